Context: an optimization exercise on an open-source flow, tuned for small area and a short achievable clock period. The choices shown serve that exercise and are no tape-out recipe.
RTL that was checked went through simulation tests only; none was proved equivalent to the original.
Order is by start time. A run may have started before the one above it ended, and the first run may already hold edits.
Some runs may be left out. An edit can pass the tests and still lose a function that they never use.
Only the layout flow was run in runs 7 to 11, 14, 20 to 23, 30, 31 and 35; the RTL was not checked for function there.
No activity file was given, so power comes from the tool's default toggle rates.

**design/flow/run.sh**
```bash
#!/bin/bash
# synth_recipe.tcl (not shown) runs the flow's synth.tcl, then flattens the netlist and writes it again
# the make line also repeats each setting of config.mk as NAME=value (left out here)
make -C /OpenROAD-flow-scripts/flow DESIGN_CONFIG=/design/flow/config.mk WORK_HOME=/design/flow/orfs CLKGATE_MAP_FILE= SYNTH_SCRIPT=/design/flow/synth_recipe.tcl finish
```
**design/flow/design.v**
```verilog
module fdc_pll (
    input  wire clk,
    input  wire rst,
    input  wire start,       
    input  wire step,        
    input  wire flux,        
    output reg  bit_valid,   
    output reg  bit_value    
);
    localparam [7:0] INC_RESET = 8'd146;
    localparam [7:0] INC_MIN   = 8'd134;
    localparam [7:0] INC_MAX   = 8'd159;
    localparam [11:0] RATE_FAST = 12'd258;
    localparam [11:0] RATE_SLOW = 12'd34;
    reg [11:0] counter;
    reg [7:0]  increment;
    reg [1:0]  history;
    reg [7:0]  phase_add, phase_sub, freq_add, freq_sub;
    reg [4:0]  slot;
    reg        latch_valid;
    reg [11:0] latch_phase;
    reg        lat_v_n;
    reg [11:0] lat_p_n;
    reg [11:0] addend;
    reg [11:0] counter_sum;
    reg [7:0]  inc_n;
    reg        in_window;
    reg [2:0]  slot_idx;
    always @* begin
        lat_v_n = latch_valid;
        lat_p_n = latch_phase;
        if (!latch_valid && flux) begin
            lat_v_n = 1'b1;
            lat_p_n = counter;
        end
        in_window = (slot < 5'd8);
        slot_idx  = slot[2:0];
        if (in_window && phase_add[slot_idx])
            addend = RATE_FAST;
        else if (in_window && phase_sub[slot_idx])
            addend = RATE_SLOW;
        else
            addend = {4'd0, increment};
        counter_sum = counter + addend;
        inc_n = increment;
        if (in_window) begin
            if (freq_add[slot_idx] && increment < INC_MAX)
                inc_n = increment + 8'd1;
            else if (freq_sub[slot_idx] && increment > INC_MIN)
                inc_n = increment - 8'd1;
        end
        bit_valid = step && counter_sum[11];
        bit_value = lat_v_n;
    end
    wire [2:0] cell_off = lat_p_n[10:8];
    wire       way      = lat_p_n[10];
    reg  [7:0] pha_v, phs_v, fra_v, frs_v;
    always @* begin
        case (cell_off)
            3'd0: pha_v = 8'h0F;
            3'd1: pha_v = 8'h07;
            3'd2: pha_v = 8'h03;
            3'd3: pha_v = 8'h01;
            default: pha_v = 8'h00;
        endcase
        case (cell_off)
            3'd4: phs_v = 8'h01;
            3'd5: phs_v = 8'h03;
            3'd6: phs_v = 8'h07;
            3'd7: phs_v = 8'h0F;
            default: phs_v = 8'h00;
        endcase
        case (history)
            2'd0: case (cell_off)
                      3'd0: fra_v = 8'h0F;
                      3'd1: fra_v = 8'h07;
                      3'd2: fra_v = 8'h03;
                      3'd3: fra_v = 8'h01;
                      default: fra_v = 8'h00;
                  endcase
            2'd1, 2'd2: case (cell_off)
                      3'd0: fra_v = 8'h07;
                      3'd1: fra_v = 8'h03;
                      3'd2: fra_v = 8'h01;
                      default: fra_v = 8'h00;
                  endcase
            default: fra_v = 8'h00;
        endcase
        case (history)
            2'd0: frs_v = 8'h00;
            2'd1, 2'd2: case (cell_off)
                      3'd5: frs_v = 8'h01;
                      3'd6: frs_v = 8'h03;
                      3'd7: frs_v = 8'h07;
                      default: frs_v = 8'h00;
                  endcase
            default: case (cell_off)
                      3'd4: frs_v = 8'h01;
                      3'd5: frs_v = 8'h03;
                      3'd6: frs_v = 8'h07;
                      3'd7: frs_v = 8'h0F;
                      default: frs_v = 8'h00;
                  endcase
        endcase
    end
    always @(posedge clk) begin
        if (rst || start) begin
            counter     <= 12'd0;
            increment   <= INC_RESET;
            history     <= 2'd0;
            phase_add   <= 8'd0;
            phase_sub   <= 8'd0;
            freq_add    <= 8'd0;
            freq_sub    <= 8'd0;
            slot        <= 5'd0;
            latch_valid <= 1'b0;
            latch_phase <= 12'd0;
        end else if (step) begin
            increment <= inc_n;
            if (counter_sum[11]) begin
                if (lat_v_n) begin
                    phase_add <= pha_v;
                    phase_sub <= phs_v;
                    freq_add  <= fra_v;
                    freq_sub  <= frs_v;
                    history   <= {way, history[1]};
                end else begin
                    phase_add <= 8'd0;
                    phase_sub <= 8'd0;
                    freq_add  <= 8'd0;
                    freq_sub  <= 8'd0;
                end
                counter     <= {1'b0, counter_sum[10:0]};
                slot        <= 5'd0;
                latch_valid <= 1'b0;
            end else begin
                counter     <= counter_sum;
                slot        <= slot + 5'd1;
                latch_valid <= lat_v_n;
                latch_phase <= lat_p_n;
            end
        end
    end
endmodule
module fdc_live (
    input  wire        clk,
    input  wire        rst,
    input  wire        start,         
    input  wire        bit_valid,     
    input  wire        bit_value,
    input  wire [15:0] sync_pattern,
    input  wire        dma_on_sync,   
    input  wire        dma_waiting,   
    input  wire        status_rd,     
    output reg         sp_match,      
    output reg         sp_sync_start, 
    output reg         sp_byte,       
    output wire [7:0]  sp_byte_value,
    output reg         st_sync,       
    output reg         st_ready,      
    output reg  [7:0]  st_data        
);
    reg [15:0] shift;
    reg [3:0]  bit_count;
    reg [15:0] shift_n;
    reg [3:0]  count_n;
    reg        match;
    reg        due;
    reg [3:0]  count_sp;
    assign sp_byte_value = shift_n[7:0];
    always @* begin
        shift_n       = {shift[14:0], bit_value};
        count_n       = bit_count + 4'd1;
        match         = (shift_n == sync_pattern);
        due           = (count_n == 4'd8) || (st_sync ? !match : match);
        sp_match      = 1'b0;
        sp_sync_start = 1'b0;
        sp_byte       = 1'b0;
        count_sp      = count_n;
        if (bit_valid && due) begin
            if (match) begin
                sp_match = 1'b1;
                if (dma_on_sync && dma_waiting) begin
                    sp_sync_start = 1'b1;
                    count_sp      = 4'd0;
                end
            end
            if (count_sp == 4'd8) begin
                sp_byte  = 1'b1;
                count_sp = 4'd0;
            end
        end
    end
    always @(posedge clk) begin
        if (rst) begin
            shift     <= 16'd0;
            bit_count <= 4'd0;
            st_sync   <= 1'b0;
            st_ready  <= 1'b0;
            st_data   <= 8'd0;
        end else begin
            if (start) begin
                shift     <= 16'd0;
                bit_count <= 4'd0;
            end else if (bit_valid) begin
                shift     <= shift_n;
                bit_count <= count_sp;
                if (due)
                    st_sync <= match;
            end
            if (sp_byte) begin
                st_data  <= sp_byte_value;
                st_ready <= 1'b1;
            end else if (status_rd) begin
                st_ready <= 1'b0;
            end
        end
    end
endmodule
module fdc_dma (
    input  wire        clk,
    input  wire        rst,
    input  wire        sp_sync_start,
    input  wire        sp_byte,
    input  wire [7:0]  sp_byte_value,
    input  wire        wr_en,
    input  wire [2:0]  wr_port,
    input  wire [15:0] wr_data,
    output wire [15:0] sync_pattern,
    output wire        dma_on_sync,
    output wire        dma_waiting,
    output wire        dma_active,
    output reg         mem_we,
    output reg  [31:0] mem_addr,
    output reg  [15:0] mem_wdata,
    output reg         irq_done
);
    localparam [2:0] P_LEN = 3'd0, P_SYNC = 3'd1, P_CTL = 3'd2, P_DMAEN = 3'd3,
                     P_PTRH = 3'd5, P_PTRL = 3'd6;
    localparam [1:0] S_IDLE = 2'd0, S_WAIT = 2'd1, S_BYTE0 = 2'd2, S_BYTE1 = 2'd3;
    reg [15:0] len, len_pending, sync_r, ctl, dmaen;
    reg [31:0] ptr;
    reg [1:0]  state;
    reg [15:0] dma_word;
    assign sync_pattern = sync_r;
    assign dma_on_sync  = ctl[10];
    assign dma_waiting  = (state == S_WAIT);
    assign dma_active   = (state != S_IDLE);
    reg [1:0]  state_s;
    reg [31:0] ptr_s;
    reg [15:0] len_s;
    reg [15:0] word_s;
    reg        word_done;
    reg        xfer_done;
    always @* begin
        state_s   = state;
        ptr_s     = ptr;
        len_s     = len;
        word_s    = dma_word;
        word_done = 1'b0;
        xfer_done = 1'b0;
        if (sp_sync_start)
            state_s = S_BYTE0;
        if (sp_byte) begin
            case (state_s)
                S_BYTE0: begin
                    word_s  = {sp_byte_value, 8'd0};
                    state_s = S_BYTE1;
                end
                S_BYTE1: begin
                    word_s    = dma_word | {8'd0, sp_byte_value};
                    word_done = 1'b1;
                    ptr_s     = ptr + 32'd2;
                    len_s     = {len[15:14], len[13:0] - 14'd1};
                    if (len_s[13:0] == 14'd0) begin
                        state_s   = S_IDLE;
                        xfer_done = 1'b1;
                    end else begin
                        state_s   = S_BYTE0;
                    end
                end
                default: ;
            endcase
        end
    end
    reg        port_ok;
    reg [15:0] len_w, pend_w, sync_w, ctl_w, dmaen_w;
    reg [31:0] ptr_w;
    reg [1:0]  state_w;
    reg        enabled;
    always @* begin
        len_w   = len_s;
        pend_w  = len_pending;
        sync_w  = sync_r;
        ctl_w   = ctl;
        dmaen_w = dmaen;
        ptr_w   = ptr_s;
        state_w = state_s;
        port_ok = 1'b0;
        if (wr_en) begin
            port_ok = 1'b1;
            case (wr_port)
                P_LEN: begin
                    if (!wr_data[15] || wr_data == len_pending)
                        len_w = wr_data;
                    pend_w = wr_data;
                end
                P_SYNC:  sync_w = wr_data;
                P_CTL:   ctl_w = wr_data;
                P_DMAEN: dmaen_w = wr_data;
                P_PTRH:  ptr_w = {wr_data, ptr_s[15:0]};
                P_PTRL:  ptr_w = {ptr_s[31:16], wr_data};
                default: port_ok = 1'b0;    
            endcase
        end
        enabled = len_w[15] && dmaen_w[9] && dmaen_w[4];
        if (port_ok) begin
            if (enabled && len_w[13:0] != 14'd0) begin
                if (state_s == S_IDLE)
                    state_w = ctl_w[10] ? S_WAIT : S_BYTE0;
            end else begin
                state_w = S_IDLE;
            end
        end
    end
    always @(posedge clk) begin
        if (rst) begin
            len         <= 16'd0;
            len_pending <= 16'd0;
            sync_r      <= 16'd0;
            ctl         <= 16'd0;
            dmaen       <= 16'd0;
            ptr         <= 32'd0;
            state       <= S_IDLE;
            dma_word    <= 16'd0;
            mem_we      <= 1'b0;
            mem_addr    <= 32'd0;
            mem_wdata   <= 16'd0;
            irq_done    <= 1'b0;
        end else begin
            len         <= len_w;
            len_pending <= pend_w;
            sync_r      <= sync_w;
            ctl         <= ctl_w;
            dmaen       <= dmaen_w;
            ptr         <= ptr_w;
            state       <= state_w;
            dma_word    <= word_s;
            mem_we      <= word_done;
            if (word_done) begin
                mem_addr  <= ptr;
                mem_wdata <= word_s;
            end
            irq_done    <= xfer_done;
        end
    end
endmodule
module fdc_read (
    input  wire        clk,
    input  wire        rst,           
    input  wire        drive_active,  
    input  wire        flux,          
    input  wire        wr_en,         
    input  wire [2:0]  wr_port,
    input  wire [15:0] wr_data,
    input  wire        rd_en,         
    output wire [15:0] status,        
    output wire        mem_we,
    output wire [31:0] mem_addr,
    output wire [15:0] mem_wdata,
    output reg         irq_sync,
    output wire        irq_done
);
    reg running;    
    wire start = drive_active && !running;
    wire        bit_valid, bit_value;
    wire [15:0] sync_pattern;
    wire        dma_on_sync, dma_waiting, dma_active;
    wire        sp_match, sp_sync_start, sp_byte;
    wire [7:0]  sp_byte_value;
    wire        st_sync, st_ready;
    wire [7:0]  st_data;
    always @(posedge clk) begin
        if (rst) begin
            running  <= drive_active;
            irq_sync <= 1'b0;
        end else begin
            running  <= drive_active;
            irq_sync <= sp_match;
        end
    end
    fdc_pll u_pll (
        .clk(clk), .rst(rst), .start(start), .step(running), .flux(flux),
        .bit_valid(bit_valid), .bit_value(bit_value)
    );
    fdc_live u_live (
        .clk(clk), .rst(rst), .start(start),
        .bit_valid(bit_valid), .bit_value(bit_value),
        .sync_pattern(sync_pattern), .dma_on_sync(dma_on_sync), .dma_waiting(dma_waiting),
        .status_rd(rd_en && running),
        .sp_match(sp_match), .sp_sync_start(sp_sync_start), .sp_byte(sp_byte),
        .sp_byte_value(sp_byte_value),
        .st_sync(st_sync), .st_ready(st_ready), .st_data(st_data)
    );
    fdc_dma u_dma (
        .clk(clk), .rst(rst),
        .sp_sync_start(sp_sync_start), .sp_byte(sp_byte), .sp_byte_value(sp_byte_value),
        .wr_en(wr_en), .wr_port(wr_port), .wr_data(wr_data),
        .sync_pattern(sync_pattern), .dma_on_sync(dma_on_sync),
        .dma_waiting(dma_waiting), .dma_active(dma_active),
        .mem_we(mem_we), .mem_addr(mem_addr), .mem_wdata(mem_wdata), .irq_done(irq_done)
    );
    assign status = running ? {st_ready, dma_active, 1'b0, st_sync, 4'd0, st_data} : 16'd0;
endmodule
```
**design/flow/constraint.sdc**
```tcl
create_clock -name core_clock -period 7.0 [get_ports {clk}]
set_input_delay 1.4000 -clock core_clock [delete_from_list [all_inputs] [get_ports {clk}]]
set_output_delay 1.4000 -clock core_clock [all_outputs]
set_load 0.01 [all_outputs]
```
**design/flow/config.mk**
```make
export PLATFORM = sky130hd
export DESIGN_NAME = fdc_read
export DESIGN_NICKNAME = fdc_read
export VERILOG_FILES = /design/flow/design.v
export SDC_FILE = /design/flow/constraint.sdc
export NUM_CORES = 4
export LEC_CHECK = 0
export CAP_MARGIN = 20
export CORE_MARGIN = 2
export CORE_UTILIZATION = 40
export SLEW_MARGIN = 20
```
==> results of run 1 <==
## per-stage QoR
stage | instance area [sq um] | hold WS [ns]
after floorplan | 10800 | 0.429
after global placement | 11800 | 0.443
after detailed placement | 11800 | 0.448
after CTS | 12700 | 0.457
after global routing | 12700 | 0.475
final | 12700 | 0.453
## flip-flops by register name, summed over array words and instances, names as in the netlist, 5 cells and up
register and flops:
u_live.shift 15, u_pll.increment 8, u_live.st_data 8, u_dma.mem_wdata 16, u_dma.sync_r 16, u_pll.counter 11
u_dma.mem_addr 32, u_dma.len 15, u_dma.dma_word 16, u_dma.len_pending 16, u_dma.ptr 32, u_pll.slot 5
## power groups by stage
stage / Combinational, mW / Sequential, mW / Clock, mW
5_1_grt: 0.170 / 1.33 / 1.49
3_3_place_gp: 0.153 / 1.36 / 0
4_1_cts: 0.155 / 1.33 / 1.43
2_1_floorplan: 0.110 / 1.35 / 0
6_report: 0.155 / 1.33 / 1.41
3_5_place_dp: 0.154 / 1.36 / 0
## cell families after synthesis
kind of cell / count (synthesis) / share of synthesized area [%]
mux: 29 / 3.19
flops: 227 / 42.1
other cells: 1 / 0.0348
compound gates: 297 / 17.0
fa+ha+maj: 28 / 3.39
simple gates: 550 / 22.8
xor+xnor: 88 / 7.14
buf+inv: 116 / 4.29
## tightest hold or removal path, stage by stage, from the launching register on
cell,delay [ns]
dfxtp_1,0.31
nand2_1,0.05
a21oi_1,0.05
## per-layer routing
metal  share of wire [%]  global-route usage [%]
met3                 4.6                    2.99
met4                 2.8                    6.67
met1                  48                    27.3
met5                   0                       0
met2                  45                    32.8
## placed cells by master (no fill, tap or decap), drive strengths merged, types with 3 or more instances in the layout
cell | netlist | layout
a211oi | 53 | 53
a21boi | 3 | 3
a21o | 6 | 6
a21oi | 155 | 155
a22oi | 6 | 6
a311oi | 5 | 5
a31oi | 5 | 5
and2 | 18 | 18
and3 | 11 | 11
and3b | 4 | 4
buf | 16 | 11
clkbuf | 79 | 36
clkdlybuf4s50 | 0 | 85
clkinv | 1 | 10
conb | 1 | 5
dfxtp | 227 | 227
ha | 26 | 26
inv | 20 | 21
mux2 | 3 | 3
mux2i | 22 | 22
mux4 | 4 | 4
nand2 | 228 | 228
nand2b | 6 | 6
nand3 | 38 | 38
nand4 | 14 | 14
nor2 | 162 | 162
nor2b | 8 | 8
nor3 | 23 | 23
nor3b | 4 | 4
nor4 | 14 | 14
o2111ai | 3 | 3
o211ai | 5 | 5
o21a | 4 | 4
o21ai | 29 | 29
o21bai | 3 | 3
or2 | 4 | 4
or3 | 6 | 6
xnor2 | 34 | 34
xor2 | 54 | 54
## final cells by class
type,instances,area (sq um)
Tap cell,341,427
Inverter,21,78.8
Timing Repair Buffer,96,941
Clock buffer,36,779
Fill cell,2656,14000
Multi-Input combinational cell,997,5820
Clock inverter,12,118
Sequential cell,227,4540
## final timing paths
| kind | slack [ns] | cells after the start | endpoint |
|---|---|---|---|
| max | 1.89 | 13 | u_dma.mem_wdata[8] |
| min | 0.45 | 2 | u_dma.mem_addr[24] |
| max reg2reg | 1.89 | 13 | u_dma.mem_wdata[8] |
| min reg2reg | 0.45 | 2 | u_dma.mem_addr[24] |
==> flow_summary.toml, run 1 <==
[status]
status = "timing/DRC/antenna clean"

[sta]
setup_viol = 0
fmax_mhz = 196
tns_ns = 0
min_period_over_period_pct = 73.0
hold_viol_final = 0
worst_pin_slew_ns = 1.03
relSlewSlack_pct = 31.4
worst_slack_ns = 1.89
finClkSkew_ns = 0.0115
min_period_ns = 5.11
rsz0062_at_grt = "no"
slew_violations = 0

[synth]
synthTopCellsByCount = "nand2_1 (228), dfxtp_1 (227), nor2_1 (162)"
yosysWarnings = 4
syn_area_sq_um = 10800
syn_avg_cell_area_sq_um = 8.07
ys_ff_latch = 227
synth_edf_count = 0
ys.flop_type = "dfxtp_1"
synth_area_leader_cell = "dfxtp_1"
ys_types = 70
ys_top_cells_by_area = "dfxtp_1 (42%), nand2_1 (7.9%), a21oi_1 (7.1%)"
postSynthCellCount = 1336
async_reset_ff_share_pct = 0
yosysMostFrequentCell = "nand2_1"
synth_top_area_share_pct = 42.1
yosysSeqAreaShare_pct = 42.1

[global_route]
grt_start_max_net_pins = 84
grt_pass1_wl_um = 46800
grt_remaining_overflow = 0
antenna_found_initial = 0
grt_usage_pct = 20.1
grt_pass1_vias = 8788

[power_and_ir_drop]
p_clk_share_pct = 48.7
leakage_nw = 4.58
seqPwrFrac_pct = 46.0
netSwitchingFraction_pct = 23.3
p_total_mw = 2.89
ir_drop_mv = 0.203
p_int_mw = 2.22
power.switching_uw = 673
power.share.combinational_pct = 5.4
p_per_area_nw_per_um2 = 227

[final_layout]
final_cells = 1730
nets = 1423
drive_gt1_share_pct = 6.12
syn2layout_area_growth_pct = 17.8
n_antenna_cell = 0
final_util_pct = 47.6

[critical_path]
path_max_fanout = 21
cp.arrival_ns = 5.56
startpoint = "u_pll.slot[0]"
slowest_stage = "o2111a_1"
slowest_delay_ns = 0.77
r2r-start = "u_pll.slot[0]"
end_kind = "register"
cp_common_cell = "o21ai_0"
crit_family = "compound AO/OA/AOI/OAI gates"
crit_chain = "mux4_2, and3b_1, nor2_1, and2_1, ha_1, o21ai_0, nor3_1, o211a_1, o2111a_1, o21ai_2, nor3_2, o21ai_0, a21oi_1"
required_ns = 7.45
setup.worst_path.class = "register to register"
path_buf_inv = 0
cp-start-kind = "register"

[detailed_routing]
routed-via-count = 9251
initialDrtViolationCount = 574
routed_wl_um = 28800
drc_errors = 0
viasPerCell = 5.35
final_antenna_net_count = 0
firstDrtPassIters = 5
wl_per_cell_um = 16.7

[floorplanning]
dieWidth_um = 168
die_h_um = 168
num_io_pins = 92
rows = 60
core-area_sq_um = 26700
start_util_pct = 40.4
fp.dieArea_sq_um = 28300

[clock_tree]
cts_root_buf = "clkbuf_16"
clkTransAtPathRegs_ns = 0.06
cts_resized = 0
clk_path_buf_depth = 3
cts_hold_buffers = 0
cts_setup_buffers = 0
clock_sinks = 227
clkLatencyLatePin_ns = 0.53
cts_htree_levels = 1
cts_buffers = 27
tritoncts = "done"

[hold_path]
worstHoldStart = "u_dma.mem_addr[24]"
hold_class = "register to register"

[placed_design]
post-dp-hpwl_um = 19200
dpl_worst_slack_ns = 1.80
numPortBuffers = 86
place_inst = 1681
gp_congestion = 0.850

[run]
maxCapViolations = 0
==> inputs of run 2 (changes only) <==
==> design/flow/design.v (replaced) <==
module fdc_read (
    input  wire        clk,
    input  wire        rst,
    input  wire        drive_active,
    input  wire        flux,
    input  wire        wr_en,
    input  wire [2:0]  wr_port,
    input  wire [15:0] wr_data,
    input  wire        rd_en,
    output wire [15:0] status,
    output reg         mem_we,
    output wire [31:0] mem_addr,
    output wire [15:0] mem_wdata,
    output reg         irq_sync,
    output reg         irq_done
);
    localparam [1:0] S_IDLE = 2'd0, S_WAIT = 2'd1, S_BYTE0 = 2'd2, S_BYTE1 = 2'd3;
    localparam [1:0] F_NONE = 2'd0, F_SAME = 2'd1, F_M1 = 2'd2;
    localparam [1:0] H_NONE = 2'd0, H_HI = 2'd1, H_LO = 2'd2;
    reg running;
    reg [11:0] sum;       
    reg [2:0]  cur_hi;    
    reg [4:0]  inc5;      
    reg [1:0]  hist;
    reg [2:0]  pcnt;      
    reg [1:0]  fcls;      
    reg        dir;       
    reg        lat_v;
    reg [2:0]  lat_c;
    reg [15:0] shift;
    reg [2:0]  bcnt;
    reg        st_sync, st_ready;
    reg [7:0]  st_data;
    reg [15:0] len;       
    reg [15:0] pend;
    reg [15:0] sync_r;
    reg        ctl10;
    reg        dmaen;     
    reg [1:0]  state;
    reg [7:0]  hi;
    reg [31:0] A;
    reg        F;
    reg [15:0] B;
    reg [1:0]  H;
    wire start = drive_active && !running;
    wire       ended = sum[11];
    wire       v     = lat_v | flux;             
    wire [2:0] cT    = lat_v ? lat_c : cur_hi;   
    wire fact = (fcls == F_SAME && pcnt != 3'd0) || (fcls == F_M1 && pcnt > 3'd1);
    reg [4:0] inc5_n;
    always @* begin
        inc5_n = inc5;
        if (fact && !dir && inc5 != 5'd31)     inc5_n = inc5 + 5'd1;
        else if (fact && dir && inc5 != 5'd6)  inc5_n = inc5 - 5'd1;
    end
    wire [2:0] pcnt_dec = (pcnt == 3'd0) ? 3'd0 : pcnt - 3'd1;
    wire [1:0] qT      = cT[2] ? cT[1:0] : ~cT[1:0];
    wire [2:0] pcnt_T  = {1'b0, qT} + 3'd1;
    wire [1:0] fcls_T  = ((hist == 2'd0 && !cT[2]) || (hist == 2'd3 && cT[2])) ? F_SAME :
                         (hist == 2'd1 || hist == 2'd2) ? F_M1 : F_NONE;
    wire [11:0] ctr  = {1'b0, sum[10:0]};
    wire [11:0] s258 = ctr + 12'd258;
    wire [11:0] s34  = ctr + 12'd34;
    wire [11:0] sN   = ctr + {4'b0000, 3'b100, inc5_n};
    wire [11:0] sT   = cT[2] ? s34 : s258;
    wire [11:0] sC   = (pcnt_dec != 3'd0) ? (dir ? s34 : s258) : sN;
    wire [11:0] sum_n = ended ? (v ? sT : sN) : sC;
    wire bv     = running & ended;
    wire hi_eq  = (shift[14:0] == sync_r[15:1]);
    wire match  = hi_eq & (sync_r[0] == v);
    wire c8     = (bcnt == 3'd7);
    wire sp_match = bv & match & (c8 | !st_sync);
    wire sps    = sp_match & ctl10 & (state == S_WAIT);
    wire spb    = bv & c8 & !sps;
    wire [7:0] byte_v = {shift[6:0], v};
    wire wd   = spb & (state == S_BYTE1);
    wire [13:0] len_dec = len[13:0] - 14'd1;
    wire xfer = wd & (len_dec == 14'd0);
    reg  [1:0] state_s;
    always @* begin
        state_s = state;
        if (sps) state_s = S_BYTE0;
        else if (spb) begin
            if (state == S_BYTE0) state_s = S_BYTE1;
            else if (state == S_BYTE1) state_s = xfer ? S_IDLE : S_BYTE0;
        end
    end
    wire [15:0] len_s = wd ? {len[15:14], len_dec} : len;
    wire wr_len  = wr_en && wr_port == 3'd0;
    wire wr_sync = wr_en && wr_port == 3'd1;
    wire wr_ctl  = wr_en && wr_port == 3'd2;
    wire wr_den  = wr_en && wr_port == 3'd3;
    wire wr_ph   = wr_en && wr_port == 3'd5;
    wire wr_pl   = wr_en && wr_port == 3'd6;
    wire port_ok = wr_en && wr_port != 3'd4 && wr_port != 3'd7;
    wire len_acc = wr_len && (!wr_data[15] || wr_data == pend);
    wire [15:0] len_w  = len_acc ? wr_data : len_s;
    wire ctl_w   = wr_ctl ? wr_data[10] : ctl10;
    wire den_w   = wr_den ? (wr_data[9] & wr_data[4]) : dmaen;
    wire enabled = len_w[15] && den_w && len_w[13:0] != 14'd0;
    reg  [1:0] state_w;
    always @* begin
        state_w = state_s;
        if (port_ok) begin
            if (enabled) begin
                if (state_s == S_IDLE) state_w = ctl_w ? S_WAIT : S_BYTE0;
            end else
                state_w = S_IDLE;
        end
    end
    wire [31:0] Ainc = A + {30'd0, F, 1'b0};
    wire [31:0] L    = {H == H_HI ? B : Ainc[31:16], H == H_LO ? B : Ainc[15:0]};
    always @(posedge clk) begin
        running <= drive_active;
        B <= wr_data;
        if (rst) begin
            sum <= 12'd146; cur_hi <= 3'd0; inc5 <= 5'd18; hist <= 2'd0;
            pcnt <= 3'd0; fcls <= F_NONE; dir <= 1'b0; lat_v <= 1'b0;
            shift <= 16'd0; bcnt <= 3'd0; st_sync <= 1'b0; st_ready <= 1'b0; st_data <= 8'd0;
            len <= 16'd0; pend <= 16'd0; sync_r <= 16'd0; ctl10 <= 1'b0; dmaen <= 1'b0;
            state <= S_IDLE;
            A <= 32'd0; F <= 1'b0; H <= H_NONE;
            mem_we <= 1'b0; irq_sync <= 1'b0; irq_done <= 1'b0;
        end else begin
            if (start) begin
                sum <= 12'd146; cur_hi <= 3'd0; inc5 <= 5'd18; hist <= 2'd0;
                pcnt <= 3'd0; fcls <= F_NONE; dir <= 1'b0; lat_v <= 1'b0;
            end else if (running) begin
                sum    <= sum_n;
                cur_hi <= sum[10:8];
                inc5   <= inc5_n;
                if (ended) begin
                    lat_v <= 1'b0;
                    if (v) begin
                        pcnt <= pcnt_T; fcls <= fcls_T; dir <= cT[2];
                        hist <= {cT[2], hist[1]};
                    end else begin
                        pcnt <= 3'd0; fcls <= F_NONE;
                    end
                end else begin
                    lat_v <= v;
                    lat_c <= cT;
                    pcnt  <= pcnt_dec;
                end
            end
            if (start) begin
                shift <= 16'd0; bcnt <= 3'd0;
            end else if (bv) begin
                shift <= {shift[14:0], v};
                bcnt  <= (sps || c8) ? 3'd0 : bcnt + 3'd1;
                if (c8 || (st_sync ? !match : match))
                    st_sync <= match;
            end
            if (spb) begin
                st_data  <= byte_v;
                st_ready <= 1'b1;
            end else if (rd_en && running)
                st_ready <= 1'b0;
            if (spb && state == S_BYTE0)
                hi <= byte_v;
            len   <= len_w;
            if (wr_len) pend <= wr_data;
            if (wr_sync) sync_r <= wr_data;
            ctl10 <= ctl_w;
            dmaen <= den_w;
            state <= state_w;
            if (wd) begin
                A <= L;
                F <= 1'b1;
                H <= wr_ph ? H_HI : wr_pl ? H_LO : H_NONE;
            end else begin
                A <= {wr_ph ? wr_data : L[31:16], wr_pl ? wr_data : L[15:0]};
                F <= 1'b0;
                H <= H_NONE;
            end
            mem_we   <= wd;
            irq_sync <= sp_match;
            irq_done <= xfer;
        end
    end
    assign mem_addr  = A;
    assign mem_wdata = {hi, st_data};
    assign status = running ? {st_ready, state != S_IDLE, 1'b0, st_sync, 4'd0, st_data} : 16'd0;
endmodule
==> flow_summary.toml, run 2 <==
[clock_tree]
clkTransAtPathRegs_ns = 0.06
cts_resized = 0
cts_setup_buffers = 0
clock_sinks = 172
clkLatencyLatePin_ns = 0.44
cts_hold_buffers = 0
clk_path_buf_depth = 2
cts_root_buf = "clkbuf_16"
tritoncts = "done"
cts_htree_levels = 4
cts_buffers = 17

[power_and_ir_drop]
leakage_nw = 3.89
seqPwrFrac_pct = 49.1
p_per_area_nw_per_um2 = 201
ir_drop_mv = 0.142
p_int_mw = 1.55
p_clk_share_pct = 41.5
netSwitchingFraction_pct = 26.4
power.share.combinational_pct = 9.4
power.switching_uw = 559

[synth]
ys_types = 79
postSynthCellCount = 1105
syn_area_sq_um = 9000
synth_top_area_share_pct = 35.8
synth_comb_area_leader = "simple AND/OR/NAND/NOR gates"
ys_top_cells_by_area = "dfxtp_1 (36%), nand2_1 (6.4%), a21oi_1 (6.3%)"
synth_area_leader_cell = "dfxtp_1"
yosysSeqAreaShare_pct = 39.5
async_reset_ff_share_pct = 0
ys_ff_latch = 172
synth_mux_area_share_pct = 2.75
yosysWarnings = 1
synth-adder-area-share_pct = 3.53
synth_compound_area_share_pct = 18.7
synth_xor_area_share_pct = 7.58
yosys.area_share.simple_pct = 23.1
syn_avg_cell_area_sq_um = 8.14
synthTopCellsByCount = "dfxtp_1 (161), nand2_1 (153), nor2_1 (143)"
yosysMostFrequentCell = "dfxtp_1"
synth_edf_count = 11
ys.flop_type = "dfxtp_1"

[placed_design]
gp_congestion = 0.917
post-dp-hpwl_um = 16700
numPortBuffers = 86
dpl_worst_slack_ns = 2.37
postPlaceCellArea_sq_um = 9960
place_inst = 1409

[sta]
worst_slack_ns = 2.75
relSlewSlack_pct = 26.1
tns_ns = 0
finClkSkew_ns = 0.0158
fmax_mhz = 236
min_period_ns = 4.25
setup_viol = 0
worst_pin_slew_ns = 1.10
hold_viol_final = 0
rsz0062_at_grt = "no"
slew_violations = 0
min_period_over_period_pct = 60.6

[final_layout]
final_cell_mix = "dfxtp_1 (161), nand2_1 (153), nor2_1 (141)"
nets = 1197
post-route-cell-area_sq_um = 10500
final_cells = 1441
syn2layout_area_growth_pct = 16.7
layout_commonest_cell = "dfxtp_1"
drive_gt1_share_pct = 6.37
fillers = 2162
largest-register = "A"
n_antenna_cell = 0
largest_reg_flops = 32

[global_route]
grt_start_max_net_pins = 92
grt_usage_pct = 20.2
grt.met1_usage_pct = 30.8
grt_remaining_overflow = 0
grt_pass1_wl_um = 38300
antenna_found_initial = 0
grt_pass1_vias = 7023
gr-usage-met2_pct = 29.2
busiest_layer = "met1"
use_met3_pct = 3.75

[status]
status = "timing/DRC/antenna clean"

[critical_path]
cp.arrival_ns = 4.53
required_ns = 7.28
cp-start-kind = "input pin"
setup.worst_path.class = "input pin to register"
end_kind = "register"
path_max_fanout = 21

[floorplanning]
fp.dieArea_sq_um = 23700
rows = 54
die_h_um = 154
core-area_sq_um = 22000
dieWidth_um = 154
start_util_pct = 41.0
num_io_pins = 92

[detailed_routing]
final_antenna_net_count = 0
viasPerCell = 5.47
routed-via-count = 7879
routed_wl_um = 24100
drc_errors = 0
wl_per_cell_um = 16.7
initialDrtViolationCount = 495
firstDrtPassIters = 5

[hold_path]
hold_class = "register to register"

[run]
maxCapViolations = 0
run 2: logic make-up after synthesis:
group,Yosys count
buffers and inverters,97
multiplexers,24
flip-flops,172
AND/OR/NAND/NOR,444
AO/OA/AOI/OAI,265
XOR/XNOR,77
other,1
adder cells (fa/ha/maj),25
run 2: path summary, 6_finish.rpt:
| check | start | to | slack [ns] | cells after the start |
|---|---|---|---|---|
| hold / removal | bcnt[2] | bcnt[2] | 0.46 | 2 |
| setup / recovery | wr_data[4] | state[0] | 2.75 | 10 |
| hold reg to reg | bcnt[2] | bcnt[2] | 0.46 | 2 |
| setup reg to reg | running | state[0] | 2.97 | 9 |
run 2: critical path, stage by stage:
cell and delay [ns]:
clkdlybuf4s50_1 0.81, xor2_1 0.20, nor4_1 0.09, nand4_1 0.15, a21o_1 0.57, nand4_1 0.25
a211oi_1 0.35, nand4_1 0.16, nor4_2 0.44, nor4b_2 0.10
run 2: power by group through the flow:
| stage | logic, mW | clock network, mW | registers [mW] |
|---|---|---|---|
| after detailed placement | 0.196 | 0 | 1.06 |
| after global routing | 0.217 | 0.933 | 1.04 |
| after floorplan | 0.137 | 0 | 1.05 |
| final | 0.198 | 0.877 | 1.04 |
| after global placement | 0.195 | 0 | 1.06 |
| after CTS | 0.197 | 0.891 | 1.04 |
run 2: metal layers:
layer | vias up | routed length, um
li1 | 3945 | -
met1 | 3657 | 12200
met2 | 255 | 10300
met3 | 22 | 1390
met4 | 0 | 286
met5 | - | 0
run 2: cell type report:
type                       count  area (sq um)  area share [%]
tap                          280           350            3.34
timing repair buffer          95           926            8.82
multi-input combinational    840          5060            48.2
inverter                      22          82.6           0.786
clock inverter                12          86.3           0.822
sequential                   172          3550            33.8
clock buffer                  20           447            4.25
run 2: metrics by stage:
step / total power, mW / util, % / hold WS (ns)
after floorplan: 1.19 / - / 0.436
after global placement: 1.25 / 45.3 / 0.443
after detailed placement: 1.26 / 45.4 / 0.452
after CTS: 2.13 / 47.8 / 0.459
after global routing: 2.19 / 47.8 / 0.486
final: 2.11 / 47.8 / 0.459
==> inputs of run 3 (changes only) <==
--- a/design/flow/config.mk
+++ b/design/flow/config.mk
@@ -5,6 +5,7 @@
 export SDC_FILE = /design/flow/constraint.sdc
 export NUM_CORES = 4
 export LEC_CHECK = 0
+export ABC_AREA = 1
 export CAP_MARGIN = 20
 export CORE_MARGIN = 2
 export CORE_UTILIZATION = 40
==> flow_summary.toml, run 3 <==
[global_route]
antenna_found_initial = 1
grt.met1_usage_pct = 28.4
grt_usage_pct = 21.6
gr-usage-met2_pct = 35.5
use_met3_pct = 3.50
grt_remaining_overflow = 0
busiest_layer = "met2"
grt_pass1_wl_um = 40900
grt_start_max_net_pins = 39
grt_pass1_vias = 7784

[synth]
postSynthCellCount = 1272
syn_avg_cell_area_sq_um = 7.13
yosysMostFrequentCell = "nand2_1"
synthTopCellsByCount = "nand2_1 (239), dfxtp_1 (161), inv_1 (152)"
ys_top_cells_by_area = "dfxtp_1 (36%), nand2_1 (9.9%), o21ai_0 (7.0%)"
ys_ff_latch = 172
syn_area_sq_um = 9070
synth_area_leader_cell = "dfxtp_1"
synth_edf_count = 11
yosysWarnings = 1
yosysSeqAreaShare_pct = 39.2
ys.flop_type = "dfxtp_1"
ys_types = 51
synth_top_area_share_pct = 35.5
async_reset_ff_share_pct = 0

[clock_tree]
cts_buffers = 17
cts_root_buf = "clkbuf_16"
cts_hold_buffers = 0
cts_resized = 0
cts_setup_buffers = 0
clkLatencyLatePin_ns = 0.44
clk_path_buf_depth = 2
clock_sinks = 172
clkTransAtPathRegs_ns = 0.07
cts_htree_levels = 4
tritoncts = "done"

[final_layout]
largest_reg_flops = 32
largest-register = "A"
drive_gt1_share_pct = 4.45
layout_commonest_cell = "nand2_1"
final_util_pct = 47.8
syn2layout_area_growth_pct = 18.2
final_cell_mix = "nand2_1 (239), dfxtp_1 (161), inv_1 (152)"
n_antenna_cell = 0
fillers = 2287
nets = 1384

[sta]
finClkSkew_ns = 0.0108
min_period_ns = 4.18
tns_ns = 0
min_period_over_period_pct = 59.7
relSlewSlack_pct = 46.9
hold_viol_final = 0
setup_viol = 0
slew_violations = 0
worst_pin_slew_ns = 0.796
rsz0062_at_grt = "no"
fmax_mhz = 239

[status]
status = "timing/DRC/antenna clean"

[floorplanning]
fp.dieArea_sq_um = 23900
num_io_pins = 92
rows = 55
start_util_pct = 40.4
core-area_sq_um = 22400
dieWidth_um = 155
die_h_um = 155

[placed_design]
gp_congestion = 0.881
numPortBuffers = 86
post-dp-hpwl_um = 18500

[critical_path]
path_max_fanout = 23
cp.arrival_ns = 4.48
end_kind = "register"
setup.worst_path.class = "input pin to register"
required_ns = 7.31
cp-start-kind = "input pin"

[run]
maxCapViolations = 0

[detailed_routing]
drc_errors = 0
wl_per_cell_um = 15.6
firstDrtPassIters = 5
routed_wl_um = 25500
initialDrtViolationCount = 551
final_antenna_net_count = 0
routed-via-count = 8407
viasPerCell = 5.15

[power_and_ir_drop]
ir_drop_mv = 0.167
leakage_nw = 4.45
p_per_area_nw_per_um2 = 211

[hold_path]
hold_class = "register to register"
-- run 3: critical path: stages --
cell and delay [ns]:
clkdlybuf4s50_1 0.47, inv_1 0.05, nor2_1 0.18, nand2_1 0.25, inv_1 0.54, nand2_1 0.55
inv_1 0.44, nand2_1 0.10, nand2_1 0.10, nand3_1 0.08, nor2_1 0.10, nand2_1 0.06
nand2_1 0.08, a21oi_1 0.07
-- run 3: per-layer routing --
metal | vias up | share of wire [%]
li1 | 4317 | -
met5 | - | 0
met3 | 39 | 5.3
met4 | 0 | 3.0
met2 | 250 | 46
met1 | 3801 | 46
-- run 3: final cells by class --
class | count | area, sq um | area share [%]
tap | 285 | 357 | 3.33
clock buffer | 17 | 425 | 3.97
sequential | 172 | 3550 | 33.1
timing repair buffer | 92 | 906 | 8.45
clock inverter | 15 | 191 | 1.79
inverter | 158 | 593 | 5.53
multi-input combinational | 894 | 4700 | 43.8
-- run 3: kinds of logic (layout without fill, tap and decap cells) --
| family | after synthesis | after routing | share of synthesized area (%) |
|---|---|---|---|
| AO/OA/AOI/OAI | 296 | 296 | 17.6 |
| AND/OR/NAND/NOR | 504 | 504 | 24.2 |
| adder cells (fa/ha/maj) | 24 | 24 | 3.39 |
| other | 1 | 5 | 0.0414 |
| XOR/XNOR | 64 | 64 | 6.18 |
| buffers and inverters | 210 | 282 | 9.23 |
| flip-flops | 172 | 172 | 39.2 |
| multiplexers | 1 | 1 | 0.110 |
-- run 3: worst paths after layout --
| kind | start | to | slack [ns] | cells past startpoint |
|---|---|---|---|---|
| max | wr_en | state[1] | 2.82 | 14 |
| min | shift[1] | hi[2] | 0.47 | 0 |
| max reg2reg | inc5[0] | sum[10] | 3.04 | 23 |
| min reg2reg | shift[1] | hi[2] | 0.47 | 0 |
-- run 3: per-stage QoR --
step	setup slack, ns	instance area (sq um)	total power, mW	hold slack [ns]	std cells
4_1_cts	2.87	10700	2.27	0.471	1632
2_1_floorplan	3.71	9080	1.22	0.425	1276
6_report	2.82	10700	2.26	0.467	1633
5_1_grt	2.53	10700	2.35	0.485	1633
3_3_place_gp	2.49	10100	1.31	0.448	1600
3_5_place_dp	2.40	10100	1.31	0.452	1600
-- run 3: power breakdown --
group	internal, mW	switching [mW]
Sequential	1.02	0.0307
Combinational	0.0911	0.151
Clock	0.489	0.479
Total	1.60	0.660
==> inputs of run 4 (changes only) <==
==> design/flow/flow/run.sh (new file) <==
#!/bin/bash
# Standard ORFS layout (standard.sh), with the port buffers made of
# sky130_fd_sc_hd__buf_1 instead of the resizer's default choice.
set -euo pipefail
export BUFFER_PORTS_ARGS="-buffer_cell sky130_fd_sc_hd__buf_1"
bash standard.sh finish > standard_flow.log 2>&1
==> design/flow/standard.sh (new file) <==
#!/bin/bash
# synth_recipe.tcl (not shown) runs the flow's synth.tcl, then flattens the netlist and writes it again
# the make line also repeats each setting of config.mk as NAME=value (left out here)
make -C /OpenROAD-flow-scripts/flow DESIGN_CONFIG=/design/flow/config.mk WORK_HOME=/design/flow/orfs CLKGATE_MAP_FILE= SYNTH_SCRIPT=/design/flow/synth_recipe.tcl "${@:-finish}"
--- a/design/flow/config.mk
+++ b/design/flow/config.mk
@@ -5,7 +5,6 @@
 export SDC_FILE = /design/flow/constraint.sdc
 export NUM_CORES = 4
 export LEC_CHECK = 0
-export ABC_AREA = 1
 export CAP_MARGIN = 20
 export CORE_MARGIN = 2
 export CORE_UTILIZATION = 40
removed: design/flow/run.sh
==> flow_summary.toml, run 4 <==
[final_layout]
final_cell_mix = "dfxtp_1 (161), nand2_1 (153), nor2_1 (140)"
drive_gt1_share_pct = 6.71
largest_reg_flops = 32
fillers = 2175
nets = 1199
post-route-cell-area_sq_um = 10100
syn2layout_area_growth_pct = 11.8
final_util_pct = 45.8
final_cells = 1444
layout_commonest_cell = "dfxtp_1"
largest-register = "A"

[synth]
synth_area_leader_cell = "dfxtp_1"
ys_types = 79
synthTopCellsByCount = "dfxtp_1 (161), nand2_1 (153), nor2_1 (143)"
synth_edf_count = 11
yosysMostFrequentCell = "dfxtp_1"
ys.flop_type = "dfxtp_1"
syn_avg_cell_area_sq_um = 8.14
async_reset_ff_share_pct = 0
ys_top_cells_by_area = "dfxtp_1 (36%), nand2_1 (6.4%), a21oi_1 (6.3%)"
yosysSeqAreaShare_pct = 39.5
syn_area_sq_um = 9000
postSynthCellCount = 1105
synth_top_area_share_pct = 35.8
ys_ff_latch = 172
yosysWarnings = 1

[clock_tree]
cts_htree_levels = 4
clkLatencyLatePin_ns = 0.44
cts_setup_buffers = 0
tritoncts = "done"
cts_root_buf = "clkbuf_16"
clkTransAtPathRegs_ns = 0.07
clk_path_buf_depth = 2
cts_hold_buffers = 0
clock_sinks = 172
cts_buffers = 17
cts_resized = 0

[power_and_ir_drop]
leakage_nw = 3.72
p_clk_share_pct = 44.6
p_total_mw = 2.21
netSwitchingFraction_pct = 26.1
ir_drop_mv = 0.138
p_int_mw = 1.63
power.share.combinational_pct = 8.3
seqPwrFrac_pct = 47.1
power.switching_uw = 577
p_per_area_nw_per_um2 = 219

[sta]
setup_viol = 0
min_period_over_period_pct = 56.7
fmax_mhz = 252
hold_viol_final = 0
rsz0062_at_grt = "no"
relSlewSlack_pct = 35.3
worst_pin_slew_ns = 0.962
slew_violations = 0
finClkSkew_ns = 0.0157
tns_ns = 0
min_period_ns = 3.97

[detailed_routing]
wl_met1_um = 11800
firstDrtPassIters = 5
viasPerCell = 5.45
drc_errors = 0
routed-via-count = 7864
route.met2.wl_um = 10500
met3_length_um = 1270
final_antenna_net_count = 0
routed_wl_um = 24000
wl_per_cell_um = 16.6
initialDrtViolationCount = 594
maxUsedRoutingLayer = "met4"

[critical_path]
cp.arrival_ns = 4.33
slowest_stage = "nor3_1"
path_buf_inv = 0
cp-start-kind = "register"
end_kind = "register"
cp_common_cell = "ha_1"
slowest_delay_ns = 0.49
path_max_fanout = 7
setup.worst_path.class = "register to register"
crit_family = "compound AO/OA/AOI/OAI gates"
crit_chain = "ha_1, and3_1, ha_1, nor3_1, nor2b_1, xnor2_1, ha_1, fa_1, a21o_1, a21oi_1, nor2b_1, o21a_1, a21oi_1, nor2_1, a31o_2, a211oi_1"
required_ns = 7.36

[global_route]
grt_usage_pct = 20.3
grt_pass1_vias = 7089
grt_start_max_net_pins = 89
grt_remaining_overflow = 0
grt_pass1_wl_um = 38300
antenna_found_initial = 0

[floorplanning]
die_h_um = 154
start_util_pct = 41.0
dieWidth_um = 154
fp.dieArea_sq_um = 23700
rows = 54
core-area_sq_um = 22000
num_io_pins = 92

[placed_design]
place_inst = 1411
gp_congestion = 0.933
post-dp-hpwl_um = 16600
postPlaceCellArea_sq_um = 9450
numPortBuffers = 86

[status]
status = "timing/DRC/antenna clean"

[hold_path]
hold_class = "register to register"

[run]
maxCapViolations = 0
==> run 4: power groups by stage <==
stage / clock network (mW) / logic (mW) / registers (mW)
after floorplan: 0 / 0.137 / 1.05
after global placement: 0 / 0.181 / 1.06
after detailed placement: 0 / 0.182 / 1.06
after CTS: 0.999 / 0.183 / 1.04
after global routing: 1.04 / 0.205 / 1.04
final: 0.983 / 0.184 / 1.04
==> run 4: area by class of cell <==
class	count	area (sq um)	share of cell area (%)
Timing Repair Buffer	97	409	4.07
Clock buffer	19	453	4.50
Tap cell	280	350	3.48
Clock inverter	13	151	1.50
Multi-Input combinational cell	840	5060	50.3
Antenna cell	1	2.50	0.0249
Inverter	22	82.6	0.821
Sequential cell	172	3550	35.3
==> run 4: cell families (layout without fill, tap and decap cells) <==
kind of cell	count (synthesis)	after routing	share of synthesized area, %
adders and majority gates	25	25	3.53
xor gates and xnor gates	77	77	7.58
other	1	6	0.0417
DFF	172	172	39.5
buffers and inverters	97	151	4.76
and+or+nand+nor	444	444	23.1
muxes	24	24	2.75
AOI/OAI and AO/OA	265	265	18.7
==> run 4: per-layer routing <==
| layer | GRT usage [%] | up-vias |
|---|---|---|
| li1 | - | 3946 |
| met1 | 29.6 | 3613 |
| met2 | 30.7 | 273 |
| met3 | 3.61 | 32 |
| met4 | 5.87 | 0 |
| met5 | 0 | - |
==> run 4: stage by stage <==
stage,setup slack [ns],hold slack [ns]
after CTS,3.01,0.464
after global routing,2.60,0.489
after floorplan,3.52,0.436
final,3.03,0.461
after global placement,2.82,0.443
after detailed placement,2.80,0.454
==> run 4: worst register-to-register path: stages (launching register included) <==
cell and delay (ns):
dfxtp_1 0.37, ha_1 0.22, and3_1 0.18, ha_1 0.20
nor3_1 0.49, nor2b_1 0.13, xnor2_1 0.18, ha_1 0.23
fa_1 0.40, a21o_1 0.20, a21oi_1 0.17, nor2b_1 0.08
o21a_1 0.20, a21oi_1 0.30, nor2_1 0.07, a31o_2 0.25
a211oi_1 0.21
==> run 4: path summary, 6_finish.rpt <==
path	start	endpoint	slack, ns	cells after the start
setup / recovery	inc5[1]	sum[10]	3.03	16
hold / removal	bcnt[2]	bcnt[2]	0.46	2
setup reg to reg	inc5[1]	sum[10]	3.03	16
hold reg to reg	bcnt[2]	bcnt[2]	0.46	2
==> inputs of run 5 (changes only) <==
--- a/design/flow/config.mk
+++ b/design/flow/config.mk
@@ -8,4 +8,5 @@
 export CAP_MARGIN = 20
 export CORE_MARGIN = 2
 export CORE_UTILIZATION = 40
+export SETUP_SLACK_MARGIN = 4.2
 export SLEW_MARGIN = 20
==> flow_summary.toml, run 5 <==
[sta]
rsz0062_at_grt = "yes"
min_period_ns = 3.25
finClkSkew_ns = 0.0131
hold_viol_final = 0
setup_viol = 0
worst_pin_slew_ns = 0.993
relSlewSlack_pct = 33.2
fmax_mhz = 308
tns_ns = 0
slew_violations = 0
min_period_over_period_pct = 46.4

[synth]
yosysWarnings = 1
async_reset_ff_share_pct = 0
postSynthCellCount = 1105
ys_types = 79
ys.flop_type = "dfxtp_1"
synthTopCellsByCount = "dfxtp_1 (161), nand2_1 (153), nor2_1 (143)"
yosysMostFrequentCell = "dfxtp_1"
ys_ff_latch = 172
synth_top_area_share_pct = 35.8
yosysSeqAreaShare_pct = 39.5
synth_edf_count = 11
synth_area_leader_cell = "dfxtp_1"
ys_top_cells_by_area = "dfxtp_1 (36%), nand2_1 (6.4%), a21oi_1 (6.3%)"
syn_area_sq_um = 9000
syn_avg_cell_area_sq_um = 8.14

[clock_tree]
tritoncts = "done"
cts_buffers = 17
cts_root_buf = "clkbuf_16"
clk_path_buf_depth = 2
clkTransAtPathRegs_ns = 0.07
clkLatencyLatePin_ns = 0.44
cts_hold_buffers = 0
clock_sinks = 172
cts_htree_levels = 4

[detailed_routing]
viasPerCell = 5.60
final_antenna_net_count = 0
routed-via-count = 8343
initialDrtViolationCount = 639
routed_wl_um = 26500
firstDrtPassIters = 5
wl_per_cell_um = 17.8
drc_errors = 0

[critical_path]
end_kind = "register"
crit_chain = "ha_4, and3_4, ha_4, nor3_4, nand2b_1, nand3_1, o211ai_1, buf_4, fa_2, a21o_1, a21oi_2, nor2b_1, o21a_1, a21oi_2, nor2_1, a31o_2, a211oi_2"
path_max_fanout = 5
cp.arrival_ns = 3.60
required_ns = 7.35
setup.worst_path.class = "register to register"
slowest_delay_ns = 0.37
cp-start-kind = "register"
slowest_stage = "dfxtp_4"

[hold_path]
hold_class = "register to register"

[placed_design]
numPortBuffers = 86
post-dp-hpwl_um = 17100
gp_congestion = 0.894

[global_route]
grt_start_max_net_pins = 87
grt_pass1_wl_um = 41100
antenna_found_initial = 0
grt_remaining_overflow = 0
grt_usage_pct = 21.8
grt_pass1_vias = 7496

[final_layout]
fillers = 2067
syn2layout_area_growth_pct = 24.6
nets = 1247
drive_gt1_share_pct = 19.1
largest_reg_flops = 32
multi_input_area_sq_um = 5590
largest-register = "A"
n_antenna_cell = 0
final_util_pct = 51.1
layout_commonest_cell = "nand2_1"
final_cell_mix = "nand2_1 (153), dfxtp_1 (152), nor2_1 (134)"
regArea_sq_um = 3580

[floorplanning]
rows = 54
fp.dieArea_sq_um = 23700
die_h_um = 154
dieWidth_um = 154
start_util_pct = 41.0
core-area_sq_um = 22000
num_io_pins = 92

[power_and_ir_drop]
p_per_area_nw_per_um2 = 197
ir_drop_mv = 0.147
leakage_nw = 4.18

[run]
maxCapViolations = 0

[status]
status = "timing/DRC/antenna clean"
-- run 5: cell counts after synthesis --
Identical to the previous run, type by type.
-- run 5: area by class of cell --
class,count,area share (%)
Tap cell,280,3.12
Multi-Input combinational cell,843,49.9
Clock inverter,14,1.26
Timing Repair Buffer,142,9.16
Sequential cell,172,31.9
Inverter,22,0.770
Clock buffer,18,3.92
-- run 5: critical path, delay by kind of cell (launching register included) --
kind,cells,cell delay (ns)
AOI/OAI and AO/OA,7,1.22
and+or+nand+nor,6,0.74
adders and majority gates,3,0.67
DFF,1,0.37
buffers and inverters,1,0.17
-- run 5: cells by family (layout without fill, tap and decap cells) --
kind of cell / Yosys count / in the layout / share of synthesized area (%)
other: 1 / 5 / 0.0417
xor gates and xnor gates: 77 / 77 / 7.58
AOI/OAI and AO/OA: 265 / 266 / 18.7
buffers and inverters: 97 / 196 / 4.76
and+or+nand+nor: 444 / 446 / 23.1
muxes: 24 / 24 / 2.75
adders and majority gates: 25 / 25 / 3.53
DFF: 172 / 172 / 39.5
-- run 5: per-stage QoR --
| step | worst slack (ns) | cells | hold slack [ns] | power [mW] | instance area (sq um) |
|---|---|---|---|---|---|
| after global routing | 3.58 | 1491 | 0.483 | 2.30 | 11200 |
| after CTS | 3.72 | 1469 | 0.461 | 2.21 | 10700 |
| after global placement | 3.04 | 1409 | 0.443 | 1.24 | 9580 |
| after detailed placement | 2.90 | 1409 | 0.452 | 1.24 | 9580 |
| after floorplan | 3.77 | 1109 | 0.436 | 1.19 | 9230 |
| final | 3.75 | 1491 | 0.459 | 2.21 | 11200 |
-- run 5: per-layer routing --
layer / wire length (um) / global-route usage (%)
met5: 0 / 0
met4: 493 / 6.76
met3: 1720 / 5.33
met2: 11800 / 32.9
met1: 12500 / 30.7
-- run 5: power by group --
group | total, mW | switching [mW] | internal [mW]
Clock | 0.945 | 0.459 | 0.485
Sequential | 1.04 | 0.0297 | 1.01
Combinational | 0.232 | 0.135 | 0.0967
-- run 5: repair_timing --
item                                    4_1_cts  5_1_grt
gates cloned                                  5        2
resized for setup                            78       85
pin swaps                                    37       31
setup buffers                                23       20
endpoints found under the setup margin       87       47
-- run 5: final timing paths --
path / startpoint / end / slack, ns / depth (start not counted)
max reg2reg: inc5[1] / sum[10] / 3.75 / 17
max: inc5[1] / sum[10] / 3.75 / 17
min reg2reg: bcnt[2] / bcnt[2] / 0.46 / 2
min: bcnt[2] / bcnt[2] / 0.46 / 2
==> inputs of run 6 (changes only) <==
--- a/design/flow/config.mk
+++ b/design/flow/config.mk
@@ -5,8 +5,9 @@
 export SDC_FILE = /design/flow/constraint.sdc
 export NUM_CORES = 4
 export LEC_CHECK = 0
+export ABC_CLOCK_PERIOD_IN_PS = 2500
 export CAP_MARGIN = 20
 export CORE_MARGIN = 2
 export CORE_UTILIZATION = 40
-export SETUP_SLACK_MARGIN = 4.2
+export CTS_BUF_LIST = sky130_fd_sc_hd__clkbuf_8
 export SLEW_MARGIN = 20
==> flow_summary.toml, run 6 <==
[sta]
rsz0062_at_grt = "no"
finClkSkew_ns = 0.0227
min_period_ns = 3.98
relSlewSlack_pct = 35.0
setup_viol = 0
min_period_over_period_pct = 56.9
tns_ns = 0
hold_viol_final = 0
slew_violations = 0
worst_pin_slew_ns = 0.967
fmax_mhz = 251

[synth]
yosysSeqAreaShare_pct = 39.5
ys_ff_latch = 172
synth_area_leader_cell = "dfxtp_1"
synth_top_area_share_pct = 35.8
ys.flop_type = "dfxtp_1"
ys_top_cells_by_area = "dfxtp_1 (36%), nand2_1 (6.4%), a21oi_1 (6.3%)"
syn_avg_cell_area_sq_um = 8.14
synth_edf_count = 11
async_reset_ff_share_pct = 0
syn_area_sq_um = 9000
yosysMostFrequentCell = "dfxtp_1"
synthTopCellsByCount = "dfxtp_1 (161), nand2_1 (153), nor2_1 (143)"
ys_types = 79
postSynthCellCount = 1105
yosysWarnings = 1

[detailed_routing]
firstDrtPassIters = 5
final_antenna_net_count = 0
initialDrtViolationCount = 613
viasPerCell = 5.45
wl_per_cell_um = 16.6
routed-via-count = 7863
routed_wl_um = 23900
drc_errors = 0

[critical_path]
cp.arrival_ns = 4.38
r2r-end = "sum[10]"
r2r_slack_ns = 3.02
r2r-start = "inc5[1]"
end_kind = "register"
cp-start-kind = "register"
r2r_cells = 16
path_max_fanout = 7
setup.worst_path.class = "register to register"
required_ns = 7.40

[placed_design]
gp_congestion = 0.933
numPortBuffers = 86
postPlaceCellArea_sq_um = 9450
post-dp-hpwl_um = 16600

[final_layout]
post-route-cell-area_sq_um = 9870
n_antenna_cell = 0
largest_reg_flops = 32
nets = 1199
largest-register = "A"
drive_gt1_share_pct = 6.71
layout_commonest_cell = "dfxtp_1"
final_cell_mix = "dfxtp_1 (161), nand2_1 (153), nor2_1 (140)"
syn2layout_area_growth_pct = 9.65

[floorplanning]
rows = 54
die_h_um = 154
dieWidth_um = 154
num_io_pins = 92
core-area_sq_um = 22000
fp.dieArea_sq_um = 23700
start_util_pct = 41.0

[clock_tree]
cts_hold_buffers = 0
cts_htree_levels = 4
clk_path_buf_depth = 2
tritoncts = "done"
cts_buffers = 17
clkTransAtPathRegs_ns = 0.10
cts_resized = 0
clkLatencyLatePin_ns = 0.48
cts_setup_buffers = 0
cts_root_buf = "clkbuf_8"
clock_sinks = 172

[global_route]
antenna_found_initial = 0
grt_remaining_overflow = 0
grt_pass1_vias = 7067
grt_start_max_net_pins = 89
grt_pass1_wl_um = 38100
grt_usage_pct = 20.2

[power_and_ir_drop]
leakage_nw = 3.63
ir_drop_mv = 0.0923
p_per_area_nw_per_um2 = 199

[hold_path]
hold_end = "bcnt[2]"
whs_path_depth = 2
hold_class = "register to register"
worstHoldStart = "bcnt[2]"

[status]
status = "timing/DRC/antenna clean"

[run]
maxCapViolations = 0
[run 6: cell count changes in the layout (fill, tap and decap cells not counted), sizes merged]
cell,delta
buf,-41
clkinv,-4
bufbuf,-2
bufinv,+2
clkinvlp,+2
nor2,-2
a21o,-1
clkbuf,-1
inv,-1
[run 6: through the flow]
| step | cells | setup WS (ns) | total power [mW] | hold WS, ns | util, % |
|---|---|---|---|---|---|
| after floorplan | 1109 | 3.52 | 1.19 | 0.436 | - |
| after detailed placement | 1411 | 2.80 | 1.24 | 0.454 | 43.0 |
| after CTS | 1443 | 3.00 | 1.98 | 0.467 | 44.9 |
| after global routing | 1443 | 2.60 | 2.04 | 0.494 | 44.9 |
| after global placement | 1411 | 2.82 | 1.24 | 0.443 | 43.0 |
| final | 1443 | 3.02 | 1.96 | 0.465 | 44.9 |
[run 6: cell families (layout without fill, tap and decap cells)]
kind of cell             count (synthesis)  in the layout  share of synthesized area (%)
other                                    1              5                         0.0417
multiplexers                            24             24                           2.75
AND/OR/NAND/NOR                        444            444                           23.1
flip-flops                             172            172                           39.5
XOR/XNOR                                77             77                           7.58
AO/OA/AOI/OAI                          265            265                           18.7
buffers and inverters                   97            151                           4.76
adder cells (fa/ha/maj)                 25             25                           3.53
[run 6: layout make-up]
| cell class | count | area, sq um |
|---|---|---|
| well taps | 280 | 350 |
| repair buffers | 97 | 409 |
| fillers | 2203 | 12100 |
| clock inverters | 13 | 151 |
| multi-input cells | 840 | 5060 |
| clock buffers | 19 | 262 |
| flip-flops and latches | 172 | 3550 |
| inverters | 22 | 82.6 |
[run 6: worst max-delay path by stage]
stage | slack, ns | endpoint | startpoint | depth (start not counted)
5_1_grt | 2.60 | sum[10] | inc5[0] | 16
6_report | 3.02 | sum[10] | inc5[1] | 16
4_1_cts | 3.00 | sum[10] | inc5[1] | 16
2_1_floorplan | 3.52 | sum[10] | inc5[0] | 16
3_3_place_gp | 2.82 | state[0] | flux | 9
3_5_place_dp | 2.80 | state[0] | flux | 9
[run 6: worst max-delay path, stage by stage (launching register included)]
cell and delay [ns]:
dfxtp_1 0.38, ha_1 0.22, and3_1 0.18, ha_1 0.20
nor3_1 0.49, nor2b_1 0.13, xnor2_1 0.18, ha_1 0.22
fa_1 0.40, a21o_1 0.20, a21oi_1 0.17, nor2b_1 0.08
o21a_1 0.20, a21oi_1 0.32, nor2_1 0.08, a31o_2 0.25
a211oi_1 0.21
[run 6: power breakdown]
| group | leakage, nW | internal [mW] | switching [mW] |
|---|---|---|---|
| logic | 2.02 | 0.0651 | 0.119 |
| clock network | 0.204 | 0.345 | 0.398 |
| registers | 1.41 | 1.01 | 0.0279 |
| total | 3.63 | 1.42 | 0.545 |
[run 6: per-layer routing]
metal | global-route usage, % | wire, um | vias to the layer above
met5 | 0 | 0 | -
met4 | 4.94 | 308 | 0
met3 | 3.58 | 1340 | 20
met2 | 30.5 | 10500 | 285
met1 | 29.7 | 11800 | 3607
li1 | - | - | 3951
==> inputs of run 7 (changes only) <==
--- a/design/flow/design.v
+++ b/design/flow/design.v
@@ -18,8 +18,7 @@
     localparam [1:0] F_NONE = 2'd0, F_SAME = 2'd1, F_M1 = 2'd2;
     localparam [1:0] H_NONE = 2'd0, H_HI = 2'd1, H_LO = 2'd2;
     reg running;
-    reg [11:0] sum;       
-    reg [2:0]  cur_hi;    
+    reg [10:0] counter;   
     reg [4:0]  inc5;      
     reg [1:0]  hist;
     reg [2:0]  pcnt;      
@@ -43,9 +42,15 @@
     reg [15:0] B;
     reg [1:0]  H;
     wire start = drive_active && !running;
-    wire       ended = sum[11];
-    wire       v     = lat_v | flux;             
-    wire [2:0] cT    = lat_v ? lat_c : cur_hi;   
+    wire [11:0] addend = (pcnt != 3'd0) ? (dir ? 12'd34 : 12'd258) : {4'b0000, 3'b100, inc5};
+    wire [11:0] csum   = {1'b0, counter} + addend;
+    wire [5:0] lo_sum = {1'b0, counter[4:0]} + {1'b0, inc5};
+    wire end_fast = counter >= 11'd1790;
+    wire end_slow = counter >= 11'd2014;
+    wire end_inc  = (counter[10:7] == 4'b1111) || (counter[10:5] == 6'b111011 && lo_sum[5]);
+    wire ended = (pcnt != 3'd0) ? (dir ? end_slow : end_fast) : end_inc;
+    wire       v     = lat_v | flux;                   
+    wire [2:0] cT    = lat_v ? lat_c : counter[10:8];  
     wire fact = (fcls == F_SAME && pcnt != 3'd0) || (fcls == F_M1 && pcnt > 3'd1);
     reg [4:0] inc5_n;
     always @* begin
@@ -58,13 +63,6 @@
     wire [2:0] pcnt_T  = {1'b0, qT} + 3'd1;
     wire [1:0] fcls_T  = ((hist == 2'd0 && !cT[2]) || (hist == 2'd3 && cT[2])) ? F_SAME :
                          (hist == 2'd1 || hist == 2'd2) ? F_M1 : F_NONE;
-    wire [11:0] ctr  = {1'b0, sum[10:0]};
-    wire [11:0] s258 = ctr + 12'd258;
-    wire [11:0] s34  = ctr + 12'd34;
-    wire [11:0] sN   = ctr + {4'b0000, 3'b100, inc5_n};
-    wire [11:0] sT   = cT[2] ? s34 : s258;
-    wire [11:0] sC   = (pcnt_dec != 3'd0) ? (dir ? s34 : s258) : sN;
-    wire [11:0] sum_n = ended ? (v ? sT : sN) : sC;
     wire bv     = running & ended;
     wire hi_eq  = (shift[14:0] == sync_r[15:1]);
     wire match  = hi_eq & (sync_r[0] == v);
@@ -114,7 +112,7 @@
         running <= drive_active;
         B <= wr_data;
         if (rst) begin
-            sum <= 12'd146; cur_hi <= 3'd0; inc5 <= 5'd18; hist <= 2'd0;
+            counter <= 11'd0; inc5 <= 5'd18; hist <= 2'd0;
             pcnt <= 3'd0; fcls <= F_NONE; dir <= 1'b0; lat_v <= 1'b0;
             shift <= 16'd0; bcnt <= 3'd0; st_sync <= 1'b0; st_ready <= 1'b0; st_data <= 8'd0;
             len <= 16'd0; pend <= 16'd0; sync_r <= 16'd0; ctl10 <= 1'b0; dmaen <= 1'b0;
@@ -123,11 +121,10 @@
             mem_we <= 1'b0; irq_sync <= 1'b0; irq_done <= 1'b0;
         end else begin
             if (start) begin
-                sum <= 12'd146; cur_hi <= 3'd0; inc5 <= 5'd18; hist <= 2'd0;
+                counter <= 11'd0; inc5 <= 5'd18; hist <= 2'd0;
                 pcnt <= 3'd0; fcls <= F_NONE; dir <= 1'b0; lat_v <= 1'b0;
             end else if (running) begin
-                sum    <= sum_n;
-                cur_hi <= sum[10:8];
+                counter <= csum[10:0];
                 inc5   <= inc5_n;
                 if (ended) begin
                     lat_v <= 1'b0;
--- a/design/flow/config.mk
+++ b/design/flow/config.mk
@@ -5,9 +5,9 @@
 export SDC_FILE = /design/flow/constraint.sdc
 export NUM_CORES = 4
 export LEC_CHECK = 0
-export ABC_CLOCK_PERIOD_IN_PS = 2500
 export CAP_MARGIN = 20
 export CORE_MARGIN = 2
 export CORE_UTILIZATION = 40
 export CTS_BUF_LIST = sky130_fd_sc_hd__clkbuf_8
+export SETUP_SLACK_MARGIN = 4.5
 export SLEW_MARGIN = 20
==> flow_summary.toml, run 7 <==
[clock_tree]
clk_path_buf_depth = 2
clkLatencyLatePin_ns = 0.47
tritoncts = "done"
cts_hold_buffers = 0
cts_buffers = 17
cts_htree_levels = 4
clock_sinks = 168
clkTransAtPathRegs_ns = 0.09
cts_root_buf = "clkbuf_8"

[synth]
ys_types = 80
synth_edf_count = 11
ys.flop_type = "dfxtp_1"
synth_area_leader_cell = "dfxtp_1"
synth_top_area_share_pct = 36.0
postSynthCellCount = 1024
yosysSeqAreaShare_pct = 39.8
yosysWarnings = 1
ys_ff_latch = 168
ys_top_cells_by_area = "dfxtp_1 (36%), nor2_1 (6.5%), a21oi_1 (5.2%)"
yosysMostFrequentCell = "dfxtp_1"
syn_area_sq_um = 8720
async_reset_ff_share_pct = 0
syn_avg_cell_area_sq_um = 8.52
synthTopCellsByCount = "dfxtp_1 (157), nor2_1 (152), nand2_1 (105)"

[global_route]
grt_remaining_overflow = 0
grt_start_max_net_pins = 65
antenna_found_initial = 2
grt_pass1_wl_um = 38600
grt_pass1_vias = 7164
grt_usage_pct = 21.5

[critical_path]
cp.arrival_ns = 3.48
required_ns = 7.36
cp-start-kind = "input pin"
crit_family = "simple AND/OR/NAND/NOR gates"
crit_chain = "buf_8, xor2_2, nor4_2, nand4_1, a21oi_4, buf_6, or2b_1, o31ai_2, o211a_1, a41oi_2, and3b_1"
slowest_delay_ns = 0.29
path_buf_inv = 2
slowest_stage = "nor4_2"
r2r_slack_ns = 4.19
end_kind = "register"
path_max_fanout = 8
setup.worst_path.class = "input pin to register"

[power_and_ir_drop]
leakage_nw = 4.34
p_per_area_nw_per_um2 = 186
ir_drop_mv = 0.139

[floorplanning]
fp.dieArea_sq_um = 23000
start_util_pct = 40.3
die_h_um = 152
core-area_sq_um = 21600
num_io_pins = 92
rows = 54
dieWidth_um = 152

[sta]
finClkSkew_ns = 0.0151
relSlewSlack_pct = 39.4
worst_slack_ns = 3.88
rsz0062_at_grt = "yes"
fmax_mhz = 321
slew_violations = 0
tns_ns = 0
hold_viol_final = 0
whs_ns = 0.471
setup_viol = 0
min_period_ns = 3.12
worst_pin_slew_ns = 0.909
min_period_over_period_pct = 44.5

[detailed_routing]
routed-via-count = 7780
wl_per_cell_um = 17.3
initialDrtViolationCount = 541
viasPerCell = 5.38
final_antenna_net_count = 0
routed_wl_um = 25000
firstDrtPassIters = 5
drc_errors = 0

[status]
status = "timing/DRC/antenna clean"

[final_layout]
largest_reg_flops = 32
largest-register = "A"
drive_gt1_share_pct = 25.8
nets = 1209
fillers = 1971
syn2layout_area_growth_pct = 30.1
layout_commonest_cell = "nor2_1"
final_cell_mix = "nor2_1 (141), dfxtp_1 (126), nand2_1 (102)"

[placed_design]
dpl_worst_slack_ns = 2.80
gp_congestion = 0.843
numPortBuffers = 86
post-dp-hpwl_um = 15300

[run]
maxCapViolations = 0

[hold_path]
hold_class = "register to register"
==> run 7: cell type report <==
cell class | count | area, sq um | area share (%)
Multi-Input combinational cell | 777 | 5450 | 48.0
Sequential cell | 168 | 3520 | 31.1
Timing Repair Buffer | 168 | 1450 | 12.7
Tap cell | 280 | 350 | 3.09
Clock inverter | 15 | 260 | 2.29
Clock buffer | 17 | 234 | 2.06
Inverter | 20 | 78.8 | 0.695
Antenna cell | 2 | 5.00 | 0.0441
==> run 7: where the power goes <==
group	switching, mW	internal (mW)
Combinational	0.127	0.105
Clock	0.400	0.470
Sequential	0.0222	0.984
Total	0.549	1.56
==> run 7: cells by family after synthesis <==
group	synth area share, %
multiplexers	3.36
AO/OA/AOI/OAI	15.1
AND/OR/NAND/NOR	23.7
XOR/XNOR	8.53
buffers and inverters	4.72
flip-flops	39.8
other	0.0430
adder cells (fa/ha/maj)	4.76
==> run 7: final timing paths <==
check | cells past startpoint | start | endpoint
hold / removal | 2 | sync_r[14] | sync_r[14]
setup / recovery | 11 | wr_data[8] | state[0]
setup reg to reg | 10 | counter[2] | state[0]
hold reg to reg | 2 | sync_r[14] | sync_r[14]
==> run 7: metal layers <==
layer  global-route usage [%]  vias to the layer above  routed length (um)  share of wire, %
met5                        0                        -                   0                 0
met4                     6.71                        0                 420               1.7
met3                     4.58                       34                1430               5.7
met2                     33.6                      240               11600                46
met1                     29.9                     3713               11500                46
li1                         -                     3793                   -                 -
==> run 7: what timing repair did <==
action / CTS / global route
gates cloned: 4 / 2
setup buffers: 51 / 22
gates resized for setup: 135 / 103
pin swaps: 56 / 30
setup endpoints to repair: 107 / 105
==> run 7: worst reg2reg max path: cells and delay by family (launching register included) <==
family	cells	cell delay, ns
DFF	1	0.39
AOI/OAI and AO/OA	4	1.05
adders and majority gates	1	0.32
and+or+nand+nor	5	0.96
==> run 7: stage by stage <==
stage                     cells  utilization [%]  area (sq um)  power [mW]
after CTS                  1421             49.8         10800        2.10
after floorplan            1028                -          8960        1.15
after global placement     1334             42.9          9280        1.19
after global routing       1446             52.5         11300        2.19
after detailed placement   1334             42.9          9280        1.20
final                      1447             52.5         11300        2.11
==> inputs of run 8 (changes only) <==
--- a/design/flow/config.mk
+++ b/design/flow/config.mk
@@ -9,5 +9,5 @@
 export CORE_MARGIN = 2
 export CORE_UTILIZATION = 40
 export CTS_BUF_LIST = sky130_fd_sc_hd__clkbuf_8
-export SETUP_SLACK_MARGIN = 4.5
+export SETUP_SLACK_MARGIN = 4.0
 export SLEW_MARGIN = 20
==> flow_summary.toml, run 8 <==
[final_layout]
multi_input_area_sq_um = 5060
largest-register = "A"
syn2layout_area_growth_pct = 15.7
nets = 1159
final_util_pct = 46.7
n_antenna_cell = 0
largest_reg_flops = 32
regArea_sq_um = 3480
fillers = 2139
layout_commonest_cell = "dfxtp_1"
post-route-cell-area_sq_um = 10100
drive_gt1_share_pct = 12.9
final_cell_mix = "dfxtp_1 (154), nor2_1 (148), nand2_1 (103)"

[clock_tree]
cts_root_buf = "clkbuf_8"
cts_hold_buffers = 0
clk_path_buf_depth = 2
cts_htree_levels = 4
clock_sinks = 168
tritoncts = "done"
cts_buffers = 17
clkTransAtPathRegs_ns = 0.10
clkLatencyLatePin_ns = 0.47

[sta]
slew_violations = 0
worst_pin_slew_ns = 0.957
tns_ns = 0
setup_viol = 0
hold_viol_final = 0
worst_slack_ns = 3.89
rsz0062_at_grt = "yes"
min_period_over_period_pct = 44.4
fmax_mhz = 322
min_period_ns = 3.11
finClkSkew_ns = 0.0228
relSlewSlack_pct = 36.2

[detailed_routing]
routed-via-count = 7448
initialDrtViolationCount = 457
drc_errors = 0
routed_wl_um = 23200
viasPerCell = 5.34
firstDrtPassIters = 5
final_antenna_net_count = 0
wl_per_cell_um = 16.7

[placed_design]
post-dp-hpwl_um = 15600
postPlaceCellArea_sq_um = 9180
dpl_worst_slack_ns = 2.68
gp_congestion = 0.854
numPortBuffers = 86

[synth]
synth_compound_area_share_pct = 15.1
yosysSeqAreaShare_pct = 39.8
ys.flop_type = "dfxtp_1"
syn_avg_cell_area_sq_um = 8.52
postSynthCellCount = 1024
synth_comb_area_leader = "simple AND/OR/NAND/NOR gates"
synth_edf_count = 11
synth_xor_area_share_pct = 8.53
syn_area_sq_um = 8720
ys_top_cells_by_area = "dfxtp_1 (36%), nor2_1 (6.5%), a21oi_1 (5.2%)"
async_reset_ff_share_pct = 0
yosysWarnings = 1
synth-adder-area-share_pct = 4.76
yosys.area_share.simple_pct = 23.7
synthTopCellsByCount = "dfxtp_1 (157), nor2_1 (152), nand2_1 (105)"
yosysMostFrequentCell = "dfxtp_1"
synth_area_leader_cell = "dfxtp_1"
synth_top_area_share_pct = 36.0
synth_mux_area_share_pct = 3.36
ys_ff_latch = 168
ys_types = 80

[critical_path]
r2r_cells = 10
cp-start-kind = "input pin"
crit_family = "simple AND/OR/NAND/NOR gates"
cp_common_cell = "buf_4"
setup.worst_path.class = "input pin to register"
end_kind = "register"
cp.arrival_ns = 3.51
r2r_slack_ns = 4.13
crit_chain = "clkbuf_4, xor2_1, nor4_2, nand4_1, a21oi_4, buf_6, buf_4, buf_4, nand2_2, nand3_2, nor4_4, a41oi_2, a21boi_2"
r2r-end = "state[1]"
slowest_delay_ns = 0.28
slowest_stage = "nor4_2"
path_max_fanout = 8
path_buf_inv = 4
required_ns = 7.40
r2r-start = "inc5[2]"

[floorplanning]
start_util_pct = 40.3
fp.dieArea_sq_um = 23000
core-area_sq_um = 21600
dieWidth_um = 152
rows = 54
die_h_um = 152
num_io_pins = 92

[power_and_ir_drop]
seqPwrFrac_pct = 53.4
power.switching_uw = 556
p_clk_share_pct = 36.4
ir_drop_mv = 0.120
p_total_mw = 1.89
power.share.combinational_pct = 10.2
netSwitchingFraction_pct = 29.5
p_per_area_nw_per_um2 = 187
p_int_mw = 1.33
leakage_nw = 3.83

[global_route]
antenna_found_initial = 0
grt_usage_pct = 20.7
grt_remaining_overflow = 0
grt_pass1_wl_um = 37300
grt_pass1_vias = 7003
grt_start_max_net_pins = 88

[run]
maxCapViolations = 0

[hold_path]
whs_path_depth = 2
hold_class = "register to register"
worstHoldStart = "pend[2]"
hold_end = "pend[2]"

[status]
status = "timing/DRC/antenna clean"
[run 8: repair_timing]
| item | in CTS | in global routing |
|---|---|---|
| pin swaps | 19 | 9 |
| setup endpoints to repair | 59 | 26 |
| gates cloned | 1 | 1 |
| setup buffers | 18 | 6 |
| gates resized for setup | 52 | 30 |
[run 8: per-stage QoR]
step	instances	hold WS (ns)
5_1_grt	1395	0.496
6_report	1395	0.472
2_1_floorplan	1028	0.448
4_1_cts	1388	0.473
3_3_place_gp	1337	0.456
3_5_place_dp	1337	0.459
[run 8: cell type report]
cell class,count,area share [%]
clock buffers,17,2.32
clock inverters,15,1.50
inverters,20,0.781
multi-input cells,774,50.2
flip-flops and latches,168,34.5
well taps,280,3.47
repair buffers,121,7.30
[run 8: power groups by stage]
stage / Sequential, mW / Clock [mW] / Combinational (mW)
after floorplan: 1.02 / 0 / 0.126
after global placement: 1.03 / 0 / 0.165
after detailed placement: 1.03 / 0 / 0.167
after CTS: 1.01 / 0.703 / 0.183
after global routing: 1.01 / 0.747 / 0.211
final: 1.01 / 0.686 / 0.192
[run 8: logic make-up (layout without fill, tap and decap cells)]
kind of cell,after synthesis,in the layout
xor+xnor,85,85
flops,168,168
compound gates,200,200
other cells,1,5
mux,29,29
buf+inv,87,173
simple gates,422,423
fa+ha+maj,32,32
[run 8: how the worst max path moves through the flow]
stage                           from       end  slack (ns)  cells after the start
final                     wr_data[4]  state[1]        3.89                     13
after global routing      wr_data[4]  state[1]        3.81                     13
after CTS                 wr_data[3]  state[1]        3.91                     11
after detailed placement  wr_data[6]  state[1]        2.68                     10
after global placement    wr_data[6]  state[1]        2.77                     10
after floorplan           wr_data[6]  state[0]        3.68                     11
[run 8: per-layer routing]
| metal | share of wire (%) | up-vias | track usage, % |
|---|---|---|---|
| li1 | - | 3704 | - |
| met5 | 0 | - | 0 |
| met4 | 1.7 | 0 | 6.48 |
| met2 | 46 | 219 | 33.5 |
| met3 | 5.9 | 23 | 3.71 |
| met1 | 47 | 3502 | 28.0 |
[run 8: tightest hold or removal path, delay by kind of cell (launching register included)]
kind | cells | cell delay, ns
flops | 1 | 0.33
simple gates | 1 | 0.05
compound gates | 1 | 0.05
==> inputs of run 9 (changes only) <==
--- a/design/flow/design.v
+++ b/design/flow/design.v
@@ -31,7 +31,8 @@
     reg        st_sync, st_ready;
     reg [7:0]  st_data;
     reg [15:0] len;       
-    reg [15:0] pend;
+    reg [15:0] pend;      
+    reg        pz;
     reg [15:0] sync_r;
     reg        ctl10;
     reg        dmaen;     
@@ -71,7 +72,7 @@
     wire sps    = sp_match & ctl10 & (state == S_WAIT);
     wire spb    = bv & c8 & !sps;
     wire [7:0] byte_v = {shift[6:0], v};
-    wire wd   = spb & (state == S_BYTE1);
+    wire wd   = bv & c8 & (state == S_BYTE1);    
     wire [13:0] len_dec = len[13:0] - 14'd1;
     wire xfer = wd & (len_dec == 14'd0);
     reg  [1:0] state_s;
@@ -91,11 +92,21 @@
     wire wr_ph   = wr_en && wr_port == 3'd5;
     wire wr_pl   = wr_en && wr_port == 3'd6;
     wire port_ok = wr_en && wr_port != 3'd4 && wr_port != 3'd7;
-    wire len_acc = wr_len && (!wr_data[15] || wr_data == pend);
+    wire len_eq  = !pz && wr_data == pend;
+    wire len_acc = wr_len && (!wr_data[15] || len_eq);
     wire [15:0] len_w  = len_acc ? wr_data : len_s;
     wire ctl_w   = wr_ctl ? wr_data[10] : ctl10;
     wire den_w   = wr_den ? (wr_data[9] & wr_data[4]) : dmaen;
-    wire enabled = len_w[15] && den_w && len_w[13:0] != 14'd0;
+    wire lens_nz = wd ? (len[13:0] != 14'd1) : (len[13:0] != 14'd0);
+    wire en_s    = len[15] && dmaen && lens_nz;
+    reg  enabled;
+    always @* begin
+        case (wr_port)
+            3'd0:    enabled = wr_data[15] && (len_eq ? (dmaen && wr_data[13:0] != 14'd0) : en_s);
+            3'd3:    enabled = len[15] && wr_data[9] && wr_data[4] && lens_nz;
+            default: enabled = en_s;
+        endcase
+    end
     reg  [1:0] state_w;
     always @* begin
         state_w = state_s;
@@ -115,7 +126,7 @@
             counter <= 11'd0; inc5 <= 5'd18; hist <= 2'd0;
             pcnt <= 3'd0; fcls <= F_NONE; dir <= 1'b0; lat_v <= 1'b0;
             shift <= 16'd0; bcnt <= 3'd0; st_sync <= 1'b0; st_ready <= 1'b0; st_data <= 8'd0;
-            len <= 16'd0; pend <= 16'd0; sync_r <= 16'd0; ctl10 <= 1'b0; dmaen <= 1'b0;
+            len <= 16'd0; pz <= 1'b1; sync_r <= 16'd0; ctl10 <= 1'b0; dmaen <= 1'b0;
             state <= S_IDLE;
             A <= 32'd0; F <= 1'b0; H <= H_NONE;
             mem_we <= 1'b0; irq_sync <= 1'b0; irq_done <= 1'b0;
@@ -153,10 +164,10 @@
                 st_ready <= 1'b1;
             end else if (rd_en && running)
                 st_ready <= 1'b0;
-            if (spb && state == S_BYTE0)
+            if (bv && c8 && state == S_BYTE0)
                 hi <= byte_v;
             len   <= len_w;
-            if (wr_len) pend <= wr_data;
+            if (wr_len) begin pend <= wr_data; pz <= 1'b0; end
             if (wr_sync) sync_r <= wr_data;
             ctl10 <= ctl_w;
             dmaen <= den_w;
==> flow_summary.toml, run 9 <==
[sta]
fmax_mhz = 339
hold_viol_final = 0
slew_violations = 0
worst_slack_ns = 4.05
finClkSkew_ns = 0.0136
relSlewSlack_pct = 35.0
worst_pin_slew_ns = 0.975
min_period_over_period_pct = 42.1
tns_ns = 0
setup_viol = 0
rsz0062_at_grt = "yes"
min_period_ns = 2.95

[detailed_routing]
routed-via-count = 7493
viasPerCell = 5.46
routed_wl_um = 23100
final_antenna_net_count = 0
initialDrtViolationCount = 652
firstDrtPassIters = 6
wl_per_cell_um = 16.8
drc_errors = 0

[critical_path]
slowest_delay_ns = 0.35
cp-start-kind = "register"
crit_family = "compound AO/OA/AOI/OAI gates"
path_buf_inv = 2
crit_chain = "or2_4, inv_2, ha_4, buf_4, and2_4, ha_4, fa_2, a21oi_2, o21bai_2, a21o_1, a21o_1, a31oi_4, mux2_4, a31o_2"
cp.arrival_ns = 3.32
required_ns = 7.37
slowest_stage = "fa_2"
setup.worst_path.class = "register to register"
end_kind = "register"
path_max_fanout = 4

[final_layout]
final_cell_mix = "dfxtp_1 (138), nand2_1 (138), nor2_1 (85)"
drive_gt1_share_pct = 10.5
largest-register = "A"
nets = 1137
syn2layout_area_growth_pct = 13.4
largest_reg_flops = 32
fillers = 2147
n_antenna_cell = 0
final_cells = 1373

[clock_tree]
cts_buffers = 17
tritoncts = "done"
clkLatencyLatePin_ns = 0.47
clkTransAtPathRegs_ns = 0.10
cts_htree_levels = 4
clock_sinks = 169
cts_root_buf = "clkbuf_8"
clk_path_buf_depth = 2
cts_hold_buffers = 0

[synth]
synth_top_area_share_pct = 32.2
synthTopCellsByCount = "dfxtp_1 (142), nand2_1 (138), nor2_1 (87)"
synth_edf_count = 27
postSynthCellCount = 1012
yosysWarnings = 1
syn_avg_cell_area_sq_um = 8.73
yosysSeqAreaShare_pct = 41.4
ys_top_cells_by_area = "dfxtp_1 (32%), edfxtp_1 (9.2%), nand2_1 (5.9%)"
syn_area_sq_um = 8830
ys_types = 73
ys_ff_latch = 169
ys.flop_type = "dfxtp_1"
async_reset_ff_share_pct = 0
yosysMostFrequentCell = "dfxtp_1"
synth_area_leader_cell = "dfxtp_1"

[global_route]
grt_start_max_net_pins = 54
grt_pass1_vias = 7026
grt_pass1_wl_um = 37300
grt_remaining_overflow = 0
antenna_found_initial = 0
grt_usage_pct = 19.6

[floorplanning]
rows = 54
core-area_sq_um = 21800
die_h_um = 153
dieWidth_um = 153
start_util_pct = 40.6
num_io_pins = 92
fp.dieArea_sq_um = 23300

[power_and_ir_drop]
power.switching_uw = 550
leakage_nw = 3.57
ir_drop_mv = 0.150
p_int_mw = 1.45
p_per_area_nw_per_um2 = 200
power.share.combinational_pct = 9.6
p_clk_share_pct = 38.8
seqPwrFrac_pct = 51.6
netSwitchingFraction_pct = 27.4

[placed_design]
post-dp-hpwl_um = 15600
gp_congestion = 0.807
numPortBuffers = 86
dpl_worst_slack_ns = 3.43
place_inst = 1327

[run]
maxCapViolations = 0

[hold_path]
hold_class = "register to register"

[status]
status = "timing/DRC/antenna clean"
run 9: cell types whose count changed in the layout (fill, tap and decap cells not counted), moves of 14 or more:
cell | previous run | this run
a211oi_1 | 37 | 18
a21oi_1 | 90 | 74
dfxtp_1 | 154 | 138
edfxtp_1 | 11 | 27
nand2_1 | 103 | 138
nor2_1 | 148 | 85
nor3_1 | 13 | 27
o211ai_1 | 3 | 22
xnor2_1 | 36 | 58
xor2_1 | 42 | 26
run 9: worst reg2reg max path, cell delays in order, from the launching register on:
cell and delay, ns:
dfxtp_2 0.34, or2_4 0.12, inv_2 0.05, ha_4 0.16, buf_4 0.14, and2_4 0.17
ha_4 0.16, fa_2 0.35, a21oi_2 0.18, o21bai_2 0.10, a21o_1 0.18, a21o_1 0.19
a31oi_4 0.20, mux2_4 0.32, a31o_2 0.20
run 9: worst paths after layout:
kind / startpoint / endpoint / slack (ns) / cells after the start
min reg2reg: pz / pz / 0.47 / 1
max reg2reg: pcnt[0] / counter[8] / 4.05 / 14
min: pz / pz / 0.47 / 1
max: pcnt[0] / counter[8] / 4.05 / 14
run 9: final cells by class:
type	instances	area, sq um	area share [%]
Inverter	24	95.1	0.949
Clock buffer	17	234	2.33
Multi-Input combinational cell	758	4910	49.0
Clock inverter	15	208	2.07
Sequential cell	169	3660	36.5
Timing Repair Buffer	110	563	5.62
Tap cell	280	350	3.50
run 9: what timing repair did:
item                       CTS  global route
pin swaps                    6             6
setup buffers                7             7
setup endpoints to repair   70            47
gates resized for setup     18            21
run 9: per-stage QoR:
step                instance area (sq um)  power (mW)  utilization, %  hold WS (ns)
CTS                                  9900        2.01            45.5         0.477
global route                        10000        2.08            46.1         0.501
global placement                     9310        1.23            42.8         0.455
finish                              10000        2.00            46.1         0.470
floorplan                            8870        1.18               -         0.428
detailed placement                   9310        1.23            42.8         0.453
run 9: per-layer routing:
layer | up-vias | track usage, % | routed length, um | share of wire (%)
met5 | - | 0 | 0 | 0
met4 | 0 | 6.48 | 441 | 1.9
met3 | 30 | 3.75 | 1120 | 4.8
met2 | 217 | 30.4 | 10500 | 46
met1 | 3549 | 27.4 | 11000 | 48
li1 | 3697 | - | - | -
run 9: cells by family after synthesis:
group,share of synthesized area (%)
flops,41.4
fa+ha+maj,4.70
compound gates,14.2
mux,2.92
other cells,0.0424
buf+inv,4.50
xor+xnor,8.33
simple gates,24.0
run 9: power by group through the flow:
stage	Combinational (mW)	Sequential (mW)	Clock [mW]
6_report	0.192	1.03	0.778
5_1_grt	0.215	1.04	0.830
4_1_cts	0.183	1.03	0.799
3_5_place_dp	0.176	1.06	0
3_3_place_gp	0.174	1.05	0
2_1_floorplan	0.128	1.05	0
==> inputs of run 10 (changes only) <==
--- a/design/flow/config.mk
+++ b/design/flow/config.mk
@@ -7,7 +7,7 @@
 export LEC_CHECK = 0
 export CAP_MARGIN = 20
 export CORE_MARGIN = 2
-export CORE_UTILIZATION = 40
+export CORE_UTILIZATION = 60
 export CTS_BUF_LIST = sky130_fd_sc_hd__clkbuf_8
 export SETUP_SLACK_MARGIN = 4.0
 export SLEW_MARGIN = 20
==> flow_summary.toml, run 10 <==
[critical_path]
end_kind = "register"
path_max_fanout = 7
r2r-start = "pcnt[0]"
slowest_stage = "fa_2"
r2r-end = "counter[8]"
required_ns = 7.37
slowest_delay_ns = 0.38
crit_cells = 13
crit_family = "compound AO/OA/AOI/OAI gates"
cp.arrival_ns = 3.28
path_buf_inv = 1
cp_common_cell = "a21o_1"
r2r_cells = 13
r2r_slack_ns = 4.08
crit_path_end = "counter[8]"
setup.worst_path.class = "register to register"
startpoint = "pcnt[0]"
cp-start-kind = "register"
crit_chain = "or2_2, inv_2, ha_4, and2_1, ha_2, fa_2, a21oi_2, o21bai_1, a21o_1, a21o_1, a31oi_4, mux2_4, a31o_2"

[floorplanning]
start_util_pct = 61.0
fp.dieArea_sq_um = 15700
num_io_pins = 92
dieWidth_um = 125
core-area_sq_um = 14500
die_h_um = 125
rows = 44

[placed_design]
gp_congestion = 0.813
place_inst = 1233
post-dp-hpwl_um = 15100
dpl_worst_slack_ns = 3.43
numPortBuffers = 86
postPlaceCellArea_sq_um = 9200

[final_layout]
syn2layout_area_growth_pct = 10.8
layout_commonest_cell = "nand2_1"
largest-register = "A"
n_antenna_cell = 0
final_cell_mix = "nand2_1 (138), dfxtp_1 (137), nor2_1 (85)"
nets = 1133
final_cells = 1273
final_util_pct = 67.6
post-route-cell-area_sq_um = 9790
drive_gt1_share_pct = 9.92
fillers = 1276
largest_reg_flops = 32

[detailed_routing]
drc_errors = 0
firstDrtPassIters = 5
viasPerCell = 5.84
final_antenna_net_count = 0
initialDrtViolationCount = 512
routed-via-count = 7437
wl_per_cell_um = 17.3
routed_wl_um = 22000

[synth]
synth_edf_count = 27
ys_types = 73
postSynthCellCount = 1012
synth_top_area_share_pct = 32.2
syn_area_sq_um = 8830
synth-adder-area-share_pct = 4.70
ys.flop_type = "dfxtp_1"
synth_area_leader_cell = "dfxtp_1"
yosysMostFrequentCell = "dfxtp_1"
syn_avg_cell_area_sq_um = 8.73
synth_mux_area_share_pct = 2.92
synth_compound_area_share_pct = 14.2
synth_comb_area_leader = "simple AND/OR/NAND/NOR gates"
yosysWarnings = 1
ys_top_cells_by_area = "dfxtp_1 (32%), edfxtp_1 (9.2%), nand2_1 (5.9%)"
yosys.area_share.simple_pct = 24.0
ys_ff_latch = 169
async_reset_ff_share_pct = 0
synthTopCellsByCount = "dfxtp_1 (142), nand2_1 (138), nor2_1 (87)"
yosysSeqAreaShare_pct = 41.4
synth_xor_area_share_pct = 8.33

[global_route]
antenna_found_initial = 0
grt_pass1_wl_um = 36400
grt_pass1_vias = 7156
grt_usage_pct = 28.6
grt_remaining_overflow = 0
grt_start_max_net_pins = 51

[run]
maxCapViolations = 0

[clock_tree]
clkTransAtPathRegs_ns = 0.11
tritoncts = "done"
cts_buffers = 17
cts_htree_levels = 4
clk_path_buf_depth = 2
cts_root_buf = "clkbuf_8"
clock_sinks = 169
clkLatencyLatePin_ns = 0.46

[sta]
tns_ns = 0
min_period_over_period_pct = 41.6
hold_viol_final = 0
rsz0062_at_grt = "no"
worst_slack_ns = 4.08
fmax_mhz = 343
slew_violations = 0
finClkSkew_ns = 0.0143
setup_viol = 0
whs_ns = 0.477
min_period_ns = 2.92
relSlewSlack_pct = 41.6
worst_pin_slew_ns = 0.876

[power_and_ir_drop]
p_per_area_nw_per_um2 = 196
leakage_nw = 3.50
p_total_mw = 1.92
ir_drop_mv = 0.158

[hold_path]
hold_class = "register to register"

[status]
status = "timing/DRC/antenna clean"
-- run 10: cell count changes in the layout (fill, tap and decap cells not counted), moves of 3 or more --
cell	change
buf_4	-4
inv_6	-3
buf_1	+3
clkbuf_2	-4
inv_8	+4
bufinv_16	-3
buf_12	-3
-- run 10: power breakdown --
part	internal [mW]	leakage (nW)	switching, mW
combinational	0.0731	1.90	0.117
clock	0.274	0.206	0.421
sequential	1.01	1.40	0.0245
-- run 10: layout make-up --
class                           count  area [sq um]  area share, %
Inverter                           24          95.1          0.971
Sequential cell                   169          3660           37.4
Multi-Input combinational cell    758          4890           50.0
Clock inverter                     15           174           1.78
Clock buffer                       17           234           2.39
Tap cell                          184           230           2.35
Timing Repair Buffer              106           503           5.14
-- run 10: worst min path at each step --
stage	start	to	slack, ns	cells after the start
global placement	pz	pz	0.46	1
finish	sync_r[11]	sync_r[11]	0.48	2
floorplan	pz	pz	0.43	1
detailed placement	pz	pz	0.45	1
CTS	pz	pz	0.48	1
global route	pz	pz	0.51	1
-- run 10: worst register-to-register path, stage by stage (launching register included) --
cell and delay (ns):
dfxtp_2 0.36, or2_2 0.13, inv_2 0.05, ha_4 0.18
and2_1 0.16, ha_2 0.18, fa_2 0.38, a21oi_2 0.14
o21bai_1 0.11, a21o_1 0.19, a21o_1 0.20, a31oi_4 0.22
mux2_4 0.31, a31o_2 0.21
-- run 10: repair_timing --
item | CTS | global route
setup buffers | 4 | 4
gates cloned | 0 | 0
pin swaps | 2 | 4
endpoints found under the setup margin | 67 | 56
hold buffers | 0 | 0
resized for setup | 19 | 15
-- run 10: kinds of logic after synthesis --
| logic type | count (synthesis) |
|---|---|
| simple gates | 419 |
| compound gates | 193 |
| flops | 169 |
| buf+inv | 89 |
| xor+xnor | 84 |
| fa+ha+maj | 32 |
| mux | 25 |
| other cells | 1 |
-- run 10: per-layer routing --
metal  GRT usage, %  part of all wire [%]  up-vias
li1               -                     -     3680
met1           38.8                    47     3524
met2           46.6                    47      198
met3           5.01                   4.2       35
met4           9.61                   2.1        0
met5              0                     0        -
==> inputs of run 11 (changes only) <==
--- a/design/flow/design.v
+++ b/design/flow/design.v
@@ -18,7 +18,9 @@
     localparam [1:0] F_NONE = 2'd0, F_SAME = 2'd1, F_M1 = 2'd2;
     localparam [1:0] H_NONE = 2'd0, H_HI = 2'd1, H_LO = 2'd2;
     reg running;
+    reg run_st;     
     reg [10:0] counter;   
+    reg        ended_r;   
     reg [4:0]  inc5;      
     reg [1:0]  hist;
     reg [2:0]  pcnt;      
@@ -45,11 +47,15 @@
     wire start = drive_active && !running;
     wire [11:0] addend = (pcnt != 3'd0) ? (dir ? 12'd34 : 12'd258) : {4'b0000, 3'b100, inc5};
     wire [11:0] csum   = {1'b0, counter} + addend;
-    wire [5:0] lo_sum = {1'b0, counter[4:0]} + {1'b0, inc5};
-    wire end_fast = counter >= 11'd1790;
-    wire end_slow = counter >= 11'd2014;
-    wire end_inc  = (counter[10:7] == 4'b1111) || (counter[10:5] == 6'b111011 && lo_sum[5]);
-    wire ended = (pcnt != 3'd0) ? (dir ? end_slow : end_fast) : end_inc;
+    function end_at(input [10:0] c, input [2:0] p, input d, input [4:0] i5);
+        reg [5:0] lo;
+        begin
+            lo = {1'b0, c[4:0]} + {1'b0, i5};
+            if (p != 3'd0) end_at = d ? (c >= 11'd2014) : (c >= 11'd1790);
+            else           end_at = (c[10:7] == 4'b1111) || (c[10:5] == 6'b111011 && lo[5]);
+        end
+    endfunction
+    wire       ended = ended_r;
     wire       v     = lat_v | flux;                   
     wire [2:0] cT    = lat_v ? lat_c : counter[10:8];  
     wire fact = (fcls == F_SAME && pcnt != 3'd0) || (fcls == F_M1 && pcnt > 3'd1);
@@ -64,6 +70,11 @@
     wire [2:0] pcnt_T  = {1'b0, qT} + 3'd1;
     wire [1:0] fcls_T  = ((hist == 2'd0 && !cT[2]) || (hist == 2'd3 && cT[2])) ? F_SAME :
                          (hist == 2'd1 || hist == 2'd2) ? F_M1 : F_NONE;
+    wire [10:0] cnext = csum[10:0];
+    wire end_nT = cT[2] ? (cnext >= 11'd2014) : (cnext >= 11'd1790);   
+    wire end_nN = end_at(cnext, 3'd0, 1'b0, inc5_n);                   
+    wire end_nC = end_at(cnext, pcnt_dec, dir, inc5_n);                
+    wire ended_n = ended ? (v ? end_nT : end_nN) : end_nC;
     wire bv     = running & ended;
     wire hi_eq  = (shift[14:0] == sync_r[15:1]);
     wire match  = hi_eq & (sync_r[0] == v);
@@ -121,9 +132,10 @@
     wire [31:0] L    = {H == H_HI ? B : Ainc[31:16], H == H_LO ? B : Ainc[15:0]};
     always @(posedge clk) begin
         running <= drive_active;
+        run_st  <= drive_active && !rst;    
         B <= wr_data;
         if (rst) begin
-            counter <= 11'd0; inc5 <= 5'd18; hist <= 2'd0;
+            counter <= 11'd0; ended_r <= 1'b0; inc5 <= 5'd18; hist <= 2'd0;
             pcnt <= 3'd0; fcls <= F_NONE; dir <= 1'b0; lat_v <= 1'b0;
             shift <= 16'd0; bcnt <= 3'd0; st_sync <= 1'b0; st_ready <= 1'b0; st_data <= 8'd0;
             len <= 16'd0; pz <= 1'b1; sync_r <= 16'd0; ctl10 <= 1'b0; dmaen <= 1'b0;
@@ -132,10 +144,11 @@
             mem_we <= 1'b0; irq_sync <= 1'b0; irq_done <= 1'b0;
         end else begin
             if (start) begin
-                counter <= 11'd0; inc5 <= 5'd18; hist <= 2'd0;
+                counter <= 11'd0; ended_r <= 1'b0; inc5 <= 5'd18; hist <= 2'd0;
                 pcnt <= 3'd0; fcls <= F_NONE; dir <= 1'b0; lat_v <= 1'b0;
             end else if (running) begin
                 counter <= csum[10:0];
+                ended_r <= ended_n;
                 inc5   <= inc5_n;
                 if (ended) begin
                     lat_v <= 1'b0;
@@ -188,5 +201,5 @@
     end
     assign mem_addr  = A;
     assign mem_wdata = {hi, st_data};
-    assign status = running ? {st_ready, state != S_IDLE, 1'b0, st_sync, 4'd0, st_data} : 16'd0;
+    assign status = run_st ? {st_ready, state != S_IDLE, 1'b0, st_sync, 4'd0, st_data} : 16'd0;
 endmodule
==> flow_summary.toml, run 11 <==
[status]
status = "timing/DRC/antenna clean"

[sta]
min_period_over_period_pct = 45.9
min_period_ns = 3.21
hold_viol_final = 0
worst_pin_slew_ns = 0.959
finClkSkew_ns = 0.0157
rsz0062_at_grt = "yes"
fmax_mhz = 311
tns_ns = 0
slew_violations = 0
relSlewSlack_pct = 36.1
setup_viol = 0
whs_ns = 0.476

[synth]
synth_comb_area_leader = "simple AND/OR/NAND/NOR gates"
ys.flop_type = "dfxtp_1"
ys_types = 79
synth_xor_area_share_pct = 9.36
ys_ff_latch = 171
synth_mux_area_share_pct = 2.76
synth_top_area_share_pct = 32.8
syn_avg_cell_area_sq_um = 8.79
synth_edf_count = 27
postSynthCellCount = 999
synth_compound_area_share_pct = 15.0
synth-adder-area-share_pct = 4.34
async_reset_ff_share_pct = 0
yosysMostFrequentCell = "nor2_1"
syn_area_sq_um = 8780
yosysWarnings = 1
yosys.area_share.simple_pct = 22.5
yosysSeqAreaShare_pct = 42.0
synth_area_leader_cell = "dfxtp_1"
synthTopCellsByCount = "nor2_1 (146), dfxtp_1 (144), nand2_1 (101)"
ys_top_cells_by_area = "dfxtp_1 (33%), edfxtp_1 (9.2%), xnor2_1 (6.9%)"

[final_layout]
syn2layout_area_growth_pct = 11.1
nets = 1123
largest-register = "A"
drive_gt1_share_pct = 12.6
largest_reg_flops = 32
final_util_pct = 67.7
layout_commonest_cell = "nor2_1"
final_cell_mix = "nor2_1 (141), dfxtp_1 (136), nand2_1 (101)"
n_antenna_cell = 0
post-route-cell-area_sq_um = 9760

[clock_tree]
cts_htree_levels = 4
clk_path_buf_depth = 2
cts_buffers = 17
cts_root_buf = "clkbuf_8"
clkTransAtPathRegs_ns = 0.10
clkLatencyLatePin_ns = 0.47
clock_sinks = 171
tritoncts = "done"

[floorplanning]
dieWidth_um = 125
fp.dieArea_sq_um = 15600
core-area_sq_um = 14400
num_io_pins = 92
rows = 44
start_util_pct = 60.9
die_h_um = 125

[global_route]
grt_start_max_net_pins = 68
antenna_found_initial = 0
grt_usage_pct = 28.1
grt_pass1_wl_um = 35500
grt_pass1_vias = 6810
grt_remaining_overflow = 0

[run]
maxCapViolations = 0

[power_and_ir_drop]
ir_drop_mv = 0.149
power.switching_uw = 531
netSwitchingFraction_pct = 28.3
leakage_nw = 3.60
seqPwrFrac_pct = 55.2
p_int_mw = 1.34
power.share.combinational_pct = 8.8
p_clk_share_pct = 36.1
p_per_area_nw_per_um2 = 192

[placed_design]
post-dp-hpwl_um = 14900
postPlaceCellArea_sq_um = 9170
numPortBuffers = 86
gp_congestion = 0.865

[critical_path]
cp.arrival_ns = 3.59
setup.worst_path.class = "register to register"
required_ns = 7.38
cp-start-kind = "register"
end_kind = "register"
path_max_fanout = 6

[detailed_routing]
routed-via-count = 7311
wl_per_cell_um = 17.3
firstDrtPassIters = 5
initialDrtViolationCount = 561
viasPerCell = 5.77
routed_wl_um = 22000
final_antenna_net_count = 0
drc_errors = 0

[hold_path]
hold_class = "register to register"
run 11: changes by cell type after synthesis, moves of 12 or more:
cell	previous run	this run
a21oi_1	75	89
nor2_1	87	146
nand2b_1	18	6
o21ai_0	25	13
o211ai_1	22	2
a211oi_1	18	41
nand2_1	138	101
run 11: logic make-up after synthesis:
kind of cell,Yosys count
muxes,24
buffers and inverters,83
adders and majority gates,30
and+or+nand+nor,400
AOI/OAI and AO/OA,197
xor gates and xnor gates,93
DFF,171
other,1
run 11: power groups by stage:
stage / sequential, mW / clock (mW) / combinational [mW]
2_1_floorplan: 1.05 / 0 / 0.111
3_3_place_gp: 1.06 / 0 / 0.155
5_1_grt: 1.04 / 0.722 / 0.181
6_report: 1.03 / 0.676 / 0.164
3_5_place_dp: 1.06 / 0 / 0.157
4_1_cts: 1.03 / 0.687 / 0.162
run 11: layout make-up:
class                   count  area, sq um
flip-flops and latches    171         3710
multi-input cells         750         4860
clock buffers              18          248
inverters                  26          100
repair buffers            103          470
clock inverters            14          134
fillers                  1276         4660
well taps                 184          230
run 11: worst paths after layout:
kind                start       to  slack [ns]  cells after the start
setup reg to reg  pcnt[0]  ended_r        3.79                     14
hold / removal    st_sync  st_sync        0.48                      2
hold reg to reg   st_sync  st_sync        0.48                      2
setup / recovery  pcnt[0]  ended_r        3.79                     14
run 11: through the flow:
step	total power, mW	setup WS [ns]	std cells
global placement	1.21	3.42	1221
CTS	1.88	3.82	1258
floorplan	1.17	3.96	1003
global route	1.94	3.63	1266
detailed placement	1.21	3.32	1222
finish	1.87	3.79	1266
run 11: what timing repair did:
item / 4_1_cts / 5_1_grt
hold buffers: 0 / 0
setup buffers: 4 / 7
gates cloned: 0 / 1
resized for setup: 16 / 28
endpoints found under the setup margin: 24 / 28
pin swaps: 3 / 18
run 11: worst max-delay path: stages (launching register included):
cell,delay (ns)
dfxtp_4,0.38
or3_4,0.42
nor2_2,0.10
ha_2,0.22
fa_2,0.24
a21oi_2,0.08
o21bai_2,0.15
xor2_2,0.24
ha_1,0.30
nand3_1,0.09
mux2i_1,0.07
o31a_1,0.32
o21ai_2,0.19
a32oi_1,0.07
a41o_1,0.25
run 11: per-layer routing:
metal | vias to the layer above | routed length (um) | GRT usage, %
met3 | 32 | 893 | 5.18
met2 | 159 | 10300 | 44.7
met4 | 0 | 367 | 7.97
met5 | - | 0 | 0
li1 | 3626 | - | -
met1 | 3494 | 10400 | 39.5
==> inputs of run 12 (changes only) <==
--- a/design/flow/design.v
+++ b/design/flow/design.v
@@ -16,7 +16,7 @@
 );
     localparam [1:0] S_IDLE = 2'd0, S_WAIT = 2'd1, S_BYTE0 = 2'd2, S_BYTE1 = 2'd3;
     localparam [1:0] F_NONE = 2'd0, F_SAME = 2'd1, F_M1 = 2'd2;
-    localparam [1:0] H_NONE = 2'd0, H_HI = 2'd1, H_LO = 2'd2;
+    localparam [1:0] H_NONE = 2'd0, H_HI = 2'd1, H_LO = 2'd2, H_ZERO = 2'd3;
     reg running;
     reg run_st;     
     reg [10:0] counter;   
@@ -129,23 +129,25 @@
         end
     end
     wire [31:0] Ainc = A + {30'd0, F, 1'b0};
-    wire [31:0] L    = {H == H_HI ? B : Ainc[31:16], H == H_LO ? B : Ainc[15:0]};
+    wire [31:0] L    = {H == H_HI ? B : H == H_ZERO ? 16'd0 : Ainc[31:16],
+                        H == H_LO ? B : H == H_ZERO ? 16'd0 : Ainc[15:0]};
     always @(posedge clk) begin
         running <= drive_active;
         run_st  <= drive_active && !rst;    
         B <= wr_data;
+        A <= L;         
         if (rst) begin
             counter <= 11'd0; ended_r <= 1'b0; inc5 <= 5'd18; hist <= 2'd0;
-            pcnt <= 3'd0; fcls <= F_NONE; dir <= 1'b0; lat_v <= 1'b0;
+            pcnt <= 3'd0; lat_v <= 1'b0;
             shift <= 16'd0; bcnt <= 3'd0; st_sync <= 1'b0; st_ready <= 1'b0; st_data <= 8'd0;
             len <= 16'd0; pz <= 1'b1; sync_r <= 16'd0; ctl10 <= 1'b0; dmaen <= 1'b0;
             state <= S_IDLE;
-            A <= 32'd0; F <= 1'b0; H <= H_NONE;
+            F <= 1'b0; H <= H_ZERO;
             mem_we <= 1'b0; irq_sync <= 1'b0; irq_done <= 1'b0;
         end else begin
             if (start) begin
                 counter <= 11'd0; ended_r <= 1'b0; inc5 <= 5'd18; hist <= 2'd0;
-                pcnt <= 3'd0; fcls <= F_NONE; dir <= 1'b0; lat_v <= 1'b0;
+                pcnt <= 3'd0; lat_v <= 1'b0;
             end else if (running) begin
                 counter <= csum[10:0];
                 ended_r <= ended_n;
@@ -156,7 +158,7 @@
                         pcnt <= pcnt_T; fcls <= fcls_T; dir <= cT[2];
                         hist <= {cT[2], hist[1]};
                     end else begin
-                        pcnt <= 3'd0; fcls <= F_NONE;
+                        pcnt <= 3'd0;
                     end
                 end else begin
                     lat_v <= v;
@@ -185,15 +187,8 @@
             ctl10 <= ctl_w;
             dmaen <= den_w;
             state <= state_w;
-            if (wd) begin
-                A <= L;
-                F <= 1'b1;
-                H <= wr_ph ? H_HI : wr_pl ? H_LO : H_NONE;
-            end else begin
-                A <= {wr_ph ? wr_data : L[31:16], wr_pl ? wr_data : L[15:0]};
-                F <= 1'b0;
-                H <= H_NONE;
-            end
+            F <= wd;
+            H <= wr_ph ? H_HI : wr_pl ? H_LO : H_NONE;
             mem_we   <= wd;
             irq_sync <= sp_match;
             irq_done <= xfer;
==> flow_summary.toml, run 12 <==
[status]
status = "timing/DRC/antenna clean"

[detailed_routing]
drc_errors = 0
wl_per_cell_um = 16.5
initialDrtViolationCount = 476
routed_wl_um = 19700
firstDrtPassIters = 5
final_antenna_net_count = 0
routed-via-count = 6783
viasPerCell = 5.68

[power_and_ir_drop]
leakage_nw = 3.45
p_per_area_nw_per_um2 = 219
ir_drop_mv = 0.140

[sta]
whs_ns = 0.454
slew_violations = 0
tns_ns = 0
fmax_mhz = 297
worst_pin_slew_ns = 1.06
min_period_over_period_pct = 48.0
finClkSkew_ns = 0.0101
hold_viol_final = 0
relSlewSlack_pct = 29.1
setup_viol = 0
rsz0062_at_grt = "yes"
min_period_ns = 3.36
worst_slack_ns = 3.64

[synth]
syn_area_sq_um = 8320
ys_top_cells_by_area = "dfxtp_1 (34%), edfxtp_1 (11%), nand2_1 (6.2%)"
yosysSeqAreaShare_pct = 45.1
yosysMostFrequentCell = "dfxtp_1"
postSynthCellCount = 928
ys.flop_type = "dfxtp_1"
synth_area_leader_cell = "dfxtp_1"
ys_ff_latch = 172
yosysWarnings = 1
synth_top_area_share_pct = 33.9
syn_avg_cell_area_sq_um = 8.96
async_reset_ff_share_pct = 0
synth_edf_count = 31
synthTopCellsByCount = "dfxtp_1 (141), nand2_1 (137), nor2_1 (92)"
ys_types = 76

[final_layout]
final_cell_mix = "dfxtp_1 (136), nand2_1 (136), nor2_1 (90)"
nets = 1055
regArea_sq_um = 3760
fillers = 1121
largest-register = "A"
multi_input_area_sq_um = 4370
largest_reg_flops = 32
post-route-cell-area_sq_um = 9340
drive_gt1_share_pct = 10.7
syn2layout_area_growth_pct = 12.3
n_antenna_cell = 0

[critical_path]
crit_family = "simple AND/OR/NAND/NOR gates"
setup.worst_path.class = "register to register"
slowest_stage = "dfxtp_2"
required_ns = 7.39
cp.arrival_ns = 3.75
slowest_delay_ns = 0.36
cp-start-kind = "register"
path_max_fanout = 5
path_buf_inv = 0
crit_chain = "nor3_4, nand2_1, ha_1, a211oi_2, nor2_1, xor2_1, ha_1, and4_1, and3_1, nand4_1, and3b_1, o31ai_2, nand2_1, a21boi_1, o21ai_1, a211oi_2"
end_kind = "register"

[run]
maxCapViolations = 0

[global_route]
grt_remaining_overflow = 0
grt_start_max_net_pins = 66
grt_pass1_wl_um = 31500
grt_usage_pct = 27.2
antenna_found_initial = 0
grt_pass1_vias = 6338

[floorplanning]
num_io_pins = 92
die_h_um = 122
start_util_pct = 60.6
rows = 43
fp.dieArea_sq_um = 14800
core-area_sq_um = 13700
dieWidth_um = 122

[clock_tree]
cts_buffers = 17
cts_htree_levels = 4
cts_root_buf = "clkbuf_8"
cts_hold_buffers = 0
tritoncts = "done"
clk_path_buf_depth = 2
clkTransAtPathRegs_ns = 0.09
clock_sinks = 172
clkLatencyLatePin_ns = 0.46

[placed_design]
gp_congestion = 0.902
dpl_worst_slack_ns = 3.27
postPlaceCellArea_sq_um = 8740
post-dp-hpwl_um = 14200
numPortBuffers = 86

[hold_path]
hold_class = "register to register"
## run 12: cell count changes in the layout (fill, tap and decap cells not counted), sizes merged, moves of 24 or more
cell / previous run / this run
a211oi: 43 / 19
xor2: 23 / 52
xnor2: 70 / 41
nor2: 148 / 95
a21oi: 92 / 60
nand2: 101 / 137
o21ai: 18 / 53
## run 12: report_power, final
group          total (mW)  internal, mW  switching (mW)
sequential           1.07          1.04          0.0361
combinational       0.171        0.0636           0.107
clock               0.805         0.414           0.391
total                2.05          1.52           0.535
## run 12: kinds of logic after synthesis
family                   count (synthesis)  share of synthesized area [%]
buffers and inverters                   74                           3.79
multiplexers                            18                           2.21
XOR/XNOR                                93                           9.79
other                                    1                         0.0451
AO/OA/AOI/OAI                          176                           12.9
AND/OR/NAND/NOR                        364                           21.6
flip-flops                             172                           45.1
adder cells (fa/ha/maj)                 30                           4.57
## run 12: final timing paths
path           start       to  slack, ns  cells after the start
min            B[15]    A[31]       0.45                      2
max reg2reg  pcnt[2]  ended_r       3.64                     16
max          pcnt[2]  ended_r       3.64                     16
min reg2reg    B[15]    A[31]       0.45                      2
## run 12: stage by stage
step,utilization (%),instances,total power [mW]
after detailed placement,63.7,1155,1.26
after floorplan,-,932,1.20
after global placement,63.7,1155,1.26
final,68.1,1194,2.05
after global routing,68.1,1194,2.12
after CTS,67.8,1192,2.06
## run 12: cell type report
cell class                      count  share of cell area, %
Timing Repair Buffer               97                   4.47
Sequential cell                   172                   40.3
Clock inverter                     14                   2.37
Tap cell                          180                   2.41
Clock buffer                       18                   2.65
Inverter                           27                   1.08
Multi-Input combinational cell    686                   46.7
## run 12: repair_timing
item / in CTS / in global routing
endpoints found under the setup margin: 15 / 19
gates resized for setup: 17 / 11
pin swaps: 11 / 2
setup buffers: 5 / 2
## run 12: worst register-to-register path, delay by kind of cell, from the launching register on
family	cells	cell delay, ns
compound gates	5	0.90
flops	1	0.36
fa+ha+maj	2	0.61
xor+xnor	1	0.19
simple gates	8	1.23
## run 12: per-layer routing
layer	global-route usage, %	wire [um]	vias to the layer above
met4	9.34	373	0
met2	47.8	9980	193
met5	0	0	-
met1	33.6	8430	3230
li1	-	-	3330
met3	4.92	883	30
==> inputs of run 13 (changes only) <==
--- a/design/flow/config.mk
+++ b/design/flow/config.mk
@@ -9,5 +9,5 @@
 export CORE_MARGIN = 2
 export CORE_UTILIZATION = 60
 export CTS_BUF_LIST = sky130_fd_sc_hd__clkbuf_8
-export SETUP_SLACK_MARGIN = 4.0
+export SETUP_SLACK_MARGIN = 4.3
 export SLEW_MARGIN = 20
==> flow_summary.toml, run 13 <==
[floorplanning]
start_util_pct = 60.6
die_h_um = 122
num_io_pins = 92
rows = 43
core-area_sq_um = 13700
fp.dieArea_sq_um = 14800
dieWidth_um = 122

[final_layout]
n_antenna_cell = 0
final_cell_mix = "nand2_1 (136), dfxtp_1 (134), nor2_1 (83)"
drive_gt1_share_pct = 15.3
layout_commonest_cell = "nand2_1"
syn2layout_area_growth_pct = 15.7
largest_reg_flops = 32
largest-register = "A"
nets = 1063

[critical_path]
path_max_fanout = 4
slowest_stage = "dfxtp_2"
r2r-start = "pcnt[2]"
setup.worst_path.class = "register to register"
cp.arrival_ns = 3.84
required_ns = 7.38
startpoint = "pcnt[2]"
crit_chain = "nor3_4, nand2_1, ha_1, a211oi_2, nor2_1, xor2_1, ha_1, and4_1, and3_1, nand4_1, and3b_1, o31ai_2, nand2_1, a21boi_2, o21ai_1, a211oi_2"
end_kind = "register"
slowest_delay_ns = 0.36
cp-start-kind = "register"

[sta]
tns_ns = 0
fmax_mhz = 289
min_period_ns = 3.46
slew_violations = 0
worst_pin_slew_ns = 1.11
hold_viol_final = 0
relSlewSlack_pct = 25.7
finClkSkew_ns = 0.0140
min_period_over_period_pct = 49.4
rsz0062_at_grt = "yes"
setup_viol = 0
worst_slack_ns = 3.54

[power_and_ir_drop]
p_total_mw = 1.98
ir_drop_mv = 0.177
leakage_nw = 3.53
p_per_area_nw_per_um2 = 206

[synth]
ys_top_cells_by_area = "dfxtp_1 (34%), edfxtp_1 (11%), nand2_1 (6.2%)"
postSynthCellCount = 928
synth_area_leader_cell = "dfxtp_1"
ys_ff_latch = 172
ys_types = 76
async_reset_ff_share_pct = 0
yosysMostFrequentCell = "dfxtp_1"
syn_area_sq_um = 8320
ys.flop_type = "dfxtp_1"
synthTopCellsByCount = "dfxtp_1 (141), nand2_1 (137), nor2_1 (92)"
yosysSeqAreaShare_pct = 45.1
yosysWarnings = 1
syn_avg_cell_area_sq_um = 8.96
synth_top_area_share_pct = 33.9
synth_edf_count = 31

[clock_tree]
clkTransAtPathRegs_ns = 0.08
cts_root_buf = "clkbuf_8"
clkLatencyLatePin_ns = 0.47
cts_htree_levels = 4
clock_sinks = 172
cts_hold_buffers = 0
cts_buffers = 17
tritoncts = "done"
clk_path_buf_depth = 2

[detailed_routing]
routed-via-count = 6914
route.met2.wl_um = 10500
drc_errors = 0
met3_length_um = 987
maxUsedRoutingLayer = "met4"
firstDrtPassIters = 6
final_antenna_net_count = 0
routed_wl_um = 20600
viasPerCell = 5.75
wl_met1_um = 8590
initialDrtViolationCount = 401
wl_per_cell_um = 17.1

[status]
status = "timing/DRC/antenna clean"

[global_route]
grt_start_max_net_pins = 67
grt_remaining_overflow = 0
grt_pass1_wl_um = 32700
grt_pass1_vias = 6633
antenna_found_initial = 0
grt_usage_pct = 28.1

[placed_design]
gp_congestion = 0.900
post-dp-hpwl_um = 14200
dpl_worst_slack_ns = 3.25
numPortBuffers = 86

[hold_path]
worstHoldStart = "B[0]"
hold_class = "register to register"

[run]
maxCapViolations = 0
## run 13: cell counts after synthesis
Identical to the previous run, type by type.
## run 13: path summary, 6_finish.rpt
kind / end / slack (ns) / cells past startpoint
worst min-delay path: A[16] / 0.46 / 2
worst max-delay path: ended_r / 3.54 / 16
worst min register to register: A[16] / 0.46 / 2
worst max register to register: ended_r / 3.54 / 16
## run 13: metal layers
metal,track usage [%],vias up
met4,8.05,0
met3,5.76,33
met2,50.8,207
met5,0,-
met1,33.8,3320
li1,-,3354
## run 13: kinds of logic (layout without fill, tap and decap cells)
group	count (synthesis)	in the layout	synth area share (%)
multiplexers	18	18	2.21
other	1	5	0.0451
adder cells (fa/ha/maj)	30	30	4.57
AND/OR/NAND/NOR	364	367	21.6
flip-flops	172	172	45.1
buffers and inverters	74	161	3.79
XOR/XNOR	93	93	9.79
AO/OA/AOI/OAI	176	176	12.9
## run 13: repair_timing
item                       4_1_cts  5_1_grt
setup buffers                    9        4
resized for setup               69       25
pin swaps                       28        9
gates cloned                     2        1
setup endpoints to repair       48       43
## run 13: final cells by class
| type | count | area, sq um |
|---|---|---|
| Clock buffer | 19 | 262 |
| Clock inverter | 13 | 149 |
| Fill cell | 1102 | 4090 |
| Inverter | 27 | 101 |
| Multi-Input combinational cell | 689 | 4580 |
| Sequential cell | 172 | 3770 |
| Tap cell | 180 | 225 |
| Timing Repair Buffer | 102 | 539 |
## run 13: power by group
| group | internal [mW] | leakage [nW] | switching [mW] |
|---|---|---|---|
| clock network | 0.344 | 0.209 | 0.374 |
| registers | 1.04 | 1.44 | 0.0375 |
| logic | 0.0769 | 1.88 | 0.113 |
| total | 1.46 | 3.53 | 0.524 |
## run 13: through the flow
| stage | utilization, % | cells | hold slack, ns | instance area, sq um |
|---|---|---|---|---|
| final | 70.2 | 1202 | 0.462 | 9630 |
| after global routing | 70.2 | 1202 | 0.492 | 9630 |
| after CTS | 69.1 | 1197 | 0.463 | 9480 |
| after detailed placement | 64.0 | 1154 | 0.442 | 8780 |
| after global placement | 64.0 | 1154 | 0.431 | 8780 |
| after floorplan | - | 932 | 0.417 | 8450 |
## run 13: worst max-delay path: cells and delay by family (launching register included)
kind	cells	cell delay [ns]
AO/OA/AOI/OAI	5	0.87
XOR/XNOR	1	0.19
adder cells (fa/ha/maj)	2	0.64
flip-flops	1	0.36
AND/OR/NAND/NOR	8	1.33
==> inputs of run 14 (changes only) <==
--- a/design/flow/design.v
+++ b/design/flow/design.v
@@ -45,43 +45,49 @@
     reg [15:0] B;
     reg [1:0]  H;
     wire start = drive_active && !running;
-    wire [11:0] addend = (pcnt != 3'd0) ? (dir ? 12'd34 : 12'd258) : {4'b0000, 3'b100, inc5};
-    wire [11:0] csum   = {1'b0, counter} + addend;
-    function end_at(input [10:0] c, input [2:0] p, input d, input [4:0] i5);
-        reg [5:0] lo;
-        begin
-            lo = {1'b0, c[4:0]} + {1'b0, i5};
-            if (p != 3'd0) end_at = d ? (c >= 11'd2014) : (c >= 11'd1790);
-            else           end_at = (c[10:7] == 4'b1111) || (c[10:5] == 6'b111011 && lo[5]);
-        end
-    endfunction
+    wire [10:0] s_fast = counter + 11'd258;
+    wire [10:0] s_slow = counter + 11'd34;
+    wire [10:0] s_inc  = counter + {3'b100, inc5};
+    wire [10:0] cnext  = pnz ? (dir ? s_slow : s_fast) : s_inc;
     wire       ended = ended_r;
     wire       v     = lat_v | flux;                   
     wire [2:0] cT    = lat_v ? lat_c : counter[10:8];  
-    wire fact = (fcls == F_SAME && pcnt != 3'd0) || (fcls == F_M1 && pcnt > 3'd1);
-    reg [4:0] inc5_n;
-    always @* begin
-        inc5_n = inc5;
-        if (fact && !dir && inc5 != 5'd31)     inc5_n = inc5 + 5'd1;
-        else if (fact && dir && inc5 != 5'd6)  inc5_n = inc5 - 5'd1;
-    end
-    wire [2:0] pcnt_dec = (pcnt == 3'd0) ? 3'd0 : pcnt - 3'd1;
+    wire pnz  = pcnt != 3'd0;
+    wire pgt1 = pcnt[2] | pcnt[1];
+    wire fact = (fcls == F_SAME && pnz) || (fcls == F_M1 && pgt1);
+    wire f_up = fact && !dir && inc5 != 5'd31;
+    wire f_dn = fact &&  dir && inc5 != 5'd6;
+    wire [4:0] inc5_n = inc5 + {{4{f_dn}}, f_up | f_dn};
+    wire [2:0] pcnt_dec = pnz ? pcnt - 3'd1 : 3'd0;
     wire [1:0] qT      = cT[2] ? cT[1:0] : ~cT[1:0];
     wire [2:0] pcnt_T  = {1'b0, qT} + 3'd1;
     wire [1:0] fcls_T  = ((hist == 2'd0 && !cT[2]) || (hist == 2'd3 && cT[2])) ? F_SAME :
                          (hist == 2'd1 || hist == 2'd2) ? F_M1 : F_NONE;
-    wire [10:0] cnext = csum[10:0];
-    wire end_nT = cT[2] ? (cnext >= 11'd2014) : (cnext >= 11'd1790);   
-    wire end_nN = end_at(cnext, 3'd0, 1'b0, inc5_n);                   
-    wire end_nC = end_at(cnext, pcnt_dec, dir, inc5_n);                
-    wire ended_n = ended ? (v ? end_nT : end_nN) : end_nC;
+    wire [11:0] u = {1'b0, counter} + {7'd0, inc5};
+    wire [11:0] w = {1'b0, counter} + {6'd0, inc5, 1'b0};
+    wire fup = (fcls == F_SAME) && !dir && inc5 != 5'd31;
+    wire fdn = (fcls == F_SAME) &&  dir && inc5 != 5'd6;
+    reg  end_pre;
+    always @* begin
+        if (pgt1)   end_pre = dir ? (counter >= 11'd1980) : (counter >= 11'd1532);
+        else if (pcnt[0])         end_pre = dir ? (fdn ? u >= 12'd1887 : u >= 12'd1886)
+                                                : (fup ? u >= 12'd1661 : u >= 12'd1662);
+        else                      end_pre = w >= 12'd1792;
+    end
+    wire ended_n = !ended && end_pre;
     wire bv     = running & ended;
     wire hi_eq  = (shift[14:0] == sync_r[15:1]);
-    wire match  = hi_eq & (sync_r[0] == v);
+    wire m1     = hi_eq &  sync_r[0];
+    wire m0     = hi_eq & ~sync_r[0];
+    wire match  = v ? m1 : m0;
     wire c8     = (bcnt == 3'd7);
+    wire bv8    = bv & c8;
+    wire sw     = bv & ctl10 & (state == S_WAIT);
+    wire sps1   = sw & m1 & (c8 | !st_sync);
+    wire sps0   = sw & m0 & (c8 | !st_sync);
     wire sp_match = bv & match & (c8 | !st_sync);
-    wire sps    = sp_match & ctl10 & (state == S_WAIT);
-    wire spb    = bv & c8 & !sps;
+    wire sps    = v ? sps1 : sps0;
+    wire spb    = bv8 & ~(v ? sps1 : sps0);
     wire [7:0] byte_v = {shift[6:0], v};
     wire wd   = bv & c8 & (state == S_BYTE1);    
     wire [13:0] len_dec = len[13:0] - 14'd1;
@@ -149,7 +155,7 @@
                 counter <= 11'd0; ended_r <= 1'b0; inc5 <= 5'd18; hist <= 2'd0;
                 pcnt <= 3'd0; lat_v <= 1'b0;
             end else if (running) begin
-                counter <= csum[10:0];
+                counter <= cnext;
                 ended_r <= ended_n;
                 inc5   <= inc5_n;
                 if (ended) begin
==> flow_summary.toml, run 14 <==
[status]
status = "timing/DRC/antenna clean"

[sta]
min_period_ns = 2.70
worst_pin_slew_ns = 0.877
finClkSkew_ns = 0.0123
tns_ns = 0
setup_viol = 0
worst_slack_ns = 4.30
hold_viol_final = 0
relSlewSlack_pct = 41.4
min_period_over_period_pct = 38.5
slew_violations = 0
fmax_mhz = 371
rsz0062_at_grt = "yes"

[clock_tree]
clkLatencyLatePin_ns = 0.46
cts_root_buf = "clkbuf_8"
clock_sinks = 172
cts_hold_buffers = 0
cts_htree_levels = 4
tritoncts = "done"
clk_path_buf_depth = 2
cts_buffers = 17
clkTransAtPathRegs_ns = 0.10

[power_and_ir_drop]
power.switching_uw = 538
seqPwrFrac_pct = 55.0
p_total_mw = 1.97
p_clk_share_pct = 35.7
power.share.combinational_pct = 9.2
p_int_mw = 1.43
ir_drop_mv = 0.200
p_per_area_nw_per_um2 = 207
leakage_nw = 3.60
netSwitchingFraction_pct = 27.3

[floorplanning]
die_h_um = 123
num_io_pins = 92
dieWidth_um = 123
start_util_pct = 61.4
core-area_sq_um = 13900
rows = 43
fp.dieArea_sq_um = 15200

[critical_path]
path_max_fanout = 13
cp.arrival_ns = 3.03
setup.worst_path.class = "input pin to register"
cp-start-kind = "input pin"
end_kind = "register"
required_ns = 7.33

[synth]
yosysMostFrequentCell = "dfxtp_1"
synth_top_area_share_pct = 33.1
postSynthCellCount = 972
ys_types = 64
ys_top_cells_by_area = "dfxtp_1 (33%), edfxtp_1 (11%), nand2_1 (6.0%)"
synthTopCellsByCount = "dfxtp_1 (141), nand2_1 (137), nor2_1 (97)"
yosysSeqAreaShare_pct = 44.0
synth_edf_count = 31
synth_area_leader_cell = "dfxtp_1"
async_reset_ff_share_pct = 0
ys_ff_latch = 172
yosysWarnings = 1
syn_avg_cell_area_sq_um = 8.77
ys.flop_type = "dfxtp_1"
syn_area_sq_um = 8520

[detailed_routing]
routed_wl_um = 21100
routed-via-count = 7029
viasPerCell = 5.71
initialDrtViolationCount = 453
wl_per_cell_um = 17.2
firstDrtPassIters = 5
drc_errors = 0
final_antenna_net_count = 0

[final_layout]
final_cell_mix = "nand2_1 (135), dfxtp_1 (134), nor2_1 (93)"
syn2layout_area_growth_pct = 11.6
n_antenna_cell = 0
fillers = 1181
nets = 1097
drive_gt1_share_pct = 9.24
layout_commonest_cell = "nand2_1"
largest_reg_flops = 32
largest-register = "A"

[placed_design]
post-dp-hpwl_um = 14900
gp_congestion = 0.900
dpl_worst_slack_ns = 3.52
numPortBuffers = 86

[global_route]
grt_start_max_net_pins = 58
grt_pass1_wl_um = 32400
antenna_found_initial = 0
grt_pass1_vias = 6279
grt_usage_pct = 27.8
grt_remaining_overflow = 0

[run]
maxCapViolations = 0

[hold_path]
hold_class = "register to register"
run 14: changes by cell type after synthesis, moves of 5 or more:
cell,before,now
o21ai_1,11,1
clkbuf_1,26,41
nor3b_1,10,5
nand3_1,18,29
o21ai_0,42,50
and4_1,3,10
nand4_1,18,13
nand2b_1,5,10
nor2_1,92,97
run 14: repair_timing:
action | CTS | global route
resized for setup | 17 | 27
endpoints found under the setup margin | 27 | 62
cloned | 0 | 1
setup buffers | 2 | 6
pin swaps | 0 | 3
run 14: metal layers:
layer  routed length [um]  part of all wire, %  vias up  GRT usage [%]
li1                     -                    -     3492              -
met1                 9500                   45     3302           35.9
met2                10300                   49      208           47.9
met3                 1040                  4.9       27           4.52
met4                  298                  1.4        0           8.03
met5                    0                    0        -              0
run 14: cell families (layout without fill, tap and decap cells):
| logic type | after synthesis | in the layout | synth area share [%] |
|---|---|---|---|
| and+or+nand+nor | 380 | 381 | 21.1 |
| AOI/OAI and AO/OA | 183 | 183 | 13.2 |
| DFF | 172 | 172 | 44.0 |
| xor gates and xnor gates | 94 | 94 | 9.66 |
| buffers and inverters | 87 | 160 | 4.21 |
| adders and majority gates | 35 | 35 | 5.40 |
| muxes | 20 | 20 | 2.36 |
| other | 1 | 5 | 0.0440 |
run 14: per-stage QoR:
step / cell area, sq um / cells / hold WS [ns] / util [%]
final: 9510 / 1230 / 0.468 / 68.5
after CTS: 9360 / 1223 / 0.467 / 67.5
after detailed placement: 8910 / 1189 / 0.442 / 64.2
after floorplan: 8590 / 976 / 0.417 / -
after global routing: 9510 / 1230 / 0.493 / 68.5
after global placement: 8910 / 1189 / 0.453 / 64.2
run 14: path summary, 6_finish.rpt:
| check | slack (ns) | from | depth (start not counted) | endpoint |
|---|---|---|---|---|
| worst max-delay path | 4.30 | wr_data[2] | 9 | len[8] |
| worst min-delay path | 0.47 | B[5] | 2 | A[5] |
| worst max register to register | 4.39 | pcnt[0] | 15 | inc5[4] |
| worst min register to register | 0.47 | B[5] | 2 | A[5] |
run 14: power groups by stage:
stage | Sequential (mW) | Clock, mW | Combinational, mW
after floorplan | 1.10 | 0 | 0.124
after global placement | 1.11 | 0 | 0.171
after detailed placement | 1.11 | 0 | 0.173
after CTS | 1.08 | 0.714 | 0.177
after global routing | 1.09 | 0.748 | 0.203
final | 1.09 | 0.705 | 0.182
run 14: worst max-delay path, cell delays in order:
cell and delay, ns:
buf_1 0.28, xor2_1 0.12, nor4_1 0.26, nand3_1 0.11, buf_4 0.18, o21ai_4 0.22
nand3_4 0.20, mux2i_1 0.20, nor2_1 0.05
run 14: final cells by class:
| cell class | instances | area (sq um) | area share [%] |
|---|---|---|---|
| clock buffer | 17 | 234 | 2.46 |
| clock inverter | 15 | 161 | 1.70 |
| inverter | 30 | 115 | 1.21 |
| multi-input combinational | 718 | 4560 | 47.9 |
| sequential | 172 | 3770 | 39.6 |
| tap | 180 | 225 | 2.37 |
| timing repair buffer | 98 | 449 | 4.72 |
==> inputs of run 15 (changes only) <==
--- a/design/flow/design.v
+++ b/design/flow/design.v
@@ -45,9 +45,13 @@
     reg [15:0] B;
     reg [1:0]  H;
     wire start = drive_active && !running;
-    wire [10:0] s_fast = counter + 11'd258;
-    wire [10:0] s_slow = counter + 11'd34;
-    wire [10:0] s_inc  = counter + {3'b100, inc5};
+    wire [5:0] c_hi = counter[10:5];
+    wire [5:0] r1   = {1'b0, counter[4:0]} + {1'b0, inc5};        
+    wire [6:0] r2   = {2'b0, counter[4:0]} + {1'b0, inc5, 1'b0};  
+    wire [5:0] l2   = {1'b0, counter[4:0]} + 6'd2;
+    wire [10:0] s_fast = {c_hi + 6'd8 + {5'd0, l2[5]}, l2[4:0]};    
+    wire [10:0] s_slow = {c_hi + 6'd1 + {5'd0, l2[5]}, l2[4:0]};    
+    wire [10:0] s_inc  = {c_hi + 6'd4 + {5'd0, r1[5]}, r1[4:0]};    
     wire [10:0] cnext  = pnz ? (dir ? s_slow : s_fast) : s_inc;
     wire       ended = ended_r;
     wire       v     = lat_v | flux;                   
@@ -57,22 +61,32 @@
     wire fact = (fcls == F_SAME && pnz) || (fcls == F_M1 && pgt1);
     wire f_up = fact && !dir && inc5 != 5'd31;
     wire f_dn = fact &&  dir && inc5 != 5'd6;
-    wire [4:0] inc5_n = inc5 + {{4{f_dn}}, f_up | f_dn};
+    wire [4:0] inc_up = (inc5 == 5'd31) ? inc5 : inc5 + 5'd1;
+    wire [4:0] inc_dn = (inc5 == 5'd6)  ? inc5 : inc5 - 5'd1;
+    wire [4:0] inc5_n = fact ? (dir ? inc_dn : inc_up) : inc5;
     wire [2:0] pcnt_dec = pnz ? pcnt - 3'd1 : 3'd0;
     wire [1:0] qT      = cT[2] ? cT[1:0] : ~cT[1:0];
     wire [2:0] pcnt_T  = {1'b0, qT} + 3'd1;
     wire [1:0] fcls_T  = ((hist == 2'd0 && !cT[2]) || (hist == 2'd3 && cT[2])) ? F_SAME :
                          (hist == 2'd1 || hist == 2'd2) ? F_M1 : F_NONE;
-    wire [11:0] u = {1'b0, counter} + {7'd0, inc5};
-    wire [11:0] w = {1'b0, counter} + {6'd0, inc5, 1'b0};
+    function ge_split(input [5:0] ch, input [6:0] r, input [10:0] t);
+        begin
+            ge_split = (ch > t[10:5]) ||
+                       (ch == t[10:5]         && r >= {2'b00, t[4:0]}) ||
+                       (ch == t[10:5] - 6'd1  && r >= {2'b00, t[4:0]} + 7'd32) ||
+                       (ch == t[10:5] - 6'd2  && r >= {2'b00, t[4:0]} + 7'd64) ||
+                       (ch == t[10:5] - 6'd3  && r >= {2'b00, t[4:0]} + 7'd96);
+        end
+    endfunction
     wire fup = (fcls == F_SAME) && !dir && inc5 != 5'd31;
     wire fdn = (fcls == F_SAME) &&  dir && inc5 != 5'd6;
+    wire [6:0] r1x = {1'b0, r1};
     reg  end_pre;
     always @* begin
-        if (pgt1)   end_pre = dir ? (counter >= 11'd1980) : (counter >= 11'd1532);
-        else if (pcnt[0])         end_pre = dir ? (fdn ? u >= 12'd1887 : u >= 12'd1886)
-                                                : (fup ? u >= 12'd1661 : u >= 12'd1662);
-        else                      end_pre = w >= 12'd1792;
+        if (pgt1)          end_pre = dir ? (counter >= 11'd1980) : (counter >= 11'd1532);
+        else if (pcnt[0])  end_pre = dir ? (fdn ? ge_split(c_hi, r1x, 11'd1887) : ge_split(c_hi, r1x, 11'd1886))
+                                         : (fup ? ge_split(c_hi, r1x, 11'd1661) : ge_split(c_hi, r1x, 11'd1662));
+        else               end_pre = ge_split(c_hi, r2, 11'd1792);
     end
     wire ended_n = !ended && end_pre;
     wire bv     = running & ended;
--- a/design/flow/config.mk
+++ b/design/flow/config.mk
@@ -9,5 +9,5 @@
 export CORE_MARGIN = 2
 export CORE_UTILIZATION = 60
 export CTS_BUF_LIST = sky130_fd_sc_hd__clkbuf_8
-export SETUP_SLACK_MARGIN = 4.3
+export SETUP_SLACK_MARGIN = 4.4
 export SLEW_MARGIN = 20
==> flow_summary.toml, run 15 <==
[synth]
ys_top_cells_by_area = "dfxtp_1 (33%), edfxtp_1 (11%), xor2_1 (6.5%)"
yosysSeqAreaShare_pct = 43.7
ys_types = 63
ys_ff_latch = 172
synth_edf_count = 31
yosys.area_share.simple_pct = 22.1
synth_compound_area_share_pct = 13.2
syn_avg_cell_area_sq_um = 8.92
syn_area_sq_um = 8600
yosysWarnings = 1
synth_area_leader_cell = "dfxtp_1"
synth_top_area_share_pct = 32.8
synth-adder-area-share_pct = 5.65
synth_mux_area_share_pct = 2.26
yosysMostFrequentCell = "dfxtp_1"
synthTopCellsByCount = "dfxtp_1 (141), nand2_1 (138), xor2_1 (64)"
ys.flop_type = "dfxtp_1"
synth_comb_area_leader = "simple AND/OR/NAND/NOR gates"
synth_xor_area_share_pct = 9.27
async_reset_ff_share_pct = 0
postSynthCellCount = 964

[placed_design]
gp_congestion = 0.883
postPlaceCellArea_sq_um = 9030
post-dp-hpwl_um = 14300
numPortBuffers = 86

[status]
status = "timing/DRC/antenna clean"

[clock_tree]
clkLatencyLatePin_ns = 0.45
clk_path_buf_depth = 2
clkTransAtPathRegs_ns = 0.09
cts_buffers = 17
clock_sinks = 172
cts_htree_levels = 4
cts_root_buf = "clkbuf_8"
tritoncts = "done"

[detailed_routing]
initialDrtViolationCount = 526
drc_errors = 0
routed-via-count = 7069
wl_per_cell_um = 16.4
firstDrtPassIters = 5
routed_wl_um = 20100
final_antenna_net_count = 0
viasPerCell = 5.75

[final_layout]
syn2layout_area_growth_pct = 13.0
largest-register = "A"
post-route-cell-area_sq_um = 9720
drive_gt1_share_pct = 11.8
nets = 1098
final_util_pct = 69.7
layout_commonest_cell = "nand2_1"
fillers = 1169
n_antenna_cell = 0
final_cell_mix = "nand2_1 (135), dfxtp_1 (132), buf_1 (65)"
largest_reg_flops = 32

[power_and_ir_drop]
leakage_nw = 3.62
p_int_mw = 1.47
p_clk_share_pct = 36.9
power.switching_uw = 506
seqPwrFrac_pct = 54.6
p_per_area_nw_per_um2 = 203
p_total_mw = 1.98
netSwitchingFraction_pct = 25.6
power.share.combinational_pct = 8.5
ir_drop_mv = 0.130

[critical_path]
setup.worst_path.class = "input pin to register"
crit_family = "simple AND/OR/NAND/NOR gates"
slowest_stage = "or3_1"
required_ns = 7.39
path_max_fanout = 6
cp.arrival_ns = 3.04
cp-start-kind = "input pin"
path_buf_inv = 1
crit_chain = "buf_1, xor2_1, nor3_1, nand3_1, or3_1, a31oi_2, and4b_1"
slowest_delay_ns = 0.39
r2r_slack_ns = 4.49
end_kind = "register"

[sta]
min_period_ns = 2.66
setup_viol = 0
slew_violations = 0
relSlewSlack_pct = 50.4
worst_pin_slew_ns = 0.737
fmax_mhz = 376
rsz0062_at_grt = "yes"
finClkSkew_ns = 0.00960
whs_ns = 0.464
hold_viol_final = 0
min_period_over_period_pct = 38.0
tns_ns = 0

[global_route]
grt_usage_pct = 27.0
grt_start_max_net_pins = 65
grt_remaining_overflow = 0
grt_pass1_wl_um = 31900
antenna_found_initial = 0
grt_pass1_vias = 6259

[floorplanning]
start_util_pct = 61.7
fp.dieArea_sq_um = 15300
dieWidth_um = 124
num_io_pins = 92
rows = 43
die_h_um = 124
core-area_sq_um = 13900

[hold_path]
hold_class = "register to register"

[run]
maxCapViolations = 0
==> run 15: cell types whose count changed after synthesis, sizes merged, moves of 5 or more <==
cell,before,now
xor2,53,64
and4,10,4
nand3,29,34
nor2b,8,15
clkbuf,41,31
nor3,15,35
nand4,13,22
nand2b,10,16
xnor2,41,27
nor2,98,55
and3,5,10
==> run 15: stage by stage <==
| stage | setup slack [ns] | cells |
|---|---|---|
| finish | 4.34 | 1229 |
| global route | 4.31 | 1229 |
| CTS | 4.35 | 1225 |
| detailed placement | 3.60 | 1190 |
| global placement | 3.66 | 1189 |
| floorplan | 4.15 | 968 |
==> run 15: layer usage <==
layer	global-route usage (%)	share of wire [%]	vias up
met3	4.40	5.1	26
met4	8.81	1.5	0
li1	-	-	3516
met2	40.9	45	171
met5	0	0	-
met1	39.2	48	3356
==> run 15: cell type report <==
class	count	area (sq um)	area share (%)
clock buffers	18	248	2.55
clock inverters	14	169	1.74
inverters	30	115	1.18
multi-input cells	717	4710	48.5
flip-flops and latches	172	3770	38.8
well taps	180	225	2.32
repair buffers	98	479	4.93
==> run 15: timing repair <==
action | CTS | global route
gates resized for setup | 45 | 33
hold buffers | 0 | 0
setup endpoints to repair | 29 | 50
pin swaps | 11 | 2
cloned | 0 | 0
setup buffers | 3 | 4
==> run 15: kinds of logic (layout without fill, tap and decap cells) <==
group | count (synthesis) | after routing
and+or+nand+nor | 385 | 385
AOI/OAI and AO/OA | 180 | 180
DFF | 172 | 172
xor gates and xnor gates | 91 | 91
buffers and inverters | 79 | 160
adders and majority gates | 37 | 37
muxes | 19 | 19
other | 1 | 5
==> run 15: worst register-to-register path: stages, from the launching register on <==
cell       delay (ns)
dfxtp_2          0.40
ha_2             0.23
inv_1            0.06
fa_1             0.56
and3_1           0.18
a22oi_1          0.07
o2111ai_1        0.11
nor3_1           0.07
or4b_4           0.53
a32o_1           0.21
==> run 15: power groups by stage <==
stage / Clock, mW / Sequential (mW) / Combinational [mW]
after floorplan: 0 / 1.09 / 0.109
after global placement: 0 / 1.10 / 0.153
after global routing: 0.780 / 1.08 / 0.185
after CTS: 0.738 / 1.08 / 0.162
after detailed placement: 0 / 1.10 / 0.155
final: 0.729 / 1.08 / 0.167
==> run 15: worst paths after layout <==
check              to  depth (start not counted)        from
min reg2reg  st_ready                          2    st_ready
max          state[0]                          7  wr_data[5]
max reg2reg   ended_r                          9     inc5[0]
min          st_ready                          2    st_ready
==> inputs of run 16 (changes only) <==
--- a/design/flow/config.mk
+++ b/design/flow/config.mk
@@ -9,5 +9,5 @@
 export CORE_MARGIN = 2
 export CORE_UTILIZATION = 60
 export CTS_BUF_LIST = sky130_fd_sc_hd__clkbuf_8
-export SETUP_SLACK_MARGIN = 4.4
+export SETUP_SLACK_MARGIN = 4.7
 export SLEW_MARGIN = 20
==> flow_summary.toml, run 16 <==
[status]
status = "timing/DRC/antenna clean"

[clock_tree]
clk_path_buf_depth = 2
clkLatencyLatePin_ns = 0.49
tritoncts = "done"
cts_hold_buffers = 0
cts_root_buf = "clkbuf_8"
clock_sinks = 172
cts_buffers = 17
cts_htree_levels = 4
clkTransAtPathRegs_ns = 0.10

[floorplanning]
dieWidth_um = 124
fp.dieArea_sq_um = 15300
rows = 43
num_io_pins = 92
start_util_pct = 61.7
core-area_sq_um = 13900
die_h_um = 124

[global_route]
antenna_found_initial = 1
use_met3_pct = 6.32
grt.met1_usage_pct = 44.9
grt_remaining_overflow = 0
busiest_layer = "met2"
grt_pass1_vias = 7124
grt_start_max_net_pins = 33
gr-usage-met2_pct = 49.2
grt_usage_pct = 31.9
grt_pass1_wl_um = 37300

[critical_path]
r2r-start = "bcnt[0]"
r2r_slack_ns = 4.57
r2r-end = "state[1]"
crit_path_end = "status[14]"
required_ns = 5.60
path_max_fanout = 3
crit_cells = 4
slowest_stage = "dfxtp_2"
slowest_delay_ns = 0.37
startpoint = "state[0]"
crit_chain = "inv_2, ha_4, nor2b_2, buf_2"
end_kind = "output port"
crit_family = "flip-flops"
r2r_cells = 8
setup.worst_path.class = "register to output port"
path_buf_inv = 2
cp.arrival_ns = 1.30
cp-start-kind = "register"

[sta]
hold_viol_final = 0
finClkSkew_ns = 0.0216
slew_violations = 0
tns_ns = 0
min_period_over_period_pct = 38.6
setup_viol = 0
relSlewSlack_pct = 40.6
worst_slack_ns = 4.30
worst_pin_slew_ns = 0.884
rsz0062_at_grt = "yes"
min_period_ns = 2.70
fmax_mhz = 370
whs_ns = 0.471

[synth]
postSynthCellCount = 964
synth_area_leader_cell = "dfxtp_1"
ys_top_cells_by_area = "dfxtp_1 (33%), edfxtp_1 (11%), xor2_1 (6.5%)"
ys_ff_latch = 172
yosysMostFrequentCell = "dfxtp_1"
yosysSeqAreaShare_pct = 43.7
ys.flop_type = "dfxtp_1"
syn_area_sq_um = 8600
synth_edf_count = 31
syn_avg_cell_area_sq_um = 8.92
synth_top_area_share_pct = 32.8
ys_types = 63
synthTopCellsByCount = "dfxtp_1 (141), nand2_1 (138), xor2_1 (64)"
yosysWarnings = 1
async_reset_ff_share_pct = 0

[power_and_ir_drop]
seqPwrFrac_pct = 52.7
ir_drop_mv = 0.140
p_per_area_nw_per_um2 = 178
netSwitchingFraction_pct = 29.7
p_clk_share_pct = 34.1
power.switching_uw = 605
p_int_mw = 1.44
power.share.combinational_pct = 13.2
p_total_mw = 2.04
leakage_nw = 4.45

[placed_design]
dpl_worst_slack_ns = 3.61
post-dp-hpwl_um = 14600
numPortBuffers = 86
gp_congestion = 0.886

[final_layout]
final_util_pct = 82.2
nets = 1171
syn2layout_area_growth_pct = 33.3
largest_reg_flops = 32
largest-register = "A"
fillers = 850
n_antenna_cell = 0
final_cell_mix = "nand2_1 (132), dfxtp_1 (85), buf_4 (69)"
layout_commonest_cell = "nand2_1"
drive_gt1_share_pct = 33.5

[detailed_routing]
routed-via-count = 7788
viasPerCell = 5.98
routed_wl_um = 25300
wl_per_cell_um = 19.4
initialDrtViolationCount = 721
firstDrtPassIters = 7
drc_errors = 0
final_antenna_net_count = 0

[hold_path]
hold_class = "register to register"

[run]
maxCapViolations = 0
run 16: how the worst min path moves through the flow:
stage / start / end / slack [ns] / cells past startpoint
3_3_place_gp: pz / pz / 0.43 / 1
4_1_cts: st_ready / st_ready / 0.47 / 2
5_1_grt: bcnt[0] / bcnt[0] / 0.49 / 2
3_5_place_dp: pz / pz / 0.45 / 1
6_report: shift[14] / shift[14] / 0.47 / 2
2_1_floorplan: B[0] / A[16] / 0.42 / 2
run 16: layer usage:
metal | routed length [um] | vias to the layer above
met2 | 12100 | 284
met4 | 555 | 2
li1 | - | 3677
met5 | 13 | -
met3 | 1850 | 52
met1 | 10800 | 3773
run 16: cell families after synthesis:
group | count (synthesis) | synth area share, %
and+or+nand+nor | 385 | 22.1
buffers and inverters | 79 | 3.87
other | 1 | 0.0436
AOI/OAI and AO/OA | 180 | 13.2
xor gates and xnor gates | 91 | 9.27
DFF | 172 | 43.7
adders and majority gates | 37 | 5.65
muxes | 19 | 2.26
run 16: repair_timing:
item	in CTS	in global routing
endpoints found under the setup margin	151	139
gates cloned	4	0
gates resized for setup	254	106
setup buffers	59	19
pin swaps	48	22
run 16: worst reg2reg max path, stage by stage (launching register included):
cell,delay [ns]
dfxtp_2,0.36
ha_2,0.20
ha_4,0.18
and4_4,0.26
nand4_1,0.16
a2111oi_4,0.36
nand4_1,0.26
o31a_1,0.30
o31a_1,0.26
run 16: stage by stage:
step / instances / area (sq um)
after floorplan: 968 / 8890
after global placement: 1188 / 9130
after detailed placement: 1188 / 9130
after CTS: 1283 / 10800
after global routing: 1302 / 11500
final: 1302 / 11500
run 16: area by class of cell:
class	instances	area, sq um	share of cell area [%]
Inverter	30	113	0.983
Timing Repair Buffer	169	1600	13.9
Clock inverter	15	150	1.31
Tap cell	180	225	1.97
Multi-Input combinational cell	719	5270	46.0
Sequential cell	172	3860	33.7
Clock buffer	17	234	2.04
run 16: power groups by stage:
stage / Combinational (mW) / Sequential [mW] / Clock (mW)
after CTS: 0.241 / 1.07 / 0.690
after global routing: 0.289 / 1.08 / 0.733
after detailed placement: 0.158 / 1.10 / 0
after floorplan: 0.114 / 1.09 / 0
final: 0.270 / 1.08 / 0.695
after global placement: 0.155 / 1.10 / 0
==> inputs of run 17 (changes only) <==
==> design/flow/flow/run.sh (replaced) <==
#!/bin/bash
# Standard ORFS layout (standard.sh) with two changes:
#  - port buffers are sky130_fd_sc_hd__buf_2 instead of the resizer's default
#    choice (a delay cell);
#  - clock tree synthesis without dummy loads.
set -euo pipefail
export BUFFER_PORTS_ARGS="-buffer_cell sky130_fd_sc_hd__buf_2"
export CTS_ARGS="-sink_clustering_enable -repair_clock_nets -buf_list sky130_fd_sc_hd__clkbuf_8 -dont_use_dummy_load"
bash standard.sh finish > standard_flow.log 2>&1
--- a/design/flow/config.mk
+++ b/design/flow/config.mk
@@ -8,6 +8,5 @@
 export CAP_MARGIN = 20
 export CORE_MARGIN = 2
 export CORE_UTILIZATION = 60
-export CTS_BUF_LIST = sky130_fd_sc_hd__clkbuf_8
-export SETUP_SLACK_MARGIN = 4.7
+export SETUP_SLACK_MARGIN = 4.4
 export SLEW_MARGIN = 20
==> flow_summary.toml, run 17 <==
[global_route]
grt_usage_pct = 28.2
grt_start_max_net_pins = 65
grt.met1_usage_pct = 37.7
antenna_found_initial = 0
use_met3_pct = 4.62
grt_remaining_overflow = 0
gr-usage-met2_pct = 46.5
grt_pass1_wl_um = 33500
grt_pass1_vias = 6781
busiest_layer = "met2"

[critical_path]
r2r-start = "inc5[0]"
required_ns = 5.60
r2r_slack_ns = 4.44
path_max_fanout = 2
cp.arrival_ns = 1.24
r2r-end = "ended_r"
setup.worst_path.class = "register to output port"
end_kind = "output port"
r2r_cells = 9
cp-start-kind = "register"

[clock_tree]
clock_sinks = 172
cts_htree_levels = 4
cts_root_buf = "clkbuf_8"
clk_path_buf_depth = 2
cts_hold_buffers = 0
clkTransAtPathRegs_ns = 0.07
tritoncts = "done"
clkLatencyLatePin_ns = 0.45
cts_buffers = 17

[final_layout]
drive_gt1_share_pct = 18.4
layout_commonest_cell = "nand2_1"
nets = 1101
fillers = 1113
n_antenna_cell = 0
largest-register = "A"
final_cell_mix = "nand2_1 (136), dfxtp_1 (130), buf_2 (75)"
syn2layout_area_growth_pct = 13.7
largest_reg_flops = 32

[sta]
hold_viol_final = 0
tns_ns = 0
min_period_ns = 2.64
relSlewSlack_pct = 41.2
slew_violations = 0
rsz0062_at_grt = "yes"
fmax_mhz = 378
worst_pin_slew_ns = 0.879
min_period_over_period_pct = 37.8
finClkSkew_ns = 0.0205
setup_viol = 0
whs_ns = 0.460

[detailed_routing]
routed_wl_um = 21300
initialDrtViolationCount = 492
routed-via-count = 7244
drc_errors = 0
final_antenna_net_count = 0
viasPerCell = 5.95
wl_per_cell_um = 17.5
firstDrtPassIters = 5

[synth]
yosysSeqAreaShare_pct = 43.7
ys_types = 63
synth_edf_count = 31
ys_top_cells_by_area = "dfxtp_1 (33%), edfxtp_1 (11%), xor2_1 (6.5%)"
synthTopCellsByCount = "dfxtp_1 (141), nand2_1 (138), xor2_1 (64)"
synth_area_leader_cell = "dfxtp_1"
syn_avg_cell_area_sq_um = 8.92
ys.flop_type = "dfxtp_1"
synth_top_area_share_pct = 32.8
postSynthCellCount = 964
syn_area_sq_um = 8600
yosysWarnings = 1
ys_ff_latch = 172
async_reset_ff_share_pct = 0
yosysMostFrequentCell = "dfxtp_1"

[placed_design]
post-dp-hpwl_um = 15000
numPortBuffers = 86
gp_congestion = 0.884

[floorplanning]
rows = 43
num_io_pins = 92
die_h_um = 124
fp.dieArea_sq_um = 15300
start_util_pct = 61.7
dieWidth_um = 124
core-area_sq_um = 13900

[run]
maxCapViolations = 0

[hold_path]
hold_class = "register to register"
worstHoldStart = "B[1]"
hold_end = "A[17]"
whs_path_depth = 2

[power_and_ir_drop]
p_total_mw = 1.77
leakage_nw = 3.82
ir_drop_mv = 0.107
p_per_area_nw_per_um2 = 182

[status]
status = "timing/DRC/antenna clean"
run 17: timing repair:
| action | CTS | global route |
|---|---|---|
| setup buffers | 6 | 6 |
| endpoints found under the setup margin | 42 | 39 |
| cloned | 0 | 1 |
| pin swaps | 9 | 18 |
| gates resized for setup | 35 | 56 |
run 17: how the worst max path moves through the flow:
stage / startpoint / end / slack [ns]
3_3_place_gp: rst / pcnt[2] / 3.65
4_1_cts: state[1] / status[14] / 4.35
2_1_floorplan: wr_data[15] / state[0] / 4.15
5_1_grt: rst / ended_r / 4.31
6_report: state[1] / status[14] / 4.36
3_5_place_dp: rst / ended_r / 3.74
run 17: cells by family after synthesis:
group	synth area share [%]
AO/OA/AOI/OAI	13.2
XOR/XNOR	9.27
adder cells (fa/ha/maj)	5.65
buffers and inverters	3.87
flip-flops	43.7
multiplexers	2.26
other	0.0436
AND/OR/NAND/NOR	22.1
run 17: power breakdown:
part	switching (mW)	internal, mW
Sequential	0.0410	1.04
Combinational	0.104	0.0764
Clock	0.301	0.215
run 17: cell type report:
cell class	count	area [sq um]	area share [%]
clock buffer	17	234	2.39
tap	180	225	2.31
timing repair buffer	100	624	6.39
multi-input combinational	718	4800	49.1
inverter	30	113	1.15
sequential	172	3770	38.6
run 17: routing by layer:
| metal | share of wire, % | vias to the layer above | wire length, um |
|---|---|---|---|
| li1 | - | 3506 | - |
| met1 | 46 | 3518 | 9720 |
| met2 | 49 | 191 | 10400 |
| met3 | 3.9 | 29 | 839 |
| met4 | 1.6 | 0 | 350 |
| met5 | 0 | - | 0 |
run 17: through the flow:
stage | instance area, sq um | utilization, % | std cells | worst slack [ns]
floorplan | 8730 | - | 968 | 4.15
global route | 9770 | 70.1 | 1217 | 4.31
global placement | 9120 | 65.4 | 1187 | 3.65
finish | 9770 | 70.1 | 1217 | 4.36
CTS | 9520 | 68.3 | 1210 | 4.35
detailed placement | 9120 | 65.4 | 1187 | 3.74
run 17: critical path, stage by stage, from the launching register on:
cell	delay (ns)
dfxtp_2	0.35
inv_2	0.05
ha_4	0.15
nor2b_1	0.11
buf_2	0.14
==> inputs of run 18 (changes only) <==
==> design/flow/design.v (replaced) <==
module fdc_pll (
    input  wire [10:0] counter,
    input  wire        ended_r,
    input  wire [4:0]  inc5,
    input  wire [2:0]  pcnt,
    input  wire [1:0]  fcls,
    input  wire        dir,
    input  wire [1:0]  hist,
    input  wire        lat_v,
    input  wire [2:0]  lat_c,
    output wire [10:0] cnext,      
    output wire        ended_n,    
    output wire [4:0]  inc5_n,     
    output wire [2:0]  pcnt_dec,   
    output wire [2:0]  cT,         
    output wire [2:0]  pcnt_T,     
    output wire [1:0]  fcls_T
);
    localparam [1:0] F_NONE = 2'd0, F_SAME = 2'd1, F_M1 = 2'd2;
    wire pnz  = pcnt != 3'd0;
    wire pgt1 = pcnt[2] | pcnt[1];
    wire fact = (fcls == F_SAME && pnz) || (fcls == F_M1 && pgt1);
    wire [4:0] inc_up = (inc5 == 5'd31) ? inc5 : inc5 + 5'd1;
    wire [4:0] inc_dn = (inc5 == 5'd6)  ? inc5 : inc5 - 5'd1;
    assign inc5_n   = fact ? (dir ? inc_dn : inc_up) : inc5;
    assign pcnt_dec = pnz ? pcnt - 3'd1 : 3'd0;
    wire [5:0] c_hi = counter[10:5];
    wire [5:0] r1   = {1'b0, counter[4:0]} + {1'b0, inc5};        
    wire [6:0] r2   = {2'b0, counter[4:0]} + {1'b0, inc5, 1'b0};  
    wire [5:0] l2   = {1'b0, counter[4:0]} + 6'd2;
    wire [10:0] s_fast = {c_hi + 6'd8 + {5'd0, l2[5]}, l2[4:0]};    
    wire [10:0] s_slow = {c_hi + 6'd1 + {5'd0, l2[5]}, l2[4:0]};    
    wire [10:0] s_inc  = {c_hi + 6'd4 + {5'd0, r1[5]}, r1[4:0]};    
    assign cnext = pnz ? (dir ? s_slow : s_fast) : s_inc;
    function ge_split(input [5:0] ch, input [6:0] r, input [10:0] t);
        begin
            ge_split = (ch > t[10:5]) ||
                       (ch == t[10:5]         && r >= {2'b00, t[4:0]}) ||
                       (ch == t[10:5] - 6'd1  && r >= {2'b00, t[4:0]} + 7'd32) ||
                       (ch == t[10:5] - 6'd2  && r >= {2'b00, t[4:0]} + 7'd64) ||
                       (ch == t[10:5] - 6'd3  && r >= {2'b00, t[4:0]} + 7'd96);
        end
    endfunction
    wire fup = (fcls == F_SAME) && !dir && inc5 != 5'd31;
    wire fdn = (fcls == F_SAME) &&  dir && inc5 != 5'd6;
    wire [6:0] r1x = {1'b0, r1};
    reg  end_pre;
    always @* begin
        if (pgt1)          end_pre = dir ? (counter >= 11'd1980) : (counter >= 11'd1532);
        else if (pcnt[0])  end_pre = dir ? (fdn ? ge_split(c_hi, r1x, 11'd1887) : ge_split(c_hi, r1x, 11'd1886))
                                         : (fup ? ge_split(c_hi, r1x, 11'd1661) : ge_split(c_hi, r1x, 11'd1662));
        else               end_pre = ge_split(c_hi, r2, 11'd1792);
    end
    assign ended_n = !ended_r && end_pre;
    assign cT = lat_v ? lat_c : counter[10:8];
    wire [1:0] qT = cT[2] ? cT[1:0] : ~cT[1:0];
    assign pcnt_T = {1'b0, qT} + 3'd1;
    assign fcls_T = ((hist == 2'd0 && !cT[2]) || (hist == 2'd3 && cT[2])) ? F_SAME :
                    (hist == 2'd1 || hist == 2'd2) ? F_M1 : F_NONE;
endmodule
module fdc_live (
    input  wire        bv,         
    input  wire [15:0] shift,
    input  wire [15:0] sync_r,
    input  wire [2:0]  bcnt,
    input  wire        st_sync,
    input  wire        ctl10,
    input  wire        st_wait,    
    output wire        m1,         
    output wire        m0,         
    output wire        c8,         
    output wire        spm1,       
    output wire        spm0,
    output wire        sps1,       
    output wire        sps0,
    output wire        due1,       
    output wire        due0,
    output wire [2:0]  bcnt_inc
);
    wire hi_eq = (shift[14:0] == sync_r[15:1]);
    assign m1   = hi_eq &  sync_r[0];
    assign m0   = hi_eq & ~sync_r[0];
    assign c8   = (bcnt == 3'd7);
    wire   ok   = c8 | !st_sync;
    assign spm1 = bv & m1 & ok;
    assign spm0 = bv & m0 & ok;
    assign sps1 = spm1 & ctl10 & st_wait;
    assign sps0 = spm0 & ctl10 & st_wait;
    assign due1 = bv & (c8 | (st_sync ? !m1 : m1));
    assign due0 = bv & (c8 | (st_sync ? !m0 : m0));
    assign bcnt_inc = bcnt + 3'd1;
endmodule
module fdc_dma (
    input  wire [15:0] len,
    input  wire [31:0] A,
    input  wire        F,
    input  wire [15:0] B,
    input  wire [1:0]  H,
    output wire [13:0] len_dec,    
    output wire        len_one,    
    output wire        len_nz,     
    output wire [31:0] L           
);
    localparam [1:0] H_NONE = 2'd0, H_HI = 2'd1, H_LO = 2'd2, H_ZERO = 2'd3;
    assign len_dec = len[13:0] - 14'd1;
    assign len_one = len[13:0] == 14'd1;
    assign len_nz  = len[13:0] != 14'd0;
    wire [31:0] Ainc = A + {30'd0, F, 1'b0};
    assign L = {H == H_HI ? B : H == H_ZERO ? 16'd0 : Ainc[31:16],
                H == H_LO ? B : H == H_ZERO ? 16'd0 : Ainc[15:0]};
endmodule
module fdc_read (
    input  wire        clk,
    input  wire        rst,
    input  wire        drive_active,
    input  wire        flux,
    input  wire        wr_en,
    input  wire [2:0]  wr_port,
    input  wire [15:0] wr_data,
    input  wire        rd_en,
    output wire [15:0] status,
    output reg         mem_we,
    output wire [31:0] mem_addr,
    output wire [15:0] mem_wdata,
    output reg         irq_sync,
    output reg         irq_done
);
    localparam [2:0] S_IDLE = 3'b000, S_WAIT = 3'b110, S_BYTE0 = 3'b100, S_BYTE1 = 3'b101;
    localparam [1:0] H_NONE = 2'd0, H_HI = 2'd1, H_LO = 2'd2, H_ZERO = 2'd3;
    reg running;
    reg run_st;     
    reg [10:0] counter;   
    reg        ended_r;   
    reg [4:0]  inc5;      
    reg [1:0]  hist;
    reg [2:0]  pcnt;
    reg [1:0]  fcls;
    reg        dir;
    reg        lat_v;     
    reg [2:0]  lat_c;     
    reg [15:0] shift;
    reg [2:0]  bcnt;      
    reg        st_sync, st_ready;
    reg [7:0]  st_data;
    reg [15:0] len;       
    reg [15:0] pend;      
    reg        pz;
    reg [15:0] sync_r;
    reg        ctl10;
    reg        dmaen;     
    reg [2:0]  state;
    reg [7:0]  hi;        
    reg [31:0] A;         
    reg        F;
    reg [15:0] B;
    reg [1:0]  H;
    wire start = drive_active && !running;
    wire [10:0] cnext;
    wire        ended_n;
    wire [4:0]  inc5_n;
    wire [2:0]  pcnt_dec, cT, pcnt_T;
    wire [1:0]  fcls_T;
    fdc_pll u_pll (
        .counter(counter), .ended_r(ended_r), .inc5(inc5), .pcnt(pcnt), .fcls(fcls),
        .dir(dir), .hist(hist), .lat_v(lat_v), .lat_c(lat_c),
        .cnext(cnext), .ended_n(ended_n), .inc5_n(inc5_n), .pcnt_dec(pcnt_dec),
        .cT(cT), .pcnt_T(pcnt_T), .fcls_T(fcls_T)
    );
    wire v = lat_v | flux;           
    wire bv = running & ended_r;     
    wire m1, m0, c8, spm1, spm0, sps1, sps0, due1, due0;
    wire [2:0] bcnt_inc;
    fdc_live u_live (
        .bv(bv), .shift(shift), .sync_r(sync_r), .bcnt(bcnt), .st_sync(st_sync),
        .ctl10(ctl10), .st_wait(state[1]),
        .m1(m1), .m0(m0), .c8(c8), .spm1(spm1), .spm0(spm0), .sps1(sps1), .sps0(sps0),
        .due1(due1), .due0(due0), .bcnt_inc(bcnt_inc)
    );
    wire match    = v ? m1 : m0;
    wire sp_match = v ? spm1 : spm0;
    wire sps      = v ? sps1 : sps0;     
    wire due      = v ? due1 : due0;     
    wire bv8      = bv & c8;             
    wire spb      = bv8 & !sps;
    wire [7:0] byte_v = {shift[6:0], v};
    wire [13:0] len_dec;
    wire        len_one, len_nz;
    wire [31:0] L;
    fdc_dma u_dma (
        .len(len), .A(A), .F(F), .B(B), .H(H),
        .len_dec(len_dec), .len_one(len_one), .len_nz(len_nz), .L(L)
    );
    wire st_b0 = state == S_BYTE0;
    wire wd    = bv8 & state[0];         
    wire xfer  = wd & len_one;
    wire [2:0] state_s = sps ? S_BYTE0 :
                         (bv8 & st_b0) ? S_BYTE1 :
                         wd ? (len_one ? S_IDLE : S_BYTE0) : state;
    wire [15:0] len_s  = wd ? {len[15:14], len_dec} : len;
    wire lens_nz = wd ? !len_one : len_nz;
    wire wr_len  = wr_en && wr_port == 3'd0;
    wire wr_sync = wr_en && wr_port == 3'd1;
    wire wr_ctl  = wr_en && wr_port == 3'd2;
    wire wr_den  = wr_en && wr_port == 3'd3;
    wire wr_ph   = wr_en && wr_port == 3'd5;
    wire wr_pl   = wr_en && wr_port == 3'd6;
    wire port_ok = wr_en && wr_port != 3'd4 && wr_port != 3'd7;
    wire len_eq  = !pz && wr_data == pend;
    wire len_acc = wr_len && (!wr_data[15] || len_eq);
    wire [15:0] len_w = len_acc ? wr_data : len_s;
    wire ctl_w   = wr_ctl ? wr_data[10] : ctl10;
    wire den_w   = wr_den ? (wr_data[9] & wr_data[4]) : dmaen;
    wire en_s    = len[15] && dmaen && lens_nz;
    reg  enabled;
    always @* begin
        case (wr_port)
            3'd0:    enabled = wr_data[15] && (len_eq ? (dmaen && wr_data[13:0] != 14'd0) : en_s);
            3'd3:    enabled = len[15] && wr_data[9] && wr_data[4] && lens_nz;
            default: enabled = en_s;
        endcase
    end
    wire [2:0] state_w = !port_ok ? state_s :
                         !enabled ? S_IDLE :
                         state_s[2] ? state_s : (ctl_w ? S_WAIT : S_BYTE0);
    always @(posedge clk) begin
        running <= drive_active;
        run_st  <= drive_active && !rst;
        B <= wr_data;
        A <= L;         
        if (wr_len) pend <= wr_data;      
        if (bv8 && st_b0) hi <= byte_v;   
        if (rst) begin
            counter <= 11'd0; ended_r <= 1'b0; inc5 <= 5'd18; hist <= 2'd0;
            pcnt <= 3'd0; lat_v <= 1'b0;
            shift <= 16'd0; bcnt <= 3'd0; st_sync <= 1'b0; st_ready <= 1'b0; st_data <= 8'd0;
            len <= 16'd0; pz <= 1'b1; sync_r <= 16'd0; ctl10 <= 1'b0; dmaen <= 1'b0;
            state <= S_IDLE;
            F <= 1'b0; H <= H_ZERO;
            mem_we <= 1'b0; irq_sync <= 1'b0; irq_done <= 1'b0;
        end else begin
            if (start) begin
                counter <= 11'd0; ended_r <= 1'b0; inc5 <= 5'd18; hist <= 2'd0;
                pcnt <= 3'd0; lat_v <= 1'b0;
            end else if (running) begin
                counter <= cnext;
                ended_r <= ended_n;
                inc5    <= inc5_n;
                if (ended_r) begin
                    lat_v <= 1'b0;
                    if (v) begin
                        pcnt <= pcnt_T; fcls <= fcls_T; dir <= cT[2];
                        hist <= {cT[2], hist[1]};
                    end else begin
                        pcnt <= 3'd0;
                    end
                end else begin
                    lat_v <= v;
                    lat_c <= cT;
                    pcnt  <= pcnt_dec;
                end
            end
            if (start) begin
                shift <= 16'd0; bcnt <= 3'd0;
            end else if (bv) begin
                shift <= {shift[14:0], v};
                bcnt  <= (sps || c8) ? 3'd0 : bcnt_inc;
            end
            if (due)
                st_sync <= match;
            if (spb) begin
                st_data  <= byte_v;
                st_ready <= 1'b1;
            end else if (rd_en && running)
                st_ready <= 1'b0;
            len   <= len_w;
            if (wr_len) pz <= 1'b0;
            if (wr_sync) sync_r <= wr_data;
            ctl10 <= ctl_w;
            dmaen <= den_w;
            state <= state_w;
            F <= wd;
            H <= wr_ph ? H_HI : wr_pl ? H_LO : H_NONE;
            mem_we   <= wd;
            irq_sync <= sp_match;
            irq_done <= xfer;
        end
    end
    assign mem_addr  = A;
    assign mem_wdata = {hi, st_data};
    assign status = run_st ? {st_ready, state[2], 1'b0, st_sync, 4'd0, st_data} : 16'd0;
endmodule
==> flow_summary.toml, run 18 <==
[clock_tree]
cts_htree_levels = 4
clk_path_buf_depth = 2
clkLatencyLatePin_ns = 0.46
cts_root_buf = "clkbuf_8"
clkTransAtPathRegs_ns = 0.08
cts_buffers = 17
tritoncts = "done"
clock_sinks = 173

[placed_design]
post-dp-hpwl_um = 14900
numPortBuffers = 86
place_inst = 1148
dpl_worst_slack_ns = 3.19
gp_congestion = 0.920

[final_layout]
largest-register = "A"
final_cell_mix = "dfxtp_1 (137), nand2_1 (113), buf_2 (82)"
layout_commonest_cell = "dfxtp_1"
nets = 1059
final_cells = 1180
largest_reg_flops = 32
syn2layout_area_growth_pct = 11.6
drive_gt1_share_pct = 17.7

[synth]
ys_ff_latch = 173
ys_types = 63
synth_mux_area_share_pct = 2.62
yosysMostFrequentCell = "dfxtp_1"
postSynthCellCount = 927
yosys.area_share.simple_pct = 20.3
ys.flop_type = "dfxtp_1"
synth_compound_area_share_pct = 13.8
yosysWarnings = 2
synth-adder-area-share_pct = 5.15
synth_edf_count = 31
synth_comb_area_leader = "simple AND/OR/NAND/NOR gates"
yosysSeqAreaShare_pct = 44.7
ys_top_cells_by_area = "dfxtp_1 (34%), edfxtp_1 (11%), xor2_1 (5.7%)"
synthTopCellsByCount = "dfxtp_1 (142), nand2_1 (114), nor2_1 (78)"
async_reset_ff_share_pct = 0
syn_area_sq_um = 8450
synth_top_area_share_pct = 33.6
synth_xor_area_share_pct = 9.02
synth_area_leader_cell = "dfxtp_1"
syn_avg_cell_area_sq_um = 9.12

[power_and_ir_drop]
power.share.combinational_pct = 11.0
seqPwrFrac_pct = 60.1
p_total_mw = 1.81
netSwitchingFraction_pct = 25.9
p_clk_share_pct = 28.9
ir_drop_mv = 0.125
p_int_mw = 1.34
p_per_area_nw_per_um2 = 192
power.switching_uw = 470
leakage_nw = 3.82

[global_route]
grt_usage_pct = 28.9
antenna_found_initial = 1
grt_remaining_overflow = 0
grt_pass1_wl_um = 33500
grt_start_max_net_pins = 53
grt_pass1_vias = 6676

[sta]
setup_viol = 0
fmax_mhz = 347
relSlewSlack_pct = 54.0
worst_pin_slew_ns = 0.689
min_period_over_period_pct = 41.1
slew_violations = 0
rsz0062_at_grt = "yes"
min_period_ns = 2.88
hold_viol_final = 0
finClkSkew_ns = 0.0250
tns_ns = 0
whs_ns = 0.473
worst_slack_ns = 4.12

[floorplanning]
dieWidth_um = 123
fp.dieArea_sq_um = 15000
die_h_um = 123
num_io_pins = 92
core-area_sq_um = 13800
start_util_pct = 61.1
rows = 43

[detailed_routing]
initialDrtViolationCount = 518
wl_per_cell_um = 18.1
routed-via-count = 6932
routed_wl_um = 21300
viasPerCell = 5.87
final_antenna_net_count = 0
firstDrtPassIters = 5
drc_errors = 0

[critical_path]
path_max_fanout = 7
path_buf_inv = 1
slowest_stage = "or4_4"
cp-start-kind = "input pin"
slowest_delay_ns = 0.52
end_kind = "register"
setup.worst_path.class = "input pin to register"
cp.arrival_ns = 3.19
required_ns = 7.31
crit_family = "simple AND/OR/NAND/NOR gates"
crit_chain = "buf_8, xor2_1, nor4_1, nand3_1, or4_4, a21o_4, mux2i_1, nor2_1"

[run]
maxCapViolations = 0

[status]
status = "timing/DRC/antenna clean"

[hold_path]
hold_class = "register to register"
==> run 18: cell types whose count changed after synthesis, moves of 8 or more <==
cell,previous run,this run
xor2_1,64,55
nand2_1,138,114
nor3_1,35,21
o21ai_0,52,41
nor2b_1,15,5
a211oi_1,19,7
clkbuf_1,31,39
nand3b_1,4,16
nand2b_1,16,4
o22ai_1,0,18
a211oi_2,1,13
nor2_1,55,78
nand4_1,22,11
==> run 18: kinds of logic (layout without fill, tap and decap cells) <==
group | after synthesis | count (layout)
flops | 173 | 173
simple gates | 348 | 348
fa+ha+maj | 33 | 33
mux | 22 | 22
xor+xnor | 87 | 87
other cells | 1 | 6
compound gates | 178 | 180
buf+inv | 85 | 151
==> run 18: stage by stage <==
| stage | utilization, % | instance area [sq um] |
|---|---|---|
| after floorplan | - | 8500 |
| after global placement | 64.6 | 8930 |
| after detailed placement | 64.6 | 8930 |
| after CTS | 67.3 | 9300 |
| after global routing | 68.2 | 9430 |
| final | 68.2 | 9430 |
==> run 18: final cells by class <==
| cell class | instances | area [sq um] |
|---|---|---|
| multi-input combinational | 675 | 4470 |
| fill | 1115 | 4390 |
| sequential | 173 | 3780 |
| timing repair buffer | 104 | 609 |
| clock buffer | 17 | 234 |
| tap | 180 | 225 |
| inverter | 30 | 115 |
| antenna | 1 | 2.50 |
==> run 18: layer usage <==
metal  GRT usage [%]  up-vias  part of all wire, %
li1                -     3369                    -
met4            15.6        0                  4.3
met5               0        -                    0
met1            34.8     3288                   43
met3            6.32       51                  5.4
met2            47.9      224                   48
==> run 18: final timing paths <==
kind                end  cells after the start        from  slack [ns]
max              len[1]                      8  wr_data[0]        4.12
min          sync_r[11]                      2  sync_r[11]        0.47
max reg2reg    state[1]                      6     ended_r        4.59
min reg2reg  sync_r[11]                      2  sync_r[11]        0.47
==> run 18: power by group through the flow <==
stage	sequential [mW]	clock, mW	combinational (mW)
6_report	1.09	0.524	0.199
5_1_grt	1.09	0.567	0.221
4_1_cts	1.09	0.529	0.194
3_5_place_dp	1.11	0	0.188
3_3_place_gp	1.11	0	0.182
2_1_floorplan	1.10	0	0.127
==> run 18: timing repair <==
action,CTS,global route
hold buffers,0,0
cloned,2,1
endpoints found under the setup margin,41,41
setup buffers,2,9
resized for setup,29,17
pin swaps,7,10
==> run 18: worst min-delay path: cells and delay by family (launching register included) <==
| family | cells | cell delay [ns] |
|---|---|---|
| flops | 1 | 0.32 |
| simple gates | 1 | 0.05 |
| compound gates | 1 | 0.05 |
==> inputs of run 19 (changes only) <==
--- a/design/flow/config.mk
+++ b/design/flow/config.mk
@@ -10,3 +10,4 @@
 export CORE_UTILIZATION = 60
 export SETUP_SLACK_MARGIN = 4.4
 export SLEW_MARGIN = 20
+export SYNTH_HIERARCHICAL = 1
==> flow_summary.toml, run 19 <==
[status]
status = "timing/DRC/antenna clean"

[clock_tree]
clock_sinks = 173
cts_buffers = 17
clk_path_buf_depth = 2
clkTransAtPathRegs_ns = 0.08
tritoncts = "done"
cts_htree_levels = 4
cts_root_buf = "clkbuf_8"
clkLatencyLatePin_ns = 0.45

[final_layout]
final_cell_mix = "nand2_1 (163), dfxtp_1 (131), buf_2 (83)"
final_cells = 1270
fillers = 1266
layout_commonest_cell = "nand2_1"
drive_gt1_share_pct = 18.3
post-route-cell-area_sq_um = 10000
nets = 1145
n_antenna_cell = 0
largest_reg_flops = 32
syn2layout_area_growth_pct = 12.3
final_util_pct = 69.1
largest-register = "A"

[global_route]
antenna_found_initial = 0
grt_start_max_net_pins = 57
grt_remaining_overflow = 0
grt_pass1_vias = 6769
grt_pass1_wl_um = 34900
grt_usage_pct = 26.9

[placed_design]
dpl_worst_slack_ns = 3.65
place_inst = 1233
post-dp-hpwl_um = 14700
numPortBuffers = 86
gp_congestion = 0.862
postPlaceCellArea_sq_um = 9430

[sta]
fmax_mhz = 385
relSlewSlack_pct = 44.4
finClkSkew_ns = 0.0298
slew_violations = 0
worst_pin_slew_ns = 0.833
whs_ns = 0.452
tns_ns = 0
worst_slack_ns = 4.40
rsz0062_at_grt = "yes"
min_period_ns = 2.60
setup_viol = 0
min_period_over_period_pct = 37.2
hold_viol_final = 0

[detailed_routing]
initialDrtViolationCount = 563
routed-via-count = 7527
route.met2.wl_um = 9710
firstDrtPassIters = 5
wl_met1_um = 10600
wl_per_cell_um = 16.8
maxUsedRoutingLayer = "met4"
routed_wl_um = 21400
met3_length_um = 830
final_antenna_net_count = 0
viasPerCell = 5.93
drc_errors = 0

[critical_path]
setup.worst_path.class = "input pin to register"
required_ns = 7.30
cp.arrival_ns = 2.90
cp-start-kind = "input pin"
end_kind = "register"
path_max_fanout = 6
r2r_cells = 11

[floorplanning]
fp.dieArea_sq_um = 15900
rows = 44
dieWidth_um = 126
start_util_pct = 61.5
die_h_um = 126
num_io_pins = 92
core-area_sq_um = 14500

[run]
maxCapViolations = 0

[hold_path]
hold_class = "register to register"
whs_path_depth = 2

[synth]
postSynthCellCount = 1009
syn_avg_cell_area_sq_um = 8.86
yosysWarnings = 8
syn_area_sq_um = 8940

[power_and_ir_drop]
p_total_mw = 1.86
ir_drop_mv = 0.124
leakage_nw = 3.98
p_per_area_nw_per_um2 = 186
[run 19: cell types whose count changed in the layout (fill, tap and decap cells not counted), moves of 9 or more]
cell	delta
a211oi_2	-12
o22ai_1	-15
or4_1	+15
nand3b_1	-16
nand2_1	+50
a21oi_1	+10
mux2i_1	+11
buf_4	+9
a31oi_1	+14
o21ai_0	-10
a311oi_1	+16
xor2_1	-21
nand3_1	-11
[run 19: critical path, stage by stage]
cell and delay, ns:
buf_6 0.11, or4_4 0.52, o41a_1 0.31, a32o_2 0.26
a31oi_4 0.20, a211oi_2 0.09
[run 19: path summary, 6_finish.rpt]
| kind | from | to | slack (ns) |
|---|---|---|---|
| setup / recovery | wr_data[3] | state[2] | 4.40 |
| hold / removal | st_ready | st_ready | 0.45 |
| setup reg to reg | inc5[3] | counter[9] | 4.55 |
| hold reg to reg | st_ready | st_ready | 0.45 |
[run 19: power by group]
group	switching (mW)	total, mW	leakage, nW	internal, mW
combinational	0.141	0.242	2.40	0.101
sequential	0.0532	1.10	1.45	1.05
clock	0.306	0.521	0.122	0.215
total	0.501	1.86	3.98	1.36
[run 19: cell type report]
| type | count | area [sq um] | area share (%) |
|---|---|---|---|
| multi-input cells | 751 | 5010 | 49.9 |
| flip-flops and latches | 173 | 3800 | 37.8 |
| repair buffers | 110 | 626 | 6.23 |
| clock buffers | 17 | 234 | 2.33 |
| well taps | 184 | 230 | 2.29 |
| inverters | 35 | 140 | 1.40 |
[run 19: layer usage]
metal  global-route usage (%)  vias up
met5                        0        -
met4                     6.79        0
met3                     4.16       23
met2                     41.5      176
met1                     39.8     3587
li1                         -     3741
[run 19: timing repair]
item	4_1_cts	5_1_grt
setup endpoints to repair	59	63
pin swaps	2	12
gates resized for setup	30	32
setup buffers	5	15
hold buffers	0	0
==> inputs of run 20 (changes only) <==
--- a/design/flow/design.v
+++ b/design/flow/design.v
@@ -58,56 +58,45 @@
     assign fcls_T = ((hist == 2'd0 && !cT[2]) || (hist == 2'd3 && cT[2])) ? F_SAME :
                     (hist == 2'd1 || hist == 2'd2) ? F_M1 : F_NONE;
 endmodule
-module fdc_live (
-    input  wire        bv,         
-    input  wire [15:0] shift,
-    input  wire [15:0] sync_r,
-    input  wire [2:0]  bcnt,
-    input  wire        st_sync,
+module fdc_wr (
+    input  wire        wr_en,
+    input  wire [2:0]  wr_port,
+    input  wire [15:0] wr_data,
+    input  wire [15:0] pend,       
+    input  wire        pz,         
     input  wire        ctl10,
-    input  wire        st_wait,    
-    output wire        m1,         
-    output wire        m0,         
-    output wire        c8,         
-    output wire        spm1,       
-    output wire        spm0,
-    output wire        sps1,       
-    output wire        sps0,
-    output wire        due1,       
-    output wire        due0,
-    output wire [2:0]  bcnt_inc
+    input  wire        dmaen,      
+    input  wire        len15,      
+    input  wire        lens_nz,    
+    input  wire        en_s,       
+    output wire        wr_len,
+    output wire        wr_sync,
+    output wire        wr_ph,
+    output wire        wr_pl,
+    output wire        port_ok,    
+    output wire        len_acc,    
+    output wire        ctl_w,      
+    output wire        den_w,      
+    output reg         enabled     
 );
-    wire hi_eq = (shift[14:0] == sync_r[15:1]);
-    assign m1   = hi_eq &  sync_r[0];
-    assign m0   = hi_eq & ~sync_r[0];
-    assign c8   = (bcnt == 3'd7);
-    wire   ok   = c8 | !st_sync;
-    assign spm1 = bv & m1 & ok;
-    assign spm0 = bv & m0 & ok;
-    assign sps1 = spm1 & ctl10 & st_wait;
-    assign sps0 = spm0 & ctl10 & st_wait;
-    assign due1 = bv & (c8 | (st_sync ? !m1 : m1));
-    assign due0 = bv & (c8 | (st_sync ? !m0 : m0));
-    assign bcnt_inc = bcnt + 3'd1;
-endmodule
-module fdc_dma (
-    input  wire [15:0] len,
-    input  wire [31:0] A,
-    input  wire        F,
-    input  wire [15:0] B,
-    input  wire [1:0]  H,
-    output wire [13:0] len_dec,    
-    output wire        len_one,    
-    output wire        len_nz,     
-    output wire [31:0] L           
-);
-    localparam [1:0] H_NONE = 2'd0, H_HI = 2'd1, H_LO = 2'd2, H_ZERO = 2'd3;
-    assign len_dec = len[13:0] - 14'd1;
-    assign len_one = len[13:0] == 14'd1;
-    assign len_nz  = len[13:0] != 14'd0;
-    wire [31:0] Ainc = A + {30'd0, F, 1'b0};
-    assign L = {H == H_HI ? B : H == H_ZERO ? 16'd0 : Ainc[31:16],
-                H == H_LO ? B : H == H_ZERO ? 16'd0 : Ainc[15:0]};
+    assign wr_len  = wr_en && wr_port == 3'd0;
+    assign wr_sync = wr_en && wr_port == 3'd1;
+    wire   wr_ctl  = wr_en && wr_port == 3'd2;
+    wire   wr_den  = wr_en && wr_port == 3'd3;
+    assign wr_ph   = wr_en && wr_port == 3'd5;
+    assign wr_pl   = wr_en && wr_port == 3'd6;
+    assign port_ok = wr_en && wr_port != 3'd4 && wr_port != 3'd7;
+    wire   len_eq  = !pz && wr_data == pend;
+    assign len_acc = wr_len && (!wr_data[15] || len_eq);
+    assign ctl_w   = wr_ctl ? wr_data[10] : ctl10;
+    assign den_w   = wr_den ? (wr_data[9] & wr_data[4]) : dmaen;
+    always @* begin
+        case (wr_port)
+            3'd0:    enabled = wr_data[15] && (len_eq ? (dmaen && wr_data[13:0] != 14'd0) : en_s);
+            3'd3:    enabled = len15 && wr_data[9] && wr_data[4] && lens_nz;
+            default: enabled = en_s;
+        endcase
+    end
 endmodule
 module fdc_read (
     input  wire        clk,
@@ -168,14 +157,18 @@
     );
     wire v = lat_v | flux;           
     wire bv = running & ended_r;     
-    wire m1, m0, c8, spm1, spm0, sps1, sps0, due1, due0;
-    wire [2:0] bcnt_inc;
-    fdc_live u_live (
-        .bv(bv), .shift(shift), .sync_r(sync_r), .bcnt(bcnt), .st_sync(st_sync),
-        .ctl10(ctl10), .st_wait(state[1]),
-        .m1(m1), .m0(m0), .c8(c8), .spm1(spm1), .spm0(spm0), .sps1(sps1), .sps0(sps0),
-        .due1(due1), .due0(due0), .bcnt_inc(bcnt_inc)
-    );
+    wire hi_eq = (shift[14:0] == sync_r[15:1]);
+    wire m1    = hi_eq &  sync_r[0];      
+    wire m0    = hi_eq & ~sync_r[0];      
+    wire c8    = (bcnt == 3'd7);          
+    wire sp_ok = c8 | !st_sync;
+    wire spm1  = bv & m1 & sp_ok;         
+    wire spm0  = bv & m0 & sp_ok;
+    wire sps1  = spm1 & ctl10 & state[1];  
+    wire sps0  = spm0 & ctl10 & state[1];
+    wire due1  = bv & (c8 | (st_sync ? !m1 : m1));   
+    wire due0  = bv & (c8 | (st_sync ? !m0 : m0));
+    wire [2:0] bcnt_inc = bcnt + 3'd1;
     wire match    = v ? m1 : m0;
     wire sp_match = v ? spm1 : spm0;
     wire sps      = v ? sps1 : sps0;     
@@ -183,13 +176,12 @@
     wire bv8      = bv & c8;             
     wire spb      = bv8 & !sps;
     wire [7:0] byte_v = {shift[6:0], v};
-    wire [13:0] len_dec;
-    wire        len_one, len_nz;
-    wire [31:0] L;
-    fdc_dma u_dma (
-        .len(len), .A(A), .F(F), .B(B), .H(H),
-        .len_dec(len_dec), .len_one(len_one), .len_nz(len_nz), .L(L)
-    );
+    wire [13:0] len_dec = len[13:0] - 14'd1;
+    wire        len_one = len[13:0] == 14'd1;
+    wire        len_nz  = len[13:0] != 14'd0;
+    wire [31:0] Ainc = A + {30'd0, F, 1'b0};
+    wire [31:0] L = {H == H_HI ? B : H == H_ZERO ? 16'd0 : Ainc[31:16],
+                     H == H_LO ? B : H == H_ZERO ? 16'd0 : Ainc[15:0]};
     wire st_b0 = state == S_BYTE0;
     wire wd    = bv8 & state[0];         
     wire xfer  = wd & len_one;
@@ -198,27 +190,15 @@
                          wd ? (len_one ? S_IDLE : S_BYTE0) : state;
     wire [15:0] len_s  = wd ? {len[15:14], len_dec} : len;
     wire lens_nz = wd ? !len_one : len_nz;
-    wire wr_len  = wr_en && wr_port == 3'd0;
-    wire wr_sync = wr_en && wr_port == 3'd1;
-    wire wr_ctl  = wr_en && wr_port == 3'd2;
-    wire wr_den  = wr_en && wr_port == 3'd3;
-    wire wr_ph   = wr_en && wr_port == 3'd5;
-    wire wr_pl   = wr_en && wr_port == 3'd6;
-    wire port_ok = wr_en && wr_port != 3'd4 && wr_port != 3'd7;
-    wire len_eq  = !pz && wr_data == pend;
-    wire len_acc = wr_len && (!wr_data[15] || len_eq);
+    wire en_s = len[15] && dmaen && lens_nz;
+    wire wr_len, wr_sync, wr_ph, wr_pl, port_ok, len_acc, ctl_w, den_w, enabled;
+    fdc_wr u_wr (
+        .wr_en(wr_en), .wr_port(wr_port), .wr_data(wr_data), .pend(pend), .pz(pz),
+        .ctl10(ctl10), .dmaen(dmaen), .len15(len[15]), .lens_nz(lens_nz), .en_s(en_s),
+        .wr_len(wr_len), .wr_sync(wr_sync), .wr_ph(wr_ph), .wr_pl(wr_pl), .port_ok(port_ok),
+        .len_acc(len_acc), .ctl_w(ctl_w), .den_w(den_w), .enabled(enabled)
+    );
     wire [15:0] len_w = len_acc ? wr_data : len_s;
-    wire ctl_w   = wr_ctl ? wr_data[10] : ctl10;
-    wire den_w   = wr_den ? (wr_data[9] & wr_data[4]) : dmaen;
-    wire en_s    = len[15] && dmaen && lens_nz;
-    reg  enabled;
-    always @* begin
-        case (wr_port)
-            3'd0:    enabled = wr_data[15] && (len_eq ? (dmaen && wr_data[13:0] != 14'd0) : en_s);
-            3'd3:    enabled = len[15] && wr_data[9] && wr_data[4] && lens_nz;
-            default: enabled = en_s;
-        endcase
-    end
     wire [2:0] state_w = !port_ok ? state_s :
                          !enabled ? S_IDLE :
                          state_s[2] ? state_s : (ctl_w ? S_WAIT : S_BYTE0);
==> flow_summary.toml, run 20 <==
[critical_path]
end_kind = "register"
r2r-start = "bcnt[0]"
cp.arrival_ns = 3.23
crit_chain = "buf_12, xnor2_4, nand3_2, or4_4, or2_4, a21boi_4, buf_12, buf_16, mux2i_1, nor2_1"
slowest_delay_ns = 0.53
path_max_fanout = 6
slowest_stage = "or4_4"
setup.worst_path.class = "input pin to register"
required_ns = 7.35
cp-start-kind = "input pin"
cp_common_cell = "buf_12"
startpoint = "wr_data[9]"

[synth]
yosysSeqAreaShare_pct = 44.0
synth_comb_area_leader = "simple AND/OR/NAND/NOR gates"
async_reset_ff_share_pct = 0
synth_compound_area_share_pct = 12.4
yosysMostFrequentCell = "dfxtp_1"
synthTopCellsByCount = "dfxtp_1 (142), nand2_1 (123), nor2_1 (88)"
ys_ff_latch = 173
synth_top_area_share_pct = 33.1
ys.flop_type = "dfxtp_1"
synth_mux_area_share_pct = 5.45
syn_avg_cell_area_sq_um = 9.05
postSynthCellCount = 948
ys_types = 77
synth_xor_area_share_pct = 8.44
ys_top_cells_by_area = "dfxtp_1 (33%), edfxtp_1 (11%), nand2_1 (5.4%)"
synth_edf_count = 31
yosysWarnings = 9
synth-adder-area-share_pct = 4.84
yosys.area_share.simple_pct = 20.8
synth_area_leader_cell = "dfxtp_1"
syn_area_sq_um = 8580

[detailed_routing]
routed_wl_um = 21200
wl_per_cell_um = 17.6
routed-via-count = 7032
initialDrtViolationCount = 584
final_antenna_net_count = 0
drc_errors = 0
viasPerCell = 5.82
firstDrtPassIters = 6

[sta]
relSlewSlack_pct = 29.5
hold_viol_final = 0
worst_pin_slew_ns = 1.05
finClkSkew_ns = 0.0318
fmax_mhz = 348
tns_ns = 0
slew_violations = 0
worst_slack_ns = 4.13
rsz0062_at_grt = "yes"
min_period_ns = 2.87
min_period_over_period_pct = 41.1
setup_viol = 0

[floorplanning]
dieWidth_um = 124
rows = 43
die_h_um = 124
core-area_sq_um = 13900
num_io_pins = 92
fp.dieArea_sq_um = 15300
start_util_pct = 61.6

[power_and_ir_drop]
power.switching_uw = 450
netSwitchingFraction_pct = 25.2
power.share.combinational_pct = 9.7
seqPwrFrac_pct = 60.8
p_clk_share_pct = 29.5
ir_drop_mv = 0.147
p_per_area_nw_per_um2 = 182
p_int_mw = 1.34
leakage_nw = 3.95

[final_layout]
drive_gt1_share_pct = 19.1
final_cell_mix = "dfxtp_1 (134), nand2_1 (122), nor2_1 (84)"
final_util_pct = 70.5
fillers = 1084
layout_commonest_cell = "dfxtp_1"
largest-register = "A"
nets = 1086
largest_reg_flops = 32
regArea_sq_um = 3790
multi_input_area_sq_um = 4720
syn2layout_area_growth_pct = 14.6

[clock_tree]
tritoncts = "done"
clk_path_buf_depth = 2
clkLatencyLatePin_ns = 0.47
cts_root_buf = "clkbuf_8"
clock_sinks = 173
cts_buffers = 17
clkTransAtPathRegs_ns = 0.09
cts_htree_levels = 4

[global_route]
antenna_found_initial = 2
grt_pass1_wl_um = 32300
grt_pass1_vias = 6431
grt_start_max_net_pins = 59
grt_remaining_overflow = 0
grt_usage_pct = 27.4

[run]
maxCapViolations = 0

[placed_design]
dpl_worst_slack_ns = 2.90
post-dp-hpwl_um = 14400
gp_congestion = 0.876
numPortBuffers = 86

[hold_path]
hold_class = "register to register"
worstHoldStart = "bcnt[2]"

[status]
status = "timing/DRC/antenna clean"
-- run 20: cell types whose count changed in the layout (fill, tap and decap cells not counted), moves of 13 or more --
cell / previous run / this run
xor2_1: 32 / 46
or4_1: 16 / 3
a311oi_1: 17 / 2
a21oi_1: 65 / 46
nand2_1: 163 / 122
nor2_1: 69 / 84
o21ai_0: 29 / 51
-- run 20: logic make-up (layout without fill, tap and decap cells) --
kind of cell | Yosys count | after routing
XOR/XNOR | 81 | 81
AO/OA/AOI/OAI | 171 | 172
multiplexers | 46 | 46
adder cells (fa/ha/maj) | 32 | 32
flip-flops | 173 | 173
other | 1 | 6
buffers and inverters | 84 | 158
AND/OR/NAND/NOR | 360 | 360
-- run 20: metrics by stage --
stage	total power, mW	area, sq um	instances	hold WS, ns
after floorplan	1.20	8700	952	0.417
after global routing	1.85	9830	1207	0.490
after CTS	1.78	9610	1200	0.465
final	1.79	9830	1208	0.465
after detailed placement	1.26	9110	1170	0.453
after global placement	1.26	9110	1170	0.442
-- run 20: timing repair --
action,4_1_cts,5_1_grt
hold buffers,0,0
pin swaps,9,9
setup buffers,11,6
setup endpoints to repair,46,53
resized for setup,34,37
gates cloned,2,0
endpoints found under the hold margin,0,0
-- run 20: path summary, 6_finish.rpt --
path	end	slack, ns	depth (start not counted)
max	len[13]	4.13	10
max reg2reg	state[2]	4.35	15
min	bcnt[2]	0.46	2
min reg2reg	bcnt[2]	0.46	2
-- run 20: final cells by class --
class / count / area share (%)
Antenna cell: 1 / 0.0255
Clock buffer: 17 / 2.38
Inverter: 33 / 1.26
Multi-Input combinational cell: 696 / 48.0
Sequential cell: 173 / 38.5
Tap cell: 180 / 2.29
Timing Repair Buffer: 108 / 7.48
-- run 20: worst max-delay path, delay by kind of cell --
| family | cells | cell delay, ns |
|---|---|---|
| buffers and inverters | 3 | 0.37 |
| XOR/XNOR | 1 | 0.13 |
| AO/OA/AOI/OAI | 1 | 0.21 |
| multiplexers | 1 | 0.18 |
| AND/OR/NAND/NOR | 4 | 0.95 |
-- run 20: power groups by stage --
stage	Clock, mW	Combinational (mW)	Sequential (mW)
floorplan	0	0.101	1.10
global placement	0	0.150	1.11
detailed placement	0	0.155	1.11
CTS	0.536	0.164	1.08
global route	0.576	0.189	1.09
finish	0.527	0.173	1.09
-- run 20: Yosys stat by module (local to each module, per instance) --
| module | cells inside | copies in the design | area (sq um) | flops+latches |
|---|---|---|---|---|
| fdc_read | 703 | 1 | 6820 | 173 |
| fdc_wr | 58 | 1 | 398 | 0 |
| fdc_pll | 187 | 1 | 1370 | 0 |
-- run 20: layer usage --
layer	vias to the layer above	GRT usage (%)	share of wire, %
li1	3433	-	-
met1	3396	35.3	44
met2	179	46.2	50
met3	22	6.82	4.6
met4	2	7.39	1.3
met5	-	0	0.075
==> inputs of run 21 (changes only) <==
--- a/design/flow/design.v
+++ b/design/flow/design.v
@@ -1,63 +1,3 @@
-module fdc_pll (
-    input  wire [10:0] counter,
-    input  wire        ended_r,
-    input  wire [4:0]  inc5,
-    input  wire [2:0]  pcnt,
-    input  wire [1:0]  fcls,
-    input  wire        dir,
-    input  wire [1:0]  hist,
-    input  wire        lat_v,
-    input  wire [2:0]  lat_c,
-    output wire [10:0] cnext,      
-    output wire        ended_n,    
-    output wire [4:0]  inc5_n,     
-    output wire [2:0]  pcnt_dec,   
-    output wire [2:0]  cT,         
-    output wire [2:0]  pcnt_T,     
-    output wire [1:0]  fcls_T
-);
-    localparam [1:0] F_NONE = 2'd0, F_SAME = 2'd1, F_M1 = 2'd2;
-    wire pnz  = pcnt != 3'd0;
-    wire pgt1 = pcnt[2] | pcnt[1];
-    wire fact = (fcls == F_SAME && pnz) || (fcls == F_M1 && pgt1);
-    wire [4:0] inc_up = (inc5 == 5'd31) ? inc5 : inc5 + 5'd1;
-    wire [4:0] inc_dn = (inc5 == 5'd6)  ? inc5 : inc5 - 5'd1;
-    assign inc5_n   = fact ? (dir ? inc_dn : inc_up) : inc5;
-    assign pcnt_dec = pnz ? pcnt - 3'd1 : 3'd0;
-    wire [5:0] c_hi = counter[10:5];
-    wire [5:0] r1   = {1'b0, counter[4:0]} + {1'b0, inc5};        
-    wire [6:0] r2   = {2'b0, counter[4:0]} + {1'b0, inc5, 1'b0};  
-    wire [5:0] l2   = {1'b0, counter[4:0]} + 6'd2;
-    wire [10:0] s_fast = {c_hi + 6'd8 + {5'd0, l2[5]}, l2[4:0]};    
-    wire [10:0] s_slow = {c_hi + 6'd1 + {5'd0, l2[5]}, l2[4:0]};    
-    wire [10:0] s_inc  = {c_hi + 6'd4 + {5'd0, r1[5]}, r1[4:0]};    
-    assign cnext = pnz ? (dir ? s_slow : s_fast) : s_inc;
-    function ge_split(input [5:0] ch, input [6:0] r, input [10:0] t);
-        begin
-            ge_split = (ch > t[10:5]) ||
-                       (ch == t[10:5]         && r >= {2'b00, t[4:0]}) ||
-                       (ch == t[10:5] - 6'd1  && r >= {2'b00, t[4:0]} + 7'd32) ||
-                       (ch == t[10:5] - 6'd2  && r >= {2'b00, t[4:0]} + 7'd64) ||
-                       (ch == t[10:5] - 6'd3  && r >= {2'b00, t[4:0]} + 7'd96);
-        end
-    endfunction
-    wire fup = (fcls == F_SAME) && !dir && inc5 != 5'd31;
-    wire fdn = (fcls == F_SAME) &&  dir && inc5 != 5'd6;
-    wire [6:0] r1x = {1'b0, r1};
-    reg  end_pre;
-    always @* begin
-        if (pgt1)          end_pre = dir ? (counter >= 11'd1980) : (counter >= 11'd1532);
-        else if (pcnt[0])  end_pre = dir ? (fdn ? ge_split(c_hi, r1x, 11'd1887) : ge_split(c_hi, r1x, 11'd1886))
-                                         : (fup ? ge_split(c_hi, r1x, 11'd1661) : ge_split(c_hi, r1x, 11'd1662));
-        else               end_pre = ge_split(c_hi, r2, 11'd1792);
-    end
-    assign ended_n = !ended_r && end_pre;
-    assign cT = lat_v ? lat_c : counter[10:8];
-    wire [1:0] qT = cT[2] ? cT[1:0] : ~cT[1:0];
-    assign pcnt_T = {1'b0, qT} + 3'd1;
-    assign fcls_T = ((hist == 2'd0 && !cT[2]) || (hist == 2'd3 && cT[2])) ? F_SAME :
-                    (hist == 2'd1 || hist == 2'd2) ? F_M1 : F_NONE;
-endmodule
 module fdc_wr (
     input  wire        wr_en,
     input  wire [2:0]  wr_port,
@@ -144,17 +84,47 @@
     reg [15:0] B;
     reg [1:0]  H;
     wire start = drive_active && !running;
-    wire [10:0] cnext;
-    wire        ended_n;
-    wire [4:0]  inc5_n;
-    wire [2:0]  pcnt_dec, cT, pcnt_T;
-    wire [1:0]  fcls_T;
-    fdc_pll u_pll (
-        .counter(counter), .ended_r(ended_r), .inc5(inc5), .pcnt(pcnt), .fcls(fcls),
-        .dir(dir), .hist(hist), .lat_v(lat_v), .lat_c(lat_c),
-        .cnext(cnext), .ended_n(ended_n), .inc5_n(inc5_n), .pcnt_dec(pcnt_dec),
-        .cT(cT), .pcnt_T(pcnt_T), .fcls_T(fcls_T)
-    );
+    localparam [1:0] F_NONE = 2'd0, F_SAME = 2'd1, F_M1 = 2'd2;
+    wire pnz  = pcnt != 3'd0;
+    wire pgt1 = pcnt[2] | pcnt[1];
+    wire fact = (fcls == F_SAME && pnz) || (fcls == F_M1 && pgt1);
+    wire [4:0] inc_up = (inc5 == 5'd31) ? inc5 : inc5 + 5'd1;
+    wire [4:0] inc_dn = (inc5 == 5'd6)  ? inc5 : inc5 - 5'd1;
+    wire [4:0] inc5_n   = fact ? (dir ? inc_dn : inc_up) : inc5;
+    wire [2:0] pcnt_dec = pnz ? pcnt - 3'd1 : 3'd0;
+    wire [5:0] c_hi = counter[10:5];
+    wire [5:0] r1   = {1'b0, counter[4:0]} + {1'b0, inc5};        
+    wire [6:0] r2   = {2'b0, counter[4:0]} + {1'b0, inc5, 1'b0};  
+    wire [5:0] l2   = {1'b0, counter[4:0]} + 6'd2;
+    wire [10:0] s_fast = {c_hi + 6'd8 + {5'd0, l2[5]}, l2[4:0]};    
+    wire [10:0] s_slow = {c_hi + 6'd1 + {5'd0, l2[5]}, l2[4:0]};    
+    wire [10:0] s_inc  = {c_hi + 6'd4 + {5'd0, r1[5]}, r1[4:0]};    
+    wire [10:0] cnext = pnz ? (dir ? s_slow : s_fast) : s_inc;
+    function ge_split(input [5:0] ch, input [6:0] r, input [10:0] t);
+        begin
+            ge_split = (ch > t[10:5]) ||
+                       (ch == t[10:5]         && r >= {2'b00, t[4:0]}) ||
+                       (ch == t[10:5] - 6'd1  && r >= {2'b00, t[4:0]} + 7'd32) ||
+                       (ch == t[10:5] - 6'd2  && r >= {2'b00, t[4:0]} + 7'd64) ||
+                       (ch == t[10:5] - 6'd3  && r >= {2'b00, t[4:0]} + 7'd96);
+        end
+    endfunction
+    wire fup = (fcls == F_SAME) && !dir && inc5 != 5'd31;
+    wire fdn = (fcls == F_SAME) &&  dir && inc5 != 5'd6;
+    wire [6:0] r1x = {1'b0, r1};
+    reg  end_pre;
+    always @* begin
+        if (pgt1)          end_pre = dir ? (counter >= 11'd1980) : (counter >= 11'd1532);
+        else if (pcnt[0])  end_pre = dir ? (fdn ? ge_split(c_hi, r1x, 11'd1887) : ge_split(c_hi, r1x, 11'd1886))
+                                         : (fup ? ge_split(c_hi, r1x, 11'd1661) : ge_split(c_hi, r1x, 11'd1662));
+        else               end_pre = ge_split(c_hi, r2, 11'd1792);
+    end
+    wire ended_n = !ended_r && end_pre;
+    wire [2:0] cT = lat_v ? lat_c : counter[10:8];
+    wire [1:0] qT = cT[2] ? cT[1:0] : ~cT[1:0];
+    wire [2:0] pcnt_T = {1'b0, qT} + 3'd1;
+    wire [1:0] fcls_T = ((hist == 2'd0 && !cT[2]) || (hist == 2'd3 && cT[2])) ? F_SAME :
+                    (hist == 2'd1 || hist == 2'd2) ? F_M1 : F_NONE;
     wire v = lat_v | flux;           
     wire bv = running & ended_r;     
     wire hi_eq = (shift[14:0] == sync_r[15:1]);
==> flow_summary.toml, run 21 <==
[final_layout]
n_antenna_cell = 0
final_cell_mix = "dfxtp_1 (135), nand2_1 (93), nor2_1 (93)"
largest-register = "A"
fillers = 1061
post-route-cell-area_sq_um = 9770
nets = 1065
syn2layout_area_growth_pct = 17.3
drive_gt1_share_pct = 20.6
largest_reg_flops = 32
layout_commonest_cell = "dfxtp_1"
final_util_pct = 71.2

[synth]
ys_top_cells_by_area = "dfxtp_1 (34%), edfxtp_1 (11%), xnor2_1 (5.0%)"
ys_types = 62
synthTopCellsByCount = "dfxtp_1 (142), nor2_1 (102), nand2_1 (93)"
synth-adder-area-share_pct = 5.22
yosys.area_share.simple_pct = 19.4
ys_ff_latch = 173
synth_area_leader_cell = "dfxtp_1"
synth_comb_area_leader = "simple AND/OR/NAND/NOR gates"
syn_avg_cell_area_sq_um = 9.05
yosysSeqAreaShare_pct = 45.3
syn_area_sq_um = 8330
synth_xor_area_share_pct = 9.13
postSynthCellCount = 921
yosysWarnings = 8
synth_compound_area_share_pct = 11.8
synth_mux_area_share_pct = 4.89
yosysMostFrequentCell = "dfxtp_1"
synth_top_area_share_pct = 34.1
synth_edf_count = 31
async_reset_ff_share_pct = 0
ys.flop_type = "dfxtp_1"

[clock_tree]
clk_path_buf_depth = 2
cts_htree_levels = 4
cts_root_buf = "clkbuf_8"
clkLatencyLatePin_ns = 0.45
cts_buffers = 17
tritoncts = "done"
clkTransAtPathRegs_ns = 0.08
clock_sinks = 173

[critical_path]
slowest_stage = "or4_4"
cp.arrival_ns = 3.82
startpoint = "len[7]"
end_kind = "register"
slowest_delay_ns = 0.54
r2r-end = "state[1]"
setup.worst_path.class = "register to register"
crit_path_end = "state[1]"
r2r_cells = 14
r2r-start = "len[7]"
r2r_slack_ns = 3.53
required_ns = 7.34
cp_common_cell = "or3_4"
path_max_fanout = 4
crit_chain = "or4_4, or3_4, or3_4, or4b_4, a21o_1, and3_4, inv_2, o22ai_1, nand2_1, o21ai_1, a311o_1, nand3_1, nor3b_1, a221o_1"
cp-start-kind = "register"

[detailed_routing]
viasPerCell = 5.81
wl_per_cell_um = 17.5
drc_errors = 0
routed_wl_um = 20800
firstDrtPassIters = 5
routed-via-count = 6883
initialDrtViolationCount = 545
final_antenna_net_count = 0

[placed_design]
post-dp-hpwl_um = 14000
postPlaceCellArea_sq_um = 8920
gp_congestion = 0.861
numPortBuffers = 86
dpl_worst_slack_ns = 3.45

[floorplanning]
num_io_pins = 92
fp.dieArea_sq_um = 14800
rows = 43
die_h_um = 122
dieWidth_um = 122
start_util_pct = 60.7
core-area_sq_um = 13700

[power_and_ir_drop]
p_clk_share_pct = 28.5
ir_drop_mv = 0.136
seqPwrFrac_pct = 60.4
power.share.combinational_pct = 11.2
power.switching_uw = 459
p_per_area_nw_per_um2 = 185
netSwitchingFraction_pct = 25.3
leakage_nw = 3.82
p_int_mw = 1.35

[hold_path]
hold_class = "register to register"

[sta]
rsz0062_at_grt = "yes"
whs_ns = 0.455
finClkSkew_ns = 0.0175
hold_viol_final = 0
min_period_over_period_pct = 49.6
fmax_mhz = 288
worst_slack_ns = 3.53
relSlewSlack_pct = 50.2
min_period_ns = 3.47
worst_pin_slew_ns = 0.742
tns_ns = 0
slew_violations = 0
setup_viol = 0

[global_route]
grt_pass1_vias = 6607
antenna_found_initial = 0
grt_remaining_overflow = 0
grt_usage_pct = 28.4
grt_start_max_net_pins = 58
grt_pass1_wl_um = 32900

[status]
status = "timing/DRC/antenna clean"

[run]
maxCapViolations = 0
==> run 21: cell count changes after synthesis, sizes merged, moves of 9 or more <==
cell | before | now
xnor2 | 35 | 49
nand2 | 123 | 93
nor2 | 88 | 102
xor2 | 46 | 37
buf | 24 | 13
clkbuf | 27 | 38
==> run 21: power by group through the flow <==
stage	registers [mW]	clock network, mW	logic [mW]
after floorplan	1.10	0	0.125
after global placement	1.11	0	0.175
after detailed placement	1.11	0	0.180
after CTS	1.09	0.528	0.194
after global routing	1.10	0.566	0.225
final	1.09	0.515	0.202
==> run 21: per-stage QoR <==
stage	total power, mW	cells
after global routing	1.89	1185
after floorplan	1.23	925
after detailed placement	1.29	1144
after CTS	1.81	1175
final	1.81	1185
after global placement	1.29	1144
==> run 21: per-layer routing <==
metal | vias to the layer above | global-route usage [%] | share of wire [%]
met5 | - | 0 | 0
met4 | 0 | 9.12 | 1.6
met3 | 30 | 5.81 | 5.6
met2 | 223 | 47.8 | 49
met1 | 3293 | 36.7 | 44
li1 | 3337 | - | -
==> run 21: worst min-delay path by stage <==
stage / cells past startpoint / slack [ns] / to / from
finish: 2 / 0.46 / A[18] / B[2]
global route: 2 / 0.49 / A[20] / B[4]
global placement: 2 / 0.44 / A[4] / B[4]
CTS: 2 / 0.45 / A[18] / B[2]
floorplan: 2 / 0.42 / A[16] / B[0]
detailed placement: 2 / 0.44 / A[20] / B[4]
==> run 21: timing repair <==
| item | CTS | global route |
|---|---|---|
| endpoints found under the setup margin | 55 | 58 |
| resized for setup | 58 | 30 |
| pin swaps | 13 | 16 |
| setup buffers | 11 | 9 |
| gates cloned | 3 | 1 |
| hold buffers | 0 | 0 |
==> run 21: cell type report <==
type	instances	area [sq um]	share of cell area, %
Timing Repair Buffer	113	851	8.71
Sequential cell	173	3790	38.8
Inverter	37	139	1.42
Tap cell	180	225	2.30
Multi-Input combinational cell	665	4540	46.4
Clock buffer	17	234	2.39
==> run 21: cell families (layout without fill, tap and decap cells) <==
| logic type | after synthesis | count (layout) |
|---|---|---|
| multiplexers | 40 | 40 |
| AO/OA/AOI/OAI | 163 | 164 |
| XOR/XNOR | 86 | 86 |
| buffers and inverters | 88 | 167 |
| other | 1 | 5 |
| flip-flops | 173 | 173 |
| adder cells (fa/ha/maj) | 33 | 33 |
| AND/OR/NAND/NOR | 337 | 337 |
==> run 21: worst max-delay path, delay by kind of cell, from the launching register on <==
family / cells / cell delay (ns)
buffers and inverters: 1 / 0.05
AND/OR/NAND/NOR: 8 / 2.12
AO/OA/AOI/OAI: 5 / 0.88
flip-flops: 1 / 0.33
==> run 21: Yosys stat by module (local to each module, per instance) <==
module	area (sq um)	cells inside	flops+latches	times used
fdc_read	7940	863	173	1
fdc_wr	398	58	0	1
==> inputs of run 22 (changes only) <==
==> design/flow/flow/run.sh (replaced) <==
#!/bin/bash
# Standard ORFS layout (standard.sh) with these changes:
#  - port buffers are sky130_fd_sc_hd__buf_2 instead of the resizer's default
#    choice (a delay cell);
#  - clock tree synthesis without dummy loads;
#  - the slow multi-input OR cells are not used (synthesis maps to NOR/NAND
#    forms instead); added to the platform's own don't-use list.
set -euo pipefail
export BUFFER_PORTS_ARGS="-buffer_cell sky130_fd_sc_hd__buf_2"
export CTS_ARGS="-sink_clustering_enable -repair_clock_nets -buf_list sky130_fd_sc_hd__clkbuf_8 -dont_use_dummy_load"
slow=""
for c in or3_1 or3_2 or3_4 or3b_1 or3b_2 or3b_4 or4_1 or4_2 or4_4 or4b_1 or4b_2 or4b_4 or4bb_1 or4bb_2 or4bb_4; do
  slow="$slow sky130_fd_sc_hd__$c"
done
export DONT_USE_CELLS="$slow"
bash standard.sh finish > standard_flow.log 2>&1
==> flow_summary.toml, run 22 <==
[floorplanning]
fp.dieArea_sq_um = 14800
dieWidth_um = 122
rows = 43
start_util_pct = 60.7
core-area_sq_um = 13700
num_io_pins = 92
die_h_um = 122

[synth]
synth_top_area_share_pct = 34.1
ys.flop_type = "dfxtp_1"
syn_area_sq_um = 8330
synthTopCellsByCount = "dfxtp_1 (142), nor2_1 (102), nand2_1 (93)"
syn_avg_cell_area_sq_um = 9.05
ys_types = 62
ys_ff_latch = 173
synth_area_leader_cell = "dfxtp_1"
postSynthCellCount = 921
yosysMostFrequentCell = "dfxtp_1"
yosysSeqAreaShare_pct = 45.3
yosysWarnings = 8
ys_top_cells_by_area = "dfxtp_1 (34%), edfxtp_1 (11%), xnor2_1 (5.0%)"
synth_edf_count = 31
async_reset_ff_share_pct = 0

[sta]
slew_violations = 0
rsz0062_at_grt = "yes"
min_period_over_period_pct = 49.6
setup_viol = 0
hold_viol_final = 0
relSlewSlack_pct = 50.2
finClkSkew_ns = 0.0175
min_period_ns = 3.47
tns_ns = 0
worst_pin_slew_ns = 0.742
fmax_mhz = 288

[critical_path]
r2r-end = "state[1]"
r2r_slack_ns = 3.53
slowest_delay_ns = 0.54
cp-start-kind = "register"
path_max_fanout = 4
r2r_cells = 14
setup.worst_path.class = "register to register"
required_ns = 7.34
slowest_stage = "or4_4"
r2r-start = "len[7]"
crit_chain = "or4_4, or3_4, or3_4, or4b_4, a21o_1, and3_4, inv_2, o22ai_1, nand2_1, o21ai_1, a311o_1, nand3_1, nor3b_1, a221o_1"
cp_common_cell = "or3_4"
cp.arrival_ns = 3.82
end_kind = "register"

[power_and_ir_drop]
p_per_area_nw_per_um2 = 185
p_clk_share_pct = 28.5
power.switching_uw = 459
netSwitchingFraction_pct = 25.3
p_int_mw = 1.35
power.share.combinational_pct = 11.2
seqPwrFrac_pct = 60.4
ir_drop_mv = 0.136
leakage_nw = 3.82

[placed_design]
gp_congestion = 0.861
post-dp-hpwl_um = 14000
numPortBuffers = 86
postPlaceCellArea_sq_um = 8920

[detailed_routing]
final_antenna_net_count = 0
routed-via-count = 6883
viasPerCell = 5.81
firstDrtPassIters = 5
initialDrtViolationCount = 545
routed_wl_um = 20800
wl_per_cell_um = 17.5
drc_errors = 0

[final_layout]
syn2layout_area_growth_pct = 17.3
drive_gt1_share_pct = 20.6
largest-register = "A"
fillers = 1061
nets = 1065
final_cell_mix = "dfxtp_1 (135), nand2_1 (93), nor2_1 (93)"
layout_commonest_cell = "dfxtp_1"
n_antenna_cell = 0
post-route-cell-area_sq_um = 9770
largest_reg_flops = 32

[hold_path]
hold_class = "register to register"
hold_end = "A[18]"
whs_path_depth = 2
worstHoldStart = "B[2]"

[clock_tree]
tritoncts = "done"
cts_root_buf = "clkbuf_8"
clkTransAtPathRegs_ns = 0.08
cts_htree_levels = 4
clock_sinks = 173
cts_buffers = 17
clkLatencyLatePin_ns = 0.45
clk_path_buf_depth = 2

[global_route]
grt_usage_pct = 28.4
antenna_found_initial = 0
grt_pass1_wl_um = 32900
grt_pass1_vias = 6607
grt_start_max_net_pins = 58
grt_remaining_overflow = 0

[status]
status = "timing/DRC/antenna clean"

[run]
maxCapViolations = 0
[run 22: cell counts after synthesis]
No cell type changed its count.
[run 22: Yosys stat by module (local to each module, per instance)]
module	area (sq um)	flops+latches
fdc_read	7940	173
fdc_wr	398	0
[run 22: logic make-up after synthesis]
kind of cell,after synthesis,synth area share (%)
XOR/XNOR,86,9.13
AO/OA/AOI/OAI,163,11.8
AND/OR/NAND/NOR,337,19.4
buffers and inverters,88,4.19
other,1,0.0450
multiplexers,40,4.89
adder cells (fa/ha/maj),33,5.22
flip-flops,173,45.3
[run 22: critical path: cells and delay by family, from the launching register on]
kind,cells,cell delay (ns)
AO/OA/AOI/OAI,5,0.88
flip-flops,1,0.33
buffers and inverters,1,0.05
AND/OR/NAND/NOR,8,2.12
[run 22: through the flow]
step                      hold slack, ns  setup slack (ns)  utilization, %  power [mW]  cells
final                              0.455              3.53            71.2        1.81   1185
after global routing               0.490              3.42            71.2        1.89   1185
after CTS                          0.453              3.45            69.6        1.81   1175
after detailed placement           0.443              3.45            65.0        1.29   1144
after global placement             0.436              3.49            65.0        1.29   1144
after floorplan                    0.417              3.59               -        1.23    925
[run 22: worst max-delay path by stage]
stage	start	endpoint	slack [ns]	depth (start not counted)
after floorplan	len[4]	state[1]	3.59	14
after global routing	len[7]	state[1]	3.42	14
after global placement	len[4]	state[1]	3.49	14
after CTS	len[7]	state[1]	3.45	14
after detailed placement	len[4]	state[1]	3.45	14
final	len[7]	state[1]	3.53	14
[run 22: routing by layer]
layer	part of all wire, %	wire length [um]	GRT usage [%]	up-vias
met5	0	0	0	-
met4	1.6	332	9.12	0
met3	5.6	1170	5.81	30
met2	49	10200	47.8	223
met1	44	9080	36.7	3293
li1	-	-	-	3337
[run 22: final cells by class]
cell class	instances	area (sq um)	area share (%)
clock buffer	17	234	2.39
tap	180	225	2.30
inverter	37	139	1.42
sequential	173	3790	38.8
timing repair buffer	113	851	8.71
multi-input combinational	665	4540	46.4
[run 22: what timing repair did]
item | 4_1_cts | 5_1_grt
endpoints found under the setup margin | 55 | 58
hold buffers | 0 | 0
resized for setup | 58 | 30
setup buffers | 11 | 9
pin swaps | 13 | 16
gates cloned | 3 | 1
[run 22: power groups by stage]
stage          sequential (mW)  combinational (mW)  clock (mW)
6_report                  1.09               0.202       0.515
5_1_grt                   1.10               0.225       0.566
2_1_floorplan             1.10               0.125           0
3_5_place_dp              1.11               0.180           0
3_3_place_gp              1.11               0.175           0
4_1_cts                   1.09               0.194       0.528
==> inputs of run 23 (changes only) <==
==> design/flow/flow/run.sh (replaced) <==
#!/bin/bash
# Standard ORFS layout (standard.sh) with these changes:
#  - port buffers are sky130_fd_sc_hd__buf_2 instead of the resizer's default
#    choice (a delay cell);
#  - clock tree synthesis without dummy loads;
#  - the slow multi-input OR cells are not used (synthesis maps to NOR/NAND
#    forms instead); they are added to the platform's own don't-use list.
set -euo pipefail
export BUFFER_PORTS_ARGS="-buffer_cell sky130_fd_sc_hd__buf_2"
export CTS_ARGS="-sink_clustering_enable -repair_clock_nets -buf_list sky130_fd_sc_hd__clkbuf_8 -dont_use_dummy_load"
platform="sky130_fd_sc_hd__lpflow_bleeder_1 sky130_fd_sc_hd__lpflow_clkbufkapwr_1 sky130_fd_sc_hd__lpflow_clkbufkapwr_16 sky130_fd_sc_hd__lpflow_clkbufkapwr_2 sky130_fd_sc_hd__lpflow_clkbufkapwr_4 sky130_fd_sc_hd__lpflow_clkbufkapwr_8 sky130_fd_sc_hd__lpflow_clkinvkapwr_1 sky130_fd_sc_hd__lpflow_clkinvkapwr_16 sky130_fd_sc_hd__lpflow_clkinvkapwr_2 sky130_fd_sc_hd__lpflow_clkinvkapwr_4 sky130_fd_sc_hd__lpflow_clkinvkapwr_8 sky130_fd_sc_hd__lpflow_decapkapwr_12 sky130_fd_sc_hd__lpflow_decapkapwr_3 sky130_fd_sc_hd__lpflow_decapkapwr_4 sky130_fd_sc_hd__lpflow_decapkapwr_6 sky130_fd_sc_hd__lpflow_decapkapwr_8 sky130_fd_sc_hd__lpflow_inputiso0n_1 sky130_fd_sc_hd__lpflow_inputiso0p_1 sky130_fd_sc_hd__lpflow_inputiso1n_1 sky130_fd_sc_hd__lpflow_inputiso1p_1 sky130_fd_sc_hd__lpflow_inputisolatch_1 sky130_fd_sc_hd__lpflow_isobufsrc_1 sky130_fd_sc_hd__lpflow_isobufsrc_16 sky130_fd_sc_hd__lpflow_isobufsrc_2 sky130_fd_sc_hd__lpflow_isobufsrc_4 sky130_fd_sc_hd__lpflow_isobufsrc_8 sky130_fd_sc_hd__lpflow_isobufsrckapwr_16 sky130_fd_sc_hd__lpflow_lsbuf_lh_hl_isowell_tap_1 sky130_fd_sc_hd__lpflow_lsbuf_lh_hl_isowell_tap_2 sky130_fd_sc_hd__lpflow_lsbuf_lh_hl_isowell_tap_4 sky130_fd_sc_hd__lpflow_lsbuf_lh_isowell_4 sky130_fd_sc_hd__lpflow_lsbuf_lh_isowell_tap_1 sky130_fd_sc_hd__lpflow_lsbuf_lh_isowell_tap_2 sky130_fd_sc_hd__lpflow_lsbuf_lh_isowell_tap_4 sky130_fd_sc_hd__probe_p_8 sky130_fd_sc_hd__probec_p_8 "
slow=""
for c in or3_1 or3_2 or3_4 or3b_1 or3b_2 or3b_4 or4_1 or4_2 or4_4 or4b_1 or4b_2 or4b_4 or4bb_1 or4bb_2 or4bb_4; do
  slow="$slow sky130_fd_sc_hd__$c"
done
bash standard.sh "DONT_USE_CELLS=$platform$slow" finish > standard_flow.log 2>&1
==> flow_summary.toml, run 23 <==
[status]
status = "timing/DRC/antenna clean"

[critical_path]
cp.arrival_ns = 3.12
required_ns = 7.34
end_kind = "register"
path_buf_inv = 2
slowest_delay_ns = 0.32
cp-start-kind = "input pin"
r2r-end = "state[1]"
crit_chain = "buf_12, xor2_2, nor4_2, nand3_1, or2_4, a21boi_4, buf_12, mux2i_1, nor2_1"
path_max_fanout = 6
r2r-start = "bcnt[0]"
crit_family = "simple AND/OR/NAND/NOR gates"
slowest_stage = "or2_4"
cp_common_cell = "buf_12"
setup.worst_path.class = "input pin to register"
r2r_cells = 13
r2r_slack_ns = 4.38

[clock_tree]
cts_root_buf = "clkbuf_8"
cts_htree_levels = 4
clkTransAtPathRegs_ns = 0.08
clkLatencyLatePin_ns = 0.47
clk_path_buf_depth = 2
clock_sinks = 173
cts_buffers = 17
tritoncts = "done"

[floorplanning]
die_h_um = 122
core-area_sq_um = 13800
rows = 43
dieWidth_um = 122
start_util_pct = 60.8
num_io_pins = 92
fp.dieArea_sq_um = 14900

[sta]
min_period_ns = 2.79
relSlewSlack_pct = 30.0
rsz0062_at_grt = "yes"
fmax_mhz = 359
setup_viol = 0
whs_ns = 0.464
tns_ns = 0
hold_viol_final = 0
finClkSkew_ns = 0.0212
min_period_over_period_pct = 39.8
slew_violations = 0
worst_pin_slew_ns = 1.05

[synth]
yosysMostFrequentCell = "dfxtp_1"
synth_area_leader_cell = "dfxtp_1"
yosysSeqAreaShare_pct = 45.0
ys_ff_latch = 173
synth_xor_area_share_pct = 9.29
syn_avg_cell_area_sq_um = 9.08
synth_top_area_share_pct = 33.9
yosysWarnings = 8
synthTopCellsByCount = "dfxtp_1 (142), nor2_1 (99), nand2_1 (98)"
synth_comb_area_leader = "simple AND/OR/NAND/NOR gates"
ys.flop_type = "dfxtp_1"
syn_area_sq_um = 8380
synth_compound_area_share_pct = 10.7
synth_mux_area_share_pct = 5.35
ys_top_cells_by_area = "dfxtp_1 (34%), edfxtp_1 (11%), xor2_1 (4.8%)"
ys_types = 67
synth_edf_count = 31
postSynthCellCount = 923
yosys.area_share.simple_pct = 20.0
synth-adder-area-share_pct = 5.20
async_reset_ff_share_pct = 0

[final_layout]
syn2layout_area_growth_pct = 14.4
layout_commonest_cell = "dfxtp_1"
final_cell_mix = "dfxtp_1 (134), nand2_1 (97), nor2_1 (96)"
drive_gt1_share_pct = 18.2
largest_reg_flops = 32
nets = 1060
fillers = 1091
largest-register = "A"
n_antenna_cell = 0

[power_and_ir_drop]
power.switching_uw = 458
ir_drop_mv = 0.124
p_clk_share_pct = 29.1
leakage_nw = 3.77
p_int_mw = 1.34
seqPwrFrac_pct = 60.7
p_per_area_nw_per_um2 = 187
netSwitchingFraction_pct = 25.5
power.share.combinational_pct = 10.2

[hold_path]
hold_class = "register to register"
hold_end = "pz"
whs_path_depth = 1
worstHoldStart = "pz"

[global_route]
grt_usage_pct = 27.2
grt_pass1_vias = 6348
grt_start_max_net_pins = 59
grt_pass1_wl_um = 31700
grt_remaining_overflow = 0
antenna_found_initial = 0

[detailed_routing]
routed_wl_um = 20000
drc_errors = 0
initialDrtViolationCount = 491
viasPerCell = 5.75
routed-via-count = 6786
firstDrtPassIters = 5
wl_per_cell_um = 16.9
final_antenna_net_count = 0

[placed_design]
gp_congestion = 0.882
numPortBuffers = 86
post-dp-hpwl_um = 13700

[run]
maxCapViolations = 0
==> run 23: cell types whose count changed in the layout (fill, tap and decap cells not counted), sizes merged, moves of 3 or more <==
cell / previous run / this run
buf: 113 / 108
o21ai: 52 / 48
nor3: 18 / 23
nand3: 29 / 25
xnor2: 49 / 41
or3: 6 / 0
a21o: 13 / 10
nand2: 93 / 98
xor2: 37 / 47
o211ai: 4 / 7
a21oi: 58 / 54
mux2i: 34 / 38
nor4b: 3 / 6
==> run 23: cell families after synthesis <==
logic type                 count (synthesis)
and+or+nand+nor                          342
buffers and inverters                     91
DFF                                      173
adders and majority gates                 33
other                                      1
AOI/OAI and AO/OA                        151
xor gates and xnor gates                  88
muxes                                     44
==> run 23: repair_timing <==
action,CTS,global route
gates cloned,2,0
pin swaps,8,14
setup buffers,10,9
setup endpoints to repair,59,63
hold buffers,0,0
resized for setup,37,27
==> run 23: worst reg2reg max path, cell delays in order (launching register included) <==
cell,delay [ns]
dfxtp_1,0.36
ha_1,0.16
ha_1,0.25
and4_4,0.30
nand2_1,0.10
a21o_1,0.21
and3_1,0.21
inv_1,0.08
o22ai_1,0.09
a21oi_2,0.20
o211ai_4,0.14
nand2_2,0.12
nor4b_4,0.06
a211o_1,0.24
==> run 23: per-layer routing <==
metal	global-route usage, %	wire length [um]	vias up
met5	0	0	-
met4	11.4	458	0
met3	5.24	1260	37
met2	43.2	9300	248
met1	36.3	8980	3204
li1	-	-	3297
==> run 23: worst max-delay path by stage <==
stage	from	to	cells after the start	slack, ns
floorplan	wr_port[1]	len[13]	8	3.88
global placement	wr_port[1]	len[2]	7	3.21
detailed placement	wr_port[1]	len[13]	6	3.09
CTS	wr_data[5]	len[13]	9	4.25
global route	wr_data[15]	len[9]	9	4.15
finish	wr_data[15]	len[13]	9	4.21
==> run 23: through the flow <==
step	util [%]	cells	power (mW)	worst slack, ns	cell area (sq um)
4_1_cts	68.2	1171	1.80	4.25	9400
3_3_place_gp	64.5	1142	1.27	3.21	8890
3_5_place_dp	64.5	1142	1.28	3.09	8890
6_report	69.6	1180	1.80	4.21	9580
5_1_grt	69.6	1180	1.87	4.15	9580
2_1_floorplan	-	927	1.22	3.88	8480
==> run 23: power by group through the flow <==
stage | Clock [mW] | Sequential [mW] | Combinational [mW]
global route | 0.568 | 1.10 | 0.203
finish | 0.522 | 1.09 | 0.184
floorplan | 0 | 1.10 | 0.117
global placement | 0 | 1.11 | 0.165
CTS | 0.532 | 1.09 | 0.177
detailed placement | 0 | 1.11 | 0.169
==> run 23: Yosys stat by module, one instance, submodules excluded <==
module / cell area, sq um / copies in the design
fdc_wr: 400 / 1
fdc_read: 7980 / 1
==> run 23: layout make-up <==
type	instances	area [sq um]	share of cell area [%]
Clock buffer	17	234	2.44
Inverter	37	139	1.45
Multi-Input combinational cell	664	4470	46.7
Sequential cell	173	3790	39.6
Tap cell	180	225	2.35
Timing Repair Buffer	109	722	7.53
==> inputs of run 24 (changes only) <==
==> design/flow/design.v: back to that of run 18 <==
--- a/design/flow/config.mk
+++ b/design/flow/config.mk
@@ -10,4 +10,3 @@
 export CORE_UTILIZATION = 60
 export SETUP_SLACK_MARGIN = 4.4
 export SLEW_MARGIN = 20
-export SYNTH_HIERARCHICAL = 1
==> flow_summary.toml, run 24 <==
[critical_path]
slowest_delay_ns = 0.43
required_ns = 5.60
cp-start-kind = "register"
crit_chain = "and2_1, buf_2"
end_kind = "output port"
slowest_stage = "dfxtp_4"
path_buf_inv = 1
setup.worst_path.class = "register to output port"
cp.arrival_ns = 1.19
path_max_fanout = 11
crit_family = "flip-flops"

[sta]
min_period_ns = 2.59
min_period_over_period_pct = 37.0
rsz0062_at_grt = "yes"
hold_viol_final = 0
slew_violations = 0
relSlewSlack_pct = 47.7
worst_slack_ns = 4.41
fmax_mhz = 387
worst_pin_slew_ns = 0.783
finClkSkew_ns = 0.0252
setup_viol = 0
tns_ns = 0

[final_layout]
final_cell_mix = "dfxtp_1 (136), nand2_1 (119), buf_2 (84)"
post-route-cell-area_sq_um = 9270
final_cells = 1172
nets = 1052
n_antenna_cell = 0
syn2layout_area_growth_pct = 10.4
largest_reg_flops = 32
fillers = 1191
drive_gt1_share_pct = 15.0
largest-register = "A"
multi_input_area_sq_um = 4400
layout_commonest_cell = "dfxtp_1"
regArea_sq_um = 3780

[detailed_routing]
maxUsedRoutingLayer = "met4"
viasPerCell = 5.84
wl_per_cell_um = 17.6
routed_wl_um = 20600
final_antenna_net_count = 0
initialDrtViolationCount = 385
met3_length_um = 945
routed-via-count = 6840
firstDrtPassIters = 7
wl_met1_um = 8610
drc_errors = 0
route.met2.wl_um = 10200

[floorplanning]
rows = 43
dieWidth_um = 122
num_io_pins = 92
fp.dieArea_sq_um = 15000
die_h_um = 122
core-area_sq_um = 13800
start_util_pct = 61.0

[synth]
yosysWarnings = 2
async_reset_ff_share_pct = 0
ys.flop_type = "dfxtp_1"
ys_ff_latch = 173
synth_edf_count = 31
ys_top_cells_by_area = "dfxtp_1 (34%), edfxtp_1 (11%), xnor2_1 (5.4%)"
synthTopCellsByCount = "dfxtp_1 (142), nand2_1 (119), nor2_1 (80)"
syn_area_sq_um = 8400
postSynthCellCount = 926
yosysMostFrequentCell = "dfxtp_1"
synth_top_area_share_pct = 33.8
ys_types = 63
yosysSeqAreaShare_pct = 44.9
syn_avg_cell_area_sq_um = 9.07
synth_area_leader_cell = "dfxtp_1"

[global_route]
grt_usage_pct = 27.5
grt_pass1_vias = 6456
grt_remaining_overflow = 0
grt_start_max_net_pins = 52
antenna_found_initial = 0
grt_pass1_wl_um = 31900

[run]
maxCapViolations = 0

[clock_tree]
cts_root_buf = "clkbuf_8"
clkLatencyLatePin_ns = 0.46
tritoncts = "done"
cts_hold_buffers = 0
cts_buffers = 17
clk_path_buf_depth = 2
clkTransAtPathRegs_ns = 0.08
cts_htree_levels = 4
clock_sinks = 173

[placed_design]
postPlaceCellArea_sq_um = 8870
dpl_worst_slack_ns = 3.71
place_inst = 1147
numPortBuffers = 86
gp_congestion = 0.903
post-dp-hpwl_um = 14500

[hold_path]
hold_class = "register to register"

[power_and_ir_drop]
p_per_area_nw_per_um2 = 194
ir_drop_mv = 0.109
p_total_mw = 1.80
leakage_nw = 3.62

[status]
status = "timing/DRC/antenna clean"
run 24: changes by cell type in the layout (fill, tap and decap cells not counted), sizes merged, moves of 9 or more:
cell | previous run | this run
mux2i | 38 | 20
a211oi | 6 | 20
o22ai | 4 | 19
nand3b | 2 | 17
xnor2 | 41 | 52
o21ai | 48 | 37
xor2 | 47 | 38
nand3 | 25 | 43
buf | 108 | 95
nor2 | 100 | 80
nand2 | 98 | 119
run 24: tightest hold or removal path, cell delays in order, from the launching register on:
cell and delay, ns:
dfxtp_1 0.32, nand2_1 0.06, nand2_1 0.04
run 24: path summary, 6_finish.rpt:
check                           depth (start not counted)  slack [ns]         end    start
worst max register to register                          5        4.50    state[0]  running
worst min-delay path                                    2        0.46          pz       pz
worst max-delay path                                    2        4.41  status[14]   run_st
worst min register to register                          2        0.46          pz       pz
run 24: cell type report:
class | instances | area share [%]
Multi-Input combinational cell | 676 | 47.4
Tap cell | 180 | 2.43
Inverter | 30 | 1.21
Clock buffer | 17 | 2.52
Sequential cell | 173 | 40.8
Timing Repair Buffer | 96 | 5.59
run 24: routing by layer:
metal | track usage, % | vias to the layer above
li1 | - | 3341
met1 | 33.2 | 3249
met2 | 46.3 | 201
met3 | 5.30 | 49
met4 | 14.7 | 0
met5 | 0 | -
run 24: cells by family (layout without fill, tap and decap cells):
family	Yosys count	count (layout)	share of synthesized area, %
AO/OA/AOI/OAI	172	174	12.6
XOR/XNOR	90	90	9.38
adder cells (fa/ha/maj)	33	33	5.18
buffers and inverters	83	143	4.29
flip-flops	173	173	44.9
multiplexers	22	22	2.65
other	1	5	0.0446
AND/OR/NAND/NOR	352	352	20.9
run 24: per-stage QoR:
step / util, % / hold WS, ns
floorplan: - / 0.423
finish: 67.3 / 0.459
detailed placement: 64.4 / 0.448
global placement: 64.4 / 0.439
CTS: 66.3 / 0.459
global route: 67.3 / 0.490
run 24: power by group:
part           total, mW  internal [mW]  switching (mW)
registers           1.09           1.05          0.0427
clock network      0.524          0.215           0.309
logic              0.186         0.0754           0.110
total               1.80           1.34           0.462
run 24: what timing repair did:
| action | CTS | global route |
|---|---|---|
| setup endpoints to repair | 66 | 37 |
| pin swaps | 0 | 4 |
| cloned | 0 | 3 |
| setup buffers | 0 | 4 |
| resized for setup | 7 | 22 |
| hold endpoints to repair | 0 | 0 |
==> inputs of run 25 (changes only) <==
--- a/design/flow/flow/run.sh
+++ b/design/flow/flow/run.sh
@@ -7,7 +7,7 @@
 #    forms instead); they are added to the platform's own don't-use list.
 set -euo pipefail
 export BUFFER_PORTS_ARGS="-buffer_cell sky130_fd_sc_hd__buf_2"
-export CTS_ARGS="-sink_clustering_enable -repair_clock_nets -buf_list sky130_fd_sc_hd__clkbuf_8 -dont_use_dummy_load"
+export CTS_ARGS="-sink_clustering_enable -repair_clock_nets -buf_list sky130_fd_sc_hd__clkbuf_8 -dont_use_dummy_load -sink_clustering_size 30 -sink_clustering_max_diameter 100"
 platform="sky130_fd_sc_hd__lpflow_bleeder_1 sky130_fd_sc_hd__lpflow_clkbufkapwr_1 sky130_fd_sc_hd__lpflow_clkbufkapwr_16 sky130_fd_sc_hd__lpflow_clkbufkapwr_2 sky130_fd_sc_hd__lpflow_clkbufkapwr_4 sky130_fd_sc_hd__lpflow_clkbufkapwr_8 sky130_fd_sc_hd__lpflow_clkinvkapwr_1 sky130_fd_sc_hd__lpflow_clkinvkapwr_16 sky130_fd_sc_hd__lpflow_clkinvkapwr_2 sky130_fd_sc_hd__lpflow_clkinvkapwr_4 sky130_fd_sc_hd__lpflow_clkinvkapwr_8 sky130_fd_sc_hd__lpflow_decapkapwr_12 sky130_fd_sc_hd__lpflow_decapkapwr_3 sky130_fd_sc_hd__lpflow_decapkapwr_4 sky130_fd_sc_hd__lpflow_decapkapwr_6 sky130_fd_sc_hd__lpflow_decapkapwr_8 sky130_fd_sc_hd__lpflow_inputiso0n_1 sky130_fd_sc_hd__lpflow_inputiso0p_1 sky130_fd_sc_hd__lpflow_inputiso1n_1 sky130_fd_sc_hd__lpflow_inputiso1p_1 sky130_fd_sc_hd__lpflow_inputisolatch_1 sky130_fd_sc_hd__lpflow_isobufsrc_1 sky130_fd_sc_hd__lpflow_isobufsrc_16 sky130_fd_sc_hd__lpflow_isobufsrc_2 sky130_fd_sc_hd__lpflow_isobufsrc_4 sky130_fd_sc_hd__lpflow_isobufsrc_8 sky130_fd_sc_hd__lpflow_isobufsrckapwr_16 sky130_fd_sc_hd__lpflow_lsbuf_lh_hl_isowell_tap_1 sky130_fd_sc_hd__lpflow_lsbuf_lh_hl_isowell_tap_2 sky130_fd_sc_hd__lpflow_lsbuf_lh_hl_isowell_tap_4 sky130_fd_sc_hd__lpflow_lsbuf_lh_isowell_4 sky130_fd_sc_hd__lpflow_lsbuf_lh_isowell_tap_1 sky130_fd_sc_hd__lpflow_lsbuf_lh_isowell_tap_2 sky130_fd_sc_hd__lpflow_lsbuf_lh_isowell_tap_4 sky130_fd_sc_hd__probe_p_8 sky130_fd_sc_hd__probec_p_8 "
 slow=""
 for c in or3_1 or3_2 or3_4 or3b_1 or3b_2 or3b_4 or4_1 or4_2 or4_4 or4b_1 or4b_2 or4b_4 or4bb_1 or4bb_2 or4bb_4; do
==> flow_summary.toml, run 25 <==
[placed_design]
gp_congestion = 0.903
postPlaceCellArea_sq_um = 8870
post-dp-hpwl_um = 14500
numPortBuffers = 86

[detailed_routing]
viasPerCell = 5.84
initialDrtViolationCount = 385
routed_wl_um = 20600
final_antenna_net_count = 0
routed-via-count = 6840
firstDrtPassIters = 7
drc_errors = 0
wl_per_cell_um = 17.6

[sta]
slew_violations = 0
relSlewSlack_pct = 47.7
worst_pin_slew_ns = 0.783
min_period_over_period_pct = 37.0
setup_viol = 0
min_period_ns = 2.59
hold_viol_final = 0
tns_ns = 0
whs_ns = 0.459
rsz0062_at_grt = "yes"
fmax_mhz = 387
finClkSkew_ns = 0.0252

[critical_path]
path_max_fanout = 11
required_ns = 5.60
slowest_stage = "dfxtp_4"
cp.arrival_ns = 1.19
setup.worst_path.class = "register to output port"
r2r_cells = 5
cp-start-kind = "register"
r2r_slack_ns = 4.50
slowest_delay_ns = 0.43
end_kind = "output port"
crit_chain = "and2_1, buf_2"

[hold_path]
hold_class = "register to register"
whs_path_depth = 2

[clock_tree]
clk_path_buf_depth = 2
clkTransAtPathRegs_ns = 0.08
cts_buffers = 17
cts_hold_buffers = 0
tritoncts = "done"
clock_sinks = 173
clkLatencyLatePin_ns = 0.46
cts_htree_levels = 4
cts_root_buf = "clkbuf_8"

[global_route]
grt_usage_pct = 27.5
grt_remaining_overflow = 0
grt_pass1_wl_um = 31900
grt_pass1_vias = 6456
grt_start_max_net_pins = 52
antenna_found_initial = 0

[synth]
synth_compound_area_share_pct = 12.6
synth_mux_area_share_pct = 2.65
ys_types = 63
yosysSeqAreaShare_pct = 44.9
synthTopCellsByCount = "dfxtp_1 (142), nand2_1 (119), nor2_1 (80)"
synth_comb_area_leader = "simple AND/OR/NAND/NOR gates"
synth_area_leader_cell = "dfxtp_1"
ys_ff_latch = 173
yosysWarnings = 2
synth_xor_area_share_pct = 9.38
synth_top_area_share_pct = 33.8
ys_top_cells_by_area = "dfxtp_1 (34%), edfxtp_1 (11%), xnor2_1 (5.4%)"
synth_edf_count = 31
syn_avg_cell_area_sq_um = 9.07
yosys.area_share.simple_pct = 20.9
async_reset_ff_share_pct = 0
yosysMostFrequentCell = "dfxtp_1"
syn_area_sq_um = 8400
postSynthCellCount = 926
synth-adder-area-share_pct = 5.18
ys.flop_type = "dfxtp_1"

[power_and_ir_drop]
leakage_nw = 3.62
ir_drop_mv = 0.109
p_per_area_nw_per_um2 = 194

[floorplanning]
core-area_sq_um = 13800
die_h_um = 122
fp.dieArea_sq_um = 15000
dieWidth_um = 122
start_util_pct = 61.0
num_io_pins = 92
rows = 43

[final_layout]
drive_gt1_share_pct = 15.0
largest-register = "A"
post-route-cell-area_sq_um = 9270
nets = 1052
largest_reg_flops = 32
n_antenna_cell = 0
layout_commonest_cell = "dfxtp_1"
syn2layout_area_growth_pct = 10.4
final_cell_mix = "dfxtp_1 (136), nand2_1 (119), buf_2 (84)"

[run]
maxCapViolations = 0

[status]
status = "timing/DRC/antenna clean"
-- run 25: repair_timing --
item                                    CTS  global route
endpoints found under the setup margin   66            37
hold endpoints to repair                  0             0
setup buffers                             0             4
gates cloned                              0             3
pin swaps                                 0             4
resized for setup                         7            22
-- run 25: per-layer routing --
metal | share of wire, % | GRT usage, % | vias up
met4 | 4.4 | 14.7 | 0
met2 | 49 | 46.3 | 201
li1 | - | - | 3341
met3 | 4.6 | 5.30 | 49
met5 | 0 | 0 | -
met1 | 42 | 33.2 | 3249
-- run 25: cell type report --
cell class	count	area, sq um
fill	1191	4500
multi-input combinational	676	4400
inverter	30	113
tap	180	225
sequential	173	3780
timing repair buffer	96	518
clock buffer	17	234
-- run 25: final timing paths --
kind	startpoint	end
hold / removal	pz	pz
hold reg to reg	pz	pz
setup reg to reg	running	state[0]
setup / recovery	run_st	status[14]
-- run 25: worst max-delay path, delay by kind of cell, from the launching register on --
family	cells	cell delay [ns]
flops	1	0.43
buf+inv	1	0.14
simple gates	1	0.18
-- run 25: where the power goes --
part / internal, mW / switching [mW]
Sequential: 1.05 / 0.0427
Clock: 0.215 / 0.309
Combinational: 0.0754 / 0.110
Total: 1.34 / 0.462
-- run 25: logic make-up (layout without fill, tap and decap cells) --
kind of cell	after synthesis	in the layout
flops	173	173
other cells	1	5
xor+xnor	90	90
fa+ha+maj	33	33
mux	22	22
simple gates	352	352
compound gates	172	174
buf+inv	83	143
-- run 25: metrics by stage --
step                setup slack (ns)  power [mW]  instances  utilization, %
floorplan                       4.34        1.22        930               -
global placement                3.78        1.28       1147            64.4
detailed placement              3.71        1.29       1147            64.4
CTS                             4.39        1.80       1164            66.3
global route                    4.34        1.87       1172            67.3
finish                          4.41        1.80       1172            67.3
==> inputs of run 26 (changes only) <==
--- a/design/flow/flow/run.sh
+++ b/design/flow/flow/run.sh
@@ -7,7 +7,7 @@
 #    forms instead); they are added to the platform's own don't-use list.
 set -euo pipefail
 export BUFFER_PORTS_ARGS="-buffer_cell sky130_fd_sc_hd__buf_2"
-export CTS_ARGS="-sink_clustering_enable -repair_clock_nets -buf_list sky130_fd_sc_hd__clkbuf_8 -dont_use_dummy_load -sink_clustering_size 30 -sink_clustering_max_diameter 100"
+export CTS_ARGS="-sink_clustering_enable -repair_clock_nets -buf_list sky130_fd_sc_hd__clkbuf_8 -dont_use_dummy_load"
 platform="sky130_fd_sc_hd__lpflow_bleeder_1 sky130_fd_sc_hd__lpflow_clkbufkapwr_1 sky130_fd_sc_hd__lpflow_clkbufkapwr_16 sky130_fd_sc_hd__lpflow_clkbufkapwr_2 sky130_fd_sc_hd__lpflow_clkbufkapwr_4 sky130_fd_sc_hd__lpflow_clkbufkapwr_8 sky130_fd_sc_hd__lpflow_clkinvkapwr_1 sky130_fd_sc_hd__lpflow_clkinvkapwr_16 sky130_fd_sc_hd__lpflow_clkinvkapwr_2 sky130_fd_sc_hd__lpflow_clkinvkapwr_4 sky130_fd_sc_hd__lpflow_clkinvkapwr_8 sky130_fd_sc_hd__lpflow_decapkapwr_12 sky130_fd_sc_hd__lpflow_decapkapwr_3 sky130_fd_sc_hd__lpflow_decapkapwr_4 sky130_fd_sc_hd__lpflow_decapkapwr_6 sky130_fd_sc_hd__lpflow_decapkapwr_8 sky130_fd_sc_hd__lpflow_inputiso0n_1 sky130_fd_sc_hd__lpflow_inputiso0p_1 sky130_fd_sc_hd__lpflow_inputiso1n_1 sky130_fd_sc_hd__lpflow_inputiso1p_1 sky130_fd_sc_hd__lpflow_inputisolatch_1 sky130_fd_sc_hd__lpflow_isobufsrc_1 sky130_fd_sc_hd__lpflow_isobufsrc_16 sky130_fd_sc_hd__lpflow_isobufsrc_2 sky130_fd_sc_hd__lpflow_isobufsrc_4 sky130_fd_sc_hd__lpflow_isobufsrc_8 sky130_fd_sc_hd__lpflow_isobufsrckapwr_16 sky130_fd_sc_hd__lpflow_lsbuf_lh_hl_isowell_tap_1 sky130_fd_sc_hd__lpflow_lsbuf_lh_hl_isowell_tap_2 sky130_fd_sc_hd__lpflow_lsbuf_lh_hl_isowell_tap_4 sky130_fd_sc_hd__lpflow_lsbuf_lh_isowell_4 sky130_fd_sc_hd__lpflow_lsbuf_lh_isowell_tap_1 sky130_fd_sc_hd__lpflow_lsbuf_lh_isowell_tap_2 sky130_fd_sc_hd__lpflow_lsbuf_lh_isowell_tap_4 sky130_fd_sc_hd__probe_p_8 sky130_fd_sc_hd__probec_p_8 "
 slow=""
 for c in or3_1 or3_2 or3_4 or3b_1 or3b_2 or3b_4 or4_1 or4_2 or4_4 or4b_1 or4b_2 or4b_4 or4bb_1 or4bb_2 or4bb_4; do
--- a/design/flow/config.mk
+++ b/design/flow/config.mk
@@ -8,5 +8,5 @@
 export CAP_MARGIN = 20
 export CORE_MARGIN = 2
 export CORE_UTILIZATION = 60
-export SETUP_SLACK_MARGIN = 4.4
+export SETUP_SLACK_MARGIN = 4.55
 export SLEW_MARGIN = 20
==> flow_summary.toml, run 26 <==
[detailed_routing]
drc_errors = 0
routed_wl_um = 21100
firstDrtPassIters = 5
routed-via-count = 6853
viasPerCell = 5.82
final_antenna_net_count = 0
wl_per_cell_um = 17.9
initialDrtViolationCount = 476

[sta]
min_period_ns = 2.61
rsz0062_at_grt = "yes"
setup_viol = 0
hold_viol_final = 0
slew_violations = 0
worst_pin_slew_ns = 0.757
relSlewSlack_pct = 49.4
tns_ns = 0
whs_ns = 0.464
fmax_mhz = 383
finClkSkew_ns = 0.0323
min_period_over_period_pct = 37.3

[clock_tree]
clkTransAtPathRegs_ns = 0.09
cts_root_buf = "clkbuf_8"
cts_buffers = 17
tritoncts = "done"
clock_sinks = 173
clkLatencyLatePin_ns = 0.46
cts_hold_buffers = 0
cts_htree_levels = 4
clk_path_buf_depth = 2

[power_and_ir_drop]
ir_drop_mv = 0.120
seqPwrFrac_pct = 59.9
p_int_mw = 1.35
netSwitchingFraction_pct = 25.7
power.share.combinational_pct = 11.4
power.switching_uw = 468
p_clk_share_pct = 28.8
leakage_nw = 3.76
p_per_area_nw_per_um2 = 187

[floorplanning]
fp.dieArea_sq_um = 15000
rows = 43
core-area_sq_um = 13800
num_io_pins = 92
start_util_pct = 61.0
dieWidth_um = 122
die_h_um = 122

[global_route]
grt_pass1_wl_um = 32800
grt_start_max_net_pins = 52
grt_remaining_overflow = 0
grt_pass1_vias = 6550
grt_usage_pct = 28.3
antenna_found_initial = 0

[synth]
synth_area_leader_cell = "dfxtp_1"
synth_compound_area_share_pct = 12.6
ys_top_cells_by_area = "dfxtp_1 (34%), edfxtp_1 (11%), xnor2_1 (5.4%)"
synth-adder-area-share_pct = 5.18
synthTopCellsByCount = "dfxtp_1 (142), nand2_1 (119), nor2_1 (80)"
syn_avg_cell_area_sq_um = 9.07
synth_top_area_share_pct = 33.8
ys_ff_latch = 173
async_reset_ff_share_pct = 0
synth_mux_area_share_pct = 2.65
synth_comb_area_leader = "simple AND/OR/NAND/NOR gates"
syn_area_sq_um = 8400
postSynthCellCount = 926
ys_types = 63
yosysMostFrequentCell = "dfxtp_1"
ys.flop_type = "dfxtp_1"
synth_xor_area_share_pct = 9.38
synth_edf_count = 31
yosysWarnings = 2
yosys.area_share.simple_pct = 20.9
yosysSeqAreaShare_pct = 44.9

[placed_design]
post-dp-hpwl_um = 14300
numPortBuffers = 86
place_inst = 1146
gp_congestion = 0.869

[hold_path]
whs_path_depth = 2
hold_class = "register to register"

[critical_path]
cp.arrival_ns = 1.21
end_kind = "output port"
cp-start-kind = "register"
setup.worst_path.class = "register to output port"
required_ns = 5.60
r2r_cells = 10
path_max_fanout = 5

[final_layout]
layout_commonest_cell = "nand2_1"
largest_reg_flops = 32
largest-register = "A"
syn2layout_area_growth_pct = 15.7
nets = 1057
final_cells = 1177
n_antenna_cell = 0
drive_gt1_share_pct = 21.0
final_cell_mix = "nand2_1 (119), dfxtp_1 (117), nor2_1 (74)"

[status]
status = "timing/DRC/antenna clean"

[run]
maxCapViolations = 0
==> run 26: power by group through the flow <==
stage	clock, mW	combinational (mW)	sequential (mW)
floorplan	0	0.122	1.10
global placement	0	0.177	1.11
finish	0.523	0.207	1.09
global route	0.567	0.227	1.09
CTS	0.531	0.195	1.09
detailed placement	0	0.181	1.11
==> run 26: path summary, 6_finish.rpt <==
kind | slack, ns | end | startpoint
hold / removal | 0.46 | A[25] | B[9]
hold reg to reg | 0.46 | A[25] | B[9]
setup reg to reg | 4.65 | ended_r | inc5[0]
setup / recovery | 4.39 | status[2] | run_st
==> run 26: layout make-up <==
cell class                 count  area [sq um]
fill                        1088          4060
sequential                   173          3810
timing repair buffer         101           719
inverter                      30           116
clock buffer                  17           234
multi-input combinational    676          4610
tap                          180           225
==> run 26: critical path, stage by stage (launching register included) <==
cell,delay (ns)
dfxtp_4,0.37
buf_6,0.14
and2_4,0.14
buf_6,0.11
==> run 26: metrics by stage <==
stage | power, mW | utilization (%) | setup WS [ns] | cell area [sq um]
after floorplan | 1.23 | - | 4.34 | 8460
after global placement | 1.28 | 64.4 | 3.52 | 8870
after detailed placement | 1.29 | 64.4 | 3.46 | 8870
after CTS | 1.81 | 68.7 | 4.37 | 9460
after global routing | 1.89 | 70.5 | 4.36 | 9720
final | 1.82 | 70.5 | 4.39 | 9720
==> run 26: routing by layer <==
metal,track usage (%),up-vias,share of wire (%)
li1,-,3349,-
met4,9.27,0,2.3
met1,34.5,3284,43
met5,0,-,0
met3,4.74,35,4.6
met2,50.6,185,50
==> run 26: cell families (layout without fill, tap and decap cells) <==
logic type / Yosys count / in the layout
buffers and inverters: 83 / 148
adder cells (fa/ha/maj): 33 / 33
other: 1 / 5
AND/OR/NAND/NOR: 352 / 352
AO/OA/AOI/OAI: 172 / 174
flip-flops: 173 / 173
multiplexers: 22 / 22
XOR/XNOR: 90 / 90
==> run 26: timing repair <==
item	in CTS	in global routing
gates cloned	3	0
gates resized for setup	76	61
pin swaps	20	18
endpoints found under the hold margin	0	0
setup buffers	7	4
setup endpoints to repair	91	82
==> inputs of run 27 (changes only) <==
--- a/design/flow/config.mk
+++ b/design/flow/config.mk
@@ -8,5 +8,5 @@
 export CAP_MARGIN = 20
 export CORE_MARGIN = 2
 export CORE_UTILIZATION = 60
-export SETUP_SLACK_MARGIN = 4.55
+export SETUP_SLACK_MARGIN = 4.3
 export SLEW_MARGIN = 20
==> flow_summary.toml, run 27 <==
[clock_tree]
clk_path_buf_depth = 2
clkLatencyLatePin_ns = 0.45
tritoncts = "done"
cts_buffers = 17
clkTransAtPathRegs_ns = 0.08
cts_htree_levels = 4
clock_sinks = 173
cts_root_buf = "clkbuf_8"

[floorplanning]
fp.dieArea_sq_um = 15000
dieWidth_um = 122
core-area_sq_um = 13800
start_util_pct = 61.0
die_h_um = 122
rows = 43
num_io_pins = 92

[synth]
ys_top_cells_by_area = "dfxtp_1 (34%), edfxtp_1 (11%), xnor2_1 (5.4%)"
yosysWarnings = 2
synth_edf_count = 31
synth_area_leader_cell = "dfxtp_1"
postSynthCellCount = 926
syn_area_sq_um = 8400
yosysSeqAreaShare_pct = 44.9
synthTopCellsByCount = "dfxtp_1 (142), nand2_1 (119), nor2_1 (80)"
synth_top_area_share_pct = 33.8
yosysMostFrequentCell = "dfxtp_1"
ys.flop_type = "dfxtp_1"
syn_avg_cell_area_sq_um = 9.07
ys_ff_latch = 173
ys_types = 63
async_reset_ff_share_pct = 0

[detailed_routing]
viasPerCell = 5.79
final_antenna_net_count = 0
firstDrtPassIters = 5
routed-via-count = 6746
wl_per_cell_um = 16.6
routed_wl_um = 19300
initialDrtViolationCount = 483
drc_errors = 0

[sta]
finClkSkew_ns = 0.0224
min_period_ns = 2.59
slew_violations = 0
worst_slack_ns = 4.41
min_period_over_period_pct = 37.0
worst_pin_slew_ns = 0.876
setup_viol = 0
relSlewSlack_pct = 41.3
hold_viol_final = 0
tns_ns = 0
fmax_mhz = 386
rsz0062_at_grt = "no"

[final_layout]
layout_commonest_cell = "dfxtp_1"
largest-register = "A"
largest_reg_flops = 32
final_util_pct = 66.4
nets = 1046
syn2layout_area_growth_pct = 8.94
n_antenna_cell = 0
final_cell_mix = "dfxtp_1 (136), nand2_1 (119), buf_2 (85)"
drive_gt1_share_pct = 13.9
final_cells = 1166

[global_route]
grt_remaining_overflow = 0
grt_start_max_net_pins = 52
grt_pass1_vias = 5977
antenna_found_initial = 0
grt_usage_pct = 25.8
grt_pass1_wl_um = 30100

[critical_path]
required_ns = 7.31
end_kind = "register"
path_max_fanout = 7
setup.worst_path.class = "input pin to register"
slowest_delay_ns = 0.23
crit_chain = "buf_2, xnor2_1, nand3_1, nor3_2, nand3_2, a21oi_1, o21ai_0, nor4b_2"
slowest_stage = "nor3_2"
cp-start-kind = "input pin"
cp.arrival_ns = 2.90

[hold_path]
hold_class = "register to register"

[status]
status = "timing/DRC/antenna clean"

[placed_design]
place_inst = 1146
numPortBuffers = 86
gp_congestion = 0.828
post-dp-hpwl_um = 14100
dpl_worst_slack_ns = 3.64

[power_and_ir_drop]
p_per_area_nw_per_um2 = 195
ir_drop_mv = 0.134
leakage_nw = 3.57

[run]
maxCapViolations = 0
run 27: worst max-delay path, delay by kind of cell:
kind	cells	cell delay (ns)
AOI/OAI and AO/OA	2	0.40
xor gates and xnor gates	1	0.15
buffers and inverters	1	0.21
and+or+nand+nor	4	0.72
run 27: layout make-up:
cell class                      instances  area [sq um]
Multi-Input combinational cell        674          4320
Inverter                               30           113
Timing Repair Buffer                   92           478
Fill cell                            1154          4620
Clock buffer                           17           234
Sequential cell                       173          3780
Tap cell                              180           225
run 27: kinds of logic after synthesis:
logic type | share of synthesized area [%]
compound gates | 12.6
xor+xnor | 9.38
fa+ha+maj | 5.18
buf+inv | 4.29
flops | 44.9
mux | 2.65
other cells | 0.0446
simple gates | 20.9
run 27: final timing paths:
kind         cells after the start  slack (ns)          end  startpoint
min reg2reg                      2        0.46           pz          pz
min                              2        0.46           pz          pz
max reg2reg                     10        4.57  counter[10]     inc5[2]
max                              8        4.41     state[0]  wr_data[9]
run 27: report_power, final:
| group | internal, mW | switching [mW] |
|---|---|---|
| combinational | 0.0728 | 0.107 |
| sequential | 1.05 | 0.0402 |
| clock | 0.215 | 0.301 |
| total | 1.33 | 0.448 |
run 27: through the flow:
step	power (mW)	hold slack, ns	instance area, sq um
after global placement	1.28	0.438	8850
after detailed placement	1.29	0.436	8860
final	1.78	0.455	9150
after global routing	1.85	0.487	9150
after CTS	1.79	0.452	9110
after floorplan	1.22	0.423	8430
run 27: layer usage:
layer	vias to the layer above	GRT usage, %	routed length (um)
met2	208	38.4	8510
met3	23	4.46	1240
met1	3174	38.2	9290
li1	3341	-	-
met5	-	0	0
met4	0	8.33	293
run 27: repair_timing:
item	in CTS	in global routing
gates resized for setup	6	7
setup endpoints to repair	25	20
setup buffers	0	3
cloned	0	0
hold buffers	0	0
==> inputs of run 28 (changes only) <==
--- a/design/flow/config.mk
+++ b/design/flow/config.mk
@@ -7,6 +7,6 @@
 export LEC_CHECK = 0
 export CAP_MARGIN = 20
 export CORE_MARGIN = 2
-export CORE_UTILIZATION = 60
-export SETUP_SLACK_MARGIN = 4.3
+export CORE_UTILIZATION = 80
+export SETUP_SLACK_MARGIN = 4.4
 export SLEW_MARGIN = 20
==> flow_summary.toml, run 28 <==
[clock_tree]
clkLatencyLatePin_ns = 0.46
cts_hold_buffers = 0
tritoncts = "done"
clk_path_buf_depth = 2
clock_sinks = 173
clkTransAtPathRegs_ns = 0.10
cts_htree_levels = 4
cts_root_buf = "clkbuf_8"
cts_buffers = 17

[detailed_routing]
viasPerCell = 6.64
wl_per_cell_um = 19.8
routed-via-count = 7497
final_antenna_net_count = 0
firstDrtPassIters = 8
drc_errors = 0
routed_wl_um = 22400
initialDrtViolationCount = 892

[power_and_ir_drop]
p_clk_share_pct = 29.1
leakage_nw = 3.64
power.switching_uw = 473
ir_drop_mv = 0.167
seqPwrFrac_pct = 60.2
p_per_area_nw_per_um2 = 196
p_int_mw = 1.34
netSwitchingFraction_pct = 26.1
power.share.combinational_pct = 10.7

[hold_path]
hold_class = "register to register"
whs_path_depth = 2
worstHoldStart = "B[9]"
hold_end = "A[25]"

[sta]
setup_viol = 0
relSlewSlack_pct = 47.7
hold_viol_final = 0
whs_ns = 0.458
worst_slack_ns = 4.34
worst_pin_slew_ns = 0.782
rsz0062_at_grt = "yes"
tns_ns = 0
slew_violations = 0
min_period_over_period_pct = 37.9
fmax_mhz = 376
min_period_ns = 2.66
finClkSkew_ns = 0.0270

[global_route]
grt_pass1_vias = 7009
grt_remaining_overflow = 0
use_met3_pct = 6.32
grt_start_max_net_pins = 52
grt_pass1_wl_um = 33500
gr-usage-met2_pct = 64.2
grt.met1_usage_pct = 45.7
antenna_found_initial = 0
grt_usage_pct = 37.5
busiest_layer = "met2"

[synth]
yosysWarnings = 2
yosysSeqAreaShare_pct = 44.9
ys_top_cells_by_area = "dfxtp_1 (34%), edfxtp_1 (11%), xnor2_1 (5.4%)"
yosysMostFrequentCell = "dfxtp_1"
syn_avg_cell_area_sq_um = 9.07
ys.flop_type = "dfxtp_1"
synth_edf_count = 31
ys_types = 63
async_reset_ff_share_pct = 0
synth_top_area_share_pct = 33.8
synthTopCellsByCount = "dfxtp_1 (142), nand2_1 (119), nor2_1 (80)"
synth_area_leader_cell = "dfxtp_1"
syn_area_sq_um = 8400
postSynthCellCount = 926
ys_ff_latch = 173

[final_layout]
n_antenna_cell = 0
layout_commonest_cell = "dfxtp_1"
largest_reg_flops = 32
final_cells = 1129
final_util_pct = 90.0
syn2layout_area_growth_pct = 10.1
nets = 1053
drive_gt1_share_pct = 15.5
largest-register = "A"
final_cell_mix = "dfxtp_1 (135), nand2_1 (119), buf_2 (82)"

[floorplanning]
rows = 37
start_util_pct = 81.7
dieWidth_um = 106
num_io_pins = 92
die_h_um = 106
fp.dieArea_sq_um = 11300
core-area_sq_um = 10300

[run]
maxCapViolations = 0

[critical_path]
crit_chain = "and2_1, buf_2"
slowest_stage = "dfxtp_4"
cp-start-kind = "register"
slowest_delay_ns = 0.43
path_max_fanout = 11
r2r_slack_ns = 4.50
path_buf_inv = 1
r2r_cells = 9
r2r-start = "running"
crit_family = "flip-flops"
r2r-end = "st_ready"
required_ns = 5.60
cp.arrival_ns = 1.26
end_kind = "output port"
setup.worst_path.class = "register to output port"

[placed_design]
numPortBuffers = 86
post-dp-hpwl_um = 14500
dpl_worst_slack_ns = 3.56
gp_congestion = 0.931
place_inst = 1102

[status]
status = "timing/DRC/antenna clean"
==> run 28: cell counts after synthesis <==
No cell type changed its count.
==> run 28: per-stage QoR <==
stage	power (mW)	area [sq um]
5_1_grt	1.86	9250
6_report	1.81	9250
3_3_place_gp	1.28	8810
3_5_place_dp	1.29	8810
4_1_cts	1.78	9080
2_1_floorplan	1.22	8450
==> run 28: worst register-to-register path, cell delays in order, from the launching register on <==
cell	delay, ns
dfxtp_2	0.66
and2_4	0.41
nand4_1	0.14
nor2_1	0.21
and2_1	0.26
a31oi_2	0.15
clkbuf_4	0.21
buf_4	0.15
a21oi_1	0.12
nor2_1	0.05
==> run 28: layout make-up <==
cell class	instances	area, sq um
Multi-Input combinational cell	677	4430
Clock buffer	17	234
Sequential cell	173	3780
Fill cell	475	1030
Inverter	30	113
Tap cell	136	170
Timing Repair Buffer	96	515
==> run 28: repair_timing <==
action | in CTS | in global routing
pin swaps | 1 | 4
gates cloned | 1 | 3
hold endpoints to repair | 0 | 0
setup endpoints to repair | 77 | 37
setup buffers | 0 | 6
gates resized for setup | 10 | 27
==> run 28: logic make-up (layout without fill, tap and decap cells) <==
group           Yosys count  in the layout  synth area share (%)
mux                      22             22                  2.65
compound gates          172            175                  12.6
xor+xnor                 90             90                  9.38
other cells               1              5                0.0446
fa+ha+maj                33             33                  5.18
flops                   173            173                  44.9
simple gates            352            352                  20.9
buf+inv                  83            143                  4.29
==> run 28: layer usage <==
layer	routed length, um	part of all wire [%]
met5	0	0
met1	8190	37
met3	1990	8.9
met4	1300	5.8
met2	10900	49
==> run 28: worst max-delay path by stage <==
stage | to | slack (ns) | start | cells after the start
finish | status[14] | 4.34 | run_st | 2
global route | ended_r | 4.32 | inc5[0] | 10
CTS | state[0] | 4.39 | wr_data[2] | 8
detailed placement | ended_r | 3.56 | rst | 4
global placement | ended_r | 3.59 | rst | 4
floorplan | len[10] | 4.34 | wr_data[6] | 8
==> run 28: power by group through the flow <==
stage | clock, mW | combinational, mW | sequential, mW
2_1_floorplan | 0 | 0.121 | 1.10
3_3_place_gp | 0 | 0.172 | 1.11
3_5_place_dp | 0 | 0.180 | 1.11
4_1_cts | 0.515 | 0.183 | 1.09
5_1_grt | 0.557 | 0.211 | 1.09
6_report | 0.527 | 0.194 | 1.09
==> inputs of run 29 (changes only) <==
--- a/design/flow/config.mk
+++ b/design/flow/config.mk
@@ -7,6 +7,6 @@
 export LEC_CHECK = 0
 export CAP_MARGIN = 20
 export CORE_MARGIN = 2
-export CORE_UTILIZATION = 80
+export CORE_UTILIZATION = 70
 export SETUP_SLACK_MARGIN = 4.4
 export SLEW_MARGIN = 20
==> flow_summary.toml, run 29 <==
[final_layout]
largest_reg_flops = 32
fillers = 866
multi_input_area_sq_um = 4340
largest-register = "A"
regArea_sq_um = 3780
layout_commonest_cell = "dfxtp_1"
nets = 1046
syn2layout_area_growth_pct = 8.67
final_cell_mix = "dfxtp_1 (136), nand2_1 (119), buf_2 (85)"
drive_gt1_share_pct = 14.3
n_antenna_cell = 0

[floorplanning]
core-area_sq_um = 11900
die_h_um = 114
fp.dieArea_sq_um = 12900
start_util_pct = 70.8
num_io_pins = 92
dieWidth_um = 114
rows = 40

[critical_path]
r2r_slack_ns = 4.50
crit_chain = "and2_1, buf_2"
r2r_cells = 10
r2r-end = "ended_r"
required_ns = 5.60
slowest_delay_ns = 0.42
cp-start-kind = "register"
path_max_fanout = 11
r2r-start = "inc5[0]"
slowest_stage = "dfxtp_4"
cp.arrival_ns = 1.21
setup.worst_path.class = "register to output port"
end_kind = "output port"

[synth]
syn_area_sq_um = 8400
yosysWarnings = 2
syn_avg_cell_area_sq_um = 9.07
yosysSeqAreaShare_pct = 44.9
yosysMostFrequentCell = "dfxtp_1"
ys_types = 63
async_reset_ff_share_pct = 0
synth_area_leader_cell = "dfxtp_1"
postSynthCellCount = 926
ys.flop_type = "dfxtp_1"
synth_edf_count = 31
synthTopCellsByCount = "dfxtp_1 (142), nand2_1 (119), nor2_1 (80)"
ys_top_cells_by_area = "dfxtp_1 (34%), edfxtp_1 (11%), xnor2_1 (5.4%)"
ys_ff_latch = 173
synth_top_area_share_pct = 33.8

[sta]
finClkSkew_ns = 0.0296
min_period_over_period_pct = 37.3
rsz0062_at_grt = "yes"
whs_ns = 0.457
min_period_ns = 2.61
worst_pin_slew_ns = 0.925
setup_viol = 0
relSlewSlack_pct = 38.0
worst_slack_ns = 4.39
tns_ns = 0
slew_violations = 0
fmax_mhz = 383
hold_viol_final = 0

[clock_tree]
tritoncts = "done"
clkLatencyLatePin_ns = 0.47
clk_path_buf_depth = 2
cts_hold_buffers = 0
clkTransAtPathRegs_ns = 0.08
cts_htree_levels = 4
clock_sinks = 173
cts_buffers = 17
cts_root_buf = "clkbuf_8"

[power_and_ir_drop]
p_total_mw = 1.79
ir_drop_mv = 0.153
leakage_nw = 3.58
p_per_area_nw_per_um2 = 196

[hold_path]
worstHoldStart = "pz"
whs_path_depth = 2
hold_end = "pz"
hold_class = "register to register"

[placed_design]
dpl_worst_slack_ns = 3.51
post-dp-hpwl_um = 13900
numPortBuffers = 86
gp_congestion = 0.891

[status]
status = "timing/DRC/antenna clean"

[global_route]
antenna_found_initial = 0
grt_pass1_vias = 6515
grt_start_max_net_pins = 52
grt_remaining_overflow = 0
grt_pass1_wl_um = 31300
grt_usage_pct = 30.7

[run]
maxCapViolations = 0

[detailed_routing]
initialDrtViolationCount = 419
routed_wl_um = 19400
final_antenna_net_count = 0
firstDrtPassIters = 5
drc_errors = 0
routed-via-count = 6862
viasPerCell = 6.06
wl_per_cell_um = 17.1
==> run 29: cell counts after synthesis <==
No cell type changed its count.
==> run 29: worst max-delay path by stage <==
stage                    start  cells past startpoint          to
floorplan           wr_data[6]                      8     len[10]
global placement           rst                      4     ended_r
finish                  run_st                      2  status[14]
global route           inc5[0]                     10     ended_r
detailed placement         rst                      4     ended_r
CTS                     run_st                      2  status[14]
==> run 29: through the flow <==
step	cells	instance area, sq um	utilization, %
2_1_floorplan	930	8450	-
3_3_place_gp	1114	8830	74.5
3_5_place_dp	1114	8830	74.5
4_1_cts	1131	9080	76.6
5_1_grt	1133	9130	77.0
6_report	1133	9130	77.0
==> run 29: cells by family (layout without fill, tap and decap cells) <==
group | after synthesis | in the layout | share of synthesized area (%)
xor+xnor | 90 | 90 | 9.38
flops | 173 | 173 | 44.9
fa+ha+maj | 33 | 33 | 5.18
buf+inv | 83 | 139 | 4.29
other cells | 1 | 5 | 0.0446
mux | 22 | 22 | 2.65
simple gates | 352 | 352 | 20.9
compound gates | 172 | 172 | 12.6
==> run 29: layer usage <==
metal  track usage, %  vias up  share of wire [%]
met2             51.9      253                 49
met4             12.8        0                3.0
met1             38.0     3225                 43
met5                0        -                  0
li1                 -     3340                  -
met3             7.07       44                5.8
==> run 29: repair_timing <==
item / CTS / global route
pin swaps: 0 / 1
gates resized for setup: 7 / 10
endpoints found under the setup margin: 65 / 26
setup buffers: 0 / 2
==> run 29: worst max-delay path, delay by kind of cell, from the launching register on <==
kind          cells  cell delay (ns)
flops             1             0.42
simple gates      1             0.18
buf+inv           1             0.14
==> run 29: power breakdown <==
| part | internal, mW | switching, mW |
|---|---|---|
| Combinational | 0.0731 | 0.110 |
| Sequential | 1.05 | 0.0396 |
| Clock | 0.214 | 0.303 |
==> run 29: area by class of cell <==
type	instances	area share, %
tap	147	2.01
inverter	30	1.23
clock buffer	17	2.56
multi-input combinational	674	47.5
sequential	173	41.4
timing repair buffer	92	5.24
==> inputs of run 30 (changes only) <==
--- a/design/flow/design.v
+++ b/design/flow/design.v
@@ -1,6 +1,5 @@
 module fdc_pll (
     input  wire [10:0] counter,
-    input  wire        ended_r,
     input  wire [4:0]  inc5,
     input  wire [2:0]  pcnt,
     input  wire [1:0]  fcls,
@@ -26,32 +25,13 @@
     assign pcnt_dec = pnz ? pcnt - 3'd1 : 3'd0;
     wire [5:0] c_hi = counter[10:5];
     wire [5:0] r1   = {1'b0, counter[4:0]} + {1'b0, inc5};        
-    wire [6:0] r2   = {2'b0, counter[4:0]} + {1'b0, inc5, 1'b0};  
     wire [5:0] l2   = {1'b0, counter[4:0]} + 6'd2;
     wire [10:0] s_fast = {c_hi + 6'd8 + {5'd0, l2[5]}, l2[4:0]};    
     wire [10:0] s_slow = {c_hi + 6'd1 + {5'd0, l2[5]}, l2[4:0]};    
     wire [10:0] s_inc  = {c_hi + 6'd4 + {5'd0, r1[5]}, r1[4:0]};    
     assign cnext = pnz ? (dir ? s_slow : s_fast) : s_inc;
-    function ge_split(input [5:0] ch, input [6:0] r, input [10:0] t);
-        begin
-            ge_split = (ch > t[10:5]) ||
-                       (ch == t[10:5]         && r >= {2'b00, t[4:0]}) ||
-                       (ch == t[10:5] - 6'd1  && r >= {2'b00, t[4:0]} + 7'd32) ||
-                       (ch == t[10:5] - 6'd2  && r >= {2'b00, t[4:0]} + 7'd64) ||
-                       (ch == t[10:5] - 6'd3  && r >= {2'b00, t[4:0]} + 7'd96);
-        end
-    endfunction
-    wire fup = (fcls == F_SAME) && !dir && inc5 != 5'd31;
-    wire fdn = (fcls == F_SAME) &&  dir && inc5 != 5'd6;
-    wire [6:0] r1x = {1'b0, r1};
-    reg  end_pre;
-    always @* begin
-        if (pgt1)          end_pre = dir ? (counter >= 11'd1980) : (counter >= 11'd1532);
-        else if (pcnt[0])  end_pre = dir ? (fdn ? ge_split(c_hi, r1x, 11'd1887) : ge_split(c_hi, r1x, 11'd1886))
-                                         : (fup ? ge_split(c_hi, r1x, 11'd1661) : ge_split(c_hi, r1x, 11'd1662));
-        else               end_pre = ge_split(c_hi, r2, 11'd1792);
-    end
-    assign ended_n = !ended_r && end_pre;
+    assign ended_n = pnz ? (dir ? counter >= 11'd2014 : counter >= 11'd1790)
+                         : (c_hi[5:2] == 4'b1111) || (c_hi == 6'b111011 && r1[5]);
     assign cT = lat_v ? lat_c : counter[10:8];
     wire [1:0] qT = cT[2] ? cT[1:0] : ~cT[1:0];
     assign pcnt_T = {1'b0, qT} + 3'd1;
@@ -130,7 +110,6 @@
     reg running;
     reg run_st;     
     reg [10:0] counter;   
-    reg        ended_r;   
     reg [4:0]  inc5;      
     reg [1:0]  hist;
     reg [2:0]  pcnt;
@@ -161,11 +140,12 @@
     wire [2:0]  pcnt_dec, cT, pcnt_T;
     wire [1:0]  fcls_T;
     fdc_pll u_pll (
-        .counter(counter), .ended_r(ended_r), .inc5(inc5), .pcnt(pcnt), .fcls(fcls),
+        .counter(counter), .inc5(inc5), .pcnt(pcnt), .fcls(fcls),
         .dir(dir), .hist(hist), .lat_v(lat_v), .lat_c(lat_c),
         .cnext(cnext), .ended_n(ended_n), .inc5_n(inc5_n), .pcnt_dec(pcnt_dec),
         .cT(cT), .pcnt_T(pcnt_T), .fcls_T(fcls_T)
     );
+    wire ended_r = ended_n;         
     wire v = lat_v | flux;           
     wire bv = running & ended_r;     
     wire m1, m0, c8, spm1, spm0, sps1, sps0, due1, due0;
@@ -230,7 +210,7 @@
         if (wr_len) pend <= wr_data;      
         if (bv8 && st_b0) hi <= byte_v;   
         if (rst) begin
-            counter <= 11'd0; ended_r <= 1'b0; inc5 <= 5'd18; hist <= 2'd0;
+            counter <= 11'd0; inc5 <= 5'd18; hist <= 2'd0;
             pcnt <= 3'd0; lat_v <= 1'b0;
             shift <= 16'd0; bcnt <= 3'd0; st_sync <= 1'b0; st_ready <= 1'b0; st_data <= 8'd0;
             len <= 16'd0; pz <= 1'b1; sync_r <= 16'd0; ctl10 <= 1'b0; dmaen <= 1'b0;
@@ -239,11 +219,10 @@
             mem_we <= 1'b0; irq_sync <= 1'b0; irq_done <= 1'b0;
         end else begin
             if (start) begin
-                counter <= 11'd0; ended_r <= 1'b0; inc5 <= 5'd18; hist <= 2'd0;
+                counter <= 11'd0; inc5 <= 5'd18; hist <= 2'd0;
                 pcnt <= 3'd0; lat_v <= 1'b0;
             end else if (running) begin
                 counter <= cnext;
-                ended_r <= ended_n;
                 inc5    <= inc5_n;
                 if (ended_r) begin
                     lat_v <= 1'b0;
==> flow_summary.toml, run 30 <==
[critical_path]
slowest_delay_ns = 0.42
cp.arrival_ns = 3.05
slowest_stage = "nor4_4"
path_max_fanout = 5
r2r_cells = 9
end_kind = "register"
crit_family = "simple AND/OR/NAND/NOR gates"
cp-start-kind = "input pin"
crit_cells = 10
setup.worst_path.class = "input pin to register"
crit_chain = "buf_6, nor2_4, inv_4, xnor2_2, nand3_2, nor4_4, nand3b_1, buf_6, mux2i_2, nor2_1"
cp_common_cell = "buf_6"
required_ns = 7.31
path_buf_inv = 3

[floorplanning]
rows = 39
die_h_um = 112
dieWidth_um = 112
start_util_pct = 71.4
fp.dieArea_sq_um = 12500
core-area_sq_um = 11400
num_io_pins = 92

[global_route]
grt_start_max_net_pins = 55
grt_usage_pct = 31.9
grt_pass1_wl_um = 32100
grt_remaining_overflow = 0
antenna_found_initial = 0
grt_pass1_vias = 6554

[synth]
synth_area_leader_cell = "dfxtp_1"
ys_ff_latch = 172
ys.flop_type = "dfxtp_1"
yosysWarnings = 1
ys_types = 69
ys_top_cells_by_area = "dfxtp_1 (35%), edfxtp_1 (11%), nand2_1 (6.2%)"
async_reset_ff_share_pct = 0
synth_top_area_share_pct = 34.8
syn_area_sq_um = 8120
yosysSeqAreaShare_pct = 46.2
syn_avg_cell_area_sq_um = 9.16
postSynthCellCount = 887
synth_edf_count = 31
synthTopCellsByCount = "dfxtp_1 (141), nand2_1 (134), nor2_1 (80)"
yosysMostFrequentCell = "dfxtp_1"

[final_layout]
final_cell_mix = "dfxtp_1 (138), nand2_1 (133), buf_2 (75)"
drive_gt1_share_pct = 19.7
post-route-cell-area_sq_um = 9260
final_cells = 1114
final_util_pct = 81.4
fillers = 725
largest_reg_flops = 32
nets = 1026
layout_commonest_cell = "dfxtp_1"
syn2layout_area_growth_pct = 14.0
n_antenna_cell = 0
largest-register = "A"

[detailed_routing]
initialDrtViolationCount = 701
drc_errors = 0
firstDrtPassIters = 5
viasPerCell = 6.26
routed-via-count = 6972
wl_per_cell_um = 18.6
routed_wl_um = 20700
final_antenna_net_count = 0

[placed_design]
dpl_worst_slack_ns = 3.58
numPortBuffers = 86
post-dp-hpwl_um = 13800
gp_congestion = 0.875
place_inst = 1078
postPlaceCellArea_sq_um = 8590

[sta]
tns_ns = 0
relSlewSlack_pct = 34.1
whs_ns = 0.472
setup_viol = 0
rsz0062_at_grt = "yes"
fmax_mhz = 366
min_period_over_period_pct = 39.1
worst_pin_slew_ns = 0.987
finClkSkew_ns = 0.0186
worst_slack_ns = 4.26
min_period_ns = 2.74
hold_viol_final = 0
slew_violations = 0

[clock_tree]
clkTransAtPathRegs_ns = 0.07
clock_sinks = 172
cts_buffers = 17
cts_htree_levels = 4
clkLatencyLatePin_ns = 0.45
clk_path_buf_depth = 2
tritoncts = "done"
cts_root_buf = "clkbuf_8"
cts_hold_buffers = 0

[status]
status = "timing/DRC/antenna clean"

[run]
maxCapViolations = 0

[power_and_ir_drop]
leakage_nw = 3.71
p_per_area_nw_per_um2 = 191
p_total_mw = 1.77
ir_drop_mv = 0.169

[hold_path]
whs_path_depth = 2
hold_class = "register to register"
[run 30: cell families (layout without fill, tap and decap cells)]
family          count (synthesis)  count (layout)  share of synthesized area [%]
compound gates                171             174                           13.4
xor+xnor                       84              84                           9.06
fa+ha+maj                      28              28                           4.50
buf+inv                        72             149                           3.90
flops                         172             172                           46.2
mux                            21              21                           2.63
other cells                     1               5                         0.0462
simple gates                  338             338                           20.3
[run 30: worst min-delay path: cells and delay by family (launching register included)]
| kind | cells | cell delay (ns) |
|---|---|---|
| and+or+nand+nor | 1 | 0.05 |
| DFF | 1 | 0.32 |
| AOI/OAI and AO/OA | 1 | 0.05 |
[run 30: per-layer routing]
layer	share of wire, %	wire (um)	GRT usage (%)
met2	48	9910	51.2
met5	0	0	0
met4	3.0	610	12.9
met3	7.2	1500	5.61
met1	42	8660	43.3
[run 30: path summary, 6_finish.rpt]
kind / startpoint / endpoint / slack, ns
hold reg to reg: sync_r[4] / sync_r[4] / 0.47
setup / recovery: flux / st_data[0] / 4.26
hold / removal: sync_r[4] / sync_r[4] / 0.47
setup reg to reg: pcnt[1] / st_data[0] / 4.36
[run 30: power breakdown]
| group | switching [mW] | internal, mW | leakage, nW |
|---|---|---|---|
| Sequential | 0.0419 | 1.04 | 1.44 |
| Combinational | 0.0998 | 0.0702 | 2.15 |
| Clock | 0.305 | 0.215 | 0.122 |
[run 30: cell type report]
cell class / instances / area, sq um / area share (%)
inverters: 28 / 111 / 1.20
repair buffers: 104 / 666 / 7.19
well taps: 143 / 179 / 1.93
flip-flops and latches: 172 / 3760 / 40.6
clock buffers: 17 / 234 / 2.53
multi-input cells: 650 / 4310 / 46.5
[run 30: what timing repair did]
| item | in CTS | in global routing |
|---|---|---|
| endpoints found under the setup margin | 77 | 50 |
| setup buffers | 4 | 12 |
| resized for setup | 28 | 39 |
| cloned | 2 | 1 |
| endpoints found under the hold margin | 0 | 0 |
| pin swaps | 18 | 11 |
==> inputs of run 31 (changes only) <==
--- a/design/flow/design.v
+++ b/design/flow/design.v
@@ -1,5 +1,6 @@
 module fdc_pll (
     input  wire [10:0] counter,
+    input  wire        ended_r,
     input  wire [4:0]  inc5,
     input  wire [2:0]  pcnt,
     input  wire [1:0]  fcls,
@@ -25,13 +26,32 @@
     assign pcnt_dec = pnz ? pcnt - 3'd1 : 3'd0;
     wire [5:0] c_hi = counter[10:5];
     wire [5:0] r1   = {1'b0, counter[4:0]} + {1'b0, inc5};        
+    wire [6:0] r2   = {2'b0, counter[4:0]} + {1'b0, inc5, 1'b0};  
     wire [5:0] l2   = {1'b0, counter[4:0]} + 6'd2;
     wire [10:0] s_fast = {c_hi + 6'd8 + {5'd0, l2[5]}, l2[4:0]};    
     wire [10:0] s_slow = {c_hi + 6'd1 + {5'd0, l2[5]}, l2[4:0]};    
     wire [10:0] s_inc  = {c_hi + 6'd4 + {5'd0, r1[5]}, r1[4:0]};    
     assign cnext = pnz ? (dir ? s_slow : s_fast) : s_inc;
-    assign ended_n = pnz ? (dir ? counter >= 11'd2014 : counter >= 11'd1790)
-                         : (c_hi[5:2] == 4'b1111) || (c_hi == 6'b111011 && r1[5]);
+    function ge_split(input [5:0] ch, input [6:0] r, input [10:0] t);
+        begin
+            ge_split = (ch > t[10:5]) ||
+                       (ch == t[10:5]         && r >= {2'b00, t[4:0]}) ||
+                       (ch == t[10:5] - 6'd1  && r >= {2'b00, t[4:0]} + 7'd32) ||
+                       (ch == t[10:5] - 6'd2  && r >= {2'b00, t[4:0]} + 7'd64) ||
+                       (ch == t[10:5] - 6'd3  && r >= {2'b00, t[4:0]} + 7'd96);
+        end
+    endfunction
+    wire fup = (fcls == F_SAME) && !dir && inc5 != 5'd31;
+    wire fdn = (fcls == F_SAME) &&  dir && inc5 != 5'd6;
+    wire [6:0] r1x = {1'b0, r1};
+    reg  end_pre;
+    always @* begin
+        if (pgt1)          end_pre = dir ? (counter >= 11'd1980) : (counter >= 11'd1532);
+        else if (pcnt[0])  end_pre = dir ? (fdn ? ge_split(c_hi, r1x, 11'd1887) : ge_split(c_hi, r1x, 11'd1886))
+                                         : (fup ? ge_split(c_hi, r1x, 11'd1661) : ge_split(c_hi, r1x, 11'd1662));
+        else               end_pre = ge_split(c_hi, r2, 11'd1792);
+    end
+    assign ended_n = !ended_r && end_pre;
     assign cT = lat_v ? lat_c : counter[10:8];
     wire [1:0] qT = cT[2] ? cT[1:0] : ~cT[1:0];
     assign pcnt_T = {1'b0, qT} + 3'd1;
@@ -81,13 +101,13 @@
     output wire        len_nz,     
     output wire [31:0] L           
 );
-    localparam [1:0] H_NONE = 2'd0, H_HI = 2'd1, H_LO = 2'd2, H_ZERO = 2'd3;
+    localparam [1:0] H_NONE = 2'd0, H_HI = 2'd1, H_LO = 2'd2, H_BOTH = 2'd3;
     assign len_dec = len[13:0] - 14'd1;
     assign len_one = len[13:0] == 14'd1;
     assign len_nz  = len[13:0] != 14'd0;
     wire [31:0] Ainc = A + {30'd0, F, 1'b0};
-    assign L = {H == H_HI ? B : H == H_ZERO ? 16'd0 : Ainc[31:16],
-                H == H_LO ? B : H == H_ZERO ? 16'd0 : Ainc[15:0]};
+    assign L = {H[0] ? B : Ainc[31:16],      
+                H[1] ? B : Ainc[15:0]};      
 endmodule
 module fdc_read (
     input  wire        clk,
@@ -106,10 +126,11 @@
     output reg         irq_done
 );
     localparam [2:0] S_IDLE = 3'b000, S_WAIT = 3'b110, S_BYTE0 = 3'b100, S_BYTE1 = 3'b101;
-    localparam [1:0] H_NONE = 2'd0, H_HI = 2'd1, H_LO = 2'd2, H_ZERO = 2'd3;
+    localparam [1:0] H_NONE = 2'd0, H_HI = 2'd1, H_LO = 2'd2, H_BOTH = 2'd3;
     reg running;
     reg run_st;     
     reg [10:0] counter;   
+    reg        ended_r;   
     reg [4:0]  inc5;      
     reg [1:0]  hist;
     reg [2:0]  pcnt;
@@ -140,12 +161,11 @@
     wire [2:0]  pcnt_dec, cT, pcnt_T;
     wire [1:0]  fcls_T;
     fdc_pll u_pll (
-        .counter(counter), .inc5(inc5), .pcnt(pcnt), .fcls(fcls),
+        .counter(counter), .ended_r(ended_r), .inc5(inc5), .pcnt(pcnt), .fcls(fcls),
         .dir(dir), .hist(hist), .lat_v(lat_v), .lat_c(lat_c),
         .cnext(cnext), .ended_n(ended_n), .inc5_n(inc5_n), .pcnt_dec(pcnt_dec),
         .cT(cT), .pcnt_T(pcnt_T), .fcls_T(fcls_T)
     );
-    wire ended_r = ended_n;         
     wire v = lat_v | flux;           
     wire bv = running & ended_r;     
     wire m1, m0, c8, spm1, spm0, sps1, sps0, due1, due0;
@@ -205,24 +225,25 @@
     always @(posedge clk) begin
         running <= drive_active;
         run_st  <= drive_active && !rst;
-        B <= wr_data;
-        A <= L;         
+        B <= rst ? 16'd0 : wr_data;    
+        A <= L;
         if (wr_len) pend <= wr_data;      
         if (bv8 && st_b0) hi <= byte_v;   
         if (rst) begin
-            counter <= 11'd0; inc5 <= 5'd18; hist <= 2'd0;
+            counter <= 11'd0; ended_r <= 1'b0; inc5 <= 5'd18; hist <= 2'd0;
             pcnt <= 3'd0; lat_v <= 1'b0;
             shift <= 16'd0; bcnt <= 3'd0; st_sync <= 1'b0; st_ready <= 1'b0; st_data <= 8'd0;
             len <= 16'd0; pz <= 1'b1; sync_r <= 16'd0; ctl10 <= 1'b0; dmaen <= 1'b0;
             state <= S_IDLE;
-            F <= 1'b0; H <= H_ZERO;
+            F <= 1'b0; H <= H_BOTH;
             mem_we <= 1'b0; irq_sync <= 1'b0; irq_done <= 1'b0;
         end else begin
             if (start) begin
-                counter <= 11'd0; inc5 <= 5'd18; hist <= 2'd0;
+                counter <= 11'd0; ended_r <= 1'b0; inc5 <= 5'd18; hist <= 2'd0;
                 pcnt <= 3'd0; lat_v <= 1'b0;
             end else if (running) begin
                 counter <= cnext;
+                ended_r <= ended_n;
                 inc5    <= inc5_n;
                 if (ended_r) begin
                     lat_v <= 1'b0;
==> flow_summary.toml, run 31 <==
[status]
status = "timing/DRC/antenna clean"

[synth]
ys_types = 73
ys.flop_type = "dfxtp_1"
synth_top_area_share_pct = 33.1
synth_area_leader_cell = "dfxtp_1"
syn_area_sq_um = 8590
async_reset_ff_share_pct = 0
ys_ff_latch = 173
syn_avg_cell_area_sq_um = 9.04
yosysSeqAreaShare_pct = 43.9
postSynthCellCount = 950
synth_edf_count = 31
ys_top_cells_by_area = "dfxtp_1 (33%), edfxtp_1 (11%), nand2_1 (6.1%)"
yosysWarnings = 2
synthTopCellsByCount = "dfxtp_1 (142), nand2_1 (139), nor2_1 (75)"
yosysMostFrequentCell = "dfxtp_1"

[final_layout]
final_cell_mix = "nand2_1 (139), dfxtp_1 (138), buf_2 (78)"
largest_reg_flops = 32
regArea_sq_um = 3780
final_cells = 1169
layout_commonest_cell = "nand2_1"
fillers = 814
largest-register = "A"
drive_gt1_share_pct = 16.9
nets = 1082
n_antenna_cell = 0
syn2layout_area_growth_pct = 11.3
multi_input_area_sq_um = 4650
post-route-cell-area_sq_um = 9560

[critical_path]
r2r-start = "inc5[0]"
r2r_cells = 9
path_max_fanout = 5
r2r-end = "ended_r"
end_kind = "register"
setup.worst_path.class = "input pin to register"
cp.arrival_ns = 3.07
required_ns = 7.34
cp-start-kind = "input pin"
r2r_slack_ns = 4.54

[floorplanning]
rows = 40
core-area_sq_um = 12000
die_h_um = 115
fp.dieArea_sq_um = 13200
num_io_pins = 92
start_util_pct = 71.5
dieWidth_um = 115

[sta]
finClkSkew_ns = 0.0242
setup_viol = 0
min_period_ns = 2.74
worst_slack_ns = 4.26
worst_pin_slew_ns = 0.964
tns_ns = 0
relSlewSlack_pct = 35.6
fmax_mhz = 365
hold_viol_final = 0
whs_ns = 0.454
slew_violations = 0
rsz0062_at_grt = "yes"
min_period_over_period_pct = 39.1

[detailed_routing]
final_antenna_net_count = 0
viasPerCell = 6.10
wl_per_cell_um = 18.1
drc_errors = 0
routed-via-count = 7134
routed_wl_um = 21200
firstDrtPassIters = 5
initialDrtViolationCount = 474

[clock_tree]
cts_htree_levels = 4
clkLatencyLatePin_ns = 0.46
cts_buffers = 17
clk_path_buf_depth = 2
cts_hold_buffers = 0
cts_root_buf = "clkbuf_8"
tritoncts = "done"
clock_sinks = 173
clkTransAtPathRegs_ns = 0.09

[global_route]
gr-usage-met2_pct = 55.6
use_met3_pct = 5.38
busiest_layer = "met2"
grt_usage_pct = 32.6
grt_pass1_wl_um = 33400
grt_start_max_net_pins = 43
grt_remaining_overflow = 0
grt_pass1_vias = 6762
antenna_found_initial = 0
grt.met1_usage_pct = 39.7

[power_and_ir_drop]
p_per_area_nw_per_um2 = 189
ir_drop_mv = 0.169
leakage_nw = 3.77

[hold_path]
hold_end = "A[21]"
worstHoldStart = "B[5]"
whs_path_depth = 2
hold_class = "register to register"

[placed_design]
place_inst = 1143
numPortBuffers = 86
post-dp-hpwl_um = 15200
dpl_worst_slack_ns = 3.58
postPlaceCellArea_sq_um = 9070
gp_congestion = 0.917

[run]
maxCapViolations = 0
[run 31: cell count changes in the layout (fill, tap and decap cells not counted), moves of 8 or more]
cell,before,now
buf_6,14,5
mux2_4,0,12
nand4_1,9,17
nor2b_1,5,24
nor3_1,10,19
o21ai_0,51,19
o21ai_1,2,30
xnor2_1,26,49
xor2_1,55,31
[run 31: logic make-up (layout without fill, tap and decap cells)]
logic type,Yosys count,after routing,synth area share (%)
XOR/XNOR,86,86,8.77
buffers and inverters,79,147,3.90
AND/OR/NAND/NOR,378,378,21.8
flip-flops,173,173,43.9
adder cells (fa/ha/maj),33,33,5.07
AO/OA/AOI/OAI,164,164,11.8
multiplexers,36,36,4.75
other,1,5,0.0436
[run 31: worst max path at each step]
stage | from | end | slack [ns] | cells past startpoint
floorplan | wr_data[15] | len[0] | 4.15 | 8
global placement | wr_data[3] | len[8] | 3.56 | 7
detailed placement | wr_data[3] | len[0] | 3.58 | 7
CTS | wr_data[0] | len[0] | 4.28 | 8
global route | wr_data[13] | len[3] | 4.24 | 8
finish | wr_data[5] | len[0] | 4.26 | 8
[run 31: stage by stage]
stage / util [%] / power (mW)
detailed placement: 75.5 / 1.29
global placement: 75.5 / 1.28
finish: 79.6 / 1.80
floorplan: - / 1.23
global route: 79.6 / 1.87
CTS: 78.9 / 1.80
[run 31: report_power, final]
| part | internal (mW) | total [mW] | switching (mW) |
|---|---|---|---|
| Clock | 0.214 | 0.518 | 0.304 |
| Sequential | 1.05 | 1.09 | 0.0466 |
| Combinational | 0.0793 | 0.191 | 0.112 |
| Total | 1.34 | 1.80 | 0.462 |
[run 31: layout make-up]
class | count | share of cell area, %
clock buffer | 17 | 2.45
inverter | 31 | 1.26
multi-input combinational | 702 | 48.6
sequential | 173 | 39.5
tap | 147 | 1.92
timing repair buffer | 99 | 6.27
[run 31: worst max-delay path: stages]
cell and delay, ns:
buf_4 0.14, xor2_2 0.14, nor4_2 0.30, nand4_1 0.18, nand3b_4 0.23, a21o_4 0.25, buf_12 0.13, mux2_4 0.30
[run 31: per-layer routing]
metal / vias to the layer above / share of wire, %
met4: 0 / 4.4
li1: 3414 / -
met1: 3382 / 40
met5: - / 0
met2: 282 / 50
met3: 56 / 5.6
[run 31: timing repair]
item,4_1_cts,5_1_grt
cloned,0,0
setup buffers,9,0
setup endpoints to repair,37,41
pin swaps,8,12
gates resized for setup,24,25
==> inputs of run 32 (changes only) <==
--- a/design/flow/design.v
+++ b/design/flow/design.v
@@ -101,13 +101,13 @@
     output wire        len_nz,     
     output wire [31:0] L           
 );
-    localparam [1:0] H_NONE = 2'd0, H_HI = 2'd1, H_LO = 2'd2, H_BOTH = 2'd3;
+    localparam [1:0] H_NONE = 2'd0, H_HI = 2'd1, H_LO = 2'd2, H_ZERO = 2'd3;
     assign len_dec = len[13:0] - 14'd1;
     assign len_one = len[13:0] == 14'd1;
     assign len_nz  = len[13:0] != 14'd0;
     wire [31:0] Ainc = A + {30'd0, F, 1'b0};
-    assign L = {H[0] ? B : Ainc[31:16],      
-                H[1] ? B : Ainc[15:0]};      
+    assign L = {H == H_HI ? B : H == H_ZERO ? 16'd0 : Ainc[31:16],
+                H == H_LO ? B : H == H_ZERO ? 16'd0 : Ainc[15:0]};
 endmodule
 module fdc_read (
     input  wire        clk,
@@ -126,7 +126,7 @@
     output reg         irq_done
 );
     localparam [2:0] S_IDLE = 3'b000, S_WAIT = 3'b110, S_BYTE0 = 3'b100, S_BYTE1 = 3'b101;
-    localparam [1:0] H_NONE = 2'd0, H_HI = 2'd1, H_LO = 2'd2, H_BOTH = 2'd3;
+    localparam [1:0] H_NONE = 2'd0, H_HI = 2'd1, H_LO = 2'd2, H_ZERO = 2'd3;
     reg running;
     reg run_st;     
     reg [10:0] counter;   
@@ -225,8 +225,8 @@
     always @(posedge clk) begin
         running <= drive_active;
         run_st  <= drive_active && !rst;
-        B <= rst ? 16'd0 : wr_data;    
-        A <= L;
+        B <= wr_data;
+        A <= L;         
         if (wr_len) pend <= wr_data;      
         if (bv8 && st_b0) hi <= byte_v;   
         if (rst) begin
@@ -235,7 +235,7 @@
             shift <= 16'd0; bcnt <= 3'd0; st_sync <= 1'b0; st_ready <= 1'b0; st_data <= 8'd0;
             len <= 16'd0; pz <= 1'b1; sync_r <= 16'd0; ctl10 <= 1'b0; dmaen <= 1'b0;
             state <= S_IDLE;
-            F <= 1'b0; H <= H_BOTH;
+            F <= 1'b0; H <= H_ZERO;
             mem_we <= 1'b0; irq_sync <= 1'b0; irq_done <= 1'b0;
         end else begin
             if (start) begin
--- a/design/flow/config.mk
+++ b/design/flow/config.mk
@@ -7,6 +7,6 @@
 export LEC_CHECK = 0
 export CAP_MARGIN = 20
 export CORE_MARGIN = 2
-export CORE_UTILIZATION = 70
+export CORE_UTILIZATION = 75
 export SETUP_SLACK_MARGIN = 4.4
 export SLEW_MARGIN = 20
==> flow_summary.toml, run 32 <==
[detailed_routing]
routed-via-count = 7152
viasPerCell = 6.33
routed_wl_um = 20600
initialDrtViolationCount = 728
firstDrtPassIters = 7
drc_errors = 0
final_antenna_net_count = 0
wl_per_cell_um = 18.3

[floorplanning]
dieWidth_um = 110
core-area_sq_um = 10900
die_h_um = 110
start_util_pct = 77.2
rows = 38
fp.dieArea_sq_um = 12100
num_io_pins = 92

[synth]
async_reset_ff_share_pct = 0
synthTopCellsByCount = "dfxtp_1 (142), nand2_1 (119), nor2_1 (80)"
ys_top_cells_by_area = "dfxtp_1 (34%), edfxtp_1 (11%), xnor2_1 (5.4%)"
postSynthCellCount = 926
synth_edf_count = 31
synth_top_area_share_pct = 33.8
ys.flop_type = "dfxtp_1"
ys_types = 63
syn_avg_cell_area_sq_um = 9.07
yosysSeqAreaShare_pct = 44.9
synth_area_leader_cell = "dfxtp_1"
ys_ff_latch = 173
syn_area_sq_um = 8400
yosysWarnings = 2
yosysMostFrequentCell = "dfxtp_1"

[power_and_ir_drop]
p_per_area_nw_per_um2 = 195
ir_drop_mv = 0.203
leakage_nw = 3.62

[final_layout]
largest-register = "A"
nets = 1050
drive_gt1_share_pct = 15.3
layout_commonest_cell = "dfxtp_1"
post-route-cell-area_sq_um = 9230
syn2layout_area_growth_pct = 9.89
multi_input_area_sq_um = 4420
regArea_sq_um = 3780
final_cell_mix = "dfxtp_1 (135), nand2_1 (119), buf_2 (83)"
n_antenna_cell = 0
largest_reg_flops = 32
fillers = 650

[clock_tree]
clk_path_buf_depth = 2
clkLatencyLatePin_ns = 0.47
cts_root_buf = "clkbuf_8"
clkTransAtPathRegs_ns = 0.07
cts_buffers = 17
clock_sinks = 173
cts_htree_levels = 4
tritoncts = "done"

[placed_design]
post-dp-hpwl_um = 13900
gp_congestion = 0.959
numPortBuffers = 86
postPlaceCellArea_sq_um = 8810

[sta]
fmax_mhz = 379
min_period_ns = 2.64
slew_violations = 0
min_period_over_period_pct = 37.6
hold_viol_final = 0
finClkSkew_ns = 0.0216
setup_viol = 0
rsz0062_at_grt = "yes"
relSlewSlack_pct = 52.6
tns_ns = 0
worst_pin_slew_ns = 0.709

[global_route]
grt_pass1_vias = 6579
grt_remaining_overflow = 0
grt_pass1_wl_um = 31600
grt_usage_pct = 33.9
antenna_found_initial = 0
grt_start_max_net_pins = 52

[hold_path]
hold_class = "register to register"
worstHoldStart = "pz"

[run]
maxCapViolations = 0

[critical_path]
crit_family = "simple AND/OR/NAND/NOR gates"
end_kind = "register"
cp-start-kind = "input pin"
path_max_fanout = 9
crit_chain = "clkbuf_4, xnor2_2, nand3_1, nor3_2, nand3_2, a21oi_1, o21ai_2, nor4b_2"
r2r-start = "running"
path_buf_inv = 1
setup.worst_path.class = "input pin to register"
startpoint = "wr_data[15]"
required_ns = 7.31
slowest_stage = "a21oi_1"
cp.arrival_ns = 2.95
slowest_delay_ns = 0.27

[status]
status = "timing/DRC/antenna clean"
## run 32: layout make-up
class	instances	share of cell area, %
clock buffer	17	2.53
inverter	30	1.22
multi-input combinational	676	47.9
sequential	173	41.0
tap	140	1.90
timing repair buffer	94	5.48
## run 32: repair_timing
action,in CTS,in global routing
pin swaps,1,4
gates cloned,1,2
setup buffers,0,4
hold buffers,0,0
endpoints found under the setup margin,73,25
resized for setup,9,22
## run 32: kinds of logic (layout without fill, tap and decap cells)
| group | Yosys count | after routing | synth area share (%) |
|---|---|---|---|
| AOI/OAI and AO/OA | 172 | 174 | 12.6 |
| xor gates and xnor gates | 90 | 90 | 9.38 |
| adders and majority gates | 33 | 33 | 5.18 |
| buffers and inverters | 83 | 141 | 4.29 |
| DFF | 173 | 173 | 44.9 |
| muxes | 22 | 22 | 2.65 |
| other | 1 | 5 | 0.0446 |
| and+or+nand+nor | 352 | 352 | 20.9 |
## run 32: where the power goes
part | total (mW) | switching [mW] | internal (mW)
clock | 0.523 | 0.309 | 0.214
sequential | 1.09 | 0.0421 | 1.05
combinational | 0.189 | 0.114 | 0.0752
total | 1.80 | 0.465 | 1.34
## run 32: layer usage
| metal | routed length, um | vias up | share of wire, % | global-route usage [%] |
|---|---|---|---|---|
| met5 | 0 | - | 0 | 0 |
| met4 | 720 | 0 | 3.5 | 13.4 |
| met3 | 1660 | 64 | 8.1 | 7.47 |
| met2 | 9850 | 355 | 48 | 56.8 |
| met1 | 8400 | 3389 | 41 | 42.4 |
| li1 | - | 3344 | - | - |
## run 32: final timing paths
check | depth (start not counted) | slack [ns] | endpoint
max | 8 | 4.36 | state[0]
min | 2 | 0.47 | pz
max reg2reg | 7 | 4.50 | len[11]
min reg2reg | 2 | 0.47 | pz
## run 32: metrics by stage
| step | cells | hold WS [ns] | setup WS (ns) | util [%] | power, mW |
|---|---|---|---|---|---|
| floorplan | 930 | 0.423 | 4.34 | - | 1.22 |
| global placement | 1106 | 0.434 | 3.54 | 81.0 | 1.28 |
| detailed placement | 1106 | 0.462 | 3.48 | 81.0 | 1.29 |
| CTS | 1124 | 0.472 | 4.39 | 83.5 | 1.79 |
| global route | 1130 | 0.486 | 4.26 | 84.8 | 1.86 |
| finish | 1130 | 0.469 | 4.36 | 84.8 | 1.80 |
## run 32: worst reg2reg max path: stages, from the launching register on
cell and delay [ns]:
dfxtp_2 0.66, and2_4 0.41, nand3_4 0.17, nor3_1 0.46, nand2_1 0.20, nor3_2 0.16, xnor2_1 0.11, a211oi_1 0.22
==> inputs of run 33 (changes only) <==
--- a/design/flow/config.mk
+++ b/design/flow/config.mk
@@ -7,6 +7,7 @@
 export LEC_CHECK = 0
 export CAP_MARGIN = 20
 export CORE_MARGIN = 2
-export CORE_UTILIZATION = 75
+export CORE_UTILIZATION = 70
+export GPL_TIMING_DRIVEN = 0
 export SETUP_SLACK_MARGIN = 4.4
 export SLEW_MARGIN = 20
==> flow_summary.toml, run 33 <==
[placed_design]
gp_congestion = 0.888
post-dp-hpwl_um = 14400
numPortBuffers = 83
place_inst = 1161
dpl_worst_slack_ns = 3.84
postPlaceCellArea_sq_um = 9060

[power_and_ir_drop]
ir_drop_mv = 0.134
seqPwrFrac_pct = 59.9
p_int_mw = 1.34
netSwitchingFraction_pct = 25.6
p_clk_share_pct = 28.9
power.switching_uw = 461
leakage_nw = 3.72
p_total_mw = 1.80
power.share.combinational_pct = 11.2
p_per_area_nw_per_um2 = 192

[synth]
ys_ff_latch = 173
yosys.area_share.simple_pct = 20.9
yosysWarnings = 2
synth_edf_count = 31
synth_compound_area_share_pct = 12.6
yosysMostFrequentCell = "dfxtp_1"
ys_types = 63
syn_avg_cell_area_sq_um = 9.07
synth_comb_area_leader = "simple AND/OR/NAND/NOR gates"
ys.flop_type = "dfxtp_1"
synth_mux_area_share_pct = 2.65
synthTopCellsByCount = "dfxtp_1 (142), nand2_1 (119), nor2_1 (80)"
syn_area_sq_um = 8400
yosysSeqAreaShare_pct = 44.9
synth_area_leader_cell = "dfxtp_1"
synth_top_area_share_pct = 33.8
postSynthCellCount = 926
async_reset_ff_share_pct = 0
synth_xor_area_share_pct = 9.38
synth-adder-area-share_pct = 5.18
ys_top_cells_by_area = "dfxtp_1 (34%), edfxtp_1 (11%), xnor2_1 (5.4%)"

[detailed_routing]
viasPerCell = 5.94
final_antenna_net_count = 0
routed-via-count = 7004
routed_wl_um = 19600
drc_errors = 0
firstDrtPassIters = 8
initialDrtViolationCount = 485
wl_per_cell_um = 16.6

[sta]
fmax_mhz = 384
hold_viol_final = 0
slew_violations = 0
worst_pin_slew_ns = 0.693
relSlewSlack_pct = 53.8
min_period_ns = 2.61
setup_viol = 0
finClkSkew_ns = 0.0212
min_period_over_period_pct = 37.2
tns_ns = 0
rsz0062_at_grt = "yes"
worst_slack_ns = 4.39
whs_ns = 0.465

[final_layout]
final_util_pct = 79.3
largest_reg_flops = 32
drive_gt1_share_pct = 14.8
multi_input_area_sq_um = 4360
layout_commonest_cell = "dfxtp_1"
final_cells = 1180
nets = 1093
regArea_sq_um = 3780
final_cell_mix = "dfxtp_1 (137), nand2_1 (119), nor2_1 (79), buf_2 (79), a21oi_1 (54)"
syn2layout_area_growth_pct = 12.0
post-route-cell-area_sq_um = 9410
fillers = 877
n_antenna_cell = 0
largest-register = "A"

[clock_tree]
clkTransAtPathRegs_ns = 0.08
clock_sinks = 173
clkLatencyLatePin_ns = 0.47
clk_path_buf_depth = 2
cts_htree_levels = 4
tritoncts = "done"
cts_root_buf = "clkbuf_8"
cts_hold_buffers = 0
cts_buffers = 17

[run]
maxCapViolations = 0

[critical_path]
startpoint = "run_st"
required_ns = 5.60
r2r-end = "ended_r"
setup.worst_path.class = "register to output port"
r2r_slack_ns = 4.55
r2r_cells = 10
cp-start-kind = "register"
end_kind = "output port"
crit_path_end = "status[4]"
r2r-start = "inc5[0]"
path_max_fanout = 10
cp.arrival_ns = 1.21

[floorplanning]
num_io_pins = 92
die_h_um = 114
start_util_pct = 70.8
core-area_sq_um = 11900
rows = 40
fp.dieArea_sq_um = 12900
dieWidth_um = 114

[global_route]
grt_pass1_wl_um = 31600
grt_usage_pct = 31.0
antenna_found_initial = 0
grt_start_max_net_pins = 17
grt_remaining_overflow = 0
grt_pass1_vias = 6444

[hold_path]
hold_class = "register to register"

[status]
status = "timing/DRC/antenna clean"
run 33: cell counts after synthesis:
No cell type changed its count.
run 33: worst max-delay path, stage by stage (launching register included):
cell     delay [ns]
dfxtp_2        0.33
buf_8          0.13
and2_1         0.14
buf_2          0.14
run 33: final cells by class:
cell class | count | area share (%)
multi-input cells | 674 | 46.4
flip-flops and latches | 173 | 40.2
inverters | 30 | 1.20
plain buffers | 53 | 2.97
clock buffers | 17 | 2.49
well taps | 147 | 1.96
repair buffers | 86 | 4.79
run 33: cells by family (layout without fill, tap and decap cells):
logic type,count (synthesis),after routing
adders and majority gates,33,33
muxes,22,22
buffers and inverters,83,186
and+or+nand+nor,352,352
AOI/OAI and AO/OA,172,172
xor gates and xnor gates,90,90
other,1,5
DFF,173,173
run 33: per-layer routing:
metal	up-vias	track usage, %	routed length (um)
li1	3427	-	-
met1	3268	41.1	8750
met2	263	50.3	8970
met3	46	6.22	1290
met4	0	12.5	573
met5	-	0	0
run 33: worst min path at each step:
stage | from | to | cells past startpoint
detailed placement | pz | pz | 2
floorplan | pz | pz | 2
finish | pz | pz | 2
global placement | pz | pz | 2
global route | pz | pz | 2
CTS | pz | pz | 2
run 33: timing repair:
item,4_1_cts,5_1_grt
resized for setup,4,24
setup buffers,2,0
setup endpoints to repair,23,32
pin swaps,1,4
run 33: power by group through the flow:
stage	registers, mW	clock network (mW)	logic, mW
floorplan	1.10	0	0.121
global placement	1.10	0	0.192
detailed placement	1.10	0	0.195
CTS	1.08	0.526	0.197
global route	1.09	0.561	0.222
finish	1.08	0.520	0.202
==> inputs of run 34 (changes only) <==
--- a/design/flow/config.mk
+++ b/design/flow/config.mk
@@ -8,6 +8,6 @@
 export CAP_MARGIN = 20
 export CORE_MARGIN = 2
 export CORE_UTILIZATION = 70
-export GPL_TIMING_DRIVEN = 0
+export GPL_ROUTABILITY_DRIVEN = 0
 export SETUP_SLACK_MARGIN = 4.4
 export SLEW_MARGIN = 20
==> flow_summary.toml, run 34 <==
[detailed_routing]
firstDrtPassIters = 6
drc_errors = 0
wl_per_cell_um = 17.2
routed_wl_um = 19600
viasPerCell = 6.04
final_antenna_net_count = 0
initialDrtViolationCount = 525
routed-via-count = 6880

[power_and_ir_drop]
p_clk_share_pct = 28.5
ir_drop_mv = 0.139
seqPwrFrac_pct = 61.0
power.share.combinational_pct = 10.5
leakage_nw = 3.63
p_per_area_nw_per_um2 = 193
p_int_mw = 1.34
netSwitchingFraction_pct = 25.0
power.switching_uw = 446

[clock_tree]
clk_path_buf_depth = 2
tritoncts = "done"
cts_hold_buffers = 0
cts_htree_levels = 4
cts_root_buf = "clkbuf_8"
clkLatencyLatePin_ns = 0.45
cts_buffers = 17
clkTransAtPathRegs_ns = 0.08
clock_sinks = 173

[placed_design]
numPortBuffers = 86
postPlaceCellArea_sq_um = 8830
place_inst = 1114
dpl_worst_slack_ns = 3.52
post-dp-hpwl_um = 13800

[synth]
syn_area_sq_um = 8400
async_reset_ff_share_pct = 0
synth_edf_count = 31
syn_avg_cell_area_sq_um = 9.07
postSynthCellCount = 926
synth_top_area_share_pct = 33.8
yosysWarnings = 2
yosysSeqAreaShare_pct = 44.9
synth_area_leader_cell = "dfxtp_1"
synthTopCellsByCount = "dfxtp_1 (142), nand2_1 (119), nor2_1 (80)"
ys.flop_type = "dfxtp_1"
ys_top_cells_by_area = "dfxtp_1 (34%), edfxtp_1 (11%), xnor2_1 (5.4%)"
ys_types = 63
ys_ff_latch = 173
yosysMostFrequentCell = "dfxtp_1"

[critical_path]
crit_cells = 2
slowest_delay_ns = 0.42
r2r_slack_ns = 4.63
cp-start-kind = "register"
slowest_stage = "dfxtp_4"
path_buf_inv = 1
crit_family = "flip-flops"
end_kind = "output port"
r2r-start = "inc5[0]"
path_max_fanout = 11
r2r-end = "ended_r"
crit_chain = "and2_1, buf_2"
r2r_cells = 11
crit_path_end = "status[12]"
setup.worst_path.class = "register to output port"
startpoint = "run_st"
required_ns = 5.60
cp.arrival_ns = 1.22

[sta]
worst_pin_slew_ns = 0.927
slew_violations = 0
setup_viol = 0
fmax_mhz = 382
min_period_over_period_pct = 37.4
min_period_ns = 2.62
relSlewSlack_pct = 37.9
finClkSkew_ns = 0.0323
worst_slack_ns = 4.38
hold_viol_final = 0
tns_ns = 0
whs_ns = 0.446
rsz0062_at_grt = "yes"

[floorplanning]
dieWidth_um = 114
start_util_pct = 70.8
core-area_sq_um = 11900
rows = 40
die_h_um = 114
num_io_pins = 92
fp.dieArea_sq_um = 12900

[global_route]
grt_pass1_wl_um = 31800
grt_usage_pct = 31.1
antenna_found_initial = 0
grt_start_max_net_pins = 52
grt_pass1_vias = 6489
grt_remaining_overflow = 0

[hold_path]
hold_class = "register to register"

[final_layout]
layout_commonest_cell = "dfxtp_1"
final_cell_mix = "dfxtp_1 (136), nand2_1 (119), buf_2 (84)"
nets = 1053
regArea_sq_um = 3790
final_cells = 1140
multi_input_area_sq_um = 4400
n_antenna_cell = 0
largest-register = "A"
fillers = 879
post-route-cell-area_sq_um = 9240
largest_reg_flops = 32
drive_gt1_share_pct = 15.3
syn2layout_area_growth_pct = 9.93

[run]
maxCapViolations = 0

[status]
status = "timing/DRC/antenna clean"
[run 34: logic make-up after synthesis]
| logic type | Yosys count | share of synthesized area, % |
|---|---|---|
| flops | 173 | 44.9 |
| compound gates | 172 | 12.6 |
| xor+xnor | 90 | 9.38 |
| buf+inv | 83 | 4.29 |
| other cells | 1 | 0.0446 |
| fa+ha+maj | 33 | 5.18 |
| mux | 22 | 2.65 |
| simple gates | 352 | 20.9 |
[run 34: stage by stage]
| step | power, mW | util, % |
|---|---|---|
| 6_report | 1.78 | 77.9 |
| 5_1_grt | 1.85 | 77.9 |
| 4_1_cts | 1.78 | 76.9 |
| 3_5_place_dp | 1.29 | 74.5 |
| 3_3_place_gp | 1.28 | 74.5 |
| 2_1_floorplan | 1.22 | - |
[run 34: how the worst min path moves through the flow]
stage | startpoint | endpoint | cells past startpoint
final | pz | pz | 2
after global routing | pz | pz | 2
after CTS | pz | pz | 2
after detailed placement | pz | pz | 2
after global placement | pz | pz | 2
after floorplan | pz | pz | 2
[run 34: layout make-up]
type | count | share of cell area (%)
repair buffers | 97 | 5.61
clock buffers | 17 | 2.53
well taps | 147 | 1.99
inverters | 30 | 1.22
flip-flops and latches | 173 | 41.0
multi-input cells | 676 | 47.6
[run 34: worst register-to-register path: stages, from the launching register on]
cell	delay [ns]
dfxtp_2	0.39
ha_1	0.21
inv_1	0.06
fa_1	0.39
nand2b_1	0.16
a21oi_1	0.17
xor2_1	0.21
buf_4	0.14
and3_1	0.14
o2111a_1	0.18
o21ai_1	0.09
a31oi_1	0.18
[run 34: what timing repair did]
| action | CTS | global route |
|---|---|---|
| gates resized for setup | 11 | 18 |
| endpoints found under the setup margin | 65 | 27 |
| pin swaps | 2 | 4 |
| cloned | 2 | 0 |
| setup buffers | 1 | 6 |
[run 34: power by group through the flow]
stage	clock network (mW)	logic (mW)	registers, mW
6_report	0.508	0.187	1.09
2_1_floorplan	0	0.121	1.10
4_1_cts	0.515	0.181	1.09
3_5_place_dp	0	0.178	1.11
3_3_place_gp	0	0.172	1.11
5_1_grt	0.553	0.206	1.09
[run 34: metal layers]
metal	track usage [%]	part of all wire [%]	up-vias
li1	-	-	3340
met1	40.3	43	3288
met2	52.8	49	218
met3	5.58	5.7	34
met4	10.7	2.3	0
met5	0	0	-
==> inputs of run 35 (changes only) <==
--- a/design/flow/design.v
+++ b/design/flow/design.v
@@ -128,7 +128,7 @@
     localparam [2:0] S_IDLE = 3'b000, S_WAIT = 3'b110, S_BYTE0 = 3'b100, S_BYTE1 = 3'b101;
     localparam [1:0] H_NONE = 2'd0, H_HI = 2'd1, H_LO = 2'd2, H_ZERO = 2'd3;
     reg running;
-    reg run_st;     
+    reg run_st, run_st2;
     reg [10:0] counter;   
     reg        ended_r;   
     reg [4:0]  inc5;      
@@ -225,6 +225,7 @@
     always @(posedge clk) begin
         running <= drive_active;
         run_st  <= drive_active && !rst;
+        run_st2 <= drive_active || rst;
         B <= wr_data;
         A <= L;         
         if (wr_len) pend <= wr_data;      
@@ -287,5 +288,6 @@
     end
     assign mem_addr  = A;
     assign mem_wdata = {hi, st_data};
-    assign status = run_st ? {st_ready, state[2], 1'b0, st_sync, 4'd0, st_data} : 16'd0;
-endmodule
+    assign status[15:8] = run_st  ? {st_ready, state[2], 1'b0, st_sync, 4'd0} : 8'd0;
+    assign status[7:0]  = run_st2 ? st_data : 8'd0;
+endmodule
--- a/design/flow/config.mk
+++ b/design/flow/config.mk
@@ -8,6 +8,5 @@
 export CAP_MARGIN = 20
 export CORE_MARGIN = 2
 export CORE_UTILIZATION = 70
-export GPL_ROUTABILITY_DRIVEN = 0
 export SETUP_SLACK_MARGIN = 4.4
 export SLEW_MARGIN = 20
==> flow_summary.toml, run 35 <==
[sta]
worst_pin_slew_ns = 0.753
min_period_over_period_pct = 37.3
rsz0062_at_grt = "yes"
setup_viol = 0
tns_ns = 0
slew_violations = 0
relSlewSlack_pct = 49.3
hold_viol_final = 0
fmax_mhz = 383
worst_slack_ns = 4.39
finClkSkew_ns = 0.0230
whs_ns = 0.464
min_period_ns = 2.61

[final_layout]
largest_reg_flops = 32
layout_commonest_cell = "dfxtp_1"
largest-register = "A"
fillers = 827
nets = 1042
drive_gt1_share_pct = 17.3
n_antenna_cell = 0
final_cell_mix = "dfxtp_1 (138), nand2_1 (110), nor2_1 (78)"
final_util_pct = 79.1
final_cells = 1129
syn2layout_area_growth_pct = 11.0

[detailed_routing]
initialDrtViolationCount = 530
viasPerCell = 6.05
firstDrtPassIters = 5
routed-via-count = 6828
routed_wl_um = 19900
final_antenna_net_count = 0
wl_per_cell_um = 17.6
drc_errors = 0

[clock_tree]
tritoncts = "done"
clk_path_buf_depth = 2
cts_buffers = 17
cts_hold_buffers = 0
cts_htree_levels = 4
cts_root_buf = "clkbuf_8"
clock_sinks = 174
clkTransAtPathRegs_ns = 0.08
clkLatencyLatePin_ns = 0.46

[critical_path]
path_max_fanout = 6
slowest_stage = "a2111oi_4"
cp-start-kind = "input pin"
cp.arrival_ns = 2.98
required_ns = 7.37
crit_chain = "buf_2, xnor2_2, nand3_1, nor3_2, and4b_1, and4_4, o21ai_4, a2111oi_4"
setup.worst_path.class = "input pin to register"
end_kind = "register"
slowest_delay_ns = 0.33

[synth]
synth-adder-area-share_pct = 5.13
yosys.area_share.simple_pct = 21.1
async_reset_ff_share_pct = 0
synth_top_area_share_pct = 33.7
synth_mux_area_share_pct = 2.40
yosysSeqAreaShare_pct = 44.7
synthTopCellsByCount = "dfxtp_1 (143), nand2_1 (110), nor2_1 (78)"
syn_avg_cell_area_sq_um = 9.24
synth_xor_area_share_pct = 9.29
ys.flop_type = "dfxtp_1"
ys_top_cells_by_area = "dfxtp_1 (34%), edfxtp_1 (11%), xnor2_1 (6.3%)"
synth_edf_count = 31
ys_types = 77
ys_ff_latch = 174
syn_area_sq_um = 8490
yosysWarnings = 2
postSynthCellCount = 919
synth_area_leader_cell = "dfxtp_1"
synth_comb_area_leader = "simple AND/OR/NAND/NOR gates"
yosysMostFrequentCell = "dfxtp_1"
synth_compound_area_share_pct = 13.0

[floorplanning]
rows = 40
dieWidth_um = 114
fp.dieArea_sq_um = 13000
core-area_sq_um = 11900
num_io_pins = 92
start_util_pct = 71.3
die_h_um = 114

[global_route]
grt_pass1_vias = 6623
grt_start_max_net_pins = 62
grt_remaining_overflow = 0
grt_usage_pct = 30.8
antenna_found_initial = 0
grt_pass1_wl_um = 31500

[status]
status = "timing/DRC/antenna clean"

[placed_design]
post-dp-hpwl_um = 14000
dpl_worst_slack_ns = 3.37
numPortBuffers = 86
gp_congestion = 0.924
place_inst = 1107

[power_and_ir_drop]
p_int_mw = 1.34
netSwitchingFraction_pct = 25.0
power.switching_uw = 448
seqPwrFrac_pct = 60.8
p_per_area_nw_per_um2 = 190
leakage_nw = 3.67
p_clk_share_pct = 29.0
power.share.combinational_pct = 10.2
ir_drop_mv = 0.151

[run]
maxCapViolations = 0

[hold_path]
hold_class = "register to register"
run 35: cell types whose count changed after synthesis, moves of 5 or more:
cell and delta:
xor2_1 -9, nand2_1 -9, nand3_1 -12, and3_1 -6, o31ai_1 -6, o21ai_0 -5
a21oi_1 +6, xnor2_1 +9
run 35: repair_timing:
item,in CTS,in global routing
setup buffers,0,5
gates cloned,0,0
pin swaps,2,11
setup endpoints to repair,59,12
gates resized for setup,9,39
run 35: cells by family (layout without fill, tap and decap cells):
kind of cell / count (synthesis) / in the layout
multiplexers: 20 / 20
AND/OR/NAND/NOR: 344 / 344
AO/OA/AOI/OAI: 171 / 171
flip-flops: 174 / 174
XOR/XNOR: 90 / 90
other: 1 / 5
adder cells (fa/ha/maj): 33 / 33
buffers and inverters: 86 / 145
run 35: layer usage:
| layer | global-route usage [%] | vias up | wire length (um) |
|---|---|---|---|
| met5 | 0 | - | 0 |
| met4 | 17.7 | 0 | 702 |
| met3 | 5.56 | 53 | 1030 |
| met2 | 50.9 | 227 | 9730 |
| met1 | 37.9 | 3226 | 8430 |
| li1 | - | 3322 | - |
run 35: layout make-up:
class / count / area (sq um) / share of cell area (%)
inverters: 32 / 120 / 1.27
clock buffers: 17 / 234 / 2.48
flip-flops and latches: 174 / 3800 / 40.3
repair buffers: 96 / 578 / 6.14
multi-input cells: 663 / 4510 / 47.8
well taps: 147 / 184 / 1.95
run 35: final timing paths:
check	depth (start not counted)	start	slack (ns)	to
setup reg to reg	9	counter[1]	4.52	ended_r
setup / recovery	8	wr_data[13]	4.39	state[0]
hold / removal	2	B[9]	0.46	A[25]
hold reg to reg	2	B[9]	0.46	A[25]
run 35: power by group through the flow:
stage               clock network [mW]  registers [mW]  logic (mW)
floorplan                            0            1.11       0.111
global placement                     0            1.11       0.166
detailed placement                   0            1.11       0.172
CTS                              0.522            1.09       0.174
global route                     0.554            1.09       0.202
finish                           0.520            1.09       0.183
run 35: stage by stage:
stage                     instance area (sq um)  power (mW)
after floorplan                            8580        1.22
after CTS                                  9240        1.78
after global placement                     8980        1.27
final                                      9420        1.79
after global routing                       9420        1.85
after detailed placement                   8980        1.28
run 35: critical path: cells and delay by family:
| kind | cells | cell delay (ns) |
|---|---|---|
| xor gates and xnor gates | 1 | 0.13 |
| and+or+nand+nor | 4 | 0.84 |
| AOI/OAI and AO/OA | 2 | 0.39 |
| buffers and inverters | 1 | 0.21 |
==> inputs of run 36 (changes only) <==
--- a/design/flow/design.v
+++ b/design/flow/design.v
@@ -128,7 +128,7 @@
     localparam [2:0] S_IDLE = 3'b000, S_WAIT = 3'b110, S_BYTE0 = 3'b100, S_BYTE1 = 3'b101;
     localparam [1:0] H_NONE = 2'd0, H_HI = 2'd1, H_LO = 2'd2, H_ZERO = 2'd3;
     reg running;
-    reg run_st, run_st2;
+    reg run_st;     
     reg [10:0] counter;   
     reg        ended_r;   
     reg [4:0]  inc5;      
@@ -225,7 +225,6 @@
     always @(posedge clk) begin
         running <= drive_active;
         run_st  <= drive_active && !rst;
-        run_st2 <= drive_active || rst;
         B <= wr_data;
         A <= L;         
         if (wr_len) pend <= wr_data;      
@@ -288,6 +287,5 @@
     end
     assign mem_addr  = A;
     assign mem_wdata = {hi, st_data};
-    assign status[15:8] = run_st  ? {st_ready, state[2], 1'b0, st_sync, 4'd0} : 8'd0;
-    assign status[7:0]  = run_st2 ? st_data : 8'd0;
-endmodule
+    assign status = run_st ? {st_ready, state[2], 1'b0, st_sync, 4'd0, st_data} : 16'd0;
+endmodule
--- a/design/flow/config.mk
+++ b/design/flow/config.mk
@@ -8,5 +8,5 @@
 export CAP_MARGIN = 20
 export CORE_MARGIN = 2
 export CORE_UTILIZATION = 70
-export SETUP_SLACK_MARGIN = 4.4
+export SETUP_SLACK_MARGIN = 4.35
 export SLEW_MARGIN = 20
==> flow_summary.toml, run 36 <==
[critical_path]
cp-start-kind = "register"
r2r-end = "ended_r"
setup.worst_path.class = "register to output port"
r2r-start = "counter[1]"
required_ns = 5.60
startpoint = "run_st"
end_kind = "output port"
cp.arrival_ns = 1.19
r2r_slack_ns = 4.52
r2r_cells = 9
path_max_fanout = 11

[final_layout]
nets = 1052
final_cell_mix = "dfxtp_1 (137), nand2_1 (119), buf_2 (84)"
layout_commonest_cell = "dfxtp_1"
drive_gt1_share_pct = 14.9
largest-register = "A"
largest_reg_flops = 32
n_antenna_cell = 0
final_util_pct = 77.5
syn2layout_area_growth_pct = 9.49
fillers = 855

[global_route]
grt_remaining_overflow = 0
grt_usage_pct = 31.2
antenna_found_initial = 0
grt_pass1_vias = 6511
grt_start_max_net_pins = 52
grt_pass1_wl_um = 32000

[floorplanning]
rows = 40
dieWidth_um = 114
fp.dieArea_sq_um = 12900
die_h_um = 114
core-area_sq_um = 11900
num_io_pins = 92
start_util_pct = 70.8

[sta]
whs_ns = 0.461
hold_viol_final = 0
fmax_mhz = 386
min_period_ns = 2.59
tns_ns = 0
worst_slack_ns = 4.41
setup_viol = 0
rsz0062_at_grt = "yes"
worst_pin_slew_ns = 0.981
slew_violations = 0
finClkSkew_ns = 0.0287
relSlewSlack_pct = 34.2
min_period_over_period_pct = 37.0

[synth]
ys_types = 63
syn_area_sq_um = 8400
yosysSeqAreaShare_pct = 44.9
synth_top_area_share_pct = 33.8
yosysWarnings = 2
syn_avg_cell_area_sq_um = 9.07
synth_edf_count = 31
synth_area_leader_cell = "dfxtp_1"
yosysMostFrequentCell = "dfxtp_1"
ys_top_cells_by_area = "dfxtp_1 (34%), edfxtp_1 (11%), xnor2_1 (5.4%)"
synthTopCellsByCount = "dfxtp_1 (142), nand2_1 (119), nor2_1 (80)"
async_reset_ff_share_pct = 0
ys_ff_latch = 173
postSynthCellCount = 926
ys.flop_type = "dfxtp_1"

[hold_path]
worstHoldStart = "pz"
hold_end = "pz"
hold_class = "register to register"
whs_path_depth = 2

[run]
maxCapViolations = 0

[power_and_ir_drop]
p_per_area_nw_per_um2 = 194
leakage_nw = 3.61
ir_drop_mv = 0.157

[placed_design]
dpl_worst_slack_ns = 3.48
numPortBuffers = 86
post-dp-hpwl_um = 13900
gp_congestion = 0.901

[status]
status = "timing/DRC/antenna clean"

[clock_tree]
cts_root_buf = "clkbuf_8"
cts_buffers = 17
clkTransAtPathRegs_ns = 0.08
clock_sinks = 173
clkLatencyLatePin_ns = 0.45
cts_htree_levels = 4
clk_path_buf_depth = 2
tritoncts = "done"

[detailed_routing]
initialDrtViolationCount = 474
drc_errors = 0
viasPerCell = 6.10
routed-via-count = 6951
routed_wl_um = 19800
wl_per_cell_um = 17.3
final_antenna_net_count = 0
firstDrtPassIters = 5
run 36: critical path: stages (launching register included):
cell     delay [ns]
dfxtp_4        0.42
and2_1         0.18
buf_2          0.14
run 36: repair_timing:
action | CTS | global route
resized for setup | 8 | 14
setup buffers | 0 | 5
pin swaps | 1 | 4
endpoints found under the setup margin | 64 | 22
hold buffers | 0 | 0
cloned | 1 | 2
run 36: where the power goes:
group	switching [mW]	internal (mW)
clock	0.303	0.214
sequential	0.0397	1.05
combinational	0.110	0.0738
run 36: cell type report:
class	count	area (sq um)	area share (%)
Tap cell	147	184	2.00
Sequential cell	173	3780	41.1
Timing Repair Buffer	95	503	5.47
Clock buffer	17	234	2.54
Multi-Input combinational cell	677	4380	47.6
Inverter	30	113	1.22
run 36: worst max path at each step:
stage / endpoint / slack [ns] / cells after the start
3_5_place_dp: ended_r / 3.48 / 4
4_1_cts: status[14] / 4.37 / 2
3_3_place_gp: ended_r / 3.56 / 4
6_report: status[14] / 4.41 / 2
5_1_grt: status[14] / 4.35 / 2
2_1_floorplan: len[10] / 4.34 / 8
run 36: logic make-up (layout without fill, tap and decap cells):
group	Yosys count	in the layout	share of synthesized area, %
multiplexers	22	22	2.65
XOR/XNOR	90	90	9.38
other	1	5	0.0446
AO/OA/AOI/OAI	172	175	12.6
flip-flops	173	173	44.9
adder cells (fa/ha/maj)	33	33	5.18
AND/OR/NAND/NOR	352	352	20.9
buffers and inverters	83	142	4.29
run 36: stage by stage:
step	instance area [sq um]	total power, mW	instances
floorplan	8440	1.22	930
global placement	8830	1.28	1114
detailed placement	8830	1.29	1114
CTS	9090	1.79	1132
global route	9200	1.85	1139
finish	9200	1.79	1139
run 36: metal layers:
| metal | global-route usage, % | up-vias | part of all wire (%) |
|---|---|---|---|
| met5 | 0 | - | 0 |
| met4 | 14.2 | 0 | 3.2 |
| met3 | 5.53 | 54 | 6.0 |
| met2 | 52.2 | 268 | 49 |
| met1 | 39.5 | 3272 | 42 |
| li1 | - | 3357 | - |
==> inputs of run 37 (changes only) <==
--- a/design/flow/config.mk
+++ b/design/flow/config.mk
@@ -8,5 +8,5 @@
 export CAP_MARGIN = 20
 export CORE_MARGIN = 2
 export CORE_UTILIZATION = 70
-export SETUP_SLACK_MARGIN = 4.35
+export SETUP_SLACK_MARGIN = 4.45
 export SLEW_MARGIN = 20
==> flow_summary.toml, run 37 <==
[status]
status = "timing/DRC/antenna clean"

[power_and_ir_drop]
leakage_nw = 3.73
p_clk_share_pct = 28.6
p_total_mw = 1.80
ir_drop_mv = 0.125
p_int_mw = 1.34
seqPwrFrac_pct = 60.6
power.share.combinational_pct = 10.8
power.switching_uw = 456
netSwitchingFraction_pct = 25.4
p_per_area_nw_per_um2 = 190

[clock_tree]
clk_path_buf_depth = 2
cts_buffers = 17
clkLatencyLatePin_ns = 0.47
clock_sinks = 173
cts_htree_levels = 4
cts_root_buf = "clkbuf_8"
tritoncts = "done"
clkTransAtPathRegs_ns = 0.08

[floorplanning]
die_h_um = 114
rows = 40
fp.dieArea_sq_um = 12900
start_util_pct = 70.8
core-area_sq_um = 11900
dieWidth_um = 114
num_io_pins = 92

[synth]
synth_top_area_share_pct = 33.8
synth_edf_count = 31
yosysWarnings = 2
ys_top_cells_by_area = "dfxtp_1 (34%), edfxtp_1 (11%), xnor2_1 (5.4%)"
yosysMostFrequentCell = "dfxtp_1"
ys_ff_latch = 173
ys_types = 63
syn_area_sq_um = 8400
async_reset_ff_share_pct = 0
syn_avg_cell_area_sq_um = 9.07
postSynthCellCount = 926
yosysSeqAreaShare_pct = 44.9
ys.flop_type = "dfxtp_1"
synthTopCellsByCount = "dfxtp_1 (142), nand2_1 (119), nor2_1 (80)"
synth_area_leader_cell = "dfxtp_1"

[detailed_routing]
initialDrtViolationCount = 563
wl_per_cell_um = 18.0
firstDrtPassIters = 5
viasPerCell = 6.20
routed_wl_um = 20500
drc_errors = 0
routed-via-count = 7076
final_antenna_net_count = 0

[critical_path]
cp.arrival_ns = 1.22
required_ns = 5.60
r2r_slack_ns = 4.54
slowest_stage = "dfxtp_4"
setup.worst_path.class = "register to output port"
slowest_delay_ns = 0.36
startpoint = "run_st"
crit_chain = "buf_6, and2_4, buf_6"
cp-start-kind = "register"
cp_common_cell = "buf_6"
r2r-start = "inc5[0]"
end_kind = "output port"
r2r_cells = 10
path_max_fanout = 5

[final_layout]
fillers = 774
drive_gt1_share_pct = 17.7
syn2layout_area_growth_pct = 12.8
n_antenna_cell = 0
largest_reg_flops = 32
nets = 1054
post-route-cell-area_sq_um = 9480
largest-register = "A"
layout_commonest_cell = "dfxtp_1"
final_cell_mix = "dfxtp_1 (136), nand2_1 (119), nor2_1 (77)"

[sta]
min_period_over_period_pct = 37.4
setup_viol = 0
fmax_mhz = 382
worst_pin_slew_ns = 0.761
finClkSkew_ns = 0.0328
worst_slack_ns = 4.38
rsz0062_at_grt = "yes"
min_period_ns = 2.62
hold_viol_final = 0
slew_violations = 0
relSlewSlack_pct = 49.1
tns_ns = 0
whs_ns = 0.473

[placed_design]
numPortBuffers = 86
dpl_worst_slack_ns = 3.47
gp_congestion = 0.899
post-dp-hpwl_um = 14000
postPlaceCellArea_sq_um = 8830

[global_route]
grt_start_max_net_pins = 52
grt_remaining_overflow = 0
grt_usage_pct = 31.1
grt_pass1_vias = 6480
grt_pass1_wl_um = 31800
antenna_found_initial = 0

[hold_path]
hold_class = "register to register"
whs_path_depth = 2
worstHoldStart = "pz"

[run]
maxCapViolations = 0
-- run 37: changes by cell type in the layout (fill, tap and decap cells not counted), sizes merged --
cell,before,now
clkbuf,18,21
a21o,7,6
-- run 37: final timing paths --
path,to
worst max-delay path,status[12]
worst min-delay path,pz
worst max register to register,ended_r
worst min register to register,pz
-- run 37: cell families (layout without fill, tap and decap cells) --
family	Yosys count	in the layout	synth area share [%]
muxes	22	22	2.65
other	1	5	0.0446
AOI/OAI and AO/OA	172	174	12.6
adders and majority gates	33	33	5.18
and+or+nand+nor	352	352	20.9
DFF	173	173	44.9
xor gates and xnor gates	90	90	9.38
buffers and inverters	83	145	4.29
-- run 37: worst max-delay path: cells and delay by family, from the launching register on --
kind / cells / cell delay, ns
flip-flops: 1 / 0.36
AND/OR/NAND/NOR: 1 / 0.16
buffers and inverters: 2 / 0.24
-- run 37: per-layer routing --
metal  up-vias  global-route usage (%)  part of all wire, %
li1       3348                       -                    -
met1      3401                    39.2                   42
met2       286                    53.8                   49
met3        41                    5.26                  5.6
met4         0                    11.6                  2.8
met5         -                       0                    0
-- run 37: power groups by stage --
stage / combinational, mW / clock, mW / sequential [mW]
2_1_floorplan: 0.122 / 0 / 1.10
3_3_place_gp: 0.171 / 0 / 1.11
3_5_place_dp: 0.177 / 0 / 1.11
4_1_cts: 0.180 / 0.521 / 1.09
5_1_grt: 0.214 / 0.557 / 1.09
6_report: 0.194 / 0.515 / 1.09
-- run 37: area by class of cell --
type	count	area, sq um	area share (%)
sequential	173	3780	39.9
timing repair buffer	98	633	6.68
clock buffer	17	234	2.47
inverter	30	113	1.19
tap	147	184	1.94
multi-input combinational	676	4530	47.8
-- run 37: what timing repair did --
item,4_1_cts,5_1_grt
resized for setup,10,77
setup buffers,0,7
pin swaps,1,19
cloned,1,2
hold buffers,0,0
endpoints found under the setup margin,68,51
-- run 37: stage by stage --
stage	cells	util, %
after floorplan	930	-
final	1141	79.9
after CTS	1132	76.8
after global placement	1114	74.5
after global routing	1141	79.9
after detailed placement	1114	74.5
==> inputs of run 38 (changes only) <==
--- a/design/flow/flow/run.sh
+++ b/design/flow/flow/run.sh
@@ -1,12 +1,12 @@
 #!/bin/bash
 # Standard ORFS layout (standard.sh) with these changes:
-#  - port buffers are sky130_fd_sc_hd__buf_2 instead of the resizer's default
+#  - port buffers are sky130_fd_sc_hd__buf_1 instead of the resizer's default
 #    choice (a delay cell);
 #  - clock tree synthesis without dummy loads;
 #  - the slow multi-input OR cells are not used (synthesis maps to NOR/NAND
 #    forms instead); they are added to the platform's own don't-use list.
 set -euo pipefail
-export BUFFER_PORTS_ARGS="-buffer_cell sky130_fd_sc_hd__buf_2"
+export BUFFER_PORTS_ARGS="-buffer_cell sky130_fd_sc_hd__buf_1"
 export CTS_ARGS="-sink_clustering_enable -repair_clock_nets -buf_list sky130_fd_sc_hd__clkbuf_8 -dont_use_dummy_load"
 platform="sky130_fd_sc_hd__lpflow_bleeder_1 sky130_fd_sc_hd__lpflow_clkbufkapwr_1 sky130_fd_sc_hd__lpflow_clkbufkapwr_16 sky130_fd_sc_hd__lpflow_clkbufkapwr_2 sky130_fd_sc_hd__lpflow_clkbufkapwr_4 sky130_fd_sc_hd__lpflow_clkbufkapwr_8 sky130_fd_sc_hd__lpflow_clkinvkapwr_1 sky130_fd_sc_hd__lpflow_clkinvkapwr_16 sky130_fd_sc_hd__lpflow_clkinvkapwr_2 sky130_fd_sc_hd__lpflow_clkinvkapwr_4 sky130_fd_sc_hd__lpflow_clkinvkapwr_8 sky130_fd_sc_hd__lpflow_decapkapwr_12 sky130_fd_sc_hd__lpflow_decapkapwr_3 sky130_fd_sc_hd__lpflow_decapkapwr_4 sky130_fd_sc_hd__lpflow_decapkapwr_6 sky130_fd_sc_hd__lpflow_decapkapwr_8 sky130_fd_sc_hd__lpflow_inputiso0n_1 sky130_fd_sc_hd__lpflow_inputiso0p_1 sky130_fd_sc_hd__lpflow_inputiso1n_1 sky130_fd_sc_hd__lpflow_inputiso1p_1 sky130_fd_sc_hd__lpflow_inputisolatch_1 sky130_fd_sc_hd__lpflow_isobufsrc_1 sky130_fd_sc_hd__lpflow_isobufsrc_16 sky130_fd_sc_hd__lpflow_isobufsrc_2 sky130_fd_sc_hd__lpflow_isobufsrc_4 sky130_fd_sc_hd__lpflow_isobufsrc_8 sky130_fd_sc_hd__lpflow_isobufsrckapwr_16 sky130_fd_sc_hd__lpflow_lsbuf_lh_hl_isowell_tap_1 sky130_fd_sc_hd__lpflow_lsbuf_lh_hl_isowell_tap_2 sky130_fd_sc_hd__lpflow_lsbuf_lh_hl_isowell_tap_4 sky130_fd_sc_hd__lpflow_lsbuf_lh_isowell_4 sky130_fd_sc_hd__lpflow_lsbuf_lh_isowell_tap_1 sky130_fd_sc_hd__lpflow_lsbuf_lh_isowell_tap_2 sky130_fd_sc_hd__lpflow_lsbuf_lh_isowell_tap_4 sky130_fd_sc_hd__probe_p_8 sky130_fd_sc_hd__probec_p_8 "
 slow=""
--- a/design/flow/config.mk
+++ b/design/flow/config.mk
@@ -8,5 +8,5 @@
 export CAP_MARGIN = 20
 export CORE_MARGIN = 2
 export CORE_UTILIZATION = 70
-export SETUP_SLACK_MARGIN = 4.45
+export SETUP_SLACK_MARGIN = 4.4
 export SLEW_MARGIN = 20
==> flow_summary.toml, run 38 <==
[final_layout]
largest-register = "A"
fillers = 838
layout_commonest_cell = "dfxtp_1"
final_util_pct = 77.1
final_cell_mix = "dfxtp_1 (135), nand2_1 (119), nor2_1 (79)"
syn2layout_area_growth_pct = 8.83
n_antenna_cell = 0
final_cells = 1139
drive_gt1_share_pct = 8.87
largest_reg_flops = 32
nets = 1052

[sta]
fmax_mhz = 380
finClkSkew_ns = 0.0314
slew_violations = 0
worst_pin_slew_ns = 0.721
setup_viol = 0
min_period_ns = 2.63
tns_ns = 0
rsz0062_at_grt = "yes"
hold_viol_final = 0
min_period_over_period_pct = 37.6
relSlewSlack_pct = 51.8

[synth]
synth_top_area_share_pct = 33.8
yosysWarnings = 2
synth_area_leader_cell = "dfxtp_1"
async_reset_ff_share_pct = 0
synth_edf_count = 31
yosysMostFrequentCell = "dfxtp_1"
ys.flop_type = "dfxtp_1"
syn_area_sq_um = 8400
syn_avg_cell_area_sq_um = 9.07
synthTopCellsByCount = "dfxtp_1 (142), nand2_1 (119), nor2_1 (80)"
ys_top_cells_by_area = "dfxtp_1 (34%), edfxtp_1 (11%), xnor2_1 (5.4%)"
yosysSeqAreaShare_pct = 44.9
ys_ff_latch = 173
postSynthCellCount = 926
ys_types = 63

[detailed_routing]
viasPerCell = 6.14
firstDrtPassIters = 6
final_antenna_net_count = 0
initialDrtViolationCount = 462
wl_per_cell_um = 17.8
routed-via-count = 6994
drc_errors = 0
routed_wl_um = 20300

[clock_tree]
clkTransAtPathRegs_ns = 0.07
clock_sinks = 173
cts_hold_buffers = 0
tritoncts = "done"
clkLatencyLatePin_ns = 0.47
clk_path_buf_depth = 2
cts_htree_levels = 4
cts_buffers = 17
cts_root_buf = "clkbuf_8"

[global_route]
grt_pass1_vias = 6457
grt_pass1_wl_um = 32400
antenna_found_initial = 0
grt_remaining_overflow = 0
grt_usage_pct = 31.8
grt_start_max_net_pins = 52

[floorplanning]
core-area_sq_um = 11900
rows = 40
fp.dieArea_sq_um = 12900
num_io_pins = 92
die_h_um = 114
start_util_pct = 70.8
dieWidth_um = 114

[placed_design]
post-dp-hpwl_um = 14200
numPortBuffers = 86
gp_congestion = 0.906
place_inst = 1116

[critical_path]
r2r-start = "counter[2]"
slowest_stage = "inv_1"
required_ns = 7.08
setup.worst_path.class = "input pin to register"
slowest_delay_ns = 0.57
cp-start-kind = "input pin"
r2r_slack_ns = 4.58
crit_chain = "buf_1, nor2b_1, nand2_1, inv_1"
cp.arrival_ns = 2.71
startpoint = "wr_en"
end_kind = "register"
path_max_fanout = 16
crit_family = "buffers and inverters"
path_buf_inv = 2

[status]
status = "timing/DRC/antenna clean"

[hold_path]
hold_class = "register to register"
worstHoldStart = "pz"

[power_and_ir_drop]
p_per_area_nw_per_um2 = 196
p_total_mw = 1.80
leakage_nw = 3.39
ir_drop_mv = 0.164

[run]
maxCapViolations = 0
[run 38: cell counts after synthesis]
Identical to the previous run, type by type.
[run 38: stage by stage]
step                cell area, sq um  worst slack [ns]  hold WS (ns)
floorplan                       8450              4.34         0.423
global placement                8730              3.62         0.434
detailed placement              8750              3.53         0.443
CTS                             9020              4.38         0.459
global route                    9140              4.32         0.480
finish                          9140              4.37         0.471
[run 38: area by class of cell]
type	count	area, sq um	area share, %
Multi-Input combinational cell	676	4390	48.0
Sequential cell	173	3780	41.4
Timing Repair Buffer	96	434	4.75
Clock buffer	17	234	2.56
Tap cell	147	184	2.01
Inverter	30	113	1.23
[run 38: path summary, 6_finish.rpt]
check | to | cells after the start
max reg2reg | counter[9] | 10
max | pend[2] | 4
min | pz | 2
min reg2reg | pz | 2
[run 38: where the power goes]
group,switching [mW],internal [mW]
registers,0.0435,1.05
logic,0.111,0.0710
clock network,0.308,0.214
[run 38: logic make-up after synthesis]
| family | synth area share (%) |
|---|---|
| XOR/XNOR | 9.38 |
| multiplexers | 2.65 |
| AND/OR/NAND/NOR | 20.9 |
| AO/OA/AOI/OAI | 12.6 |
| flip-flops | 44.9 |
| buffers and inverters | 4.29 |
| adder cells (fa/ha/maj) | 5.18 |
| other | 0.0446 |
[run 38: repair_timing]
action / CTS / global route
setup buffers: 1 / 3
setup endpoints to repair: 30 / 59
pin swaps: 1 / 4
gates cloned: 0 / 2
gates resized for setup: 21 / 25
[run 38: worst register-to-register path, stage by stage (launching register included)]
cell and delay (ns):
dfxtp_2 0.43, ha_1 0.25, a211o_1 0.14, o211ai_1 0.16, a21oi_2 0.26, ha_1 0.23
ha_1 0.17, nor2_1 0.05, a211oi_1 0.39, xnor2_1 0.17, nor2_1 0.05
[run 38: layer usage]
metal	track usage, %	routed length (um)	share of wire, %
met5	0	0	0
met4	8.62	453	2.2
met3	7.65	1250	6.2
met2	53.9	9970	49
met1	40.9	8620	42
==> inputs of run 39 (changes only) <==
--- a/design/flow/flow/run.sh
+++ b/design/flow/flow/run.sh
@@ -1,12 +1,12 @@
 #!/bin/bash
 # Standard ORFS layout (standard.sh) with these changes:
-#  - port buffers are sky130_fd_sc_hd__buf_1 instead of the resizer's default
+#  - port buffers are sky130_fd_sc_hd__buf_2 instead of the resizer's default
 #    choice (a delay cell);
 #  - clock tree synthesis without dummy loads;
 #  - the slow multi-input OR cells are not used (synthesis maps to NOR/NAND
 #    forms instead); they are added to the platform's own don't-use list.
 set -euo pipefail
-export BUFFER_PORTS_ARGS="-buffer_cell sky130_fd_sc_hd__buf_1"
+export BUFFER_PORTS_ARGS="-buffer_cell sky130_fd_sc_hd__buf_2"
 export CTS_ARGS="-sink_clustering_enable -repair_clock_nets -buf_list sky130_fd_sc_hd__clkbuf_8 -dont_use_dummy_load"
 platform="sky130_fd_sc_hd__lpflow_bleeder_1 sky130_fd_sc_hd__lpflow_clkbufkapwr_1 sky130_fd_sc_hd__lpflow_clkbufkapwr_16 sky130_fd_sc_hd__lpflow_clkbufkapwr_2 sky130_fd_sc_hd__lpflow_clkbufkapwr_4 sky130_fd_sc_hd__lpflow_clkbufkapwr_8 sky130_fd_sc_hd__lpflow_clkinvkapwr_1 sky130_fd_sc_hd__lpflow_clkinvkapwr_16 sky130_fd_sc_hd__lpflow_clkinvkapwr_2 sky130_fd_sc_hd__lpflow_clkinvkapwr_4 sky130_fd_sc_hd__lpflow_clkinvkapwr_8 sky130_fd_sc_hd__lpflow_decapkapwr_12 sky130_fd_sc_hd__lpflow_decapkapwr_3 sky130_fd_sc_hd__lpflow_decapkapwr_4 sky130_fd_sc_hd__lpflow_decapkapwr_6 sky130_fd_sc_hd__lpflow_decapkapwr_8 sky130_fd_sc_hd__lpflow_inputiso0n_1 sky130_fd_sc_hd__lpflow_inputiso0p_1 sky130_fd_sc_hd__lpflow_inputiso1n_1 sky130_fd_sc_hd__lpflow_inputiso1p_1 sky130_fd_sc_hd__lpflow_inputisolatch_1 sky130_fd_sc_hd__lpflow_isobufsrc_1 sky130_fd_sc_hd__lpflow_isobufsrc_16 sky130_fd_sc_hd__lpflow_isobufsrc_2 sky130_fd_sc_hd__lpflow_isobufsrc_4 sky130_fd_sc_hd__lpflow_isobufsrc_8 sky130_fd_sc_hd__lpflow_isobufsrckapwr_16 sky130_fd_sc_hd__lpflow_lsbuf_lh_hl_isowell_tap_1 sky130_fd_sc_hd__lpflow_lsbuf_lh_hl_isowell_tap_2 sky130_fd_sc_hd__lpflow_lsbuf_lh_hl_isowell_tap_4 sky130_fd_sc_hd__lpflow_lsbuf_lh_isowell_4 sky130_fd_sc_hd__lpflow_lsbuf_lh_isowell_tap_1 sky130_fd_sc_hd__lpflow_lsbuf_lh_isowell_tap_2 sky130_fd_sc_hd__lpflow_lsbuf_lh_isowell_tap_4 sky130_fd_sc_hd__probe_p_8 sky130_fd_sc_hd__probec_p_8 "
 slow=""
--- a/design/flow/config.mk
+++ b/design/flow/config.mk
@@ -7,6 +7,6 @@
 export LEC_CHECK = 0
 export CAP_MARGIN = 20
 export CORE_MARGIN = 2
-export CORE_UTILIZATION = 70
+export CORE_UTILIZATION = 65
 export SETUP_SLACK_MARGIN = 4.4
 export SLEW_MARGIN = 20
==> flow_summary.toml, run 39 <==
[critical_path]
r2r-end = "ended_r"
r2r_cells = 9
r2r_slack_ns = 4.55
required_ns = 5.60
setup.worst_path.class = "register to output port"
crit_path_end = "status[12]"
cp.arrival_ns = 1.20
startpoint = "run_st"
path_max_fanout = 11
r2r-start = "counter[1]"
end_kind = "output port"
cp-start-kind = "register"

[detailed_routing]
firstDrtPassIters = 6
final_antenna_net_count = 0
drc_errors = 0
wl_per_cell_um = 16.8
viasPerCell = 5.88
initialDrtViolationCount = 474
routed_wl_um = 19500
routed-via-count = 6830

[synth]
ys_top_cells_by_area = "dfxtp_1 (34%), edfxtp_1 (11%), xnor2_1 (5.4%)"
yosysMostFrequentCell = "dfxtp_1"
yosysSeqAreaShare_pct = 44.9
synth_edf_count = 31
yosysWarnings = 2
syn_avg_cell_area_sq_um = 9.07
ys_ff_latch = 173
syn_area_sq_um = 8400
postSynthCellCount = 926
ys.flop_type = "dfxtp_1"
ys_types = 63
synth_area_leader_cell = "dfxtp_1"
async_reset_ff_share_pct = 0
synthTopCellsByCount = "dfxtp_1 (142), nand2_1 (119), nor2_1 (80)"
synth_top_area_share_pct = 33.8

[final_layout]
largest-register = "A"
syn2layout_area_growth_pct = 9.44
fillers = 1002
drive_gt1_share_pct = 14.5
final_cell_mix = "dfxtp_1 (137), nand2_1 (119), buf_2 (83)"
nets = 1049
largest_reg_flops = 32
layout_commonest_cell = "dfxtp_1"
n_antenna_cell = 0

[clock_tree]
clkLatencyLatePin_ns = 0.46
clock_sinks = 173
clkTransAtPathRegs_ns = 0.09
cts_buffers = 17
clk_path_buf_depth = 2
cts_hold_buffers = 0
cts_root_buf = "clkbuf_8"
cts_htree_levels = 4
tritoncts = "done"

[power_and_ir_drop]
ir_drop_mv = 0.177
p_per_area_nw_per_um2 = 194
leakage_nw = 3.60

[sta]
slew_violations = 0
finClkSkew_ns = 0.0274
min_period_over_period_pct = 37.1
tns_ns = 0
fmax_mhz = 385
relSlewSlack_pct = 42.5
whs_ns = 0.450
hold_viol_final = 0
worst_pin_slew_ns = 0.858
rsz0062_at_grt = "yes"
min_period_ns = 2.60
setup_viol = 0

[floorplanning]
dieWidth_um = 118
rows = 41
start_util_pct = 66.6
num_io_pins = 92
die_h_um = 118
core-area_sq_um = 12600
fp.dieArea_sq_um = 13800

[hold_path]
worstHoldStart = "shift[7]"
hold_class = "register to register"

[global_route]
grt_pass1_vias = 6532
grt_start_max_net_pins = 52
antenna_found_initial = 0
grt_pass1_wl_um = 32500
grt_usage_pct = 29.0
grt_remaining_overflow = 0

[run]
maxCapViolations = 0

[placed_design]
numPortBuffers = 86
gp_congestion = 0.852
post-dp-hpwl_um = 13900

[status]
status = "timing/DRC/antenna clean"
[run 39: cell counts after synthesis]
Identical to the previous run, type by type.
[run 39: worst min path at each step]
stage / to / depth (start not counted)
5_1_grt: shift[8] / 2
3_5_place_dp: pz / 2
3_3_place_gp: pz / 2
6_report: shift[8] / 2
4_1_cts: shift[8] / 2
2_1_floorplan: pz / 2
[run 39: critical path: stages, from the launching register on]
cell and delay [ns]:
dfxtp_4 0.42, and2_1 0.18, buf_2 0.14
[run 39: logic make-up after synthesis]
group           Yosys count  share of synthesized area, %
xor+xnor                 90                          9.38
fa+ha+maj                33                          5.18
compound gates          172                          12.6
mux                      22                          2.65
buf+inv                  83                          4.29
other cells               1                        0.0446
flops                   173                          44.9
simple gates            352                          20.9
[run 39: stage by stage]
| step | utilization [%] | std cells | cell area, sq um | power, mW | setup WS, ns |
|---|---|---|---|---|---|
| 2_1_floorplan | - | 930 | 8450 | 1.22 | 4.34 |
| 3_3_place_gp | 70.2 | 1139 | 8860 | 1.28 | 3.53 |
| 6_report | 72.9 | 1161 | 9190 | 1.78 | 4.40 |
| 4_1_cts | 72.4 | 1157 | 9130 | 1.79 | 4.39 |
| 3_5_place_dp | 70.2 | 1139 | 8860 | 1.29 | 3.48 |
| 5_1_grt | 72.9 | 1161 | 9190 | 1.86 | 4.35 |
[run 39: timing repair]
action	4_1_cts	5_1_grt
setup buffers	0	4
cloned	1	0
setup endpoints to repair	66	23
hold endpoints to repair	0	0
pin swaps	1	1
resized for setup	9	10
[run 39: power by group]
part           total (mW)  switching, mW  internal, mW
sequential           1.09         0.0401          1.05
clock               0.514          0.300         0.214
combinational       0.182          0.109        0.0734
total                1.78          0.448          1.33
[run 39: cell type report]
class / count / area, sq um / share of cell area [%]
sequential: 173 / 3780 / 41.1
clock buffer: 17 / 234 / 2.54
inverter: 30 / 113 / 1.22
tap: 172 / 215 / 2.34
multi-input combinational: 675 / 4350 / 47.3
timing repair buffer: 94 / 498 / 5.42
[run 39: layer usage]
layer | vias to the layer above | wire, um | GRT usage, %
li1 | 3335 | - | -
met1 | 3258 | 8460 | 36.7
met2 | 199 | 9680 | 49.6
met3 | 38 | 872 | 4.75
met4 | 0 | 474 | 11.2
met5 | - | 0 | 0
==> inputs of run 40 (changes only) <==
--- a/design/flow/config.mk
+++ b/design/flow/config.mk
@@ -7,6 +7,7 @@
 export LEC_CHECK = 0
 export CAP_MARGIN = 20
 export CORE_MARGIN = 2
-export CORE_UTILIZATION = 65
+export CORE_UTILIZATION = 70
+export PLACE_DENSITY = 0.8
 export SETUP_SLACK_MARGIN = 4.4
 export SLEW_MARGIN = 20
==> flow_summary.toml, run 40 <==
[status]
status = "timing/DRC/antenna clean"

[global_route]
grt_pass1_vias = 6645
grt_remaining_overflow = 0
grt_pass1_wl_um = 33600
antenna_found_initial = 0
grt_usage_pct = 33.2
grt_start_max_net_pins = 52

[sta]
fmax_mhz = 383
finClkSkew_ns = 0.0225
relSlewSlack_pct = 47.6
slew_violations = 0
setup_viol = 0
worst_pin_slew_ns = 0.784
whs_ns = 0.468
rsz0062_at_grt = "yes"
tns_ns = 0
hold_viol_final = 0
min_period_ns = 2.61
min_period_over_period_pct = 37.3

[critical_path]
r2r-end = "ended_r"
r2r_cells = 10
cp-start-kind = "register"
setup.worst_path.class = "register to output port"
cp.arrival_ns = 1.21
r2r-start = "inc5[0]"
path_max_fanout = 11
r2r_slack_ns = 4.48
end_kind = "output port"
required_ns = 5.60

[synth]
ys_types = 63
syn_avg_cell_area_sq_um = 9.07
yosysSeqAreaShare_pct = 44.9
ys_top_cells_by_area = "dfxtp_1 (34%), edfxtp_1 (11%), xnor2_1 (5.4%)"
syn_area_sq_um = 8400
synth_edf_count = 31
synthTopCellsByCount = "dfxtp_1 (142), nand2_1 (119), nor2_1 (80)"
yosysWarnings = 2
async_reset_ff_share_pct = 0
postSynthCellCount = 926
ys.flop_type = "dfxtp_1"
synth_area_leader_cell = "dfxtp_1"
synth_top_area_share_pct = 33.8
ys_ff_latch = 173
yosysMostFrequentCell = "dfxtp_1"

[final_layout]
drive_gt1_share_pct = 14.8
final_cell_mix = "dfxtp_1 (137), nand2_1 (119), buf_2 (85)"
syn2layout_area_growth_pct = 9.55
largest_reg_flops = 32
nets = 1051
layout_commonest_cell = "dfxtp_1"
n_antenna_cell = 0
largest-register = "A"
final_util_pct = 77.6
final_cells = 1138

[power_and_ir_drop]
leakage_nw = 3.62
ir_drop_mv = 0.122
p_per_area_nw_per_um2 = 196
p_total_mw = 1.80

[placed_design]
place_inst = 1116
post-dp-hpwl_um = 15100
gp_congestion = 0.930
numPortBuffers = 86

[clock_tree]
clkLatencyLatePin_ns = 0.45
cts_root_buf = "clkbuf_8"
cts_htree_levels = 4
clock_sinks = 173
clkTransAtPathRegs_ns = 0.08
tritoncts = "done"
cts_buffers = 17
clk_path_buf_depth = 2

[detailed_routing]
wl_per_cell_um = 18.6
viasPerCell = 6.13
routed_wl_um = 21100
drc_errors = 0
final_antenna_net_count = 0
firstDrtPassIters = 5
routed-via-count = 6980
initialDrtViolationCount = 676

[floorplanning]
rows = 40
start_util_pct = 70.8
dieWidth_um = 114
core-area_sq_um = 11900
die_h_um = 114
num_io_pins = 92
fp.dieArea_sq_um = 12900

[hold_path]
worstHoldStart = "pz"
whs_path_depth = 2
hold_end = "pz"
hold_class = "register to register"

[run]
maxCapViolations = 0
## run 40: critical path, stage by stage, from the launching register on
cell	delay (ns)
dfxtp_4	0.43
and2_1	0.19
buf_2	0.15
## run 40: worst max path at each step
stage                      startpoint    endpoint  cells after the start
after CTS                      run_st  status[12]                      2
after global placement     wr_data[9]      len[3]                      8
after detailed placement  wr_data[13]      len[1]                      8
final                          run_st  status[14]                      2
after global routing       wr_port[0]    state[0]                      8
after floorplan            wr_data[6]     len[10]                      8
## run 40: area by class of cell
type,instances,area (sq um)
multi-input cells,676,4390
flip-flops and latches,173,3780
repair buffers,95,500
fillers,857,2660
clock buffers,17,234
inverters,30,113
well taps,147,184
## run 40: layer usage
layer	part of all wire, %	vias up	GRT usage (%)
met4	3.6	0	15.0
met5	0	-	0
met2	52	272	59.9
met3	5.4	48	4.78
met1	39	3325	39.2
li1	-	3335	-
## run 40: where the power goes
part / leakage (nW) / total [mW] / switching, mW / internal [mW]
Sequential: 1.45 / 1.09 / 0.0417 / 1.05
Combinational: 2.05 / 0.189 / 0.114 / 0.0755
Clock: 0.122 / 0.525 / 0.310 / 0.215
## run 40: logic make-up after synthesis
logic type	Yosys count	share of synthesized area, %
AOI/OAI and AO/OA	172	12.6
adders and majority gates	33	5.18
buffers and inverters	83	4.29
other	1	0.0446
xor gates and xnor gates	90	9.38
and+or+nand+nor	352	20.9
DFF	173	44.9
muxes	22	2.65
## run 40: timing repair
item                       CTS  global route
hold buffers                 0             0
pin swaps                    0             5
cloned                       0             2
setup endpoints to repair   26            37
setup buffers                0             3
resized for setup            5            15
## run 40: per-stage QoR
stage | area (sq um) | setup WS (ns)
3_3_place_gp | 8850 | 3.83
2_1_floorplan | 8450 | 4.34
6_report | 9200 | 4.39
5_1_grt | 9200 | 4.32
3_5_place_dp | 8850 | 3.73
4_1_cts | 9090 | 4.39
==> inputs of run 41 (changes only) <==
==> design/flow/design.v: back to that of run 15 <==
--- a/design/flow/config.mk
+++ b/design/flow/config.mk
@@ -8,6 +8,5 @@
 export CAP_MARGIN = 20
 export CORE_MARGIN = 2
 export CORE_UTILIZATION = 70
-export PLACE_DENSITY = 0.8
 export SETUP_SLACK_MARGIN = 4.4
 export SLEW_MARGIN = 20
==> flow_summary.toml, run 41 <==
[synth]
synthTopCellsByCount = "nand2_1 (142), dfxtp_1 (141), xor2_1 (66)"
synth_top_area_share_pct = 32.7
yosysMostFrequentCell = "nand2_1"
synth_edf_count = 31
syn_area_sq_um = 8630
ys_ff_latch = 172
yosysSeqAreaShare_pct = 43.5
yosysWarnings = 1
ys_top_cells_by_area = "dfxtp_1 (33%), edfxtp_1 (11%), xor2_1 (6.7%)"
async_reset_ff_share_pct = 0
ys_types = 71
syn_avg_cell_area_sq_um = 8.85
ys.flop_type = "dfxtp_1"
synth_area_leader_cell = "dfxtp_1"
postSynthCellCount = 975

[detailed_routing]
firstDrtPassIters = 5
wl_met1_um = 9230
maxUsedRoutingLayer = "met4"
routed_wl_um = 21600
wl_per_cell_um = 17.9
routed-via-count = 7523
viasPerCell = 6.24
final_antenna_net_count = 0
drc_errors = 0
initialDrtViolationCount = 737
met3_length_um = 1520
route.met2.wl_um = 10300

[critical_path]
end_kind = "output port"
setup.worst_path.class = "register to output port"
cp-start-kind = "register"
crit_chain = "inv_2, ha_4, nor2b_1, buf_2"
path_buf_inv = 2
crit_family = "flip-flops"
required_ns = 5.60
path_max_fanout = 2
slowest_delay_ns = 0.37
cp.arrival_ns = 1.28
slowest_stage = "dfxtp_2"

[final_layout]
syn2layout_area_growth_pct = 14.9
layout_commonest_cell = "nand2_1"
fillers = 787
largest-register = "A"
final_cell_mix = "nand2_1 (138), dfxtp_1 (130), buf_2 (78)"
nets = 1122
n_antenna_cell = 0
largest_reg_flops = 32
post-route-cell-area_sq_um = 9910
drive_gt1_share_pct = 20.7

[placed_design]
postPlaceCellArea_sq_um = 9140
numPortBuffers = 86
post-dp-hpwl_um = 14400
dpl_worst_slack_ns = 3.75
gp_congestion = 0.891

[floorplanning]
die_h_um = 115
core-area_sq_um = 12000
fp.dieArea_sq_um = 13200
start_util_pct = 71.8
rows = 40
dieWidth_um = 115
num_io_pins = 92

[global_route]
grt_pass1_vias = 6876
grt_usage_pct = 32.6
grt_remaining_overflow = 0
grt_pass1_wl_um = 34200
antenna_found_initial = 0
grt_start_max_net_pins = 66

[power_and_ir_drop]
leakage_nw = 3.85
p_per_area_nw_per_um2 = 180
ir_drop_mv = 0.126

[hold_path]
hold_class = "register to register"

[sta]
slew_violations = 0
min_period_over_period_pct = 38.3
relSlewSlack_pct = 45.7
setup_viol = 0
tns_ns = 0
hold_viol_final = 0
min_period_ns = 2.68
fmax_mhz = 373
worst_slack_ns = 4.32
rsz0062_at_grt = "yes"
finClkSkew_ns = 0.0306
worst_pin_slew_ns = 0.807

[clock_tree]
tritoncts = "done"
clkTransAtPathRegs_ns = 0.10
cts_root_buf = "clkbuf_8"
cts_hold_buffers = 0
cts_htree_levels = 4
clock_sinks = 172
clkLatencyLatePin_ns = 0.47
clk_path_buf_depth = 2
cts_buffers = 17

[run]
maxCapViolations = 0

[status]
status = "timing/DRC/antenna clean"
-- run 41: cell types whose count changed after synthesis, sizes merged, moves of 13 or more --
cell	delta
nand2	+23
nand3b	-13
nor2	-24
nor2b	+13
nor3	+15
o21ai	+16
o22ai	-19
xnor2	-27
xor2	+28
-- run 41: logic make-up after synthesis --
family | count (synthesis) | share of synthesized area, %
AO/OA/AOI/OAI | 184 | 13.2
XOR/XNOR | 91 | 9.24
adder cells (fa/ha/maj) | 37 | 5.63
buffers and inverters | 83 | 3.96
flip-flops | 172 | 43.5
multiplexers | 19 | 2.25
other | 1 | 0.0435
AND/OR/NAND/NOR | 388 | 22.1
-- run 41: stage by stage --
stage / std cells / hold slack [ns] / util, % / power, mW
after floorplan: 979 / 0.423 / - / 1.20
after global placement: 1162 / 0.436 / 76.1 / 1.26
after detailed placement: 1162 / 0.439 / 76.1 / 1.26
after CTS: 1193 / 0.450 / 79.8 / 1.77
after global routing: 1205 / 0.471 / 82.5 / 1.85
final: 1205 / 0.449 / 82.5 / 1.79
-- run 41: final cells by class --
class	count	area [sq um]	area share (%)
Clock buffer	17	234	2.36
Inverter	31	116	1.17
Multi-Input combinational cell	725	4920	49.7
Sequential cell	172	3780	38.1
Tap cell	147	184	1.86
Timing Repair Buffer	113	674	6.80
-- run 41: power breakdown --
part / internal (mW) / leakage, nW / switching [mW]
clock: 0.215 / 0.122 / 0.309
combinational: 0.0750 / 2.28 / 0.109
sequential: 1.04 / 1.44 / 0.0439
total: 1.33 / 3.85 / 0.462
-- run 41: layer usage --
layer / vias up / GRT usage (%)
met5: - / 0
met4: 0 / 12.1
met3: 68 / 5.48
met2: 346 / 53.1
met1: 3539 / 44.1
li1: 3570 / -
-- run 41: worst register-to-register path, delay by kind of cell, from the launching register on --
family	cells	cell delay (ns)
and+or+nand+nor	6	0.82
DFF	1	0.35
AOI/OAI and AO/OA	3	0.58
xor gates and xnor gates	1	0.17
adders and majority gates	3	0.55
-- run 41: timing repair --
item,CTS,global route
setup buffers,13,12
setup endpoints to repair,55,44
pin swaps,11,22
endpoints found under the hold margin,0,0
gates cloned,1,0
gates resized for setup,36,57
-- run 41: final timing paths --
check | slack [ns] | start | cells past startpoint | end
worst min register to register | 0.45 | B[9] | 2 | A[25]
worst max-delay path | 4.32 | state[0] | 4 | status[14]
worst min-delay path | 0.45 | B[9] | 2 | A[25]
worst max register to register | 4.43 | inc5[1] | 13 | counter[9]

[port drivers added, routing unchanged]
The results above use ideal ports. As a check the final layouts listed here were re-extracted and re-timed, cells and wires unchanged. Step 1 (the two cells are an assumption about what drives the block):
set clk [get_ports {clk}]
set_driving_cell -lib_cell sky130_fd_sc_hd__clkbuf_16 $clk
set_driving_cell -lib_cell sky130_fd_sc_hd__buf_2 [delete_from_list [all_inputs] $clk]
Step 2 times the ports against the registers' clock, not the clock port: input delays grow and output delays shrink by t, the midpoint of the rising clock arrivals with the driver on. Slacks: no drivers / after step 1 / after step 2; pairs: no drivers / after step 1.
run | t (ns) | setup WS [ns] | worst setup path after step 2
run 1 | 0.571 | 1.887 / 1.887 / 1.716 | input to register
run 2 | 0.472 | 2.755 / 2.777 / 2.305 | input to register
run 3 | 0.481 | 2.822 / 2.849 / 2.368 | input to register
run 4 | 0.480 | 3.032 / 3.032 / 2.802 | input to register
run 5 | 0.475 | 3.755 / 3.755 / 3.489 | input to register
run 6 | 0.506 | 3.016 / 3.016 / 2.829 | input to register
run 7 | 0.500 | 3.882 / 3.873 / 3.373 | input to register
run 8 | 0.502 | 3.893 / 3.896 / 3.394 | input to register
run 9 | 0.504 | 4.052 / 4.052 / 3.648 | input to register
run 10 | 0.493 | 4.085 / 4.081 / 3.653 | input to register
run 11 | 0.503 | 3.787 / 3.787 / 3.675 | input to register
run 12 | 0.499 | 3.638 / 3.638 / 3.638 | register to register
run 13 | 0.497 | 3.542 / 3.542 / 3.542 | register to register
run 14 | 0.498 | 4.303 / 4.277 / 3.819 | input to register
run 15 | 0.488 | 4.342 / 4.332 / 3.863 | input to register
run 16 | 0.520 | 4.298 / 4.261 / 3.851 | input to register
run 17 | 0.483 | 4.356 / 4.317 / 3.872 | input to register
run 18 | 0.481 | 4.121 / 4.117 / 3.636 | input to register
run 19 | 0.476 | 4.399 / 4.404 / 3.928 | input to register
run 20 | 0.487 | 4.126 / 4.116 / 3.629 | input to register
run 21 | 0.482 | 3.528 / 3.528 / 3.528 | register to register
run 22 | 0.482 | 3.528 / 3.528 / 3.528 | register to register
run 23 | 0.497 | 4.213 / 4.204 / 3.707 | input to register
run 24 | 0.483 | 4.413 / 4.374 / 3.976 | input to register
run 25 | 0.483 | 4.413 / 4.374 / 3.976 | input to register
run 26 | 0.486 | 4.392 / 4.353 / 4.025 | input to register
run 27 | 0.476 | 4.411 / 4.414 / 3.954 | input to register
run 28 | 0.487 | 4.344 / 4.307 / 3.927 | input to register
run 29 | 0.489 | 4.391 / 4.353 / 3.977 | input to register
run 30 | 0.482 | 4.265 / 4.267 / 3.787 | input to register
run 31 | 0.485 | 4.260 / 4.254 / 3.769 | input to register
run 32 | 0.496 | 4.365 / 4.374 / 3.877 | input to register
run 33 | 0.493 | 4.394 / 4.358 / 3.982 | input to register
run 34 | 0.474 | 4.379 / 4.344 / 3.932 | input to register
run 35 | 0.486 | 4.390 / 4.378 / 3.891 | input to register
run 36 | 0.477 | 4.407 / 4.370 / 3.948 | input to register
run 37 | 0.487 | 4.385 / 4.347 / 3.967 | input to register
run 38 | 0.491 | 4.368 / 4.347 / 3.856 | input to register
run 39 | 0.482 | 4.403 / 4.368 / 3.946 | input to register
run 40 | 0.481 | 4.388 / 4.349 / 3.936 | input to register
run 41 | 0.491 | 4.316 / 4.278 / 3.939 | input to register
After both steps every run listed still meets setup and hold. For run 38, which loses most, drivers alone change the setup slack by -0.021 ns; drivers and shift together by -0.512 ns.
